Background: an optimization exercise with open tools, aiming at small area, a short achievable clock period and few clock cycles per item. Do not read the settings as production practice.
Where RTL was checked, it was by simulation tests only, not by an equivalence proof against the original.
Order is by start time. A run may have started before the one above it ended, and the first run may already hold edits.
Not every run is shown, and edits may drop behaviour that the tests do not exercise.
The RTL of runs 3 to 6, 11 to 26, 29, 31 to 33 and 39 was laid out without a check of its function.
Power is estimated from default activity; no workload was simulated.

File: flow/run.sh
#!/bin/bash
# synth_recipe.tcl (not shown) runs the flow's synth.tcl, then flattens the netlist and writes it again
# the make line also repeats each setting of config.mk as NAME=value (left out here)
make -C /OpenROAD-flow-scripts/flow DESIGN_CONFIG=/design/flow/config.mk WORK_HOME=/design/flow/orfs CLKGATE_MAP_FILE= SYNTH_SCRIPT=/design/flow/synth_recipe.tcl finish
File: flow/config.mk
export PLATFORM = sky130hd
export DESIGN_NAME = bms_encoder
export DESIGN_NICKNAME = bms_encoder
export VERILOG_FILES = /design/flow/design.v
export SDC_FILE = /design/flow/constraint.sdc
export NUM_CORES = 4
export LEC_CHECK = 0
export CAP_MARGIN = 20
export CORE_MARGIN = 2
export CORE_UTILIZATION = 40
export SLEW_MARGIN = 20
File: flow/constraint.sdc
create_clock -name core_clock -period 12.0 [get_ports {clk}]
set_input_delay 2.4000 -clock core_clock [delete_from_list [all_inputs] [get_ports {clk}]]
set_output_delay 2.4000 -clock core_clock [all_outputs]
set_load 0.01 [all_outputs]
File: flow/design.v
module bms_scale #(
    parameter integer S  = 1000,
    parameter integer LO = -32768,
    parameter integer HI = 32767
) (
    input  wire [31:0] x,
    output wire [31:0] q,
    output wire        ok
);
    wire signed [47:0] prod = $signed(x) * $signed(S);
    wire signed [47:0] bias = prod[47] ? 48'sd65535 : 48'sd0;
    wire signed [47:0] quot = (prod + bias) >>> 16;
    assign q  = quot[31:0];
    assign ok = (quot >= LO) && (quot <= HI);
endmodule
module bms_encoder (
    input  wire        clk,
    input  wire        rst,
    input  wire [7:0]  a_local,
    input  wire        req_valid,
    output wire        req_ready,
    input  wire [2:0]  req_kind,
    input  wire [31:0] req_x0,
    input  wire [31:0] req_x1,
    input  wire [31:0] req_x2,
    input  wire [31:0] req_x3,
    input  wire [31:0] req_x4,
    input  wire [7:0]  req_u0,
    input  wire [7:0]  req_u1,
    input  wire [55:0] req_bitmap,
    output reg         out_valid,
    input  wire        out_ready,
    output reg         out_err,
    output reg  [7:0]  out_err_idx,
    output reg  [31:0] out_id,
    output reg  [63:0] out_data
);
    localparam [2:0] K_VTOT  = 3'd0;
    localparam [2:0] K_STAT  = 3'd1;
    localparam [2:0] K_AHWH  = 3'd2;
    localparam [2:0] K_VCELL = 3'd3;
    localparam [2:0] K_TEMPS = 3'd4;
    localparam [2:0] K_BAL   = 3'd5;
    localparam [2:0] K_STATE = 3'd6;
    localparam [7:0] PT_BMS_VTOT  = 8'd38;
    localparam [7:0] PT_BMS_STAT  = 8'd45;
    localparam [7:0] PT_BMS_AHWH  = 8'd40;
    localparam [7:0] PT_BMS_VCELL = 8'd41;
    localparam [7:0] PT_BMS_TEMPS = 8'd43;
    localparam [7:0] PT_BMS_BAL   = 8'd42;
    localparam [7:0] PT_BMS_STATE = 8'd255;
    localparam [15:0] BMS_HIGH = 16'h8000;
    reg        s1_valid;
    reg [2:0]  s1_kind;
    reg [7:0]  s1_addr;
    reg [31:0] s1_x0, s1_x1, s1_x2, s1_x3, s1_x4;
    reg [7:0]  s1_u0, s1_u1;
    reg [55:0] s1_bitmap;
    wire s1_move = s1_valid && (!out_valid || out_ready);
    assign req_ready = !s1_valid || s1_move;
    always @(posedge clk) begin
        if (rst) begin
            s1_valid <= 1'b0;
        end else if (req_ready) begin
            s1_valid <= req_valid;
        end
        if (req_valid && req_ready) begin
            s1_kind   <= req_kind;
            s1_addr   <= a_local;
            s1_x0     <= req_x0;
            s1_x1     <= req_x1;
            s1_x2     <= req_x2;
            s1_x3     <= req_x3;
            s1_x4     <= req_x4;
            s1_u0     <= req_u0;
            s1_u1     <= req_u1;
            s1_bitmap <= req_bitmap;
        end
    end
    wire [31:0] vtot_q0, vtot_q1;
    wire        vtot_ok0, vtot_ok1;
    bms_scale #(.S(1000), .LO(-2147483648), .HI(2147483647))
        u_vtot0 (.x(s1_x0), .q(vtot_q0), .ok(vtot_ok0));
    bms_scale #(.S(1000), .LO(-2147483648), .HI(2147483647))
        u_vtot1 (.x(s1_x1), .q(vtot_q1), .ok(vtot_ok1));
    wire [31:0] stat_vmin, stat_vmax, stat_soc, stat_soh, stat_tmax;
    wire        stat_ok_vmin, stat_ok_vmax, stat_ok_soc, stat_ok_soh, stat_ok_tmax;
    bms_scale #(.S(1000), .LO(-32768), .HI(32767))
        u_stat_vmin (.x(s1_x0), .q(stat_vmin), .ok(stat_ok_vmin));
    bms_scale #(.S(1000), .LO(-32768), .HI(32767))
        u_stat_vmax (.x(s1_x1), .q(stat_vmax), .ok(stat_ok_vmax));
    bms_scale #(.S(255), .LO(0), .HI(255))
        u_stat_soc  (.x(s1_x2), .q(stat_soc),  .ok(stat_ok_soc));
    bms_scale #(.S(255), .LO(0), .HI(255))
        u_stat_soh  (.x(s1_x3), .q(stat_soh),  .ok(stat_ok_soh));
    bms_scale #(.S(1), .LO(-128), .HI(127))
        u_stat_tmax (.x(s1_x4), .q(stat_tmax), .ok(stat_ok_tmax));
    wire [31:0] ahwh_q0, ahwh_q1;
    wire        ahwh_ok0, ahwh_ok1;
    bms_scale #(.S(1000), .LO(-2147483648), .HI(2147483647))
        u_ahwh0 (.x(s1_x0), .q(ahwh_q0), .ok(ahwh_ok0));
    bms_scale #(.S(1000), .LO(-2147483648), .HI(2147483647))
        u_ahwh1 (.x(s1_x1), .q(ahwh_q1), .ok(ahwh_ok1));
    wire [31:0] vcell_q0, vcell_q1, vcell_q2;
    wire        vcell_ok0, vcell_ok1, vcell_ok2;
    bms_scale #(.S(1000), .LO(-32768), .HI(32767))
        u_vcell0 (.x(s1_x0), .q(vcell_q0), .ok(vcell_ok0));
    bms_scale #(.S(1000), .LO(-32768), .HI(32767))
        u_vcell1 (.x(s1_x1), .q(vcell_q1), .ok(vcell_ok1));
    bms_scale #(.S(1000), .LO(-32768), .HI(32767))
        u_vcell2 (.x(s1_x2), .q(vcell_q2), .ok(vcell_ok2));
    wire [31:0] temps_q0, temps_q1, temps_q2;
    wire        temps_ok0, temps_ok1, temps_ok2;
    bms_scale #(.S(100), .LO(-32768), .HI(32767))
        u_temps0 (.x(s1_x0), .q(temps_q0), .ok(temps_ok0));
    bms_scale #(.S(100), .LO(-32768), .HI(32767))
        u_temps1 (.x(s1_x1), .q(temps_q1), .ok(temps_ok1));
    bms_scale #(.S(100), .LO(-32768), .HI(32767))
        u_temps2 (.x(s1_x2), .q(temps_q2), .ok(temps_ok2));
    wire [8:0] first = {1'b0, s1_u0};
    wire [8:0] count = {1'b0, s1_u1};
    wire use0 = (first + 9'd0) < count;
    wire use1 = (first + 9'd1) < count;
    wire use2 = (first + 9'd2) < count;
    wire [7:0] idx0 = s1_u0;
    wire [7:0] idx1 = s1_u0 + 8'd1;
    wire [7:0] idx2 = s1_u0 + 8'd2;
    reg        r_err;
    reg [7:0]  r_err_idx;
    reg [7:0]  r_pt;
    reg [63:0] r_data;
    always @(*) begin
        r_err     = 1'b0;
        r_err_idx = 8'd0;
        r_pt      = 8'd0;
        r_data    = 64'd0;
        case (s1_kind)
            K_VTOT: begin
                r_pt   = PT_BMS_VTOT;
                r_data = {vtot_q0, vtot_q1};
                if (!vtot_ok0) begin
                    r_err = 1'b1; r_err_idx = 8'd0;
                end else if (!vtot_ok1) begin
                    r_err = 1'b1; r_err_idx = 8'd1;
                end
            end
            K_STAT: begin
                r_pt   = PT_BMS_STAT;
                r_data = {stat_vmin[15:0], stat_vmax[15:0], stat_soc[7:0],
                          stat_soh[7:0], stat_tmax[7:0], s1_u0};
                if (!stat_ok_vmin) begin
                    r_err = 1'b1; r_err_idx = 8'd0;
                end else if (!stat_ok_vmax) begin
                    r_err = 1'b1; r_err_idx = 8'd1;
                end else if (!stat_ok_soc) begin
                    r_err = 1'b1; r_err_idx = 8'd2;
                end else if (!stat_ok_soh) begin
                    r_err = 1'b1; r_err_idx = 8'd3;
                end else if (!stat_ok_tmax) begin
                    r_err = 1'b1; r_err_idx = 8'd4;
                end
            end
            K_AHWH: begin
                r_pt   = PT_BMS_AHWH;
                r_data = {ahwh_q0, ahwh_q1};
                if (!ahwh_ok0) begin
                    r_err = 1'b1; r_err_idx = 8'd0;
                end else if (!ahwh_ok1) begin
                    r_err = 1'b1; r_err_idx = 8'd1;
                end
            end
            K_VCELL: begin
                r_pt   = PT_BMS_VCELL;
                r_data = {s1_u0, s1_u1,
                          use0 ? vcell_q0[15:0] : 16'd0,
                          use1 ? vcell_q1[15:0] : 16'd0,
                          use2 ? vcell_q2[15:0] : 16'd0};
                if (use0 && !vcell_ok0) begin
                    r_err = 1'b1; r_err_idx = idx0;
                end else if (use1 && !vcell_ok1) begin
                    r_err = 1'b1; r_err_idx = idx1;
                end else if (use2 && !vcell_ok2) begin
                    r_err = 1'b1; r_err_idx = idx2;
                end
            end
            K_TEMPS: begin
                r_pt   = PT_BMS_TEMPS;
                r_data = {s1_u0, s1_u1,
                          use0 ? temps_q0[15:0] : 16'd0,
                          use1 ? temps_q1[15:0] : 16'd0,
                          use2 ? temps_q2[15:0] : 16'd0};
                if (use0 && !temps_ok0) begin
                    r_err = 1'b1; r_err_idx = idx0;
                end else if (use1 && !temps_ok1) begin
                    r_err = 1'b1; r_err_idx = idx1;
                end else if (use2 && !temps_ok2) begin
                    r_err = 1'b1; r_err_idx = idx2;
                end
            end
            K_BAL: begin
                r_pt   = PT_BMS_BAL;
                r_data = {s1_u0, s1_bitmap};
            end
            K_STATE: begin
                r_pt   = PT_BMS_STATE;
                r_data = {s1_u0, s1_u1, 48'd0};
            end
            default: ;
        endcase
    end
    always @(posedge clk) begin
        if (rst) begin
            out_valid <= 1'b0;
        end else if (!out_valid || out_ready) begin
            out_valid <= s1_valid;
        end
        if (s1_move) begin
            out_err     <= r_err;
            out_err_idx <= r_err_idx;
            out_id      <= {BMS_HIGH, r_pt, s1_addr};
            out_data    <= r_data;
        end
    end
endmodule
==> results of run 1 <==
==> Yosys cell counts (50+ instances only) <==
cell      number
a21oi_1      374
nand3_1      137
or3_1         55
nand2b_1      60
and3_1        63
clkbuf_1     101
a31oi_1       53
o21ai_0      253
nor2_1       303
o211ai_1      82
fa_1         704
a21o_1       139
and2_1        50
nand2_1      372
edfxtp_1     330
xnor2_1      213
inv_1       1222
o21a_1        75
nor2b_1       56
ha_1         791
xor2_1       138
nor3_1       121
nand4_1       97
==> worst min-delay path by stage <==
stage / slack [ns] / depth (start not counted) / end / start
2_1_floorplan: 0.40 / 0 / out_id[0] / s1_addr[0]
3_3_place_gp: 0.40 / 0 / out_id[0] / s1_addr[0]
3_5_place_dp: 0.41 / 0 / out_id[1] / s1_addr[1]
4_1_cts: 0.43 / 0 / out_id[2] / s1_addr[2]
5_1_grt: 0.44 / 0 / out_id[0] / s1_addr[0]
6_report: 0.43 / 0 / out_id[2] / s1_addr[2]
==> cells by family after synthesis <==
| group | count (synthesis) |
|---|---|
| AOI/OAI and AO/OA | 1482 |
| xor gates and xnor gates | 353 |
| adders and majority gates | 1496 |
| buffers and inverters | 1383 |
| DFF | 332 |
| muxes | 39 |
| other | 2 |
| and+or+nand+nor | 1524 |
==> cell type report <==
cell class | instances | area share (%)
Multi-Input combinational cell | 4910 | 67.14
Antenna cell | 3 | 0.01104
Sequential cell | 332 | 14.63
Timing Repair Buffer | 373 | 5.386
Clock inverter | 33 | 0.4782
Inverter | 1223 | 6.749
Tap cell | 2030 | 3.734
Clock buffer | 57 | 1.876
==> through the flow <==
step	setup slack (ns)	utilization [%]	cells	hold slack [ns]
detailed placement	1.548	43.80	8867	0.4064
floorplan	2.850	-	6625	0.4003
finish	1.632	44.89	8961	0.4266
global placement	1.820	43.80	8867	0.4009
CTS	1.518	44.86	8957	0.4287
global route	0.8795	44.88	8958	0.4368
==> worst max-delay path: cells and delay by family, from the launching register on <==
kind,cells,cell delay (ns)
flip-flops,1,0.32
AND/OR/NAND/NOR,9,2.30
buffers and inverters,6,0.83
adder cells (fa/ha/maj),6,2.65
AO/OA/AOI/OAI,13,3.99
==> cell usage in the layout (no fill, tap or decap), types with 49 or more instances in the layout <==
| cell type | Yosys | layout |
|---|---|---|
| a21o_1 | 139 | 139 |
| xor2_1 | 138 | 138 |
| or3_1 | 55 | 55 |
| nand2_1 | 372 | 372 |
| o21ai_0 | 253 | 252 |
| clkdlybuf4s50_1 | 0 | 337 |
| ha_1 | 791 | 790 |
| nand2b_1 | 60 | 60 |
| xnor2_1 | 213 | 212 |
| nor2b_1 | 56 | 55 |
| o21a_1 | 75 | 75 |
| nand4_1 | 97 | 97 |
| inv_1 | 1222 | 1222 |
| clkbuf_16 | 0 | 49 |
| o211ai_1 | 82 | 82 |
| nor2_1 | 303 | 303 |
| nor3_1 | 121 | 119 |
| a31oi_1 | 53 | 53 |
| a21oi_1 | 374 | 374 |
| edfxtp_1 | 330 | 330 |
| fa_1 | 704 | 704 |
| nand3_1 | 137 | 137 |
| and2_1 | 50 | 49 |
| and3_1 | 63 | 63 |
==> routing by layer <==
layer  wire length (um)  up-vias  GRT usage, %
li1                   -    23549             -
met1              86980    24666         34.55
met2              84840     1616         38.46
met3              16370      238         5.704
met4               5854       20         6.493
met5                169        -             0
==> out/qor.txt, run 1 <==
flops & latches, synth: 332
total clock sinks: 332
global-route wire length before repair: 298500 um
Max H-tree Level: 2
post-synthesis adder-cell area fraction: 39.45%
Placed Area: 66380 sq um
Synth top area share: 23.17%
reg2reg path depth: 34
Crit Reg-Reg Endpoint: out_err
CTS clk-pin slew, worst paths: 0.06 ns
Post-synth EDFFs: 330
Ports: 354
post-synthesis cell area: 60830 sq um
startpoint types: flop
dominant cell type by area after synthesis: fa_1
die width: 394.0 um
CTS Buf Count: 48
Final period util: 86.40%
largest net degree at the start of global routing: 71
top cells by area, synth: fa_1, edfxtp_1, ha_1
CTS tree: done
WS Path Type: reg2reg
crit path to: out_err
FFs w/ async S/R, synth: 0%
Final HPWL DP: 165400 um
Slew headroom: 16.31%
Gates resized, CTS repair: 0
max reg flops: 64
DR WL/cell: 21.67 um
final WL: 194200 um
Root Driver: clkbuf_16
register area: 9950 sq um
crit-path max cell delay: 0.67 ns
Critical Path Start: s1_x3[31]
layout filler cell count: 14771
setup bufs post-CTS: 0
ANT nets after route: 0
initial drt markers: 4670
Reg-to-Reg Start: s1_x3[31]
mux contribution to synthesized area: 0.6520%
multi-input logic area: 45670 sq um
FP Rows: 143
slowest cell on the critical path: a211oi_1
DIE AREA: 155200 sq um
RSZ-0062 raised after global routing: false
Worst Tran Pin Value: 1.236 ns
starting density of the core: 40.14%
ratio of cells with drive above 1 in the final layout: 3.421%
simple-gate share of the synthesized area: 13.00%
Sum Neg Setup Slack: 0 ns
worst path required time: 12.39 ns
min-delay worst type: reg2reg
fmax: 96.45 MHz
gr usage total: 24.74%
Worst-Skew Late Latency: 0.67 ns
Mapped Avg Cell Area: 9.202 sq um
fin area: 68020 sq um
Max Root-Sink Buffers: 3
Final Hold Viols: 0
# DRC: 0
Compound-Gate Fraction of Synth Area: 16.70%
synth warn: 1
number of setup violations in the final report: 0
max-slew violations: 0
final critical-path required period: 10.37 ns
nets: 8630
Clock Skew: 0.04302 ns
outcome: no timing/DRC/antenna violations
data arrival time at the worst-slack endpoint: 10.76 ns
Synth Flop Type: edfxtp_1
# hold bufs at CTS: 0
xor/xnor share of the synthesized area: 5.107%
Core ar.: 151500 sq um
Die Y: 394.0 um
Pre-antenna DRT Iters: 10
register area share after synthesis: 16.36%
MaxCap Viol Count: 0
vias in the first global route: 50162
antenna violations before repair: 21
R2R setup slack: 1.63 ns
GRT overflow: 0
CP Capture Type: flop
Vias: 50089
IO buf count: 337
Syn Inst Count: 6611
synth-to-layout area growth: 11.82%
Synth cell types: 122
CP Max Fanout: 19
Vias/cell: 5.590
RePlAce Congestion: 0.9743
largest family of logic cells by synthesized area: adder cells
Testbench counts, summed over its fixed seeds: cycles 16,016, items 16,000.
Power of run 1 is not shown: default switching activity piles up to over one toggle a cycle in this logic, so the estimate is an artifact.
==> inputs of run 2 (changes only) <==
==> flow/design.v (replaced) <==
module bms_scale #(
    parameter integer XLO = -2147549,
    parameter integer XHI = 2147483
) (
    input  wire [31:0] x,
    output wire        ok
);
    assign ok = ($signed(x) >= XLO) && ($signed(x) <= XHI);
endmodule
module bms_encoder (
    input  wire        clk,
    input  wire        rst,
    input  wire [7:0]  a_local,
    input  wire        req_valid,
    output wire        req_ready,
    input  wire [2:0]  req_kind,
    input  wire [31:0] req_x0,
    input  wire [31:0] req_x1,
    input  wire [31:0] req_x2,
    input  wire [31:0] req_x3,
    input  wire [31:0] req_x4,
    input  wire [7:0]  req_u0,
    input  wire [7:0]  req_u1,
    input  wire [55:0] req_bitmap,
    output reg         out_valid,
    input  wire        out_ready,
    output reg         out_err,
    output reg  [7:0]  out_err_idx,
    output wire [31:0] out_id,
    output reg  [63:0] out_data
);
    wire k_va  = !req_kind[2] && !req_kind[0];           
    wire k_st  = req_kind == 3'd1;                       
    wire k_vc  = req_kind == 3'd3;                       
    wire k_tp  = req_kind == 3'd4;                       
    wire k_ch  = k_vc || k_tp;                           
    wire k_bal = req_kind == 3'd5;                       
    wire signed [41:0] x0s = $signed(req_x0);
    wire signed [41:0] x1s = $signed(req_x1);
    wire signed [41:0] b0 = {26'd0, {16{req_x0[31]}}};
    wire signed [41:0] b1 = {26'd0, {16{req_x1[31]}}};
    wire signed [41:0] p0 = (k_tp ? x0s <<< 7 : x0s <<< 10) - (x0s <<< 5)
                          + (k_tp ? x0s <<< 2 : x0s <<< 3) + b0;
    wire signed [41:0] p1 = (k_tp ? x1s <<< 7 : x1s <<< 10) - (x1s <<< 5)
                          + (k_tp ? x1s <<< 2 : x1s <<< 3) + b1;
    wire [25:0] q0 = p0[41:16];
    wire [25:0] q1 = p1[41:16];
    wire [31:0] x2 = req_x2;
    wire [31:0] b2 = {16'd0, {16{x2[31]}}};
    wire [31:0] p2 = k_st ? (x2 << 8) - x2 + b2
                   : (k_tp ? x2 << 7 : x2 << 10) - (x2 << 5)
                   + (k_tp ? x2 << 2 : x2 << 3) + b2;
    wire [15:0] q2 = p2[31:16];
    wire [23:0] x3 = req_x3[23:0];
    wire [23:0] p3 = (x3 << 8) - x3 + {8'd0, {16{req_x3[31]}}};
    wire [7:0]  q3 = p3[23:16];
    wire [7:0]  q4 = req_x4[23:16] + {7'd0, req_x4[31] && (req_x4[15:0] != 16'd0)};
    wire ok0k, ok1k, ok2k, ok0h, ok1h, ok2h, ok2s, ok3s, ok4;
    bms_scale #(.XLO(-2147549),  .XHI(2147483))  u_ok0k (.x(req_x0), .ok(ok0k));
    bms_scale #(.XLO(-2147549),  .XHI(2147483))  u_ok1k (.x(req_x1), .ok(ok1k));
    bms_scale #(.XLO(-2147549),  .XHI(2147483))  u_ok2k (.x(req_x2), .ok(ok2k));
    bms_scale #(.XLO(-21475491), .XHI(21474836)) u_ok0h (.x(req_x0), .ok(ok0h));
    bms_scale #(.XLO(-21475491), .XHI(21474836)) u_ok1h (.x(req_x1), .ok(ok1h));
    bms_scale #(.XLO(-21475491), .XHI(21474836)) u_ok2h (.x(req_x2), .ok(ok2h));
    bms_scale #(.XLO(-257),      .XHI(65793))    u_ok2s (.x(req_x2), .ok(ok2s));
    bms_scale #(.XLO(-257),      .XHI(65793))    u_ok3s (.x(req_x3), .ok(ok3s));
    bms_scale #(.XLO(-8454143),  .XHI(8388607))  u_ok4  (.x(req_x4), .ok(ok4));
    wire [8:0] first = {1'b0, req_u0};
    wire [8:0] count = {1'b0, req_u1};
    wire use0 = first < count;
    wire use1 = (first + 9'd1) < count;
    wire use2 = (first + 9'd2) < count;
    wire f0 = use0 && !(k_tp ? ok0h : ok0k);
    wire f1 = use1 && !(k_tp ? ok1h : ok1k);
    wire f2 = use2 && !(k_tp ? ok2h : ok2k);
    wire s_err = !ok0k || !ok1k || !ok2s || !ok3s || !ok4;
    wire [2:0] s_idx = !ok0k ? 3'd0 : !ok1k ? 3'd1 : !ok2s ? 3'd2 : !ok3s ? 3'd3 : 3'd4;
    wire [7:0] c_idx = req_u0 + (f0 ? 8'd0 : f1 ? 8'd1 : 8'd2);
    wire       r_err = k_st ? s_err : k_ch ? (f0 || f1 || f2) : 1'b0;
    wire [7:0] r_idx = k_ch ? c_idx : {5'd0, s_idx};
    wire [31:0] q0w = {{6{q0[25]}}, q0};
    wire [31:0] q1w = {{6{q1[25]}}, q1};
    reg [63:0] r_data;
    always @(*) begin
        if (k_va) begin
            r_data = {q0w, q1w};
        end else if (k_st) begin
            r_data = {q0[15:0], q1[15:0], q2[7:0], q3, q4, req_u0};
        end else if (k_ch) begin
            r_data = {req_u0, req_u1,
                      use0 ? q0[15:0] : 16'd0,
                      use1 ? q1[15:0] : 16'd0,
                      use2 ? q2 : 16'd0};
        end else if (k_bal) begin
            r_data = {req_u0, req_bitmap};
        end else begin
            r_data = {req_u0, req_u1, 48'd0};
        end
    end
    reg [2:0] out_kind;
    assign req_ready = !out_valid || out_ready;
    always @(posedge clk) begin
        if (rst) begin
            out_valid <= 1'b0;
        end else if (req_ready) begin
            out_valid <= req_valid;
        end
        if (req_ready) begin
            out_err     <= r_err;
            out_err_idx <= r_idx;
            out_kind    <= req_kind;
            out_data    <= r_data;
        end
    end
    reg [7:0] pt;
    always @(*) begin
        case (out_kind)
            3'd0: pt = 8'd38;
            3'd1: pt = 8'd45;
            3'd2: pt = 8'd40;
            3'd3: pt = 8'd41;
            3'd4: pt = 8'd43;
            3'd5: pt = 8'd42;
            default: pt = 8'd255;
        endcase
    end
    assign out_id = {16'h8000, pt, a_local};
endmodule
==> out/qor.txt, run 2 <==
fmax: 121.0 MHz (+25%)
met3 Use GR: 4.602% (-1.1 points)
die width: 222.3 um (-44%)
min-delay worst type: reg2reg
Root Driver: clkbuf_16
Placed Cells: 3251 (-63%)
Post-synth EDFFs: 76 (-77%)
CP Max Fanout: 57 (+38)
outcome: no timing/DRC/antenna violations
FFs w/ async S/R, synth: 0% (unchanged)
crit-path max cell delay: 0.73 ns (+0.06 ns)
most frequent cells in the layout: clkdlybuf4s50_1, inv_1, ha_1, nand2_1, a21oi_1
most common cell in the netlist: inv_1
Critical Path, Cell by Cell: buf_2 > inv_1 > or3_2 > buf_4 > nor2_1 > fa_1 > fa_1 > ha_1 > o21a_1 > a211oi_1 > a221oi_1 > o2111ai_1 > o21ai_1 > o41ai_1 > xor2_1 > a2bb2oi_1 > o221ai_1
nets: 3324 (-61%)
ANT nets after route: 0 (unchanged)
synth warn: 1 (unchanged)
post-synthesis cell area: 19050 sq um (-69%)
multi-input logic area: 15130 sq um (-67%)
startpoint types: primary input
MaxCap Viol Count: 0 (unchanged)
final WL: 71710 um (-63%)
Clock Skew: 0.01699 ns (-0.02603 ns)
CTS clk-pin slew, worst paths: 0.06 ns (about the same)
commonest non-fill, non-tap cell in the layout: clkdlybuf4s50_1
starting density of the core: 40.76% (+0.61 points)
final critical-path required period: 8.265 ns (-2.103 ns)
PnR Total Power: 0.002781 W
layout filler cell count: 4599 (-69%)
Final HPWL DP: 60060 um (-64%)
Synth Flop Type: edfxtp_1
Finished Layout Cells: 3270 (-64%)
global-route wire length before repair: 110300 um (-63%)
CTS Buf Count: 9 (-81%)
vias in the first global route: 18302 (-64%)
data arrival time at the worst-slack endpoint: 8.33 ns (-2.43 ns)
register area: 2302 sq um (-77%)
dominant cell type by area after synthesis: ha_1
Synth top cells by count: inv_1, ha_1, nand2_1
worst path buffer plus inverter count: 3 (-3)
largest net degree at the start of global routing: 164 (+130%)
Core ar.: 46750 sq um (-69%)
# hold bufs at CTS: 0 (unchanged)
# DRC: 0 (unchanged)
IO buf count: 320 (-5.0%)
ratio of cells with drive above 1 in the final layout: 2.331% (-1.1 points)
Final Hold Viols: 0 (unchanged)
slowest cell on the critical path: or3_2
RePlAce Congestion: 0.9389 (-3.6%)
Static Leak: 10.60 nW
Placed Area: 22650 sq um (-66%)
WS Path Type: in2reg
WHS: 1.139 ns (+0.7126 ns)
number of setup violations in the final report: 0 (unchanged)
total clock sinks: 77 (-77%)
Slew headroom: 29.09% (+13 points)
CP Capture Type: flop
Ports: 354 (unchanged)
met2 Use GR: 42.31% (+3.9 points)
Syn Inst Count: 2415 (-63%)
DIE AREA: 49400 sq um (-68%)
Worst Tran Pin Value: 1.064 ns (-0.1722 ns)
setup bufs post-CTS: 0 (unchanged)
CTS tree: done
Worst-Skew Late Latency: 0.36 ns (-0.31 ns)
initial drt markers: 1791 (-62%)
Gates resized, CTS repair: 0 (unchanged)
antenna violations before repair: 2 (-90%)
gr busiest metal: met2
GRT overflow: 0 (unchanged)
fin area: 22980 sq um (-66%)
register area share after synthesis: 12.08% (-4.3 points)
max reg flops: 64 (unchanged)
RSZ-0062 raised after global routing: false
top cells by area, synth: ha_1, fa_1, edfxtp_1
Vias: 19185 (-62%)
max-slew violations: 0 (unchanged)
Max Root-Sink Buffers: 2 (-1)
Mapped Avg Cell Area: 7.890 sq um (-14%)
Vias/cell: 5.867 (+5.0%)
DR WL/cell: 21.93 um (+1.2%)
flops & latches, synth: 77 (-77%)
Max H-tree Level: 3 (+1)
CP delay by family, top: compound AO/OA/AOI/OAI gates
Pre-antenna DRT Iters: 5 (-5)
Synth cell types: 87 (-29%)
FP Rows: 79 (-45%)
Die Y: 222.3 um (-44%)
Synth top area share: 19.11% (-4.1 points)
synth-to-layout area growth: 20.60%
Sum Neg Setup Slack: 0 ns (unchanged)
PwrDens: 121.0 nW/um^2
met1 GRT Util: 41.97% (+7.4 points)
Worst path most repeated cell: fa_1
Peak VDD IR: 0.07476 mV
Final period util: 68.88% (-18 points)
gr usage total: 28.32% (+3.6 points)
worst path required time: 12.06 ns (-0.33 ns)
run 2: power by group:
group,total (W),switching (W),internal (W)
registers,0.000442,0.0000472,0.000395
logic,0.00203,0.00121,0.000816
clock network,0.000308,0.000125,0.000184
total,0.00278,0.00139,0.00139
run 2: stage by stage:
stage                     utilization, %  worst slack, ns
final                              49.15            3.735
after floorplan                        -            4.900
after CTS                          49.13            3.826
after global placement             48.44            3.481
after detailed placement           48.44            3.476
after global routing               49.15            3.328
run 2: tightest hold or removal path: stages, from the launching register on:
cell and delay, ns:
dfxtp_1 0.37, nand2b_4 0.06, buf_4 0.42, a21oi_1 0.25
run 2: kinds of logic after synthesis:
logic type	Yosys count	synth area share, %
XOR/XNOR	107	4.918
other	2	0.03941
multiplexers	15	0.7945
AO/OA/AOI/OAI	675	22.95
adder cells (fa/ha/maj)	422	32.87
flip-flops	77	12.08
AND/OR/NAND/NOR	695	17.44
buffers and inverters	422	8.904
run 2: layer usage:
metal,up-vias,wire [um],part of all wire (%)
met5,-,0,0
met4,0,1739,2.4
met1,9142,33460,47
met3,93,6000,8.4
li1,9061,-,-
met2,889,30510,43
run 2: cell type report:
cell class,count,area share [%]
clock buffers,9,0.9801
multi-input cells,1931,65.84
repair buffers,336,14.49
clock inverters,7,0.4301
inverters,300,4.900
diodes,3,0.03267
well taps,607,3.305
flip-flops and latches,77,10.02
run 2: final timing paths:
| kind | start | endpoint | slack, ns | depth (start not counted) |
|---|---|---|---|---|
| setup / recovery | req_kind[2] | out_data[13] | 3.73 | 17 |
| hold reg to reg | out_valid | out_valid | 1.14 | 3 |
| hold / removal | out_valid | out_valid | 1.14 | 3 |
| setup reg to reg | out_valid | out_data[31] | 10.37 | 2 |
Testbench counts for the RTL of run 2, summed over its fixed seeds: cycles 16,008, items 16,000.
==> inputs of run 3 (changes only) <==
--- a/flow/design.v
+++ b/flow/design.v
@@ -25,9 +25,9 @@
     output reg         out_valid,
     input  wire        out_ready,
     output reg         out_err,
-    output reg  [7:0]  out_err_idx,
+    output wire [7:0]  out_err_idx,
     output wire [31:0] out_id,
-    output reg  [63:0] out_data
+    output wire [63:0] out_data
 );
     wire k_va  = !req_kind[2] && !req_kind[0];           
     wire k_st  = req_kind == 3'd1;                       
@@ -35,21 +35,22 @@
     wire k_tp  = req_kind == 3'd4;                       
     wire k_ch  = k_vc || k_tp;                           
     wire k_bal = req_kind == 3'd5;                       
+    wire h = req_kind[2];
     wire signed [41:0] x0s = $signed(req_x0);
     wire signed [41:0] x1s = $signed(req_x1);
     wire signed [41:0] b0 = {26'd0, {16{req_x0[31]}}};
     wire signed [41:0] b1 = {26'd0, {16{req_x1[31]}}};
-    wire signed [41:0] p0 = (k_tp ? x0s <<< 7 : x0s <<< 10) - (x0s <<< 5)
-                          + (k_tp ? x0s <<< 2 : x0s <<< 3) + b0;
-    wire signed [41:0] p1 = (k_tp ? x1s <<< 7 : x1s <<< 10) - (x1s <<< 5)
-                          + (k_tp ? x1s <<< 2 : x1s <<< 3) + b1;
+    wire signed [41:0] p0 = (h ? x0s <<< 7 : x0s <<< 10) - (x0s <<< 5)
+                          + (h ? x0s <<< 2 : x0s <<< 3) + b0;
+    wire signed [41:0] p1 = (h ? x1s <<< 7 : x1s <<< 10) - (x1s <<< 5)
+                          + (h ? x1s <<< 2 : x1s <<< 3) + b1;
     wire [25:0] q0 = p0[41:16];
     wire [25:0] q1 = p1[41:16];
     wire [31:0] x2 = req_x2;
     wire [31:0] b2 = {16'd0, {16{x2[31]}}};
-    wire [31:0] p2 = k_st ? (x2 << 8) - x2 + b2
-                   : (k_tp ? x2 << 7 : x2 << 10) - (x2 << 5)
-                   + (k_tp ? x2 << 2 : x2 << 3) + b2;
+    wire [31:0] p2 = (!h && !req_kind[1]) ? (x2 << 8) - x2 + b2
+                   : (h ? x2 << 7 : x2 << 10) - (x2 << 5)
+                   + (h ? x2 << 2 : x2 << 3) + b2;
     wire [15:0] q2 = p2[31:16];
     wire [23:0] x3 = req_x3[23:0];
     wire [23:0] p3 = (x3 << 8) - x3 + {8'd0, {16{req_x3[31]}}};
@@ -70,9 +71,9 @@
     wire use0 = first < count;
     wire use1 = (first + 9'd1) < count;
     wire use2 = (first + 9'd2) < count;
-    wire f0 = use0 && !(k_tp ? ok0h : ok0k);
-    wire f1 = use1 && !(k_tp ? ok1h : ok1k);
-    wire f2 = use2 && !(k_tp ? ok2h : ok2k);
+    wire f0 = use0 && !(h ? ok0h : ok0k);
+    wire f1 = use1 && !(h ? ok1h : ok1k);
+    wire f2 = use2 && !(h ? ok2h : ok2k);
     wire s_err = !ok0k || !ok1k || !ok2s || !ok3s || !ok4;
     wire [2:0] s_idx = !ok0k ? 3'd0 : !ok1k ? 3'd1 : !ok2s ? 3'd2 : !ok3s ? 3'd3 : 3'd4;
     wire [7:0] c_idx = req_u0 + (f0 ? 8'd0 : f1 ? 8'd1 : 8'd2);
@@ -97,7 +98,10 @@
             r_data = {req_u0, req_u1, 48'd0};
         end
     end
-    reg [2:0] out_kind;
+    reg [2:0]  out_kind;
+    reg [63:0] out_reg;
+    assign out_data    = out_reg;
+    assign out_err_idx = out_reg[7:0];
     assign req_ready = !out_valid || out_ready;
     always @(posedge clk) begin
         if (rst) begin
@@ -107,9 +111,8 @@
         end
         if (req_ready) begin
             out_err     <= r_err;
-            out_err_idx <= r_idx;
             out_kind    <= req_kind;
-            out_data    <= r_data;
+            out_reg     <= {r_data[63:8], r_err ? r_idx : r_data[7:0]};
         end
     end
     reg [7:0] pt;
==> out/qor.txt, run 3 <==
Synth top cells by count: inv_1, ha_1, nand2_1
min-delay worst type: reg2reg
# DRC: 0 (unchanged)
final critical-path required period: 7.948 ns (-0.3171 ns)
R2R setup slack: 10.42 ns (+0.05 ns)
fin area: 23120 sq um (+0.63%)
gr usage total: 27.60% (-0.72 points)
Core ar.: 47650 sq um (+1.9%)
min-delay src: out_valid
FFs w/ async S/R, synth: 0% (unchanged)
CP delay by family, top: compound AO/OA/AOI/OAI gates
Mapped Avg Cell Area: 7.872 sq um (-0.23%)
post-synthesis cell area: 19300 sq um (+1.3%)
commonest non-fill, non-tap cell in the layout: clkdlybuf4s50_1
total clock sinks: 69 (-10%)
max-slew violations: 0 (unchanged)
setup bufs post-CTS: 0 (unchanged)
largest net degree at the start of global routing: 134 (-18%)
Ports: 354 (unchanged)
# hold bufs at CTS: 0 (unchanged)
CP Max Fanout: 94 (+65%)
CTS tree: done
Critical Path Start: req_kind[2]
Levels on crit path: 19 (+2)
MaxCap Viol Count: 0 (unchanged)
ANT nets after route: 0 (unchanged)
Placed Area: 22800 sq um (+0.68%)
Die Y: 223.7 um (+0.64%)
crit-path max cell delay: 0.63 ns (-0.10 ns)
RePlAce Congestion: 0.9487 (+1.0%)
ratio of cells with drive above 1 in the final layout: 2.836% (+0.50 points)
synth warn: 1 (unchanged)
top cells by area, synth: ha_1, fa_1, edfxtp_1
outcome: no timing/DRC/antenna violations
Final HPWL DP: 58640 um (-2.4%)
startpoint types: primary input
CTS clk-pin slew, worst paths: 0.06 ns (about the same)
data arrival time at the worst-slack endpoint: 8.03 ns (-0.30 ns)
Vias/cell: 5.908 (+0.70%)
worst path buffer plus inverter count: 4 (+1)
global-route wire length before repair: 109100 um (-1.1%)
DIE AREA: 50030 sq um (+1.3%)
reg2reg path depth: 2 (unchanged)
CTS Buf Count: 9 (unchanged)
antenna violations before repair: 3 (+1)
Syn Inst Count: 2452 (+1.5%)
nets: 3344 (+0.60%)
FP Rows: 80 (+1.3%)
Synth cell types: 89 (+2.3%)
Peak VDD IR: 0.07221 mV (-3.4%)
most frequent cells in the layout: clkdlybuf4s50_1, inv_1, ha_1, nand2_1, a21oi_1
starting density of the core: 40.51% (-0.24 points)
Synth top area share: 18.86% (-0.25 points)
initial drt markers: 2052 (+15%)
final WL: 70240 um (-2.0%)
Critical Path, Cell by Cell: buf_6 > inv_2 > nand2_1 > o21ai_0 > fa_1 > inv_1 > fa_1 > inv_1 > ha_1 > a21o_1 > a21o_1 > a21o_1 > a211oi_1 > o21ai_0 > a31o_2 > o31ai_1 > o21bai_1 > a211oi_1 > o22ai_1
DR WL/cell: 21.30 um (-2.8%)
worst path required time: 12.09 ns (+0.03 ns)
register area share after synthesis: 10.68% (-1.4 points)
synth-to-layout area growth: 19.80%
Reg-to-Reg Start: out_valid
most common cell in the netlist: inv_1
Vias: 19478 (+1.5%)
Worst-Skew Late Latency: 0.35 ns (about the same)
Sum Neg Setup Slack: 0 ns (unchanged)
fmax: 125.8 MHz (+4.0%)
CP Capture Type: flop
max reg flops: 64 (unchanged)
Gates resized, CTS repair: 0 (unchanged)
number of setup violations in the final report: 0 (unchanged)
Worst Tran Pin Value: 0.9494 ns (-0.1142 ns)
slowest cell on the critical path: a211oi_1
Worst path most repeated cell: a21o_1
Max Root-Sink Buffers: 2 (unchanged)
dominant cell type by area after synthesis: ha_1
vias in the first global route: 18957 (+3.6%)
Clock Skew: 0.009746 ns (-0.007246 ns)
flops & latches, synth: 69 (-10%)
die width: 223.7 um (+0.64%)
PwrDens: 119.6 nW/um^2 (-1.2%)
Synth Flop Type: edfxtp_1
Pre-antenna DRT Iters: 5 (unchanged)
Max H-tree Level: 3 (unchanged)
GRT overflow: 0 (unchanged)
WS Path Type: in2reg
Post-synth EDFFs: 68 (-11%)
RSZ-0062 raised after global routing: false
Static Leak: 10.60 nW (about the same)
Final period util: 66.23% (-2.6 points)
IO buf count: 320 (unchanged)
crit path to: out_reg[55]
Final Hold Viols: 0 (unchanged)
Root Driver: clkbuf_16
layout filler cell count: 4710 (+2.4%)
Slew headroom: 35.07% (+6.0 points)
Crit Reg-Reg Endpoint: out_reg[43]
## run 3: changes by cell type in the layout (fill, tap and decap cells not counted), moves of 8 or more
cell	delta
nor2b_1	+10
edfxtp_1	-8
nand2_1	-24
a311oi_1	+8
xor2_1	-14
o22ai_1	+12
inv_1	+9
mux2_2	+18
o21ai_0	+15
a21oi_1	-8
mux2i_1	+25
xnor2_1	+10
nand3_1	-20
a21o_1	-16
## run 3: logic make-up (layout without fill, tap and decap cells)
logic type | count (synthesis) | in the layout | share of synthesized area, %
other | 2 | 19 | 0.03891
adder cells (fa/ha/maj) | 422 | 422 | 32.45
flip-flops | 69 | 69 | 10.68
buffers and inverters | 447 | 660 | 9.470
AND/OR/NAND/NOR | 666 | 666 | 16.74
XOR/XNOR | 103 | 103 | 4.674
AO/OA/AOI/OAI | 682 | 682 | 22.60
multiplexers | 61 | 61 | 3.345
## run 3: how the worst min path moves through the flow
stage	endpoint	slack [ns]	cells past startpoint
CTS	out_reg[41]	1.17	2
floorplan	out_valid	2.07	2
finish	out_reg[41]	1.16	2
global route	out_reg[4]	1.21	2
detailed placement	out_reg[0]	1.15	2
global placement	out_valid	1.11	3
## run 3: metal layers
layer	GRT usage (%)	part of all wire (%)	vias up
met5	0	0.019	-
met4	7.763	2.8	2
met3	3.318	7.7	107
met2	44.73	45	854
met1	38.71	44	9370
li1	-	-	9145
## run 3: power breakdown
| group | internal, W | total (W) | switching (W) | leakage (nW) |
|---|---|---|---|---|
| registers | 0.000360 | 0.000415 | 0.0000553 | 0.747 |
| clock network | 0.000182 | 0.000299 | 0.000116 | 0.156 |
| logic | 0.000834 | 0.00205 | 0.00122 | 9.70 |
## run 3: tightest hold or removal path: stages, from the launching register on
cell,delay (ns)
dfxtp_1,0.38
nand2b_4,0.06
buf_4,0.39
## run 3: per-stage QoR
step | utilization [%] | std cells | power, W | setup slack [ns] | hold WS, ns
after global routing | 48.52 | 3295 | 0.002965 | 3.810 | 1.214
final | 48.53 | 3297 | 0.002766 | 4.052 | 1.159
after CTS | 48.52 | 3295 | 0.002739 | 4.146 | 1.170
after global placement | 47.86 | 3279 | 0.002410 | 3.803 | 1.107
after detailed placement | 47.86 | 3279 | 0.002432 | 3.833 | 1.153
after floorplan | - | 2467 | 0.001657 | 4.013 | 2.071
## run 3: final cells by class
class / count / area [sq um] / area share [%]
Clock inverter: 6 / 87.58 / 0.3788
Timing Repair Buffer: 333 / 3314 / 14.33
Multi-Input combinational cell: 1951 / 15490 / 66.97
Inverter: 311 / 1170 / 5.059
Clock buffer: 10 / 229.0 / 0.9902
Tap cell: 615 / 769.5 / 3.328
Antenna cell: 2 / 5.005 / 0.02164
Sequential cell: 69 / 2062 / 8.917
==> inputs of run 4 (changes only) <==
--- a/flow/config.mk
+++ b/flow/config.mk
@@ -8,4 +8,5 @@
 export CAP_MARGIN = 20
 export CORE_MARGIN = 2
 export CORE_UTILIZATION = 40
+export SETUP_SLACK_MARGIN = 4
 export SLEW_MARGIN = 20
==> out/qor.txt, run 4 <==
Final HPWL DP: 58640 um (unchanged)
startpoint types: primary input
Reg-to-Reg Start: out_valid
largest net degree at the start of global routing: 134 (unchanged)
IO buf count: 320 (unchanged)
gr busiest metal: met2
gr usage total: 27.60% (unchanged)
Static Leak: 10.62 nW (+0.17%)
Critical Path Start: req_kind[2]
CTS tree: done
Synth cell types: 89 (unchanged)
Vias: 19469 (-0.046%)
PwrDens: 119.7 nW/um^2 (about the same)
Post-synth EDFFs: 68 (unchanged)
top cells by area, synth: ha_1, fa_1, edfxtp_1
setup bufs post-CTS: 0 (unchanged)
min-delay src: out_valid
CP Max Fanout: 95 (+1.1%)
Root Driver: clkbuf_16
number of setup violations in the final report: 0 (unchanged)
GRT overflow: 0 (unchanged)
fmax: 130.6 MHz (+3.8%)
most frequent cells in the layout: clkdlybuf4s50_1, inv_1, ha_1, nand2_1, a21oi_1
MaxCap Viol Count: 0 (unchanged)
synth warn: 1 (unchanged)
Max H-tree Level: 3 (unchanged)
Sum Neg Setup Slack: 0 ns (unchanged)
Worst-Skew Late Latency: 0.35 ns (about the same)
ratio of cells with drive above 1 in the final layout: 2.909% (+0.074 points)
nets: 3345 (+0.030%)
WHS: 1.158 ns (-0.0007100 ns)
Vias/cell: 5.903 (about the same)
met1 GRT Util: 38.71% (unchanged)
outcome: no timing/DRC/antenna violations
initial drt markers: 1954 (-4.8%)
Mapped Avg Cell Area: 7.872 sq um (unchanged)
PnR Total Power: 0.002772 W (+0.24%)
Clock Skew: 0.01133 ns (+0.001589 ns)
post-synthesis cell area: 19300 sq um (unchanged)
# DRC: 0 (unchanged)
data arrival time at the worst-slack endpoint: 7.74 ns (-0.29 ns)
met3 Use GR: 3.318% (unchanged)
max reg flops: 64 (unchanged)
vias in the first global route: 18957 (unchanged)
worst path required time: 12.09 ns (about the same)
layout filler cell count: 4705 (-0.11%)
Final period util: 63.82% (-2.4 points)
Slew headroom: 31.65% (-3.4 points)
Synth top area share: 18.86% (unchanged)
Worst Tran Pin Value: 1.022 ns (+0.07269 ns)
starting density of the core: 40.51% (unchanged)
Core ar.: 47650 sq um (unchanged)
dominant cell type by area after synthesis: ha_1
commonest non-fill, non-tap cell in the layout: clkdlybuf4s50_1
DR WL/cell: 21.39 um (+0.41%)
synth-to-layout area growth: 20.01%
RSZ-0062 raised after global routing: false
CTS clk-pin slew, worst paths: 0.07 ns (about the same)
CTS Buf Count: 9 (unchanged)
WS Path Type: in2reg
total clock sinks: 69 (unchanged)
CP Capture Type: flop
# hold bufs at CTS: 0 (unchanged)
FP Rows: 80 (unchanged)
Synth top cells by count: inv_1, ha_1, nand2_1
ANT nets after route: 0 (unchanged)
final WL: 70550 um (+0.44%)
most common cell in the netlist: inv_1
Peak VDD IR: 0.07138 mV (-1.2%)
flops & latches, synth: 69 (unchanged)
Ports: 354 (unchanged)
FFs w/ async S/R, synth: 0% (unchanged)
Die Y: 223.7 um (unchanged)
register area share after synthesis: 10.68% (unchanged)
DIE AREA: 50030 sq um (unchanged)
Final Hold Viols: 0 (unchanged)
met2 Use GR: 44.73% (unchanged)
antenna violations before repair: 3 (unchanged)
Pre-antenna DRT Iters: 6 (+1)
max-slew violations: 0 (unchanged)
final critical-path required period: 7.659 ns (-0.2892 ns)
Max Root-Sink Buffers: 2 (unchanged)
Synth Flop Type: edfxtp_1
Syn Inst Count: 2452 (unchanged)
global-route wire length before repair: 109100 um (unchanged)
die width: 223.7 um (unchanged)
Gates resized, CTS repair: 0 (unchanged)
min-delay worst type: reg2reg
RePlAce Congestion: 0.9487 (unchanged)
## run 4: cell types whose count changed in the layout (fill, tap and decap cells not counted), sizes merged
cell    before  now
buf         14   13
clkbuf      10   12
## run 4: per-layer routing
layer | part of all wire (%) | wire (um) | vias up
met3 | 7.6 | 5362 | 101
met5 | 0.018 | 13 | -
met2 | 45 | 31850 | 840
li1 | - | - | 9165
met1 | 45 | 31420 | 9361
met4 | 2.7 | 1894 | 2
## run 4: cell type report
cell class | instances | area [sq um] | area share (%)
tap | 615 | 769.5 | 3.322
timing repair buffer | 334 | 3349 | 14.46
inverter | 311 | 1170 | 5.050
sequential | 69 | 2062 | 8.901
multi-input combinational | 1951 | 15490 | 66.88
clock inverter | 6 | 87.58 | 0.3781
clock buffer | 10 | 229.0 | 0.9884
antenna | 2 | 5.005 | 0.02161
## run 4: power breakdown
part           leakage (nW)  internal, W  switching (W)  total, W
Clock                 0.156     0.000182       0.000117  0.000299
Combinational          9.72     0.000836        0.00122   0.00206
Sequential            0.747     0.000360      0.0000553  0.000415
## run 4: worst paths after layout
| kind | end | slack (ns) | depth (start not counted) |
|---|---|---|---|
| max | out_reg[12] | 4.34 | 19 |
| min reg2reg | out_reg[41] | 1.16 | 2 |
| max reg2reg | out_reg[53] | 10.42 | 2 |
| min | out_reg[41] | 1.16 | 2 |
## run 4: per-stage QoR
| step | setup WS (ns) | utilization (%) | area, sq um | instances |
|---|---|---|---|---|
| 4_1_cts | 4.146 | 48.52 | 23120 | 3295 |
| 6_report | 4.341 | 48.62 | 23160 | 3298 |
| 3_3_place_gp | 3.803 | 47.86 | 22800 | 3279 |
| 5_1_grt | 4.016 | 48.61 | 23160 | 3296 |
| 2_1_floorplan | 4.013 | - | 19360 | 2467 |
| 3_5_place_dp | 3.833 | 47.86 | 22800 | 3279 |
## run 4: kinds of logic (layout without fill, tap and decap cells)
| logic type | after synthesis | in the layout | share of synthesized area (%) |
|---|---|---|---|
| fa+ha+maj | 422 | 422 | 32.45 |
| mux | 61 | 61 | 3.345 |
| flops | 69 | 69 | 10.68 |
| compound gates | 682 | 682 | 22.60 |
| simple gates | 666 | 666 | 16.74 |
| xor+xnor | 103 | 103 | 4.674 |
| other cells | 2 | 19 | 0.03891 |
| buf+inv | 447 | 661 | 9.470 |
## run 4: critical path, cell delays in order
cell      delay (ns)
clkbuf_8        0.52
inv_2           0.38
buf_4           0.36
nand2_1         0.13
nand2_1         0.08
fa_1            0.48
inv_1           0.05
fa_1            0.52
inv_1           0.04
ha_1            0.33
a211oi_1        0.26
nor2_1          0.08
o41ai_1         0.55
a21oi_1         0.28
or3_1           0.48
a311oi_1        0.33
xnor2_1         0.10
a22oi_1         0.17
o21ai_0         0.11
==> inputs of run 5 (changes only) <==
--- a/flow/config.mk
+++ b/flow/config.mk
@@ -8,5 +8,5 @@
 export CAP_MARGIN = 20
 export CORE_MARGIN = 2
 export CORE_UTILIZATION = 40
-export SETUP_SLACK_MARGIN = 4
+export SETUP_SLACK_MARGIN = 5
 export SLEW_MARGIN = 20
==> out/qor.txt, run 5 <==
dominant cell type by area after synthesis: ha_1
initial drt markers: 1957 (+0.15%)
largest net degree at the start of global routing: 71 (-47%)
outcome: no timing/DRC/antenna violations
vias in the first global route: 18869 (-0.46%)
Pre-antenna DRT Iters: 6 (unchanged)
nets: 3359 (+0.42%)
Mapped Avg Cell Area: 7.872 sq um (unchanged)
global-route wire length before repair: 111100 um (+1.8%)
number of setup violations in the final report: 0 (unchanged)
Slew headroom: 30.22% (-1.4 points)
Root Driver: clkbuf_16
Reg-to-Reg Start: out_valid
Max H-tree Level: 3 (unchanged)
# hold bufs at CTS: 0 (unchanged)
top cells by area, synth: ha_1, fa_1, edfxtp_1
Synth top area share: 18.86% (unchanged)
MaxCap Viol Count: 0 (unchanged)
CTS clk-pin slew, worst paths: 0.06 ns (about the same)
post-synthesis adder-cell area fraction: 32.45% (unchanged)
hold path depth: 2 (unchanged)
most common cell in the netlist: inv_1
register area: 2062 sq um (unchanged)
Clock Skew: 0.007213 ns (-0.004121 ns)
ANT nets after route: 0 (unchanged)
Final period util: 57.12% (-6.7 points)
WS Path Type: in2reg
GRT overflow: 0 (unchanged)
# DRC: 0 (unchanged)
PwrDens: 119.6 nW/um^2 (about the same)
layout filler cell count: 4650 (-1.2%)
fmax: 145.9 MHz (+12%)
DIE AREA: 50030 sq um (unchanged)
synth warn: 1 (unchanged)
synth-to-layout area growth: 22.78%
startpoint types: primary input
FP Rows: 80 (unchanged)
final WL: 72230 um (+2.4%)
max reg flops: 64 (unchanged)
Synth Flop Type: edfxtp_1
min-delay src: out_valid
flops & latches, synth: 69 (unchanged)
reg2reg path depth: 1 (-1)
multi-input logic area: 15760 sq um (+1.7%)
Peak VDD IR: 0.08385 mV (+17%)
xor/xnor share of the synthesized area: 4.674% (unchanged)
Core ar.: 47650 sq um (unchanged)
final setup margin: 5.145 ns (+0.8040 ns)
CP Capture Type: flop
Ports: 354 (unchanged)
mux contribution to synthesized area: 3.345% (unchanged)
Die Y: 223.7 um (unchanged)
FFs w/ async S/R, synth: 0% (unchanged)
ratio of cells with drive above 1 in the final layout: 5.046% (+2.1 points)
WHS Endpoint: out_valid
simple-gate share of the synthesized area: 16.74% (unchanged)
Final HPWL DP: 59750 um (+1.9%)
Worst-Skew Late Latency: 0.35 ns (about the same)
largest family of logic cells by synthesized area: adder cells
Post-synth EDFFs: 68 (unchanged)
starting density of the core: 40.51% (unchanged)
data arrival time at the worst-slack endpoint: 6.96 ns (-0.78 ns)
Vias: 19591 (+0.63%)
gr usage total: 28.24% (+0.64 points)
register area share after synthesis: 10.68% (unchanged)
Final Hold Viols: 0 (unchanged)
DR WL/cell: 21.81 um (+2.0%)
Synth cell types: 89 (unchanged)
Static Leak: 10.98 nW (+3.4%)
Syn Inst Count: 2452 (unchanged)
total clock sinks: 69 (unchanged)
CTS Buf Count: 9 (unchanged)
Vias/cell: 5.917 (+0.23%)
RePlAce Congestion: 0.9664 (+1.9%)
Compound-Gate Fraction of Synth Area: 22.60% (unchanged)
most frequent cells in the layout: inv_1, clkdlybuf4s50_1, ha_1, nand2_1, a21oi_1
RSZ-0062 raised after global routing: false
IO buf count: 320 (unchanged)
R2R setup slack: 10.49 ns (+0.07 ns)
max-slew violations: 0 (unchanged)
Worst Tran Pin Value: 1.047 ns (+0.02458 ns)
CP Max Fanout: 19 (-80%)
die width: 223.7 um (unchanged)
post-synthesis cell area: 19300 sq um (unchanged)
min-delay worst type: reg2reg
final critical-path required period: 6.855 ns (-0.8040 ns)
Crit Reg-Reg Endpoint: out_reg[21]
CTS tree: done
Max Root-Sink Buffers: 2 (unchanged)
worst path required time: 12.11 ns (+0.02 ns)
Synth top cells by count: inv_1, ha_1, nand2_1
antenna violations before repair: 1 (-2)
Sum Neg Setup Slack: 0 ns (unchanged)
DP Worst Slack: 3.910 ns (+0.07672 ns)
commonest non-fill, non-tap cell in the layout: inv_1
-- run 5: cell types whose count changed in the layout (fill, tap and decap cells not counted), sizes merged, moves of 2 or more --
cell	change
inv	-3
clkdlybuf4s50	-29
dlygate4sd2	+2
clkdlybuf4s15	+2
clkinvlp	+4
dlymetal6s2s	+25
buf	+14
-- run 5: worst max-delay path by stage --
stage / startpoint / endpoint / slack [ns] / depth (start not counted)
after floorplan: req_kind[2] / out_reg[27] / 5.00 / 20
after global placement: req_x2[31] / out_reg[14] / 3.97 / 15
after detailed placement: req_x2[31] / out_reg[14] / 3.91 / 15
after CTS: req_x2[8] / out_reg[14] / 4.96 / 16
after global routing: req_x2[15] / out_reg[6] / 4.96 / 15
final: req_x1[31] / out_reg[27] / 5.15 / 17
-- run 5: kinds of logic (layout without fill, tap and decap cells) --
group | after synthesis | in the layout
and+or+nand+nor | 666 | 666
other | 2 | 18
adders and majority gates | 422 | 422
AOI/OAI and AO/OA | 682 | 682
muxes | 61 | 61
DFF | 69 | 69
xor gates and xnor gates | 103 | 103
buffers and inverters | 447 | 675
-- run 5: per-layer routing --
layer | part of all wire (%) | global-route usage [%] | up-vias
met5 | 0 | 0 | -
met4 | 3.0 | 8.022 | 0
met3 | 8.0 | 3.935 | 103
met2 | 45 | 45.21 | 859
met1 | 44 | 39.67 | 9440
li1 | - | - | 9189
-- run 5: power breakdown --
part | total, W | leakage, nW | switching (W) | internal (W)
sequential | 0.000416 | 0.747 | 0.0000559 | 0.000360
combinational | 0.00212 | 10.1 | 0.00125 | 0.000877
clock | 0.000294 | 0.154 | 0.000112 | 0.000182
total | 0.00283 | 11.0 | 0.00142 | 0.00142
-- run 5: through the flow --
stage | util (%) | hold WS (ns) | power (W) | instance area (sq um) | cells
6_report | 49.74 | 1.276 | 0.002835 | 23700 | 3311
5_1_grt | 49.73 | 1.359 | 0.003043 | 23700 | 3310
4_1_cts | 48.97 | 1.300 | 0.002763 | 23330 | 3298
3_5_place_dp | 48.00 | 1.289 | 0.002446 | 22870 | 3279
3_3_place_gp | 48.00 | 1.270 | 0.002423 | 22870 | 3279
2_1_floorplan | - | 2.071 | 0.001677 | 19530 | 2467
-- run 5: cell type report --
cell class / count / share of cell area, %
repair buffers: 348 / 15.17
well taps: 615 / 3.247
clock inverters: 6 / 0.3643
clock buffers: 10 / 0.9662
inverters: 311 / 5.053
diodes: 1 / 0.01056
multi-input cells: 1951 / 66.49
flip-flops and latches: 69 / 8.701
-- run 5: timing repair --
action                     in CTS  in global routing
resized for setup              28                 73
setup endpoints to repair      59                 52
pin swaps                       0                  3
setup buffers                   2                 11
cloned                          1                  1
-- run 5: critical path, stage by stage --
cell	delay (ns)
clkdlybuf4s50_1	0.47
buf_6	0.25
clkinvlp_4	0.19
buf_4	0.17
fa_1	0.49
inv_1	0.04
ha_1	0.29
ha_1	0.21
a21oi_1	0.31
o31ai_2	0.19
a21o_1	0.22
or4_1	0.57
nand2_1	0.17
o31ai_4	0.10
a21oi_2	0.23
mux2i_4	0.36
a21bo_2	0.26
==> inputs of run 6 (changes only) <==
==> flow/flow/run.sh (new file) <==
#!/bin/bash
# Standard layout, with plain buf_2 cells as the port buffers.
set -euo pipefail
export BUFFER_PORTS_ARGS="-buffer_cell sky130_fd_sc_hd__buf_2"
bash standard.sh > standard.log 2>&1
==> flow/standard.sh (new file) <==
#!/bin/bash
# synth_recipe.tcl (not shown) runs the flow's synth.tcl, then flattens the netlist and writes it again
# the make line also repeats each setting of config.mk as NAME=value (left out here)
make -C /OpenROAD-flow-scripts/flow DESIGN_CONFIG=/design/flow/config.mk WORK_HOME=/design/flow/orfs CLKGATE_MAP_FILE= SYNTH_SCRIPT=/design/flow/synth_recipe.tcl "${@:-finish}"
removed: flow/run.sh
==> out/qor.txt, run 6 <==
RSZ-0062 raised after global routing: false
final setup margin: 5.159 ns (+0.01370 ns)
Synth top cells by count: inv_1, ha_1, nand2_1
commonest non-fill, non-tap cell in the layout: buf_2
IO buf count: 320 (unchanged)
Ports: 354 (unchanged)
outcome: no timing/DRC/antenna violations
total clock sinks: 69 (unchanged)
Vias: 19540 (-0.26%)
Slew headroom: 30.40% (+0.18 points)
dominant cell type by area after synthesis: ha_1
worst path required time: 12.09 ns (-0.02 ns)
startpoint types: primary input
Core ar.: 47650 sq um (unchanged)
Final Hold Viols: 0 (unchanged)
DR WL/cell: 21.26 um (-2.6%)
WS Path Type: in2reg
die width: 223.7 um (unchanged)
Static Leak: 10.70 nW (-2.5%)
gr usage total: 26.96% (-1.3 points)
Worst-Skew Late Latency: 0.35 ns (about the same)
Synth top area share: 18.86% (unchanged)
top cells by area, synth: ha_1, fa_1, edfxtp_1
flops & latches, synth: 69 (unchanged)
Synth Flop Type: edfxtp_1
CP Max Fanout: 30 (+11)
Clock power frac: 10.1% (-0.3 points)
min-delay worst type: reg2reg
FFs w/ async S/R, synth: 0% (unchanged)
final WL: 70210 um (-2.8%)
RePlAce Congestion: 0.9903 (+2.5%)
share of total power in combinational logic: 74.7% (-0.3 points)
Mapped Avg Cell Area: 7.872 sq um (unchanged)
Post-synth EDFFs: 68 (unchanged)
DP Worst Slack: 4.099 ns (+0.1891 ns)
Root Driver: clkbuf_16
antenna violations before repair: 4 (+3)
worst path buffer plus inverter count: 3 (-2)
Syn Inst Count: 2452 (unchanged)
Placed Cells: 3274 (-0.15%)
data arrival time at the worst-slack endpoint: 6.93 ns (-0.03 ns)
synth-to-layout area growth: 13.02%
WHS: 1.230 ns (-0.04628 ns)
nets: 3348 (-0.33%)
# hold bufs at CTS: 0 (unchanged)
Max H-tree Level: 3 (unchanged)
Final period util: 57.01% (-0.11 points)
ratio of cells with drive above 1 in the final layout: 15.54% (+10 points)
part of the power in registers: 15.3% (+0.6 points)
crit-path max cell delay: 0.54 ns (-0.03 ns)
DIE AREA: 50030 sq um (unchanged)
slowest cell on the critical path: fa_1
fmax: 146.2 MHz (+0.20%)
Peak VDD IR: 0.07425 mV (-11%)
Final HPWL DP: 58420 um (-2.2%)
ANT nets after route: 0 (unchanged)
CP Capture Type: flop
fin area: 21810 sq um (-8.0%)
number of setup violations in the final report: 0 (unchanged)
Sw Pwr: 0.001386 W (-2.1%)
post-synthesis cell area: 19300 sq um (unchanged)
most frequent cells in the layout: buf_2, inv_1, ha_1, nand2_1, a21oi_1
Max Root-Sink Buffers: 2 (unchanged)
Clock Skew: 0.007261 ns (+0.00004769 ns)
internal power: 0.001264 W (-11%)
layout filler cell count: 4801 (+3.2%)
Critical Path, Cell by Cell: buf_16 > mux2_2 > fa_1 > inv_1 > fa_1 > inv_1 > ha_4 > a21oi_2 > o21ai_0 > a211oi_1 > nor2_1 > o31ai_1 > nand3b_1 > a21oi_1 > xor2_2 > o21ai_0 > a22o_1
FP Rows: 80 (unchanged)
largest net degree at the start of global routing: 89 (+25%)
Die Y: 223.7 um (unchanged)
starting density of the core: 40.51% (unchanged)
PwrDens: 121.5 nW/um^2 (+1.6%)
Finished Layout Cells: 3303 (-0.24%)
Worst Tran Pin Value: 1.044 ns (-0.002727 ns)
Synth cell types: 89 (unchanged)
Pre-antenna DRT Iters: 5 (-1)
CP delay by family, top: compound AO/OA/AOI/OAI gates
max reg flops: 64 (unchanged)
initial drt markers: 1698 (-13%)
register area share after synthesis: 10.68% (unchanged)
CTS tree: done
Sum Neg Setup Slack: 0 ns (unchanged)
MaxCap Viol Count: 0 (unchanged)
synth warn: 1 (unchanged)
sw frac: 52.29% (+2.4 points)
most common cell in the netlist: inv_1
max-slew violations: 0 (unchanged)
Placed Area: 21240 sq um (-7.1%)
# DRC: 0 (unchanged)
CTS clk-pin slew, worst paths: 0.06 ns (about the same)
global-route wire length before repair: 106400 um (-4.2%)
vias in the first global route: 18581 (-1.5%)
Vias/cell: 5.916 (about the same)
GRT overflow: 0 (unchanged)
final critical-path required period: 6.841 ns (-0.01370 ns)
CTS Buf Count: 9 (unchanged)
==> run 6: cell counts after synthesis <==
No cell type changed its count.
==> run 6: through the flow <==
step	power, W	utilization [%]
after global routing	0.002851	45.79
final	0.002650	45.79
after CTS	0.002601	45.30
after detailed placement	0.002321	44.57
after global placement	0.002299	44.57
after floorplan	0.001677	-
==> run 6: worst min-delay path, delay by kind of cell, from the launching register on <==
kind	cells	cell delay, ns
compound gates	1	0.15
flops	1	0.33
simple gates	1	0.70
==> run 6: path summary, 6_finish.rpt <==
| kind | cells after the start | from | slack (ns) | to |
|---|---|---|---|---|
| max reg2reg | 1 | out_valid | 10.48 | out_reg[38] |
| min | 2 | out_valid | 1.23 | out_valid |
| min reg2reg | 2 | out_valid | 1.23 | out_valid |
| max | 17 | req_kind[2] | 5.16 | out_reg[43] |
==> run 6: layout make-up <==
cell class / instances / area, sq um / share of cell area, %
Sequential cell: 69 / 2062 / 9.452
Timing Repair Buffer: 337 / 1859 / 8.523
Antenna cell: 4 / 10.01 / 0.04588
Clock buffer: 11 / 232.7 / 1.067
Multi-Input combinational cell: 1951 / 15640 / 71.68
Tap cell: 615 / 769.5 / 3.527
Clock inverter: 5 / 51.30 / 0.2352
Inverter: 311 / 1194 / 5.472
==> run 6: kinds of logic after synthesis <==
group	synth area share, %
other	0.03891
buffers and inverters	9.470
XOR/XNOR	4.674
adder cells (fa/ha/maj)	32.45
AO/OA/AOI/OAI	22.60
AND/OR/NAND/NOR	16.74
flip-flops	10.68
multiplexers	3.345
==> run 6: per-layer routing <==
layer | part of all wire, % | GRT usage [%] | routed length, um
met5 | 0 | 0 | 0
met4 | 2.9 | 8.043 | 2005
met3 | 7.7 | 2.833 | 5400
met2 | 45 | 43.68 | 31640
met1 | 44 | 37.88 | 31160
==> run 6: what timing repair did <==
item	in CTS	in global routing
endpoints found under the setup margin	54	53
gates resized for setup	14	21
cloned	0	3
setup buffers	0	6
==> run 6: power groups by stage <==
stage          combinational (W)  clock (W)  sequential, W
6_report                 0.00198   0.000266       0.000404
5_1_grt                  0.00217   0.000276       0.000408
4_1_cts                  0.00193   0.000266       0.000405
3_5_place_dp             0.00191          0       0.000410
3_3_place_gp             0.00189          0       0.000410
2_1_floorplan            0.00126          0       0.000421
==> inputs of run 7 (changes only) <==
--- a/flow/design.v
+++ b/flow/design.v
@@ -6,6 +6,15 @@
     output wire        ok
 );
     assign ok = ($signed(x) >= XLO) && ($signed(x) <= XHI);
+endmodule
+module bms_u8 (
+    input  wire [31:0] x,
+    output wire [7:0]  q
+);
+    wire [7:0] a = x[15:8];
+    wire [7:0] b = x[7:0];
+    wire borrow = (a >= b) && (x[15:0] != 16'd0);
+    assign q = x[31] ? 8'd0 : x[16] ? 8'hff : a - {7'd0, borrow};
 endmodule
 module bms_encoder (
     input  wire        clk,
@@ -46,16 +55,16 @@
                           + (h ? x1s <<< 2 : x1s <<< 3) + b1;
     wire [25:0] q0 = p0[41:16];
     wire [25:0] q1 = p1[41:16];
-    wire [31:0] x2 = req_x2;
+    wire h2 = !req_kind[0];
+    wire [31:0] x2 = {{6{req_x2[25]}}, req_x2[25:0]};
     wire [31:0] b2 = {16'd0, {16{x2[31]}}};
-    wire [31:0] p2 = (!h && !req_kind[1]) ? (x2 << 8) - x2 + b2
-                   : (h ? x2 << 7 : x2 << 10) - (x2 << 5)
-                   + (h ? x2 << 2 : x2 << 3) + b2;
+    wire [31:0] p2 = (h2 ? x2 << 7 : x2 << 10) - (x2 << 5)
+                   + (h2 ? x2 << 2 : x2 << 3) + b2;
     wire [15:0] q2 = p2[31:16];
-    wire [23:0] x3 = req_x3[23:0];
-    wire [23:0] p3 = (x3 << 8) - x3 + {8'd0, {16{req_x3[31]}}};
-    wire [7:0]  q3 = p3[23:16];
-    wire [7:0]  q4 = req_x4[23:16] + {7'd0, req_x4[31] && (req_x4[15:0] != 16'd0)};
+    wire [7:0] q2s, q3;
+    bms_u8 u_q2s (.x(req_x2), .q(q2s));
+    bms_u8 u_q3  (.x(req_x3), .q(q3));
+    wire [7:0] q4 = req_x4[23:16] + {7'd0, req_x4[31] && (req_x4[15:0] != 16'd0)};
     wire ok0k, ok1k, ok2k, ok0h, ok1h, ok2h, ok2s, ok3s, ok4;
     bms_scale #(.XLO(-2147549),  .XHI(2147483))  u_ok0k (.x(req_x0), .ok(ok0k));
     bms_scale #(.XLO(-2147549),  .XHI(2147483))  u_ok1k (.x(req_x1), .ok(ok1k));
@@ -86,7 +95,7 @@
         if (k_va) begin
             r_data = {q0w, q1w};
         end else if (k_st) begin
-            r_data = {q0[15:0], q1[15:0], q2[7:0], q3, q4, req_u0};
+            r_data = {q0[15:0], q1[15:0], q2s, q3, q4, req_u0};
         end else if (k_ch) begin
             r_data = {req_u0, req_u1,
                       use0 ? q0[15:0] : 16'd0,
==> flow/flow/run.sh (replaced) <==
#!/bin/bash
# Standard layout, with plain buf_2 cells as the port buffers and timing
# repair aimed at a setup slack of 6 ns.
set -euo pipefail
export BUFFER_PORTS_ARGS="-buffer_cell sky130_fd_sc_hd__buf_2"
export SETUP_SLACK_MARGIN=6
bash standard.sh > standard.log 2>&1
--- a/flow/config.mk
+++ b/flow/config.mk
@@ -8,5 +8,4 @@
 export CAP_MARGIN = 20
 export CORE_MARGIN = 2
 export CORE_UTILIZATION = 40
-export SETUP_SLACK_MARGIN = 5
 export SLEW_MARGIN = 20
==> out/qor.txt, run 7 <==
# hold bufs at CTS: 0 (unchanged)
most common cell in the netlist: inv_1
min-delay src: out_valid
RePlAce Congestion: 0.9229 (-6.8%)
most frequent cells in the layout: buf_2, inv_1, ha_1, nand2_1, a21oi_1
WHS: 0.9631 ns (-0.2668 ns)
Max H-tree Level: 3 (unchanged)
IO buf count: 320 (unchanged)
Root Driver: clkbuf_16
Static Leak: 10.77 nW (+0.64%)
Final HPWL DP: 53400 um (-8.6%)
register area share after synthesis: 11.78% (+1.1 points)
Synth Flop Type: edfxtp_1
ratio of cells with drive above 1 in the final layout: 27.95% (+12 points)
Clock Skew: 0.01521 ns (+0.007946 ns)
WS Path Type: in2reg
Syn Inst Count: 2225 (-9.3%)
Placed Cells: 3023 (-7.7%)
Peak VDD IR: 0.06582 mV (-11%)
final WL: 70850 um (+0.91%)
max reg flops: 64 (unchanged)
worst path buffer plus inverter count: 5 (+2)
CTS tree: done
global-route wire length before repair: 105500 um (-0.83%)
post-synthesis cell area: 17510 sq um (-9.3%)
Worst-Skew Late Latency: 0.36 ns (about the same)
CTS Buf Count: 9 (unchanged)
top cells by area, synth: ha_1, fa_1, edfxtp_1
sw frac: 48.12% (-4.2 points)
Critical Path, Cell by Cell: buf_16 > buf_16 > mux2_4 > fa_1 > inv_2 > fa_1 > inv_2 > ha_4 > a21oi_4 > o21ai_2 > a221oi_2 > nor2_1 > or3_4 > o41a_1 > buf_6 > a41o_1 > a221o_1 > xnor2_1 > o21ai_0
max-slew violations: 0 (unchanged)
startpoint types: primary input
Slew headroom: 25.48% (-4.9 points)
CP Max Fanout: 6 (-80%)
worst path required time: 12.09 ns (about the same)
Worst Tran Pin Value: 1.114 ns (+0.06978 ns)
largest net degree at the start of global routing: 71 (-20%)
FP Rows: 76 (-5.0%)
vias in the first global route: 18572 (-0.048%)
outcome: no timing/DRC/antenna violations
synth-to-layout area growth: 30.26%
final critical-path required period: 6.692 ns (-0.1491 ns)
CTS clk-pin slew, worst paths: 0.07 ns (about the same)
nets: 3163 (-5.5%)
Clock power frac: 9.6% (-0.5 points)
antenna violations before repair: 3 (-1)
total clock sinks: 69 (unchanged)
Finished Layout Cells: 3150 (-4.6%)
Crit Reg-Reg Endpoint: out_reg[25]
flops & latches, synth: 69 (unchanged)
fmax: 149.4 MHz (+2.2%)
GRT overflow: 0 (unchanged)
Synth top area share: 17.36% (-1.5 points)
Reg-to-Reg Start: out_valid
CP Capture Type: flop
min-delay worst type: reg2reg
DIE AREA: 45460 sq um (-9.1%)
internal power: 0.001627 W (+29%)
ANT nets after route: 0 (unchanged)
Post-synth EDFFs: 68 (unchanged)
Mapped Avg Cell Area: 7.869 sq um (about the same)
starting density of the core: 40.56% (+0.046 points)
register area: 2062 sq um (unchanged)
FFs w/ async S/R, synth: 0% (unchanged)
share of total power in combinational logic: 77.4% (+2.7 points)
Core ar.: 43170 sq um (-9.4%)
Die Y: 213.2 um (-4.7%)
data arrival time at the worst-slack endpoint: 6.79 ns (-0.14 ns)
reg2reg path depth: 2 (+1)
crit-path max cell delay: 0.52 ns (-0.02 ns)
initial drt markers: 1530 (-9.9%)
number of setup violations in the final report: 0 (unchanged)
Ports: 354 (unchanged)
RSZ-0062 raised after global routing: true
hold path depth: 2 (unchanged)
Max Root-Sink Buffers: 2 (unchanged)
Synth top cells by count: inv_1, ha_1, nand2_1
PwrDens: 137.5 nW/um^2 (+13%)
gr usage total: 30.11% (+3.1 points)
Sum Neg Setup Slack: 0 ns (unchanged)
commonest non-fill, non-tap cell in the layout: buf_2
Placed Area: 19740 sq um (-7.0%)
die width: 213.2 um (-4.7%)
# DRC: 0 (unchanged)
fin area: 22810 sq um (+4.5%)
part of the power in registers: 13.0% (-2.3 points)
CP delay by family, top: compound AO/OA/AOI/OAI gates
Final Hold Viols: 0 (unchanged)
Sw Pwr: 0.001509 W (+8.9%)
Vias/cell: 5.973 (+0.97%)
MaxCap Viol Count: 0 (unchanged)
DR WL/cell: 22.49 um (+5.8%)
Final period util: 55.77% (-1.2 points)
slowest cell on the critical path: fa_1
Synth cell types: 84 (-5.6%)
WHS Endpoint: out_reg[49]
Vias: 18816 (-3.7%)
multi-input logic area: 15540 sq um (-0.59%)
layout filler cell count: 4100 (-15%)
R2R setup slack: 10.60 ns (+0.12 ns)
synth warn: 1 (unchanged)
dominant cell type by area after synthesis: ha_1
Pre-antenna DRT Iters: 6 (+1)
## run 7: cell type report
class,instances,share of cell area [%]
antenna,3,0.03292
clock buffer,10,1.004
clock inverter,5,0.3346
inverter,273,4.745
multi-input combinational,1763,68.15
sequential,69,9.041
tap,585,3.209
timing repair buffer,441,13.41
timing repair inverter,1,0.07132
## run 7: what timing repair did
action	4_1_cts	5_1_grt
setup buffers	59	37
endpoints found under the setup margin	65	63
pin swaps	93	77
endpoints found under the hold margin	0	0
cloned	12	1
resized for setup	220	94
## run 7: cell families (layout without fill, tap and decap cells)
family                   Yosys count  count (layout)  synth area share, %
AO/OA/AOI/OAI                    605             605                22.68
buffers and inverters            408             730                9.590
multiplexers                      44              44                2.715
XOR/XNOR                          94              94                4.702
adder cells (fa/ha/maj)          358             358                30.51
flip-flops                        69              69                11.78
other                              2              20              0.04289
AND/OR/NAND/NOR                  645             645                17.98
## run 7: layer usage
metal / share of wire [%] / global-route usage, % / wire, um / up-vias
met3: 8.5 / 4.839 / 5988 / 135
met5: 0 / 0 / 0 / -
met4: 3.5 / 10.92 / 2500 / 0
li1: - / - / - / 8588
met1: 41 / 40.18 / 29330 / 9189
met2: 47 / 49.15 / 33030 / 904
## run 7: power by group through the flow
stage / Sequential (W) / Clock, W / Combinational [W]
4_1_cts: 0.000406 / 0.000300 / 0.00214
6_report: 0.000408 / 0.000301 / 0.00243
2_1_floorplan: 0.000422 / 0 / 0.00118
5_1_grt: 0.000411 / 0.000308 / 0.00260
3_5_place_dp: 0.000409 / 0 / 0.00176
3_3_place_gp: 0.000410 / 0 / 0.00173
## run 7: worst max-delay path by stage
| stage | start | end | depth (start not counted) |
|---|---|---|---|
| CTS | req_kind[2] | out_reg[51] | 19 |
| global route | req_x0[7] | out_reg[51] | 19 |
| finish | req_kind[2] | out_reg[51] | 19 |
| global placement | req_kind[2] | out_reg[43] | 19 |
| detailed placement | req_kind[2] | out_reg[43] | 19 |
| floorplan | req_kind[2] | out_reg[43] | 20 |
## run 7: through the flow
| step | util, % | setup WS (ns) | total power (W) |
|---|---|---|---|
| CTS | 50.95 | 5.422 | 0.002849 |
| floorplan | - | 4.940 | 0.001600 |
| global route | 52.82 | 5.185 | 0.003320 |
| global placement | 45.73 | 3.779 | 0.002141 |
| detailed placement | 45.73 | 3.644 | 0.002167 |
| finish | 52.83 | 5.308 | 0.003137 |
## run 7: worst register-to-register path, stage by stage (launching register included)
cell	delay (ns)
dfxtp_1	0.33
nand2b_4	0.07
buf_6	0.52
Testbench counts for the RTL of run 7, summed over its fixed seeds: cycles 16,008, items 16,000.
==> inputs of run 8 (changes only) <==
==> flow/flow/run.sh (replaced) <==
#!/bin/bash
# Standard layout, with plain buf_2 cells as the port buffers and timing
# repair aimed at a setup slack of 7 ns.
set -euo pipefail
export BUFFER_PORTS_ARGS="-buffer_cell sky130_fd_sc_hd__buf_2"
export SETUP_SLACK_MARGIN=7
bash standard.sh > standard.log 2>&1
==> out/qor.txt, run 8 <==
crit path to: out_reg[63]
ANT nets after route: 0 (unchanged)
Peak VDD IR: 0.07633 mV (+16%)
Ports: 354 (unchanged)
final setup margin: 5.398 ns (+0.08995 ns)
antenna violations before repair: 3 (unchanged)
number of setup violations in the final report: 0 (unchanged)
DR WL/cell: 22.00 um (-2.2%)
synth warn: 1 (unchanged)
DIE AREA: 45460 sq um (unchanged)
Die Y: 213.2 um (unchanged)
Max Root-Sink Buffers: 2 (unchanged)
reg2reg path depth: 1 (-1)
Critical Path Start: req_kind[2]
simple-gate share of the synthesized area: 17.98% (unchanged)
CTS tree: done
worst path buffer plus inverter count: 6 (+1)
RePlAce Congestion: 0.9284 (+0.60%)
register area share after synthesis: 11.78% (unchanged)
Worst Tran Pin Value: 1.017 ns (-0.09716 ns)
Slew headroom: 32.23% (+6.8 points)
Pre-antenna DRT Iters: 7 (+1)
most frequent cells in the layout: buf_2, inv_1, nand2_1, ha_1, a21oi_1
FFs w/ async S/R, synth: 0% (unchanged)
slowest cell on the critical path: fa_1
flops & latches, synth: 69 (unchanged)
most common cell in the netlist: inv_1
crit-path max cell delay: 0.62 ns (+0.10 ns)
Synth Flop Type: edfxtp_1
R2R setup slack: 10.25 ns (-0.35 ns)
Critical Path, Cell by Cell: buf_16 > buf_6 > buf_4 > o21ai_1 > fa_1 > fa_1 > ha_4 > nand4_1 > inv_1 > a221oi_4 > nor2_2 > or3_4 > o41a_1 > buf_6 > buf_4 > a31oi_4 > xor2_2 > nor2_1 > a311o_1
CP delay by family, top: adder cells
# hold bufs at CTS: 0 (unchanged)
Synth top area share: 17.36% (unchanged)
Crit Reg-Reg Endpoint: out_reg[55]
data arrival time at the worst-slack endpoint: 6.71 ns (-0.08 ns)
outcome: no timing/DRC/antenna violations
RSZ-0062 raised after global routing: true
die width: 213.2 um (unchanged)
Compound-Gate Fraction of Synth Area: 22.68% (unchanged)
dominant cell type by area after synthesis: ha_1
largest family of logic cells by synthesized area: adder cells
Mapped Avg Cell Area: 7.869 sq um (unchanged)
final WL: 69550 um (-1.8%)
Core ar.: 43170 sq um (unchanged)
FP Rows: 76 (unchanged)
# DRC: 0 (unchanged)
total clock sinks: 69 (unchanged)
vias in the first global route: 18118 (-2.4%)
largest net degree at the start of global routing: 46 (-35%)
PnR Total Power: 0.003139 W (about the same)
Final Hold Viols: 0 (unchanged)
ratio of cells with drive above 1 in the final layout: 29.28% (+1.3 points)
GRT overflow: 0 (unchanged)
Final HPWL DP: 52970 um (-0.79%)
Root Driver: clkbuf_16
commonest non-fill, non-tap cell in the layout: buf_2
Syn Inst Count: 2225 (unchanged)
global-route wire length before repair: 104200 um (-1.2%)
Reg-to-Reg Start: out_valid
PwrDens: 136.3 nW/um^2 (-0.87%)
final critical-path required period: 6.602 ns (-0.08995 ns)
Worst-Skew Late Latency: 0.35 ns (about the same)
startpoint types: primary input
MaxCap Viol Count: 0 (unchanged)
Sum Neg Setup Slack: 0 ns (unchanged)
fmax: 151.5 MHz (+1.4%)
final core utilization: 53.33% (+0.50 points)
register area: 2062 sq um (unchanged)
Levels on crit path: 19 (unchanged)
Synth top cells by count: inv_1, ha_1, nand2_1
CTS clk-pin slew, worst paths: 0.07 ns (about the same)
post-synthesis adder-cell area fraction: 30.51% (unchanged)
post-synthesis cell area: 17510 sq um (unchanged)
Vias/cell: 5.899 (-1.2%)
CP Max Fanout: 7 (+1)
top cells by area, synth: ha_1, fa_1, edfxtp_1
Synth cell types: 84 (unchanged)
starting density of the core: 40.56% (unchanged)
min-delay worst type: reg2reg
xor/xnor share of the synthesized area: 4.702% (unchanged)
Final period util: 55.02% (-0.75 points)
multi-input logic area: 15700 sq um (+1.0%)
mux contribution to synthesized area: 2.715% (unchanged)
initial drt markers: 1590 (+3.9%)
Max H-tree Level: 3 (unchanged)
Clock Skew: 0.006447 ns (-0.008759 ns)
Post-synth EDFFs: 68 (unchanged)
CP Capture Type: flop
Vias: 18646 (-0.90%)
max reg flops: 64 (unchanged)
Static Leak: 10.84 nW (+0.63%)
layout filler cell count: 4089 (-0.27%)
WS Path Type: in2reg
gr usage total: 29.79% (-0.31 points)
max-slew violations: 0 (unchanged)
synth-to-layout area growth: 31.49%
IO buf count: 320 (unchanged)
DP Worst Slack: 3.761 ns (+0.1167 ns)
worst path required time: 12.11 ns (+0.02 ns)
nets: 3175 (+0.38%)
CTS Buf Count: 9 (unchanged)
## run 8: cell count changes in the layout (fill, tap and decap cells not counted), moves of 4 or more
cell / before / now
ha_1: 206 / 199
a21oi_1: 124 / 119
buf_12: 2 / 6
buf_4: 82 / 98
ha_4: 35 / 39
or4_4: 1 / 5
buf_2: 312 / 306
or4_1: 10 / 6
a21oi_2: 16 / 22
## run 8: how the worst min path moves through the flow
| stage | from | endpoint | slack [ns] | cells after the start |
|---|---|---|---|---|
| floorplan | out_valid | out_valid | 1.07 | 2 |
| finish | out_valid | out_reg[28] | 1.11 | 2 |
| global route | out_valid | out_reg[27] | 1.14 | 2 |
| global placement | out_valid | out_valid | 1.30 | 2 |
| detailed placement | out_valid | out_reg[55] | 1.33 | 1 |
| CTS | out_valid | out_reg[18] | 1.11 | 2 |
## run 8: timing repair
| item | 4_1_cts | 5_1_grt |
|---|---|---|
| gates resized for setup | 214 | 125 |
| pin swaps | 87 | 59 |
| cloned | 11 | 1 |
| setup buffers | 76 | 32 |
| endpoints found under the hold margin | 0 | 0 |
| endpoints found under the setup margin | 66 | 66 |
## run 8: power by group
part	internal (W)	switching, W
sequential	0.000360	0.0000533
combinational	0.00109	0.00133
clock	0.000183	0.000125
## run 8: through the flow
| step | hold WS (ns) | std cells | cell area (sq um) |
|---|---|---|---|
| finish | 1.107 | 3161 | 23020 |
| global route | 1.140 | 3161 | 23020 |
| CTS | 1.110 | 3127 | 22160 |
| detailed placement | 1.331 | 3024 | 19760 |
| global placement | 1.296 | 3024 | 19760 |
| floorplan | 1.072 | 2240 | 18220 |
## run 8: kinds of logic (layout without fill, tap and decap cells)
kind of cell | Yosys count | count (layout)
multiplexers | 44 | 44
buffers and inverters | 408 | 741
adder cells (fa/ha/maj) | 358 | 358
AND/OR/NAND/NOR | 645 | 647
other | 2 | 18
AO/OA/AOI/OAI | 605 | 605
flip-flops | 69 | 69
XOR/XNOR | 94 | 94
## run 8: layer usage
layer / GRT usage [%] / part of all wire (%) / up-vias
met4: 11.28 / 3.9 / 4
met2: 48.47 / 46 / 893
met5: 0 / 0.035 / -
met3: 4.471 / 8.1 / 143
met1: 39.91 / 42 / 8987
li1: - / - / 8619
## run 8: cell type report
type / instances / area share, %
well taps: 585 / 3.179
diodes: 1 / 0.01087
flip-flops and latches: 69 / 8.957
multi-input cells: 1765 / 68.21
repair inverters: 1 / 0.07065
repair buffers: 451 / 13.46
inverters: 273 / 4.712
clock inverters: 7 / 0.4239
clock buffers: 9 / 0.9783
==> inputs of run 9 (changes only) <==
==> flow/flow/run.sh (replaced) <==
#!/bin/bash
# Standard layout, with plain buf_2 cells as the port buffers and timing
# repair aimed at a setup slack of 5 ns.
set -euo pipefail
export BUFFER_PORTS_ARGS="-buffer_cell sky130_fd_sc_hd__buf_2"
export SETUP_SLACK_MARGIN=5
bash standard.sh > standard.log 2>&1
--- a/flow/config.mk
+++ b/flow/config.mk
@@ -7,5 +7,5 @@
 export LEC_CHECK = 0
 export CAP_MARGIN = 20
 export CORE_MARGIN = 2
-export CORE_UTILIZATION = 40
+export CORE_UTILIZATION = 60
 export SLEW_MARGIN = 20
==> out/qor.txt, run 9 <==
outcome: no timing/DRC/antenna violations
Sum Neg Setup Slack: 0 ns (unchanged)
Crit Reg-Reg Endpoint: out_reg[19]
Post-synth EDFFs: 68 (unchanged)
Vias/cell: 6.433 (+9.1%)
max reg flops: 64 (unchanged)
vias in the first global route: 17523 (-3.3%)
ratio of cells with drive above 1 in the final layout: 17.23% (-12 points)
initial drt markers: 2000 (+26%)
Max H-tree Level: 3 (unchanged)
PwrDens: 123.8 nW/um^2 (-9.2%)
dominant cell type by area after synthesis: ha_1
DP Worst Slack: 3.760 ns (-0.0003100 ns)
gr usage total: 38.41% (+8.6 points)
Static Leak: 9.875 nW (-8.9%)
synth-to-layout area growth: 13.63%
Synth cell types: 84 (unchanged)
crit path to: out_reg[14]
Syn Inst Count: 2225 (unchanged)
CP Capture Type: flop
Clock Skew: 0.01115 ns (+0.004699 ns)
max-slew violations: 0 (unchanged)
share of total power in combinational logic: 72.7% (-4.3 points)
final setup margin: 5.135 ns (-0.2628 ns)
Worst Tran Pin Value: 1.087 ns (+0.07054 ns)
final WL: 61020 um (-12%)
synth warn: 1 (unchanged)
nets: 3072 (-3.2%)
Slew headroom: 27.35% (-4.9 points)
top cells by area, synth: ha_1, fa_1, edfxtp_1
Critical Path Start: req_kind[0]
die width: 174.8 um (-18%)
Clock power frac: 11.0% (+1.2 points)
CTS clk-pin slew, worst paths: 0.07 ns (about the same)
CTS tree: done
antenna violations before repair: 3 (unchanged)
R2R setup slack: 10.37 ns (+0.12 ns)
Pre-antenna DRT Iters: 6 (-1)
most common cell in the netlist: inv_1
Vias: 18391 (-1.4%)
flops & latches, synth: 69 (unchanged)
CP Max Fanout: 46 (+39)
global-route wire length before repair: 93390 um (-10%)
reg2reg path depth: 2 (+1)
DR WL/cell: 21.34 um (-3.0%)
Core ar.: 28700 sq um (-34%)
GRT overflow: 0 (unchanged)
Synth top cells by count: inv_1, ha_1, nand2_1
Mapped Avg Cell Area: 7.869 sq um (unchanged)
starting density of the core: 61.00% (+20 points)
most frequent cells in the layout: buf_2, inv_1, ha_1, nand2_1, a21oi_1
Sw Pwr: 0.001261 W (-16%)
Synth Flop Type: edfxtp_1
Synth top area share: 17.36% (unchanged)
ANT nets after route: 0 (unchanged)
final core utilization: 69.32% (+16 points)
Final Hold Viols: 0 (unchanged)
min-delay worst type: reg2reg
IO buf count: 320 (unchanged)
Root Driver: clkbuf_16
hold path depth: 2 (unchanged)
# hold bufs at CTS: 0 (unchanged)
internal power: 0.001203 W (-26%)
data arrival time at the worst-slack endpoint: 6.97 ns (+0.26 ns)
Ports: 354 (unchanged)
total clock sinks: 69 (unchanged)
Max Root-Sink Buffers: 2 (unchanged)
Final period util: 57.21% (+2.2 points)
post-synthesis cell area: 17510 sq um (unchanged)
CTS Buf Count: 9 (unchanged)
part of the power in registers: 16.3% (+3.1 points)
WS Path Type: in2reg
sw frac: 51.16% (+3.2 points)
Peak VDD IR: 0.06873 mV (-10%)
MaxCap Viol Count: 0 (unchanged)
Reg-to-Reg Start: out_valid
worst path required time: 12.11 ns (about the same)
number of setup violations in the final report: 0 (unchanged)
Final HPWL DP: 48620 um (-8.2%)
DIE AREA: 30560 sq um (-33%)
final critical-path required period: 6.865 ns (+0.2628 ns)
startpoint types: primary input
register area share after synthesis: 11.78% (unchanged)
largest net degree at the start of global routing: 92 (+100%)
RSZ-0062 raised after global routing: true
FP Rows: 62 (-18%)
commonest non-fill, non-tap cell in the layout: buf_2
Worst-Skew Late Latency: 0.36 ns (about the same)
# DRC: 0 (unchanged)
fmax: 145.7 MHz (-3.8%)
FFs w/ async S/R, synth: 0% (unchanged)
Die Y: 174.8 um (-18%)
RePlAce Congestion: 0.9817 (+5.7%)
run 9: cells by family after synthesis:
group                    Yosys count  synth area share, %
multiplexers                      44                2.715
other                              2              0.04289
flip-flops                        69                11.78
adder cells (fa/ha/maj)          358                30.51
XOR/XNOR                          94                4.702
buffers and inverters            408                9.590
AO/OA/AOI/OAI                    605                22.68
AND/OR/NAND/NOR                  645                17.98
run 9: critical path, cell delays in order:
cell	delay, ns
buf_2	0.19
buf_16	0.23
clkinvlp_4	0.21
buf_4	0.19
nand2_1	0.07
o21ai_0	0.11
fa_1	0.50
inv_1	0.06
fa_1	0.41
inv_1	0.07
ha_1	0.27
a21oi_1	0.21
o21ai_0	0.11
a31oi_1	0.20
o211ai_1	0.14
a21oi_2	0.25
o21ai_0	0.19
a2111o_1	0.49
a31oi_1	0.22
xnor2_1	0.11
a221o_1	0.33
run 9: worst min-delay path by stage:
stage	slack, ns	start	endpoint
global route	0.61	out_valid	out_valid
detailed placement	0.58	out_valid	out_valid
CTS	0.59	out_valid	out_valid
finish	0.58	out_valid	out_valid
floorplan	2.07	out_valid	out_valid
global placement	0.57	out_valid	out_valid
run 9: area by class of cell:
cell class | count | area [sq um]
clock inverter | 7 | 62.56
multi-input combinational | 1763 | 13980
fill | 2485 | 8807
sequential | 69 | 2062
inverter | 273 | 1033
timing repair inverter | 1 | 5.005
antenna | 3 | 7.507
timing repair buffer | 350 | 2037
clock buffer | 9 | 225.2
tap | 384 | 480.5
run 9: stage by stage:
step | power, W | cells | cell area, sq um | hold WS, ns
5_1_grt | 0.002628 | 2859 | 19900 | 0.6090
3_3_place_gp | 0.002052 | 2823 | 19160 | 0.5703
4_1_cts | 0.002384 | 2846 | 19620 | 0.5911
2_1_floorplan | 0.001518 | 2240 | 17710 | 2.071
3_5_place_dp | 0.002082 | 2823 | 19160 | 0.5810
6_report | 0.002464 | 2859 | 19900 | 0.5772
run 9: what timing repair did:
item	in CTS	in global routing
cloned	2	5
resized for setup	22	20
hold endpoints to repair	0	0
setup buffers	5	5
pin swaps	1	7
endpoints found under the setup margin	57	37
run 9: routing by layer:
metal,wire length (um),global-route usage (%)
met5,0,0
met4,3368,18.44
met3,5545,5.657
met2,28070,62.81
met1,24030,49.99
run 9: power by group through the flow:
stage | registers (W) | clock network [W] | logic (W)
2_1_floorplan | 0.000422 | 0 | 0.00110
3_3_place_gp | 0.000404 | 0 | 0.00165
3_5_place_dp | 0.000404 | 0 | 0.00168
4_1_cts | 0.000398 | 0.000268 | 0.00172
5_1_grt | 0.000405 | 0.000277 | 0.00195
6_report | 0.000402 | 0.000271 | 0.00179
==> inputs of run 10 (changes only) <==
--- a/flow/config.mk
+++ b/flow/config.mk
@@ -7,5 +7,5 @@
 export LEC_CHECK = 0
 export CAP_MARGIN = 20
 export CORE_MARGIN = 2
-export CORE_UTILIZATION = 60
+export CORE_UTILIZATION = 40
 export SLEW_MARGIN = 20
==> out/qor.txt, run 10 <==
commonest non-fill, non-tap cell in the layout: buf_2
Max H-tree Level: 3 (unchanged)
gr usage total: 27.50% (-11 points)
hold path depth: 1 (-1)
WHS Endpoint: out_reg[55]
RSZ-0062 raised after global routing: false
Synth cell types: 84 (unchanged)
CTS clk-pin slew, worst paths: 0.07 ns (about the same)
min-delay worst type: reg2reg
Synth Flop Type: edfxtp_1
worst path required time: 12.10 ns (about the same)
GRT overflow: 0 (unchanged)
layout filler cell count: 4356 (+75%)
fmax: 147.5 MHz (+1.3%)
data arrival time at the worst-slack endpoint: 6.88 ns (-0.09 ns)
Post-synth EDFFs: 68 (unchanged)
initial drt markers: 1556 (-22%)
global-route wire length before repair: 97660 um (+4.6%)
ant diodes: 0 (-3)
PwrDens: 121.9 nW/um^2 (-1.6%)
Reg-to-Reg Start: out_valid
Pre-antenna DRT Iters: 6 (unchanged)
CTS tree: done
Worst-Skew Late Latency: 0.35 ns (about the same)
final WL: 63370 um (+3.9%)
die width: 213.2 um (+22%)
Slew headroom: 27.00% (-0.35 points)
Die Y: 213.2 um (+22%)
# DRC: 0 (unchanged)
DR WL/cell: 20.81 um (-2.5%)
final critical-path required period: 6.780 ns (-0.08534 ns)
CP Capture Type: flop
Sum Neg Setup Slack: 0 ns (unchanged)
number of setup violations in the final report: 0 (unchanged)
Syn Inst Count: 2225 (unchanged)
dominant cell type by area after synthesis: ha_1
outcome: no timing/DRC/antenna violations
CP Max Fanout: 24 (-48%)
Synth top cells by count: inv_1, ha_1, nand2_1
nets: 3060 (-0.39%)
Vias: 17808 (-3.2%)
reg2reg path depth: 2 (unchanged)
vias in the first global route: 17080 (-2.5%)
Synth top area share: 17.36% (unchanged)
FP Rows: 76 (+23%)
multi-input logic area: 13960 sq um (-0.17%)
largest net degree at the start of global routing: 76 (-17%)
FFs w/ async S/R, synth: 0% (unchanged)
Final period util: 56.50% (-0.71 points)
Final Hold Viols: 0 (unchanged)
most common cell in the netlist: inv_1
register area: 2062 sq um (unchanged)
Mapped Avg Cell Area: 7.869 sq um (unchanged)
ratio of cells with drive above 1 in the final layout: 16.63% (-0.61 points)
Final HPWL DP: 52300 um (+7.6%)
register area share after synthesis: 11.78% (unchanged)
max reg flops: 64 (unchanged)
total clock sinks: 69 (unchanged)
# hold bufs at CTS: 0 (unchanged)
flops & latches, synth: 69 (unchanged)
synth-to-layout area growth: 13.93%
RePlAce Congestion: 0.9600 (-2.2%)
antenna violations before repair: 0 (-3)
Worst Tran Pin Value: 1.092 ns (+0.005218 ns)
Peak VDD IR: 0.08076 mV (+18%)
MaxCap Viol Count: 0 (unchanged)
most frequent cells in the layout: buf_2, inv_1, ha_1, nand2_1, a21oi_1
DIE AREA: 45460 sq um (+49%)
IO buf count: 320 (unchanged)
Clock Skew: 0.01085 ns (-0.0003006 ns)
Static Leak: 9.777 nW (-0.99%)
Max Root-Sink Buffers: 2 (unchanged)
final setup margin: 5.220 ns (+0.08534 ns)
R2R setup slack: 10.33 ns (-0.04 ns)
startpoint types: primary input
Root Driver: clkbuf_16
Ports: 354 (unchanged)
starting density of the core: 40.56% (-20 points)
DP Worst Slack: 4.036 ns (+0.2751 ns)
ANT nets after route: 0 (unchanged)
CTS Buf Count: 9 (unchanged)
min-delay src: out_valid
WHS: 0.7497 ns (+0.1725 ns)
Core ar.: 43170 sq um (+50%)
post-synthesis cell area: 17510 sq um (unchanged)
Crit Reg-Reg Endpoint: out_reg[30]
Vias/cell: 5.848 (-9.1%)
WS Path Type: in2reg
synth warn: 1 (unchanged)
max-slew violations: 0 (unchanged)
top cells by area, synth: ha_1, fa_1, edfxtp_1
==> run 10: cell types whose count changed in the layout (fill, tap and decap cells not counted), sizes merged <==
cell      change
clkbuf        -4
inv           -2
bufinv        +1
clkinvlp      -1
buf           -5
bufbuf        -1
diode         -3
==> run 10: how the worst max path moves through the flow <==
stage / startpoint / endpoint / slack [ns] / depth (start not counted)
after global routing: req_x0[7] / out_reg[43] / 5.00 / 18
after floorplan: req_kind[2] / out_reg[43] / 4.94 / 20
final: req_kind[2] / out_reg[43] / 5.22 / 17
after global placement: req_kind[2] / out_reg[43] / 4.12 / 19
after detailed placement: req_kind[2] / out_reg[24] / 4.04 / 18
after CTS: req_kind[2] / out_reg[43] / 5.01 / 19
==> run 10: power breakdown <==
part / internal [W] / switching [W] / total, W
Sequential: 0.000360 / 0.0000533 / 0.000414
Combinational: 0.000676 / 0.00106 / 0.00173
Clock: 0.000168 / 0.000118 / 0.000287
Total: 0.00120 / 0.00123 / 0.00243
==> run 10: cells by family after synthesis <==
logic type,synth area share (%)
AO/OA/AOI/OAI,22.68
XOR/XNOR,4.702
adder cells (fa/ha/maj),30.51
buffers and inverters,9.590
flip-flops,11.78
multiplexers,2.715
other,0.04289
AND/OR/NAND/NOR,17.98
==> run 10: worst max-delay path, stage by stage <==
cell,delay [ns]
buf_16,0.17
mux2_2,0.37
fa_1,0.53
inv_1,0.07
fa_1,0.53
inv_1,0.04
ha_1,0.20
a21oi_1,0.15
o21ai_1,0.11
a221oi_2,0.31
nor2_1,0.13
or3_4,0.43
o41a_1,0.47
a31o_2,0.33
a21oi_2,0.14
xnor2_1,0.12
a221o_1,0.36
==> run 10: final cells by class <==
type	instances	share of cell area (%)
inverter	273	5.231
timing repair buffer	339	9.233
multi-input combinational	1763	69.97
sequential	69	10.34
tap	585	3.669
clock buffer	10	1.198
clock inverter	6	0.3575
==> run 10: what timing repair did <==
item                       in CTS  in global routing
setup buffers                   0                  5
pin swaps                       0                  4
resized for setup              16                 22
setup endpoints to repair      60                 43
gates cloned                    0                  1
==> run 10: metal layers <==
| layer | global-route usage, % | wire (um) | share of wire, % |
|---|---|---|---|
| met1 | 39.42 | 28420 | 45 |
| met2 | 43.50 | 28460 | 45 |
| met3 | 4.295 | 5183 | 8.2 |
| met4 | 6.034 | 1309 | 2.1 |
| met5 | 0 | 0 | 0 |
==> run 10: per-stage QoR <==
stage                     total power [W]  cells  area (sq um)  util [%]
final                            0.002431   3045         19950     46.21
after detailed placement         0.002073   3023         19400     44.94
after CTS                        0.002376   3039         19770     45.80
after global placement           0.002057   3023         19400     44.94
after global routing             0.002624   3045         19950     46.21
after floorplan                  0.001518   2240         17710         -
==> inputs of run 11 (changes only) <==
--- a/flow/design.v
+++ b/flow/design.v
@@ -15,6 +15,38 @@
     wire [7:0] b = x[7:0];
     wire borrow = (a >= b) && (x[15:0] != 16'd0);
     assign q = x[31] ? 8'd0 : x[16] ? 8'hff : a - {7'd0, borrow};
+endmodule
+module bms_seg #(
+    parameter integer W = 42
+) (
+    input  wire [31:0]   x,
+    input  wire          h,
+    output wire [15:0]   lo,
+    output wire          go,
+    output wire          c16,
+    output wire [W-33:0] hi
+);
+    wire        neg = x[31];
+    wire [41:0] xs  = {{10{neg}}, x};
+    wire [41:0] t10 = xs << 10, t7 = xs << 7, t3 = xs << 3, t2 = xs << 2;
+    wire [41:0] a  = {t10[41:32], h ? t7[31:0] : t10[31:0]};
+    wire [41:0] c  = {t3[41:32],  h ? t2[31:0] : t3[31:0]};
+    wire [41:0] nb = ~(xs << 5);               
+    wire [41:0] s1 = a ^ nb ^ c;
+    wire [41:0] k1 = {(a[40:0] & nb[40:0]) | (a[40:0] & c[40:0]) | (nb[40:0] & c[40:0]), 1'b0};
+    wire [15:0] d  = {16{neg}};
+    wire [15:0] s2 = s1[15:0] ^ k1[15:0] ^ d;
+    wire [16:0] k2 = {(s1[15:0] & k1[15:0]) | (s1[15:0] & d) | (k1[15:0] & d), 1'b1};
+    wire [16:0] low = {1'b0, s2} + {1'b0, k2[15:0]};
+    assign c16 = low[16];
+    wire [16:0] mid = {1'b0, s1[31:16]} + {1'b0, k1[31:16]} + {16'd0, k2[16]};
+    assign lo = mid[15:0];
+    assign go = mid[16];
+    generate
+        if (W > 32) begin : g_hi
+            assign hi = s1[W-1:32] + k1[W-1:32];
+        end
+    endgenerate
 endmodule
 module bms_encoder (
     input  wire        clk,
@@ -44,23 +76,14 @@
     wire k_tp  = req_kind == 3'd4;                       
     wire k_ch  = k_vc || k_tp;                           
     wire k_bal = req_kind == 3'd5;                       
-    wire h = req_kind[2];
-    wire signed [41:0] x0s = $signed(req_x0);
-    wire signed [41:0] x1s = $signed(req_x1);
-    wire signed [41:0] b0 = {26'd0, {16{req_x0[31]}}};
-    wire signed [41:0] b1 = {26'd0, {16{req_x1[31]}}};
-    wire signed [41:0] p0 = (h ? x0s <<< 7 : x0s <<< 10) - (x0s <<< 5)
-                          + (h ? x0s <<< 2 : x0s <<< 3) + b0;
-    wire signed [41:0] p1 = (h ? x1s <<< 7 : x1s <<< 10) - (x1s <<< 5)
-                          + (h ? x1s <<< 2 : x1s <<< 3) + b1;
-    wire [25:0] q0 = p0[41:16];
-    wire [25:0] q1 = p1[41:16];
-    wire h2 = !req_kind[0];
-    wire [31:0] x2 = {{6{req_x2[25]}}, req_x2[25:0]};
-    wire [31:0] b2 = {16'd0, {16{x2[31]}}};
-    wire [31:0] p2 = (h2 ? x2 << 7 : x2 << 10) - (x2 << 5)
-                   + (h2 ? x2 << 2 : x2 << 3) + b2;
-    wire [15:0] q2 = p2[31:16];
+    wire        h = req_kind[2];
+    wire [15:0] lo0, lo1, lo2;
+    wire [9:0]  hi0, hi1;
+    wire        go0, go1, go2, c0, c1, c2;
+    bms_seg #(.W(42)) u_s0 (.x(req_x0), .h(h), .lo(lo0), .go(go0), .c16(c0), .hi(hi0));
+    bms_seg #(.W(42)) u_s1 (.x(req_x1), .h(h), .lo(lo1), .go(go1), .c16(c1), .hi(hi1));
+    wire [31:0] x2c = {{6{req_x2[25]}}, req_x2[25:0]};
+    bms_seg #(.W(32)) u_s2 (.x(x2c), .h(!req_kind[0]), .lo(lo2), .go(go2), .c16(c2), .hi());
     wire [7:0] q2s, q3;
     bms_u8 u_q2s (.x(req_x2), .q(q2s));
     bms_u8 u_q3  (.x(req_x3), .q(q3));
@@ -88,29 +111,33 @@
     wire [7:0] c_idx = req_u0 + (f0 ? 8'd0 : f1 ? 8'd1 : 8'd2);
     wire       r_err = k_st ? s_err : k_ch ? (f0 || f1 || f2) : 1'b0;
     wire [7:0] r_idx = k_ch ? c_idx : {5'd0, s_idx};
-    wire [31:0] q0w = {{6{q0[25]}}, q0};
-    wire [31:0] q1w = {{6{q1[25]}}, q1};
     reg [63:0] r_data;
+    reg [3:0]  r_ci;
     always @(*) begin
         if (k_va) begin
-            r_data = {q0w, q1w};
+            r_data = {lo0[15:10], hi0, lo0, lo1[15:10], hi1, lo1};
+            r_ci   = {1'b0, c0, 1'b0, c1};
         end else if (k_st) begin
-            r_data = {q0[15:0], q1[15:0], q2s, q3, q4, req_u0};
+            r_data = {lo0, lo1, q2s, q3, q4, req_u0};
+            r_ci   = {c0, c1, 2'b00};
         end else if (k_ch) begin
             r_data = {req_u0, req_u1,
-                      use0 ? q0[15:0] : 16'd0,
-                      use1 ? q1[15:0] : 16'd0,
-                      use2 ? q2 : 16'd0};
+                      use0 ? lo0 : 16'd0,
+                      use1 ? lo1 : 16'd0,
+                      use2 ? lo2 : 16'd0};
+            r_ci   = {1'b0, use0 && c0, use1 && c1, use2 && c2};
         end else if (k_bal) begin
             r_data = {req_u0, req_bitmap};
+            r_ci   = 4'd0;
         end else begin
             r_data = {req_u0, req_u1, 48'd0};
+            r_ci   = 4'd0;
         end
     end
     reg [2:0]  out_kind;
     reg [63:0] out_reg;
-    assign out_data    = out_reg;
-    assign out_err_idx = out_reg[7:0];
+    reg [3:0]  out_ci;
+    reg [1:0]  out_go;
     assign req_ready = !out_valid || out_ready;
     always @(posedge clk) begin
         if (rst) begin
@@ -119,11 +146,24 @@
             out_valid <= req_valid;
         end
         if (req_ready) begin
-            out_err     <= r_err;
-            out_kind    <= req_kind;
-            out_reg     <= {r_data[63:8], r_err ? r_idx : r_data[7:0]};
+            out_err  <= r_err;
+            out_kind <= req_kind;
+            out_reg  <= {r_data[63:8], r_err ? r_idx : r_data[7:0]};
+            out_ci   <= r_ci;
+            out_go   <= {go0, go1};
         end
     end
+    assign out_err_idx = out_reg[7:0];
+    wire        o_va = !out_kind[2] && !out_kind[0];
+    wire [15:0] l2 = out_reg[47:32] + {15'd0, out_ci[2]};
+    wire [15:0] l0 = out_reg[15:0]  + {15'd0, out_ci[0]};
+    wire [1:0]  c32_0 = {1'b0, out_go[1]} + {1'b0, (out_reg[47:32] == 16'hffff) && out_ci[2]};
+    wire [1:0]  c32_1 = {1'b0, out_go[0]} + {1'b0, (out_reg[15:0] == 16'hffff) && out_ci[0]};
+    wire [9:0]  h0 = out_reg[57:48] + {8'd0, c32_0};
+    wire [9:0]  h1 = out_reg[25:16] + {8'd0, c32_1};
+    wire [15:0] l3 = o_va ? {{6{h0[9]}}, h0} : out_reg[63:48] + {15'd0, out_ci[3]};
+    wire [15:0] l1 = o_va ? {{6{h1[9]}}, h1} : out_reg[31:16] + {15'd0, out_ci[1]};
+    assign out_data = {l3, l2, l1, l0};
     reg [7:0] pt;
     always @(*) begin
         case (out_kind)
==> out/qor.txt, run 11 <==
outcome: no timing/DRC/antenna violations
Root Driver: clkbuf_16
Synth top cells by count: inv_1, ha_1, a21oi_1
FP Rows: 76 (unchanged)
largest net degree at the start of global routing: 86 (+13%)
Die Y: 213.8 um (+0.25%)
max-slew violations: 0 (unchanged)
DIE AREA: 45690 sq um (+0.50%)
synth-to-layout area growth: 12.31%
global-route wire length before repair: 95630 um (-2.1%)
most common cell in the netlist: inv_1
Final HPWL DP: 52330 um (about the same)
gr usage total: 27.26% (-0.25 points)
Vias/cell: 5.627 (-3.8%)
Static Leak: 9.269 nW (-5.2%)
Synth top area share: 14.90% (-2.5 points)
antenna violations before repair: 2 (+2)
Sum Neg Setup Slack: 0 ns (unchanged)
synth warn: 1 (unchanged)
Synth cell types: 83 (-1.2%)
dominant cell type by area after synthesis: fa_1
max reg flops: 64 (unchanged)
MaxCap Viol Count: 0 (unchanged)
CTS Buf Count: 9 (unchanged)
CP Capture Type: flop
nets: 3001 (-1.9%)
worst path required time: 12.11 ns (about the same)
Peak VDD IR: 0.07171 mV (-11%)
Vias: 17028 (-4.4%)
min-delay worst type: reg2reg
Max Root-Sink Buffers: 2 (unchanged)
most frequent cells in the layout: buf_2, inv_1, ha_1, a21oi_1, nand2_1
Clock Skew: 0.006157 ns (-0.004689 ns)
number of setup violations in the final report: 0 (unchanged)
CP Max Fanout: 21 (-13%)
CTS tree: done
GRT overflow: 0 (unchanged)
Synth Flop Type: edfxtp_1
PwrDens: 106.0 nW/um^2 (-13%)
final critical-path required period: 6.607 ns (-0.1724 ns)
starting density of the core: 40.67% (+0.12 points)
layout filler cell count: 4414 (+1.3%)
register area share after synthesis: 12.74% (+0.96 points)
IO buf count: 320 (unchanged)
fmax: 151.4 MHz (+2.6%)
total clock sinks: 75 (+8.7%)
Worst Tran Pin Value: 1.030 ns (-0.06259 ns)
DR WL/cell: 20.72 um (-0.46%)
ratio of cells with drive above 1 in the final layout: 15.91% (-0.71 points)
# DRC: 0 (unchanged)
setup bufs post-CTS: 0 (unchanged)
Final period util: 55.06% (-1.4 points)
flops & latches, synth: 75 (+8.7%)
WS Path Type: in2reg
ANT nets after route: 0 (unchanged)
Ports: 354 (unchanged)
vias in the first global route: 16686 (-2.3%)
top cells by area, synth: fa_1, ha_1, edfxtp_1
post-synthesis cell area: 17600 sq um (+0.51%)
Max H-tree Level: 3 (unchanged)
die width: 213.8 um (+0.25%)
Core ar.: 43270 sq um (+0.22%)
startpoint types: primary input
Syn Inst Count: 2207 (-0.81%)
FFs w/ async S/R, synth: 0% (unchanged)
RSZ-0062 raised after global routing: false
Worst-Skew Late Latency: 0.36 ns (about the same)
CTS clk-pin slew, worst paths: 0.06 ns (about the same)
commonest non-fill, non-tap cell in the layout: buf_2
Final Hold Viols: 0 (unchanged)
Pre-antenna DRT Iters: 6 (unchanged)
initial drt markers: 1363 (-12%)
Mapped Avg Cell Area: 7.974 sq um (+1.3%)
PnR Total Power: 0.002096 W (-14%)
Slew headroom: 31.35% (+4.3 points)
Post-synth EDFFs: 74 (+8.8%)
final WL: 62680 um (-1.1%)
RePlAce Congestion: 0.9598 (about the same)
data arrival time at the worst-slack endpoint: 6.72 ns (-0.16 ns)
run 11: cell types whose count changed after synthesis, moves of 21 or more:
| cell | delta |
|---|---|
| a21boi_0 | -21 |
| nand2_1 | -47 |
| xor2_1 | +30 |
| ha_1 | -53 |
| xnor2_1 | +31 |
| a21oi_1 | +28 |
| nor2b_1 | +43 |
run 11: timing repair:
action | in CTS | in global routing
resized for setup | 0 | 4
hold buffers | 0 | 0
endpoints found under the setup margin | 0 | 11
run 11: path summary, 6_finish.rpt:
check / from / endpoint / slack [ns] / cells after the start
max: req_x1[31] / out_reg[6] / 5.39 / 18
min: out_valid / out_valid / 1.11 / 3
max reg2reg: out_valid / out_reg[18] / 10.39 / 2
min reg2reg: out_valid / out_valid / 1.11 / 3
run 11: cells by family after synthesis:
| kind of cell | share of synthesized area [%] |
|---|---|
| xor gates and xnor gates | 7.807 |
| other | 0.04267 |
| and+or+nand+nor | 19.99 |
| muxes | 3.235 |
| buffers and inverters | 9.236 |
| AOI/OAI and AO/OA | 18.54 |
| DFF | 12.74 |
| adders and majority gates | 28.41 |
run 11: area by class of cell:
class / count / area [sq um] / share of cell area, %
Antenna cell: 3 / 7.507 / 0.03798
Multi-Input combinational cell: 1752 / 13800 / 69.82
Timing Repair Buffer: 330 / 1694 / 8.572
Sequential cell: 75 / 2242 / 11.34
Tap cell: 585 / 732.0 / 3.703
Clock inverter: 7 / 68.82 / 0.3482
Clock buffer: 9 / 225.2 / 1.140
Inverter: 265 / 994.7 / 5.033
run 11: worst max-delay path, cell delays in order:
cell,delay [ns]
buf_2,0.51
inv_1,0.52
ha_1,0.34
nor4bb_1,0.14
and3_1,0.21
a221o_1,0.33
a21oi_1,0.15
xnor2_1,0.13
a22o_1,0.34
o211a_1,0.20
and3_1,0.16
ha_1,0.16
inv_1,0.06
fa_1,0.44
nor2b_1,0.17
xnor2_1,0.13
nor2_1,0.05
mux2_4,0.26
run 11: per-stage QoR:
step	hold WS, ns	setup slack [ns]	std cells	cell area (sq um)	util (%)
floorplan	2.191	5.161	2222	17650	-
global placement	1.103	4.979	3007	19450	44.95
detailed placement	1.149	4.870	3007	19450	44.95
CTS	1.164	5.223	3023	19740	45.63
global route	1.235	5.091	3025	19760	45.67
finish	1.113	5.393	3026	19760	45.68
run 11: report_power, final:
group	internal (W)	switching [W]	leakage, nW	total, W
logic	0.000544	0.000810	8.31	0.00135
registers	0.000379	0.0000835	0.815	0.000462
clock network	0.000160	0.000119	0.141	0.000279
total	0.00108	0.00101	9.27	0.00210
run 11: routing by layer:
| layer | vias to the layer above | share of wire, % | global-route usage [%] |
|---|---|---|---|
| met5 | - | 0 | 0 |
| met3 | 123 | 5.6 | 2.548 |
| met1 | 8129 | 43 | 35.67 |
| met2 | 629 | 47 | 45.81 |
| li1 | 8147 | - | - |
| met4 | 0 | 4.6 | 12.07 |
==> inputs of run 12 (changes only) <==
--- a/flow/design.v
+++ b/flow/design.v
@@ -100,15 +100,17 @@
     bms_scale #(.XLO(-8454143),  .XHI(8388607))  u_ok4  (.x(req_x4), .ok(ok4));
     wire [8:0] first = {1'b0, req_u0};
     wire [8:0] count = {1'b0, req_u1};
+    wire [8:0] first1 = first + 9'd1;
+    wire [8:0] first2 = first + 9'd2;
     wire use0 = first < count;
-    wire use1 = (first + 9'd1) < count;
-    wire use2 = (first + 9'd2) < count;
+    wire use1 = first1 < count;
+    wire use2 = first2 < count;
     wire f0 = use0 && !(h ? ok0h : ok0k);
     wire f1 = use1 && !(h ? ok1h : ok1k);
     wire f2 = use2 && !(h ? ok2h : ok2k);
     wire s_err = !ok0k || !ok1k || !ok2s || !ok3s || !ok4;
     wire [2:0] s_idx = !ok0k ? 3'd0 : !ok1k ? 3'd1 : !ok2s ? 3'd2 : !ok3s ? 3'd3 : 3'd4;
-    wire [7:0] c_idx = req_u0 + (f0 ? 8'd0 : f1 ? 8'd1 : 8'd2);
+    wire [7:0] c_idx = f0 ? req_u0 : f1 ? first1[7:0] : first2[7:0];
     wire       r_err = k_st ? s_err : k_ch ? (f0 || f1 || f2) : 1'b0;
     wire [7:0] r_idx = k_ch ? c_idx : {5'd0, s_idx};
     reg [63:0] r_data;
==> flow/flow/run.sh (replaced) <==
#!/bin/bash
# Standard layout, with plain buf_2 cells as the port buffers and timing
# repair aimed at a setup slack of 5.5 ns.
set -euo pipefail
export BUFFER_PORTS_ARGS="-buffer_cell sky130_fd_sc_hd__buf_2"
export SETUP_SLACK_MARGIN=5.5
bash standard.sh > standard.log 2>&1
==> out/qor.txt, run 12 <==
outcome: no timing/DRC/antenna violations
MaxCap Viol Count: 0 (unchanged)
startpoint types: primary input
internal power: 0.001131 W (+4.5%)
Final HPWL DP: 52000 um (-0.64%)
Synth cell types: 86 (+3.6%)
post-synthesis cell area: 17630 sq um (+0.18%)
commonest non-fill, non-tap cell in the layout: buf_2
IO buf count: 320 (unchanged)
final WL: 64210 um (+2.4%)
Pre-antenna DRT Iters: 5 (-1)
reg2reg path depth: 1 (-1)
register area: 2242 sq um (unchanged)
final setup margin: 5.644 ns (+0.2513 ns)
Root Driver: clkbuf_16
Synth Flop Type: edfxtp_1
Max Root-Sink Buffers: 2 (unchanged)
top cells by area, synth: fa_1, ha_1, edfxtp_1
Post-synth EDFFs: 74 (unchanged)
starting density of the core: 40.75% (+0.075 points)
worst path required time: 12.06 ns (-0.05 ns)
DP Worst Slack: 4.057 ns (-0.8124 ns)
Sum Neg Setup Slack: 0 ns (unchanged)
gr usage total: 26.96% (-0.29 points)
min-delay src: out_valid
Final period util: 52.97% (-2.1 points)
PwrDens: 108.6 nW/um^2 (+2.4%)
dominant cell type by area after synthesis: fa_1
WS Path Type: in2reg
synth-to-layout area growth: 14.29%
final critical-path required period: 6.356 ns (-0.2513 ns)
total clock sinks: 75 (unchanged)
Ports: 354 (unchanged)
Placed Area: 19450 sq um (about the same)
crit-path max cell delay: 0.64 ns (+0.12 ns)
synth warn: 1 (unchanged)
vias in the first global route: 16940 (+1.5%)
Critical Path, Cell by Cell: buf_16 > clkbuf_16 > mux2_2 > fa_1 > inv_1 > fa_1 > inv_1 > ha_1 > a21o_1 > a21oi_1 > nor2b_1 > o21ai_0 > nand2b_1 > a221oi_1 > o21ai_0 > a31oi_1 > o32ai_1
data arrival time at the worst-slack endpoint: 6.42 ns (-0.30 ns)
nets: 3012 (+0.37%)
min-delay worst type: reg2reg
PnR Total Power: 0.002188 W (+4.4%)
Sw Pwr: 0.001057 W (+4.3%)
Clock power frac: 13.6% (+0.3 points)
Vias: 17502 (+2.8%)
most common cell in the netlist: inv_1
ratio of cells with drive above 1 in the final layout: 17.18% (+1.3 points)
layout filler cell count: 4269 (-3.3%)
Worst Tran Pin Value: 1.188 ns (+0.1581 ns)
DR WL/cell: 21.10 um (+1.9%)
register area share after synthesis: 12.72% (-0.024 points)
Die Y: 213.9 um (about the same)
part of the power in registers: 21.1% (-0.9 points)
# DRC: 0 (unchanged)
fin area: 20150 sq um (+1.9%)
Reg-to-Reg Start: out_valid
CP Max Fanout: 50 (+140%)
Vias/cell: 5.752 (+2.2%)
CP delay by family, top: compound AO/OA/AOI/OAI gates
R2R setup slack: 10.43 ns (+0.04 ns)
Slew headroom: 20.81% (-11 points)
Worst-Skew Late Latency: 0.35 ns (about the same)
ANT nets after route: 0 (unchanged)
number of setup violations in the final report: 0 (unchanged)
slowest cell on the critical path: a31oi_1
multi-input logic area: 13800 sq um (about the same)
CTS Buf Count: 9 (unchanged)
die width: 213.9 um (about the same)
Crit Reg-Reg Endpoint: out_kind[0]
CP Capture Type: flop
FP Rows: 76 (unchanged)
RSZ-0062 raised after global routing: false
Final Hold Viols: 0 (unchanged)
Syn Inst Count: 2216 (+0.41%)
DIE AREA: 45770 sq um (+0.18%)
CTS clk-pin slew, worst paths: 0.07 ns (about the same)
initial drt markers: 1519 (+11%)
Max H-tree Level: 3 (unchanged)
max reg flops: 64 (unchanged)
Peak VDD IR: 0.05432 mV (-24%)
Synth top cells by count: inv_1, a21oi_1, ha_1
CTS tree: done
max-slew violations: 0 (unchanged)
Static Leak: 9.466 nW (+2.1%)
global-route wire length before repair: 97890 um (+2.4%)
largest net degree at the start of global routing: 99 (+15%)
antenna violations before repair: 2 (unchanged)
hold path depth: 2 (-1)
Synth top area share: 14.76% (-0.14 points)
sw frac: 48.30% (about the same)
WHS Endpoint: out_valid
GRT overflow: 0 (unchanged)
worst path buffer plus inverter count: 4 (+1)
flops & latches, synth: 75 (unchanged)
Core ar.: 43270 sq um (unchanged)
RePlAce Congestion: 0.9447 (-1.6%)
Clock Skew: 0.005532 ns (-0.0006246 ns)
most frequent cells in the layout: buf_2, inv_1, a21oi_1, ha_1, nand2_1
Mapped Avg Cell Area: 7.956 sq um (-0.22%)
share of total power in combinational logic: 65.3% (+0.7 points)
FFs w/ async S/R, synth: 0% (unchanged)
fmax: 157.3 MHz (+4.0%)
## run 12: tightest hold or removal path: stages, from the launching register on
cell      delay [ns]
dfxtp_1         0.37
nand2b_4        0.55
a21oi_1         0.33
## run 12: power by group through the flow
stage / clock, W / sequential (W) / combinational [W]
4_1_cts: 0.000297 / 0.000456 / 0.00139
2_1_floorplan: 0 / 0.000423 / 0.000914
6_report: 0.000297 / 0.000461 / 0.00143
3_5_place_dp: 0 / 0.000462 / 0.00137
3_3_place_gp: 0 / 0.000461 / 0.00135
5_1_grt: 0.000306 / 0.000464 / 0.00157
## run 12: worst max-delay path by stage
stage,start,end,depth (start not counted)
after floorplan,req_kind[2],out_reg[12],23
after global placement,req_kind[2],out_reg[12],20
after detailed placement,req_kind[2],out_reg[12],20
after CTS,req_kind[2],out_reg[12],21
after global routing,req_x2[8],out_reg[15],18
final,req_kind[2],out_ci[0],17
## run 12: through the flow
stage | hold WS (ns) | instances | utilization, %
after floorplan | 1.491 | 2231 | -
after global placement | 1.282 | 3010 | 44.93
after detailed placement | 1.333 | 3011 | 44.97
after CTS | 1.344 | 3032 | 46.09
after global routing | 1.391 | 3042 | 46.56
final | 1.293 | 3043 | 46.57
## run 12: metal layers
metal	wire length, um	GRT usage [%]	vias to the layer above	share of wire (%)
li1	-	-	8210	-
met1	27890	36.90	8474	43
met2	29590	44.40	713	46
met3	4572	2.897	105	7.1
met4	2158	8.951	0	3.4
met5	0	0	-	0
## run 12: layout make-up
type                    count  share of cell area (%)
flip-flops and latches     75                   11.13
well taps                 585                   3.633
clock inverters             5                  0.3850
inverters                 282                   5.291
diodes                      2                 0.02484
multi-input cells        1738                   68.50
clock buffers              11                   1.155
repair buffers            345                   9.886
## run 12: cell families after synthesis
family | after synthesis | synth area share, %
AOI/OAI and AO/OA | 562 | 20.11
xor gates and xnor gates | 150 | 7.452
adders and majority gates | 314 | 27.82
buffers and inverters | 418 | 9.942
DFF | 75 | 12.72
muxes | 56 | 3.279
other | 2 | 0.04260
and+or+nand+nor | 639 | 18.64
## run 12: repair_timing
action / CTS / global route
gates cloned: 3 / 3
gates resized for setup: 13 / 20
endpoints found under the setup margin: 47 / 23
setup buffers: 2 / 6
pin swaps: 0 / 3
hold buffers: 0 / 0
==> inputs of run 13 (changes only) <==
==> flow/flow/run.sh (replaced) <==
#!/bin/bash
# Standard layout, with plain buf_2 cells as the port buffers and timing
# repair aimed at a setup slack of 6 ns.
set -euo pipefail
export BUFFER_PORTS_ARGS="-buffer_cell sky130_fd_sc_hd__buf_2"
export SETUP_SLACK_MARGIN=6
bash standard.sh > standard.log 2>&1
==> out/qor.txt, run 13 <==
Root Driver: clkbuf_16
RePlAce Congestion: 0.9586 (+1.5%)
min-delay worst type: reg2reg
DR WL/cell: 21.22 um (+0.56%)
register area share after synthesis: 12.72% (unchanged)
flops & latches, synth: 75 (unchanged)
FFs w/ async S/R, synth: 0% (unchanged)
Slew headroom: 25.73% (+4.9 points)
max-slew violations: 0 (unchanged)
Pre-antenna DRT Iters: 7 (+2)
gr usage total: 27.69% (+0.73 points)
MaxCap Viol Count: 0 (unchanged)
Final period util: 49.67% (-3.3 points)
Peak VDD IR: 0.07564 mV (+39%)
Worst-Skew Late Latency: 0.35 ns (about the same)
dominant cell type by area after synthesis: fa_1
nets: 3042 (+1.0%)
reg2reg path depth: 2 (+1)
Mapped Avg Cell Area: 7.956 sq um (unchanged)
PwrDens: 108.7 nW/um^2 (+0.12%)
Ports: 354 (unchanged)
Sum Neg Setup Slack: 0 ns (unchanged)
most frequent cells in the layout: buf_2, inv_1, ha_1, a21oi_1, nand2_1
antenna violations before repair: 10 (+8)
ratio of cells with drive above 1 in the final layout: 19.95% (+2.8 points)
mux contribution to synthesized area: 3.279% (unchanged)
largest family of logic cells by synthesized area: adder cells
CTS tree: done
Post-synth EDFFs: 74 (unchanged)
Final HPWL DP: 52260 um (+0.50%)
startpoint types: primary input
hold path depth: 3 (+1)
commonest non-fill, non-tap cell in the layout: buf_2
PnR Total Power: 0.002254 W (+3.0%)
RSZ-0062 raised after global routing: true
simple-gate share of the synthesized area: 18.64% (unchanged)
Max Root-Sink Buffers: 2 (unchanged)
post-synthesis adder-cell area fraction: 27.82% (unchanged)
met2 Use GR: 46.39% (+2.0 points)
data arrival time at the worst-slack endpoint: 6.06 ns (-0.36 ns)
WS Path Type: in2reg
outcome: no timing/DRC/antenna violations
global-route wire length before repair: 99840 um (+2.0%)
final critical-path required period: 5.961 ns (-0.3950 ns)
post-synthesis cell area: 17630 sq um (unchanged)
ANT nets after route: 0 (unchanged)
Vias/cell: 5.696 (-0.96%)
vias in the first global route: 17249 (+1.8%)
Clock Skew: 0.008840 ns (+0.003307 ns)
total clock sinks: 75 (unchanged)
initial drt markers: 1164 (-23%)
met3 Use GR: 3.863% (+0.97 points)
starting density of the core: 40.75% (unchanged)
Vias: 17550 (+0.27%)
CP Max Fanout: 5 (-90%)
final WL: 65370 um (+1.8%)
Worst Tran Pin Value: 1.106 ns (-0.08168 ns)
Synth cell types: 86 (unchanged)
synth-to-layout area growth: 17.61%
synth warn: 1 (unchanged)
Compound-Gate Fraction of Synth Area: 20.11% (unchanged)
Die Y: 213.9 um (unchanged)
fmax: 167.8 MHz (+6.6%)
# hold bufs at CTS: 0 (unchanged)
worst path required time: 12.10 ns (+0.04 ns)
DIE AREA: 45770 sq um (unchanged)
met1 GRT Util: 36.35% (-0.55 points)
largest net degree at the start of global routing: 76 (-23%)
GRT overflow: 0 (unchanged)
CP Capture Type: flop
Static Leak: 9.694 nW (+2.4%)
number of setup violations in the final report: 0 (unchanged)
Synth top area share: 14.76% (unchanged)
Max H-tree Level: 3 (unchanged)
max reg flops: 64 (unchanged)
IO buf count: 320 (unchanged)
die width: 213.9 um (unchanged)
FP Rows: 76 (unchanged)
# DRC: 0 (unchanged)
Syn Inst Count: 2216 (unchanged)
Final Hold Viols: 0 (unchanged)
CTS clk-pin slew, worst paths: 0.07 ns (about the same)
Synth top cells by count: inv_1, a21oi_1, ha_1
CTS Buf Count: 9 (unchanged)
gr busiest metal: met2
xor/xnor share of the synthesized area: 7.452% (unchanged)
Synth Flop Type: edfxtp_1
Core ar.: 43270 sq um (unchanged)
top cells by area, synth: fa_1, ha_1, edfxtp_1
most common cell in the netlist: inv_1
-- run 13: through the flow --
stage               worst slack (ns)  cells  hold slack, ns  cell area [sq um]  util [%]
global route                   5.943   3077           1.222              20720     47.90
floorplan                      5.661   2231           1.491              17920         -
detailed placement             4.596   3012           1.139              19550     45.18
global placement               4.763   3012           1.145              19540     45.16
finish                         6.039   3081           1.127              20730     47.92
CTS                            5.992   3048           1.161              20270     46.85
-- run 13: path summary, 6_finish.rpt --
path | startpoint | to | slack, ns
worst max-delay path | req_kind[2] | out_reg[46] | 6.04
worst min register to register | out_valid | out_valid | 1.13
worst max register to register | out_valid | out_reg[4] | 10.37
worst min-delay path | out_valid | out_valid | 1.13
-- run 13: area by class of cell --
| type | instances | area [sq um] |
|---|---|---|
| clock inverters | 6 | 66.31 |
| well taps | 585 | 732.0 |
| diodes | 10 | 25.02 |
| fillers | 4285 | 22530 |
| inverters | 282 | 1072 |
| flip-flops and latches | 75 | 2242 |
| clock buffers | 10 | 229.0 |
| multi-input cells | 1738 | 14030 |
| repair buffers | 375 | 2333 |
-- run 13: repair_timing --
action / 4_1_cts / 5_1_grt
setup endpoints to repair: 61 / 43
gates cloned: 4 / 4
resized for setup: 34 / 52
setup buffers: 16 / 19
pin swaps: 11 / 32
endpoints found under the hold margin: 0 / 0
-- run 13: cells by family after synthesis --
| kind of cell | after synthesis |
|---|---|
| xor+xnor | 150 |
| other cells | 2 |
| compound gates | 562 |
| simple gates | 639 |
| fa+ha+maj | 314 |
| mux | 56 |
| buf+inv | 418 |
| flops | 75 |
-- run 13: metal layers --
layer  share of wire (%)  vias up  wire length, um
li1                    -     8274                -
met1                  42     8453            27350
met2                  47      712            30920
met3                 7.1      109             4664
met4                 3.7        2             2429
met5               0.020        -               13
-- run 13: worst max-delay path, cell delays in order --
cell	delay (ns)
buf_16	0.13
nor2b_4	0.14
a21oi_2	0.05
fa_1	0.48
inv_1	0.05
fa_2	0.34
inv_2	0.07
fa_2	0.22
inv_2	0.04
fa_2	0.36
a21o_1	0.20
a21oi_2	0.18
o21ai_1	0.10
nor2b_4	0.15
a211o_1	0.30
a21oi_2	0.21
xnor2_2	0.19
nor2_1	0.11
a221o_1	0.30
-- run 13: power by group --
group	switching [W]	internal, W	total, W
clock	0.000121	0.000161	0.000282
combinational	0.000889	0.000628	0.00152
sequential	0.0000778	0.000377	0.000455
total	0.00109	0.00117	0.00225
==> inputs of run 14 (changes only) <==
--- a/flow/design.v
+++ b/flow/design.v
@@ -161,10 +161,10 @@
     wire [15:0] l0 = out_reg[15:0]  + {15'd0, out_ci[0]};
     wire [1:0]  c32_0 = {1'b0, out_go[1]} + {1'b0, (out_reg[47:32] == 16'hffff) && out_ci[2]};
     wire [1:0]  c32_1 = {1'b0, out_go[0]} + {1'b0, (out_reg[15:0] == 16'hffff) && out_ci[0]};
-    wire [9:0]  h0 = out_reg[57:48] + {8'd0, c32_0};
-    wire [9:0]  h1 = out_reg[25:16] + {8'd0, c32_1};
-    wire [15:0] l3 = o_va ? {{6{h0[9]}}, h0} : out_reg[63:48] + {15'd0, out_ci[3]};
-    wire [15:0] l1 = o_va ? {{6{h1[9]}}, h1} : out_reg[31:16] + {15'd0, out_ci[1]};
+    wire [15:0] m3 = out_reg[63:48] + {14'd0, o_va ? c32_0 : {1'b0, out_ci[3]}};
+    wire [15:0] m1 = out_reg[31:16] + {14'd0, o_va ? c32_1 : {1'b0, out_ci[1]}};
+    wire [15:0] l3 = o_va ? {{6{m3[9]}}, m3[9:0]} : m3;
+    wire [15:0] l1 = o_va ? {{6{m1[9]}}, m1[9:0]} : m1;
     assign out_data = {l3, l2, l1, l0};
     reg [7:0] pt;
     always @(*) begin
==> flow/flow/run.sh (replaced) <==
#!/bin/bash
# Standard layout, with plain buf_2 cells as the port buffers and timing
# repair aimed at a setup slack of 6.5 ns.
set -euo pipefail
export BUFFER_PORTS_ARGS="-buffer_cell sky130_fd_sc_hd__buf_2"
export SETUP_SLACK_MARGIN=6.5
bash standard.sh > standard.log 2>&1
==> out/qor.txt, run 14 <==
outcome: no timing/DRC/antenna violations
Core ar.: 42980 sq um (-0.66%)
CTS Buf Count: 9 (unchanged)
final WL: 68030 um (+4.1%)
Mapped Avg Cell Area: 8.033 sq um (+0.96%)
Final HPWL DP: 52010 um (-0.47%)
PwrDens: 113.3 nW/um^2 (+4.2%)
hold path depth: 3 (unchanged)
fmax: 165.1 MHz (-1.6%)
starting density of the core: 40.50% (-0.25 points)
number of setup violations in the final report: 0 (unchanged)
largest net degree at the start of global routing: 76 (unchanged)
Slew headroom: 29.49% (+3.8 points)
IO buf count: 320 (unchanged)
Synth top cells by count: inv_1, a21oi_1, ha_1
Crit Reg-Reg Endpoint: out_reg[20]
Static Leak: 10.48 nW (+8.1%)
R2R setup slack: 10.36 ns (about the same)
Die Y: 212.6 um (-0.63%)
DR WL/cell: 21.78 um (+2.6%)
dominant cell type by area after synthesis: fa_1
antenna violations before repair: 1 (-9)
Placed Cells: 2970 (-1.4%)
post-synthesis cell area: 17410 sq um (-1.3%)
Ports: 354 (unchanged)
CP Max Fanout: 4 (-1)
Synth Flop Type: edfxtp_1
most common cell in the netlist: inv_1
CP Capture Type: flop
Vias: 17956 (+2.3%)
WHS: 1.183 ns (+0.05635 ns)
# hold bufs at CTS: 0 (unchanged)
register area share after synthesis: 12.88% (+0.16 points)
Sum Neg Setup Slack: 0 ns (unchanged)
final critical-path required period: 6.056 ns (+0.09553 ns)
Reg-to-Reg Start: out_valid
data arrival time at the worst-slack endpoint: 6.24 ns (+0.18 ns)
synth-to-layout area growth: 29.91%
Pre-antenna DRT Iters: 6 (-1)
ANT nets after route: 0 (unchanged)
startpoint types: primary input
RePlAce Congestion: 0.9356 (-2.4%)
Final period util: 50.47% (+0.80 points)
Synth top area share: 14.95% (+0.19 points)
register area: 2242 sq um (unchanged)
Vias/cell: 5.748 (+0.91%)
die width: 212.6 um (-0.63%)
Worst Tran Pin Value: 1.058 ns (-0.04853 ns)
max reg flops: 64 (unchanged)
Peak VDD IR: 0.06833 mV (-9.7%)
DIE AREA: 45200 sq um (-1.2%)
Max H-tree Level: 3 (unchanged)
flops & latches, synth: 75 (unchanged)
gr usage total: 29.21% (+1.5 points)
top cells by area, synth: fa_1, ha_1, edfxtp_1
max-slew violations: 0 (unchanged)
WHS Endpoint: out_valid
Syn Inst Count: 2167 (-2.2%)
WS Path Type: in2reg
nets: 3095 (+1.7%)
synth warn: 1 (unchanged)
MaxCap Viol Count: 0 (unchanged)
total clock sinks: 75 (unchanged)
vias in the first global route: 17409 (+0.93%)
Clock Skew: 0.005362 ns (-0.003478 ns)
# DRC: 0 (unchanged)
FP Rows: 76 (unchanged)
reg2reg path depth: 2 (unchanged)
initial drt markers: 1579 (+36%)
most frequent cells in the layout: buf_2, inv_1, ha_1, a21oi_1, nand2_1
min-delay worst type: reg2reg
layout filler cell count: 4025 (-6.1%)
ratio of cells with drive above 1 in the final layout: 30.14% (+10 points)
Finished Layout Cells: 3124 (+1.4%)
CTS clk-pin slew, worst paths: 0.06 ns (about the same)
FFs w/ async S/R, synth: 0% (unchanged)
min-delay src: out_valid
Post-synth EDFFs: 74 (unchanged)
Root Driver: clkbuf_16
commonest non-fill, non-tap cell in the layout: buf_2
CTS tree: done
GRT overflow: 0 (unchanged)
Worst-Skew Late Latency: 0.35 ns (about the same)
multi-input logic area: 15040 sq um (+7.2%)
Synth cell types: 95 (+10%)
global-route wire length before repair: 101600 um (+1.7%)
RSZ-0062 raised after global routing: true
Max Root-Sink Buffers: 2 (unchanged)
worst path required time: 12.18 ns (+0.08 ns)
Final Hold Viols: 0 (unchanged)
## run 14: cell types whose count changed in the layout (fill, tap and decap cells not counted), moves of 18 or more
cell     delta
a21oi_2    +18
o21ai_0    -31
buf_6      +29
buf_4      +66
a21oi_1    -31
nor3_1     -19
xnor2_1    -18
## run 14: worst max-delay path: stages
cell and delay (ns):
buf_16 0.13, buf_16 0.14, nor2b_4 0.12, a21oi_2 0.05, fa_1 0.51, inv_1 0.06, fa_2 0.34, inv_2 0.07
fa_2 0.22, inv_2 0.04, fa_2 0.33, a21o_1 0.18, a21oi_2 0.16, o21ai_2 0.10, a31o_4 0.25, buf_4 0.14
a2111oi_4 0.36, nor2_2 0.11, nor2_2 0.23, mux2i_2 0.14, o22ai_1 0.14
## run 14: repair_timing
item	CTS	global route
setup endpoints to repair	86	75
setup buffers	85	41
resized for setup	226	149
cloned	11	0
pin swaps	107	105
## run 14: logic make-up after synthesis
family	count (synthesis)	share of synthesized area (%)
AND/OR/NAND/NOR	609	17.78
adder cells (fa/ha/maj)	315	28.25
AO/OA/AOI/OAI	567	21.09
XOR/XNOR	150	7.547
buffers and inverters	405	9.797
multiplexers	44	2.616
flip-flops	75	12.88
other	2	0.04314
## run 14: how the worst max path moves through the flow
stage / startpoint / endpoint / slack [ns] / cells after the start
after floorplan: req_kind[2] / out_reg[14] / 5.51 / 22
after global routing: req_kind[2] / out_reg[14] / 5.83 / 20
after detailed placement: req_kind[2] / out_reg[28] / 4.68 / 19
after global placement: req_kind[2] / out_reg[42] / 4.79 / 19
after CTS: req_kind[2] / out_reg[14] / 5.96 / 20
final: req_kind[2] / out_reg[46] / 5.94 / 21
## run 14: per-stage QoR
stage	area [sq um]	worst slack [ns]	total power [W]	utilization [%]
floorplan	17720	5.510	0.001331	-
global placement	19330	4.789	0.001802	44.98
detailed placement	19330	4.682	0.001823	44.98
CTS	21570	5.964	0.002343	50.19
global route	22610	5.831	0.002727	52.61
finish	22610	5.944	0.002562	52.61
## run 14: area by class of cell
| cell class | count | area share, % |
|---|---|---|
| Tap cell | 585 | 3.237 |
| Antenna cell | 1 | 0.01107 |
| Timing Repair Buffer | 468 | 14.34 |
| Clock inverter | 7 | 0.3043 |
| Multi-Input combinational cell | 1702 | 66.52 |
| Sequential cell | 75 | 9.915 |
| Inverter | 277 | 4.675 |
| Clock buffer | 9 | 0.9960 |
## run 14: power by group
part,switching [W],internal (W),total [W]
logic,0.00102,0.000814,0.00184
registers,0.0000703,0.000376,0.000446
clock network,0.000119,0.000160,0.000279
total,0.00121,0.00135,0.00256
## run 14: layer usage
layer	GRT usage, %	up-vias	wire length, um
met5	0	-	0
met2	48.35	799	31650
met3	4.682	123	5481
met4	8.946	0	2469
met1	39.08	8701	28430
li1	-	8333	-
==> inputs of run 15 (changes only) <==
--- a/flow/design.v
+++ b/flow/design.v
@@ -39,9 +39,9 @@
     wire [16:0] k2 = {(s1[15:0] & k1[15:0]) | (s1[15:0] & d) | (k1[15:0] & d), 1'b1};
     wire [16:0] low = {1'b0, s2} + {1'b0, k2[15:0]};
     assign c16 = low[16];
-    wire [16:0] mid = {1'b0, s1[31:16]} + {1'b0, k1[31:16]} + {16'd0, k2[16]};
-    assign lo = mid[15:0];
-    assign go = mid[16];
+    wire [17:0] mid = {1'b0, s1[31:16], k2[16]} + {1'b0, k1[31:16], k2[16]};
+    assign lo = mid[16:1];
+    assign go = mid[17];
     generate
         if (W > 32) begin : g_hi
             assign hi = s1[W-1:32] + k1[W-1:32];
==> out/qor.txt, run 15 <==
startpoint types: primary input
die width: 213.5 um (+0.44%)
Slew headroom: 32.00% (+2.5 points)
post-synthesis cell area: 17560 sq um (+0.89%)
RSZ-0062 raised after global routing: true
DP Worst Slack: 4.565 ns (-0.1172 ns)
max-slew violations: 0 (unchanged)
Mapped Avg Cell Area: 8.023 sq um (-0.12%)
ant diodes: 0 (-1)
CTS Buf Count: 9 (unchanged)
Vias: 18075 (+0.66%)
GRT overflow: 0 (unchanged)
ratio of cells with drive above 1 in the final layout: 28.10% (-2.0 points)
Peak VDD IR: 0.06529 mV (-4.4%)
WHS: 0.8916 ns (-0.2917 ns)
PwrDens: 115.1 nW/um^2 (+1.6%)
reg2reg path depth: 2 (unchanged)
antenna violations before repair: 0 (-1)
Core ar.: 43170 sq um (+0.44%)
Syn Inst Count: 2189 (+1.0%)
final critical-path required period: 6.002 ns (-0.05422 ns)
Sum Neg Setup Slack: 0 ns (unchanged)
largest family of logic cells by synthesized area: adder cells
Worst-Skew Late Latency: 0.34 ns (about the same)
post-synthesis adder-cell area fraction: 28.37% (+0.12 points)
Synth top area share: 14.48% (-0.47 points)
Final period util: 50.02% (-0.45 points)
vias in the first global route: 17108 (-1.7%)
worst path required time: 12.10 ns (-0.08 ns)
DR WL/cell: 21.35 um (-2.0%)
synth warn: 1 (unchanged)
RePlAce Congestion: 0.9916 (+6.0%)
max reg flops: 64 (unchanged)
mux contribution to synthesized area: 2.707% (+0.091 points)
starting density of the core: 40.68% (+0.18 points)
Pre-antenna DRT Iters: 8 (+2)
Critical Path Start: req_kind[2]
global-route wire length before repair: 99620 um (-1.9%)
largest net degree at the start of global routing: 52 (-32%)
Finished Layout Cells: 3119 (-0.16%)
most frequent cells in the layout: buf_2, inv_1, ha_1, a21oi_1, nand2_1
commonest non-fill, non-tap cell in the layout: buf_2
Synth Flop Type: edfxtp_1
Vias/cell: 5.795 (+0.82%)
Placed Cells: 2986 (+0.54%)
ANT nets after route: 0 (unchanged)
Max Root-Sink Buffers: 2 (unchanged)
Synth cell types: 90 (-5.3%)
IO buf count: 320 (unchanged)
CTS tree: done
Final HPWL DP: 52070 um (+0.11%)
dominant cell type by area after synthesis: fa_1
final WL: 66590 um (-2.1%)
Worst Tran Pin Value: 1.016 ns (-0.04131 ns)
most common cell in the netlist: inv_1
min-delay worst type: reg2reg
synth-to-layout area growth: 27.77%
Static Leak: 10.32 nW (-1.5%)
CP Max Fanout: 6 (+2)
gr usage total: 28.45% (-0.75 points)
Clock Skew: 0.01175 ns (+0.006391 ns)
Compound-Gate Fraction of Synth Area: 21.02% (-0.065 points)
R2R setup slack: 10.35 ns (about the same)
min-delay src: out_valid
Reg-to-Reg Start: out_valid
simple-gate share of the synthesized area: 17.67% (-0.11 points)
Root Driver: clkbuf_16
nets: 3100 (+0.16%)
FP Rows: 76 (unchanged)
Final Hold Viols: 0 (unchanged)
register area share after synthesis: 12.77% (-0.11 points)
fmax: 166.6 MHz (+0.90%)
Die Y: 213.5 um (+0.44%)
Crit Reg-Reg Endpoint: out_reg[8]
FFs w/ async S/R, synth: 0% (unchanged)
final setup margin: 5.998 ns (+0.05422 ns)
Synth top cells by count: inv_1, a21oi_1, ha_1
MaxCap Viol Count: 0 (unchanged)
CP Capture Type: flop
Ports: 354 (unchanged)
Post-synth EDFFs: 74 (unchanged)
# DRC: 0 (unchanged)
outcome: no timing/DRC/antenna violations
number of setup violations in the final report: 0 (unchanged)
crit path to: out_reg[47]
flops & latches, synth: 75 (unchanged)
CTS clk-pin slew, worst paths: 0.07 ns (about the same)
xor/xnor share of the synthesized area: 7.880% (+0.33 points)
total clock sinks: 75 (unchanged)
top cells by area, synth: fa_1, ha_1, edfxtp_1
DIE AREA: 45600 sq um (+0.88%)
data arrival time at the worst-slack endpoint: 6.10 ns (-0.14 ns)
WS Path Type: in2reg
Max H-tree Level: 3 (unchanged)
initial drt markers: 1656 (+4.9%)
==> run 15: cell count changes after synthesis, sizes merged, moves of 6 or more <==
cell    change
nor3        +7
nor2       -30
nand3      +15
xnor2       +8
buf         -6
a22oi       -9
o21bai      +9
clkbuf     +11
a21oi      +15
ha         +10
==> run 15: how the worst min path moves through the flow <==
stage / cells after the start / endpoint / slack (ns)
floorplan: 2 / out_valid / 1.11
global placement: 2 / out_valid / 0.92
detailed placement: 2 / out_valid / 0.94
CTS: 1 / out_reg[20] / 0.91
global route: 1 / out_reg[20] / 0.93
finish: 1 / out_reg[20] / 0.89
==> run 15: layout make-up <==
cell class                 instances  area (sq um)
fill                            4168         20730
multi-input combinational       1722         14970
timing repair buffer             448          3148
sequential                        75          2242
inverter                         275          1054
tap                              585         732.0
clock buffer                      11         232.7
clock inverter                     3         65.06
==> run 15: critical path, stage by stage <==
cell and delay, ns:
buf_16 0.13, buf_6 0.12, buf_12 0.14, buf_16 0.14, nor2b_4 0.12, a21oi_2 0.05, fa_1 0.47, inv_2 0.08
fa_2 0.22, inv_2 0.04, fa_2 0.34, nor2b_1 0.12, o21a_1 0.18, o21ai_2 0.10, a211o_1 0.30, a31o_4 0.25
o2111ai_4 0.24, a21oi_4 0.10, xor2_2 0.20, nor2_1 0.07, a221o_1 0.28
==> run 15: metal layers <==
layer | share of wire, % | global-route usage [%]
met1 | 44 | 40.62
met2 | 45 | 45.45
met3 | 7.4 | 2.783
met4 | 3.2 | 8.740
met5 | 0 | 0
==> run 15: power by group <==
part / internal, W / switching, W / total (W)
clock network: 0.000179 / 0.000101 / 0.000280
registers: 0.000377 / 0.0000772 / 0.000455
logic: 0.000808 / 0.00104 / 0.00185
total: 0.00136 / 0.00122 / 0.00258
==> run 15: kinds of logic (layout without fill, tap and decap cells) <==
family	after synthesis	count (layout)
AOI/OAI and AO/OA	575	575
muxes	46	46
and+or+nand+nor	603	604
xor gates and xnor gates	158	158
DFF	75	75
adders and majority gates	322	322
buffers and inverters	408	737
other	2	17
==> run 15: per-stage QoR <==
stage / util, % / area, sq um / power (W)
3_3_place_gp: 45.23 / 19530 / 0.001865
5_1_grt: 51.98 / 22440 / 0.002749
4_1_cts: 49.80 / 21500 / 0.002380
3_5_place_dp: 45.23 / 19530 / 0.001881
2_1_floorplan: - / 17870 / 0.001366
6_report: 51.98 / 22440 / 0.002583
==> run 15: timing repair <==
action / in CTS / in global routing
gates cloned: 13 / 0
pin swaps: 67 / 80
resized for setup: 193 / 143
endpoints found under the setup margin: 83 / 67
hold buffers: 0 / 0
setup buffers: 69 / 37
endpoints found under the hold margin: 0 / 0
==> inputs of run 16 (changes only) <==
--- a/flow/design.v
+++ b/flow/design.v
@@ -23,7 +23,8 @@
     input  wire          h,
     output wire [15:0]   lo,
     output wire          go,
-    output wire          c16,
+    output wire          ca,
+    output wire          cb,
     output wire [W-33:0] hi
 );
     wire        neg = x[31];
@@ -32,19 +33,17 @@
     wire [41:0] a  = {t10[41:32], h ? t7[31:0] : t10[31:0]};
     wire [41:0] c  = {t3[41:32],  h ? t2[31:0] : t3[31:0]};
     wire [41:0] nb = ~(xs << 5);               
-    wire [41:0] s1 = a ^ nb ^ c;
-    wire [41:0] k1 = {(a[40:0] & nb[40:0]) | (a[40:0] & c[40:0]) | (nb[40:0] & c[40:0]), 1'b0};
-    wire [15:0] d  = {16{neg}};
-    wire [15:0] s2 = s1[15:0] ^ k1[15:0] ^ d;
-    wire [16:0] k2 = {(s1[15:0] & k1[15:0]) | (s1[15:0] & d) | (k1[15:0] & d), 1'b1};
-    wire [16:0] low = {1'b0, s2} + {1'b0, k2[15:0]};
-    assign c16 = low[16];
-    wire [17:0] mid = {1'b0, s1[31:16], k2[16]} + {1'b0, k1[31:16], k2[16]};
-    assign lo = mid[16:1];
-    assign go = mid[17];
+    wire [41:0] s = a ^ nb ^ c;
+    wire [41:0] k = {(a[40:0] & nb[40:0]) | (a[40:0] & c[40:0]) | (nb[40:0] & c[40:0]), 1'b0};
+    wire [16:0] m = {1'b0, s[15:0]} + {1'b0, k[15:0]};
+    assign ca = m[16] || (!neg && ((s[15:0] ^ k[15:0]) == 16'hffff));
+    assign cb = neg;
+    wire [16:0] mid = {1'b0, s[31:16]} + {1'b0, k[31:16]};
+    assign lo = mid[15:0];
+    assign go = mid[16];
     generate
         if (W > 32) begin : g_hi
-            assign hi = s1[W-1:32] + k1[W-1:32];
+            assign hi = s[W-1:32] + k[W-1:32];
         end
     endgenerate
 endmodule
@@ -79,11 +78,12 @@
     wire        h = req_kind[2];
     wire [15:0] lo0, lo1, lo2;
     wire [9:0]  hi0, hi1;
-    wire        go0, go1, go2, c0, c1, c2;
-    bms_seg #(.W(42)) u_s0 (.x(req_x0), .h(h), .lo(lo0), .go(go0), .c16(c0), .hi(hi0));
-    bms_seg #(.W(42)) u_s1 (.x(req_x1), .h(h), .lo(lo1), .go(go1), .c16(c1), .hi(hi1));
+    wire        go0, go1, go2;
+    wire [1:0]  c0, c1, c2;
+    bms_seg #(.W(42)) u_s0 (.x(req_x0), .h(h), .lo(lo0), .go(go0), .ca(c0[0]), .cb(c0[1]), .hi(hi0));
+    bms_seg #(.W(42)) u_s1 (.x(req_x1), .h(h), .lo(lo1), .go(go1), .ca(c1[0]), .cb(c1[1]), .hi(hi1));
     wire [31:0] x2c = {{6{req_x2[25]}}, req_x2[25:0]};
-    bms_seg #(.W(32)) u_s2 (.x(x2c), .h(!req_kind[0]), .lo(lo2), .go(go2), .c16(c2), .hi());
+    bms_seg #(.W(32)) u_s2 (.x(x2c), .h(!req_kind[0]), .lo(lo2), .go(go2), .ca(c2[0]), .cb(c2[1]), .hi());
     wire [7:0] q2s, q3;
     bms_u8 u_q2s (.x(req_x2), .q(q2s));
     bms_u8 u_q3  (.x(req_x3), .q(q3));
@@ -114,31 +114,31 @@
     wire       r_err = k_st ? s_err : k_ch ? (f0 || f1 || f2) : 1'b0;
     wire [7:0] r_idx = k_ch ? c_idx : {5'd0, s_idx};
     reg [63:0] r_data;
-    reg [3:0]  r_ci;
+    reg [7:0]  r_ci;
     always @(*) begin
         if (k_va) begin
             r_data = {lo0[15:10], hi0, lo0, lo1[15:10], hi1, lo1};
-            r_ci   = {1'b0, c0, 1'b0, c1};
+            r_ci   = {2'b00, c0, 2'b00, c1};
         end else if (k_st) begin
             r_data = {lo0, lo1, q2s, q3, q4, req_u0};
-            r_ci   = {c0, c1, 2'b00};
+            r_ci   = {c0, c1, 4'd0};
         end else if (k_ch) begin
             r_data = {req_u0, req_u1,
                       use0 ? lo0 : 16'd0,
                       use1 ? lo1 : 16'd0,
                       use2 ? lo2 : 16'd0};
-            r_ci   = {1'b0, use0 && c0, use1 && c1, use2 && c2};
+            r_ci   = {2'b00, use0 ? c0 : 2'b00, use1 ? c1 : 2'b00, use2 ? c2 : 2'b00};
         end else if (k_bal) begin
             r_data = {req_u0, req_bitmap};
-            r_ci   = 4'd0;
+            r_ci   = 8'd0;
         end else begin
             r_data = {req_u0, req_u1, 48'd0};
-            r_ci   = 4'd0;
+            r_ci   = 8'd0;
         end
     end
     reg [2:0]  out_kind;
     reg [63:0] out_reg;
-    reg [3:0]  out_ci;
+    reg [7:0]  out_ci;
     reg [1:0]  out_go;
     assign req_ready = !out_valid || out_ready;
     always @(posedge clk) begin
@@ -157,15 +157,15 @@
     end
     assign out_err_idx = out_reg[7:0];
     wire        o_va = !out_kind[2] && !out_kind[0];
-    wire [15:0] l2 = out_reg[47:32] + {15'd0, out_ci[2]};
-    wire [15:0] l0 = out_reg[15:0]  + {15'd0, out_ci[0]};
-    wire [1:0]  c32_0 = {1'b0, out_go[1]} + {1'b0, (out_reg[47:32] == 16'hffff) && out_ci[2]};
-    wire [1:0]  c32_1 = {1'b0, out_go[0]} + {1'b0, (out_reg[15:0] == 16'hffff) && out_ci[0]};
-    wire [15:0] m3 = out_reg[63:48] + {14'd0, o_va ? c32_0 : {1'b0, out_ci[3]}};
-    wire [15:0] m1 = out_reg[31:16] + {14'd0, o_va ? c32_1 : {1'b0, out_ci[1]}};
+    wire [16:0] l2 = {1'b0, out_reg[47:32]} + {15'd0, out_ci[5]} + {15'd0, out_ci[4]};
+    wire [16:0] l0 = {1'b0, out_reg[15:0]}  + {15'd0, out_ci[1]} + {15'd0, out_ci[0]};
+    wire [1:0]  c32_0 = {1'b0, out_go[1]} + {1'b0, l2[16]};
+    wire [1:0]  c32_1 = {1'b0, out_go[0]} + {1'b0, l0[16]};
+    wire [15:0] m3 = out_reg[63:48] + (o_va ? {14'd0, c32_0} : {15'd0, out_ci[7]} + {15'd0, out_ci[6]});
+    wire [15:0] m1 = out_reg[31:16] + (o_va ? {14'd0, c32_1} : {15'd0, out_ci[3]} + {15'd0, out_ci[2]});
     wire [15:0] l3 = o_va ? {{6{m3[9]}}, m3[9:0]} : m3;
     wire [15:0] l1 = o_va ? {{6{m1[9]}}, m1[9:0]} : m1;
-    assign out_data = {l3, l2, l1, l0};
+    assign out_data = {l3, l2[15:0], l1, l0[15:0]};
     reg [7:0] pt;
     always @(*) begin
         case (out_kind)
==> out/qor.txt, run 16 <==
synth warn: 1 (unchanged)
most frequent cells in the layout: buf_2, inv_1, ha_1, a21oi_1, nand2_1
PwrDens: 105.7 nW/um^2 (-8.1%)
Syn Inst Count: 2100 (-4.1%)
MaxCap Viol Count: 0 (unchanged)
register area share after synthesis: 14.29% (+1.5 points)
Worst Tran Pin Value: 1.173 ns (+0.1566 ns)
Ports: 354 (unchanged)
Placed Cells: 2838 (-5.0%)
vias in the first global route: 16755 (-2.1%)
Sum Neg Setup Slack: 0 ns (unchanged)
max reg flops: 64 (unchanged)
nets: 2941 (-5.1%)
FP Rows: 74 (-2.6%)
top cells by area, synth: edfxtp_1, ha_1, fa_1
R2R setup slack: 10.35 ns (about the same)
DR WL/cell: 21.61 um (+1.2%)
DIE AREA: 42980 sq um (-5.7%)
CTS clk-pin slew, worst paths: 0.07 ns (about the same)
ratio of cells with drive above 1 in the final layout: 28.22% (+0.13 points)
synth-to-layout area growth: 26.67%
final WL: 63960 um (-4.0%)
crit path to: out_data[28]
Max H-tree Level: 3 (unchanged)
post-synthesis cell area: 16540 sq um (-5.8%)
Pre-antenna DRT Iters: 6 (-2)
CP Max Fanout: 3 (-3)
Vias/cell: 5.839 (+0.75%)
reg2reg path depth: 2 (unchanged)
Synth top area share: 14.16% (-0.31 points)
Mapped Avg Cell Area: 7.874 sq um (-1.9%)
RSZ-0062 raised after global routing: true
min-delay worst type: reg2reg
GRT overflow: 0 (unchanged)
Worst-Skew Late Latency: 0.36 ns (+0.02 ns)
ANT nets after route: 0 (unchanged)
Synth cell types: 85 (-5.6%)
dominant cell type by area after synthesis: edfxtp_1
final critical-path required period: 5.924 ns (-0.07840 ns)
Synth Flop Type: edfxtp_1
FFs w/ async S/R, synth: 0% (unchanged)
largest net degree at the start of global routing: 80 (+54%)
Peak VDD IR: 0.06421 mV (-1.7%)
die width: 207.3 um (-2.9%)
Final period util: 49.36% (-0.65 points)
Final HPWL DP: 49180 um (-5.6%)
Max Root-Sink Buffers: 2 (unchanged)
Final Hold Viols: 0 (unchanged)
gr usage total: 28.56% (+0.10 points)
startpoint types: flop
most common cell in the netlist: inv_1
Synth top cells by count: inv_1, a21oi_1, ha_1
Core ar.: 40830 sq um (-5.4%)
WS Path Type: reg2out
total clock sinks: 79 (+5.3%)
Clock Skew: 0.006885 ns (-0.004868 ns)
CTS tree: done
CP Capture Type: output pin
Critical Path Start: out_ci[1]
starting density of the core: 40.50% (-0.18 points)
data arrival time at the worst-slack endpoint: 3.52 ns (-2.58 ns)
Slew headroom: 21.73% (-10 points)
CTS Buf Count: 9 (unchanged)
initial drt markers: 1376 (-17%)
global-route wire length before repair: 96970 um (-2.7%)
number of setup violations in the final report: 0 (unchanged)
Reg-to-Reg Start: out_valid
Root Driver: clkbuf_16
Static Leak: 9.697 nW (-6.0%)
Crit Reg-Reg Endpoint: out_reg[28]
flops & latches, synth: 79 (+5.3%)
# hold bufs at CTS: 0 (unchanged)
# DRC: 0 (unchanged)
IO buf count: 320 (unchanged)
worst path required time: 9.60 ns (-2.50 ns)
fmax: 168.8 MHz (+1.3%)
Die Y: 207.3 um (-2.9%)
RePlAce Congestion: 0.9411 (-5.1%)
outcome: no timing/DRC/antenna violations
Finished Layout Cells: 2960 (-5.1%)
commonest non-fill, non-tap cell in the layout: buf_2
max-slew violations: 0 (unchanged)
Vias: 17283 (-4.4%)
antenna violations before repair: 1 (+1)
Post-synth EDFFs: 78 (+5.4%)
-- run 16: cell type report --
class / instances / area, sq um
fillers: 3946 / 19890
multi-input cells: 1657 / 13770
repair buffers: 429 / 2909
flip-flops and latches: 79 / 2362
inverters: 246 / 947.2
well taps: 532 / 665.6
clock buffers: 9 / 225.2
clock inverters: 7 / 61.31
diodes: 1 / 2.502
-- run 16: timing repair --
item | 4_1_cts | 5_1_grt
gates resized for setup | 132 | 161
pin swaps | 54 | 78
setup buffers | 61 | 34
cloned | 10 | 0
endpoints found under the setup margin | 101 | 77
-- run 16: worst min path at each step --
stage | startpoint | endpoint | slack [ns] | cells past startpoint
global placement | out_valid | out_valid | 1.13 | 3
floorplan | out_valid | out_valid | 1.14 | 2
global route | out_valid | out_reg[52] | 1.24 | 2
finish | out_valid | out_valid | 1.15 | 3
CTS | out_valid | out_valid | 1.18 | 3
detailed placement | out_valid | out_valid | 1.16 | 3
-- run 16: routing by layer --
metal | share of wire [%] | GRT usage, % | vias up | routed length [um]
met5 | 0 | 0 | - | 0
met1 | 42 | 39.00 | 8273 | 26750
met4 | 4.6 | 12.36 | 0 | 2916
met3 | 7.8 | 3.616 | 130 | 4964
met2 | 46 | 45.36 | 840 | 29330
li1 | - | - | 8040 | -
-- run 16: logic make-up after synthesis --
family / Yosys count / share of synthesized area [%]
compound gates: 534 / 20.40
simple gates: 622 / 19.34
fa+ha+maj: 272 / 24.67
xor+xnor: 152 / 8.051
mux: 59 / 3.730
buf+inv: 380 / 9.481
flops: 79 / 14.29
other cells: 2 / 0.04542
-- run 16: worst max-delay path: stages (launching register included) --
cell	delay, ns
edfxtp_1	0.38
inv_1	0.07
fa_2	0.34
inv_2	0.10
ha_4	0.16
nand3_4	0.09
nor2_4	0.12
and4_4	0.28
ha_4	0.13
mux2_4	0.15
ha_4	0.15
inv_2	0.04
fa_2	0.38
nor3_4	0.21
nand3_2	0.12
xor2_1	0.17
a21oi_2	0.13
buf_2	0.14
-- run 16: stage by stage --
stage | total power, W | utilization [%] | worst slack, ns | hold slack, ns | area [sq um]
floorplan | 0.001263 | - | 5.883 | 1.141 | 16840
global placement | 0.001686 | 45.04 | 4.806 | 1.125 | 18390
detailed placement | 0.001699 | 45.05 | 4.746 | 1.157 | 18400
CTS | 0.002084 | 48.93 | 6.064 | 1.176 | 19980
global route | 0.002348 | 51.30 | 5.945 | 1.237 | 20950
finish | 0.002215 | 51.30 | 6.076 | 1.149 | 20950
-- run 16: where the power goes --
group	switching, W	total [W]	internal, W
clock network	0.000131	0.000275	0.000144
registers	0.0000896	0.000480	0.000391
logic	0.000833	0.00146	0.000626
==> inputs of run 17 (changes only) <==
==> flow/flow/run.sh (replaced) <==
#!/bin/bash
# Standard layout, with plain buf_2 cells as the port buffers and timing
# repair aimed at a setup slack of 6 ns.
set -euo pipefail
export BUFFER_PORTS_ARGS="-buffer_cell sky130_fd_sc_hd__buf_2"
export SETUP_SLACK_MARGIN=6
bash standard.sh > standard.log 2>&1
==> out/qor.txt, run 17 <==
startpoint types: flop
reg2reg path depth: 2 (unchanged)
DIE AREA: 42980 sq um (unchanged)
number of setup violations in the final report: 0 (unchanged)
outcome: no timing/DRC/antenna violations
Sum Neg Setup Slack: 0 ns (unchanged)
FFs w/ async S/R, synth: 0% (unchanged)
starting density of the core: 40.50% (unchanged)
Reg-to-Reg Start: out_valid
top cells by area, synth: edfxtp_1, ha_1, fa_1
initial drt markers: 1371 (-0.36%)
Final HPWL DP: 48340 um (-1.7%)
Synth top cells by count: inv_1, a21oi_1, ha_1
crit path to: out_data[30]
synth warn: 1 (unchanged)
Max H-tree Level: 3 (unchanged)
PwrDens: 107.8 nW/um^2 (+1.9%)
antenna violations before repair: 3 (+2)
total clock sinks: 79 (unchanged)
Placed Cells: 2839 (+0.035%)
Post-synth EDFFs: 78 (unchanged)
register area: 2362 sq um (unchanged)
Slew headroom: 26.11% (+4.4 points)
FP Rows: 74 (unchanged)
layout filler cell count: 4058 (+2.8%)
Final period util: 49.98% (+0.62 points)
Vias/cell: 5.812 (-0.46%)
WS Path Type: reg2out
worst path buffer plus inverter count: 4 (unchanged)
RSZ-0062 raised after global routing: true
nets: 2860 (-2.8%)
fmax: 166.7 MHz (-1.2%)
flops & latches, synth: 79 (unchanged)
final WL: 60720 um (-5.1%)
CTS Buf Count: 9 (unchanged)
Max Root-Sink Buffers: 2 (unchanged)
Final Hold Viols: 0 (unchanged)
data arrival time at the worst-slack endpoint: 3.60 ns (+0.08 ns)
Pre-antenna DRT Iters: 6 (unchanged)
Die Y: 207.3 um (unchanged)
RePlAce Congestion: 0.9375 (-0.38%)
worst path required time: 9.60 ns (about the same)
die width: 207.3 um (unchanged)
CP Capture Type: output pin
most frequent cells in the layout: buf_2, inv_1, a21oi_1, ha_1, nand2_1
R2R setup slack: 10.25 ns (-0.10 ns)
synth-to-layout area growth: 16.58%
Levels on crit path: 17 (unchanged)
Synth cell types: 85 (unchanged)
CTS clk-pin slew, worst paths: 0.07 ns (about the same)
ratio of cells with drive above 1 in the final layout: 20.42% (-7.8 points)
CP Max Fanout: 3 (unchanged)
slowest cell on the critical path: edfxtp_1
Synth top area share: 14.16% (unchanged)
max-slew violations: 0 (unchanged)
Ports: 354 (unchanged)
Core ar.: 40830 sq um (unchanged)
dominant cell type by area after synthesis: edfxtp_1
Static Leak: 9.011 nW (-7.1%)
post-synthesis cell area: 16540 sq um (unchanged)
crit-path max cell delay: 0.42 ns (+0.04 ns)
Clock Skew: 0.01117 ns (+0.004282 ns)
Worst-Skew Late Latency: 0.35 ns (about the same)
# DRC: 0 (unchanged)
CTS tree: done
WHS: 0.6280 ns (-0.5207 ns)
Worst Tran Pin Value: 1.104 ns (-0.06853 ns)
MaxCap Viol Count: 0 (unchanged)
Crit Reg-Reg Endpoint: out_reg[25]
min-delay worst type: reg2reg
Finished Layout Cells: 2882 (-2.6%)
DR WL/cell: 21.07 um (-2.5%)
Syn Inst Count: 2100 (unchanged)
GRT overflow: 0 (unchanged)
Root Driver: clkbuf_16
Critical Path, Cell by Cell: inv_2 > fa_2 > inv_2 > ha_4 > nand3_4 > nor2_4 > and4_4 > ha_4 > mux2_4 > ha_4 > inv_2 > fa_2 > nor3_4 > nand3_2 > xor2_1 > a21oi_1 > buf_2
max reg flops: 64 (unchanged)
Peak VDD IR: 0.07466 mV (+16%)
largest net degree at the start of global routing: 77 (-3.8%)
Critical Path Start: out_ci[0]
Vias: 16751 (-3.1%)
Synth Flop Type: edfxtp_1
CP delay by family, top: adder cells
gr usage total: 27.17% (-1.4 points)
vias in the first global route: 16253 (-3.0%)
commonest non-fill, non-tap cell in the layout: buf_2
IO buf count: 320 (unchanged)
Mapped Avg Cell Area: 7.874 sq um (unchanged)
multi-input logic area: 13000 sq um (-5.6%)
register area share after synthesis: 14.29% (unchanged)
global-route wire length before repair: 92960 um (-4.1%)
most common cell in the netlist: inv_1
final critical-path required period: 5.998 ns (+0.07386 ns)
ANT nets after route: 0 (unchanged)
[run 17: per-stage QoR]
step,total power [W],area (sq um),utilization (%),worst slack [ns]
floorplan,0.001251,16710,-,5.857
CTS,0.002029,19020,46.58,5.939
finish,0.002078,19280,47.21,6.002
global placement,0.001675,18320,44.87,4.707
detailed placement,0.001695,18320,44.87,4.598
global route,0.002214,19270,47.20,5.852
[run 17: routing by layer]
layer	share of wire (%)	up-vias	track usage (%)
met1	43	7964	37.43
met2	46	811	44.05
met5	0	-	0
met4	2.9	0	7.734
met3	8.3	100	4.236
li1	-	7876	-
[run 17: worst reg2reg max path: stages, from the launching register on]
cell and delay, ns:
dfxtp_1 0.34, nand2b_4 0.16, buf_4 0.77
[run 17: worst min path at each step]
stage | from | endpoint | slack [ns] | cells after the start
2_1_floorplan | out_valid | out_valid | 1.54 | 2
3_3_place_gp | out_valid | out_valid | 0.64 | 2
3_5_place_dp | out_valid | out_valid | 0.64 | 2
4_1_cts | out_valid | out_valid | 0.65 | 2
5_1_grt | out_valid | out_valid | 0.65 | 2
6_report | out_valid | out_valid | 0.63 | 2
[run 17: logic make-up after synthesis]
kind of cell             share of synthesized area (%)
adder cells (fa/ha/maj)                          24.67
flip-flops                                       14.29
AO/OA/AOI/OAI                                    20.40
multiplexers                                     3.730
XOR/XNOR                                         8.051
other                                          0.04542
buffers and inverters                            9.481
AND/OR/NAND/NOR                                  19.34
[run 17: what timing repair did]
item,CTS,global route
hold buffers,0,0
setup endpoints to repair,83,29
resized for setup,50,29
gates cloned,3,2
setup buffers,10,8
pin swaps,19,22
hold endpoints to repair,0,0
[run 17: layout make-up]
| class | instances | area share (%) |
|---|---|---|
| clock buffer | 10 | 1.188 |
| sequential | 79 | 12.25 |
| tap | 532 | 3.453 |
| multi-input combinational | 1656 | 67.43 |
| inverter | 246 | 4.797 |
| antenna | 4 | 0.05192 |
| timing repair buffer | 349 | 10.36 |
| clock inverter | 6 | 0.4673 |
[run 17: power breakdown]
group | total (W) | switching, W | internal [W]
Sequential | 0.000464 | 0.0000731 | 0.000390
Clock | 0.000307 | 0.000123 | 0.000184
Combinational | 0.00131 | 0.000786 | 0.000521
==> inputs of run 18 (changes only) <==
==> flow/flow/run.sh (replaced) <==
#!/bin/bash
# Standard layout, with plain buf_2 cells as the port buffers and timing
# repair aimed at a setup slack of 6.5 ns on the worst path only.
set -euo pipefail
export BUFFER_PORTS_ARGS="-buffer_cell sky130_fd_sc_hd__buf_2"
export SETUP_SLACK_MARGIN=6.5
export TNS_END_PERCENT=0
bash standard.sh > standard.log 2>&1
==> out/qor.txt, run 18 <==
hold path depth: 1 (-1)
Synth top area share: 14.16% (unchanged)
Max Root-Sink Buffers: 2 (unchanged)
final WL: 61520 um (+1.3%)
Vias/cell: 5.822 (+0.17%)
Peak VDD IR: 0.06854 mV (-8.2%)
Vias: 16756 (+0.030%)
Core ar.: 40830 sq um (unchanged)
global-route wire length before repair: 93020 um (about the same)
Placed Area: 18330 sq um (about the same)
WHS: 0.6422 ns (+0.01416 ns)
Worst Tran Pin Value: 1.101 ns (-0.003007 ns)
sw frac: 47.38% (+0.12 points)
MaxCap Viol Count: 0 (unchanged)
DIE AREA: 42980 sq um (unchanged)
commonest non-fill, non-tap cell in the layout: buf_2
initial drt markers: 1714 (+25%)
RSZ-0062 raised after global routing: true
final setup margin: 5.956 ns (-0.04604 ns)
Pre-antenna DRT Iters: 5 (-1)
synth-to-layout area growth: 15.67%
worst path required time: 9.60 ns (about the same)
Worst-Skew Late Latency: 0.36 ns (about the same)
PwrDens: 108.5 nW/um^2 (+0.65%)
Syn Inst Count: 2100 (unchanged)
Post-synth EDFFs: 78 (unchanged)
most frequent cells in the layout: buf_2, inv_1, a21oi_1, ha_1, nand2_1
max-slew violations: 0 (unchanged)
part of the power in registers: 22.8% (+0.5 points)
vias in the first global route: 15820 (-2.7%)
CP Capture Type: output pin
synth warn: 1 (unchanged)
Slew headroom: 26.31% (+0.20 points)
final core utilization: 46.84% (-0.37 points)
most common cell in the netlist: inv_1
CTS tree: done
Mapped Avg Cell Area: 7.874 sq um (unchanged)
Synth Flop Type: edfxtp_1
top cells by area, synth: edfxtp_1, ha_1, fa_1
flops & latches, synth: 79 (unchanged)
IO buf count: 320 (unchanged)
CP Max Fanout: 6 (+3)
FFs w/ async S/R, synth: 0% (unchanged)
Clock power frac: 15.4% (+0.6 points)
Synth top cells by count: inv_1, a21oi_1, ha_1
die width: 207.3 um (unchanged)
Root Driver: clkbuf_16
Final period util: 50.36% (+0.38 points)
layout filler cell count: 4082 (+0.59%)
fin area: 19130 sq um (-0.78%)
Synth cell types: 85 (unchanged)
register area share after synthesis: 14.29% (unchanged)
Sw Pwr: 0.0009833 W (+0.12%)
total clock sinks: 79 (unchanged)
RePlAce Congestion: 0.9573 (+2.1%)
internal power: 0.001092 W (-0.36%)
WS Path Type: reg2out
gr usage total: 27.39% (+0.22 points)
FP Rows: 74 (unchanged)
largest net degree at the start of global routing: 142 (+84%)
CTS clk-pin slew, worst paths: 0.07 ns (about the same)
Sum Neg Setup Slack: 0 ns (unchanged)
fmax: 165.5 MHz (-0.76%)
reg2reg path depth: 2 (unchanged)
min-delay worst type: reg2reg
Ports: 354 (unchanged)
DP Worst Slack: 5.200 ns (+0.6023 ns)
Die Y: 207.3 um (unchanged)
startpoint types: flop
Max H-tree Level: 3 (unchanged)
dominant cell type by area after synthesis: edfxtp_1
share of total power in combinational logic: 61.9% (-1.0 points)
DR WL/cell: 21.38 um (+1.5%)
number of setup violations in the final report: 0 (unchanged)
antenna violations before repair: 5 (+2)
post-synthesis cell area: 16540 sq um (unchanged)
# DRC: 0 (unchanged)
Clock Skew: 0.009435 ns (-0.001732 ns)
Static Leak: 8.931 nW (-0.89%)
Final HPWL DP: 49880 um (+3.2%)
ratio of cells with drive above 1 in the final layout: 20.03% (-0.39 points)
outcome: no timing/DRC/antenna violations
nets: 2856 (-0.14%)
GRT overflow: 0 (unchanged)
Final Hold Viols: 0 (unchanged)
ANT nets after route: 0 (unchanged)
starting density of the core: 40.50% (unchanged)
max reg flops: 64 (unchanged)
final critical-path required period: 6.044 ns (+0.04604 ns)
CTS Buf Count: 9 (unchanged)
data arrival time at the worst-slack endpoint: 3.64 ns (+0.04 ns)
==> run 18: final timing paths <==
check / endpoint / slack [ns] / from
setup / recovery: out_data[31] / 5.96 / out_reg[0]
hold reg to reg: out_reg[56] / 0.64 / out_valid
setup reg to reg: out_reg[9] / 10.27 / out_valid
hold / removal: out_reg[56] / 0.64 / out_valid
==> run 18: critical path: stages, from the launching register on <==
cell and delay [ns]:
edfxtp_1 0.48, inv_2 0.06, fa_2 0.35, inv_2 0.09
ha_4 0.15, nand3_4 0.09, nor2_4 0.13, and4_1 0.21
ha_1 0.25, mux2_4 0.29, ha_4 0.17, a21oi_4 0.21
nor2_2 0.08, nand3_1 0.15, xnor2_2 0.16, nor2_4 0.09
a21oi_1 0.14, buf_2 0.16
==> run 18: stage by stage <==
stage	power, W	cells
after floorplan	0.001249	2115
after global routing	0.002214	2877
after CTS	0.002034	2867
after detailed placement	0.001694	2841
after global placement	0.001679	2841
final	0.002075	2878
==> run 18: repair_timing <==
action	4_1_cts	5_1_grt
setup buffers	10	6
endpoints found under the setup margin	98	96
gates resized for setup	37	32
hold buffers	0	0
pin swaps	14	16
cloned	0	1
==> run 18: power by group through the flow <==
stage | clock network (W) | registers, W | logic, W
2_1_floorplan | 0 | 0.000434 | 0.000815
3_3_place_gp | 0 | 0.000467 | 0.00121
3_5_place_dp | 0 | 0.000469 | 0.00123
4_1_cts | 0.000318 | 0.000466 | 0.00125
5_1_grt | 0.000331 | 0.000477 | 0.00141
6_report | 0.000319 | 0.000473 | 0.00128
==> run 18: final cells by class <==
type                            count  area [sq um]  area share (%)
Antenna cell                        4         10.01         0.05233
Clock buffer                        9         225.2           1.177
Clock inverter                      7         110.1          0.5757
Inverter                          246         923.4           4.828
Multi-Input combinational cell   1656         12970           67.80
Sequential cell                    79          2362           12.35
Tap cell                          532         665.6           3.480
Timing Repair Buffer              345          1862           9.734
==> run 18: cell families (layout without fill, tap and decap cells) <==
family	Yosys count	in the layout	synth area share, %
AND/OR/NAND/NOR	622	622	19.34
AO/OA/AOI/OAI	534	534	20.40
buffers and inverters	380	607	9.481
adder cells (fa/ha/maj)	272	272	24.67
XOR/XNOR	152	152	8.051
flip-flops	79	79	14.29
multiplexers	59	59	3.730
other	2	21	0.04542
==> run 18: layer usage <==
metal | up-vias | global-route usage [%] | share of wire, %
met5 | - | 0 | 0.036
met4 | 4 | 6.946 | 2.2
met3 | 74 | 3.389 | 7.3
met2 | 760 | 43.41 | 45
met1 | 8061 | 39.42 | 46
li1 | 7857 | - | -
==> inputs of run 19 (changes only) <==
--- a/flow/design.v
+++ b/flow/design.v
@@ -22,6 +22,7 @@
     input  wire [31:0]   x,
     input  wire          h,
     output wire [15:0]   lo,
+    output wire          ga,
     output wire          go,
     output wire          ca,
     output wire          cb,
@@ -38,9 +39,11 @@
     wire [16:0] m = {1'b0, s[15:0]} + {1'b0, k[15:0]};
     assign ca = m[16] || (!neg && ((s[15:0] ^ k[15:0]) == 16'hffff));
     assign cb = neg;
-    wire [16:0] mid = {1'b0, s[31:16]} + {1'b0, k[31:16]};
-    assign lo = mid[15:0];
-    assign go = mid[16];
+    wire [8:0]  mida = {1'b0, s[23:16]} + {1'b0, k[23:16]};
+    wire [8:0]  midb = {1'b0, s[31:24]} + {1'b0, k[31:24]};
+    assign lo = {midb[7:0], mida[7:0]};
+    assign ga = mida[8];
+    assign go = midb[8];
     generate
         if (W > 32) begin : g_hi
             assign hi = s[W-1:32] + k[W-1:32];
@@ -78,12 +81,12 @@
     wire        h = req_kind[2];
     wire [15:0] lo0, lo1, lo2;
     wire [9:0]  hi0, hi1;
-    wire        go0, go1, go2;
+    wire        go0, go1, go2, ga0, ga1, ga2;
     wire [1:0]  c0, c1, c2;
-    bms_seg #(.W(42)) u_s0 (.x(req_x0), .h(h), .lo(lo0), .go(go0), .ca(c0[0]), .cb(c0[1]), .hi(hi0));
-    bms_seg #(.W(42)) u_s1 (.x(req_x1), .h(h), .lo(lo1), .go(go1), .ca(c1[0]), .cb(c1[1]), .hi(hi1));
+    bms_seg #(.W(42)) u_s0 (.x(req_x0), .h(h), .lo(lo0), .ga(ga0), .go(go0), .ca(c0[0]), .cb(c0[1]), .hi(hi0));
+    bms_seg #(.W(42)) u_s1 (.x(req_x1), .h(h), .lo(lo1), .ga(ga1), .go(go1), .ca(c1[0]), .cb(c1[1]), .hi(hi1));
     wire [31:0] x2c = {{6{req_x2[25]}}, req_x2[25:0]};
-    bms_seg #(.W(32)) u_s2 (.x(x2c), .h(!req_kind[0]), .lo(lo2), .go(go2), .ca(c2[0]), .cb(c2[1]), .hi());
+    bms_seg #(.W(32)) u_s2 (.x(x2c), .h(!req_kind[0]), .lo(lo2), .ga(ga2), .go(go2), .ca(c2[0]), .cb(c2[1]), .hi());
     wire [7:0] q2s, q3;
     bms_u8 u_q2s (.x(req_x2), .q(q2s));
     bms_u8 u_q3  (.x(req_x3), .q(q3));
@@ -115,30 +118,37 @@
     wire [7:0] r_idx = k_ch ? c_idx : {5'd0, s_idx};
     reg [63:0] r_data;
     reg [7:0]  r_ci;
+    reg [3:0]  r_ga;
     always @(*) begin
         if (k_va) begin
             r_data = {lo0[15:10], hi0, lo0, lo1[15:10], hi1, lo1};
             r_ci   = {2'b00, c0, 2'b00, c1};
+            r_ga   = {1'b0, ga0, 1'b0, ga1};
         end else if (k_st) begin
             r_data = {lo0, lo1, q2s, q3, q4, req_u0};
             r_ci   = {c0, c1, 4'd0};
+            r_ga   = {ga0, ga1, 2'b00};
         end else if (k_ch) begin
             r_data = {req_u0, req_u1,
                       use0 ? lo0 : 16'd0,
                       use1 ? lo1 : 16'd0,
                       use2 ? lo2 : 16'd0};
             r_ci   = {2'b00, use0 ? c0 : 2'b00, use1 ? c1 : 2'b00, use2 ? c2 : 2'b00};
+            r_ga   = {1'b0, use0 && ga0, use1 && ga1, use2 && ga2};
         end else if (k_bal) begin
             r_data = {req_u0, req_bitmap};
             r_ci   = 8'd0;
+            r_ga   = 4'd0;
         end else begin
             r_data = {req_u0, req_u1, 48'd0};
             r_ci   = 8'd0;
+            r_ga   = 4'd0;
         end
     end
     reg [2:0]  out_kind;
     reg [63:0] out_reg;
     reg [7:0]  out_ci;
+    reg [3:0]  out_ga;
     reg [1:0]  out_go;
     assign req_ready = !out_valid || out_ready;
     always @(posedge clk) begin
@@ -152,20 +162,35 @@
             out_kind <= req_kind;
             out_reg  <= {r_data[63:8], r_err ? r_idx : r_data[7:0]};
             out_ci   <= r_ci;
+            out_ga   <= r_ga;
             out_go   <= {go0, go1};
         end
     end
     assign out_err_idx = out_reg[7:0];
     wire        o_va = !out_kind[2] && !out_kind[0];
-    wire [16:0] l2 = {1'b0, out_reg[47:32]} + {15'd0, out_ci[5]} + {15'd0, out_ci[4]};
-    wire [16:0] l0 = {1'b0, out_reg[15:0]}  + {15'd0, out_ci[1]} + {15'd0, out_ci[0]};
-    wire [1:0]  c32_0 = {1'b0, out_go[1]} + {1'b0, l2[16]};
-    wire [1:0]  c32_1 = {1'b0, out_go[0]} + {1'b0, l0[16]};
-    wire [15:0] m3 = out_reg[63:48] + (o_va ? {14'd0, c32_0} : {15'd0, out_ci[7]} + {15'd0, out_ci[6]});
-    wire [15:0] m1 = out_reg[31:16] + (o_va ? {14'd0, c32_1} : {15'd0, out_ci[3]} + {15'd0, out_ci[2]});
-    wire [15:0] l3 = o_va ? {{6{m3[9]}}, m3[9:0]} : m3;
-    wire [15:0] l1 = o_va ? {{6{m1[9]}}, m1[9:0]} : m1;
-    assign out_data = {l3, l2[15:0], l1, l0[15:0]};
+    wire [15:0] lane [0:3];
+    wire [3:0]  lc;                          
+    genvar j;
+    generate
+        for (j = 0; j < 4; j = j + 1) begin : g_lane
+            wire [15:0] r  = out_reg[16*j+15:16*j];
+            wire        c1 = out_ci[2*j+1], c0 = out_ci[2*j], g = out_ga[j];
+            wire [7:0]  lb = r[7:0] + {7'd0, c1} + {7'd0, c0};
+            wire        t  = (&r[7:1]) && ((r[0] && (c1 || c0)) || (c1 && c0));
+            wire [7:0]  hb = r[15:8] + {7'd0, g} + {7'd0, t};
+            assign lc[j]   = (&r[15:9]) && ((r[8] && (g || t)) || (g && t));
+            assign lane[j] = {hb, lb};
+        end
+    endgenerate
+    wire [1:0]  c32_0 = {1'b0, out_go[1]} + {1'b0, lc[2]};
+    wire [1:0]  c32_1 = {1'b0, out_go[0]} + {1'b0, lc[0]};
+    wire [9:0]  r3a = out_reg[57:48] + 10'd1, r3b = out_reg[57:48] + 10'd2;
+    wire [9:0]  r1a = out_reg[25:16] + 10'd1, r1b = out_reg[25:16] + 10'd2;
+    wire [9:0]  h3 = c32_0[1] ? r3b : c32_0[0] ? r3a : out_reg[57:48];
+    wire [9:0]  h1 = c32_1[1] ? r1b : c32_1[0] ? r1a : out_reg[25:16];
+    wire [15:0] l3 = o_va ? {{6{h3[9]}}, h3} : lane[3];
+    wire [15:0] l1 = o_va ? {{6{h1[9]}}, h1} : lane[1];
+    assign out_data = {l3, lane[2], l1, lane[0]};
     reg [7:0] pt;
     always @(*) begin
         case (out_kind)
==> flow/flow/run.sh (replaced) <==
#!/bin/bash
# Standard layout, with plain buf_2 cells as the port buffers and timing
# repair aimed at a setup slack of 6 ns.
set -euo pipefail
export BUFFER_PORTS_ARGS="-buffer_cell sky130_fd_sc_hd__buf_2"
export SETUP_SLACK_MARGIN=6
bash standard.sh > standard.log 2>&1
==> out/qor.txt, run 19 <==
simple-gate share of the synthesized area: 18.30% (-1.0 points)
Critical Path Start: out_ci[4]
top cells by area, synth: edfxtp_1, ha_1, fa_1
Synth top area share: 14.76% (+0.60 points)
nets: 2923 (+2.3%)
Max Root-Sink Buffers: 2 (unchanged)
CP Capture Type: output pin
min-delay worst type: reg2reg
final core utilization: 48.04% (+1.2 points)
starting density of the core: 40.67% (+0.17 points)
Sum Neg Setup Slack: 0 ns (unchanged)
CP Max Fanout: 4 (-2)
Final Hold Viols: 0 (unchanged)
max reg flops: 64 (unchanged)
layout filler cell count: 4034 (-1.2%)
internal power: 0.001080 W (-1.1%)
post-synthesis cell area: 16680 sq um (+0.87%)
final WL: 61040 um (-0.78%)
number of setup violations in the final report: 0 (unchanged)
Core ar.: 41020 sq um (+0.45%)
Die Y: 208.2 um (+0.43%)
Max H-tree Level: 3 (unchanged)
fmax: 163.1 MHz (-1.4%)
Ports: 354 (unchanged)
commonest non-fill, non-tap cell in the layout: buf_2
Root Driver: clkbuf_16
Mapped Avg Cell Area: 7.969 sq um (+1.2%)
mux contribution to synthesized area: 3.368% (-0.36 points)
part of the power in registers: 23.6% (+0.8 points)
Clock Skew: 0.008196 ns (-0.001239 ns)
R2R setup slack: 10.32 ns (+0.05 ns)
PwrDens: 102.2 nW/um^2 (-5.8%)
DIE AREA: 43350 sq um (+0.86%)
ratio of cells with drive above 1 in the final layout: 21.43% (+1.4 points)
CTS clk-pin slew, worst paths: 0.07 ns (about the same)
max-slew violations: 0 (unchanged)
CTS Buf Count: 9 (unchanged)
Critical Path, Cell by Cell: inv_2 > fa_2 > nor2b_4 > nand4_1 > nor2_2 > and2_4 > fa_2 > and3_4 > nand3_4 > nor2_4 > and2_4 > ha_4 > a21o_1 > o211ai_1 > buf_4 > buf_6 > xnor2_2 > buf_2
synth-to-layout area growth: 18.12%
register area: 2482 sq um (+5.1%)
multi-input logic area: 12880 sq um (-0.68%)
Placed Area: 18450 sq um (+0.66%)
startpoint types: flop
fin area: 19700 sq um (+3.0%)
slowest cell on the critical path: fa_2
outcome: no timing/DRC/antenna violations
ANT nets after route: 0 (unchanged)
antenna violations before repair: 2 (-3)
RePlAce Congestion: 0.9400 (-1.8%)
Synth Flop Type: edfxtp_1
flops & latches, synth: 83 (+5.1%)
sw frac: 46.37% (-1.0 points)
Vias: 16848 (+0.55%)
final critical-path required period: 6.131 ns (+0.08763 ns)
crit-path max cell delay: 0.43 ns (-0.05 ns)
GRT overflow: 0 (unchanged)
Pre-antenna DRT Iters: 7 (+2)
share of total power in combinational logic: 61.2% (-0.7 points)
synth warn: 1 (unchanged)
Reg-to-Reg Start: out_valid
initial drt markers: 1626 (-5.1%)
Syn Inst Count: 2093 (-0.33%)
DR WL/cell: 20.81 um (-2.6%)
IO buf count: 320 (unchanged)
worst path required time: 9.60 ns (about the same)
Synth top cells by count: inv_1, ha_1, a21oi_1
Post-synth EDFFs: 82 (+5.1%)
largest family of logic cells by synthesized area: adder cells
Worst Tran Pin Value: 1.356 ns (+0.2545 ns)
most frequent cells in the layout: buf_2, inv_1, ha_1, a21oi_1, nand2_1
FP Rows: 74 (unchanged)
vias in the first global route: 16030 (+1.3%)
RSZ-0062 raised after global routing: true
reg2reg path depth: 2 (unchanged)
post-synthesis adder-cell area fraction: 25.59% (+0.93 points)
data arrival time at the worst-slack endpoint: 3.73 ns (+0.09 ns)
register area share after synthesis: 14.88% (+0.60 points)
FFs w/ async S/R, synth: 0% (unchanged)
Peak VDD IR: 0.05758 mV (-16%)
Sw Pwr: 0.0009342 W (-5.0%)
Slew headroom: 9.283% (-17 points)
# DRC: 0 (unchanged)
Vias/cell: 5.744 (-1.3%)
WHS: 0.5190 ns (-0.1231 ns)
total clock sinks: 83 (+5.1%)
die width: 208.2 um (+0.43%)
dominant cell type by area after synthesis: edfxtp_1
Compound-Gate Fraction of Synth Area: 20.49% (+0.094 points)
crit path to: out_data[51]
most common cell in the netlist: inv_1
Worst-Skew Late Latency: 0.35 ns (about the same)
CTS tree: done
Static Leak: 9.406 nW (+5.3%)
Crit Reg-Reg Endpoint: out_reg[48]
xor/xnor share of the synthesized area: 7.719% (-0.33 points)
Synth cell types: 87 (+2.4%)
global-route wire length before repair: 93070 um (about the same)
WS Path Type: reg2out
gr usage total: 27.39% (about the same)
# hold bufs at CTS: 0 (unchanged)
MaxCap Viol Count: 0 (unchanged)
Final period util: 51.09% (+0.73 points)
Final HPWL DP: 49270 um (-1.2%)
largest net degree at the start of global routing: 110 (-23%)
Clock power frac: 15.1% (-0.3 points)
[run 19: worst max-delay path, delay by kind of cell, from the launching register on]
family          cells  cell delay [ns]
simple gates        8             1.18
fa+ha+maj           3             0.86
buf+inv             4             0.45
compound gates      2             0.45
flops               1             0.34
xor+xnor            1             0.09
[run 19: cells by family (layout without fill, tap and decap cells)]
kind of cell,count (synthesis),after routing
multiplexers,53,53
adder cells (fa/ha/maj),283,283
AO/OA/AOI/OAI,534,534
buffers and inverters,386,676
AND/OR/NAND/NOR,605,605
XOR/XNOR,147,147
flip-flops,83,83
other,2,20
[run 19: through the flow]
stage	cells	power, W	worst slack, ns
final	2933	0.002014	5.869
after global routing	2931	0.002153	5.735
after CTS	2921	0.001976	5.956
after detailed placement	2837	0.001647	5.073
after global placement	2837	0.001628	4.735
after floorplan	2108	0.001213	6.022
[run 19: final cells by class]
class                   count  share of cell area (%)
well taps                 532                   3.378
flip-flops and latches     83                   12.60
multi-input cells        1639                   65.38
clock inverters             7                  0.5017
diodes                      3                 0.03810
repair inverters            1                 0.02540
inverters                 254                   4.883
clock buffers               9                   1.143
repair buffers            405                   12.05
[run 19: power groups by stage]
stage          Clock (W)  Sequential (W)  Combinational, W
5_1_grt         0.000316        0.000484           0.00135
3_3_place_gp           0        0.000475           0.00115
6_report        0.000305        0.000476           0.00123
3_5_place_dp           0        0.000476           0.00117
4_1_cts         0.000307        0.000473           0.00120
2_1_floorplan          0        0.000449          0.000763
[run 19: worst min path at each step]
stage	startpoint	end	slack, ns	cells past startpoint
floorplan	out_valid	out_valid	1.58	2
global placement	out_valid	out_valid	0.51	2
detailed placement	out_valid	out_valid	0.53	2
CTS	out_valid	out_valid	0.54	2
global route	out_valid	out_valid	0.56	2
finish	out_valid	out_valid	0.52	2
[run 19: timing repair]
action	in CTS	in global routing
gates resized for setup	46	51
setup buffers	67	8
cloned	1	1
setup endpoints to repair	91	68
endpoints found under the hold margin	0	0
pin swaps	20	17
[run 19: routing by layer]
layer	vias to the layer above	part of all wire, %	global-route usage [%]
met1	7981	44	38.11
met4	0	3.5	9.725
met3	114	7.4	3.170
met5	-	0	0
met2	812	45	43.91
li1	7941	-	-
==> inputs of run 20 (changes only) <==
==> flow/flow/run.sh (replaced) <==
#!/bin/bash
# Standard layout, with plain buf_2 cells as the port buffers and timing
# repair aimed at a setup slack of 6.5 ns (TNS_END_PERCENT 0).
set -euo pipefail
export BUFFER_PORTS_ARGS="-buffer_cell sky130_fd_sc_hd__buf_2"
export SETUP_SLACK_MARGIN=6.5
export TNS_END_PERCENT=0
bash standard.sh > standard.log 2>&1
==> out/qor.txt, run 20 <==
outcome: no timing/DRC/antenna violations
global-route wire length before repair: 94890 um (+2.0%)
Clock Skew: 0.005676 ns (-0.002519 ns)
startpoint types: flop
commonest non-fill, non-tap cell in the layout: buf_2
synth-to-layout area growth: 16.36%
Static Leak: 9.279 nW (-1.3%)
# hold bufs at CTS: 0 (unchanged)
Ports: 354 (unchanged)
min-delay worst type: reg2reg
largest net degree at the start of global routing: 111 (+0.91%)
slowest cell on the critical path: fa_2
Synth top area share: 14.76% (unchanged)
worst path required time: 9.60 ns (about the same)
IO buf count: 320 (unchanged)
Final Hold Viols: 0 (unchanged)
starting density of the core: 40.67% (unchanged)
most common cell in the netlist: inv_1
vias in the first global route: 16502 (+2.9%)
max-slew violations: 0 (unchanged)
WHS: 0.7242 ns (+0.2051 ns)
RePlAce Congestion: 0.9153 (-2.6%)
CTS Buf Count: 9 (unchanged)
Max H-tree Level: 3 (unchanged)
crit-path max cell delay: 0.42 ns (about the same)
Synth Flop Type: edfxtp_1
max reg flops: 64 (unchanged)
Syn Inst Count: 2093 (unchanged)
antenna violations before repair: 5 (+3)
synth warn: 1 (unchanged)
CP Capture Type: output pin
data arrival time at the worst-slack endpoint: 3.87 ns (+0.14 ns)
RSZ-0062 raised after global routing: true
most frequent cells in the layout: buf_2, inv_1, ha_1, a21oi_1, nand2_1
Worst Tran Pin Value: 0.9927 ns (-0.3630 ns)
min-delay src: out_valid
initial drt markers: 1571 (-3.4%)
GRT overflow: 0 (unchanged)
total clock sinks: 83 (unchanged)
Worst path most repeated cell: buf_4
Sum Neg Setup Slack: 0 ns (unchanged)
Compound-Gate Fraction of Synth Area: 20.49% (unchanged)
Post-synth EDFFs: 82 (unchanged)
Final period util: 52.23% (+1.1 points)
Root Driver: clkbuf_16
Critical Path Start: out_reg[0]
post-synthesis cell area: 16680 sq um (unchanged)
Critical Path, Cell by Cell: inv_2 > fa_2 > nor2b_4 > nand4_1 > buf_4 > buf_4 > buf_4 > buf_4 > buf_4 > buf_4 > buf_4 > buf_4 > buf_4 > buf_4 > buf_4 > buf_4 > buf_4 > buf_6 > buf_6 > buf_6 > buf_6 > xnor2_2 > buf_2
Slew headroom: 33.75% (+24 points)
Synth top cells by count: inv_1, ha_1, a21oi_1
DP Worst Slack: 5.203 ns (+0.1301 ns)
largest family of logic cells by synthesized area: adder cells
CP Max Fanout: 2 (-2)
WS Path Type: reg2out
ratio of cells with drive above 1 in the final layout: 20.43% (-1.0 points)
CTS clk-pin slew, worst paths: 0.06 ns (about the same)
die width: 208.2 um (unchanged)
final setup margin: 5.733 ns (-0.1359 ns)
mux contribution to synthesized area: 3.368% (unchanged)
PnR Total Power: 0.001974 W (-2.0%)
ANT nets after route: 0 (unchanged)
# DRC: 0 (unchanged)
Worst-Skew Late Latency: 0.35 ns (about the same)
Die Y: 208.2 um (unchanged)
Synth cell types: 87 (unchanged)
register area share after synthesis: 14.88% (unchanged)
final critical-path required period: 6.267 ns (+0.1359 ns)
xor/xnor share of the synthesized area: 7.719% (unchanged)
Pre-antenna DRT Iters: 7 (unchanged)
DR WL/cell: 20.94 um (+0.60%)
Final HPWL DP: 49600 um (+0.68%)
Reg-to-Reg Start: out_valid
MaxCap Viol Count: 0 (unchanged)
Max Root-Sink Buffers: 2 (unchanged)
Vias: 16588 (-1.5%)
PwrDens: 101.7 nW/um^2 (-0.52%)
layout filler cell count: 4062 (+0.69%)
dominant cell type by area after synthesis: edfxtp_1
FFs w/ async S/R, synth: 0% (unchanged)
Peak VDD IR: 0.07887 mV (+37%)
flops & latches, synth: 83 (unchanged)
nets: 2909 (-0.48%)
Core ar.: 41020 sq um (unchanged)
CTS tree: done
post-synthesis adder-cell area fraction: 25.59% (unchanged)
Vias/cell: 5.683 (-1.1%)
gr usage total: 27.86% (+0.47 points)
final WL: 61120 um (+0.12%)
FP Rows: 74 (unchanged)
top cells by area, synth: edfxtp_1, ha_1, fa_1
Mapped Avg Cell Area: 7.969 sq um (unchanged)
DIE AREA: 43350 sq um (unchanged)
fmax: 159.6 MHz (-2.2%)
simple-gate share of the synthesized area: 18.30% (unchanged)
number of setup violations in the final report: 0 (unchanged)
==> run 20: cell counts after synthesis <==
Identical to the previous run, type by type.
==> run 20: kinds of logic (layout without fill, tap and decap cells) <==
logic type | after synthesis | after routing
buffers and inverters | 386 | 662
other | 2 | 20
adders and majority gates | 283 | 283
xor gates and xnor gates | 147 | 147
and+or+nand+nor | 605 | 605
AOI/OAI and AO/OA | 534 | 534
DFF | 83 | 83
muxes | 53 | 53
==> run 20: timing repair <==
| item | 4_1_cts | 5_1_grt |
|---|---|---|
| setup endpoints to repair | 92 | 101 |
| gates resized for setup | 38 | 19 |
| pin swaps | 14 | 14 |
| setup buffers | 56 | 6 |
==> run 20: path summary, 6_finish.rpt <==
path | endpoint | slack [ns] | cells past startpoint
max | out_data[5] | 5.73 | 23
min | out_valid | 0.72 | 2
max reg2reg | out_reg[45] | 10.25 | 2
min reg2reg | out_valid | 0.72 | 2
==> run 20: per-layer routing <==
metal	GRT usage, %	wire length [um]
met1	38.43	27440
met3	3.879	4124
met5	0	13
met4	9.576	2054
met2	44.72	27490
==> run 20: power by group <==
part           internal, W  switching, W
Combinational     0.000483      0.000739
Sequential        0.000405     0.0000740
Clock             0.000158      0.000115
Total              0.00105      0.000928
==> run 20: final cells by class <==
cell class / count / area, sq um / share of cell area, %
Sequential cell: 83 / 2482 / 12.79
Antenna cell: 3 / 7.507 / 0.03868
Clock buffer: 9 / 225.2 / 1.160
Timing Repair Buffer: 392 / 2180 / 11.23
Inverter: 254 / 954.7 / 4.919
Clock inverter: 7 / 58.81 / 0.3030
Multi-Input combinational cell: 1639 / 12830 / 66.13
Tap cell: 532 / 665.6 / 3.430
==> run 20: metrics by stage <==
stage | area [sq um] | utilization, % | cells
CTS | 19270 | 46.98 | 2910
detailed placement | 18460 | 45.00 | 2838
floorplan | 16750 | - | 2108
finish | 19410 | 47.32 | 2919
global route | 19410 | 47.31 | 2918
global placement | 18450 | 44.99 | 2838
==> run 20: critical path: cells and delay by family (launching register included) <==
kind | cells | cell delay (ns)
XOR/XNOR | 1 | 0.13
adder cells (fa/ha/maj) | 1 | 0.42
buffers and inverters | 19 | 2.25
flip-flops | 1 | 0.41
AND/OR/NAND/NOR | 2 | 0.30
==> inputs of run 21 (changes only) <==
--- a/flow/design.v
+++ b/flow/design.v
@@ -22,7 +22,6 @@
     input  wire [31:0]   x,
     input  wire          h,
     output wire [15:0]   lo,
-    output wire          ga,
     output wire          go,
     output wire          ca,
     output wire          cb,
@@ -39,11 +38,9 @@
     wire [16:0] m = {1'b0, s[15:0]} + {1'b0, k[15:0]};
     assign ca = m[16] || (!neg && ((s[15:0] ^ k[15:0]) == 16'hffff));
     assign cb = neg;
-    wire [8:0]  mida = {1'b0, s[23:16]} + {1'b0, k[23:16]};
-    wire [8:0]  midb = {1'b0, s[31:24]} + {1'b0, k[31:24]};
-    assign lo = {midb[7:0], mida[7:0]};
-    assign ga = mida[8];
-    assign go = midb[8];
+    wire [16:0] mid = {1'b0, s[31:16]} + {1'b0, k[31:16]};
+    assign lo = mid[15:0];
+    assign go = mid[16];
     generate
         if (W > 32) begin : g_hi
             assign hi = s[W-1:32] + k[W-1:32];
@@ -81,12 +78,12 @@
     wire        h = req_kind[2];
     wire [15:0] lo0, lo1, lo2;
     wire [9:0]  hi0, hi1;
-    wire        go0, go1, go2, ga0, ga1, ga2;
+    wire        go0, go1, go2;
     wire [1:0]  c0, c1, c2;
-    bms_seg #(.W(42)) u_s0 (.x(req_x0), .h(h), .lo(lo0), .ga(ga0), .go(go0), .ca(c0[0]), .cb(c0[1]), .hi(hi0));
-    bms_seg #(.W(42)) u_s1 (.x(req_x1), .h(h), .lo(lo1), .ga(ga1), .go(go1), .ca(c1[0]), .cb(c1[1]), .hi(hi1));
+    bms_seg #(.W(42)) u_s0 (.x(req_x0), .h(h), .lo(lo0), .go(go0), .ca(c0[0]), .cb(c0[1]), .hi(hi0));
+    bms_seg #(.W(42)) u_s1 (.x(req_x1), .h(h), .lo(lo1), .go(go1), .ca(c1[0]), .cb(c1[1]), .hi(hi1));
     wire [31:0] x2c = {{6{req_x2[25]}}, req_x2[25:0]};
-    bms_seg #(.W(32)) u_s2 (.x(x2c), .h(!req_kind[0]), .lo(lo2), .ga(ga2), .go(go2), .ca(c2[0]), .cb(c2[1]), .hi());
+    bms_seg #(.W(32)) u_s2 (.x(x2c), .h(!req_kind[0]), .lo(lo2), .go(go2), .ca(c2[0]), .cb(c2[1]), .hi());
     wire [7:0] q2s, q3;
     bms_u8 u_q2s (.x(req_x2), .q(q2s));
     bms_u8 u_q3  (.x(req_x3), .q(q3));
@@ -118,37 +115,30 @@
     wire [7:0] r_idx = k_ch ? c_idx : {5'd0, s_idx};
     reg [63:0] r_data;
     reg [7:0]  r_ci;
-    reg [3:0]  r_ga;
     always @(*) begin
         if (k_va) begin
             r_data = {lo0[15:10], hi0, lo0, lo1[15:10], hi1, lo1};
             r_ci   = {2'b00, c0, 2'b00, c1};
-            r_ga   = {1'b0, ga0, 1'b0, ga1};
         end else if (k_st) begin
             r_data = {lo0, lo1, q2s, q3, q4, req_u0};
             r_ci   = {c0, c1, 4'd0};
-            r_ga   = {ga0, ga1, 2'b00};
         end else if (k_ch) begin
             r_data = {req_u0, req_u1,
                       use0 ? lo0 : 16'd0,
                       use1 ? lo1 : 16'd0,
                       use2 ? lo2 : 16'd0};
             r_ci   = {2'b00, use0 ? c0 : 2'b00, use1 ? c1 : 2'b00, use2 ? c2 : 2'b00};
-            r_ga   = {1'b0, use0 && ga0, use1 && ga1, use2 && ga2};
         end else if (k_bal) begin
             r_data = {req_u0, req_bitmap};
             r_ci   = 8'd0;
-            r_ga   = 4'd0;
         end else begin
             r_data = {req_u0, req_u1, 48'd0};
             r_ci   = 8'd0;
-            r_ga   = 4'd0;
         end
     end
     reg [2:0]  out_kind;
     reg [63:0] out_reg;
     reg [7:0]  out_ci;
-    reg [3:0]  out_ga;
     reg [1:0]  out_go;
     assign req_ready = !out_valid || out_ready;
     always @(posedge clk) begin
@@ -162,35 +152,24 @@
             out_kind <= req_kind;
             out_reg  <= {r_data[63:8], r_err ? r_idx : r_data[7:0]};
             out_ci   <= r_ci;
-            out_ga   <= r_ga;
             out_go   <= {go0, go1};
         end
     end
     assign out_err_idx = out_reg[7:0];
     wire        o_va = !out_kind[2] && !out_kind[0];
-    wire [15:0] lane [0:3];
-    wire [3:0]  lc;                          
-    genvar j;
-    generate
-        for (j = 0; j < 4; j = j + 1) begin : g_lane
-            wire [15:0] r  = out_reg[16*j+15:16*j];
-            wire        c1 = out_ci[2*j+1], c0 = out_ci[2*j], g = out_ga[j];
-            wire [7:0]  lb = r[7:0] + {7'd0, c1} + {7'd0, c0};
-            wire        t  = (&r[7:1]) && ((r[0] && (c1 || c0)) || (c1 && c0));
-            wire [7:0]  hb = r[15:8] + {7'd0, g} + {7'd0, t};
-            assign lc[j]   = (&r[15:9]) && ((r[8] && (g || t)) || (g && t));
-            assign lane[j] = {hb, lb};
-        end
-    endgenerate
-    wire [1:0]  c32_0 = {1'b0, out_go[1]} + {1'b0, lc[2]};
-    wire [1:0]  c32_1 = {1'b0, out_go[0]} + {1'b0, lc[0]};
+    wire [15:0] l2 = out_reg[47:32] + {15'd0, out_ci[5]} + {15'd0, out_ci[4]};
+    wire [15:0] l0 = out_reg[15:0]  + {15'd0, out_ci[1]} + {15'd0, out_ci[0]};
+    wire        x2 = (&out_reg[47:33]) && ((out_reg[32] && (out_ci[5] || out_ci[4])) || (out_ci[5] && out_ci[4]));
+    wire        x0 = (&out_reg[15:1])  && ((out_reg[0]  && (out_ci[1] || out_ci[0])) || (out_ci[1] && out_ci[0]));
+    wire [1:0]  c32_0 = {1'b0, out_go[1]} + {1'b0, x2};
+    wire [1:0]  c32_1 = {1'b0, out_go[0]} + {1'b0, x0};
     wire [9:0]  r3a = out_reg[57:48] + 10'd1, r3b = out_reg[57:48] + 10'd2;
     wire [9:0]  r1a = out_reg[25:16] + 10'd1, r1b = out_reg[25:16] + 10'd2;
     wire [9:0]  h3 = c32_0[1] ? r3b : c32_0[0] ? r3a : out_reg[57:48];
     wire [9:0]  h1 = c32_1[1] ? r1b : c32_1[0] ? r1a : out_reg[25:16];
-    wire [15:0] l3 = o_va ? {{6{h3[9]}}, h3} : lane[3];
-    wire [15:0] l1 = o_va ? {{6{h1[9]}}, h1} : lane[1];
-    assign out_data = {l3, lane[2], l1, lane[0]};
+    wire [15:0] l3 = o_va ? {{6{h3[9]}}, h3} : out_reg[63:48] + {15'd0, out_ci[7]} + {15'd0, out_ci[6]};
+    wire [15:0] l1 = o_va ? {{6{h1[9]}}, h1} : out_reg[31:16] + {15'd0, out_ci[3]} + {15'd0, out_ci[2]};
+    assign out_data = {l3, l2, l1, l0};
     reg [7:0] pt;
     always @(*) begin
         case (out_kind)
==> flow/flow/run.sh (replaced) <==
#!/bin/bash
# Standard layout, with plain buf_2 cells as the port buffers and timing
# repair aimed at a setup slack of 6 ns.
set -euo pipefail
export BUFFER_PORTS_ARGS="-buffer_cell sky130_fd_sc_hd__buf_2"
export SETUP_SLACK_MARGIN=6
bash standard.sh > standard.log 2>&1
==> out/qor.txt, run 21 <==
outcome: no timing/DRC/antenna violations
WS Path Type: in2reg
internal power: 0.001059 W (+1.3%)
DP Worst Slack: 4.980 ns (-0.2230 ns)
worst path required time: 12.11 ns (+2.51 ns)
RePlAce Congestion: 0.9458 (+3.3%)
Post-synth EDFFs: 78 (-4.9%)
slowest cell on the critical path: fa_1
MaxCap Viol Count: 0 (unchanged)
Final Hold Viols: 0 (unchanged)
DR WL/cell: 20.95 um (about the same)
Peak VDD IR: 0.05416 mV (-31%)
commonest non-fill, non-tap cell in the layout: buf_2
FP Rows: 75 (+1.4%)
Worst-Skew Late Latency: 0.35 ns (about the same)
Synth cell types: 89 (+2.3%)
gr usage total: 27.29% (-0.57 points)
CP Max Fanout: 12 (+10)
nets: 2913 (+0.14%)
Clock Skew: 0.006610 ns (+0.0009331 ns)
Clock power frac: 13.4% (-0.4 points)
Die Y: 209.8 um (+0.76%)
synth-to-layout area growth: 13.97%
CTS Buf Count: 9 (unchanged)
Synth top cells by count: inv_1, ha_1, a21oi_1
max reg flops: 64 (unchanged)
data arrival time at the worst-slack endpoint: 5.97 ns (+2.10 ns)
sw frac: 48.21% (+1.2 points)
Slew headroom: 34.71% (+0.96 points)
IO buf count: 320 (unchanged)
dominant cell type by area after synthesis: edfxtp_1
global-route wire length before repair: 93650 um (-1.3%)
Sw Pwr: 0.0009860 W (+6.2%)
top cells by area, synth: edfxtp_1, ha_1, fa_1
Vias: 17066 (+2.9%)
Critical Path, Cell by Cell: buf_4 > inv_1 > nor2_1 > a21oi_1 > fa_1 > inv_1 > ha_1 > a21o_1 > a21o_1 > a211oi_2 > o311ai_1 > a31oi_1 > nor2b_1 > o21a_1 > o41a_1 > xnor2_1 > a221o_1
Ports: 354 (unchanged)
CTS clk-pin slew, worst paths: 0.07 ns (about the same)
FFs w/ async S/R, synth: 0% (unchanged)
Syn Inst Count: 2173 (+3.8%)
CP Capture Type: flop
Synth top area share: 13.83% (-0.93 points)
Vias/cell: 5.807 (+2.2%)
Static Leak: 9.096 nW (-2.0%)
register area share after synthesis: 13.95% (-0.94 points)
Synth Flop Type: edfxtp_1
startpoint types: primary input
GRT overflow: 0 (unchanged)
Worst Tran Pin Value: 0.9667 ns (-0.02602 ns)
share of total power in combinational logic: 63.8% (+1.9 points)
vias in the first global route: 16073 (-2.6%)
# DRC: 0 (unchanged)
total clock sinks: 79 (-4.8%)
worst path buffer plus inverter count: 3 (-16)
synth warn: 1 (unchanged)
# hold bufs at CTS: 0 (unchanged)
CP delay by family, top: compound AO/OA/AOI/OAI gates
Placed Area: 18730 sq um (+1.5%)
DIE AREA: 44010 sq um (+1.5%)
fin area: 19300 sq um (-0.53%)
post-synthesis cell area: 16940 sq um (+1.6%)
most common cell in the netlist: inv_1
largest net degree at the start of global routing: 81 (-27%)
max-slew violations: 0 (unchanged)
PnR Total Power: 0.002045 W (+3.6%)
Placed Cells: 2916 (+2.7%)
flops & latches, synth: 79 (-4.8%)
CTS tree: done
final critical-path required period: 5.861 ns (-0.4057 ns)
Final HPWL DP: 49910 um (+0.62%)
part of the power in registers: 22.8% (-1.5 points)
most frequent cells in the layout: buf_2, inv_1, ha_1, nand2_1, a21oi_1
RSZ-0062 raised after global routing: false
Mapped Avg Cell Area: 7.795 sq um (-2.2%)
Max H-tree Level: 3 (unchanged)
starting density of the core: 40.47% (-0.19 points)
Pre-antenna DRT Iters: 5 (-2)
min-delay worst type: reg2reg
PwrDens: 105.9 nW/um^2 (+4.2%)
ANT nets after route: 0 (unchanged)
Sum Neg Setup Slack: 0 ns (unchanged)
number of setup violations in the final report: 0 (unchanged)
die width: 209.8 um (+0.76%)
crit-path max cell delay: 0.56 ns (+0.14 ns)
final WL: 61590 um (+0.77%)
Max Root-Sink Buffers: 2 (unchanged)
R2R setup slack: 10.60 ns (+0.35 ns)
ratio of cells with drive above 1 in the final layout: 17.89% (-2.5 points)
final setup margin: 6.139 ns (+0.4057 ns)
antenna violations before repair: 7 (+2)
Root Driver: clkbuf_16
Finished Layout Cells: 2939 (+0.69%)
Final period util: 48.85% (-3.4 points)
initial drt markers: 1720 (+9.5%)
Core ar.: 41850 sq um (+2.0%)
fmax: 170.6 MHz (+6.9%)
run 21: kinds of logic after synthesis:
| logic type | share of synthesized area, % |
|---|---|
| buffers and inverters | 9.676 |
| DFF | 13.95 |
| muxes | 3.560 |
| other | 0.04434 |
| xor gates and xnor gates | 7.808 |
| AOI/OAI and AO/OA | 21.32 |
| and+or+nand+nor | 19.49 |
| adders and majority gates | 24.15 |
run 21: final timing paths:
check             start           to  depth (start not counted)
max          req_x2[10]  out_reg[15]                         17
min           out_valid    out_valid                          3
max reg2reg   out_valid    out_ci[6]                          2
min reg2reg   out_valid    out_valid                          3
run 21: per-layer routing:
layer  vias up  part of all wire, %  wire length, um  global-route usage [%]
li1       8090                    -                -                       -
met1      8147                   45            27830                   39.83
met2       741                   44            27030                   41.77
met3        80                  8.4             5188                   4.160
met4         8                  2.4             1468                   7.508
met5         -                0.099               61                       0
run 21: timing repair:
action | CTS | global route
cloned | 1 | 1
setup endpoints to repair | 61 | 46
gates resized for setup | 20 | 26
setup buffers | 3 | 0
pin swaps | 2 | 4
run 21: area by class of cell:
cell class	instances	area, sq um
multi-input cells	1712	13180
flip-flops and latches	79	2362
clock buffers	9	225.2
fillers	4306	22550
well taps	539	674.4
clock inverters	7	60.06
diodes	2	5.005
inverters	254	957.2
repair buffers	337	1841
run 21: through the flow:
step	utilization [%]	hold WS [ns]
detailed placement	44.76	1.159
global placement	44.76	1.129
CTS	45.81	1.020
global route	46.11	1.048
finish	46.13	0.9799
floorplan	-	1.539
run 21: tightest hold or removal path: cells and delay by family, from the launching register on:
| family | cells | cell delay, ns |
|---|---|---|
| AOI/OAI and AO/OA | 1 | 0.22 |
| buffers and inverters | 1 | 0.29 |
| DFF | 1 | 0.37 |
| and+or+nand+nor | 1 | 0.06 |
run 21: power by group through the flow:
| stage | combinational, W | sequential (W) | clock (W) |
|---|---|---|---|
| 2_1_floorplan | 0.000845 | 0.000435 | 0 |
| 3_3_place_gp | 0.00123 | 0.000466 | 0 |
| 3_5_place_dp | 0.00125 | 0.000468 | 0 |
| 4_1_cts | 0.00128 | 0.000462 | 0.000276 |
| 5_1_grt | 0.00143 | 0.000472 | 0.000286 |
| 6_report | 0.00131 | 0.000466 | 0.000274 |
==> inputs of run 22 (changes only) <==
--- a/flow/design.v
+++ b/flow/design.v
@@ -22,6 +22,7 @@
     input  wire [31:0]   x,
     input  wire          h,
     output wire [15:0]   lo,
+    output wire          ga,
     output wire          go,
     output wire          ca,
     output wire          cb,
@@ -38,9 +39,11 @@
     wire [16:0] m = {1'b0, s[15:0]} + {1'b0, k[15:0]};
     assign ca = m[16] || (!neg && ((s[15:0] ^ k[15:0]) == 16'hffff));
     assign cb = neg;
-    wire [16:0] mid = {1'b0, s[31:16]} + {1'b0, k[31:16]};
-    assign lo = mid[15:0];
-    assign go = mid[16];
+    wire [8:0]  mida = {1'b0, s[23:16]} + {1'b0, k[23:16]};
+    wire [8:0]  midb = {1'b0, s[31:24]} + {1'b0, k[31:24]};
+    assign lo = {midb[7:0], mida[7:0]};
+    assign ga = mida[8];
+    assign go = midb[8];
     generate
         if (W > 32) begin : g_hi
             assign hi = s[W-1:32] + k[W-1:32];
@@ -78,12 +81,12 @@
     wire        h = req_kind[2];
     wire [15:0] lo0, lo1, lo2;
     wire [9:0]  hi0, hi1;
-    wire        go0, go1, go2;
+    wire        go0, go1, go2, ga0, ga1, ga2;
     wire [1:0]  c0, c1, c2;
-    bms_seg #(.W(42)) u_s0 (.x(req_x0), .h(h), .lo(lo0), .go(go0), .ca(c0[0]), .cb(c0[1]), .hi(hi0));
-    bms_seg #(.W(42)) u_s1 (.x(req_x1), .h(h), .lo(lo1), .go(go1), .ca(c1[0]), .cb(c1[1]), .hi(hi1));
+    bms_seg #(.W(42)) u_s0 (.x(req_x0), .h(h), .lo(lo0), .ga(ga0), .go(go0), .ca(c0[0]), .cb(c0[1]), .hi(hi0));
+    bms_seg #(.W(42)) u_s1 (.x(req_x1), .h(h), .lo(lo1), .ga(ga1), .go(go1), .ca(c1[0]), .cb(c1[1]), .hi(hi1));
     wire [31:0] x2c = {{6{req_x2[25]}}, req_x2[25:0]};
-    bms_seg #(.W(32)) u_s2 (.x(x2c), .h(!req_kind[0]), .lo(lo2), .go(go2), .ca(c2[0]), .cb(c2[1]), .hi());
+    bms_seg #(.W(32)) u_s2 (.x(x2c), .h(!req_kind[0]), .lo(lo2), .ga(ga2), .go(go2), .ca(c2[0]), .cb(c2[1]), .hi());
     wire [7:0] q2s, q3;
     bms_u8 u_q2s (.x(req_x2), .q(q2s));
     bms_u8 u_q3  (.x(req_x3), .q(q3));
@@ -115,30 +118,37 @@
     wire [7:0] r_idx = k_ch ? c_idx : {5'd0, s_idx};
     reg [63:0] r_data;
     reg [7:0]  r_ci;
+    reg [3:0]  r_ga;
     always @(*) begin
         if (k_va) begin
             r_data = {lo0[15:10], hi0, lo0, lo1[15:10], hi1, lo1};
             r_ci   = {2'b00, c0, 2'b00, c1};
+            r_ga   = {1'b0, ga0, 1'b0, ga1};
         end else if (k_st) begin
             r_data = {lo0, lo1, q2s, q3, q4, req_u0};
             r_ci   = {c0, c1, 4'd0};
+            r_ga   = {ga0, ga1, 2'b00};
         end else if (k_ch) begin
             r_data = {req_u0, req_u1,
                       use0 ? lo0 : 16'd0,
                       use1 ? lo1 : 16'd0,
                       use2 ? lo2 : 16'd0};
             r_ci   = {2'b00, use0 ? c0 : 2'b00, use1 ? c1 : 2'b00, use2 ? c2 : 2'b00};
+            r_ga   = {1'b0, use0 && ga0, use1 && ga1, use2 && ga2};
         end else if (k_bal) begin
             r_data = {req_u0, req_bitmap};
             r_ci   = 8'd0;
+            r_ga   = 4'd0;
         end else begin
             r_data = {req_u0, req_u1, 48'd0};
             r_ci   = 8'd0;
+            r_ga   = 4'd0;
         end
     end
     reg [2:0]  out_kind;
     reg [63:0] out_reg;
     reg [7:0]  out_ci;
+    reg [3:0]  out_ga;
     reg [1:0]  out_go;
     assign req_ready = !out_valid || out_ready;
     always @(posedge clk) begin
@@ -152,24 +162,45 @@
             out_kind <= req_kind;
             out_reg  <= {r_data[63:8], r_err ? r_idx : r_data[7:0]};
             out_ci   <= r_ci;
+            out_ga   <= r_ga;
             out_go   <= {go0, go1};
         end
     end
     assign out_err_idx = out_reg[7:0];
     wire        o_va = !out_kind[2] && !out_kind[0];
-    wire [15:0] l2 = out_reg[47:32] + {15'd0, out_ci[5]} + {15'd0, out_ci[4]};
-    wire [15:0] l0 = out_reg[15:0]  + {15'd0, out_ci[1]} + {15'd0, out_ci[0]};
-    wire        x2 = (&out_reg[47:33]) && ((out_reg[32] && (out_ci[5] || out_ci[4])) || (out_ci[5] && out_ci[4]));
-    wire        x0 = (&out_reg[15:1])  && ((out_reg[0]  && (out_ci[1] || out_ci[0])) || (out_ci[1] && out_ci[0]));
-    wire [1:0]  c32_0 = {1'b0, out_go[1]} + {1'b0, x2};
-    wire [1:0]  c32_1 = {1'b0, out_go[0]} + {1'b0, x0};
-    wire [9:0]  r3a = out_reg[57:48] + 10'd1, r3b = out_reg[57:48] + 10'd2;
-    wire [9:0]  r1a = out_reg[25:16] + 10'd1, r1b = out_reg[25:16] + 10'd2;
-    wire [9:0]  h3 = c32_0[1] ? r3b : c32_0[0] ? r3a : out_reg[57:48];
-    wire [9:0]  h1 = c32_1[1] ? r1b : c32_1[0] ? r1a : out_reg[25:16];
-    wire [15:0] l3 = o_va ? {{6{h3[9]}}, h3} : out_reg[63:48] + {15'd0, out_ci[7]} + {15'd0, out_ci[6]};
-    wire [15:0] l1 = o_va ? {{6{h1[9]}}, h1} : out_reg[31:16] + {15'd0, out_ci[3]} + {15'd0, out_ci[2]};
-    assign out_data = {l3, l2, l1, l0};
+    wire [15:0] lane [0:3];
+    wire [3:0]  lc;                          
+    genvar j, i;
+    generate
+        for (j = 0; j < 4; j = j + 1) begin : g_lane
+            wire [15:0] r = out_reg[16*j+15:16*j];
+            wire        g = out_ga[j];
+            wire [2:0]  b2 = {1'b0, r[1:0]} + {2'd0, out_ci[2*j+1]} + {2'd0, out_ci[2*j]};
+            wire        k  = b2[2];
+            wire        t  = k && (&r[7:2]);
+            wire        b8 = r[8] ^ g ^ t;
+            wire        k8 = (r[8] && (g || t)) || (g && t);
+            assign lane[j][2] = r[2] ^ k;
+            for (i = 3; i < 8; i = i + 1) begin : g_lo
+                assign lane[j][i] = r[i] ^ (k && (&r[i-1:2]));
+            end
+            assign lane[j][9] = r[9] ^ k8;
+            for (i = 10; i < 16; i = i + 1) begin : g_hi
+                assign lane[j][i] = r[i] ^ (k8 && (&r[i-1:9]));
+            end
+            assign lane[j][1:0] = b2[1:0];
+            assign lane[j][8]   = b8;
+            assign lc[j] = k8 && (&r[15:9]);
+        end
+    endgenerate
+    wire [9:0]  r3 = out_reg[57:48], r1 = out_reg[25:16];
+    wire [9:0]  r3a = r3 + 10'd1, r3b = r3 + 10'd2;
+    wire [9:0]  r1a = r1 + 10'd1, r1b = r1 + 10'd2;
+    wire [9:0]  h3 = lc[2] ? (out_go[1] ? r3b : r3a) : (out_go[1] ? r3a : r3);
+    wire [9:0]  h1 = lc[0] ? (out_go[0] ? r1b : r1a) : (out_go[0] ? r1a : r1);
+    wire [15:0] l3 = o_va ? {{6{h3[9]}}, h3} : lane[3];
+    wire [15:0] l1 = o_va ? {{6{h1[9]}}, h1} : lane[1];
+    assign out_data = {l3, lane[2], l1, lane[0]};
     reg [7:0] pt;
     always @(*) begin
         case (out_kind)
==> out/qor.txt, run 22 <==
outcome: no timing/DRC/antenna violations
dominant cell type by area after synthesis: edfxtp_1
Synth top area share: 14.67% (+0.84 points)
CP Capture Type: output pin
Final period util: 52.79% (+3.9 points)
R2R setup slack: 10.17 ns (-0.43 ns)
starting density of the core: 40.29% (-0.19 points)
CTS tree: done
DIE AREA: 43620 sq um (-0.89%)
max-slew violations: 0 (unchanged)
RePlAce Congestion: 0.9550 (+0.97%)
final core utilization: 46.44% (+0.32 points)
antenna violations before repair: 1 (-6)
largest net degree at the start of global routing: 86 (+6.2%)
CTS Buf Count: 9 (unchanged)
PwrDens: 103.0 nW/um^2 (-2.8%)
total clock sinks: 83 (+5.1%)
Max H-tree Level: 3 (unchanged)
Sum Neg Setup Slack: 0 ns (unchanged)
Worst-Skew Late Latency: 0.35 ns (about the same)
Placed Area: 18560 sq um (-0.94%)
synth warn: 1 (unchanged)
Peak VDD IR: 0.07673 mV (+42%)
Root Driver: clkbuf_16
Vias/cell: 5.745 (-1.1%)
CP delay by family, top: simple AND/OR/NAND/NOR gates
CTS clk-pin slew, worst paths: 0.07 ns (about the same)
Core ar.: 41670 sq um (-0.45%)
number of setup violations in the final report: 0 (unchanged)
global-route wire length before repair: 91780 um (-2.0%)
synth-to-layout area growth: 15.28%
PnR Total Power: 0.001993 W (-2.6%)
Die Y: 208.8 um (-0.45%)
RSZ-0062 raised after global routing: true
Final HPWL DP: 49450 um (-0.94%)
ratio of cells with drive above 1 in the final layout: 19.96% (+2.1 points)
fin area: 19350 sq um (+0.23%)
Slew headroom: 20.70% (-14 points)
Ports: 354 (unchanged)
most frequent cells in the layout: buf_2, inv_1, ha_1, a21oi_1, nand2_1
gr usage total: 26.85% (-0.44 points)
CP Max Fanout: 3 (-9)
Worst path most repeated cell: and3_4
Static Leak: 9.188 nW (+1.0%)
Synth cell types: 82 (-7.9%)
vias in the first global route: 15916 (-0.98%)
worst path required time: 9.60 ns (-2.51 ns)
top cells by area, synth: edfxtp_1, ha_1, fa_1
flops & latches, synth: 83 (+5.1%)
# DRC: 0 (unchanged)
Mapped Avg Cell Area: 7.978 sq um (+2.3%)
Pre-antenna DRT Iters: 5 (unchanged)
Post-synth EDFFs: 82 (+5.1%)
die width: 208.8 um (-0.45%)
nets: 2896 (-0.58%)
Synth Flop Type: edfxtp_1
DR WL/cell: 20.71 um (-1.2%)
register area share after synthesis: 14.79% (+0.84 points)
IO buf count: 320 (unchanged)
final critical-path required period: 6.335 ns (+0.4734 ns)
Vias: 16688 (-2.2%)
GRT overflow: 0 (unchanged)
commonest non-fill, non-tap cell in the layout: buf_2
data arrival time at the worst-slack endpoint: 3.93 ns (-2.04 ns)
ANT nets after route: 0 (unchanged)
initial drt markers: 1333 (-23%)
final WL: 60170 um (-2.3%)
MaxCap Viol Count: 0 (unchanged)
most common cell in the netlist: inv_1
Worst Tran Pin Value: 1.177 ns (+0.2103 ns)
min-delay worst type: reg2reg
Critical Path, Cell by Cell: inv_2 > fa_2 > inv_2 > ha_4 > and3_4 > and3_4 > nand3_2 > fa_2 > and3b_2 > and3_4 > and4_4 > maj3_2 > nand2_4 > nor2_2 > a31oi_1 > nor2b_1 > nand4_1 > xnor2_1 > buf_2
Syn Inst Count: 2104 (-3.2%)
crit-path max cell delay: 0.39 ns (-0.17 ns)
worst path buffer plus inverter count: 3 (unchanged)
FP Rows: 75 (unchanged)
Max Root-Sink Buffers: 2 (unchanged)
WS Path Type: reg2out
startpoint types: flop
max reg flops: 64 (unchanged)
slowest cell on the critical path: fa_2
Final Hold Viols: 0 (unchanged)
Synth top cells by count: inv_1, ha_1, a21oi_1
fmax: 157.9 MHz (-7.5%)
FFs w/ async S/R, synth: 0% (unchanged)
post-synthesis cell area: 16780 sq um (-0.91%)
Clock Skew: 0.008474 ns (+0.001864 ns)
-- run 22: through the flow --
step	setup WS, ns	instances	hold WS, ns
4_1_cts	5.634	2892	0.9386
3_5_place_dp	4.968	2858	0.9341
6_report	5.665	2905	0.9186
3_3_place_gp	5.106	2858	0.9066
5_1_grt	5.461	2904	1.004
2_1_floorplan	6.012	2119	1.584
-- run 22: cell families after synthesis --
group / synth area share (%)
buf+inv: 9.817
simple gates: 17.58
xor+xnor: 7.566
flops: 14.79
compound gates: 20.84
other cells: 0.04474
mux: 3.235
fa+ha+maj: 26.12
-- run 22: worst reg2reg max path, stage by stage, from the launching register on --
cell	delay [ns]
dfxtp_1	0.33
nand2b_4	0.42
buf_4	0.70
-- run 22: what timing repair did --
item,4_1_cts,5_1_grt
gates resized for setup,69,23
pin swaps,24,10
hold buffers,0,0
setup buffers,18,11
gates cloned,0,1
endpoints found under the setup margin,70,59
-- run 22: path summary, 6_finish.rpt --
path / end / start / cells past startpoint
worst max-delay path: out_data[55] / out_reg[32] / 19
worst min-delay path: out_valid / out_valid / 2
worst min register to register: out_valid / out_valid / 2
worst max register to register: out_reg[38] / out_valid / 2
-- run 22: power by group --
group / internal, W / switching [W] / total (W)
registers: 0.000409 / 0.0000814 / 0.000490
logic: 0.000494 / 0.000744 / 0.00124
clock network: 0.000147 / 0.000119 / 0.000265
total: 0.00105 / 0.000944 / 0.00199
-- run 22: final cells by class --
cell class,instances,area (sq um)
clock inverter,5,37.54
multi-input combinational,1645,12950
clock buffer,11,242.7
sequential,83,2482
antenna,1,2.502
tap,539,674.4
fill,4181,22320
timing repair buffer,363,1981
inverter,258,975.9
-- run 22: metal layers --
layer / track usage, % / vias to the layer above / share of wire [%]
met5: 0 / - / 0
li1: - / 7893 / -
met3: 3.998 / 85 / 8.1
met1: 39.34 / 7930 / 45
met4: 7.906 / 0 / 3.2
met2: 40.76 / 780 / 43
==> inputs of run 23 (changes only) <==
==> flow/design.v: back to that of run 21 <==
==> flow/flow/run.sh (replaced) <==
#!/bin/bash
# Standard layout, with plain buf_2 cells as the port buffers and timing
# repair aimed at a setup slack of 6.3 ns.
set -euo pipefail
export BUFFER_PORTS_ARGS="-buffer_cell sky130_fd_sc_hd__buf_2"
export SETUP_SLACK_MARGIN=6.3
bash standard.sh > standard.log 2>&1
==> out/qor.txt, run 23 <==
outcome: no timing/DRC/antenna violations
IO buf count: 320 (unchanged)
worst path required time: 9.60 ns (about the same)
largest net degree at the start of global routing: 81 (-5.8%)
slowest cell on the critical path: fa_2
Placed Cells: 2916 (+2.0%)
Critical Path, Cell by Cell: inv_1 > fa_2 > nor2b_4 > nand3_4 > nor3_4 > and2_4 > ha_4 > nand2_1 > o211ai_1 > o2111a_2 > xor2_1 > buf_2
flops & latches, synth: 79 (-4.8%)
WHS: 0.8705 ns (-0.04811 ns)
Synth top area share: 13.83% (-0.84 points)
DIE AREA: 44010 sq um (+0.90%)
synth-to-layout area growth: 19.52%
data arrival time at the worst-slack endpoint: 3.21 ns (-0.72 ns)
CP Capture Type: output pin
DP Worst Slack: 5.022 ns (+0.05340 ns)
number of setup violations in the final report: 0 (unchanged)
CP Max Fanout: 5 (+2)
Placed Area: 18790 sq um (+1.3%)
PwrDens: 106.4 nW/um^2 (+3.3%)
CTS Buf Count: 9 (unchanged)
Worst Tran Pin Value: 0.9574 ns (-0.2197 ns)
Mapped Avg Cell Area: 7.795 sq um (-2.3%)
Static Leak: 9.491 nW (+3.3%)
final WL: 63400 um (+5.4%)
Root Driver: clkbuf_16
max reg flops: 64 (unchanged)
# DRC: 0 (unchanged)
die width: 209.8 um (+0.45%)
worst path buffer plus inverter count: 2 (-1)
FFs w/ async S/R, synth: 0% (unchanged)
register area share after synthesis: 13.95% (-0.84 points)
Core ar.: 41850 sq um (+0.45%)
MaxCap Viol Count: 0 (unchanged)
max-slew violations: 0 (unchanged)
most common cell in the netlist: inv_1
final setup margin: 6.386 ns (+0.7213 ns)
Max H-tree Level: 3 (unchanged)
fin area: 20250 sq um (+4.6%)
Worst-Skew Late Latency: 0.36 ns (about the same)
commonest non-fill, non-tap cell in the layout: buf_2
startpoint types: flop
dominant cell type by area after synthesis: edfxtp_1
most frequent cells in the layout: buf_2, inv_1, ha_1, nand2_1, a21oi_1
# hold bufs at CTS: 0 (unchanged)
CTS tree: done
Vias: 17341 (+3.9%)
layout filler cell count: 4196 (+0.36%)
synth warn: 1 (unchanged)
Peak VDD IR: 0.07529 mV (-1.9%)
DR WL/cell: 21.20 um (+2.3%)
Synth cell types: 89 (+8.5%)
initial drt markers: 1450 (+8.8%)
Synth Flop Type: edfxtp_1
FP Rows: 75 (unchanged)
global-route wire length before repair: 95360 um (+3.9%)
crit-path max cell delay: 0.44 ns (+0.05 ns)
Final HPWL DP: 49670 um (+0.45%)
Finished Layout Cells: 2991 (+3.0%)
CP delay by family, top: simple AND/OR/NAND/NOR gates
gr usage total: 27.78% (+0.93 points)
Pre-antenna DRT Iters: 6 (+1)
min-delay worst type: reg2reg
RePlAce Congestion: 0.9219 (-3.5%)
final critical-path required period: 5.614 ns (-0.7213 ns)
ANT nets after route: 0 (unchanged)
Synth top cells by count: inv_1, ha_1, a21oi_1
Max Root-Sink Buffers: 2 (unchanged)
starting density of the core: 40.47% (+0.19 points)
Clock Skew: 0.01302 ns (+0.004547 ns)
Syn Inst Count: 2173 (+3.3%)
Slew headroom: 36.18% (+15 points)
RSZ-0062 raised after global routing: true
Ports: 354 (unchanged)
ratio of cells with drive above 1 in the final layout: 21.76% (+1.8 points)
post-synthesis cell area: 16940 sq um (+0.92%)
CTS clk-pin slew, worst paths: 0.07 ns (about the same)
Post-synth EDFFs: 78 (-4.9%)
Die Y: 209.8 um (+0.45%)
total clock sinks: 79 (-4.8%)
Vias/cell: 5.798 (+0.93%)
Final Hold Viols: 0 (unchanged)
nets: 2964 (+2.3%)
Sum Neg Setup Slack: 0 ns (unchanged)
Final period util: 46.78% (-6.0 points)
top cells by area, synth: edfxtp_1, ha_1, fa_1
GRT overflow: 0 (unchanged)
vias in the first global route: 16732 (+5.1%)
fmax: 178.1 MHz (+13%)
WS Path Type: reg2out
antenna violations before repair: 5 (+4)
[run 23: changes by cell type in the layout (fill, tap and decap cells not counted), moves of 12 or more]
| cell | delta |
|---|---|
| nor2_1 | +31 |
| ha_1 | -13 |
| a21oi_2 | +17 |
| and3_1 | +12 |
| buf_4 | +14 |
[run 23: tightest hold or removal path, delay by kind of cell (launching register included)]
family	cells	cell delay [ns]
AOI/OAI and AO/OA	1	0.18
buffers and inverters	1	0.20
DFF	1	0.37
and+or+nand+nor	1	0.07
[run 23: logic make-up after synthesis]
family                     share of synthesized area, %
and+or+nand+nor                                   19.49
buffers and inverters                             9.676
AOI/OAI and AO/OA                                 21.32
adders and majority gates                         24.15
xor gates and xnor gates                          7.808
DFF                                               13.95
muxes                                             3.560
other                                           0.04434
[run 23: worst paths after layout]
kind,start,to,slack (ns),cells past startpoint
worst min register to register,out_valid,out_valid,0.87,3
worst max-delay path,out_reg[0],out_data[20],6.39,12
worst min-delay path,out_valid,out_valid,0.87,3
worst max register to register,out_valid,out_ci[0],10.81,2
[run 23: cell type report]
class	instances	area, sq um	share of cell area, %
Tap cell	539	674.4	3.331
Sequential cell	79	2362	11.67
Timing Repair Buffer	388	2449	12.09
Antenna cell	3	7.507	0.03708
Clock inverter	7	78.83	0.3893
Clock buffer	9	225.2	1.112
Multi-Input combinational cell	1712	13480	66.58
Inverter	254	968.4	4.783
[run 23: metrics by stage]
| stage | total power (W) | utilization, % |
|---|---|---|
| after floorplan | 0.001290 | - |
| after global placement | 0.001709 | 44.89 |
| after detailed placement | 0.001725 | 44.89 |
| after CTS | 0.002081 | 46.98 |
| after global routing | 0.002300 | 48.37 |
| final | 0.002155 | 48.37 |
[run 23: routing by layer]
metal  GRT usage (%)  routed length [um]  part of all wire, %  up-vias
li1                -                   -                    -     8180
met1           38.85               28130                   44     8311
met2           44.09               28130                   44      730
met3           4.893                5170                  8.2      114
met4           7.630                1927                  3.0        6
met5               0                  40                0.063        -
[run 23: report_power, final]
group          leakage, nW  internal (W)  switching, W
clock network        0.146      0.000164      0.000130
registers            0.861      0.000389     0.0000791
logic                 8.48      0.000579      0.000813
[run 23: repair_timing]
| action | 4_1_cts | 5_1_grt |
|---|---|---|
| setup buffers | 15 | 32 |
| gates cloned | 5 | 4 |
| setup endpoints to repair | 93 | 43 |
| pin swaps | 13 | 40 |
| resized for setup | 66 | 58 |
==> inputs of run 24 (changes only) <==
--- a/flow/design.v
+++ b/flow/design.v
@@ -100,19 +100,16 @@
     bms_scale #(.XLO(-8454143),  .XHI(8388607))  u_ok4  (.x(req_x4), .ok(ok4));
     wire [8:0] first = {1'b0, req_u0};
     wire [8:0] count = {1'b0, req_u1};
-    wire [8:0] first1 = first + 9'd1;
-    wire [8:0] first2 = first + 9'd2;
     wire use0 = first < count;
-    wire use1 = first1 < count;
-    wire use2 = first2 < count;
+    wire use1 = (first + 9'd1) < count;
+    wire use2 = (first + 9'd2) < count;
     wire f0 = use0 && !(h ? ok0h : ok0k);
     wire f1 = use1 && !(h ? ok1h : ok1k);
     wire f2 = use2 && !(h ? ok2h : ok2k);
     wire s_err = !ok0k || !ok1k || !ok2s || !ok3s || !ok4;
     wire [2:0] s_idx = !ok0k ? 3'd0 : !ok1k ? 3'd1 : !ok2s ? 3'd2 : !ok3s ? 3'd3 : 3'd4;
-    wire [7:0] c_idx = f0 ? req_u0 : f1 ? first1[7:0] : first2[7:0];
     wire       r_err = k_st ? s_err : k_ch ? (f0 || f1 || f2) : 1'b0;
-    wire [7:0] r_idx = k_ch ? c_idx : {5'd0, s_idx};
+    wire [2:0] r_idx = k_ch ? (f0 ? 3'd0 : f1 ? 3'd1 : 3'd2) : s_idx;
     reg [63:0] r_data;
     reg [7:0]  r_ci;
     always @(*) begin
@@ -137,6 +134,7 @@
         end
     end
     reg [2:0]  out_kind;
+    reg [2:0]  out_idx;
     reg [63:0] out_reg;
     reg [7:0]  out_ci;
     reg [1:0]  out_go;
@@ -150,12 +148,14 @@
         if (req_ready) begin
             out_err  <= r_err;
             out_kind <= req_kind;
-            out_reg  <= {r_data[63:8], r_err ? r_idx : r_data[7:0]};
+            out_idx  <= r_idx;
+            out_reg  <= r_data;
             out_ci   <= r_ci;
             out_go   <= {go0, go1};
         end
     end
-    assign out_err_idx = out_reg[7:0];
+    wire o_ch = (out_kind == 3'd3) || (out_kind == 3'd4);
+    assign out_err_idx = o_ch ? out_reg[63:56] + {6'd0, out_idx[1:0]} : {5'd0, out_idx};
     wire        o_va = !out_kind[2] && !out_kind[0];
     wire [15:0] l2 = out_reg[47:32] + {15'd0, out_ci[5]} + {15'd0, out_ci[4]};
     wire [15:0] l0 = out_reg[15:0]  + {15'd0, out_ci[1]} + {15'd0, out_ci[0]};
==> flow/flow/run.sh (replaced) <==
#!/bin/bash
# Standard layout, with plain buf_2 cells as the port buffers and timing
# repair aimed at a setup slack of 6.2 ns.
set -euo pipefail
export BUFFER_PORTS_ARGS="-buffer_cell sky130_fd_sc_hd__buf_2"
export SETUP_SLACK_MARGIN=6.2
bash standard.sh > standard.log 2>&1
==> out/qor.txt, run 24 <==
number of setup violations in the final report: 0 (unchanged)
PwrDens: 109.0 nW/um^2 (+2.5%)
starting density of the core: 40.35% (-0.12 points)
Clock power frac: 15.4% (+1.7 points)
vias in the first global route: 16092 (-3.8%)
Ports: 354 (unchanged)
IO buf count: 320 (unchanged)
CP delay by family, top: simple AND/OR/NAND/NOR gates
crit-path max cell delay: 0.41 ns (-0.03 ns)
GRT overflow: 0 (unchanged)
total clock sinks: 82 (+3.8%)
die width: 209.5 um (-0.15%)
data arrival time at the worst-slack endpoint: 3.40 ns (+0.19 ns)
max-slew violations: 0 (unchanged)
Vias: 17221 (-0.69%)
Core ar.: 41850 sq um (unchanged)
Max H-tree Level: 3 (unchanged)
CP Capture Type: output pin
Slew headroom: 26.30% (-9.9 points)
final critical-path required period: 5.802 ns (+0.1883 ns)
nets: 2934 (-1.0%)
RSZ-0062 raised after global routing: true
register area share after synthesis: 14.52% (+0.58 points)
Pre-antenna DRT Iters: 6 (unchanged)
initial drt markers: 1396 (-3.7%)
# DRC: 0 (unchanged)
commonest non-fill, non-tap cell in the layout: buf_2
Worst Tran Pin Value: 1.094 ns (+0.1365 ns)
DIE AREA: 43880 sq um (-0.30%)
Root Driver: clkbuf_16
CTS Buf Count: 9 (unchanged)
Sum Neg Setup Slack: 0 ns (unchanged)
dominant cell type by area after synthesis: edfxtp_1
Sw Pwr: 0.0009977 W (-2.4%)
Placed Area: 18730 sq um (-0.33%)
most frequent cells in the layout: buf_2, inv_1, ha_1, a21oi_1, nand2_1
CTS clk-pin slew, worst paths: 0.07 ns (about the same)
WS Path Type: reg2out
max reg flops: 64 (unchanged)
synth-to-layout area growth: 16.35%
FFs w/ async S/R, synth: 0% (unchanged)
largest net degree at the start of global routing: 79 (-2.5%)
worst path required time: 9.60 ns (about the same)
gr usage total: 27.33% (-0.45 points)
CP Max Fanout: 4 (-1)
Max Root-Sink Buffers: 2 (unchanged)
fin area: 19650 sq um (-2.9%)
startpoint types: flop
flops & latches, synth: 82 (+3.8%)
min-delay worst type: reg2reg
CTS tree: done
Post-synth EDFFs: 81 (+3.8%)
outcome: no timing/DRC/antenna violations
part of the power in registers: 23.1% (+1.4 points)
Synth cell types: 82 (-7.9%)
post-synthesis cell area: 16890 sq um (-0.30%)
Mapped Avg Cell Area: 7.815 sq um (+0.25%)
most common cell in the netlist: inv_1
final core utilization: 46.95% (-1.4 points)
Final HPWL DP: 50350 um (+1.4%)
Peak VDD IR: 0.07955 mV (+5.7%)
antenna violations before repair: 6 (+1)
top cells by area, synth: edfxtp_1, ha_1, fa_1
Final Hold Viols: 0 (unchanged)
ANT nets after route: 0 (unchanged)
global-route wire length before repair: 93140 um (-2.3%)
FP Rows: 75 (unchanged)
Vias/cell: 5.826 (+0.48%)
synth warn: 1 (unchanged)
Worst-Skew Late Latency: 0.35 ns (about the same)
slowest cell on the critical path: fa_2
Syn Inst Count: 2161 (-0.55%)
final WL: 62430 um (-1.5%)
WHS: 0.8901 ns (+0.01955 ns)
Clock Skew: 0.008375 ns (-0.004647 ns)
Synth Flop Type: edfxtp_1
Die Y: 209.5 um (-0.15%)
RePlAce Congestion: 0.9355 (+1.5%)
Static Leak: 9.150 nW (-3.6%)
Critical Path, Cell by Cell: inv_2 > fa_2 > nor2b_4 > nand2_2 > nor2_2 > and4_4 > nand3_4 > nor2_4 > ha_4 > buf_6 > nand2_4 > o211ai_1 > o2111a_2 > nand3_2 > xnor2_2 > buf_2
Final period util: 48.35% (+1.6 points)
fmax: 172.4 MHz (-3.2%)
sw frac: 46.56% (-0.87 points)
Synth top cells by count: inv_1, ha_1, a21oi_1
MaxCap Viol Count: 0 (unchanged)
layout filler cell count: 4191 (-0.12%)
Synth top area share: 14.40% (+0.58 points)
worst path buffer plus inverter count: 3 (+1)
ratio of cells with drive above 1 in the final layout: 18.71% (-3.1 points)
share of total power in combinational logic: 61.5% (-3.1 points)
internal power: 0.001145 W (+1.1%)
PnR Total Power: 0.002143 W (-0.55%)
DR WL/cell: 21.12 um (-0.36%)
run 24: cell types whose count changed after synthesis, moves of 7 or more:
cell / delta
o21ai_0: +16
nand2_1: -14
buf_4: -10
buf_2: -7
nand4b_1: +7
o211ai_1: +7
or2_2: +7
run 24: worst register-to-register path, cell delays in order (launching register included):
cell and delay (ns):
dfxtp_1 0.33, nand2b_4 0.39, buf_4 0.71
run 24: cells by family (layout without fill, tap and decap cells):
family | count (synthesis) | in the layout | share of synthesized area, %
adder cells (fa/ha/maj) | 276 | 276 | 24.49
other | 2 | 18 | 0.04447
buffers and inverters | 382 | 622 | 9.187
AND/OR/NAND/NOR | 664 | 664 | 19.89
flip-flops | 82 | 82 | 14.52
XOR/XNOR | 153 | 153 | 7.935
multiplexers | 57 | 57 | 3.519
AO/OA/AOI/OAI | 545 | 545 | 20.40
run 24: layout make-up:
type                       count  area (sq um)  area share, %
clock buffer                  10         229.0          1.165
timing repair buffer         350          2011          10.23
multi-input combinational   1712         13200          67.20
clock inverter                 6         113.9         0.5795
sequential                    82          2452          12.48
tap                          539         674.4          3.432
antenna                        1         2.502        0.01274
inverter                     256         962.2          4.897
run 24: worst paths after layout:
check | startpoint | end | slack [ns] | depth (start not counted)
worst max-delay path | out_ci[1] | out_data[22] | 6.20 | 16
worst min-delay path | out_valid | out_valid | 0.89 | 2
worst max register to register | out_valid | out_reg[17] | 10.16 | 2
worst min register to register | out_valid | out_valid | 0.89 | 2
run 24: timing repair:
action / 4_1_cts / 5_1_grt
setup buffers: 4 / 12
cloned: 1 / 4
gates resized for setup: 27 / 43
pin swaps: 3 / 14
endpoints found under the setup margin: 75 / 60
hold buffers: 0 / 0
run 24: metal layers:
layer | routed length [um] | up-vias | track usage (%)
li1 | - | 8116 | -
met1 | 27290 | 8202 | 38.43
met2 | 27520 | 802 | 42.21
met3 | 5973 | 95 | 6.374
met4 | 1598 | 6 | 7.117
met5 | 39 | - | 0
run 24: power by group through the flow:
stage	sequential (W)	clock [W]	combinational (W)
finish	0.000494	0.000330	0.00132
detailed placement	0.000490	0	0.00124
global route	0.000499	0.000340	0.00145
global placement	0.000489	0	0.00122
floorplan	0.000454	0	0.000826
CTS	0.000486	0.000332	0.00126
run 24: metrics by stage:
stage	instances	setup WS (ns)
floorplan	2176	6.205
global placement	2918	5.385
detailed placement	2918	5.268
CTS	2939	6.221
global route	2956	6.143
finish	2956	6.198
==> inputs of run 25 (changes only) <==
--- a/flow/design.v
+++ b/flow/design.v
@@ -32,18 +32,21 @@
     wire [41:0] t10 = xs << 10, t7 = xs << 7, t3 = xs << 3, t2 = xs << 2;
     wire [41:0] a  = {t10[41:32], h ? t7[31:0] : t10[31:0]};
     wire [41:0] c  = {t3[41:32],  h ? t2[31:0] : t3[31:0]};
-    wire [41:0] nb = ~(xs << 5);               
-    wire [41:0] s = a ^ nb ^ c;
-    wire [41:0] k = {(a[40:0] & nb[40:0]) | (a[40:0] & c[40:0]) | (nb[40:0] & c[40:0]), 1'b0};
-    wire [16:0] m = {1'b0, s[15:0]} + {1'b0, k[15:0]};
-    assign ca = m[16] || (!neg && ((s[15:0] ^ k[15:0]) == 16'hffff));
+    wire [41:0] b5 = xs << 5;                  
+    wire [41:0] an = ~a, cn = ~c;
+    wire [41:0] sn = an ^ b5 ^ cn;
+    wire [40:0] kn = (an[40:0] & b5[40:0]) | (an[40:0] & cn[40:0]) | (b5[40:0] & cn[40:0]);
+    wire [41:0] kp = {kn, 1'b1};
+    wire [17:0] m   = {1'b0, sn[15:0], 1'b1}  + {1'b0, kp[15:0], 1'b1};
+    wire [17:0] mid = {1'b0, sn[31:16], 1'b1} + {1'b0, kp[31:16], 1'b1};
+    assign ca = !m[17] || (!neg && ((sn[15:0] ^ kp[15:0]) == 16'hffff));
     assign cb = neg;
-    wire [16:0] mid = {1'b0, s[31:16]} + {1'b0, k[31:16]};
-    assign lo = mid[15:0];
-    assign go = mid[16];
+    assign lo = ~mid[16:1];
+    assign go = !mid[17];
     generate
         if (W > 32) begin : g_hi
-            assign hi = s[W-1:32] + k[W-1:32];
+            wire [W-32:0] t = {sn[W-1:32], 1'b1} + {kp[W-1:32], 1'b1};
+            assign hi = ~t[W-32:1];
         end
     endgenerate
 endmodule
@@ -100,9 +103,10 @@
     bms_scale #(.XLO(-8454143),  .XHI(8388607))  u_ok4  (.x(req_x4), .ok(ok4));
     wire [8:0] first = {1'b0, req_u0};
     wire [8:0] count = {1'b0, req_u1};
-    wire use0 = first < count;
-    wire use1 = (first + 9'd1) < count;
-    wire use2 = (first + 9'd2) < count;
+    wire [8:0] left = count - first;         
+    wire use0 = !left[8] && (left[7:0] != 8'd0);
+    wire use1 = !left[8] && (left[7:1] != 7'd0);
+    wire use2 = !left[8] && ((left[7:2] != 6'd0) || (left[1:0] == 2'd3));
     wire f0 = use0 && !(h ? ok0h : ok0k);
     wire f1 = use1 && !(h ? ok1h : ok1k);
     wire f2 = use2 && !(h ? ok2h : ok2k);
==> out/qor.txt, run 25 <==
Sum Neg Setup Slack: 0 ns (unchanged)
Peak VDD IR: 0.05884 mV (-26%)
post-synthesis cell area: 16340 sq um (-3.2%)
Synth top cells by count: a21oi_1, ha_1, nand2_1
flops & latches, synth: 82 (unchanged)
worst path buffer plus inverter count: 2 (-1)
top cells by area, synth: edfxtp_1, ha_1, fa_1
worst path required time: 12.06 ns (+2.46 ns)
wl on met1: 26690 um (-2.2%)
register area: 2452 sq um (unchanged)
dominant cell type by area after synthesis: edfxtp_1
DIE AREA: 42490 sq um (-3.2%)
ratio of cells with drive above 1 in the final layout: 19.15% (+0.44 points)
fmax: 176.6 MHz (+2.4%)
Die Y: 206.1 um (-1.6%)
outcome: no timing/DRC/antenna violations
R2R setup slack: 10.80 ns (+0.64 ns)
register area share after synthesis: 15.00% (+0.48 points)
ant diodes: 0 (-1)
most frequent cells in the layout: buf_2, a21oi_1, ha_1, nand2_1
crit-path max cell delay: 0.81 ns (+0.40 ns)
Static Leak: 8.268 nW (-9.6%)
startpoint types: primary input
CP delay by family, top: compound AO/OA/AOI/OAI gates
multi-input logic area: 13010 sq um (-1.4%)
Crit Reg-Reg Endpoint: out_idx[1]
Synth Flop Type: edfxtp_1
total clock sinks: 82 (unchanged)
WL met2: 26680 um (-3.1%)
Worst path most repeated cell: a21o_1
Mapped Avg Cell Area: 8.000 sq um (+2.4%)
Synth top area share: 14.88% (+0.48 points)
DR WL/cell: 21.44 um (+1.5%)
Critical Path, Cell by Cell: buf_2 > inv_2 > ha_1 > nand2b_1 > a21o_1 > a21o_1 > a21o_1 > a21o_1 > a21o_1 > a21o_1 > a21oi_1 > a31oi_1 > ha_1 > ha_1 > nand2b_1 > a222oi_1 > o21ai_1
FFs w/ async S/R, synth: 0% (unchanged)
Synth cell types: 91 (+11%)
RePlAce Congestion: 0.9350 (about the same)
GRT overflow: 0 (unchanged)
Worst-Skew Late Latency: 0.35 ns (about the same)
CP Capture Type: flop
most common cell in the netlist: a21oi_1
Critical Path Start: req_x3[8]
Max H-tree Level: 3 (unchanged)
PwrDens: 109.4 nW/um^2 (+0.33%)
final WL: 60550 um (-3.0%)
Slew headroom: 35.57% (+9.3 points)
Max Root-Sink Buffers: 2 (unchanged)
ANT nets after route: 0 (unchanged)
top sig layer: met4
final critical-path required period: 5.664 ns (-0.1378 ns)
starting density of the core: 40.30% (-0.047 points)
Root Driver: clkbuf_16
Post-synth EDFFs: 81 (unchanged)
commonest non-fill, non-tap cell in the layout: buf_2
RSZ-0062 raised after global routing: false
Vias: 16605 (-3.6%)
initial drt markers: 1595 (+14%)
final setup margin: 6.336 ns (+0.1378 ns)
Routed met3 length: 4875 um (-18%)
DP Worst Slack: 4.998 ns (-0.2703 ns)
die width: 206.1 um (-1.6%)
Ports: 354 (unchanged)
Reg-to-Reg Start: out_valid
gr usage total: 27.69% (+0.35 points)
antenna violations before repair: 0 (-6)
Syn Inst Count: 2043 (-5.5%)
largest net degree at the start of global routing: 84 (+6.3%)
IO buf count: 320 (unchanged)
crit path to: out_reg[17]
Final Hold Viols: 0 (unchanged)
Clock Skew: 0.008745 ns (+0.0003701 ns)
CTS clk-pin slew, worst paths: 0.07 ns (about the same)
reg2reg path depth: 2 (unchanged)
global-route wire length before repair: 89970 um (-3.4%)
synth warn: 1 (unchanged)
Final HPWL DP: 48840 um (-3.0%)
CTS tree: done
max-slew violations: 0 (unchanged)
CP Max Fanout: 3 (-1)
MaxCap Viol Count: 0 (unchanged)
Worst Tran Pin Value: 0.9665 ns (-0.1274 ns)
layout filler cell count: 4077 (-2.7%)
data arrival time at the worst-slack endpoint: 5.73 ns (+2.33 ns)
Pre-antenna DRT Iters: 5 (-1)
Levels on crit path: 17 (+1)
CTS Buf Count: 9 (unchanged)
max reg flops: 64 (unchanged)
Vias/cell: 5.880 (+0.93%)
vias in the first global route: 15531 (-3.5%)
WS Path Type: in2reg
nets: 2794 (-4.8%)
synth-to-layout area growth: 16.31% (about the same)
slowest cell on the critical path: a222oi_1
number of setup violations in the final report: 0 (unchanged)
FP Rows: 74 (-1.3%)
min-delay worst type: reg2reg
# DRC: 0 (unchanged)
Final period util: 47.20% (-1.1 points)
Core ar.: 40550 sq um (-3.1%)
run 25: cell types whose count changed in the layout (fill, tap and decap cells not counted), moves of 10 or more:
cell	delta
ha_1	-21
xor2_1	-10
o21a_1	+14
a21oi_1	+12
inv_1	-111
buf_4	-11
o21bai_1	-10
and2_1	-10
a221o_1	-10
o221ai_1	+10
run 25: metal layers:
metal,GRT usage [%],vias up
li1,-,7892
met1,38.99,7848
met2,43.18,759
met3,3.627,106
met4,10.28,0
met5,0,-
run 25: worst min-delay path: cells and delay by family, from the launching register on:
kind	cells	cell delay, ns
DFF	1	0.37
buffers and inverters	1	0.21
AOI/OAI and AO/OA	1	0.18
and+or+nand+nor	1	0.07
run 25: stage by stage:
step           total power (W)  instances  hold slack [ns]  util [%]  area [sq um]
2_1_floorplan         0.001274       2058            1.161         -         16630
3_3_place_gp          0.001705       2798            1.157     45.06         18280
3_5_place_dp          0.001723       2798            1.185     45.06         18280
4_1_cts               0.002053       2818           0.9904     46.41         18820
5_1_grt               0.002225       2824           0.9541     46.88         19010
6_report              0.002080       2824           0.8712     46.88         19010
run 25: worst min path at each step:
stage	slack, ns	end	start	depth (start not counted)
final	0.87	out_valid	out_valid	3
after floorplan	1.16	out_valid	out_valid	2
after CTS	0.99	out_valid	out_valid	3
after global placement	1.16	out_valid	out_valid	3
after global routing	0.95	out_reg[29]	out_valid	2
after detailed placement	1.19	out_valid	out_valid	3
run 25: cells by family (layout without fill, tap and decap cells):
logic type	count (synthesis)	after routing	synth area share, %
simple gates	667	667	20.94
compound gates	572	572	22.20
buf+inv	270	504	6.981
fa+ha+maj	260	260	24.13
xor+xnor	139	139	7.449
flops	82	82	15.00
mux	51	51	3.246
other cells	2	17	0.04595
run 25: report_power, final:
part / switching, W / internal (W)
clock: 0.000129 / 0.000185
sequential: 0.0000780 / 0.000397
combinational: 0.000768 / 0.000524
run 25: repair_timing:
| action | CTS | global route |
|---|---|---|
| hold buffers | 0 | 0 |
| setup buffers | 1 | 2 |
| pin swaps | 1 | 8 |
| gates cloned | 3 | 4 |
| endpoints found under the setup margin | 72 | 51 |
| gates resized for setup | 24 | 22 |
run 25: final cells by class:
class,instances,area share [%]
multi-input cells,1706,68.45
flip-flops and latches,82,12.90
repair buffers,341,10.53
well taps,532,3.501
inverters,147,2.902
clock buffers,9,1.185
clock inverters,7,0.5331
==> inputs of run 26 (changes only) <==
==> flow/flow/run.sh (replaced) <==
#!/bin/bash
# Standard layout, with plain buf_2 cells as the port buffers and timing
# repair aimed at a setup slack of 6.5 ns.
set -euo pipefail
export BUFFER_PORTS_ARGS="-buffer_cell sky130_fd_sc_hd__buf_2"
export SETUP_SLACK_MARGIN=6.5
bash standard.sh > standard.log 2>&1
==> out/qor.txt, run 26 <==
startpoint types: flop
Static Leak: 8.626 nW (+4.3%)
antenna violations before repair: 0 (unchanged)
total clock sinks: 82 (unchanged)
GRT overflow: 0 (unchanged)
vias in the first global route: 15667 (+0.88%)
top cells by area, synth: edfxtp_1, ha_1, fa_1
Ports: 354 (unchanged)
final setup margin: 6.451 ns (+0.1149 ns)
CTS tree: done
ANT nets after route: 0 (unchanged)
CTS Buf Count: 9 (unchanged)
# DRC: 0 (unchanged)
Pre-antenna DRT Iters: 5 (unchanged)
Synth top cells by count: a21oi_1, ha_1, nand2_1
# hold bufs at CTS: 0 (unchanged)
met1 GRT Util: 40.64% (+1.6 points)
MaxCap Viol Count: 0 (unchanged)
dominant cell type by area after synthesis: edfxtp_1
CTS clk-pin slew, worst paths: 0.07 ns (about the same)
IO buf count: 320 (unchanged)
data arrival time at the worst-slack endpoint: 3.15 ns (-2.58 ns)
Sum Neg Setup Slack: 0 ns (unchanged)
largest net degree at the start of global routing: 43 (-49%)
Synth cell types: 91 (unchanged)
Peak VDD IR: 0.06000 mV (+2.0%)
initial drt markers: 1404 (-12%)
ant diodes: 0 (unchanged)
WS Path Type: reg2out
Vias: 16909 (+1.8%)
FP Rows: 74 (unchanged)
Synth Flop Type: edfxtp_1
layout filler cell count: 4002 (-1.8%)
Worst-Skew Late Latency: 0.36 ns (about the same)
CP Capture Type: output pin
Post-synth EDFFs: 81 (unchanged)
Syn Inst Count: 2043 (unchanged)
number of setup violations in the final report: 0 (unchanged)
fmax: 180.2 MHz (+2.1%)
RSZ-0062 raised after global routing: true
met2 Use GR: 44.64% (+1.5 points)
WHS: 0.8508 ns (-0.02035 ns)
Worst Tran Pin Value: 0.8511 ns (-0.1154 ns)
Final HPWL DP: 48920 um (+0.16%)
ratio of cells with drive above 1 in the final layout: 23.38% (+4.2 points)
max-slew violations: 0 (unchanged)
gr usage total: 28.30% (+0.61 points)
DR WL/cell: 21.76 um (+1.5%)
final critical-path required period: 5.549 ns (-0.1149 ns)
DIE AREA: 42490 sq um (unchanged)
outcome: no timing/DRC/antenna violations
most common cell in the netlist: a21oi_1
synth-to-layout area growth: 22.11%
nets: 2829 (+1.3%)
Slew headroom: 43.05% (+7.5 points)
Final Hold Viols: 0 (unchanged)
Core ar.: 40550 sq um (unchanged)
Vias/cell: 5.914 (+0.58%)
register area share after synthesis: 15.00% (unchanged)
Root Driver: clkbuf_16
Max H-tree Level: 3 (unchanged)
met3 Use GR: 2.602% (-1.0 points)
most frequent cells in the layout: buf_2, a21oi_1, ha_1, nand2_1
gr busiest metal: met2
worst path required time: 9.60 ns (-2.46 ns)
min-delay worst type: reg2reg
RePlAce Congestion: 0.9271 (-0.84%)
FFs w/ async S/R, synth: 0% (unchanged)
post-synthesis cell area: 16340 sq um (unchanged)
Final period util: 46.24% (-0.96 points)
global-route wire length before repair: 92230 um (+2.5%)
flops & latches, synth: 82 (unchanged)
max reg flops: 64 (unchanged)
Clock Skew: 0.01079 ns (+0.002049 ns)
synth warn: 1 (unchanged)
Mapped Avg Cell Area: 8.000 sq um (unchanged)
CP Max Fanout: 3 (unchanged)
Die Y: 206.1 um (unchanged)
commonest non-fill, non-tap cell in the layout: buf_2
starting density of the core: 40.30% (unchanged)
final WL: 62210 um (+2.7%)
die width: 206.1 um (unchanged)
PwrDens: 107.3 nW/um^2 (-2.0%)
DP Worst Slack: 5.003 ns (+0.005250 ns)
Max Root-Sink Buffers: 2 (unchanged)
Synth top area share: 14.88% (unchanged)
-- run 26: per-stage QoR --
stage                     instance area, sq um  cells  util [%]  power, W
after floorplan                          16820   2058         -  0.001294
after global placement                   18410   2799     45.41  0.001722
after detailed placement                 18410   2799     45.41  0.001740
after CTS                                19330   2834     47.68  0.002056
after global routing                     19960   2859     49.21  0.002283
final                                    19960   2859     49.21  0.002141
-- run 26: kinds of logic after synthesis --
group	synth area share (%)
buffers and inverters	6.981
AO/OA/AOI/OAI	22.20
AND/OR/NAND/NOR	20.94
other	0.04595
XOR/XNOR	7.449
adder cells (fa/ha/maj)	24.13
flip-flops	15.00
multiplexers	3.246
-- run 26: path summary, 6_finish.rpt --
check / start / end / slack [ns] / cells after the start
worst max-delay path: out_reg[0] / out_data[13] / 6.45 / 17
worst min-delay path: out_valid / out_reg[54] / 0.85 / 2
worst max register to register: out_valid / out_reg[9] / 10.78 / 2
worst min register to register: out_valid / out_reg[54] / 0.85 / 2
-- run 26: cell type report --
| class | instances | area (sq um) | area share (%) |
|---|---|---|---|
| multi-input cells | 1706 | 13500 | 67.66 |
| repair buffers | 376 | 2489 | 12.47 |
| flip-flops and latches | 82 | 2452 | 12.29 |
| well taps | 532 | 665.6 | 3.335 |
| inverters | 147 | 566.8 | 2.840 |
| clock buffers | 10 | 229.0 | 1.147 |
| clock inverters | 6 | 51.30 | 0.2570 |
-- run 26: report_power, final --
group / switching [W] / internal (W) / leakage, nW
combinational: 0.000801 / 0.000591 / 7.60
clock: 0.000129 / 0.000143 / 0.127
sequential: 0.0000794 / 0.000397 / 0.895
-- run 26: critical path, cell delays in order (launching register included) --
cell,delay (ns)
edfxtp_1,0.35
inv_2,0.05
fa_2,0.37
inv_2,0.08
and3_4,0.18
and2_4,0.15
nand4_1,0.12
buf_4,0.17
buf_4,0.12
buf_4,0.12
buf_4,0.12
buf_4,0.12
buf_4,0.12
buf_6,0.11
nor2_4,0.11
nand3_2,0.10
xnor2_2,0.22
buf_2,0.17
-- run 26: metal layers --
layer / part of all wire [%] / up-vias
met2: 45 / 708
met3: 7.0 / 88
met4: 3.2 / 0
li1: - / 7961
met1: 45 / 8152
met5: 0 / -
-- run 26: repair_timing --
item,in CTS,in global routing
resized for setup,57,70
setup endpoints to repair,99,69
gates cloned,9,6
pin swaps,17,44
setup buffers,10,19
==> inputs of run 27 (changes only) <==
--- a/flow/design.v
+++ b/flow/design.v
@@ -24,7 +24,6 @@
     output wire [15:0]   lo,
     output wire          go,
     output wire          ca,
-    output wire          cb,
     output wire [W-33:0] hi
 );
     wire        neg = x[31];
@@ -38,9 +37,8 @@
     wire [40:0] kn = (an[40:0] & b5[40:0]) | (an[40:0] & cn[40:0]) | (b5[40:0] & cn[40:0]);
     wire [41:0] kp = {kn, 1'b1};
     wire [17:0] m   = {1'b0, sn[15:0], 1'b1}  + {1'b0, kp[15:0], 1'b1};
-    wire [17:0] mid = {1'b0, sn[31:16], 1'b1} + {1'b0, kp[31:16], 1'b1};
+    wire [17:0] mid = {1'b0, sn[31:16], !neg} + {1'b0, kp[31:16], !neg};
     assign ca = !m[17] || (!neg && ((sn[15:0] ^ kp[15:0]) == 16'hffff));
-    assign cb = neg;
     assign lo = ~mid[16:1];
     assign go = !mid[17];
     generate
@@ -82,11 +80,11 @@
     wire [15:0] lo0, lo1, lo2;
     wire [9:0]  hi0, hi1;
     wire        go0, go1, go2;
-    wire [1:0]  c0, c1, c2;
-    bms_seg #(.W(42)) u_s0 (.x(req_x0), .h(h), .lo(lo0), .go(go0), .ca(c0[0]), .cb(c0[1]), .hi(hi0));
-    bms_seg #(.W(42)) u_s1 (.x(req_x1), .h(h), .lo(lo1), .go(go1), .ca(c1[0]), .cb(c1[1]), .hi(hi1));
+    wire        c0, c1, c2;
+    bms_seg #(.W(42)) u_s0 (.x(req_x0), .h(h), .lo(lo0), .go(go0), .ca(c0), .hi(hi0));
+    bms_seg #(.W(42)) u_s1 (.x(req_x1), .h(h), .lo(lo1), .go(go1), .ca(c1), .hi(hi1));
     wire [31:0] x2c = {{6{req_x2[25]}}, req_x2[25:0]};
-    bms_seg #(.W(32)) u_s2 (.x(x2c), .h(!req_kind[0]), .lo(lo2), .go(go2), .ca(c2[0]), .cb(c2[1]), .hi());
+    bms_seg #(.W(32)) u_s2 (.x(x2c), .h(!req_kind[0]), .lo(lo2), .go(go2), .ca(c2), .hi());
     wire [7:0] q2s, q3;
     bms_u8 u_q2s (.x(req_x2), .q(q2s));
     bms_u8 u_q3  (.x(req_x3), .q(q3));
@@ -115,32 +113,32 @@
     wire       r_err = k_st ? s_err : k_ch ? (f0 || f1 || f2) : 1'b0;
     wire [2:0] r_idx = k_ch ? (f0 ? 3'd0 : f1 ? 3'd1 : 3'd2) : s_idx;
     reg [63:0] r_data;
-    reg [7:0]  r_ci;
+    reg [3:0]  r_ci;
     always @(*) begin
         if (k_va) begin
             r_data = {lo0[15:10], hi0, lo0, lo1[15:10], hi1, lo1};
-            r_ci   = {2'b00, c0, 2'b00, c1};
+            r_ci   = {1'b0, c0, 1'b0, c1};
         end else if (k_st) begin
             r_data = {lo0, lo1, q2s, q3, q4, req_u0};
-            r_ci   = {c0, c1, 4'd0};
+            r_ci   = {c0, c1, 2'b00};
         end else if (k_ch) begin
             r_data = {req_u0, req_u1,
                       use0 ? lo0 : 16'd0,
                       use1 ? lo1 : 16'd0,
                       use2 ? lo2 : 16'd0};
-            r_ci   = {2'b00, use0 ? c0 : 2'b00, use1 ? c1 : 2'b00, use2 ? c2 : 2'b00};
+            r_ci   = {1'b0, use0 && c0, use1 && c1, use2 && c2};
         end else if (k_bal) begin
             r_data = {req_u0, req_bitmap};
-            r_ci   = 8'd0;
+            r_ci   = 4'd0;
         end else begin
             r_data = {req_u0, req_u1, 48'd0};
-            r_ci   = 8'd0;
+            r_ci   = 4'd0;
         end
     end
     reg [2:0]  out_kind;
     reg [2:0]  out_idx;
     reg [63:0] out_reg;
-    reg [7:0]  out_ci;
+    reg [3:0]  out_ci;
     reg [1:0]  out_go;
     assign req_ready = !out_valid || out_ready;
     always @(posedge clk) begin
@@ -161,18 +159,18 @@
     wire o_ch = (out_kind == 3'd3) || (out_kind == 3'd4);
     assign out_err_idx = o_ch ? out_reg[63:56] + {6'd0, out_idx[1:0]} : {5'd0, out_idx};
     wire        o_va = !out_kind[2] && !out_kind[0];
-    wire [15:0] l2 = out_reg[47:32] + {15'd0, out_ci[5]} + {15'd0, out_ci[4]};
-    wire [15:0] l0 = out_reg[15:0]  + {15'd0, out_ci[1]} + {15'd0, out_ci[0]};
-    wire        x2 = (&out_reg[47:33]) && ((out_reg[32] && (out_ci[5] || out_ci[4])) || (out_ci[5] && out_ci[4]));
-    wire        x0 = (&out_reg[15:1])  && ((out_reg[0]  && (out_ci[1] || out_ci[0])) || (out_ci[1] && out_ci[0]));
+    wire [15:0] l2 = out_reg[47:32] + {15'd0, out_ci[2]};
+    wire [15:0] l0 = out_reg[15:0]  + {15'd0, out_ci[0]};
+    wire        x2 = (&out_reg[47:32]) && out_ci[2];
+    wire        x0 = (&out_reg[15:0])  && out_ci[0];
     wire [1:0]  c32_0 = {1'b0, out_go[1]} + {1'b0, x2};
     wire [1:0]  c32_1 = {1'b0, out_go[0]} + {1'b0, x0};
     wire [9:0]  r3a = out_reg[57:48] + 10'd1, r3b = out_reg[57:48] + 10'd2;
     wire [9:0]  r1a = out_reg[25:16] + 10'd1, r1b = out_reg[25:16] + 10'd2;
     wire [9:0]  h3 = c32_0[1] ? r3b : c32_0[0] ? r3a : out_reg[57:48];
     wire [9:0]  h1 = c32_1[1] ? r1b : c32_1[0] ? r1a : out_reg[25:16];
-    wire [15:0] l3 = o_va ? {{6{h3[9]}}, h3} : out_reg[63:48] + {15'd0, out_ci[7]} + {15'd0, out_ci[6]};
-    wire [15:0] l1 = o_va ? {{6{h1[9]}}, h1} : out_reg[31:16] + {15'd0, out_ci[3]} + {15'd0, out_ci[2]};
+    wire [15:0] l3 = o_va ? {{6{h3[9]}}, h3} : out_reg[63:48] + {15'd0, out_ci[3]};
+    wire [15:0] l1 = o_va ? {{6{h1[9]}}, h1} : out_reg[31:16] + {15'd0, out_ci[1]};
     assign out_data = {l3, l2, l1, l0};
     reg [7:0] pt;
     always @(*) begin
==> flow/flow/run.sh (replaced) <==
#!/bin/bash
# Standard layout, with plain buf_2 cells as the port buffers and timing
# repair aimed at a setup slack of 6.2 ns.
set -euo pipefail
export BUFFER_PORTS_ARGS="-buffer_cell sky130_fd_sc_hd__buf_2"
export SETUP_SLACK_MARGIN=6.2
bash standard.sh > standard.log 2>&1
==> out/qor.txt, run 27 <==
outcome: no timing/DRC/antenna violations
Compound-Gate Fraction of Synth Area: 22.64% (+0.44 points)
layout filler cell count: 4020 (+0.45%)
Static Leak: 8.184 nW (-5.1%)
# hold bufs at CTS: 0 (unchanged)
Final HPWL DP: 50830 um (+3.9%)
DR WL/cell: 22.17 um (+1.9%)
number of setup violations in the final report: 0 (unchanged)
Syn Inst Count: 2023 (-0.98%)
multi-input logic area: 13050 sq um (-3.4%)
final critical-path required period: 5.715 ns (+0.1658 ns)
Ports: 354 (unchanged)
RePlAce Congestion: 0.9395 (+1.3%)
most frequent cells in the layout: buf_2, a21oi_1, ha_1, nand2_1, nor2_1
FFs w/ async S/R, synth: 0% (unchanged)
Mapped Avg Cell Area: 8.040 sq um (+0.50%)
Vias: 16762 (-0.87%)
CTS clk-pin slew, worst paths: 0.07 ns (about the same)
mux contribution to synthesized area: 3.246% (about the same)
Placed Cells: 2774 (-0.89%)
max reg flops: 64 (unchanged)
Synth top area share: 14.22% (-0.67 points)
Worst-Skew Late Latency: 0.35 ns (about the same)
final WL: 62050 um (-0.26%)
gr usage total: 28.39% (+0.095 points)
GRT overflow: 0 (unchanged)
MaxCap Viol Count: 0 (unchanged)
CTS tree: done
reg2reg path depth: 2 (unchanged)
synth warn: 1 (unchanged)
flops & latches, synth: 78 (-4.9%)
dominant cell type by area after synthesis: edfxtp_1
IO buf count: 320 (unchanged)
WS Path Type: in2reg
RSZ-0062 raised after global routing: true
Max H-tree Level: 3 (unchanged)
DIE AREA: 42290 sq um (-0.47%)
ANT nets after route: 0 (unchanged)
xor/xnor share of the synthesized area: 7.431% (-0.018 points)
Clock power frac: 15.4% (+2.7 points)
antenna violations before repair: 5 (+5)
most common cell in the netlist: a21oi_1
Peak VDD IR: 0.05892 mV (-1.8%)
CP Capture Type: flop
synth-to-layout area growth: 15.54%
Vias/cell: 5.989 (+1.3%)
data arrival time at the worst-slack endpoint: 5.77 ns (+2.62 ns)
share of total power in combinational logic: 62.3% (-2.7 points)
global-route wire length before repair: 92480 um (+0.28%)
min-delay worst type: reg2reg
CP Max Fanout: 35 (+32)
# DRC: 0 (unchanged)
top cells by area, synth: edfxtp_1, ha_1, fa_1
Pre-antenna DRT Iters: 7 (+2)
Synth Flop Type: edfxtp_1
Die Y: 205.7 um (-0.24%)
starting density of the core: 40.75% (+0.45 points)
worst path required time: 12.06 ns (+2.46 ns)
Finished Layout Cells: 2799 (-2.1%)
total clock sinks: 78 (-4.9%)
Root Driver: clkbuf_16
CTS Buf Count: 9 (unchanged)
startpoint types: primary input
FP Rows: 73 (-1.4%)
vias in the first global route: 15852 (+1.2%)
Max Root-Sink Buffers: 2 (unchanged)
Core ar.: 39910 sq um (-1.6%)
simple-gate share of the synthesized area: 21.38% (+0.44 points)
max-slew violations: 0 (unchanged)
Final period util: 47.63% (+1.4 points)
register area share after synthesis: 14.34% (-0.67 points)
die width: 205.7 um (-0.24%)
Synth top cells by count: a21oi_1, ha_1, nand2_1
Slew headroom: 27.17% (-16 points)
Clock Skew: 0.006567 ns (-0.004227 ns)
initial drt markers: 1635 (+16%)
internal power: 0.001105 W (-2.3%)
nets: 2772 (-2.0%)
post-synthesis adder-cell area fraction: 23.98% (-0.14 points)
part of the power in registers: 22.3% (about the same)
Sw Pwr: 0.0009913 W (-1.8%)
PwrDens: 111.5 nW/um^2 (+4.0%)
post-synthesis cell area: 16270 sq um (-0.48%)
Worst Tran Pin Value: 1.084 ns (+0.2329 ns)
Synth cell types: 102 (+12%)
Final Hold Viols: 0 (unchanged)
Post-synth EDFFs: 77 (-4.9%)
ratio of cells with drive above 1 in the final layout: 19.37% (-4.0 points)
commonest non-fill, non-tap cell in the layout: buf_2
hold path depth: 2 (unchanged)
sw frac: 47.29% (+0.14 points)
largest net degree at the start of global routing: 75 (+74%)
fmax: 175.0 MHz (-2.9%)
largest family of logic cells by synthesized area: adder cells
register area: 2332 sq um (-4.9%)
Sum Neg Setup Slack: 0 ns (unchanged)
==> run 27: cell types whose count changed after synthesis, moves of 6 or more <==
cell	before	now
o21ai_1	2	12
o21bai_1	3	11
or3_1	20	13
nor3_1	39	45
inv_1	145	138
buf_2	8	17
o31a_1	11	5
o21ai_0	125	118
a21o_1	33	26
nor4_1	34	28
o211ai_1	15	5
clkbuf_1	71	56
==> run 27: layer usage <==
metal  global-route usage (%)  wire length, um  vias to the layer above
met2                    43.78            27140                      851
li1                         -                -                     7815
met3                    4.039             5578                      104
met5                        0               23                        -
met4                    9.378             1947                        4
met1                    40.57            27360                     7988
==> run 27: power groups by stage <==
stage               Clock, W  Sequential (W)  Combinational (W)
finish              0.000322        0.000468            0.00131
global route        0.000333        0.000473            0.00143
CTS                 0.000323        0.000463            0.00128
detailed placement         0        0.000469            0.00125
global placement           0        0.000469            0.00124
floorplan                  0        0.000425           0.000835
==> run 27: critical path, stage by stage <==
cell and delay [ns]:
buf_16 0.15, buf_16 0.21, nor2b_2 0.15, a21oi_2 0.06, fa_1 0.55, fa_2 0.43
a21o_1 0.22, a21oi_4 0.19, o21bai_4 0.09, a31o_2 0.23, and4_4 0.20, a2111oi_4 0.24
o21bai_1 0.14, xor2_1 0.30, o221ai_1 0.16
==> run 27: worst paths after layout <==
path / startpoint / end / slack (ns)
setup reg to reg: out_valid / out_err / 10.28
hold reg to reg: out_valid / out_valid / 0.66
setup / recovery: req_kind[2] / out_reg[15] / 6.28
hold / removal: out_valid / out_valid / 0.66
==> run 27: cells by family (layout without fill, tap and decap cells) <==
family | after synthesis | in the layout
compound gates | 571 | 571
fa+ha+maj | 259 | 259
other cells | 2 | 20
flops | 78 | 78
simple gates | 666 | 666
mux | 51 | 51
xor+xnor | 138 | 138
buf+inv | 258 | 491
==> run 27: what timing repair did <==
action	4_1_cts	5_1_grt
gates cloned	2	3
setup buffers	1	0
pin swaps	0	3
resized for setup	18	17
endpoints found under the setup margin	75	31
==> run 27: stage by stage <==
stage	setup WS [ns]	area (sq um)	power, W	hold WS [ns]	utilization, %
after CTS	6.208	18640	0.002063	0.6788	46.70
final	6.285	18790	0.002096	0.6623	47.08
after detailed placement	4.715	18130	0.001723	0.6703	45.42
after global placement	4.823	18130	0.001709	0.6630	45.42
after floorplan	6.009	16490	0.001260	1.134	-
after global routing	6.133	18790	0.002234	0.7025	47.08
==> run 27: cell type report <==
type	instances	area share [%]
sequential	78	12.41
clock buffer	9	1.198
inverter	141	2.843
multi-input combinational	1702	69.43
tap	525	3.495
clock inverter	7	0.6391
timing repair buffer	334	9.940
antenna	3	0.03995
Testbench counts for the RTL of run 27, summed over its fixed seeds: cycles 16,008, items 16,000.
==> inputs of run 28 (changes only) <==
==> flow/flow/run.sh (replaced) <==
#!/bin/bash
# Standard layout, with plain buf_2 cells as the port buffers and timing
# repair aimed at a setup slack of 6.4 ns.
set -euo pipefail
export BUFFER_PORTS_ARGS="-buffer_cell sky130_fd_sc_hd__buf_2"
export SETUP_SLACK_MARGIN=6.4
bash standard.sh > standard.log 2>&1
==> out/qor.txt, run 28 <==
Vias/cell: 5.960 (-0.47%)
outcome: no timing/DRC/antenna violations
Final period util: 46.22% (-1.4 points)
Clock Skew: 0.005284 ns (-0.001283 ns)
IO buf count: 320 (unchanged)
Ports: 354 (unchanged)
flops & latches, synth: 78 (unchanged)
antenna violations before repair: 2 (-3)
nets: 2779 (+0.25%)
Reg-to-Reg Start: out_valid
most frequent cells in the layout: buf_2, a21oi_1, ha_1, nand2_1, nor2_1
hold path depth: 1 (-1)
multi-input logic area: 13180 sq um (+1.0%)
register area: 2332 sq um (unchanged)
WS Path Type: in2out
FFs w/ async S/R, synth: 0% (unchanged)
initial drt markers: 1607 (-1.7%)
fmax: 180.3 MHz (+3.0%)
DR WL/cell: 22.20 um (+0.15%)
RSZ-0062 raised after global routing: true
commonest non-fill, non-tap cell in the layout: buf_2
synth warn: 1 (unchanged)
final setup margin: 6.454 ns (+0.1690 ns)
Mapped Avg Cell Area: 8.040 sq um (unchanged)
MaxCap Viol Count: 0 (unchanged)
gr usage total: 28.53% (+0.13 points)
register area share after synthesis: 14.34% (unchanged)
PnR Total Power: 0.002105 W (+0.40%)
final core utilization: 47.67% (+0.59 points)
Die Y: 205.7 um (unchanged)
Synth Flop Type: edfxtp_1
die width: 205.7 um (unchanged)
Syn Inst Count: 2023 (unchanged)
Synth top cells by count: a21oi_1, ha_1, nand2_1
Core ar.: 39910 sq um (unchanged)
starting density of the core: 40.75% (unchanged)
Sum Neg Setup Slack: 0 ns (unchanged)
ANT nets after route: 0 (unchanged)
DIE AREA: 42290 sq um (unchanged)
top cells by area, synth: edfxtp_1, ha_1, fa_1
Crit Reg-Reg Endpoint: out_reg[36]
Final HPWL DP: 49810 um (-2.0%)
Post-synth EDFFs: 77 (unchanged)
global-route wire length before repair: 92380 um (-0.10%)
CTS tree: done
synth-to-layout area growth: 16.98%
CTS Buf Count: 9 (unchanged)
Final Hold Viols: 0 (unchanged)
layout filler cell count: 3971 (-1.2%)
Peak VDD IR: 0.08800 mV (+49%)
Max H-tree Level: 3 (unchanged)
Vias: 16725 (-0.22%)
Pre-antenna DRT Iters: 6 (-1)
max reg flops: 64 (unchanged)
max-slew violations: 0 (unchanged)
startpoint types: primary input
Root Driver: clkbuf_16
# DRC: 0 (unchanged)
CP Max Fanout: 22 (-37%)
WHS Endpoint: out_reg[0]
Synth cell types: 102 (unchanged)
reg2reg path depth: 2 (unchanged)
Worst-Skew Late Latency: 0.35 ns (about the same)
FP Rows: 73 (unchanged)
RePlAce Congestion: 0.9383 (-0.13%)
Synth top area share: 14.22% (unchanged)
PwrDens: 110.6 nW/um^2 (-0.83%)
Max Root-Sink Buffers: 2 (unchanged)
largest net degree at the start of global routing: 75 (unchanged)
# hold bufs at CTS: 0 (unchanged)
DP Worst Slack: 5.236 ns (+0.5209 ns)
total clock sinks: 78 (unchanged)
ratio of cells with drive above 1 in the final layout: 20.46% (+1.1 points)
CTS clk-pin slew, worst paths: 0.07 ns (about the same)
Slew headroom: 32.73% (+5.6 points)
number of setup violations in the final report: 0 (unchanged)
Static Leak: 8.268 nW (+1.0%)
worst path required time: 9.60 ns (-2.46 ns)
post-synthesis cell area: 16270 sq um (unchanged)
CP Capture Type: output pin
final WL: 62300 um (+0.40%)
min-delay worst type: reg2reg
most common cell in the netlist: a21oi_1
final critical-path required period: 5.546 ns (-0.1690 ns)
data arrival time at the worst-slack endpoint: 3.15 ns (-2.62 ns)
dominant cell type by area after synthesis: edfxtp_1
min-delay src: out_valid
Worst Tran Pin Value: 1.007 ns (-0.07748 ns)
GRT overflow: 0 (unchanged)
vias in the first global route: 15794 (-0.37%)
R2R setup slack: 10.34 ns (+0.06 ns)
-- run 28: critical path, stage by stage --
cell,delay [ns]
buf_2,0.12
nand2b_4,0.40
buf_2,0.22
-- run 28: where the power goes --
group	total [W]	switching [W]	internal, W
Clock	0.000290	0.000126	0.000164
Sequential	0.000460	0.0000783	0.000382
Combinational	0.00135	0.000807	0.000548
-- run 28: layer usage --
metal | GRT usage (%) | share of wire [%]
met1 | 41.03 | 44
met2 | 44.35 | 44
met3 | 3.896 | 9.1
met4 | 8.248 | 3.0
met5 | 0 | 0
-- run 28: cell type report --
class	instances	share of cell area (%)
inverters	141	2.808
repair buffers	340	10.56
well taps	525	3.452
diodes	3	0.03946
clock inverters	7	0.4340
clock buffers	9	1.184
multi-input cells	1703	69.26
flip-flops and latches	78	12.26
-- run 28: kinds of logic (layout without fill, tap and decap cells) --
logic type / after synthesis / in the layout / synth area share, %
AO/OA/AOI/OAI: 571 / 571 / 22.64
buffers and inverters: 258 / 497 / 6.931
other: 2 / 20 / 0.04617
AND/OR/NAND/NOR: 666 / 667 / 21.38
adder cells (fa/ha/maj): 259 / 259 / 23.98
flip-flops: 78 / 78 / 14.34
XOR/XNOR: 138 / 138 / 7.431
multiplexers: 51 / 51 / 3.246
-- run 28: timing repair --
action                                  4_1_cts  5_1_grt
endpoints found under the hold margin         0        0
setup buffers                                 1        1
pin swaps                                     0        7
endpoints found under the setup margin       63       39
gates resized for setup                      23       34
cloned                                        4        5
-- run 28: worst max path at each step --
stage | from | end | slack (ns)
after detailed placement | req_kind[2] | out_reg[61] | 5.24
after global placement | req_kind[2] | out_reg[55] | 5.31
final | out_ready | req_ready | 6.45
after global routing | req_x1[14] | out_reg[15] | 6.35
after floorplan | req_kind[2] | out_reg[47] | 6.01
after CTS | out_reg[2] | out_data[23] | 6.41
-- run 28: per-stage QoR --
stage	area, sq um	std cells	hold slack (ns)
after floorplan	16550	2038	1.134
after global placement	18190	2776	1.028
after detailed placement	18190	2776	1.066
after CTS	18740	2797	1.023
after global routing	19020	2805	1.037
final	19030	2806	1.033
==> inputs of run 29 (changes only) <==
--- a/flow/design.v
+++ b/flow/design.v
@@ -165,12 +165,13 @@
     wire        x0 = (&out_reg[15:0])  && out_ci[0];
     wire [1:0]  c32_0 = {1'b0, out_go[1]} + {1'b0, x2};
     wire [1:0]  c32_1 = {1'b0, out_go[0]} + {1'b0, x0};
-    wire [9:0]  r3a = out_reg[57:48] + 10'd1, r3b = out_reg[57:48] + 10'd2;
-    wire [9:0]  r1a = out_reg[25:16] + 10'd1, r1b = out_reg[25:16] + 10'd2;
-    wire [9:0]  h3 = c32_0[1] ? r3b : c32_0[0] ? r3a : out_reg[57:48];
-    wire [9:0]  h1 = c32_1[1] ? r1b : c32_1[0] ? r1a : out_reg[25:16];
-    wire [15:0] l3 = o_va ? {{6{h3[9]}}, h3} : out_reg[63:48] + {15'd0, out_ci[3]};
-    wire [15:0] l1 = o_va ? {{6{h1[9]}}, h1} : out_reg[31:16] + {15'd0, out_ci[1]};
+    wire [15:0] r3p = out_reg[63:48] + 16'd1, r1p = out_reg[31:16] + 16'd1;
+    wire [9:0]  r3b = {out_reg[57:49] + 9'd1, out_reg[48]};
+    wire [9:0]  r1b = {out_reg[25:17] + 9'd1, out_reg[16]};
+    wire [9:0]  h3 = c32_0[1] ? r3b : c32_0[0] ? r3p[9:0] : out_reg[57:48];
+    wire [9:0]  h1 = c32_1[1] ? r1b : c32_1[0] ? r1p[9:0] : out_reg[25:16];
+    wire [15:0] l3 = o_va ? {{6{h3[9]}}, h3} : out_ci[3] ? r3p : out_reg[63:48];
+    wire [15:0] l1 = o_va ? {{6{h1[9]}}, h1} : out_ci[1] ? r1p : out_reg[31:16];
     assign out_data = {l3, l2, l1, l0};
     reg [7:0] pt;
     always @(*) begin
==> out/qor.txt, run 29 <==
outcome: no timing/DRC/antenna violations
register area share after synthesis: 14.51% (+0.18 points)
Slew headroom: 35.35% (+2.6 points)
Ports: 354 (unchanged)
startpoint types: primary input
final setup margin: 6.379 ns (-0.07468 ns)
most common cell in the netlist: a21oi_1
GRT overflow: 0 (unchanged)
internal power: 0.001059 W (-3.2%)
Clock power frac: 12.6% (-1.2 points)
dominant cell type by area after synthesis: edfxtp_1
sw frac: 48.20% (+0.17 points)
Worst Tran Pin Value: 0.9697 ns (-0.03685 ns)
reg2reg path depth: 2 (unchanged)
number of setup violations in the final report: 0 (unchanged)
Syn Inst Count: 2041 (+0.89%)
CTS clk-pin slew, worst paths: 0.07 ns (about the same)
IO buf count: 320 (unchanged)
worst path required time: 12.05 ns (+2.45 ns)
Final HPWL DP: 49220 um (-1.2%)
max-slew violations: 0 (unchanged)
data arrival time at the worst-slack endpoint: 5.68 ns (+2.53 ns)
Compound-Gate Fraction of Synth Area: 22.35% (-0.29 points)
gr usage total: 28.48% (-0.050 points)
MaxCap Viol Count: 0 (unchanged)
simple-gate share of the synthesized area: 21.96% (+0.57 points)
commonest non-fill, non-tap cell in the layout: buf_2
nets: 2798 (+0.68%)
# DRC: 0 (unchanged)
Synth top cells by count: a21oi_1, ha_1, nand2_1
FP Rows: 73 (unchanged)
Root Driver: clkbuf_16
Sum Neg Setup Slack: 0 ns (unchanged)
Die Y: 204.4 um (-0.60%)
RSZ-0062 raised after global routing: true
CP delay by family, top: compound AO/OA/AOI/OAI gates
Clock Skew: 0.01410 ns (+0.008819 ns)
Core ar.: 39730 sq um (-0.46%)
Post-synth EDFFs: 77 (unchanged)
mux contribution to synthesized area: 2.788% (-0.46 points)
Final period util: 46.84% (+0.62 points)
die width: 204.4 um (-0.60%)
hold path depth: 1 (unchanged)
synth warn: 1 (unchanged)
Sw Pwr: 0.0009856 W (-2.5%)
top cells by area, synth: edfxtp_1, ha_1, fa_1
Final Hold Viols: 0 (unchanged)
DP Worst Slack: 4.823 ns (-0.4134 ns)
Synth cell types: 82 (-20%)
initial drt markers: 1783 (+11%)
antenna violations before repair: 0 (-2)
share of total power in combinational logic: 65.0% (+0.6 points)
fmax: 177.9 MHz (-1.3%)
PwrDens: 107.5 nW/um^2 (-2.8%)
global-route wire length before repair: 91890 um (-0.53%)
CTS Buf Count: 9 (unchanged)
largest family of logic cells by synthesized area: adder cells
Synth top area share: 14.39% (+0.17 points)
final critical-path required period: 5.621 ns (+0.07468 ns)
Vias: 16805 (+0.48%)
Synth Flop Type: edfxtp_1
min-delay worst type: reg2reg
Mapped Avg Cell Area: 7.873 sq um (-2.1%)
largest net degree at the start of global routing: 55 (-27%)
CP Max Fanout: 27 (+23%)
flops & latches, synth: 78 (unchanged)
slowest cell on the critical path: fa_1
final WL: 62320 um (about the same)
part of the power in registers: 22.5% (+0.7 points)
max reg flops: 64 (unchanged)
WS Path Type: in2reg
Levels on crit path: 15 (+12)
Peak VDD IR: 0.05757 mV (-35%)
DIE AREA: 41790 sq um (-1.2%)
worst path buffer plus inverter count: 3 (+1)
Max Root-Sink Buffers: 2 (unchanged)
ANT nets after route: 0 (unchanged)
total clock sinks: 78 (unchanged)
CTS tree: done
ant diodes: 0 (-3)
xor/xnor share of the synthesized area: 7.686% (+0.25 points)
crit-path max cell delay: 0.53 ns (+0.13 ns)
FFs w/ async S/R, synth: 0% (unchanged)
DR WL/cell: 22.05 um (-0.67%)
post-synthesis adder-cell area fraction: 23.97% (about the same)
RePlAce Congestion: 0.9417 (+0.36%)
vias in the first global route: 15620 (-1.1%)
Vias/cell: 5.947 (-0.23%)
Worst-Skew Late Latency: 0.35 ns (about the same)
Critical Path, Cell by Cell: buf_16 > buf_12 > buf_16 > nor2b_1 > a21oi_1 > fa_1 > ha_4 > a211oi_2 > o21bai_1 > a31o_2 > a221oi_2 > o21bai_1 > a21oi_2 > xnor2_2 > a21oi_1
synth-to-layout area growth: 18.41%
starting density of the core: 40.44% (-0.31 points)
Finished Layout Cells: 2826 (+0.71%)
most frequent cells in the layout: buf_2, a21oi_1, ha_1, nand2_1, nor2_1
Placed Cells: 2783 (+0.25%)
CP Capture Type: flop
Static Leak: 8.209 nW (-0.72%)
ratio of cells with drive above 1 in the final layout: 20.60% (+0.14 points)
Max H-tree Level: 3 (unchanged)
Pre-antenna DRT Iters: 6 (unchanged)
post-synthesis cell area: 16070 sq um (-1.2%)
[run 29: cells by family (layout without fill, tap and decap cells)]
logic type      after synthesis  after routing
other cells                   2             17
fa+ha+maj                   255            255
mux                          43             43
buf+inv                     257            501
simple gates                688            689
flops                        78             78
compound gates              577            577
xor+xnor                    141            141
[run 29: power groups by stage]
stage / logic (W) / registers, W / clock network [W]
2_1_floorplan: 0.000811 / 0.000422 / 0
3_3_place_gp: 0.00120 / 0.000459 / 0
3_5_place_dp: 0.00121 / 0.000460 / 0
4_1_cts: 0.00125 / 0.000455 / 0.000257
5_1_grt: 0.00144 / 0.000463 / 0.000269
6_report: 0.00133 / 0.000459 / 0.000257
[run 29: through the flow]
step | utilization, % | total power (W) | hold slack [ns] | area (sq um)
final | 47.89 | 0.002045 | 0.9657 | 19030
after global routing | 47.89 | 0.002172 | 0.9650 | 19030
after CTS | 46.80 | 0.001961 | 0.9465 | 18590
after detailed placement | 45.23 | 0.001671 | 0.9452 | 17970
after global placement | 45.23 | 0.001658 | 0.9423 | 17970
after floorplan | - | 0.001233 | 1.134 | 16350
[run 29: path summary, 6_finish.rpt]
kind,start,end,slack [ns]
worst max register to register,out_valid,out_reg[16],10.23
worst max-delay path,req_kind[2],out_reg[63],6.38
worst min register to register,out_valid,out_reg[13],0.97
worst min-delay path,out_valid,out_reg[13],0.97
[run 29: routing by layer]
| metal | GRT usage [%] | routed length [um] | vias to the layer above |
|---|---|---|---|
| li1 | - | - | 7892 |
| met1 | 40.51 | 27470 | 8029 |
| met2 | 43.81 | 27400 | 778 |
| met3 | 3.922 | 5086 | 106 |
| met4 | 10.38 | 2361 | 0 |
| met5 | 0 | 0 | - |
[run 29: area by class of cell]
cell class	count	area [sq um]
clock inverters	6	40.04
multi-input cells	1722	13100
flip-flops and latches	78	2332
inverters	131	503.0
well taps	525	656.9
repair inverters	1	5.005
clock buffers	10	229.0
repair buffers	353	2163
fillers	3955	20710
[run 29: repair_timing]
action / 4_1_cts / 5_1_grt
setup buffers: 2 / 13
gates resized for setup: 26 / 55
hold buffers: 0 / 0
pin swaps: 4 / 19
endpoints found under the hold margin: 0 / 0
cloned: 7 / 5
endpoints found under the setup margin: 66 / 53
==> inputs of run 30 (changes only) <==
--- a/flow/design.v
+++ b/flow/design.v
@@ -165,13 +165,12 @@
     wire        x0 = (&out_reg[15:0])  && out_ci[0];
     wire [1:0]  c32_0 = {1'b0, out_go[1]} + {1'b0, x2};
     wire [1:0]  c32_1 = {1'b0, out_go[0]} + {1'b0, x0};
-    wire [15:0] r3p = out_reg[63:48] + 16'd1, r1p = out_reg[31:16] + 16'd1;
-    wire [9:0]  r3b = {out_reg[57:49] + 9'd1, out_reg[48]};
-    wire [9:0]  r1b = {out_reg[25:17] + 9'd1, out_reg[16]};
-    wire [9:0]  h3 = c32_0[1] ? r3b : c32_0[0] ? r3p[9:0] : out_reg[57:48];
-    wire [9:0]  h1 = c32_1[1] ? r1b : c32_1[0] ? r1p[9:0] : out_reg[25:16];
-    wire [15:0] l3 = o_va ? {{6{h3[9]}}, h3} : out_ci[3] ? r3p : out_reg[63:48];
-    wire [15:0] l1 = o_va ? {{6{h1[9]}}, h1} : out_ci[1] ? r1p : out_reg[31:16];
+    wire [9:0]  r3a = out_reg[57:48] + 10'd1, r3b = out_reg[57:48] + 10'd2;
+    wire [9:0]  r1a = out_reg[25:16] + 10'd1, r1b = out_reg[25:16] + 10'd2;
+    wire [9:0]  h3 = c32_0[1] ? r3b : c32_0[0] ? r3a : out_reg[57:48];
+    wire [9:0]  h1 = c32_1[1] ? r1b : c32_1[0] ? r1a : out_reg[25:16];
+    wire [15:0] l3 = o_va ? {{6{h3[9]}}, h3} : out_reg[63:48] + {15'd0, out_ci[3]};
+    wire [15:0] l1 = o_va ? {{6{h1[9]}}, h1} : out_reg[31:16] + {15'd0, out_ci[1]};
     assign out_data = {l3, l2, l1, l0};
     reg [7:0] pt;
     always @(*) begin
==> flow/flow/run.sh (replaced) <==
#!/bin/bash
# Standard layout, with plain buf_1 cells as the port buffers and timing
# repair aimed at a setup slack of 6.4 ns.
set -euo pipefail
export BUFFER_PORTS_ARGS="-buffer_cell sky130_fd_sc_hd__buf_1"
export SETUP_SLACK_MARGIN=6.4
bash standard.sh > standard.log 2>&1
==> out/qor.txt, run 30 <==
top cells by area, synth: edfxtp_1, ha_1, fa_1
most frequent cells in the layout: buf_1, a21oi_1, ha_1, nand2_1, nor2_1
Vias/cell: 5.976 (+0.50%)
# DRC: 0 (unchanged)
synth-to-layout area growth: 14.95%
CTS Buf Count: 9 (unchanged)
RePlAce Congestion: 0.9433 (+0.17%)
total clock sinks: 78 (unchanged)
Max Root-Sink Buffers: 2 (unchanged)
Post-synth EDFFs: 77 (unchanged)
min-delay worst type: reg2reg
Sum Neg Setup Slack: 0 ns (unchanged)
fin area: 18700 sq um (-1.7%)
Synth cell types: 102 (+24%)
gr busiest metal: met2
max-slew violations: 0 (unchanged)
FP Rows: 73 (unchanged)
Pre-antenna DRT Iters: 5 (-1)
CP Max Fanout: 12 (-56%)
Root Driver: clkbuf_16
IO buf count: 320 (unchanged)
CP delay by family, top: compound AO/OA/AOI/OAI gates
Ports: 354 (unchanged)
met1 GRT Util: 40.38% (-0.14 points)
DR WL/cell: 21.91 um (-0.63%)
WHS Endpoint: out_idx[2]
dominant cell type by area after synthesis: edfxtp_1
min-delay src: out_valid
MaxCap Viol Count: 0 (unchanged)
slowest cell on the critical path: nor2_2
met2 Use GR: 42.45% (-1.4 points)
synth warn: 1 (unchanged)
Final HPWL DP: 49390 um (+0.33%)
gr usage total: 28.23% (-0.24 points)
hold path depth: 2 (+1)
final critical-path required period: 5.526 ns (-0.09487 ns)
fmax: 181.0 MHz (+1.7%)
commonest non-fill, non-tap cell in the layout: buf_1
FFs w/ async S/R, synth: 0% (unchanged)
nets: 2782 (-0.57%)
register area share after synthesis: 14.34% (-0.18 points)
Max H-tree Level: 3 (unchanged)
Slew headroom: 48.34% (+13 points)
Final period util: 46.05% (-0.79 points)
ANT nets after route: 0 (unchanged)
Die Y: 205.7 um (+0.60%)
Core ar.: 39910 sq um (+0.46%)
starting density of the core: 40.75% (+0.31 points)
RSZ-0062 raised after global routing: true
GRT overflow: 0 (unchanged)
Final Hold Viols: 0 (unchanged)
CTS tree: done
PnR Total Power: 0.002089 W (+2.1%)
most common cell in the netlist: a21oi_1
outcome: no timing/DRC/antenna violations
startpoint types: primary input
Worst-Skew Late Latency: 0.35 ns (about the same)
post-synthesis cell area: 16270 sq um (+1.2%)
Static Leak: 7.458 nW (-9.1%)
largest net degree at the start of global routing: 47 (-15%)
Placed Area: 17800 sq um (-0.96%)
Reg-to-Reg Start: out_valid
met3 Use GR: 4.720% (+0.80 points)
number of setup violations in the final report: 0 (unchanged)
reg2reg path depth: 3 (+1)
worst path required time: 12.11 ns (+0.06 ns)
layout filler cell count: 3945 (-0.25%)
max reg flops: 64 (unchanged)
R2R setup slack: 10.29 ns (+0.06 ns)
Vias: 16782 (-0.14%)
Syn Inst Count: 2023 (-0.88%)
Synth top area share: 14.22% (-0.17 points)
Peak VDD IR: 0.08318 mV (+44%)
# hold bufs at CTS: 0 (unchanged)
global-route wire length before repair: 91310 um (-0.63%)
WS Path Type: in2reg
WHS: 1.014 ns (+0.04847 ns)
Crit Reg-Reg Endpoint: out_reg[25]
vias in the first global route: 15664 (+0.28%)
Synth Flop Type: edfxtp_1
crit-path max cell delay: 0.53 ns (about the same)
final WL: 61530 um (-1.3%)
CTS clk-pin slew, worst paths: 0.07 ns (about the same)
antenna violations before repair: 2 (+2)
die width: 205.7 um (+0.60%)
data arrival time at the worst-slack endpoint: 5.63 ns (-0.05 ns)
CP Capture Type: flop
Synth top cells by count: a21oi_1, ha_1, nand2_1
worst path buffer plus inverter count: 2 (-1)
initial drt markers: 1490 (-16%)
Clock Skew: 0.007020 ns (-0.007083 ns)
ratio of cells with drive above 1 in the final layout: 8.505% (-12 points)
Critical Path, Cell by Cell: buf_1 > inv_1 > ha_1 > fa_1 > nand3b_1 > a21oi_1 > o21a_1 > o221ai_1 > nor3b_4 > a211oi_1 > nor2_2 > o21ai_0 > a211o_1
PwrDens: 111.7 nW/um^2 (+3.9%)
flops & latches, synth: 78 (unchanged)
Mapped Avg Cell Area: 8.040 sq um (+2.1%)
DIE AREA: 42290 sq um (+1.2%)
Worst Tran Pin Value: 0.7722 ns (-0.1975 ns)
[run 30: routing by layer]
layer | vias to the layer above | part of all wire (%)
li1 | 7848 | -
met1 | 8021 | 44
met2 | 797 | 43
met3 | 116 | 8.9
met4 | 0 | 3.7
met5 | - | 0
[run 30: area by class of cell]
type | count | area [sq um] | area share (%)
Clock inverter | 7 | 96.34 | 0.5153
Tap cell | 525 | 656.9 | 3.513
Timing Repair Buffer | 342 | 1579 | 8.445
Antenna cell | 2 | 5.005 | 0.02677
Inverter | 141 | 536.8 | 2.871
Clock buffer | 9 | 225.2 | 1.204
Sequential cell | 78 | 2332 | 12.47
Multi-Input combinational cell | 1704 | 13270 | 70.95
[run 30: through the flow]
step / util [%] / worst slack [ns] / cells
after floorplan: - / 6.010 / 2038
after CTS: 46.03 / 6.406 / 2799
after global placement: 44.57 / 5.012 / 2776
after detailed placement: 44.59 / 4.894 / 2777
after global routing: 46.84 / 6.335 / 2808
final: 46.84 / 6.474 / 2808
[run 30: worst max path at each step]
| stage | slack [ns] | end | cells past startpoint | from |
|---|---|---|---|---|
| 2_1_floorplan | 6.01 | out_reg[47] | 18 | req_kind[2] |
| 3_3_place_gp | 5.01 | out_reg[47] | 12 | req_kind[2] |
| 3_5_place_dp | 4.89 | out_reg[47] | 12 | req_kind[2] |
| 4_1_cts | 6.41 | out_reg[45] | 14 | req_x1[6] |
| 6_report | 6.47 | out_reg[47] | 13 | req_u1[0] |
| 5_1_grt | 6.33 | out_reg[24] | 14 | req_x1[24] |
[run 30: logic make-up (layout without fill, tap and decap cells)]
| kind of cell | count (synthesis) | in the layout | synth area share [%] |
|---|---|---|---|
| buffers and inverters | 258 | 499 | 6.931 |
| adders and majority gates | 259 | 259 | 23.98 |
| muxes | 51 | 51 | 3.246 |
| DFF | 78 | 78 | 14.34 |
| xor gates and xnor gates | 138 | 138 | 7.431 |
| other | 2 | 19 | 0.04617 |
| AOI/OAI and AO/OA | 571 | 571 | 22.64 |
| and+or+nand+nor | 666 | 668 | 21.38 |
[run 30: worst register-to-register path: stages (launching register included)]
cell	delay [ns]
dfxtp_1	0.44
nand2b_4	0.16
buf_4	0.25
buf_4	0.49
[run 30: report_power, final]
group	internal, W	total (W)	switching [W]	leakage [nW]
sequential	0.000381	0.000457	0.0000757	0.849
combinational	0.000520	0.00132	0.000805	6.45
clock	0.000184	0.000307	0.000123	0.157
[run 30: what timing repair did]
item / in CTS / in global routing
pin swaps: 1 / 15
setup buffers: 1 / 3
gates cloned: 5 / 4
endpoints found under the setup margin: 80 / 42
gates resized for setup: 39 / 66
Testbench counts for the RTL of run 30, summed over its fixed seeds: cycles 16,008, items 16,000.
==> inputs of run 31 (changes only) <==
--- a/flow/design.v
+++ b/flow/design.v
@@ -165,12 +165,13 @@
     wire        x0 = (&out_reg[15:0])  && out_ci[0];
     wire [1:0]  c32_0 = {1'b0, out_go[1]} + {1'b0, x2};
     wire [1:0]  c32_1 = {1'b0, out_go[0]} + {1'b0, x0};
-    wire [9:0]  r3a = out_reg[57:48] + 10'd1, r3b = out_reg[57:48] + 10'd2;
-    wire [9:0]  r1a = out_reg[25:16] + 10'd1, r1b = out_reg[25:16] + 10'd2;
-    wire [9:0]  h3 = c32_0[1] ? r3b : c32_0[0] ? r3a : out_reg[57:48];
-    wire [9:0]  h1 = c32_1[1] ? r1b : c32_1[0] ? r1a : out_reg[25:16];
-    wire [15:0] l3 = o_va ? {{6{h3[9]}}, h3} : out_reg[63:48] + {15'd0, out_ci[3]};
-    wire [15:0] l1 = o_va ? {{6{h1[9]}}, h1} : out_reg[31:16] + {15'd0, out_ci[1]};
+    wire [15:0] r3p = out_reg[63:48] + 16'd1, r1p = out_reg[31:16] + 16'd1;
+    wire [9:0]  r3b = {out_reg[57:49] + 9'd1, out_reg[48]};
+    wire [9:0]  r1b = {out_reg[25:17] + 9'd1, out_reg[16]};
+    wire [9:0]  h3 = c32_0[1] ? r3b : c32_0[0] ? r3p[9:0] : out_reg[57:48];
+    wire [9:0]  h1 = c32_1[1] ? r1b : c32_1[0] ? r1p[9:0] : out_reg[25:16];
+    wire [15:0] l3 = o_va ? {{6{h3[9]}}, h3} : out_ci[3] ? r3p : out_reg[63:48];
+    wire [15:0] l1 = o_va ? {{6{h1[9]}}, h1} : out_ci[1] ? r1p : out_reg[31:16];
     assign out_data = {l3, l2, l1, l0};
     reg [7:0] pt;
     always @(*) begin
==> flow/flow/run.sh (replaced) <==
#!/bin/bash
# Standard layout, with plain buf_2 cells as the port buffers and timing
# repair aimed at a setup slack of 6.6 ns.
set -euo pipefail
export BUFFER_PORTS_ARGS="-buffer_cell sky130_fd_sc_hd__buf_2"
export SETUP_SLACK_MARGIN=6.6
bash standard.sh > standard.log 2>&1
==> out/qor.txt, run 31 <==
Synth top area share: 14.39% (+0.17 points)
DIE AREA: 41790 sq um (-1.2%)
Mapped Avg Cell Area: 7.873 sq um (-2.1%)
# hold bufs at CTS: 0 (unchanged)
number of setup violations in the final report: 0 (unchanged)
RePlAce Congestion: 0.9087 (-3.7%)
Synth cell types: 82 (-20%)
hold path depth: 2 (unchanged)
Core ar.: 39730 sq um (-0.46%)
FP Rows: 73 (unchanged)
global-route wire length before repair: 92970 um (+1.8%)
Worst-Skew Late Latency: 0.35 ns (about the same)
most common cell in the netlist: a21oi_1
RSZ-0062 raised after global routing: true
final WL: 64300 um (+4.5%)
IO buf count: 320 (unchanged)
Ports: 354 (unchanged)
nets: 2844 (+2.2%)
largest family of logic cells by synthesized area: adder cells
final critical-path required period: 5.512 ns (-0.01411 ns)
data arrival time at the worst-slack endpoint: 5.59 ns (-0.04 ns)
CP Max Fanout: 7 (-5)
Worst Tran Pin Value: 1.289 ns (+0.5167 ns)
die width: 204.4 um (-0.60%)
Max H-tree Level: 3 (unchanged)
total clock sinks: 78 (unchanged)
ANT nets after route: 0 (unchanged)
WS Path Type: in2reg
Vias/cell: 6.040 (+1.1%)
reg2reg path depth: 2 (-1)
fmax: 181.4 MHz (+0.26%)
largest net degree at the start of global routing: 72 (+53%)
dominant cell type by area after synthesis: edfxtp_1
xor/xnor share of the synthesized area: 7.686% (+0.25 points)
outcome: no timing/DRC/antenna violations
most frequent cells in the layout: buf_2, a21oi_1, ha_1, nand2_1, nor2_1
CTS tree: done
Clock Skew: 0.009438 ns (+0.002418 ns)
register area: 2332 sq um (unchanged)
CP Capture Type: flop
CTS clk-pin slew, worst paths: 0.07 ns (about the same)
layout filler cell count: 3836 (-2.8%)
Sum Neg Setup Slack: 0 ns (unchanged)
Die Y: 204.4 um (-0.60%)
gr usage total: 28.84% (+0.61 points)
CTS Buf Count: 9 (unchanged)
startpoint types: primary input
post-synthesis cell area: 16070 sq um (-1.2%)
max-slew violations: 0 (unchanged)
PwrDens: 111.4 nW/um^2 (-0.31%)
GRT overflow: 0 (unchanged)
Synth top cells by count: a21oi_1, ha_1, nand2_1
Synth Flop Type: edfxtp_1
top cells by area, synth: edfxtp_1, ha_1, fa_1
Pre-antenna DRT Iters: 6 (+1)
R2R setup slack: 10.21 ns (-0.08 ns)
MaxCap Viol Count: 0 (unchanged)
register area share after synthesis: 14.51% (+0.18 points)
# DRC: 0 (unchanged)
commonest non-fill, non-tap cell in the layout: buf_2
Final period util: 45.93% (-0.12 points)
multi-input logic area: 13670 sq um (+3.0%)
worst path required time: 12.08 ns (-0.03 ns)
post-synthesis adder-cell area fraction: 23.97% (about the same)
FFs w/ async S/R, synth: 0% (unchanged)
initial drt markers: 1652 (+11%)
flops & latches, synth: 78 (unchanged)
Post-synth EDFFs: 77 (unchanged)
Compound-Gate Fraction of Synth Area: 22.35% (-0.29 points)
Root Driver: clkbuf_16
Max Root-Sink Buffers: 2 (unchanged)
Vias: 17353 (+3.4%)
Static Leak: 8.653 nW (+16%)
antenna violations before repair: 2 (unchanged)
mux contribution to synthesized area: 2.788% (-0.46 points)
Peak VDD IR: 0.07013 mV (-16%)
ratio of cells with drive above 1 in the final layout: 25.95% (+17 points)
min-delay worst type: reg2reg
Final Hold Viols: 0 (unchanged)
simple-gate share of the synthesized area: 21.96% (+0.57 points)
DR WL/cell: 22.38 um (+2.1%)
Slew headroom: 14.07% (-34 points)
max reg flops: 64 (unchanged)
synth warn: 1 (unchanged)
Syn Inst Count: 2041 (+0.89%)
vias in the first global route: 15759 (+0.61%)
synth-to-layout area growth: 25.60%
WHS: 0.6959 ns (-0.3182 ns)
starting density of the core: 40.44% (-0.31 points)
Final HPWL DP: 49460 um (+0.15%)
-- run 31: cell count changes in the layout (fill, tap and decap cells not counted), moves of 9 or more --
cell	previous run	this run
xor2_1	54	67
ha_1	166	153
inv_1	135	124
buf_16	1	10
buf_4	12	58
o211ai_1	5	14
clkbuf_2	13	0
buf_2	14	310
buf_1	287	0
mux2i_1	36	26
xnor2_1	75	63
-- run 31: area by class of cell --
type / instances / area share (%)
timing repair inverter: 1 / 0.02480
multi-input combinational: 1721 / 67.73
inverter: 131 / 2.554
sequential: 78 / 11.56
antenna: 1 / 0.01240
clock inverter: 7 / 0.5208
tap: 525 / 3.255
timing repair buffer: 400 / 13.23
clock buffer: 9 / 1.116
-- run 31: per-layer routing --
metal  routed length (um)  GRT usage [%]
met2                28590          44.30
met1                27320          40.90
met5                   13              0
met3                 5593          4.385
met4                 2791          10.33
-- run 31: worst max-delay path, cell delays in order --
cell and delay, ns:
buf_16 0.13, buf_6 0.13, clkbuf_16 0.15, a21oi_1 0.22
fa_1 0.47, ha_1 0.31, o21ai_0 0.37, o21ai_2 0.12
a21o_1 0.22, a31oi_4 0.19, buf_6 0.12, a21oi_4 0.05
a21o_1 0.18, a21oi_2 0.16, xnor2_2 0.19, o221ai_1 0.15
-- run 31: kinds of logic (layout without fill, tap and decap cells) --
logic type,Yosys count,in the layout
AND/OR/NAND/NOR,688,688
flip-flops,78,78
XOR/XNOR,141,141
AO/OA/AOI/OAI,577,577
buffers and inverters,257,548
multiplexers,43,43
other,2,18
adder cells (fa/ha/maj),255,255
-- run 31: power breakdown --
part,total (W),internal (W),leakage [nW],switching [W]
Sequential,0.000466,0.000380,0.848,0.0000857
Combinational,0.00147,0.000635,7.65,0.000835
Clock,0.000311,0.000186,0.159,0.000125
-- run 31: worst paths after layout --
kind / start / endpoint
worst min register to register: out_valid / out_valid
worst max register to register: out_valid / out_reg[36]
worst max-delay path: req_kind[2] / out_reg[15]
worst min-delay path: out_valid / out_valid
-- run 31: metrics by stage --
step                instance area (sq um)  total power [W]  std cells  worst slack, ns  util [%]
floorplan                           16430         0.001241       2056            6.005         -
global placement                    18030         0.001661       2783            4.904     45.37
detailed placement                  18030         0.001673       2783            4.799     45.37
CTS                                 19070         0.002054       2823            6.499     47.99
global route                        20180         0.002376       2872            6.385     50.79
finish                              20180         0.002247       2873            6.488     50.79
-- run 31: repair_timing --
| action | in CTS | in global routing |
|---|---|---|
| pin swaps | 28 | 67 |
| endpoints found under the setup margin | 81 | 69 |
| setup buffers | 14 | 43 |
| gates cloned | 10 | 6 |
| hold endpoints to repair | 0 | 0 |
| resized for setup | 67 | 158 |
==> inputs of run 32 (changes only) <==
--- a/flow/design.v
+++ b/flow/design.v
@@ -37,14 +37,102 @@
     wire [40:0] kn = (an[40:0] & b5[40:0]) | (an[40:0] & cn[40:0]) | (b5[40:0] & cn[40:0]);
     wire [41:0] kp = {kn, 1'b1};
     wire [17:0] m   = {1'b0, sn[15:0], 1'b1}  + {1'b0, kp[15:0], 1'b1};
-    wire [17:0] mid = {1'b0, sn[31:16], !neg} + {1'b0, kp[31:16], !neg};
+    wire [16:0] mid;
+    bms_add #(.W(16), .ARCH(3)) u_mid (.a(sn[31:16]), .b(kp[31:16]), .ci(!neg), .s(mid[15:0]), .co(mid[16]));
     assign ca = !m[17] || (!neg && ((sn[15:0] ^ kp[15:0]) == 16'hffff));
-    assign lo = ~mid[16:1];
-    assign go = !mid[17];
+    assign lo = ~mid[15:0];
+    assign go = !mid[16];
     generate
         if (W > 32) begin : g_hi
             wire [W-32:0] t = {sn[W-1:32], 1'b1} + {kp[W-1:32], 1'b1};
             assign hi = ~t[W-32:1];
+        end
+    endgenerate
+endmodule
+module bms_add #(parameter integer W = 32, parameter integer ARCH = 1) (
+    input  wire [W-1:0] a,
+    input  wire [W-1:0] b,
+    input  wire         ci,
+    output wire [W-1:0] s,
+    output wire         co
+);
+    localparam integer L = $clog2(W);
+    wire [W-1:0] p = a ^ b;
+    wire [W-1:0] g0 = a & b;
+    wire [W:0]   c;      
+    assign c[0] = ci;
+    genvar i, l;
+    generate
+        if (ARCH == 4) begin : g_y
+            assign {co, s} = a + b + ci;
+        end else begin : g_pf
+            wire [W-1:0] gi = {g0[W-1:1], g0[0] | (p[0] & ci)};
+            wire [W-1:0] pi = {p[W-1:1], 1'b0};
+            if (ARCH == 0) begin : g_rc
+                for (i = 0; i < W; i = i + 1) begin : g_b
+                    assign c[i+1] = gi[i] | (p[i] & c[i]);
+                end
+            end else if (ARCH == 1 || ARCH == 3) begin : g_sk
+                wire [W-1:0] G [0:L];
+                wire [W-1:0] P [0:L];
+                assign G[0] = gi; assign P[0] = pi;
+                for (l = 0; l < L; l = l + 1) begin : g_l
+                    for (i = 0; i < W; i = i + 1) begin : g_b
+                        if (ARCH == 1) begin : g_s
+                            if ((i >> l) & 1) begin : g_c
+                                localparam integer J = ((i >> l) << l) - 1;
+                                assign G[l+1][i] = G[l][i] | (P[l][i] & G[l][J]);
+                                assign P[l+1][i] = P[l][i] & P[l][J];
+                            end else begin : g_n
+                                assign G[l+1][i] = G[l][i];
+                                assign P[l+1][i] = P[l][i];
+                            end
+                        end else begin : g_k
+                            if (i >= (1 << l)) begin : g_c
+                                assign G[l+1][i] = G[l][i] | (P[l][i] & G[l][i - (1 << l)]);
+                                assign P[l+1][i] = P[l][i] & P[l][i - (1 << l)];
+                            end else begin : g_n
+                                assign G[l+1][i] = G[l][i];
+                                assign P[l+1][i] = P[l][i];
+                            end
+                        end
+                    end
+                end
+                for (i = 0; i < W; i = i + 1) begin : g_c
+                    assign c[i+1] = G[L][i];
+                end
+            end else begin : g_bk
+                wire [W-1:0] G [0:2*L];
+                wire [W-1:0] P [0:2*L];
+                assign G[0] = gi; assign P[0] = pi;
+                for (l = 0; l < L; l = l + 1) begin : g_up
+                    for (i = 0; i < W; i = i + 1) begin : g_b
+                        if (((i + 1) % (2 << l)) == 0) begin : g_c
+                            assign G[l+1][i] = G[l][i] | (P[l][i] & G[l][i - (1 << l)]);
+                            assign P[l+1][i] = P[l][i] & P[l][i - (1 << l)];
+                        end else begin : g_n
+                            assign G[l+1][i] = G[l][i];
+                            assign P[l+1][i] = P[l][i];
+                        end
+                    end
+                end
+                for (l = L - 2; l >= 0; l = l - 1) begin : g_dn
+                    for (i = 0; i < W; i = i + 1) begin : g_b
+                        if (((i + 1) % (2 << l)) == (1 << l) && i >= (2 << l)) begin : g_c
+                            assign G[2*L-1-l][i] = G[2*L-2-l][i] | (P[2*L-2-l][i] & G[2*L-2-l][i - (1 << l)]);
+                            assign P[2*L-1-l][i] = P[2*L-2-l][i] & P[2*L-2-l][i - (1 << l)];
+                        end else begin : g_n
+                            assign G[2*L-1-l][i] = G[2*L-2-l][i];
+                            assign P[2*L-1-l][i] = P[2*L-2-l][i];
+                        end
+                    end
+                end
+                for (i = 0; i < W; i = i + 1) begin : g_c
+                    assign c[i+1] = G[2*L-1][i];
+                end
+            end
+            assign s = p ^ c[W-1:0];
+            assign co = c[W];
         end
     endgenerate
 endmodule
==> flow/flow/run.sh (replaced) <==
#!/bin/bash
# Standard layout, with plain buf_1 cells as the port buffers and timing
# repair aimed at a setup slack of 6.4 ns.
set -euo pipefail
export BUFFER_PORTS_ARGS="-buffer_cell sky130_fd_sc_hd__buf_1"
export SETUP_SLACK_MARGIN=6.4
bash standard.sh > standard.log 2>&1
==> out/qor.txt, run 32 <==
PwrDens: 113.5 nW/um^2 (+2.0%)
post-synthesis adder-cell area fraction: 24.47% (+0.51 points)
startpoint types: primary input
FFs w/ async S/R, synth: 0% (unchanged)
Core ar.: 39640 sq um (-0.23%)
Peak VDD IR: 0.05626 mV (-20%)
Reg-to-Reg Start: out_valid
die width: 204.2 um (-0.11%)
CTS tree: done
Synth top area share: 14.42% (+0.031 points)
post-synthesis cell area: 16030 sq um (-0.22%)
WHS: 0.6352 ns (-0.06064 ns)
Sum Neg Setup Slack: 0 ns (unchanged)
total clock sinks: 78 (unchanged)
CTS clk-pin slew, worst paths: 0.07 ns (about the same)
ratio of cells with drive above 1 in the final layout: 10.12% (-16 points)
ANT nets after route: 0 (unchanged)
most frequent cells in the layout: buf_1, a21oi_1, ha_1, nand2_1, inv_1
Synth cell types: 85 (+3.7%)
IO buf count: 320 (unchanged)
Synth Flop Type: edfxtp_1
Synth top cells by count: a21oi_1, ha_1, nand2_1
R2R setup slack: 10.26 ns (+0.05 ns)
xor/xnor share of the synthesized area: 7.757% (+0.071 points)
Syn Inst Count: 1992 (-2.4%)
fin area: 18830 sq um (-6.7%)
register area share after synthesis: 14.55% (+0.032 points)
min-delay worst type: reg2reg
commonest non-fill, non-tap cell in the layout: buf_1
Max Root-Sink Buffers: 2 (unchanged)
max-slew violations: 0 (unchanged)
Placed Area: 17570 sq um (-2.6%)
vias in the first global route: 15557 (-1.3%)
data arrival time at the worst-slack endpoint: 5.75 ns (+0.16 ns)
initial drt markers: 1446 (-12%)
ant diodes: 0 (-1)
Die Y: 204.2 um (-0.11%)
Mapped Avg Cell Area: 8.049 sq um (+2.2%)
RePlAce Congestion: 0.9568 (+5.3%)
Worst Tran Pin Value: 1.012 ns (-0.2772 ns)
largest family of logic cells by synthesized area: adder cells
CP Capture Type: flop
reg2reg path depth: 2 (unchanged)
simple-gate share of the synthesized area: 20.47% (-1.5 points)
Post-synth EDFFs: 77 (unchanged)
DR WL/cell: 22.05 um (-1.5%)
Max H-tree Level: 3 (unchanged)
CP Max Fanout: 3 (-4)
gr usage total: 28.56% (-0.28 points)
outcome: no timing/DRC/antenna violations
worst path required time: 12.08 ns (about the same)
top cells by area, synth: edfxtp_1, ha_1, fa_1
dominant cell type by area after synthesis: edfxtp_1
Static Leak: 7.637 nW (-12%)
WS Path Type: in2reg
number of setup violations in the final report: 0 (unchanged)
Root Driver: clkbuf_16
largest net degree at the start of global routing: 73 (+1.4%)
Clock Skew: 0.005865 ns (-0.003573 ns)
# DRC: 0 (unchanged)
mux contribution to synthesized area: 3.754% (+0.97 points)
Pre-antenna DRT Iters: 6 (unchanged)
hold path depth: 2 (unchanged)
final critical-path required period: 5.671 ns (+0.1594 ns)
GRT overflow: 0 (unchanged)
DIE AREA: 41700 sq um (-0.22%)
antenna violations before repair: 2 (unchanged)
fmax: 176.3 MHz (-2.8%)
Final HPWL DP: 49460 um (about the same)
MaxCap Viol Count: 0 (unchanged)
RSZ-0062 raised after global routing: true
Crit Reg-Reg Endpoint: out_reg[55]
WHS Endpoint: out_valid
Vias: 16486 (-5.0%)
Final Hold Viols: 0 (unchanged)
Final period util: 47.26% (+1.3 points)
Compound-Gate Fraction of Synth Area: 22.19% (-0.15 points)
synth warn: 2 (+1)
Worst-Skew Late Latency: 0.35 ns (about the same)
flops & latches, synth: 78 (unchanged)
final WL: 61710 um (-4.0%)
Finished Layout Cells: 2798 (-2.6%)
Ports: 354 (unchanged)
Slew headroom: 32.55% (+18 points)
synth-to-layout area growth: 17.44%
most common cell in the netlist: a21oi_1
FP Rows: 73 (unchanged)
CTS Buf Count: 9 (unchanged)
max reg flops: 64 (unchanged)
starting density of the core: 40.45% (about the same)
Vias/cell: 5.892 (-2.4%)
nets: 2774 (-2.5%)
Placed Cells: 2738 (-1.6%)
min-delay src: out_valid
global-route wire length before repair: 91870 um (-1.2%)
## run 32: layer usage
layer | global-route usage [%] | part of all wire [%] | up-vias
met5 | 0 | 0.044 | -
met4 | 9.731 | 3.4 | 4
met3 | 2.232 | 6.6 | 104
met2 | 46.40 | 46 | 696
met1 | 39.96 | 44 | 7906
li1 | - | - | 7776
## run 32: kinds of logic (layout without fill, tap and decap cells)
family                     Yosys count  count (layout)
AOI/OAI and AO/OA                  560             560
xor gates and xnor gates           142             142
adders and majority gates          259             259
buffers and inverters              257             523
DFF                                 78              78
muxes                               58              58
other                                2              17
and+or+nand+nor                    636             636
## run 32: layout make-up
cell class	instances	area, sq um
Fill cell	3995	20810
Clock inverter	6	70.07
Clock buffer	10	229.0
Inverter	133	506.7
Tap cell	525	656.9
Timing Repair Buffer	374	1949
Multi-Input combinational cell	1672	13090
Sequential cell	78	2332
## run 32: how the worst max path moves through the flow
stage / startpoint / endpoint / slack, ns
global placement: req_kind[2] / out_reg[24] / 4.73
floorplan: req_kind[2] / out_reg[14] / 6.10
CTS: req_x0[14] / out_reg[46] / 6.34
detailed placement: req_kind[2] / out_reg[46] / 4.64
finish: req_kind[0] / out_reg[14] / 6.33
global route: req_kind[0] / out_reg[13] / 6.20
## run 32: through the flow
step | util (%) | power (W) | worst slack [ns]
4_1_cts | 46.32 | 0.002044 | 6.342
2_1_floorplan | - | 0.001289 | 6.101
3_5_place_dp | 44.32 | 0.001709 | 4.640
3_3_place_gp | 44.32 | 0.001689 | 4.733
5_1_grt | 47.50 | 0.002279 | 6.203
6_report | 47.50 | 0.002138 | 6.329
## run 32: power by group
group	switching [W]	total (W)	internal (W)	leakage, nW
Clock	0.000122	0.000285	0.000163	0.136
Sequential	0.0000813	0.000464	0.000383	0.849
Combinational	0.000818	0.00139	0.000571	6.65
Total	0.00102	0.00214	0.00112	7.64
## run 32: worst max-delay path: stages
cell      delay, ns
buf_12         0.11
buf_12         0.12
mux2_4         0.30
fa_1           0.52
inv_2          0.04
fa_2           0.36
inv_2          0.08
fa_2           0.20
nor2b_1        0.04
o21a_1         0.19
o21a_1         0.19
o41a_1         0.36
a41oi_2        0.24
a21oi_2        0.10
a31oi_1        0.18
xnor2_1        0.19
o221ai_2       0.14
## run 32: repair_timing
| action | in CTS | in global routing |
|---|---|---|
| setup endpoints to repair | 75 | 46 |
| resized for setup | 58 | 74 |
| hold buffers | 0 | 0 |
| setup buffers | 10 | 25 |
| pin swaps | 10 | 35 |
| cloned | 9 | 0 |
==> inputs of run 33 (changes only) <==
==> flow/design.v: back to that of run 29 <==
==> out/qor.txt, run 33 <==
antenna violations before repair: 1 (-1)
commonest non-fill, non-tap cell in the layout: buf_1
Ports: 354 (unchanged)
final core utilization: 47.21% (-0.29 points)
CTS Buf Count: 9 (unchanged)
# DRC: 0 (unchanged)
gr usage total: 28.50% (-0.059 points)
Max Root-Sink Buffers: 2 (unchanged)
reg2reg path depth: 3 (+1)
Final period util: 47.20% (-0.061 points)
CP Capture Type: flop
Final HPWL DP: 48830 um (-1.3%)
Reg-to-Reg Start: out_valid
CP Max Fanout: 5 (+2)
Crit Reg-Reg Endpoint: out_reg[63]
CTS tree: done
Placed Cells: 2786 (+1.8%)
RSZ-0062 raised after global routing: true
most common cell in the netlist: a21oi_1
Sw Pwr: 0.0009940 W (-2.7%)
ant diodes: 0 (unchanged)
number of setup violations in the final report: 0 (unchanged)
FFs w/ async S/R, synth: 0% (unchanged)
final critical-path required period: 5.664 ns (-0.007330 ns)
total clock sinks: 78 (unchanged)
Worst Tran Pin Value: 0.9748 ns (-0.03693 ns)
Post-synth EDFFs: 77 (unchanged)
Slew headroom: 35.01% (+2.5 points)
WS Path Type: in2reg
Finished Layout Cells: 2827 (+1.0%)
internal power: 0.001062 W (-4.8%)
largest net degree at the start of global routing: 48 (-34%)
startpoint types: primary input
Pre-antenna DRT Iters: 8 (+2)
fmax: 176.6 MHz (+0.13%)
outcome: no timing/DRC/antenna violations
min-delay worst type: reg2reg
WHS: 0.9464 ns (+0.3112 ns)
initial drt markers: 1580 (+9.3%)
die width: 204.4 um (+0.11%)
fin area: 18760 sq um (-0.37%)
MaxCap Viol Count: 0 (unchanged)
RePlAce Congestion: 0.9326 (-2.5%)
DR WL/cell: 21.79 um (-1.2%)
Static Leak: 7.413 nW (-2.9%)
Placed Area: 17590 sq um (+0.14%)
CTS clk-pin slew, worst paths: 0.07 ns (about the same)
FP Rows: 73 (unchanged)
Synth cell types: 82 (-3.5%)
final WL: 61590 um (-0.19%)
Synth top cells by count: a21oi_1, ha_1, nand2_1
max reg flops: 64 (unchanged)
vias in the first global route: 15687 (+0.84%)
Max H-tree Level: 3 (unchanged)
Root Driver: clkbuf_16
Worst-Skew Late Latency: 0.36 ns (about the same)
Peak VDD IR: 0.06243 mV (+11%)
ratio of cells with drive above 1 in the final layout: 8.949% (-1.2 points)
Synth Flop Type: edfxtp_1
part of the power in registers: 22.4% (+0.7 points)
dominant cell type by area after synthesis: edfxtp_1
Vias: 17014 (+3.2%)
register area share after synthesis: 14.51% (-0.032 points)
max-slew violations: 0 (unchanged)
top cells by area, synth: edfxtp_1, ha_1, fa_1
min-delay src: out_valid
ANT nets after route: 0 (unchanged)
Sum Neg Setup Slack: 0 ns (unchanged)
PwrDens: 109.6 nW/um^2 (-3.4%)
hold path depth: 1 (-1)
starting density of the core: 40.44% (about the same)
post-synthesis cell area: 16070 sq um (+0.22%)
R2R setup slack: 10.28 ns (+0.02 ns)
sw frac: 48.34% (+0.56 points)
Mapped Avg Cell Area: 7.873 sq um (-2.2%)
most frequent cells in the layout: buf_1, a21oi_1, ha_1, nand2_1, nor2_1
data arrival time at the worst-slack endpoint: 5.73 ns (-0.02 ns)
Clock power frac: 14.0% (+0.7 points)
Core ar.: 39730 sq um (+0.23%)
synth warn: 1 (-1)
Synth top area share: 14.39% (-0.031 points)
Clock Skew: 0.01274 ns (+0.006877 ns)
worst path required time: 12.06 ns (-0.02 ns)
Final Hold Viols: 0 (unchanged)
IO buf count: 320 (unchanged)
Die Y: 204.4 um (+0.11%)
flops & latches, synth: 78 (unchanged)
GRT overflow: 0 (unchanged)
Vias/cell: 6.018 (+2.1%)
DIE AREA: 41790 sq um (+0.22%)
global-route wire length before repair: 91870 um (unchanged)
synth-to-layout area growth: 16.75%
nets: 2799 (+0.90%)
WHS Endpoint: out_reg[9]
Syn Inst Count: 2041 (+2.5%)
share of total power in combinational logic: 63.6% (-1.4 points)
## run 33: power by group through the flow
stage	sequential, W	combinational [W]	clock, W
finish	0.000460	0.00131	0.000288
global route	0.000463	0.00142	0.000303
CTS	0.000455	0.00122	0.000288
detailed placement	0.000460	0.00118	0
global placement	0.000459	0.00117	0
floorplan	0.000422	0.000811	0
## run 33: stage by stage
stage	setup slack (ns)	total power, W
after floorplan	6.005	0.001233
after global placement	4.592	0.001625
after detailed placement	4.451	0.001644
after CTS	6.273	0.001968
after global routing	6.299	0.002185
final	6.336	0.002056
## run 33: final cells by class
class,count,area [sq um]
inverters,131,499.2
fillers,4000,20970
clock buffers,9,225.2
multi-input cells,1723,13200
well taps,525,656.9
repair buffers,354,1767
flip-flops and latches,78,2332
clock inverters,7,82.58
## run 33: worst max-delay path: stages
cell       delay [ns]
clkbuf_16        0.16
bufbuf_16        0.28
a21oi_4          0.13
fa_2             0.50
fa_2             0.45
a211oi_4         0.29
o21ai_2          0.11
a21o_1           0.19
a31oi_2          0.24
a21oi_2          0.11
a21o_1           0.22
a21oi_2          0.20
xnor2_2          0.13
buf_4            0.17
o221ai_1         0.13
## run 33: worst max path at each step
| stage | startpoint | to | slack [ns] |
|---|---|---|---|
| 6_report | req_kind[2] | out_reg[47] | 6.34 |
| 5_1_grt | req_kind[2] | out_reg[47] | 6.30 |
| 4_1_cts | req_kind[0] | out_reg[14] | 6.27 |
| 3_5_place_dp | req_kind[2] | out_reg[14] | 4.45 |
| 3_3_place_gp | req_kind[2] | out_reg[14] | 4.59 |
| 2_1_floorplan | req_kind[2] | out_reg[14] | 6.00 |
## run 33: repair_timing
action / in CTS / in global routing
gates cloned: 11 / 2
gates resized for setup: 40 / 97
hold buffers: 0 / 0
setup endpoints to repair: 67 / 67
pin swaps: 10 / 21
setup buffers: 4 / 8
## run 33: cells by family after synthesis
group / Yosys count / synth area share (%)
DFF: 78 / 14.51
adders and majority gates: 255 / 23.97
muxes: 43 / 2.788
and+or+nand+nor: 688 / 21.96
buffers and inverters: 257 / 6.689
xor gates and xnor gates: 141 / 7.686
AOI/OAI and AO/OA: 577 / 22.35
other: 2 / 0.04674
## run 33: metal layers
metal  up-vias  part of all wire, %  routed length [um]  GRT usage, %
met2       810                   44               27170         43.54
met5         -                    0                   0             0
met4         0                  4.1                2504         10.66
met3       124                  8.0                4952         3.077
li1       7911                    -                   -             -
met1      8169                   44               26960         41.23
==> inputs of run 34 (changes only) <==
--- a/flow/design.v
+++ b/flow/design.v
@@ -165,13 +165,12 @@
     wire        x0 = (&out_reg[15:0])  && out_ci[0];
     wire [1:0]  c32_0 = {1'b0, out_go[1]} + {1'b0, x2};
     wire [1:0]  c32_1 = {1'b0, out_go[0]} + {1'b0, x0};
-    wire [15:0] r3p = out_reg[63:48] + 16'd1, r1p = out_reg[31:16] + 16'd1;
-    wire [9:0]  r3b = {out_reg[57:49] + 9'd1, out_reg[48]};
-    wire [9:0]  r1b = {out_reg[25:17] + 9'd1, out_reg[16]};
-    wire [9:0]  h3 = c32_0[1] ? r3b : c32_0[0] ? r3p[9:0] : out_reg[57:48];
-    wire [9:0]  h1 = c32_1[1] ? r1b : c32_1[0] ? r1p[9:0] : out_reg[25:16];
-    wire [15:0] l3 = o_va ? {{6{h3[9]}}, h3} : out_ci[3] ? r3p : out_reg[63:48];
-    wire [15:0] l1 = o_va ? {{6{h1[9]}}, h1} : out_ci[1] ? r1p : out_reg[31:16];
+    wire [9:0]  r3a = out_reg[57:48] + 10'd1, r3b = out_reg[57:48] + 10'd2;
+    wire [9:0]  r1a = out_reg[25:16] + 10'd1, r1b = out_reg[25:16] + 10'd2;
+    wire [9:0]  h3 = c32_0[1] ? r3b : c32_0[0] ? r3a : out_reg[57:48];
+    wire [9:0]  h1 = c32_1[1] ? r1b : c32_1[0] ? r1a : out_reg[25:16];
+    wire [15:0] l3 = o_va ? {{6{h3[9]}}, h3} : out_reg[63:48] + {15'd0, out_ci[3]};
+    wire [15:0] l1 = o_va ? {{6{h1[9]}}, h1} : out_reg[31:16] + {15'd0, out_ci[1]};
     assign out_data = {l3, l2, l1, l0};
     reg [7:0] pt;
     always @(*) begin
==> flow/flow/run.sh (replaced) <==
#!/bin/bash
# Standard layout, with plain buf_1 cells as the port buffers and timing
# repair aimed at a setup slack of 6.5 ns on the worst 20% of endpoints.
set -euo pipefail
export BUFFER_PORTS_ARGS="-buffer_cell sky130_fd_sc_hd__buf_1"
export SETUP_SLACK_MARGIN=6.5
export TNS_END_PERCENT=20
bash standard.sh > standard.log 2>&1
==> out/qor.txt, run 34 <==
fmax: 180.4 MHz (+2.2%)
starting density of the core: 40.75% (+0.31 points)
data arrival time at the worst-slack endpoint: 5.71 ns (-0.02 ns)
IO buf count: 320 (unchanged)
final WL: 62200 um (+0.99%)
DIE AREA: 42290 sq um (+1.2%)
startpoint types: primary input
PwrDens: 111.0 nW/um^2 (+1.3%)
ANT nets after route: 0 (unchanged)
top cells by area, synth: edfxtp_1, ha_1, fa_1
MaxCap Viol Count: 0 (unchanged)
Post-synth EDFFs: 77 (unchanged)
# DRC: 0 (unchanged)
Worst-Skew Late Latency: 0.36 ns (about the same)
Reg-to-Reg Start: out_valid
Final Hold Viols: 0 (unchanged)
Clock Skew: 0.01045 ns (-0.002294 ns)
Slew headroom: 32.60% (-2.4 points)
CTS clk-pin slew, worst paths: 0.07 ns (about the same)
Core ar.: 39910 sq um (+0.46%)
R2R setup slack: 10.42 ns (+0.14 ns)
number of setup violations in the final report: 0 (unchanged)
part of the power in registers: 21.7% (-0.7 points)
reg2reg path depth: 3 (unchanged)
final critical-path required period: 5.542 ns (-0.1221 ns)
Die Y: 205.7 um (+0.60%)
Mapped Avg Cell Area: 8.040 sq um (+2.1%)
Crit Reg-Reg Endpoint: out_reg[17]
Syn Inst Count: 2023 (-0.88%)
Max Root-Sink Buffers: 2 (unchanged)
outcome: no timing/DRC/antenna violations
CTS tree: done
FFs w/ async S/R, synth: 0% (unchanged)
share of total power in combinational logic: 65.0% (+1.4 points)
Peak VDD IR: 0.08248 mV (+32%)
hold path depth: 1 (unchanged)
Sw Pwr: 0.001022 W (+2.8%)
die width: 205.7 um (+0.60%)
WHS Endpoint: out_reg[3]
min-delay src: out_valid
max-slew violations: 0 (unchanged)
Pre-antenna DRT Iters: 6 (-2)
dominant cell type by area after synthesis: edfxtp_1
RePlAce Congestion: 0.9524 (+2.1%)
vias in the first global route: 15636 (-0.33%)
Critical Path, Cell by Cell: clkbuf_16 > mux2i_4 > fa_1 > ha_4 > a2111o_1 > o21bai_4 > a31o_4 > xnor2_1 > mux2i_1 > o22ai_1
Clock power frac: 13.3% (-0.7 points)
Vias/cell: 5.931 (-1.4%)
sw frac: 48.93% (+0.59 points)
Synth cell types: 102 (+24%)
max reg flops: 64 (unchanged)
CTS Buf Count: 9 (unchanged)
CP Capture Type: flop
antenna violations before repair: 2 (+1)
synth warn: 1 (unchanged)
global-route wire length before repair: 91250 um (-0.68%)
WHS: 0.9740 ns (+0.02761 ns)
synth-to-layout area growth: 15.64%
final core utilization: 47.12% (-0.091 points)
register area share after synthesis: 14.34% (-0.18 points)
post-synthesis cell area: 16270 sq um (+1.2%)
Vias: 16732 (-1.7%)
slowest cell on the critical path: xnor2_1
largest net degree at the start of global routing: 45 (-6.3%)
flops & latches, synth: 78 (unchanged)
Worst Tran Pin Value: 1.004 ns (+0.02896 ns)
RSZ-0062 raised after global routing: true
WS Path Type: in2reg
Ports: 354 (unchanged)
Max H-tree Level: 3 (unchanged)
Root Driver: clkbuf_16
initial drt markers: 1577 (-0.19%)
Synth top cells by count: a21oi_1, ha_1, nand2_1
Synth top area share: 14.22% (-0.17 points)
most frequent cells in the layout: buf_1, a21oi_1, ha_1, nand2_1, nor2_1
Final period util: 46.18% (-1.0 points)
crit-path max cell delay: 0.78 ns (+0.28 ns)
internal power: 0.001066 W (+0.36%)
commonest non-fill, non-tap cell in the layout: buf_1
DR WL/cell: 22.05 um (+1.2%)
ratio of cells with drive above 1 in the final layout: 9.376% (+0.43 points)
# hold bufs at CTS: 0 (unchanged)
Synth Flop Type: edfxtp_1
CP Max Fanout: 6 (+1)
Static Leak: 7.516 nW (+1.4%)
worst path required time: 12.17 ns (+0.11 ns)
gr usage total: 28.12% (-0.38 points)
most common cell in the netlist: a21oi_1
nets: 2794 (-0.18%)
FP Rows: 73 (unchanged)
Final HPWL DP: 49490 um (+1.3%)
GRT overflow: 0 (unchanged)
Sum Neg Setup Slack: 0 ns (unchanged)
total clock sinks: 78 (unchanged)
min-delay worst type: reg2reg
run 34: layer usage:
| metal | track usage (%) | vias up | part of all wire (%) |
|---|---|---|---|
| li1 | - | 7866 | - |
| met1 | 40.38 | 8042 | 45 |
| met3 | 3.959 | 81 | 8.5 |
| met4 | 8.325 | 0 | 2.9 |
| met2 | 43.59 | 743 | 44 |
| met5 | 0 | - | 0 |
run 34: through the flow:
step | cell area, sq um | total power (W) | worst slack (ns) | std cells
6_report | 18810 | 0.002088 | 6.458 | 2821
5_1_grt | 18810 | 0.002224 | 6.339 | 2820
4_1_cts | 18400 | 0.002022 | 6.321 | 2799
3_5_place_dp | 17750 | 0.001695 | 4.785 | 2774
3_3_place_gp | 17750 | 0.001676 | 4.908 | 2774
2_1_floorplan | 16520 | 0.001264 | 6.010 | 2038
run 34: cell families (layout without fill, tap and decap cells):
| kind of cell | after synthesis | count (layout) | share of synthesized area (%) |
|---|---|---|---|
| AO/OA/AOI/OAI | 571 | 571 | 22.64 |
| multiplexers | 51 | 51 | 3.246 |
| XOR/XNOR | 138 | 138 | 7.431 |
| other | 2 | 20 | 0.04617 |
| buffers and inverters | 258 | 511 | 6.931 |
| flip-flops | 78 | 78 | 14.34 |
| AND/OR/NAND/NOR | 666 | 668 | 21.38 |
| adder cells (fa/ha/maj) | 259 | 259 | 23.98 |
run 34: cell type report:
class / instances / area [sq um]
clock inverter: 7 / 66.31
multi-input combinational: 1704 / 13270
tap: 525 / 656.9
fill: 4044 / 21110
sequential: 78 / 2332
inverter: 141 / 536.8
clock buffer: 9 / 225.2
timing repair buffer: 354 / 1717
antenna: 3 / 7.507
run 34: worst max path at each step:
| stage | start | to | slack, ns | cells past startpoint |
|---|---|---|---|---|
| floorplan | req_kind[2] | out_reg[47] | 6.01 | 18 |
| global placement | req_kind[2] | out_reg[62] | 4.91 | 15 |
| detailed placement | req_kind[2] | out_reg[46] | 4.78 | 15 |
| CTS | req_x2[13] | out_reg[15] | 6.32 | 13 |
| global route | req_kind[0] | out_reg[15] | 6.34 | 15 |
| finish | req_kind[2] | out_reg[43] | 6.46 | 10 |
run 34: what timing repair did:
action,4_1_cts,5_1_grt
resized for setup,60,64
gates cloned,5,5
setup buffers,4,14
endpoints found under the setup margin,84,64
pin swaps,7,20
run 34: power groups by stage:
| stage | Clock, W | Sequential, W | Combinational (W) |
|---|---|---|---|
| after floorplan | 0 | 0.000425 | 0.000839 |
| after global placement | 0 | 0.000453 | 0.00122 |
| after detailed placement | 0 | 0.000454 | 0.00124 |
| after CTS | 0.000278 | 0.000449 | 0.00130 |
| after global routing | 0.000287 | 0.000459 | 0.00148 |
| final | 0.000278 | 0.000453 | 0.00136 |
run 34: worst max-delay path: cells and delay by family:
kind	cells	cell delay, ns
AO/OA/AOI/OAI	4	1.15
XOR/XNOR	1	0.78
adder cells (fa/ha/maj)	2	0.79
buffers and inverters	1	0.15
multiplexers	2	0.41
Testbench counts for the RTL of run 34, summed over its fixed seeds: cycles 16,008, items 16,000.
==> inputs of run 35 (changes only) <==
==> flow/flow/run.sh (replaced) <==
#!/bin/bash
# Standard layout, with plain buf_1 cells as the port buffers and timing
# repair aimed at a setup slack of 6.4 ns.
set -euo pipefail
export BUFFER_PORTS_ARGS="-buffer_cell sky130_fd_sc_hd__buf_1"
export SETUP_SLACK_MARGIN=6.4
bash standard.sh > standard.log 2>&1
--- a/flow/config.mk
+++ b/flow/config.mk
@@ -5,7 +5,8 @@
 export SDC_FILE = /design/flow/constraint.sdc
 export NUM_CORES = 4
 export LEC_CHECK = 0
-export CAP_MARGIN = 20
+export CAP_MARGIN = 10
 export CORE_MARGIN = 2
 export CORE_UTILIZATION = 40
-export SLEW_MARGIN = 20
+export CTS_BUF_LIST = sky130_fd_sc_hd__clkbuf_4 sky130_fd_sc_hd__clkbuf_8
+export SLEW_MARGIN = 10
==> out/qor.txt, run 35 <==
RSZ-0062 raised after global routing: true
Pre-antenna DRT Iters: 6 (unchanged)
ANT nets after route: 0 (unchanged)
CTS tree: done
DR WL/cell: 21.95 um (-0.46%)
Final Hold Viols: 0 (unchanged)
Sum Neg Setup Slack: 0 ns (unchanged)
Synth Flop Type: edfxtp_1
die width: 205.7 um (unchanged)
Core ar.: 39910 sq um (unchanged)
commonest non-fill, non-tap cell in the layout: buf_1
register area share after synthesis: 14.34% (unchanged)
synth warn: 1 (unchanged)
Placed Cells: 2776 (+0.072%)
Synth top area share: 14.22% (unchanged)
outcome: no timing/DRC/antenna violations
final WL: 61560 um (-1.0%)
Vias: 16726 (-0.036%)
min-delay worst type: reg2reg
Worst path most repeated cell: a21oi_1
max-slew violations: 0 (unchanged)
largest net degree at the start of global routing: 75 (+67%)
R2R setup slack: 10.27 ns (-0.15 ns)
fin area: 18510 sq um (-1.6%)
Peak VDD IR: 0.05557 mV (-33%)
initial drt markers: 1387 (-12%)
flops & latches, synth: 78 (unchanged)
slowest cell on the critical path: fa_1
Finished Layout Cells: 2805 (-0.57%)
Vias/cell: 5.963 (+0.53%)
Slew headroom: 19.86% (-13 points)
CP Capture Type: flop
Final period util: 46.29% (+0.11 points)
Mapped Avg Cell Area: 8.040 sq um (unchanged)
Synth cell types: 102 (unchanged)
global-route wire length before repair: 91760 um (+0.56%)
starting density of the core: 40.75% (unchanged)
Final HPWL DP: 49430 um (-0.11%)
nets: 2780 (-0.50%)
Worst Tran Pin Value: 1.193 ns (+0.1892 ns)
layout filler cell count: 4061 (+0.42%)
most common cell in the netlist: a21oi_1
RePlAce Congestion: 0.9433 (-0.96%)
worst path required time: 12.14 ns (-0.03 ns)
Die Y: 205.7 um (unchanged)
Synth top cells by count: a21oi_1, ha_1, nand2_1
most frequent cells in the layout: buf_1, a21oi_1, ha_1, nand2_1, nor2_1
Placed Area: 17790 sq um (+0.20%)
min-delay src: out_valid
CTS Buf Count: 9 (unchanged)
max reg flops: 64 (unchanged)
PwrDens: 107.9 nW/um^2 (-2.8%)
Max Root-Sink Buffers: 2 (unchanged)
CP Max Fanout: 12 (+6)
number of setup violations in the final report: 0 (unchanged)
WHS Endpoint: out_go[0]
antenna violations before repair: 4 (+2)
worst path buffer plus inverter count: 1 (unchanged)
vias in the first global route: 15630 (-0.038%)
reg2reg path depth: 3 (unchanged)
total clock sinks: 78 (unchanged)
Levels on crit path: 14 (+4)
hold path depth: 1 (unchanged)
fmax: 180.0 MHz (-0.24%)
ratio of cells with drive above 1 in the final layout: 7.986% (-1.4 points)
crit-path max cell delay: 0.45 ns (-0.33 ns)
IO buf count: 320 (unchanged)
Reg-to-Reg Start: out_valid
Root Driver: clkbuf_8
Post-synth EDFFs: 77 (unchanged)
GRT overflow: 0 (unchanged)
Critical Path Start: req_x1[14]
Worst-Skew Late Latency: 0.38 ns (+0.02 ns)
Static Leak: 7.351 nW (-2.2%)
FP Rows: 73 (unchanged)
data arrival time at the worst-slack endpoint: 5.70 ns (about the same)
WS Path Type: in2reg
top cells by area, synth: edfxtp_1, ha_1, fa_1
CTS clk-pin slew, worst paths: 0.10 ns (+0.03 ns)
MaxCap Viol Count: 0 (unchanged)
Crit Reg-Reg Endpoint: out_reg[25]
Clock Skew: 0.01453 ns (+0.004086 ns)
gr usage total: 28.24% (+0.12 points)
Critical Path, Cell by Cell: clkbuf_4 > nor2b_1 > a21oi_1 > fa_1 > ha_1 > a21o_1 > a21oi_2 > o21bai_1 > a31o_4 > and4_4 > a2111oi_4 > nand3b_1 > a21oi_1 > a211o_1
Max H-tree Level: 3 (unchanged)
DIE AREA: 42290 sq um (unchanged)
Ports: 354 (unchanged)
startpoint types: primary input
synth-to-layout area growth: 13.78%
FFs w/ async S/R, synth: 0% (unchanged)
CP delay by family, top: compound AO/OA/AOI/OAI gates
# DRC: 0 (unchanged)
dominant cell type by area after synthesis: edfxtp_1
final critical-path required period: 5.555 ns (+0.01360 ns)
# hold bufs at CTS: 0 (unchanged)
post-synthesis cell area: 16270 sq um (unchanged)
Syn Inst Count: 2023 (unchanged)
==> run 35: cell counts after synthesis <==
No cell type changed its count.
==> run 35: repair_timing <==
item                                    4_1_cts  5_1_grt
cloned                                        4        4
pin swaps                                     1       13
setup buffers                                 1        3
gates resized for setup                      35       53
endpoints found under the setup margin       81       43
==> run 35: stage by stage <==
step                      hold slack [ns]  total power [W]  utilization, %  setup slack [ns]
final                               1.008         0.001996           46.37             6.445
after global routing                1.046         0.002133           46.37             6.366
after CTS                          0.9979         0.001933           45.60             6.412
after detailed placement            1.039         0.001697           44.57             4.862
after global placement              1.003         0.001676           44.57             5.012
after floorplan                     1.134         0.001271               -             6.010
==> run 35: kinds of logic after synthesis <==
kind of cell	Yosys count	share of synthesized area (%)
XOR/XNOR	138	7.431
multiplexers	51	3.246
buffers and inverters	258	6.931
AO/OA/AOI/OAI	571	22.64
flip-flops	78	14.34
AND/OR/NAND/NOR	666	21.38
adder cells (fa/ha/maj)	259	23.98
other	2	0.04617
==> run 35: how the worst max path moves through the flow <==
| stage | end | slack (ns) |
|---|---|---|
| finish | out_reg[47] | 6.44 |
| global route | out_reg[15] | 6.37 |
| CTS | out_reg[45] | 6.41 |
| detailed placement | out_reg[47] | 4.86 |
| global placement | out_reg[47] | 5.01 |
| floorplan | out_reg[47] | 6.01 |
==> run 35: final cells by class <==
type	count	area (sq um)	share of cell area, %
inverter	141	536.8	2.900
clock buffer	9	123.9	0.6693
timing repair buffer	340	1558	8.417
tap	525	656.9	3.549
sequential	78	2332	12.60
antenna	1	2.502	0.01352
clock inverter	7	81.33	0.4395
multi-input combinational	1704	13220	71.41
==> run 35: report_power, final <==
| part | total [W] | switching [W] | internal (W) |
|---|---|---|---|
| clock | 0.000217 | 0.000118 | 0.0000986 |
| sequential | 0.000456 | 0.0000750 | 0.000381 |
| combinational | 0.00132 | 0.000804 | 0.000519 |
| total | 0.00200 | 0.000998 | 0.000999 |
==> run 35: layer usage <==
metal	vias to the layer above	track usage (%)	wire length (um)
met5	-	0	27
met4	4	8.171	1879
met3	109	3.579	5372
met2	818	43.77	26970
met1	7944	40.87	27310
li1	7851	-	-
==> inputs of run 36 (changes only) <==
--- a/flow/design.v
+++ b/flow/design.v
@@ -163,14 +163,13 @@
     wire [15:0] l0 = out_reg[15:0]  + {15'd0, out_ci[0]};
     wire        x2 = (&out_reg[47:32]) && out_ci[2];
     wire        x0 = (&out_reg[15:0])  && out_ci[0];
-    wire [1:0]  c32_0 = {1'b0, out_go[1]} + {1'b0, x2};
-    wire [1:0]  c32_1 = {1'b0, out_go[0]} + {1'b0, x0};
-    wire [9:0]  r3a = out_reg[57:48] + 10'd1, r3b = out_reg[57:48] + 10'd2;
-    wire [9:0]  r1a = out_reg[25:16] + 10'd1, r1b = out_reg[25:16] + 10'd2;
-    wire [9:0]  h3 = c32_0[1] ? r3b : c32_0[0] ? r3a : out_reg[57:48];
-    wire [9:0]  h1 = c32_1[1] ? r1b : c32_1[0] ? r1a : out_reg[25:16];
-    wire [15:0] l3 = o_va ? {{6{h3[9]}}, h3} : out_reg[63:48] + {15'd0, out_ci[3]};
-    wire [15:0] l1 = o_va ? {{6{h1[9]}}, h1} : out_reg[31:16] + {15'd0, out_ci[1]};
+    wire        c32_0 = out_go[1] || x2;
+    wire        c32_1 = out_go[0] || x0;
+    wire [15:0] r3p = out_reg[63:48] + 16'd1, r1p = out_reg[31:16] + 16'd1;
+    wire [9:0]  h3 = c32_0 ? r3p[9:0] : out_reg[57:48];
+    wire [9:0]  h1 = c32_1 ? r1p[9:0] : out_reg[25:16];
+    wire [15:0] l3 = o_va ? {{6{h3[9]}}, h3} : out_ci[3] ? r3p : out_reg[63:48];
+    wire [15:0] l1 = o_va ? {{6{h1[9]}}, h1} : out_ci[1] ? r1p : out_reg[31:16];
     assign out_data = {l3, l2, l1, l0};
     reg [7:0] pt;
     always @(*) begin
==> flow/flow/run.sh (replaced) <==
#!/bin/bash
# Standard layout, with plain buf_1 cells as the port buffers and timing
# repair aimed at a setup slack of 6.5 ns on the worst 20% of endpoints.
set -euo pipefail
export BUFFER_PORTS_ARGS="-buffer_cell sky130_fd_sc_hd__buf_1"
export SETUP_SLACK_MARGIN=6.5
export TNS_END_PERCENT=20
bash standard.sh > standard.log 2>&1
==> out/qor.txt, run 36 <==
RePlAce Congestion: 0.9627 (+2.1%)
Peak VDD IR: 0.06854 mV (+23%)
R2R setup slack: 10.80 ns (+0.53 ns)
WHS: 0.7825 ns (-0.2251 ns)
Max Root-Sink Buffers: 2 (unchanged)
sw frac: 49.48% (-0.49 points)
Synth top area share: 14.65% (+0.43 points)
CTS tree: done
post-synthesis cell area: 15790 sq um (-2.9%)
Mapped Avg Cell Area: 7.918 sq um (-1.5%)
Synth Flop Type: edfxtp_1
Finished Layout Cells: 2796 (-0.32%)
Post-synth EDFFs: 77 (unchanged)
Vias/cell: 5.916 (-0.78%)
CP Capture Type: flop
FP Rows: 72 (-1.4%)
Placed Cells: 2740 (-1.3%)
Sum Neg Setup Slack: 0 ns (unchanged)
FFs w/ async S/R, synth: 0% (unchanged)
synth warn: 1 (unchanged)
total clock sinks: 78 (unchanged)
multi-input logic area: 12870 sq um (-2.6%)
outcome: no timing/DRC/antenna violations
register area: 2332 sq um (unchanged)
Static Leak: 7.333 nW (-0.24%)
slowest cell on the critical path: fa_1
# DRC: 0 (unchanged)
CTS clk-pin slew, worst paths: 0.09 ns (about the same)
Synth cell types: 73 (-28%)
Worst-Skew Late Latency: 0.38 ns (about the same)
Critical Path, Cell by Cell: clkbuf_4 > buf_12 > clkinvlp_4 > buf_4 > buf_4 > a21boi_0 > fa_1 > ha_1 > and3_1 > a221oi_1 > o21ai_1 > a221oi_2 > a31oi_1 > o22ai_1
global-route wire length before repair: 90490 um (-1.4%)
Max H-tree Level: 3 (unchanged)
part of the power in registers: 22.6% (-0.2 points)
final WL: 60460 um (-1.8%)
mux contribution to synthesized area: 3.218% (-0.029 points)
Clock power frac: 10.5% (-0.3 points)
Final period util: 46.24% (-0.057 points)
Clock Skew: 0.01493 ns (+0.0003930 ns)
PwrDens: 108.9 nW/um^2 (+0.99%)
Slew headroom: 28.24% (+8.4 points)
min-delay worst type: reg2reg
vias in the first global route: 15653 (+0.15%)
xor/xnor share of the synthesized area: 8.155% (+0.72 points)
most common cell in the netlist: a21oi_1
final core utilization: 47.59% (+1.2 points)
Compound-Gate Fraction of Synth Area: 21.43% (-1.2 points)
Syn Inst Count: 1994 (-1.4%)
Core ar.: 38830 sq um (-2.7%)
Worst Tran Pin Value: 1.068 ns (-0.1248 ns)
final critical-path required period: 5.548 ns (-0.006870 ns)
Root Driver: clkbuf_8
WS Path Type: in2reg
worst path required time: 12.19 ns (+0.05 ns)
largest net degree at the start of global routing: 80 (+6.7%)
max-slew violations: 0 (unchanged)
CP Max Fanout: 15 (+3)
gr usage total: 28.23% (about the same)
number of setup violations in the final report: 0 (unchanged)
Worst path most repeated cell: buf_4
dominant cell type by area after synthesis: edfxtp_1
Sw Pwr: 0.0009958 W (-0.17%)
max reg flops: 64 (unchanged)
Final HPWL DP: 47740 um (-3.4%)
synth-to-layout area growth: 17.03%
Final Hold Viols: 0 (unchanged)
IO buf count: 320 (unchanged)
MaxCap Viol Count: 0 (unchanged)
die width: 202.7 um (-1.5%)
Vias: 16542 (-1.1%)
data arrival time at the worst-slack endpoint: 5.74 ns (+0.04 ns)
antenna violations before repair: 6 (+2)
top cells by area, synth: edfxtp_1, ha_1, fa_1
flops & latches, synth: 78 (unchanged)
Ports: 354 (unchanged)
RSZ-0062 raised after global routing: true
ratio of cells with drive above 1 in the final layout: 9.159% (+1.2 points)
PnR Total Power: 0.002013 W (+0.83%)
internal power: 0.001017 W (+1.8%)
crit-path max cell delay: 0.48 ns (+0.03 ns)
ANT nets after route: 0 (unchanged)
Pre-antenna DRT Iters: 6 (unchanged)
Synth top cells by count: a21oi_1, ha_1, nor2_1
GRT overflow: 0 (unchanged)
layout filler cell count: 3881 (-4.4%)
register area share after synthesis: 14.77% (+0.43 points)
commonest non-fill, non-tap cell in the layout: buf_1
post-synthesis adder-cell area fraction: 24.31% (+0.33 points)
Die Y: 202.7 um (-1.5%)
DR WL/cell: 21.62 um (-1.5%)
fmax: 180.2 MHz (+0.12%)
share of total power in combinational logic: 66.9% (+0.6 points)
largest family of logic cells by synthesized area: adder cells
starting density of the core: 40.66% (-0.090 points)
nets: 2767 (-0.47%)
initial drt markers: 1420 (+2.4%)
startpoint types: primary input
DIE AREA: 41080 sq um (-2.9%)
most frequent cells in the layout: buf_1, a21oi_1, ha_1, nor2_1, nand2_1
# hold bufs at CTS: 0 (unchanged)
CTS Buf Count: 9 (unchanged)
simple-gate share of the synthesized area: 21.41% (about the same)
-- run 36: cell types whose count changed after synthesis, moves of 10 or more --
cell / change
clkbuf_1: +19
a21oi_1: +26
nand4_1: +18
nand2_1: -10
buf_2: -11
o21a_1: -12
o21ai_1: -10
-- run 36: layer usage --
| layer | up-vias | part of all wire, % | track usage, % |
|---|---|---|---|
| li1 | 7754 | - | - |
| met2 | 720 | 46 | 46.87 |
| met1 | 7982 | 43 | 38.39 |
| met5 | - | 0 | 0 |
| met3 | 86 | 7.6 | 3.981 |
| met4 | 0 | 2.7 | 7.690 |
-- run 36: final timing paths --
path / from / to / cells past startpoint
worst max-delay path: req_kind[0] / out_ci[0] / 14
worst min-delay path: out_valid / out_reg[26] / 2
worst max register to register: out_valid / out_reg[2] / 3
worst min register to register: out_valid / out_reg[26] / 2
-- run 36: metrics by stage --
step / cell area (sq um) / setup slack (ns)
floorplan: 16130 / 6.210
global route: 18470 / 6.327
CTS: 18000 / 6.263
global placement: 17370 / 4.746
finish: 18480 / 6.452
detailed placement: 17370 / 4.681
-- run 36: what timing repair did --
action                                  in CTS  in global routing
pin swaps                                   12                 30
endpoints found under the setup margin      69                 50
endpoints found under the hold margin        0                  0
gates cloned                                 7                  4
setup buffers                                8                 14
gates resized for setup                     45                 79
-- run 36: final cells by class --
cell class | instances | share of cell area, %
Antenna cell | 7 | 0.09481
Clock buffer | 11 | 0.7517
Clock inverter | 5 | 0.3183
Inverter | 130 | 2.682
Multi-Input combinational cell | 1680 | 69.68
Sequential cell | 78 | 12.62
Tap cell | 518 | 3.508
Timing Repair Buffer | 367 | 10.34
-- run 36: critical path: cells and delay by family --
kind	cells	cell delay, ns
simple gates	1	0.22
fa+ha+maj	2	0.82
buf+inv	5	0.93
compound gates	6	1.35
-- run 36: cells by family after synthesis --
kind of cell             after synthesis
AND/OR/NAND/NOR                      663
other                                  2
buffers and inverters                251
flip-flops                            78
adder cells (fa/ha/maj)              254
XOR/XNOR                             147
multiplexers                          49
AO/OA/AOI/OAI                        550
-- run 36: power by group through the flow --
stage | sequential, W | clock [W] | combinational, W
6_report | 0.000455 | 0.000211 | 0.00135
5_1_grt | 0.000459 | 0.000220 | 0.00147
4_1_cts | 0.000451 | 0.000210 | 0.00128
3_5_place_dp | 0.000457 | 0 | 0.00124
3_3_place_gp | 0.000456 | 0 | 0.00123
2_1_floorplan | 0.000426 | 0 | 0.000838
Testbench counts for the RTL of run 36, summed over its fixed seeds: cycles 16,008, items 16,000.
==> inputs of run 37 (changes only) <==
==> flow/flow/run.sh (replaced) <==
#!/bin/bash
# Standard layout, with plain buf_1 cells as the port buffers and timing
# repair aimed at a setup slack of 6.4 ns.
set -euo pipefail
export BUFFER_PORTS_ARGS="-buffer_cell sky130_fd_sc_hd__buf_1"
export SETUP_SLACK_MARGIN=6.4
bash standard.sh > standard.log 2>&1
==> out/qor.txt, run 37 <==
Vias/cell: 5.896 (-0.35%)
data arrival time at the worst-slack endpoint: 5.70 ns (-0.04 ns)
startpoint types: primary input
Synth Flop Type: edfxtp_1
DIE AREA: 41080 sq um (unchanged)
CTS Buf Count: 9 (unchanged)
largest net degree at the start of global routing: 84 (+5.0%)
MaxCap Viol Count: 0 (unchanged)
vias in the first global route: 15578 (-0.48%)
# DRC: 0 (unchanged)
nets: 2755 (-0.43%)
Placed Area: 17390 sq um (about the same)
final core utilization: 46.86% (-0.72 points)
FFs w/ async S/R, synth: 0% (unchanged)
ANT nets after route: 0 (unchanged)
worst path buffer plus inverter count: 3 (-2)
initial drt markers: 1523 (+7.3%)
Syn Inst Count: 1994 (unchanged)
worst path required time: 12.14 ns (-0.05 ns)
slowest cell on the critical path: fa_1
Die Y: 202.7 um (unchanged)
Root Driver: clkbuf_8
CTS clk-pin slew, worst paths: 0.10 ns (about the same)
Synth cell types: 73 (unchanged)
top cells by area, synth: edfxtp_1, ha_1, fa_1
ratio of cells with drive above 1 in the final layout: 7.260% (-1.9 points)
Max Root-Sink Buffers: 2 (unchanged)
FP Rows: 72 (unchanged)
Pre-antenna DRT Iters: 5 (-1)
CTS tree: done
CP Capture Type: flop
post-synthesis cell area: 15790 sq um (unchanged)
fin area: 18200 sq um (-1.5%)
DR WL/cell: 21.37 um (-1.2%)
max-slew violations: 0 (unchanged)
Final period util: 46.33% (+0.093 points)
register area share after synthesis: 14.77% (unchanged)
CP delay by family, top: compound AO/OA/AOI/OAI gates
CP Max Fanout: 20 (+5)
crit-path max cell delay: 0.51 ns (+0.03 ns)
die width: 202.7 um (unchanged)
Clock Skew: 0.01294 ns (-0.001987 ns)
RSZ-0062 raised after global routing: true
Static Leak: 7.167 nW (-2.3%)
commonest non-fill, non-tap cell in the layout: buf_1
final WL: 59410 um (-1.7%)
final critical-path required period: 5.560 ns (+0.01118 ns)
min-delay src: out_valid
dominant cell type by area after synthesis: edfxtp_1
Crit Reg-Reg Endpoint: out_reg[3]
hold path depth: 1 (-1)
outcome: no timing/DRC/antenna violations
synth warn: 1 (unchanged)
starting density of the core: 40.66% (unchanged)
most common cell in the netlist: a21oi_1
Post-synth EDFFs: 77 (unchanged)
Core ar.: 38830 sq um (unchanged)
Max H-tree Level: 3 (unchanged)
flops & latches, synth: 78 (unchanged)
Reg-to-Reg Start: out_valid
Final Hold Viols: 0 (unchanged)
total clock sinks: 78 (unchanged)
max reg flops: 64 (unchanged)
layout filler cell count: 3909 (+0.72%)
Ports: 354 (unchanged)
number of setup violations in the final report: 0 (unchanged)
Final HPWL DP: 46900 um (-1.8%)
gr usage total: 27.90% (-0.33 points)
antenna violations before repair: 4 (-2)
Sum Neg Setup Slack: 0 ns (unchanged)
Mapped Avg Cell Area: 7.918 sq um (unchanged)
most frequent cells in the layout: buf_1, a21oi_1, ha_1, nor2_1, nand2_1
Critical Path, Cell by Cell: clkbuf_4 > buf_12 > nor2b_1 > a21oi_1 > fa_1 > buf_4 > ha_1 > nor2b_1 > o31ai_2 > a21oi_1 > a41oi_2 > a21oi_2 > a41oi_1 > mux2i_1 > a31oi_1 > a211o_1
# hold bufs at CTS: 0 (unchanged)
Peak VDD IR: 0.05868 mV (-14%)
PwrDens: 108.8 nW/um^2 (about the same)
IO buf count: 320 (unchanged)
WS Path Type: in2reg
synth-to-layout area growth: 15.26%
Worst-Skew Late Latency: 0.39 ns (about the same)
global-route wire length before repair: 89950 um (-0.59%)
reg2reg path depth: 1 (-2)
Slew headroom: 29.46% (+1.2 points)
Vias: 16390 (-0.92%)
Worst Tran Pin Value: 1.058 ns (-0.01001 ns)
R2R setup slack: 10.16 ns (-0.64 ns)
Synth top area share: 14.65% (unchanged)
fmax: 179.9 MHz (-0.20%)
WHS Endpoint: out_reg[30]
min-delay worst type: reg2reg
RePlAce Congestion: 0.9346 (-2.9%)
GRT overflow: 0 (unchanged)
Synth top cells by count: a21oi_1, ha_1, nor2_1
-- run 37: cell types whose count changed in the layout (fill, tap and decap cells not counted), moves of 3 or more --
| cell | delta |
|---|---|
| a21oi_1 | +5 |
| a21oi_2 | -5 |
| buf_1 | +13 |
| buf_4 | -8 |
| clkbuf_2 | -10 |
| clkbuf_4 | -6 |
| diode_2 | -4 |
| inv_6 | +3 |
| nand2b_2 | +3 |
| nor2b_1 | +4 |
-- run 37: stage by stage --
step | hold WS [ns] | total power, W | std cells | setup WS, ns
floorplan | 1.134 | 0.001273 | 2009 | 6.210
global placement | 1.353 | 0.001680 | 2734 | 5.221
detailed placement | 1.365 | 0.001696 | 2734 | 5.060
CTS | 0.9323 | 0.001932 | 2764 | 6.402
global route | 0.9507 | 0.002113 | 2780 | 6.367
finish | 0.9330 | 0.001981 | 2780 | 6.440
-- run 37: logic make-up after synthesis --
family          count (synthesis)  synth area share [%]
buf+inv                       251                 6.657
other cells                     2               0.04757
simple gates                  663                 21.41
fa+ha+maj                     254                 24.31
xor+xnor                      147                 8.155
compound gates                550                 21.43
flops                          78                 14.77
mux                            49                 3.218
-- run 37: where the power goes --
group | internal, W | leakage [nW] | switching, W
clock | 0.0000795 | 0.0892 | 0.000122
sequential | 0.000383 | 0.848 | 0.0000692
combinational | 0.000523 | 6.23 | 0.000804
total | 0.000985 | 7.17 | 0.000995
-- run 37: timing repair --
item,CTS,global route
setup buffers,5,11
resized for setup,31,33
endpoints found under the hold margin,0,0
pin swaps,11,14
cloned,9,2
setup endpoints to repair,64,42
-- run 37: worst max-delay path by stage --
stage                 from           to  slack [ns]  cells after the start
2_1_floorplan  req_kind[2]  out_reg[29]        6.21                     16
3_3_place_gp   req_kind[0]  out_reg[14]        5.22                     17
3_5_place_dp   req_kind[2]  out_reg[44]        5.06                     15
4_1_cts        req_kind[2]  out_reg[14]        6.40                     15
5_1_grt        req_kind[2]  out_reg[14]        6.37                     15
6_report       req_kind[0]  out_reg[14]        6.44                     16
-- run 37: cell type report --
cell class	count	area (sq um)	share of cell area (%)
multi-input combinational	1683	12820	70.45
sequential	78	2332	12.82
timing repair buffer	352	1712	9.407
tap	518	648.1	3.562
inverter	130	491.7	2.702
clock buffer	9	123.9	0.6807
clock inverter	7	61.31	0.3369
antenna	3	7.507	0.04126
-- run 37: metal layers --
metal | routed length [um] | share of wire [%] | up-vias | track usage [%]
li1 | - | - | 7731 | -
met2 | 27660 | 47 | 705 | 46.51
met1 | 25890 | 44 | 7861 | 37.97
met3 | 4099 | 6.9 | 91 | 3.291
met4 | 1745 | 2.9 | 2 | 8.133
met5 | 13 | 0.022 | - | 0
==> inputs of run 38 (changes only) <==
--- a/flow/config.mk
+++ b/flow/config.mk
@@ -5,8 +5,8 @@
 export SDC_FILE = /design/flow/constraint.sdc
 export NUM_CORES = 4
 export LEC_CHECK = 0
-export CAP_MARGIN = 10
+export CAP_MARGIN = 5
 export CORE_MARGIN = 2
 export CORE_UTILIZATION = 40
 export CTS_BUF_LIST = sky130_fd_sc_hd__clkbuf_4 sky130_fd_sc_hd__clkbuf_8
-export SLEW_MARGIN = 10
+export SLEW_MARGIN = 5
==> out/qor.txt, run 38 <==
FFs w/ async S/R, synth: 0% (unchanged)
nets: 2755 (unchanged)
RSZ-0062 raised after global routing: true
Post-synth EDFFs: 77 (unchanged)
IO buf count: 320 (unchanged)
Peak VDD IR: 0.05868 mV (unchanged)
synth-to-layout area growth: 15.26% (unchanged)
initial drt markers: 1523 (unchanged)
CP Capture Type: flop
max-slew violations: 0 (unchanged)
Core ar.: 38830 sq um (unchanged)
Root Driver: clkbuf_8
crit-path max cell delay: 0.51 ns (about the same)
min-delay worst type: reg2reg
Slew headroom: 29.46% (unchanged)
total clock sinks: 78 (unchanged)
Pre-antenna DRT Iters: 5 (unchanged)
worst path required time: 12.14 ns (about the same)
Syn Inst Count: 1994 (unchanged)
CTS tree: done
Mapped Avg Cell Area: 7.918 sq um (unchanged)
synth warn: 1 (unchanged)
Clock Skew: 0.01294 ns (unchanged)
Vias/cell: 5.896 (unchanged)
die width: 202.7 um (unchanged)
global-route wire length before repair: 89950 um (unchanged)
Max H-tree Level: 3 (unchanged)
startpoint types: primary input
register area share after synthesis: 14.77% (unchanged)
CTS Buf Count: 9 (unchanged)
data arrival time at the worst-slack endpoint: 5.70 ns (about the same)
flops & latches, synth: 78 (unchanged)
largest net degree at the start of global routing: 84 (unchanged)
most common cell in the netlist: a21oi_1
gr usage total: 27.90% (unchanged)
Critical Path, Cell by Cell: clkbuf_4 > buf_12 > nor2b_1 > a21oi_1 > fa_1 > buf_4 > ha_1 > nor2b_1 > o31ai_2 > a21oi_1 > a41oi_2 > a21oi_2 > a41oi_1 > mux2i_1 > a31oi_1 > a211o_1
top cells by area, synth: edfxtp_1, ha_1, fa_1
Sum Neg Setup Slack: 0 ns (unchanged)
max reg flops: 64 (unchanged)
# DRC: 0 (unchanged)
Final HPWL DP: 46900 um (unchanged)
RePlAce Congestion: 0.9346 (unchanged)
most frequent cells in the layout: buf_1, a21oi_1, ha_1, nor2_1, nand2_1
post-synthesis cell area: 15790 sq um (unchanged)
layout filler cell count: 3909 (unchanged)
ratio of cells with drive above 1 in the final layout: 7.260% (unchanged)
WS Path Type: in2reg
slowest cell on the critical path: fa_1
DR WL/cell: 21.37 um (unchanged)
final core utilization: 46.86% (unchanged)
starting density of the core: 40.66% (unchanged)
Ports: 354 (unchanged)
GRT overflow: 0 (unchanged)
Final Hold Viols: 0 (unchanged)
Max Root-Sink Buffers: 2 (unchanged)
final WL: 59410 um (unchanged)
Final period util: 46.33% (unchanged)
number of setup violations in the final report: 0 (unchanged)
dominant cell type by area after synthesis: edfxtp_1
Static Leak: 7.167 nW (unchanged)
Synth Flop Type: edfxtp_1
antenna violations before repair: 4 (unchanged)
Worst Tran Pin Value: 1.058 ns (unchanged)
Vias: 16390 (unchanged)
Synth top area share: 14.65% (unchanged)
CTS clk-pin slew, worst paths: 0.10 ns (about the same)
Die Y: 202.7 um (unchanged)
MaxCap Viol Count: 0 (unchanged)
Synth cell types: 73 (unchanged)
PnR Total Power: 0.001981 W (unchanged)
register area: 2332 sq um (unchanged)
fmax: 179.9 MHz (unchanged)
outcome: no timing/DRC/antenna violations
CP Max Fanout: 20 (unchanged)
PwrDens: 108.8 nW/um^2 (unchanged)
FP Rows: 72 (unchanged)
Synth top cells by count: a21oi_1, ha_1, nor2_1
ANT nets after route: 0 (unchanged)
multi-input logic area: 12820 sq um (unchanged)
final critical-path required period: 5.560 ns (unchanged)
Worst-Skew Late Latency: 0.39 ns (about the same)
vias in the first global route: 15578 (unchanged)
commonest non-fill, non-tap cell in the layout: buf_1
DIE AREA: 41080 sq um (unchanged)
# hold bufs at CTS: 0 (unchanged)
## run 38: cells by family after synthesis
kind of cell             synth area share, %
AO/OA/AOI/OAI                          21.43
XOR/XNOR                               8.155
adder cells (fa/ha/maj)                24.31
buffers and inverters                  6.657
flip-flops                             14.77
multiplexers                           3.218
other                                0.04757
AND/OR/NAND/NOR                        21.41
## run 38: metrics by stage
| stage | cell area, sq um | setup WS, ns | hold slack [ns] | std cells |
|---|---|---|---|---|
| 6_report | 18200 | 6.440 | 0.9330 | 2780 |
| 5_1_grt | 18200 | 6.367 | 0.9507 | 2780 |
| 4_1_cts | 17950 | 6.402 | 0.9323 | 2764 |
| 3_5_place_dp | 17390 | 5.060 | 1.365 | 2734 |
| 3_3_place_gp | 17390 | 5.221 | 1.353 | 2734 |
| 2_1_floorplan | 16190 | 6.210 | 1.134 | 2009 |
## run 38: final timing paths
path	startpoint	to	slack (ns)	cells past startpoint
setup reg to reg	out_valid	out_reg[3]	10.16	1
hold / removal	out_valid	out_reg[30]	0.93	1
hold reg to reg	out_valid	out_reg[30]	0.93	1
setup / recovery	req_kind[0]	out_reg[14]	6.44	16
## run 38: critical path, delay by kind of cell
family / cells / cell delay (ns)
multiplexers: 1 / 0.22
buffers and inverters: 3 / 0.52
AND/OR/NAND/NOR: 2 / 0.23
adder cells (fa/ha/maj): 2 / 0.76
AO/OA/AOI/OAI: 8 / 1.56
## run 38: layer usage
metal | vias to the layer above | routed length [um] | GRT usage, %
met5 | - | 13 | 0
met3 | 91 | 4099 | 3.291
li1 | 7731 | - | -
met2 | 705 | 27660 | 46.51
met4 | 2 | 1745 | 8.133
met1 | 7861 | 25890 | 37.97
## run 38: area by class of cell
cell class	instances	area share (%)
Inverter	130	2.702
Multi-Input combinational cell	1683	70.45
Tap cell	518	3.562
Sequential cell	78	12.82
Timing Repair Buffer	352	9.407
Clock buffer	9	0.6807
Antenna cell	3	0.04126
Clock inverter	7	0.3369
## run 38: timing repair
action / 4_1_cts / 5_1_grt
pin swaps: 11 / 14
setup buffers: 5 / 11
endpoints found under the setup margin: 64 / 42
cloned: 9 / 2
gates resized for setup: 31 / 33
## run 38: power breakdown
part           total, W  switching [W]  internal, W
combinational   0.00133       0.000804     0.000523
sequential     0.000452      0.0000692     0.000383
clock          0.000202       0.000122    0.0000795
total           0.00198       0.000995     0.000985
==> inputs of run 39 (changes only) <==
--- a/flow/design.v
+++ b/flow/design.v
@@ -37,14 +37,102 @@
     wire [40:0] kn = (an[40:0] & b5[40:0]) | (an[40:0] & cn[40:0]) | (b5[40:0] & cn[40:0]);
     wire [41:0] kp = {kn, 1'b1};
     wire [17:0] m   = {1'b0, sn[15:0], 1'b1}  + {1'b0, kp[15:0], 1'b1};
-    wire [17:0] mid = {1'b0, sn[31:16], !neg} + {1'b0, kp[31:16], !neg};
+    wire [16:0] mid;
+    bms_add #(.W(16), .ARCH(3)) u_mid (.a(sn[31:16]), .b(kp[31:16]), .ci(!neg), .s(mid[15:0]), .co(mid[16]));
     assign ca = !m[17] || (!neg && ((sn[15:0] ^ kp[15:0]) == 16'hffff));
-    assign lo = ~mid[16:1];
-    assign go = !mid[17];
+    assign lo = ~mid[15:0];
+    assign go = !mid[16];
     generate
         if (W > 32) begin : g_hi
             wire [W-32:0] t = {sn[W-1:32], 1'b1} + {kp[W-1:32], 1'b1};
             assign hi = ~t[W-32:1];
+        end
+    endgenerate
+endmodule
+module bms_add #(parameter integer W = 32, parameter integer ARCH = 1) (
+    input  wire [W-1:0] a,
+    input  wire [W-1:0] b,
+    input  wire         ci,
+    output wire [W-1:0] s,
+    output wire         co
+);
+    localparam integer L = $clog2(W);
+    wire [W-1:0] p = a ^ b;
+    wire [W-1:0] g0 = a & b;
+    wire [W:0]   c;      
+    assign c[0] = ci;
+    genvar i, l;
+    generate
+        if (ARCH == 4) begin : g_y
+            assign {co, s} = a + b + ci;
+        end else begin : g_pf
+            wire [W-1:0] gi = {g0[W-1:1], g0[0] | (p[0] & ci)};
+            wire [W-1:0] pi = {p[W-1:1], 1'b0};
+            if (ARCH == 0) begin : g_rc
+                for (i = 0; i < W; i = i + 1) begin : g_b
+                    assign c[i+1] = gi[i] | (p[i] & c[i]);
+                end
+            end else if (ARCH == 1 || ARCH == 3) begin : g_sk
+                wire [W-1:0] G [0:L];
+                wire [W-1:0] P [0:L];
+                assign G[0] = gi; assign P[0] = pi;
+                for (l = 0; l < L; l = l + 1) begin : g_l
+                    for (i = 0; i < W; i = i + 1) begin : g_b
+                        if (ARCH == 1) begin : g_s
+                            if ((i >> l) & 1) begin : g_c
+                                localparam integer J = ((i >> l) << l) - 1;
+                                assign G[l+1][i] = G[l][i] | (P[l][i] & G[l][J]);
+                                assign P[l+1][i] = P[l][i] & P[l][J];
+                            end else begin : g_n
+                                assign G[l+1][i] = G[l][i];
+                                assign P[l+1][i] = P[l][i];
+                            end
+                        end else begin : g_k
+                            if (i >= (1 << l)) begin : g_c
+                                assign G[l+1][i] = G[l][i] | (P[l][i] & G[l][i - (1 << l)]);
+                                assign P[l+1][i] = P[l][i] & P[l][i - (1 << l)];
+                            end else begin : g_n
+                                assign G[l+1][i] = G[l][i];
+                                assign P[l+1][i] = P[l][i];
+                            end
+                        end
+                    end
+                end
+                for (i = 0; i < W; i = i + 1) begin : g_c
+                    assign c[i+1] = G[L][i];
+                end
+            end else begin : g_bk
+                wire [W-1:0] G [0:2*L];
+                wire [W-1:0] P [0:2*L];
+                assign G[0] = gi; assign P[0] = pi;
+                for (l = 0; l < L; l = l + 1) begin : g_up
+                    for (i = 0; i < W; i = i + 1) begin : g_b
+                        if (((i + 1) % (2 << l)) == 0) begin : g_c
+                            assign G[l+1][i] = G[l][i] | (P[l][i] & G[l][i - (1 << l)]);
+                            assign P[l+1][i] = P[l][i] & P[l][i - (1 << l)];
+                        end else begin : g_n
+                            assign G[l+1][i] = G[l][i];
+                            assign P[l+1][i] = P[l][i];
+                        end
+                    end
+                end
+                for (l = L - 2; l >= 0; l = l - 1) begin : g_dn
+                    for (i = 0; i < W; i = i + 1) begin : g_b
+                        if (((i + 1) % (2 << l)) == (1 << l) && i >= (2 << l)) begin : g_c
+                            assign G[2*L-1-l][i] = G[2*L-2-l][i] | (P[2*L-2-l][i] & G[2*L-2-l][i - (1 << l)]);
+                            assign P[2*L-1-l][i] = P[2*L-2-l][i] & P[2*L-2-l][i - (1 << l)];
+                        end else begin : g_n
+                            assign G[2*L-1-l][i] = G[2*L-2-l][i];
+                            assign P[2*L-1-l][i] = P[2*L-2-l][i];
+                        end
+                    end
+                end
+                for (i = 0; i < W; i = i + 1) begin : g_c
+                    assign c[i+1] = G[2*L-1][i];
+                end
+            end
+            assign s = p ^ c[W-1:0];
+            assign co = c[W];
         end
     endgenerate
 endmodule
--- a/flow/config.mk
+++ b/flow/config.mk
@@ -5,8 +5,8 @@
 export SDC_FILE = /design/flow/constraint.sdc
 export NUM_CORES = 4
 export LEC_CHECK = 0
-export CAP_MARGIN = 5
+export CAP_MARGIN = 10
 export CORE_MARGIN = 2
 export CORE_UTILIZATION = 40
 export CTS_BUF_LIST = sky130_fd_sc_hd__clkbuf_4 sky130_fd_sc_hd__clkbuf_8
-export SLEW_MARGIN = 5
+export SLEW_MARGIN = 10
==> out/qor.txt, run 39 <==
final core utilization: 46.64% (-0.23 points)
Vias/cell: 5.853 (-0.72%)
slowest cell on the critical path: fa_1
Vias: 16173 (-1.3%)
sw frac: 49.18% (-1.1 points)
outcome: no timing/DRC/antenna violations
Slew headroom: 26.87% (-2.6 points)
IO buf count: 320 (unchanged)
commonest non-fill, non-tap cell in the layout: buf_1
nets: 2738 (-0.62%)
Syn Inst Count: 1982 (-0.60%)
Post-synth EDFFs: 77 (unchanged)
Mapped Avg Cell Area: 7.976 sq um (+0.74%)
largest family of logic cells by synthesized area: adder cells
Max H-tree Level: 3 (unchanged)
WHS Endpoint: out_reg[48]
CP delay by family, top: adder cells
R2R setup slack: 10.34 ns (+0.18 ns)
die width: 202.8 um (about the same)
max-slew violations: 0 (unchanged)
GRT overflow: 0 (unchanged)
Peak VDD IR: 0.04595 mV (-22%)
Finished Layout Cells: 2763 (-0.61%)
max reg flops: 64 (unchanged)
startpoint types: primary input
Crit Reg-Reg Endpoint: out_reg[1]
hold path depth: 2 (+1)
simple-gate share of the synthesized area: 21.97% (+0.56 points)
CTS clk-pin slew, worst paths: 0.09 ns (about the same)
Compound-Gate Fraction of Synth Area: 20.37% (-1.1 points)
Clock power frac: 11.8% (+1.6 points)
starting density of the core: 40.72% (+0.055 points)
post-synthesis adder-cell area fraction: 24.35% (+0.031 points)
share of total power in combinational logic: 64.8% (-2.2 points)
Core ar.: 38830 sq um (unchanged)
FFs w/ async S/R, synth: 0% (unchanged)
flops & latches, synth: 78 (unchanged)
Final HPWL DP: 48820 um (+4.1%)
Max Root-Sink Buffers: 2 (unchanged)
most common cell in the netlist: a21oi_1
fmax: 175.7 MHz (-2.3%)
WS Path Type: in2reg
# DRC: 0 (unchanged)
register area share after synthesis: 14.75% (-0.020 points)
number of setup violations in the final report: 0 (unchanged)
Synth cell types: 85 (+16%)
internal power: 0.0009969 W (+1.2%)
Worst-Skew Late Latency: 0.39 ns (about the same)
total clock sinks: 78 (unchanged)
min-delay worst type: reg2reg
# hold bufs at CTS: 0 (unchanged)
PwrDens: 108.3 nW/um^2 (-0.48%)
reg2reg path depth: 2 (+1)
Static Leak: 7.173 nW (about the same)
RSZ-0062 raised after global routing: true
top cells by area, synth: edfxtp_1, ha_1, fa_1
FP Rows: 72 (unchanged)
global-route wire length before repair: 90420 um (+0.53%)
final critical-path required period: 5.693 ns (+0.1335 ns)
Reg-to-Reg Start: out_valid
data arrival time at the worst-slack endpoint: 5.79 ns (+0.09 ns)
initial drt markers: 1564 (+2.7%)
gr usage total: 28.43% (+0.52 points)
Synth Flop Type: edfxtp_1
DR WL/cell: 21.86 um (+2.3%)
final WL: 60400 um (+1.7%)
ratio of cells with drive above 1 in the final layout: 7.490% (+0.23 points)
synth warn: 2 (+1)
worst path buffer plus inverter count: 4 (+1)
Final period util: 47.44% (+1.1 points)
ANT nets after route: 0 (unchanged)
CP Max Fanout: 4 (-80%)
crit-path max cell delay: 0.53 ns (+0.02 ns)
xor/xnor share of the synthesized area: 7.701% (-0.45 points)
Final Hold Viols: 0 (unchanged)
Synth top area share: 14.63% (-0.020 points)
largest net degree at the start of global routing: 79 (-6.0%)
WHS: 1.165 ns (+0.2323 ns)
Root Driver: clkbuf_8
MaxCap Viol Count: 0 (unchanged)
Worst Tran Pin Value: 1.097 ns (+0.03887 ns)
Die Y: 202.8 um (about the same)
CP Capture Type: flop
min-delay src: out_valid
mux contribution to synthesized area: 3.941% (+0.72 points)
Sw Pwr: 0.0009647 W (-3.0%)
part of the power in registers: 23.4% (+0.6 points)
Pre-antenna DRT Iters: 7 (+2)
Sum Neg Setup Slack: 0 ns (unchanged)
synth-to-layout area growth: 14.55%
vias in the first global route: 15042 (-3.4%)
most frequent cells in the layout: buf_1, a21oi_1, ha_1, nand2_1, nor2_1
Placed Cells: 2730 (-0.15%)
CTS tree: done
PnR Total Power: 0.001962 W (-0.95%)
dominant cell type by area after synthesis: edfxtp_1
CTS Buf Count: 9 (unchanged)
Critical Path Start: req_kind[0]
RePlAce Congestion: 0.9661 (+3.4%)
Clock Skew: 0.009126 ns (-0.003815 ns)
DIE AREA: 41130 sq um (+0.13%)
Ports: 354 (unchanged)
antenna violations before repair: 2 (-2)
worst path required time: 12.10 ns (-0.04 ns)
Critical Path, Cell by Cell: buf_12 > buf_12 > mux2_4 > fa_1 > inv_1 > fa_2 > inv_2 > fa_2 > nor2b_2 > o21ai_2 > a21boi_2 > o41ai_4 > nor3_2 > or3_1 > a21oi_2 > xnor2_1 > o221ai_1
Synth top cells by count: a21oi_1, ha_1, nand2_1
post-synthesis cell area: 15810 sq um (+0.13%)
[run 39: changes by cell type after synthesis, sizes merged, moves of 6 or more]
| cell | before | now |
|---|---|---|
| a21oi | 220 | 176 |
| o21ai | 115 | 136 |
| nor3 | 49 | 37 |
| a22oi | 4 | 15 |
| inv | 130 | 140 |
| o31ai | 14 | 6 |
| xor2 | 61 | 53 |
| mux2i | 35 | 42 |
| nor4 | 27 | 34 |
| o22ai | 20 | 13 |
| a211o | 7 | 1 |
[run 39: layout make-up]
class	instances	area (sq um)
clock inverter	6	93.84
multi-input combinational	1662	12730
tap	518	648.1
timing repair buffer	347	1644
clock buffer	10	131.4
sequential	78	2332
antenna	2	5.005
inverter	140	525.5
fill	3984	20720
[run 39: layer usage]
metal	track usage, %	part of all wire [%]
met1	41.06	45
met2	44.14	44
met3	3.403	7.4
met4	9.046	3.7
met5	0	0
[run 39: worst max-delay path by stage]
stage / cells past startpoint / slack [ns] / to
2_1_floorplan: 16 / 6.10 / out_reg[14]
3_3_place_gp: 14 / 4.93 / out_go[1]
3_5_place_dp: 14 / 4.82 / out_go[1]
4_1_cts: 14 / 6.35 / out_go[1]
5_1_grt: 17 / 6.24 / out_reg[14]
6_report: 17 / 6.31 / out_reg[14]
[run 39: logic make-up (layout without fill, tap and decap cells)]
| kind of cell | after synthesis | count (layout) |
|---|---|---|
| compound gates | 520 | 520 |
| xor+xnor | 139 | 139 |
| fa+ha+maj | 253 | 253 |
| buf+inv | 257 | 503 |
| flops | 78 | 78 |
| mux | 60 | 60 |
| other cells | 2 | 19 |
| simple gates | 673 | 673 |
[run 39: stage by stage]
step                area (sq um)  worst slack (ns)
finish                     18110             6.307
global route               18110             6.237
CTS                        17890             6.349
detailed placement         17420             4.825
global placement           17420             4.926
floorplan                  16170             6.102
[run 39: what timing repair did]
action | CTS | global route
pin swaps | 8 | 13
setup buffers | 4 | 3
endpoints found under the setup margin | 65 | 33
cloned | 4 | 4
hold endpoints to repair | 0 | 0
resized for setup | 28 | 41
[run 39: worst register-to-register path, cell delays in order, from the launching register on]
cell,delay [ns]
dfxtp_1,0.34
nand2b_4,0.07
buf_4,0.76
[run 39: power groups by stage]
stage | logic [W] | registers (W) | clock network, W
finish | 0.00127 | 0.000458 | 0.000232
global route | 0.00139 | 0.000461 | 0.000244
CTS | 0.00123 | 0.000454 | 0.000232
detailed placement | 0.00120 | 0.000460 | 0
global placement | 0.00119 | 0.000459 | 0
floorplan | 0.000818 | 0.000424 | 0
==> inputs of run 40 (changes only) <==
==> flow/design.v: back to that of run 36 <==
--- a/flow/config.mk
+++ b/flow/config.mk
@@ -7,6 +7,6 @@
 export LEC_CHECK = 0
 export CAP_MARGIN = 10
 export CORE_MARGIN = 2
-export CORE_UTILIZATION = 40
+export CORE_UTILIZATION = 50
 export CTS_BUF_LIST = sky130_fd_sc_hd__clkbuf_4 sky130_fd_sc_hd__clkbuf_8
 export SLEW_MARGIN = 10
==> out/qor.txt, run 40 <==
RePlAce Congestion: 0.9544 (-1.2%)
starting density of the core: 50.42% (+9.7 points)
Ports: 354 (unchanged)
MaxCap Viol Count: 0 (unchanged)
startpoint types: primary input
min-delay worst type: reg2reg
ANT nets after route: 0 (unchanged)
IO buf count: 320 (unchanged)
CP Capture Type: flop
GRT overflow: 0 (unchanged)
hold path depth: 1 (-1)
Slew headroom: 29.49% (+2.6 points)
die width: 181.7 um (-10%)
Crit Reg-Reg Endpoint: out_reg[61]
Max H-tree Level: 3 (unchanged)
antenna violations before repair: 1 (-1)
max-slew violations: 0 (unchanged)
Final HPWL DP: 44880 um (-8.1%)
Vias: 16320 (+0.91%)
reg2reg path depth: 1 (-1)
internal power: 0.0009734 W (-2.3%)
Static Leak: 7.110 nW (-0.88%)
synth-to-layout area growth: 13.39%
Pre-antenna DRT Iters: 5 (-2)
min-delay src: out_valid
RSZ-0062 raised after global routing: false
most frequent cells in the layout: buf_1, a21oi_1, ha_1, nor2_1, nand2_1
PwrDens: 109.5 nW/um^2 (+1.1%)
DR WL/cell: 21.37 um (-2.2%)
DIE AREA: 33010 sq um (-20%)
Syn Inst Count: 1994 (+0.61%)
ratio of cells with drive above 1 in the final layout: 6.794% (-0.70 points)
CTS tree: done
CTS clk-pin slew, worst paths: 0.09 ns (about the same)
vias in the first global route: 15074 (+0.21%)
post-synthesis cell area: 15790 sq um (-0.13%)
most common cell in the netlist: a21oi_1
# DRC: 0 (unchanged)
Synth top area share: 14.65% (+0.020 points)
synth warn: 1 (-1)
Worst Tran Pin Value: 1.050 ns (-0.04689 ns)
Final Hold Viols: 0 (unchanged)
Core ar.: 31310 sq um (-19%)
Clock Skew: 0.007163 ns (-0.001963 ns)
gr usage total: 33.24% (+4.8 points)
max reg flops: 64 (unchanged)
Sw Pwr: 0.0009866 W (+2.3%)
Reg-to-Reg Start: out_valid
WS Path Type: in2reg
Synth top cells by count: a21oi_1, ha_1, nor2_1
Post-synth EDFFs: 77 (unchanged)
global-route wire length before repair: 85570 um (-5.4%)
part of the power in registers: 23.1% (-0.3 points)
Final period util: 45.83% (-1.6 points)
Vias/cell: 6.147 (+5.0%)
FFs w/ async S/R, synth: 0% (unchanged)
layout filler cell count: 3091 (-22%)
data arrival time at the worst-slack endpoint: 5.61 ns (-0.18 ns)
Peak VDD IR: 0.05806 mV (+26%)
Synth Flop Type: edfxtp_1
Synth cell types: 73 (-14%)
dominant cell type by area after synthesis: edfxtp_1
CP Max Fanout: 6 (+2)
Root Driver: clkbuf_8
largest net degree at the start of global routing: 76 (-3.8%)
number of setup violations in the final report: 0 (unchanged)
total clock sinks: 78 (unchanged)
top cells by area, synth: edfxtp_1, ha_1, fa_1
CTS Buf Count: 9 (unchanged)
PnR Total Power: 0.001960 W (about the same)
# hold bufs at CTS: 0 (unchanged)
initial drt markers: 1506 (-3.7%)
R2R setup slack: 10.10 ns (-0.24 ns)
share of total power in combinational logic: 66.7% (+1.9 points)
WHS Endpoint: out_reg[20]
Mapped Avg Cell Area: 7.918 sq um (-0.74%)
flops & latches, synth: 78 (unchanged)
nets: 2748 (+0.37%)
FP Rows: 65 (-9.7%)
sw frac: 50.34% (+1.2 points)
outcome: no timing/DRC/antenna violations
final WL: 56740 um (-6.1%)
worst path required time: 12.12 ns (+0.02 ns)
commonest non-fill, non-tap cell in the layout: buf_1
Worst-Skew Late Latency: 0.38 ns (about the same)
register area share after synthesis: 14.77% (+0.020 points)
Max Root-Sink Buffers: 2 (unchanged)
Clock power frac: 10.2% (-1.6 points)
fmax: 181.8 MHz (+3.5%)
Die Y: 181.7 um (-10%)
Sum Neg Setup Slack: 0 ns (unchanged)
final critical-path required period: 5.500 ns (-0.1936 ns)
run 40: cell types whose count changed after synthesis, moves of 6 or more:
cell	previous run	this run
inv_1	140	130
a211o_1	1	7
o21ai_0	132	112
o31ai_1	6	14
o22ai_1	13	20
mux2i_1	42	35
nor3_1	37	49
xor2_1	53	61
a21oi_1	176	220
nor4_1	34	27
a22oi_1	15	4
run 40: layout make-up:
type	count	area (sq um)	share of cell area, %
multi-input combinational	1683	12790	71.43
inverter	130	491.7	2.747
sequential	78	2332	13.03
tap	402	503.0	2.810
antenna	1	2.502	0.01398
timing repair buffer	345	1599	8.933
clock inverter	7	61.31	0.3425
clock buffer	9	123.9	0.6920
run 40: metrics by stage:
| stage | std cells | util [%] | setup WS (ns) | hold slack (ns) | area [sq um] |
|---|---|---|---|---|---|
| after floorplan | 2009 | - | 6.210 | 1.134 | 16190 |
| after global placement | 2622 | 55.12 | 5.119 | 1.307 | 17260 |
| after detailed placement | 2622 | 55.12 | 5.073 | 1.325 | 17260 |
| after CTS | 2650 | 56.71 | 6.386 | 0.9553 | 17760 |
| after global routing | 2655 | 57.17 | 6.366 | 0.9756 | 17900 |
| final | 2655 | 57.17 | 6.501 | 0.9660 | 17900 |
run 40: repair_timing:
action                                  4_1_cts  5_1_grt
gates cloned                                  7        2
setup buffers                                 5        2
pin swaps                                     3        5
endpoints found under the setup margin       60       41
resized for setup                            28       32
run 40: power by group through the flow:
stage	clock (W)	combinational, W	sequential [W]
floorplan	0	0.000846	0.000426
global placement	0	0.00123	0.000455
detailed placement	0	0.00124	0.000455
CTS	0.000201	0.00127	0.000449
global route	0.000209	0.00142	0.000458
finish	0.000200	0.00131	0.000452
run 40: worst max-delay path, cell delays in order:
cell,delay [ns]
buf_1,0.22
inv_1,0.16
nor2_1,0.20
a21oi_2,0.06
fa_1,0.47
ha_1,0.36
o21a_1,0.18
o31ai_4,0.10
a211o_1,0.30
nand3_1,0.11
a31oi_1,0.12
o21ai_1,0.24
xor2_2,0.39
o21ai_1,0.14
o2bb2ai_1,0.15
run 40: kinds of logic after synthesis:
kind of cell | count (synthesis) | share of synthesized area [%]
AND/OR/NAND/NOR | 663 | 21.41
AO/OA/AOI/OAI | 550 | 21.43
adder cells (fa/ha/maj) | 254 | 24.31
buffers and inverters | 251 | 6.657
XOR/XNOR | 147 | 8.155
flip-flops | 78 | 14.77
multiplexers | 49 | 3.218
other | 2 | 0.04757
run 40: worst max path at each step:
stage                  endpoint  slack [ns]         from
global placement    out_reg[62]        5.12  req_kind[2]
floorplan           out_reg[29]        6.21  req_kind[2]
finish              out_reg[44]        6.50    req_x1[8]
detailed placement  out_reg[62]        5.07  req_kind[2]
CTS                 out_reg[62]        6.39  req_kind[2]
global route        out_reg[45]        6.37    req_x1[6]
run 40: metal layers:
layer  GRT usage, %  wire (um)  part of all wire (%)
met4          11.32       1872                   3.3
met1          46.50      24790                    44
met2          53.16      25500                    45
met5              0          0                     0
met3          4.132       4571                   8.1
Testbench counts for the RTL of run 40, summed over its fixed seeds: cycles 16,008, items 16,000.
==> inputs of run 41 (changes only) <==
--- a/flow/config.mk
+++ b/flow/config.mk
@@ -7,6 +7,6 @@
 export LEC_CHECK = 0
 export CAP_MARGIN = 10
 export CORE_MARGIN = 2
-export CORE_UTILIZATION = 50
+export CORE_UTILIZATION = 60
 export CTS_BUF_LIST = sky130_fd_sc_hd__clkbuf_4 sky130_fd_sc_hd__clkbuf_8
 export SLEW_MARGIN = 10
==> out/qor.txt, run 41 <==
RSZ-0062 raised after global routing: true
Sum Neg Setup Slack: 0 ns (unchanged)
total clock sinks: 78 (unchanged)
Syn Inst Count: 1994 (unchanged)
worst path required time: 12.13 ns (about the same)
CTS tree: done
max-slew violations: 0 (unchanged)
vias in the first global route: 15700 (+4.2%)
CP Max Fanout: 11 (+5)
post-synthesis cell area: 15790 sq um (unchanged)
Worst-Skew Late Latency: 0.39 ns (about the same)
Reg-to-Reg Start: out_valid
synth-to-layout area growth: 12.94%
Die Y: 166.2 um (-8.5%)
CTS clk-pin slew, worst paths: 0.08 ns (about the same)
CTS Buf Count: 9 (unchanged)
FFs w/ async S/R, synth: 0% (unchanged)
Crit Reg-Reg Endpoint: out_kind[0]
Pre-antenna DRT Iters: 6 (+1)
top cells by area, synth: edfxtp_1, ha_1, fa_1
GRT overflow: 0 (unchanged)
starting density of the core: 60.93% (+11 points)
synth warn: 1 (unchanged)
most frequent cells in the layout: buf_1, a21oi_1, ha_1, nand2_1, nor2_1
PwrDens: 108.7 nW/um^2 (-0.70%)
final core utilization: 68.82% (+12 points)
number of setup violations in the final report: 0 (unchanged)
# hold bufs at CTS: 0 (unchanged)
startpoint types: primary input
DR WL/cell: 21.53 um (+0.76%)
WHS: 0.9058 ns (-0.06021 ns)
layout filler cell count: 2242 (-27%)
slowest cell on the critical path: fa_1
Root Driver: clkbuf_8
Placed Area: 17160 sq um (-0.57%)
Mapped Avg Cell Area: 7.918 sq um (unchanged)
Synth cell types: 73 (unchanged)
Finished Layout Cells: 2590 (-2.4%)
antenna violations before repair: 4 (+3)
Static Leak: 7.114 nW (about the same)
Synth top cells by count: a21oi_1, ha_1, nor2_1
WHS Endpoint: out_ci[1]
Clock Skew: 0.01818 ns (+0.01101 ns)
worst path buffer plus inverter count: 6 (+4)
IO buf count: 320 (unchanged)
data arrival time at the worst-slack endpoint: 5.72 ns (+0.11 ns)
largest net degree at the start of global routing: 61 (-20%)
fin area: 17830 sq um (-0.39%)
nets: 2747 (-0.036%)
final WL: 55770 um (-1.7%)
Final Hold Viols: 0 (unchanged)
DIE AREA: 27630 sq um (-16%)
FP Rows: 59 (-9.2%)
Synth Flop Type: edfxtp_1
CP delay by family, top: compound AO/OA/AOI/OAI gates
Max Root-Sink Buffers: 2 (unchanged)
reg2reg path depth: 1 (unchanged)
register area share after synthesis: 14.77% (unchanged)
R2R setup slack: 10.15 ns (+0.05 ns)
most common cell in the netlist: a21oi_1
commonest non-fill, non-tap cell in the layout: buf_1
initial drt markers: 1761 (+17%)
ANT nets after route: 0 (unchanged)
Final HPWL DP: 43670 um (-2.7%)
Vias/cell: 6.481 (+5.4%)
min-delay worst type: reg2reg
Core ar.: 25910 sq um (-17%)
RePlAce Congestion: 1.012 (+6.0%)
Max H-tree Level: 3 (unchanged)
ratio of cells with drive above 1 in the final layout: 6.975% (+0.18 points)
gr usage total: 39.05% (+5.8 points)
hold path depth: 1 (unchanged)
MaxCap Viol Count: 0 (unchanged)
Synth top area share: 14.65% (unchanged)
final critical-path required period: 5.591 ns (+0.09160 ns)
Vias: 16785 (+2.8%)
die width: 166.2 um (-8.5%)
# DRC: 0 (unchanged)
Slew headroom: 28.05% (-1.4 points)
WS Path Type: in2reg
crit-path max cell delay: 0.54 ns (+0.07 ns)
Critical Path, Cell by Cell: clkbuf_4 > buf_12 > clkinvlp_4 > buf_4 > buf_4 > nand2_1 > o21ai_0 > fa_1 > inv_1 > ha_1 > a21o_1 > a221oi_1 > o21ai_0 > a221oi_1 > a31oi_1 > o22ai_1
flops & latches, synth: 78 (unchanged)
Placed Cells: 2553 (-2.6%)
CP Capture Type: flop
Ports: 354 (unchanged)
Post-synth EDFFs: 77 (unchanged)
global-route wire length before repair: 85790 um (+0.25%)
Final period util: 46.59% (+0.76 points)
min-delay src: out_valid
Worst Tran Pin Value: 1.079 ns (+0.02911 ns)
Peak VDD IR: 0.06553 mV (+13%)
max reg flops: 64 (unchanged)
fmax: 178.9 MHz (-1.6%)
outcome: no timing/DRC/antenna violations
dominant cell type by area after synthesis: edfxtp_1
## run 41: worst max-delay path by stage
stage                      from           to  slack (ns)  cells past startpoint
global placement    req_kind[2]  out_reg[62]        4.99                     14
finish              req_kind[0]    out_ci[0]        6.41                     16
CTS                  req_x2[11]  out_reg[14]        6.40                     14
detailed placement  req_kind[2]  out_reg[62]        4.93                     14
global route        req_kind[0]    out_ci[0]        6.22                     16
floorplan           req_kind[2]  out_reg[29]        6.21                     16
## run 41: metal layers
| layer | part of all wire, % | global-route usage [%] | up-vias | wire length (um) |
|---|---|---|---|---|
| met5 | 0 | 0 | - | 0 |
| li1 | - | - | 7741 | - |
| met2 | 44 | 62.62 | 1042 | 24740 |
| met1 | 39 | 49.78 | 7813 | 21560 |
| met3 | 11 | 8.460 | 189 | 6195 |
| met4 | 5.9 | 20.09 | 0 | 3278 |
## run 41: logic make-up (layout without fill, tap and decap cells)
logic type | Yosys count | count (layout) | share of synthesized area [%]
fa+ha+maj | 254 | 254 | 24.31
mux | 49 | 49 | 3.218
other cells | 2 | 21 | 0.04757
buf+inv | 251 | 490 | 6.657
simple gates | 663 | 666 | 21.41
xor+xnor | 147 | 147 | 8.155
flops | 78 | 78 | 14.77
compound gates | 550 | 550 | 21.43
## run 41: through the flow
stage	setup WS [ns]	power (W)
3_3_place_gp	4.987	0.001652
2_1_floorplan	6.210	0.001273
4_1_cts	6.402	0.001884
6_report	6.409	0.001939
3_5_place_dp	4.926	0.001673
5_1_grt	6.223	0.002065
## run 41: final cells by class
| cell class | instances | area [sq um] | area share, % |
|---|---|---|---|
| Clock inverter | 6 | 45.04 | 0.2526 |
| Inverter | 130 | 491.7 | 2.758 |
| Sequential cell | 78 | 2332 | 13.08 |
| Clock buffer | 10 | 131.4 | 0.7368 |
| Antenna cell | 4 | 10.01 | 0.05614 |
| Timing Repair Buffer | 344 | 1624 | 9.108 |
| Tap cell | 335 | 419.2 | 2.351 |
| Multi-Input combinational cell | 1683 | 12780 | 71.66 |
## run 41: timing repair
| action | 4_1_cts | 5_1_grt |
|---|---|---|
| gates resized for setup | 25 | 41 |
| setup endpoints to repair | 65 | 45 |
| setup buffers | 2 | 5 |
| pin swaps | 1 | 5 |
| cloned | 7 | 3 |
## run 41: power by group
part	internal, W	switching (W)	total (W)
registers	0.000383	0.0000731	0.000456
logic	0.000508	0.000783	0.00129
clock network	0.0000790	0.000113	0.000192

==> port drivers added, routing unchanged <==
No port has a modelled driver above. Below, the same layouts with a new extraction and two added sets of constraints.
Step 1 (the two cells are an assumption about what drives the block):
set clk [get_ports {clk}]
set_driving_cell -lib_cell sky130_fd_sc_hd__clkbuf_16 $clk
set_driving_cell -lib_cell sky130_fd_sc_hd__buf_2 [delete_from_list [all_inputs] $clk]
Step 2 also shifts input and output timing later by t, the mid clock arrival at the registers, as if the neighbouring blocks saw the same clock.
Slacks: ideal / step 1 / step 2; pairs: ideal / step 1.
run	t, ns	setup WS [ns]	worst setup path after step 2	slew at the worst register clock pin (ns)
run 1	0.729	1.632 / 1.632 / 1.632	register to register	0.07 / 0.07
run 2	0.392	3.735 / 3.757 / 3.366	input to register	0.08 / 0.08
run 3	0.399	4.052 / 4.021 / 3.622	input to register	0.07 / 0.07
run 4	0.397	4.341 / 4.313 / 3.916	input to register	0.07 / 0.07
run 5	0.396	5.145 / 5.088 / 4.692	input to register	0.06 / 0.06
run 6	0.395	5.159 / 4.903 / 4.509	input to register	0.06 / 0.06
run 7	0.406	5.308 / 5.172 / 4.766	input to register	0.07 / 0.07
run 8	0.402	5.398 / 5.212 / 4.810	input to register	0.07 / 0.07
run 9	0.406	5.135 / 4.989 / 4.582	input to register	0.07 / 0.07
run 10	0.399	5.220 / 5.013 / 4.614	input to register	0.07 / 0.07
run 11	0.401	5.393 / 5.417 / 5.016	input to register	0.07 / 0.07
run 12	0.394	5.644 / 5.480 / 5.086	input to register	0.07 / 0.07
run 13	0.397	6.039 / 5.817 / 5.420	input to register	0.07 / 0.07
run 14	0.394	5.944 / 5.775 / 5.381	input to register	0.07 / 0.07
run 15	0.387	5.998 / 5.777 / 5.391	input to register	0.07 / 0.07
run 16	0.402	6.076 / 6.027 / 5.752	input to register	0.07 / 0.07
run 17	0.399	6.002 / 5.948 / 5.582	input to register	0.07 / 0.07
run 18	0.403	5.956 / 5.908 / 5.613	input to register	0.07 / 0.07
run 19	0.398	5.869 / 5.822 / 5.811	input to register	0.07 / 0.07
run 20	0.403	5.733 / 5.680 / 5.494	input to register	0.06 / 0.06
run 21	0.390	6.139 / 6.149 / 5.759	input to register	0.07 / 0.07
run 22	0.393	5.665 / 5.618 / 5.830	input to register	0.07 / 0.07
run 23	0.401	6.386 / 6.222 / 5.821	input to register	0.07 / 0.07
run 24	0.395	6.198 / 6.151 / 5.892	input to register	0.07 / 0.07
run 25	0.397	6.336 / 6.222 / 5.825	input to register	0.07 / 0.07
run 26	0.400	6.451 / 6.360 / 5.960	input to register	0.07 / 0.07
run 27	0.393	6.285 / 6.095 / 5.702	input to register	0.07 / 0.07
run 28	0.399	6.454 / 6.266 / 5.867	input to register	0.07 / 0.07
run 29	0.392	6.379 / 6.142 / 5.750	input to register	0.07 / 0.07
run 30	0.401	6.474 / 6.215 / 5.814	input to register	0.07 / 0.07
run 31	0.396	6.488 / 6.206 / 5.810	input to register	0.07 / 0.07
run 32	0.392	6.329 / 6.186 / 5.794	input to register	0.07 / 0.07
run 33	0.394	6.336 / 6.135 / 5.741	input to register	0.07 / 0.07
run 34	0.400	6.458 / 6.139 / 5.739	input to register	0.07 / 0.07
run 35	0.421	6.445 / 6.210 / 5.789	input to register	0.10 / 0.10
run 36	0.407	6.452 / 6.335 / 5.928	input to register	0.10 / 0.10
run 37	0.429	6.440 / 6.458 / 6.029	input to register	0.11 / 0.11
run 38	0.429	6.440 / 6.458 / 6.029	input to register	0.11 / 0.11
run 39	0.421	6.307 / 6.299 / 5.878	input to register	0.09 / 0.09
run 40	0.414	6.500 / 6.307 / 5.893	input to register	0.10 / 0.10
run 41	0.413	6.409 / 6.386 / 5.973	input to register	0.10 / 0.10
After both steps setup and hold are still met in every run listed. The setup slack of run 34, which loses most, moves by -0.319 ns with the drivers and by -0.719 ns with both steps.
